This design comes from an exercise in tuning for small area, a short achievable clock period and few clock cycles on the open sky130 flow, not from production work. Where RTL was checked, it was by simulation tests only, not by an equivalence proof against the original. Order is by start time. A run may have started before the one above it ended, and the first run may already hold edits. Not every run is shown, and edits may drop behaviour that the tests do not exercise. Function not checked in runs 1, 4 to 13, 15, 16, 18 to 20 and 27: the RTL went through the layout flow alone.

==> flow/design.v <==
module fcsu (
    input  wire        clk,
    input  wire        rst,
    input  wire        h_valid,
    output wire        h_ready,
    input  wire        h_write,
    input  wire        h_word,
    input  wire [17:0] h_addr,
    input  wire [31:0] h_wdata,
    output wire        h_done,
    output wire [31:0] h_rdata,
    output reg         in_en,
    output reg         in_we,
    output reg  [3:0]  in_wmask,
    output reg  [11:0] in_addr,
    output reg  [31:0] in_wdata,
    input  wire [31:0] in_rdata,
    output reg         out_en,
    output reg         out_we,
    output reg  [3:0]  out_wmask,
    output reg  [11:0] out_addr,
    output reg  [31:0] out_wdata,
    input  wire [31:0] out_rdata
);
    localparam [13:0] IN_CAP  = 14'd8196;
    localparam [13:0] OUT_CAP = 14'd8194;
    localparam [3:0] ST_OK        = 4'h0;
    localparam [3:0] ST_EMPTY     = 4'h1;
    localparam [3:0] ST_LEN_MIS   = 4'h2;
    localparam [3:0] ST_UNK_ITEM  = 4'h3;
    localparam [3:0] ST_TRUNC     = 4'h4;
    localparam [3:0] ST_BAD_WIDTH = 4'h5;
    localparam [3:0] ST_TOO_LONG  = 4'h6;
    localparam [3:0] ST_INV_ARG   = 4'h7;
    localparam [3:0] ST_SMP_END   = 4'h8;
    localparam [3:0] ST_NOT_ARMED = 4'h9;
    localparam [3:0] ST_ILLEGAL   = 4'hA;
    localparam [3:0] S_IDLE    = 4'd0;
    localparam [3:0] S_ACC     = 4'd1;
    localparam [3:0] S_MRD     = 4'd2;
    localparam [3:0] S_CPY_RD  = 4'd3;
    localparam [3:0] S_CPY_WR  = 4'd4;
    localparam [3:0] S_DEC_RD  = 4'd5;
    localparam [3:0] S_DEC_GOT = 4'd6;
    localparam [3:0] S_DEC_END = 4'd7;
    localparam [3:0] S_SMP_RD  = 4'd8;
    localparam [3:0] S_SMP_GOT = 4'd9;
    localparam [3:0] S_FIN     = 4'd10;
    reg [3:0] state;
    reg        rq_write;
    reg        rq_word;
    reg [17:0] rq_addr;
    reg [31:0] rq_wdata;
    reg [31:0] type_r, item_r, tlen_r, hdr_r, width_r, soff_r, slen_r;
    reg [13:0] in_len;
    reg [13:0] out_len;
    reg [3:0]  status;
    reg [1:0]  r_kind;
    reg [2:0]  r_type;
    reg [15:0] r_item;
    reg [15:0] r_seq;
    reg [2:0]  r_body_off;
    reg [13:0] r_body_len;
    reg [15:0] r_hdr;
    reg [13:0] r_declen;
    reg        r_esc;
    reg        su_armed;
    reg [2:0]  su_bps;
    reg [5:0]  su_width;
    reg [13:0] su_off;
    reg [13:0] su_count;
    reg [13:0] su_pos;
    reg [31:0] su_sample;
    reg [13:0] idx;         
    reg [13:0] cnt;         
    reg [2:0]  out_base;    
    reg [31:0] acc;         
    wire        a_reg  = (rq_addr[17:8] == 10'd0);
    wire [13:0] a_in_i = rq_addr[13:0];
    wire        a_in   = (rq_addr[17:16] == 2'd1) && (rq_addr[15:14] == 2'd0) && (a_in_i < IN_CAP);
    wire [13:0] a_out_i = rq_addr[13:0];
    wire        a_out  = (rq_addr[17:16] == 2'd2) && (rq_addr[15:14] == 2'd0) && (a_out_i < OUT_CAP);
    wire [5:0]  a_off  = rq_addr[7:2];
    function known_item;
        input [31:0] c;
        begin
            known_item = (c == 32'h0000) || (c == 32'h0018) || (c == 32'h0020) ||
                         (c == 32'h0044) || (c == 32'h008A) || (c == 32'h00B8);
        end
    endfunction
    wire [7:0] opcode  = rq_wdata[7:0];
    wire       illegal = (rq_wdata[31:8] != 24'd0) || (opcode > 8'd7);
    wire        tlen_neg  = tlen_r[31];
    wire        pack_esc  = (type_r[2:0] >= 3'd4) && (tlen_r == 32'd8194);
    wire        pack_long = !pack_esc && (tlen_r > 32'd8191);
    wire [15:0] pack_word = pack_esc ? {type_r[2:0], 13'd0} : {type_r[2:0], tlen_r[12:0]};
    wire [2:0]  up_t    = hdr_r[15:13];
    wire        up_esc  = (up_t >= 3'd4) && (hdr_r[12:0] == 13'd0);
    wire [13:0] up_decl = up_esc ? 14'd8194 : {1'b0, hdr_r[12:0]};
    function [1:0] kind_of;
        input [2:0] t;
        begin
            if (t <= 3'd3)      kind_of = 2'd0;
            else if (t == 3'd4) kind_of = 2'd1;
            else if (t == 3'd5) kind_of = 2'd2;
            else                kind_of = 2'd3;
        end
    endfunction
    wire [14:0] ctrl_total = {1'b0, in_len} + 15'd4;
    wire [15:0] ctrl_word  = {type_r[2:0], ctrl_total[12:0]};
    wire [14:0] data_total = {1'b0, in_len} + 15'd2;
    wire        data_esc   = (data_total == 15'd8194);
    wire        data_long  = !data_esc && (data_total > 15'd8191);
    wire [15:0] data_word  = data_esc ? {type_r[2:0], 13'd0} : {type_r[2:0], data_total[12:0]};
    wire        width_ok  = (width_r >= 32'd1) && (width_r <= 32'd32);
    wire [32:0] win_end   = {1'b0, soff_r} + {1'b0, slen_r};
    wire        win_bad   = win_end > {19'd0, in_len};
    wire [5:0]  width_p7  = width_r[5:0] + 6'd7;
    wire [2:0]  start_bps = width_p7[5:3];
    reg  [13:0] start_count;
    always @(*) begin
        case (start_bps)
            3'd1:    start_count = slen_r[13:0];
            3'd2:    start_count = slen_r[13:0] >> 1;
            3'd3:    start_count = slen_r[13:0] / 14'd3;
            default: start_count = slen_r[13:0] >> 2;
        endcase
    end
    wire [13:0] smp_base = su_off + su_pos * {11'd0, su_bps};
    reg [31:0] reg_rdata;
    always @(*) begin
        case (a_off)
            6'h01: reg_rdata = {28'd0, status};
            6'h02: reg_rdata = type_r;
            6'h03: reg_rdata = item_r;
            6'h04: reg_rdata = tlen_r;
            6'h05: reg_rdata = hdr_r;
            6'h06: reg_rdata = width_r;
            6'h07: reg_rdata = soff_r;
            6'h08: reg_rdata = slen_r;
            6'h09: reg_rdata = {18'd0, in_len};
            6'h0A: reg_rdata = {18'd0, out_len};
            6'h0B: reg_rdata = {30'd0, r_kind};
            6'h0C: reg_rdata = {29'd0, r_type};
            6'h0D: reg_rdata = {16'd0, r_item};
            6'h0E: reg_rdata = {16'd0, r_seq};
            6'h0F: reg_rdata = {29'd0, r_body_off};
            6'h10: reg_rdata = {18'd0, r_body_len};
            6'h11: reg_rdata = {16'd0, r_hdr};
            6'h12: reg_rdata = {18'd0, r_declen};
            6'h13: reg_rdata = {31'd0, r_esc};
            6'h14: reg_rdata = {10'd0, su_width, 5'd0, su_bps, 7'd0, su_armed};
            6'h15: reg_rdata = {18'd0, su_off};
            6'h16: reg_rdata = {18'd0, su_count};
            6'h17: reg_rdata = {18'd0, su_pos};
            6'h18: reg_rdata = su_sample;
            6'h19: reg_rdata = 32'h4643_5301;
            6'h1A: reg_rdata = {18'd0, IN_CAP};
            default: reg_rdata = 32'd0;
        endcase
    end
    wire [13:0] out_idx = {11'd0, out_base} + cnt;
    wire [7:0] in_byte_idx  = in_rdata[8*idx[1:0] +: 8];
    wire [7:0] host_in_byte = in_rdata[8*a_in_i[1:0] +: 8];
    wire [7:0] host_out_byte = out_rdata[8*a_out_i[1:0] +: 8];
    reg done_c;
    always @(*) begin
        done_c = 1'b0;
        case (state)
            S_ACC: begin
                if (!rq_write)
                    done_c = !(a_in || a_out);
                else if (a_reg && a_off == 6'h00)
                    done_c = illegal || (opcode <= 8'd2) || (opcode == 8'd6) ||
                             (opcode == 8'd3 && (type_r > 32'd3 || !known_item(item_r) || ctrl_total > 15'd8191)) ||
                             (opcode == 8'd4 && (type_r < 32'd4 || type_r > 32'd7 ||
                                                 (type_r[2:1] == 2'b10 && in_len < 14'd2) || data_long)) ||
                             (opcode == 8'd5 && in_len < 14'd2) ||
                             (opcode == 8'd7 && (!su_armed || su_pos == su_count));
                else
                    done_c = 1'b1;
            end
            S_MRD:  done_c = 1'b1;
            S_FIN:  done_c = 1'b1;
            default: done_c = 1'b0;
        endcase
    end
    assign h_ready = (state == S_IDLE);
    assign h_done  = done_c;
    assign h_rdata = (state == S_MRD) ? {24'd0, a_in ? host_in_byte : host_out_byte} :
                     a_reg ? reg_rdata : 32'd0;
    always @(*) begin
        in_en = 1'b0;  in_we = 1'b0;  in_wmask = 4'd0;  in_addr = 12'd0;  in_wdata = 32'd0;
        out_en = 1'b0; out_we = 1'b0; out_wmask = 4'd0; out_addr = 12'd0; out_wdata = 32'd0;
        case (state)
            S_ACC: begin
                if (rq_write && a_in) begin
                    in_en = 1'b1;
                    in_we = 1'b1;
                    in_addr = a_in_i[13:2];
                    if (rq_word) begin
                        in_wmask = 4'hF;
                        in_wdata = rq_wdata;
                    end else begin
                        in_wmask = 4'b0001 << a_in_i[1:0];
                        in_wdata = {4{rq_wdata[7:0]}};
                    end
                end else if (!rq_write && a_in) begin
                    in_en = 1'b1;
                    in_addr = a_in_i[13:2];
                end else if (!rq_write && a_out) begin
                    out_en = 1'b1;
                    out_addr = a_out_i[13:2];
                end else if (rq_write && a_reg && a_off == 6'h00 && !done_c) begin
                    if (opcode == 8'd3) begin
                        out_en = 1'b1;
                        out_we = 1'b1;
                        out_wmask = 4'hF;
                        out_wdata = {item_r[15:0], ctrl_word};
                    end else if (opcode == 8'd4) begin
                        out_en = 1'b1;
                        out_we = 1'b1;
                        out_wmask = 4'b0011;
                        out_wdata = {16'd0, data_word};
                    end
                end
            end
            S_CPY_RD, S_DEC_RD, S_SMP_RD: begin
                in_en = 1'b1;
                in_addr = idx[13:2];
            end
            S_CPY_WR: begin
                out_en = 1'b1;
                out_we = 1'b1;
                out_addr = out_idx[13:2];
                out_wmask = 4'b0001 << out_idx[1:0];
                out_wdata = {4{in_byte_idx}};
            end
            default: ;
        endcase
    end
    wire [15:0] dec_w    = acc[15:0];
    wire [2:0]  dec_t    = dec_w[15:13];
    wire        dec_esc  = (dec_t >= 3'd4) && (dec_w[12:0] == 13'd0);
    wire [13:0] dec_decl = dec_esc ? 14'd8194 : {1'b0, dec_w[12:0]};
    always @(posedge clk) begin
        if (rst) begin
            state <= S_IDLE;
            rq_write <= 1'b0; rq_word <= 1'b0; rq_addr <= 18'd0; rq_wdata <= 32'd0;
            type_r <= 32'd0; item_r <= 32'd0; tlen_r <= 32'd0; hdr_r <= 32'd0;
            width_r <= 32'd0; soff_r <= 32'd0; slen_r <= 32'd0;
            in_len <= 14'd0; out_len <= 14'd0; status <= ST_OK;
            r_kind <= 2'd0; r_type <= 3'd0; r_item <= 16'd0; r_seq <= 16'd0;
            r_body_off <= 3'd0; r_body_len <= 14'd0; r_hdr <= 16'd0; r_declen <= 14'd0;
            r_esc <= 1'b0;
            su_armed <= 1'b0; su_bps <= 3'd0; su_width <= 6'd0; su_off <= 14'd0;
            su_count <= 14'd0; su_pos <= 14'd0; su_sample <= 32'd0;
            idx <= 14'd0; cnt <= 14'd0; out_base <= 3'd0; acc <= 32'd0;
        end else begin
            case (state)
                S_IDLE: begin
                    if (h_valid) begin
                        rq_write <= h_write;
                        rq_word  <= h_word;
                        rq_addr  <= h_addr;
                        rq_wdata <= h_wdata;
                        state    <= S_ACC;
                    end
                end
                S_ACC: begin
                    state <= S_IDLE;
                    if (!rq_write) begin
                        if (a_in || a_out)
                            state <= S_MRD;
                    end else if (a_in) begin
                        su_armed <= 1'b0;
                    end else if (a_reg) begin
                        case (a_off)
                            6'h02: type_r  <= rq_wdata;
                            6'h03: item_r  <= rq_wdata;
                            6'h04: tlen_r  <= rq_wdata;
                            6'h05: hdr_r   <= rq_wdata;
                            6'h06: width_r <= rq_wdata;
                            6'h07: soff_r  <= rq_wdata;
                            6'h08: slen_r  <= rq_wdata;
                            6'h09: begin
                                su_armed <= 1'b0;
                                if (rq_wdata <= {18'd0, IN_CAP})
                                    in_len <= rq_wdata[13:0];
                            end
                            6'h00: begin
                                if (illegal) begin
                                    status <= ST_ILLEGAL;
                                end else begin
                                    if (opcode >= 8'd1 && opcode <= 8'd5) begin
                                        r_kind <= 2'd0; r_type <= 3'd0; r_item <= 16'd0;
                                        r_seq <= 16'd0; r_body_off <= 3'd0; r_body_len <= 14'd0;
                                        r_hdr <= 16'd0; r_declen <= 14'd0; r_esc <= 1'b0;
                                    end
                                    case (opcode)
                                        8'd0: status <= ST_OK;
                                        8'd1: begin
                                            if (type_r > 32'd7 || tlen_neg)
                                                status <= ST_INV_ARG;
                                            else if (pack_long)
                                                status <= ST_TOO_LONG;
                                            else begin
                                                r_hdr  <= pack_word;
                                                r_esc  <= pack_esc;
                                                status <= ST_OK;
                                            end
                                        end
                                        8'd2: begin
                                            if (hdr_r > 32'hFFFF)
                                                status <= ST_INV_ARG;
                                            else begin
                                                r_hdr    <= hdr_r[15:0];
                                                r_type   <= up_t;
                                                r_kind   <= kind_of(up_t);
                                                r_declen <= up_decl;
                                                r_esc    <= up_esc;
                                                status   <= ST_OK;
                                            end
                                        end
                                        8'd3: begin
                                            out_len <= 14'd0;
                                            if (type_r > 32'd3 || !known_item(item_r))
                                                status <= ST_INV_ARG;
                                            else if (ctrl_total > 15'd8191)
                                                status <= ST_TOO_LONG;
                                            else begin
                                                out_len  <= ctrl_total[13:0];
                                                r_hdr    <= ctrl_word;
                                                r_esc    <= 1'b0;
                                                status   <= ST_OK;
                                                out_base <= 3'd4;
                                                idx      <= 14'd0;
                                                cnt      <= 14'd0;
                                                state    <= (in_len == 14'd0) ? S_FIN : S_CPY_RD;
                                            end
                                        end
                                        8'd4: begin
                                            out_len <= 14'd0;
                                            if (type_r < 32'd4 || type_r > 32'd7 ||
                                                (type_r[2:1] == 2'b10 && in_len < 14'd2))
                                                status <= ST_INV_ARG;
                                            else if (data_long)
                                                status <= ST_TOO_LONG;
                                            else begin
                                                out_len  <= data_total[13:0];
                                                r_hdr    <= data_word;
                                                r_esc    <= data_esc;
                                                status   <= ST_OK;
                                                out_base <= 3'd2;
                                                idx      <= 14'd0;
                                                cnt      <= 14'd0;
                                                state    <= (in_len == 14'd0) ? S_FIN : S_CPY_RD;
                                            end
                                        end
                                        8'd5: begin
                                            if (in_len < 14'd2)
                                                status <= ST_EMPTY;
                                            else begin
                                                idx   <= 14'd0;
                                                cnt   <= 14'd0;
                                                acc   <= 32'd0;
                                                state <= S_DEC_RD;
                                            end
                                        end
                                        8'd6: begin
                                            su_sample <= 32'd0;
                                            if (!width_ok || win_bad) begin
                                                status   <= width_ok ? ST_INV_ARG : ST_BAD_WIDTH;
                                                su_armed <= 1'b0;
                                                su_bps   <= 3'd0;
                                                su_width <= 6'd0;
                                                su_off   <= 14'd0;
                                                su_count <= 14'd0;
                                                su_pos   <= 14'd0;
                                            end else begin
                                                status   <= ST_OK;
                                                su_armed <= 1'b1;
                                                su_bps   <= start_bps;
                                                su_width <= width_r[5:0];
                                                su_off   <= soff_r[13:0];
                                                su_count <= start_count;
                                                su_pos   <= 14'd0;
                                            end
                                        end
                                        8'd7: begin
                                            if (!su_armed)
                                                status <= ST_NOT_ARMED;
                                            else if (su_pos == su_count)
                                                status <= ST_SMP_END;
                                            else begin
                                                idx   <= smp_base;
                                                cnt   <= 14'd0;
                                                acc   <= 32'd0;
                                                state <= S_SMP_RD;
                                            end
                                        end
                                        default: ;
                                    endcase
                                end
                            end
                            default: ;
                        endcase
                    end
                end
                S_MRD: state <= S_IDLE;
                S_CPY_RD: state <= S_CPY_WR;
                S_CPY_WR: begin
                    cnt <= cnt + 14'd1;
                    idx <= idx + 14'd1;
                    state <= (cnt + 14'd1 == in_len) ? S_FIN : S_CPY_RD;
                end
                S_DEC_RD: state <= S_DEC_GOT;
                S_DEC_GOT: begin
                    acc <= acc | ({24'd0, in_byte_idx} << (8 * cnt[1:0]));
                    cnt <= cnt + 14'd1;
                    idx <= idx + 14'd1;
                    if (cnt == 14'd1 || cnt == 14'd3)
                        state <= S_DEC_END;
                    else
                        state <= S_DEC_RD;
                end
                S_DEC_END: begin
                    state <= S_FIN;
                    if (cnt == 14'd2) begin
                        if (in_len != dec_decl)
                            status <= ST_LEN_MIS;
                        else if (dec_t <= 3'd5 && in_len < 14'd4)
                            status <= ST_TRUNC;
                        else if (dec_t <= 3'd5)
                            state <= S_DEC_RD;    
                        else begin
                            r_kind     <= 2'd3;
                            r_type     <= dec_t;
                            r_body_off <= 3'd2;
                            r_body_len <= in_len - 14'd2;
                            r_hdr      <= dec_w;
                            r_declen   <= dec_decl;
                            r_esc      <= dec_esc;
                            status     <= ST_OK;
                        end
                    end else begin
                        if (dec_t <= 3'd4 && !known_item({16'd0, acc[31:16]}))
                            status <= ST_UNK_ITEM;
                        else begin
                            r_kind     <= kind_of(dec_t);
                            r_type     <= dec_t;
                            r_item     <= (dec_t <= 3'd4) ? acc[31:16] : 16'd0;
                            r_seq      <= (dec_t == 3'd5) ? acc[31:16] : 16'd0;
                            r_body_off <= 3'd4;
                            r_body_len <= in_len - 14'd4;
                            r_hdr      <= dec_w;
                            r_declen   <= dec_decl;
                            r_esc      <= dec_esc;
                            status     <= ST_OK;
                        end
                    end
                end
                S_SMP_RD: state <= S_SMP_GOT;
                S_SMP_GOT: begin
                    acc <= acc | ({24'd0, in_byte_idx} << (8 * cnt[1:0]));
                    cnt <= cnt + 14'd1;
                    idx <= idx + 14'd1;
                    if (cnt + 14'd1 == {11'd0, su_bps}) begin
                        su_sample <= acc | ({24'd0, in_byte_idx} << (8 * cnt[1:0]));
                        su_pos    <= su_pos + 14'd1;
                        status    <= ST_OK;
                        state     <= S_FIN;
                    end else
                        state <= S_SMP_RD;
                end
                S_FIN: state <= S_IDLE;
                default: state <= S_IDLE;
            endcase
        end
    end
endmodule
==> flow/run.sh <==
#!/bin/bash
# synth_recipe.tcl (not shown) runs the flow's synth.tcl, then flattens the netlist and writes it again
# the make line also repeats each setting of config.mk as NAME=value (left out here)
make -C /OpenROAD-flow-scripts/flow DESIGN_CONFIG=/design/flow/config.mk WORK_HOME=/design/flow/orfs CLKGATE_MAP_FILE= SYNTH_SCRIPT=/design/flow/synth_recipe.tcl finish
==> flow/config.mk <==
export PLATFORM = sky130hd
export DESIGN_NAME = fcsu
export DESIGN_NICKNAME = fcsu
export VERILOG_FILES = /design/flow/design.v
export SDC_FILE = /design/flow/constraint.sdc
export NUM_CORES = 4
export LEC_CHECK = 0
export CAP_MARGIN = 20
export CORE_MARGIN = 2
export CORE_UTILIZATION = 40
export SLEW_MARGIN = 20
==> flow/constraint.sdc <==
create_clock -name core_clock -period 10.0 [get_ports {clk}]
set_input_delay 2.0000 -clock core_clock [delete_from_list [all_inputs] [get_ports {clk}]]
set_output_delay 2.0000 -clock core_clock [all_outputs]
set_load 0.01 [all_outputs]
==> results of run 1 <==
[flip-flops by register name, indices dropped and copies added, names as in the netlist, 18 cells and up]
register,count
acc,32
hdr_r,32
item_r,32
rq_wdata,32
slen_r,32
soff_r,32
su_sample,32
tlen_r,32
type_r,32
width_r,32
rq_addr,18
[through the flow]
stage                     setup WS [ps]    util  hold WS (ps)  instance area, um2  instances
final                              1788  0.4735         457.1               39000       5729
after global routing               1807  0.4733         470.5               38990       5724
after CTS                          2078  0.4730         458.5               38960       5721
after detailed placement           2821  0.4450         444.6               36660       5606
after global placement             2943  0.4450         438.4               36650       5606
after floorplan                    4168       -         425.7               33390       4559
[worst register-to-register path, stage by stage (launching register included)]
cell,delay (ps)
dfxtp_1,770
ha_1,360
a21o_1,190
a211oi_1,330
o21ai_0,290
o21ai_0,560
inv_1,90
a311oi_1,400
ha_1,320
nand4_1,110
nor2_1,70
o21ai_0,70
a21oi_1,70
o41a_1,480
a2111oi_0,420
and4_1,240
nand4_1,110
nor4b_1,620
and4_1,490
nand2_1,400
o31ai_1,400
[kinds of logic after synthesis]
family          share of synthesized area
xor+xnor                          0.03930
buf+inv                           0.05433
fa+ha+maj                         0.04384
compound gates                     0.2572
flops                              0.3249
simple gates                       0.2518
mux                               0.02866
[routing by layer]
metal	share of wire	vias up	GRT usage
met4	0.063	4	0.2070
li1	-	16410	-
met5	0.00035	-	0
met3	0.13	527	0.1200
met2	0.41	2670	0.5517
met1	0.39	17870	0.5134
[cell type report]
type	count	area, um2	area share
Multi-Input combinational cell	3543	20850	0.5345
Timing Repair Buffer	350	3258	0.08354
Clock inverter	27	437.9	0.01123
Antenna cell	6	15.01	0.0003850
Clock buffer	88	1864	0.04780
Sequential cell	542	10850	0.2783
Tap cell	1070	1339	0.03433
Inverter	103	386.6	0.009913
[placed cells by master, fill, tap and decap left out, types with 14 or more instances in the layout]
cell type | synthesis | final
nand2b_1 | 31 | 30
mux4_2 | 29 | 29
a21oi_1 | 571 | 570
xor2_1 | 44 | 44
a211oi_1 | 71 | 71
a22oi_1 | 107 | 107
or3_1 | 17 | 17
nor3_1 | 119 | 111
nor4_1 | 59 | 57
a22o_1 | 72 | 72
clkbuf_16 | 0 | 66
buf_4 | 3 | 96
o21ai_0 | 174 | 174
a2111oi_0 | 14 | 14
dfxtp_1 | 542 | 540
a221oi_1 | 65 | 65
o21a_1 | 16 | 16
a21o_1 | 34 | 34
nor2b_1 | 31 | 30
inv_1 | 101 | 101
nand2_1 | 962 | 959
clkdlybuf4s50_1 | 0 | 251
fa_1 | 25 | 25
nand4_1 | 51 | 51
and3_1 | 35 | 35
a31oi_1 | 53 | 53
mux2i_1 | 27 | 27
nor2_1 | 358 | 347
nand3_1 | 108 | 108
xnor2_1 | 104 | 104
and2_1 | 42 | 41
or4_1 | 21 | 21
a222oi_1 | 26 | 26
ha_1 | 77 | 77
[final timing paths]
kind	from	end	slack, ps	depth (start not counted)
setup reg to reg	slen_r[1]$_SDFFE_PP0P_	su_count[1]$_SDFFE_PP0P_	3120	20
hold / removal	rq_word$_SDFFE_PP0P_	rq_word$_SDFFE_PP0P_	460	2
hold reg to reg	rq_word$_SDFFE_PP0P_	rq_word$_SDFFE_PP0P_	460	2
setup / recovery	item_r[6]$_SDFFE_PP0P_	out_wdata[8]	1790	12
==> out/qor.yml, run 1 <==
outcome: "finished clean"
min-delay-path-class: "flip-flop to flip-flop"
die-height_um: 292.9
layout-drive-gt1-share: 0.06361
port_buffers: 252
arrival_ps: 6210
ys_top_cells_by_area: "dfxtp_1 32%, nand2_1 11%, a21oi_1 8.6%"
ys_types: 97
worst-setup-path-type: "flip-flop to output port"
gr-usage-all-layers: 0.3849
first_global_vias: 33850
crit_fanout: 23
syn2layout_area_growth_pct: 16.79
ios: 253
via_per_inst: 6.542
initial_core_util: 0.4054
vias: 37480
clk_latency_ps: 660
cts_max_level: 3
drt_iter0_drc: 5774
hold_viol_final: 0
max_cap_viol_count: 0
yosys-top-cells-count: "962 x nand2_1, 571 x a21oi_1, 542 x dfxtp_1"
drt-total-wl_um: 171400
cp_slowest_cell: "o21ai_0"
worstPathCellList: "inv_1 > o21ai_0 > and4_1 > nand4_1 > a221oi_1 > o22ai_1 > nand4b_1 > buf_4 > a21oi_1 > nand2_1 > nand2_1 > clkdlybuf4s50_1"
worst_pin_slew_ps: 1189
synth_edf_count: 0
ys_seq_area_frac: 0.3249
avgSynthCellArea_um2: 7.325
postCtsHoldBufs: 0
fin_crit_sh: 0.8212
cts_setup_buffers: 0
maxSlewViolCount: 0
dp_hpwl_um: 124600
cts_root_buf: "clkbuf_16"
grt_pass1_wl_um: 243700
max_freq_mhz: 121.8
ys.flop_type: "dfxtp_1"
drc: 0
die-area_um2: 85810
crit_path_start_kind: "flip-flop"
yosysWarnings: 1
clkTransAtPathRegs_ps: 60
worst_setup_path_end_kind: "output port"
critPathMaxStageDelay_ps: 810
path_buf_inv: 3
overflow: 0
antenna_found_initial: 8
cts_buffers: 66
chipWidth_um: 292.9
wl_per_cell_um: 29.92
nets: 4827
syn_area_um2: 33390
first_pass_iters: 9
maxSlewHeadroom: 0.1959
ys_ff_latch: 542
row_count: 105
required_ps: 8000
async_flop_share: 0
rsz0062_at_grt: "no"
cts_tree: "done"
path_delay_family: "compound AO/OA/AOI/OAI gates"
syn-instance-count: 4559
setup_viol: 0
clkSinkCount: 542
core_area_um2: 82370
nFillCells: 8263
grt_max_degree: 136
period_needed_ps: 8212
ctsResizeCount: 0
place_congestion: 1.083
ant_nets: 0
cpMostUsedCell: "nand2_1"
synth_top_area_frac: 0.3249
skew_ps: 55.70
synth.most_common_cell: "nand2_1"
clk_path_buf_depth: 3
synth_largest_area_cell: "dfxtp_1"
fin_tns_setup_ps: 0
Power of run 1 is not shown: the default activity estimate is doubtful for this run.
==> run 2, diff against run 1 <==
==> flow/design.v (replaced) <==
module fcsu (
    input  wire        clk,
    input  wire        rst,
    input  wire        h_valid,
    output wire        h_ready,
    input  wire        h_write,
    input  wire        h_word,
    input  wire [17:0] h_addr,
    input  wire [31:0] h_wdata,
    output wire        h_done,
    output wire [31:0] h_rdata,
    output reg         in_en,
    output reg         in_we,
    output reg  [3:0]  in_wmask,
    output reg  [11:0] in_addr,
    output reg  [31:0] in_wdata,
    input  wire [31:0] in_rdata,
    output reg         out_en,
    output reg         out_we,
    output reg  [3:0]  out_wmask,
    output reg  [11:0] out_addr,
    output reg  [31:0] out_wdata,
    input  wire [31:0] out_rdata
);
    localparam [3:0] ST_OK        = 4'h0;
    localparam [3:0] ST_EMPTY     = 4'h1;
    localparam [3:0] ST_LEN_MIS   = 4'h2;
    localparam [3:0] ST_UNK_ITEM  = 4'h3;
    localparam [3:0] ST_TRUNC     = 4'h4;
    localparam [3:0] ST_BAD_WIDTH = 4'h5;
    localparam [3:0] ST_TOO_LONG  = 4'h6;
    localparam [3:0] ST_INV_ARG   = 4'h7;
    localparam [3:0] ST_SMP_END   = 4'h8;
    localparam [3:0] ST_NOT_ARMED = 4'h9;
    localparam [3:0] ST_ILLEGAL   = 4'hA;
    localparam [2:0] S_IDLE = 3'd0;    
    localparam [2:0] S_RDB  = 3'd1;    
    localparam [2:0] S_ENC  = 3'd2;    
    localparam [2:0] S_DEC1 = 3'd3;    
    localparam [2:0] S_DEC2 = 3'd4;    
    localparam [2:0] S_NXW  = 3'd5;    
    localparam [2:0] S_NX2  = 3'd6;    
    reg [2:0] state;
    reg       mflag;       
    reg [11:0] k;          
    reg [31:0] type_r, item_r, tlen_r, hdr_r, width_r, soff_r, slen_r;
    reg [13:0] in_len;
    reg [13:0] out_len;
    reg [3:0]  status;
    reg [15:0] r_hdr;
    reg        r_esc;
    reg [15:0] r_c;        
    reg        m_t;
    reg        m_dec;
    reg        su_armed;
    reg [5:0]  su_width;
    reg [13:0] su_off;
    reg [13:0] su_count;
    reg [13:0] su_pos;
    reg [31:0] su_sample;
    reg [13:0] su_p;       
    reg        su_rv;      
    function known_item;
        input [15:0] c;
        begin
            known_item = (c == 16'h0000) || (c == 16'h0018) || (c == 16'h0020) ||
                         (c == 16'h0044) || (c == 16'h008A) || (c == 16'h00B8);
        end
    endfunction
    function [1:0] kind_of;
        input [2:0] t;
        begin
            if (!t[2])          kind_of = 2'd0;
            else if (t == 3'd4) kind_of = 2'd1;
            else if (t == 3'd5) kind_of = 2'd2;
            else                kind_of = 2'd3;
        end
    endfunction
    wire        idle    = (state == S_IDLE);
    wire        acc     = h_valid && idle;
    wire        a_reg   = (h_addr[17:8] == 10'd0);
    wire        a_in    = (h_addr[17:14] == 4'b0100) && (h_addr[13:0] < 14'd8196);
    wire        a_out   = (h_addr[17:14] == 4'b1000) && (h_addr[13:0] < 14'd8194);
    wire [5:0]  a_off   = h_addr[7:2];
    wire        a_cmd   = (h_addr[17:2] == 16'd0);
    wire        legal   = (h_wdata[31:3] == 29'd0);
    wire [2:0]  opcode  = h_wdata[2:0];
    wire        wr_reg  = acc && h_write && a_reg;
    wire        cmd_go  = wr_reg && a_cmd;           
    wire        cmd_ok  = cmd_go && legal;
    wire        pack_inv  = (type_r[31:3] != 29'd0) || tlen_r[31];
    wire        pack_esc  = type_r[2] && (tlen_r == 32'd8194);
    wire        pack_long = (tlen_r[31:13] != 19'd0);
    wire        up_inv  = (hdr_r[31:16] != 16'd0);
    wire        up_esc  = hdr_r[15] && (hdr_r[12:0] == 13'd0);
    wire        ctrl_inv  = (type_r[31:2] != 30'd0) || !known_item(item_r[15:0]) ||
                            (item_r[31:16] != 16'd0);
    wire        ctrl_long = (in_len > 14'd8187);
    wire [13:0] ctrl_total = in_len + 14'd4;
    wire        ctrl_ok   = !ctrl_inv && !ctrl_long;
    wire        data_inv  = (type_r[31:3] != 29'd0) || !type_r[2] ||
                            (!type_r[1] && in_len < 14'd2);
    wire        data_esc  = (in_len == 14'd8192);
    wire        data_long = !data_esc && (in_len > 14'd8189);
    wire [13:0] data_total = in_len + 14'd2;
    wire        data_ok   = !data_inv && !data_long;
    wire        width_ok  = (width_r[31:6] == 26'd0) && (width_r[5:0] != 6'd0) &&
                            (width_r[5:0] <= 6'd32);
    wire [14:0] win_end   = {1'b0, soff_r[13:0]} + {1'b0, slen_r[13:0]};
    wire        win_bad   = (soff_r[31:14] != 18'd0) || (slen_r[31:14] != 18'd0) ||
                            (win_end > {1'b0, in_len});
    wire [5:0]  width_p7  = width_r[5:0] + 6'd7;
    wire [2:0]  start_bps = width_p7[5:3];
    reg  [13:0] start_count;
    always @(*) begin
        case (start_bps[1:0])
            2'd1:    start_count = slen_r[13:0];
            2'd2:    start_count = {1'b0, slen_r[13:1]};
            2'd3:    start_count = slen_r[13:0] / 14'd3;
            default: start_count = {2'b0, slen_r[13:2]};
        endcase
    end
    wire [5:0]  su_wp7  = su_width + 6'd7;
    wire [2:0]  su_bps  = su_wp7[5:3];
    wire [1:0]  su_o    = su_p[1:0];
    wire [3:0]  su_oe   = {2'b0, su_o} + {1'b0, su_bps};
    wire        su_span = (su_oe > 4'd4);              
    wire        su_more = su_armed && (su_pos != su_count);
    wire        nx_slow = su_more && (!su_rv || su_span);
    wire [63:0] su_rot2 = {in_rdata, in_rdata} >> {su_o, 3'b000};
    wire [31:0] su_rot  = su_rot2[31:0];    
    wire [2:0]  rd_type   = m_t ? r_hdr[15:13] : 3'd0;
    wire [1:0]  rd_kind   = kind_of(rd_type);
    wire [15:0] rd_item   = (rd_type[2] && rd_type[1:0] != 2'd0) ? 16'd0 : r_c;
    wire [15:0] rd_seq    = (rd_type == 3'd5) ? r_c : 16'd0;
    wire [13:0] rd_declen = !m_t ? 14'd0 : r_esc ? 14'd8194 : {1'b0, r_hdr[12:0]};
    wire        rd_off4   = !(r_hdr[15] && r_hdr[14]);
    wire [2:0]  rd_boff   = !m_dec ? 3'd0 : rd_off4 ? 3'd4 : 3'd2;
    wire [13:0] rd_blen   = !m_dec ? 14'd0 : rd_declen - {11'd0, rd_boff};
    reg [31:0] reg_rdata;
    always @(*) begin
        case (a_off)
            6'h01: reg_rdata = {28'd0, status};
            6'h02: reg_rdata = type_r;
            6'h03: reg_rdata = item_r;
            6'h04: reg_rdata = tlen_r;
            6'h05: reg_rdata = hdr_r;
            6'h06: reg_rdata = width_r;
            6'h07: reg_rdata = soff_r;
            6'h08: reg_rdata = slen_r;
            6'h09: reg_rdata = {18'd0, in_len};
            6'h0A: reg_rdata = {18'd0, out_len};
            6'h0B: reg_rdata = {30'd0, rd_kind};
            6'h0C: reg_rdata = {29'd0, rd_type};
            6'h0D: reg_rdata = {16'd0, rd_item};
            6'h0E: reg_rdata = {16'd0, rd_seq};
            6'h0F: reg_rdata = {29'd0, rd_boff};
            6'h10: reg_rdata = {18'd0, rd_blen};
            6'h11: reg_rdata = {16'd0, r_hdr};
            6'h12: reg_rdata = {18'd0, rd_declen};
            6'h13: reg_rdata = {31'd0, r_esc};
            6'h14: reg_rdata = {10'd0, su_width, 5'd0, su_bps, 7'd0, su_armed};
            6'h15: reg_rdata = {18'd0, su_off};
            6'h16: reg_rdata = {18'd0, su_count};
            6'h17: reg_rdata = {18'd0, su_pos};
            6'h18: reg_rdata = su_sample;
            6'h19: reg_rdata = 32'h4643_5301;
            6'h1A: reg_rdata = 32'd8196;
            default: reg_rdata = 32'd0;
        endcase
    end
    wire [31:0] rdb_word = mflag ? out_rdata : in_rdata;
    wire [7:0]  rdb_byte = rdb_word[8*k[1:0] +: 8];
    wire [13:0] enc_last_w = in_len + (mflag ? 14'd5 : 14'd3);
    wire        enc_last   = (k == enc_last_w[13:2]);
    wire [11:0] k_m1       = k - 12'd1;
    wire slow_cmd = cmd_ok && ((opcode == 3'd3 && ctrl_ok) || (opcode == 3'd4 && data_ok) ||
                               (opcode == 3'd5) || (opcode == 3'd7 && nx_slow));
    wire host_in  = acc && a_in;
    wire host_rdb = acc && !h_write && (a_in || a_out);
    wire fast_done = acc && !host_rdb && !slow_cmd;
    wire nx_cmd   = cmd_ok && (opcode == 3'd7);
    wire nx_step1 = (nx_cmd && su_more && su_rv) || (state == S_NXW && su_rv);
    wire nx_step2 = (state == S_NX2);
    wire nx_fin   = (nx_step1 && !su_span) || nx_step2;
    wire su_fetch = su_armed && !su_rv && ((idle && !host_in) || state == S_NXW);
    wire su_fetch2 = nx_step1 && su_span;
    reg done_c;
    always @(*) begin
        case (state)
            S_IDLE:  done_c = fast_done;
            S_RDB:   done_c = 1'b1;
            S_ENC:   done_c = enc_last;
            S_DEC2:  done_c = 1'b1;
            S_NXW:   done_c = su_rv && !su_span;
            S_NX2:   done_c = 1'b1;
            default: done_c = 1'b0;
        endcase
    end
    assign h_ready = idle;
    assign h_done  = done_c;
    assign h_rdata = (state == S_RDB) ? {24'd0, rdb_byte} :
                     a_reg ? reg_rdata : 32'd0;
    always @(*) begin
        in_en    = 1'b0;
        in_we    = 1'b0;
        in_wmask = h_word ? 4'hF : (4'b0001 << h_addr[1:0]);
        in_wdata = h_word ? h_wdata : {4{h_wdata[7:0]}};
        in_addr  = su_p[13:2];
        if (host_in) begin
            in_en   = 1'b1;
            in_we   = h_write;
            in_addr = h_addr[13:2];
        end else if (state == S_ENC) begin
            in_en   = 1'b1;
            in_addr = k;
        end else if (state == S_DEC1) begin
            in_en   = 1'b1;
            in_addr = 12'd0;
        end else if (su_fetch2) begin
            in_en   = 1'b1;
            in_addr = su_p[13:2] + 12'd1;
        end else if (su_fetch) begin
            in_en   = 1'b1;
        end
    end
    always @(*) begin
        out_en    = 1'b0;
        out_we    = 1'b0;
        out_wmask = 4'hF;
        out_addr  = h_addr[13:2];
        out_wdata = in_rdata;
        if (state == S_ENC) begin
            out_we = 1'b1;
            if (mflag) begin
                out_en    = (k != 12'd0);
                out_addr  = k_m1;
                out_wdata = {in_rdata[15:0], (k == 12'd1) ? r_hdr : r_c};
            end else begin
                out_en   = 1'b1;
                out_addr = k;
                if (k == 12'd0)
                    out_wdata = {item_r[15:0], r_hdr};
            end
        end else if (acc && !h_write && a_out) begin
            out_en = 1'b1;
        end
    end
    wire [15:0] dec_w    = in_rdata[15:0];
    wire [15:0] dec_c    = in_rdata[31:16];
    wire [2:0]  dec_t    = dec_w[15:13];
    wire        dec_esc  = dec_t[2] && (dec_w[12:0] == 13'd0);
    wire [13:0] dec_decl = dec_esc ? 14'd8194 : {1'b0, dec_w[12:0]};
    wire        dec_sub  = !(dec_t[2] && dec_t[1]);           
    integer i;
    always @(posedge clk) begin
        if (rst) begin
            state <= S_IDLE;
            mflag <= 1'b0; k <= 12'd0;
            type_r <= 32'd0; item_r <= 32'd0; tlen_r <= 32'd0; hdr_r <= 32'd0;
            width_r <= 32'd0; soff_r <= 32'd0; slen_r <= 32'd0;
            in_len <= 14'd0; out_len <= 14'd0; status <= ST_OK;
            r_hdr <= 16'd0; r_esc <= 1'b0; r_c <= 16'd0; m_t <= 1'b0; m_dec <= 1'b0;
            su_armed <= 1'b0; su_width <= 6'd0; su_off <= 14'd0;
            su_count <= 14'd0; su_pos <= 14'd0; su_sample <= 32'd0;
            su_p <= 14'd0; su_rv <= 1'b0;
        end else begin
            if (su_fetch || su_fetch2)
                su_rv <= 1'b1;
            else if (in_en)
                su_rv <= 1'b0;
            else if (nx_fin && !nx_step2 && su_oe == 4'd4)
                su_rv <= 1'b0;
            if (nx_step1)
                for (i = 0; i < 4; i = i + 1)
                    su_sample[8*i +: 8] <= (i < su_bps && i + su_o < 4) ? su_rot[8*i +: 8] : 8'd0;
            if (nx_step2)
                for (i = 0; i < 4; i = i + 1)
                    if (i < su_bps && i + su_o >= 4)
                        su_sample[8*i +: 8] <= su_rot[8*i +: 8];
            if (nx_fin) begin
                su_pos <= su_pos + 14'd1;
                su_p   <= su_p + {11'd0, su_bps};
                status <= ST_OK;
            end
            case (state)
                S_IDLE: if (acc) begin
                    if (host_rdb) begin
                        state <= S_RDB;
                        mflag <= a_out;
                        k     <= {10'd0, h_addr[1:0]};
                    end
                    if (h_write && a_in)
                        su_armed <= 1'b0;
                    if (wr_reg) begin
                        case (a_off)
                            6'h02: type_r  <= h_wdata;
                            6'h03: item_r  <= h_wdata;
                            6'h04: tlen_r  <= h_wdata;
                            6'h05: hdr_r   <= h_wdata;
                            6'h06: width_r <= h_wdata;
                            6'h07: soff_r  <= h_wdata;
                            6'h08: slen_r  <= h_wdata;
                            6'h09: begin
                                su_armed <= 1'b0;
                                if (h_wdata <= 32'd8196)
                                    in_len <= h_wdata[13:0];
                            end
                            default: ;
                        endcase
                    end
                    if (cmd_go && !legal)
                        status <= ST_ILLEGAL;
                    if (cmd_ok) begin
                        if (opcode != 3'd0 && opcode <= 3'd4) begin
                            r_hdr <= 16'd0; r_esc <= 1'b0; r_c <= 16'd0;
                            m_t <= 1'b0; m_dec <= 1'b0;
                        end
                        case (opcode)
                            3'd0: status <= ST_OK;
                            3'd1: begin
                                if (pack_inv)
                                    status <= ST_INV_ARG;
                                else if (pack_esc) begin
                                    r_hdr  <= {type_r[2:0], 13'd0};
                                    r_esc  <= 1'b1;
                                    status <= ST_OK;
                                end else if (pack_long)
                                    status <= ST_TOO_LONG;
                                else begin
                                    r_hdr  <= {type_r[2:0], tlen_r[12:0]};
                                    status <= ST_OK;
                                end
                            end
                            3'd2: begin
                                if (up_inv)
                                    status <= ST_INV_ARG;
                                else begin
                                    r_hdr  <= hdr_r[15:0];
                                    r_esc  <= up_esc;
                                    m_t    <= 1'b1;
                                    status <= ST_OK;
                                end
                            end
                            3'd3: begin
                                out_len <= 14'd0;
                                if (ctrl_inv)
                                    status <= ST_INV_ARG;
                                else if (ctrl_long)
                                    status <= ST_TOO_LONG;
                                else begin
                                    out_len <= ctrl_total;
                                    r_hdr   <= {type_r[2:0], ctrl_total[12:0]};
                                    status  <= ST_OK;
                                    mflag   <= 1'b0;
                                    k       <= 12'd0;
                                    state   <= S_ENC;
                                end
                            end
                            3'd4: begin
                                out_len <= 14'd0;
                                if (data_inv)
                                    status <= ST_INV_ARG;
                                else if (data_long)
                                    status <= ST_TOO_LONG;
                                else begin
                                    out_len <= data_total;
                                    r_hdr   <= {type_r[2:0], data_esc ? 13'd0 : data_total[12:0]};
                                    r_esc   <= data_esc;
                                    status  <= ST_OK;
                                    mflag   <= 1'b1;
                                    k       <= 12'd0;
                                    state   <= S_ENC;
                                end
                            end
                            3'd5: state <= S_DEC1;
                            3'd6: begin
                                su_sample <= 32'd0;
                                su_pos    <= 14'd0;
                                su_rv     <= 1'b0;
                                if (!width_ok || win_bad) begin
                                    status   <= width_ok ? ST_INV_ARG : ST_BAD_WIDTH;
                                    su_armed <= 1'b0;
                                    su_width <= 6'd0;
                                    su_off   <= 14'd0;
                                    su_count <= 14'd0;
                                end else begin
                                    status   <= ST_OK;
                                    su_armed <= 1'b1;
                                    su_width <= width_r[5:0];
                                    su_off   <= soff_r[13:0];
                                    su_count <= start_count;
                                    su_p     <= soff_r[13:0];
                                end
                            end
                            default: begin    
                                if (!su_armed)
                                    status <= ST_NOT_ARMED;
                                else if (su_pos == su_count)
                                    status <= ST_SMP_END;
                                else if (!su_rv)
                                    state <= S_NXW;
                                else if (su_span)
                                    state <= S_NX2;
                            end
                        endcase
                    end
                end
                S_RDB: state <= S_IDLE;
                S_ENC: begin
                    k   <= k + 12'd1;
                    r_c <= enc_last ? 16'd0 : in_rdata[31:16];
                    if (enc_last)
                        state <= S_IDLE;
                end
                S_DEC1: state <= S_DEC2;
                S_DEC2: begin
                    state <= S_IDLE;
                    r_hdr <= 16'd0; r_esc <= 1'b0; r_c <= 16'd0;
                    m_t <= 1'b0; m_dec <= 1'b0;
                    if (in_len < 14'd2)
                        status <= ST_EMPTY;
                    else if (in_len != dec_decl)
                        status <= ST_LEN_MIS;
                    else if (dec_sub && in_len < 14'd4)
                        status <= ST_TRUNC;
                    else if (dec_sub && dec_t != 3'd5 && !known_item(dec_c))
                        status <= ST_UNK_ITEM;
                    else begin
                        r_hdr  <= dec_w;
                        r_esc  <= dec_esc;
                        r_c    <= dec_sub ? dec_c : 16'd0;
                        m_t    <= 1'b1;
                        m_dec  <= 1'b1;
                        status <= ST_OK;
                    end
                end
                S_NXW: if (su_rv) begin
                    if (su_span)
                        state <= S_NX2;
                    else
                        state <= S_IDLE;
                end
                S_NX2: state <= S_IDLE;
                default: state <= S_IDLE;
            endcase
        end
    end
endmodule
==> out/qor.yml, run 2 <==
clk_latency_ps: 620  # -40 ps
outcome: "finished clean"
die-area_um2: 69850  # -19%
layout.cells.non_filler: 4645  # -19%
crit_path_start_kind: "primary input"
antenna_found_initial: 8  # unchanged
overflow: 0  # unchanged
clkSinkCount: 403  # -26%
ys_seq_area_frac: 0.2977  # -0.02722
hold_viol_final: 0  # unchanged
die-height_um: 264.3  # -9.8%
worstPathCellList: "clkdlybuf4s50_1 > nor4_1 > nand3_1 > or4_1 > nor3_2 > a31oi_2 > nor3_2 > nand3_1 > nor2_1 > xor2_1 > a22oi_1 > o21ai_0 > clkdlybuf4s50_1"
place_congestion: 1.063  # -1.9%
wl_met3_um: 17860  # -23%
fin_tns_setup_ps: 0  # unchanged
finalInstanceArea_um2: 31580  # -19%
core_area_um2: 67160  # -18%
chipWidth_um: 264.3  # -9.8%
grt_pass1_wl_um: 211700  # -13%
required_ps: 8000  # about the same
nets: 3905  # -19%
arrival_ps: 6750  # +540 ps
max_freq_mhz: 114.3  # -6.1%
ctsResizeCount: 0  # unchanged
cts_root_buf: "clkbuf_16"
setup_viol: 0  # unchanged
rsz0062_at_grt: "no"
cp_slowest_cell: "or4_1"
top_layer: "met5"
drc: 0  # unchanged
critPathMaxStageDelay_ps: 720  # -90 ps
drt_iter0_drc: 4816  # -17%
ys_top_cells_by_area: "dfxtp_1 30%, nand2_1 11%, a21oi_1 7.5%"
wl_met1_um: 55570  # -17%
maxSlewHeadroom: 0.1590  # -0.03692
first_pass_iters: 8  # -1
maxSlewViolCount: 0  # unchanged
wl_per_cell_um: 32.37  # +8.2%
via_per_inst: 6.757  # +3.3%
first_global_vias: 28050  # -17%
row_count: 95  # -9.5%
clk_path_buf_depth: 3  # unchanged
hold_ws_ps: 462.9  # +5.791 ps
placed_cell_area_um2: 30030  # -18%
cts_buffers: 47  # -29%
drt-total-wl_um: 150300  # -12%
synth_top_area_frac: 0.2977  # -0.02722
cts_max_level: 2  # -1
ys.flop_type: "dfxtp_1"
async_flop_share: 0  # unchanged
synth_largest_area_cell: "dfxtp_1"
cts_setup_buffers: 0  # unchanged
max_cap_viol_count: 0  # unchanged
skew_ps: 25.99  # -29.71 ps
min-delay-path-class: "flip-flop to flip-flop"
dp_hpwl_um: 110100  # -12%
place_inst: 4560  # -19%
initial_core_util: 0.4035  # -0.001871
synth.most_common_cell: "nand2_1"
ys_types: 97  # unchanged
synth_edf_count: 0  # unchanged
crit_fanout: 9  # -61%
syn_area_um2: 27100  # -19%
path_delay_family: "simple AND/OR/NAND/NOR gates"
worst_setup_path_end_kind: "output port"
fin_crit_sh: 0.8746  # +0.05344
syn2layout_area_growth_pct: 16.55
postCtsHoldBufs: 0  # unchanged
avgSynthCellArea_um2: 7.308  # -0.22%
gr-usage-all-layers: 0.4157  # +0.03081
layout-drive-gt1-share: 0.07323  # +0.009614
nFillCells: 6799  # -18%
cts_tree: "done"
wl_met2_um: 62170  # -12%
ys_ff_latch: 403  # -26%
worst-setup-path-type: "primary input to output port"
path_buf_inv: 2  # -1
yosysWarnings: 1  # unchanged
worst_pin_slew_ps: 1230  # +40.34 ps
period_needed_ps: 8746  # +534.4 ps
clkTransAtPathRegs_ps: 60  # about the same
grt_max_degree: 196  # +44%
yosys-top-cells-count: "761 x nand2_1, 407 x a21oi_1, 403 x dfxtp_1"
port_buffers: 248  # -1.6%
ant_nets: 0  # unchanged
mostFrequentLayoutCell: "nand2_1"
vias: 31390  # -16%
layout_common_cells: "754 x nand2_1, 407 x a21oi_1, 401 x dfxtp_1"
ios: 253  # unchanged
syn-instance-count: 3708  # -19%
run 2: layer usage:
layer	track usage	vias to the layer above
met5	0	-
met4	0.3252	12
met3	0.1186	650
met2	0.6134	2390
met1	0.5084	14830
li1	-	13510
run 2: cell type report:
| class | count | area, um2 | share of cell area |
|---|---|---|---|
| Tap cell | 873 | 1092 | 0.03458 |
| Clock inverter | 12 | 180.2 | 0.005705 |
| Clock buffer | 70 | 1354 | 0.04286 |
| Multi-Input combinational cell | 2881 | 17440 | 0.5521 |
| Timing Repair Buffer | 344 | 3221 | 0.1020 |
| Sequential cell | 403 | 8070 | 0.2555 |
| Antenna cell | 3 | 7.507 | 0.0002377 |
| Inverter | 59 | 221.5 | 0.007012 |
run 2: path summary, 6_finish.rpt:
kind | cells past startpoint | from | to | slack [ps]
max | 13 | h_wdata[28] | in_addr[11] | 1250
min | 2 | out_len[0]$_SDFFE_PP0P_ | out_len[0]$_SDFFE_PP0P_ | 460
max reg2reg | 25 | slen_r[1]$_SDFFE_PP0P_ | su_count[1]$_SDFFE_PP0P_ | 3530
min reg2reg | 2 | out_len[0]$_SDFFE_PP0P_ | out_len[0]$_SDFFE_PP0P_ | 460
run 2: cell families (layout without fill, tap and decap cells):
family                   count (synthesis)  count (layout)  synth area share
AND/OR/NAND/NOR                       1473            1473            0.2449
AO/OA/AOI/OAI                         1136            1136            0.2747
buffers and inverters                  427             485           0.06321
flip-flops                             403             403            0.2977
XOR/XNOR                               125             125           0.04040
multiplexers                            93              93           0.05499
adder cells (fa/ha/maj)                 50              50           0.02392
other                                    1               7         0.0001384
run 2: metrics by stage:
| step | util | setup WS (ps) |
|---|---|---|
| floorplan | - | 3178 |
| global placement | 0.4472 | 1443 |
| detailed placement | 0.4472 | 1393 |
| CTS | 0.4700 | 1390 |
| global route | 0.4702 | 860.0 |
| finish | 0.4703 | 1254 |
run 2: worst register-to-register path, cell delays in order (launching register included):
cell	delay [ps]
dfxtp_1	740
ha_1	350
a21o_1	170
a21oi_1	230
o21bai_1	90
a21oi_1	230
o21bai_1	110
a21oi_1	240
o21bai_1	120
a2111oi_0	710
o31ai_1	170
a21oi_1	220
xnor2_1	160
ha_1	270
a21oi_1	210
a21oi_1	100
o21ai_0	80
a21oi_1	50
o21ai_0	200
buf_4	210
nand4_1	180
buf_4	240
nor2_1	720
buf_4	350
a22oi_1	100
a31oi_1	150
Testbench counts for the RTL of run 2, summed over its fixed seeds: cycles 125,807.
Power of run 2 is not shown: the default activity estimate is doubtful for this run.
==> run 3, diff against run 2 <==
--- a/flow/config.mk
+++ b/flow/config.mk
@@ -7,2 +7,3 @@
 export LEC_CHECK = 0
+export ABC_AREA = 1
 export CAP_MARGIN = 20
==> out/qor.yml, run 3 <==
outcome: "finished clean"
via_per_inst: 6.280  # -7.1%
clkSinkCount: 403  # unchanged
r2r_end: "su_count[0]$_SDFFE_PP0P_"
whs_path_depth: 2  # unchanged
skew_ps: 44.57  # +18.58 ps
clkTransAtPathRegs_ps: 60  # about the same
cts_setup_buffers: 0  # unchanged
yosys-top-cells-count: "551 x inv_1, 477 x nor2_1, 460 x nand2_1"
place_congestion: 1.116  # +5.0%
ios: 253  # unchanged
syn-instance-count: 4006  # +8.0%
gr-usage-all-layers: 0.4286  # +0.01293
synth_largest_area_cell: "dfxtp_1"
async_flop_share: 0  # unchanged
yosysWarnings: 1  # unchanged
worstPathCellList: "clkdlybuf4s50_1 > nor2_1 > clkinv_1 > nor2_1 > inv_1 > nor2_1 > buf_4 > clkinv_1 > buf_4 > nand4_1 > nor3_1 > nor3_1 > buf_4 > inv_1 > buf_4 > a31oi_1 > clkdlybuf4s50_1"
rsz0062_at_grt: "no"
drt-total-wl_um: 150100  # -0.19%
avgSynthCellArea_um2: 6.605  # -9.6%
worst-setup-path-type: "primary input to output port"
syn_area_um2: 26460  # -2.4%
r2r_cells: 31  # +24%
ant_nets: 0  # unchanged
core_area_um2: 65630  # -2.3%
min_to: "item_r[20]$_SDFFE_PP0P_"
antenna_found_initial: 13  # +5
ctsResizeCount: 0  # unchanged
initial_core_util: 0.4031  # about the same
min-delay-path-class: "flip-flop to flip-flop"
ys_types: 67  # -31%
worst_pin_slew_ps: 1184  # -45.50 ps
first_global_vias: 28530  # +1.7%
layout_common_cells: "550 x inv_1, 467 x nor2_1, 459 x o21ai_0, 459 x nand2_1, 401 x dfxtp_1"
dp_hpwl_um: 114100  # +3.6%
grt_max_degree: 95  # -52%
cts_buffers: 50  # +6.4%
ys_top_cells_by_area: "dfxtp_1 30%, o21ai_0 8.7%, inv_1 7.8%"
first_pass_iters: 8  # unchanged
mostFrequentLayoutCell: "inv_1"
chipWidth_um: 261.2  # -1.2%
synth_top_area_frac: 0.3049  # +0.007222
setup_viol: 0  # unchanged
drc: 0  # unchanged
period_needed_ps: 8697  # -49.17 ps
vias: 31630  # +0.78%
grt_pass1_wl_um: 210200  # -0.71%
crit_fanout: 25  # +16
postCtsHoldBufs: 0  # unchanged
worst_setup_path_end_kind: "output port"
max_freq_mhz: 115.0  # +0.57%
required_ps: 8000  # about the same
wl_per_cell_um: 29.79  # -8.0%
nets: 4293  # +9.9%
reg2reg_from: "slen_r[2]$_SDFFE_PP0P_"
fin_tns_setup_ps: 0  # unchanged
syn2layout_area_growth_pct: 18.48
drt_iter0_drc: 4634  # -3.8%
clk_path_buf_depth: 3  # unchanged
synth.most_common_cell: "inv_1"
cts_root_buf: "clkbuf_16"
overflow: 0  # unchanged
ys_seq_area_frac: 0.3049  # +0.007222
synth_edf_count: 0  # unchanged
hold_viol_final: 0  # unchanged
cts_max_level: 2  # unchanged
ys.flop_type: "dfxtp_1"
die-height_um: 261.2  # -1.2%
layout-drive-gt1-share: 0.05545  # -0.01778
clk_latency_ps: 640  # +20 ps
row_count: 94  # -1.1%
crit_path_start_kind: "primary input"
max_cap_viol_count: 0  # unchanged
maxSlewViolCount: 0  # unchanged
cts_tree: "done"
cpMostUsedCell: "buf_4"
port_buffers: 248  # unchanged
r2r_setup_slack_ps: 4120  # +590 ps
fin_crit_sh: 0.8697  # -0.004917
worstHoldStart: "item_r[20]$_SDFFE_PP0P_"
cp_slowest_cell: "clkdlybuf4s50_1"
arrival_ps: 6700  # -50 ps
ys_ff_latch: 403  # unchanged
maxSlewHeadroom: 0.1981  # +0.03906
critPathMaxStageDelay_ps: 670  # -50 ps
die-area_um2: 68220  # -2.3%
==> run 3: cell types whose count changed in the layout (fill, tap and decap cells not counted), sizes merged, moves of 59 or more <==
cell	delta
xnor2	-62
a22oi	-143
nand2	-289
inv	+517
o22ai	+96
nor2	+221
a211oi	+70
nand2b	-59
o21ai	+313
a21oi	-104
==> run 3: per-layer routing <==
metal / GRT usage / vias up / share of wire
met5: 0.008333 / - / 0.00081
met4: 0.3130 / 10 / 0.090
met3: 0.1355 / 567 / 0.12
met2: 0.6284 / 2261 / 0.41
met1: 0.5270 / 14650 / 0.38
li1: - / 14150 / -
==> run 3: cells by family after synthesis <==
logic type	Yosys count	synth area share
xor+xnor	84	0.02781
simple gates	1272	0.2089
flops	403	0.3049
fa+ha+maj	50	0.02450
other cells	1	0.0001417
buf+inv	844	0.1221
mux	2	0.0007567
compound gates	1350	0.3108
==> run 3: layout make-up <==
type / count / area [um2]
inverters: 593 / 2231
clock inverters: 27 / 330.3
repair buffers: 314 / 2983
diodes: 7 / 17.52
clock buffers: 67 / 1395
fillers: 6891 / 34280
multi-input cells: 2762 / 15240
flip-flops and latches: 403 / 8070
well taps: 864 / 1081
==> run 3: worst max path at each step <==
stage                     slack, ps        from           to
after detailed placement       1660   h_addr[7]  h_rdata[16]
after global placement         1720   h_addr[7]  h_rdata[16]
after global routing           1170   h_addr[6]  h_rdata[16]
final                          1300   h_addr[7]  h_rdata[16]
after floorplan                3420  h_addr[15]  in_addr[11]
after CTS                      1630   h_addr[7]  h_rdata[16]
==> run 3: through the flow <==
step | util | worst slack (ps) | area, um2 | std cells | hold WS (ps)
after CTS | 0.4769 | 1633 | 31300 | 5028 | 487.1
after detailed placement | 0.4506 | 1661 | 29570 | 4934 | 477.3
final | 0.4776 | 1303 | 31350 | 5037 | 492.0
after global routing | 0.4775 | 1173 | 31340 | 5034 | 503.7
after global placement | 0.4506 | 1720 | 29570 | 4934 | 474.4
after floorplan | - | 3422 | 26470 | 4009 | 444.8
==> run 3: critical path: cells and delay by family <==
family	cells	cell delay [ps]
AO/OA/AOI/OAI	1	620
buffers and inverters	10	2920
AND/OR/NAND/NOR	6	1120
Power of run 3 is not shown: the default activity estimate is doubtful for this run.
==> run 4, diff against run 3 <==
==> flow/design.v (replaced) <==
module fcsu (
    input  wire        clk,
    input  wire        rst,
    input  wire        h_valid,
    output wire        h_ready,
    input  wire        h_write,
    input  wire        h_word,
    input  wire [17:0] h_addr,
    input  wire [31:0] h_wdata,
    output wire        h_done,
    output wire [31:0] h_rdata,
    output reg         in_en,
    output reg         in_we,
    output reg  [3:0]  in_wmask,
    output reg  [11:0] in_addr,
    output reg  [31:0] in_wdata,
    input  wire [31:0] in_rdata,
    output reg         out_en,
    output reg         out_we,
    output reg  [3:0]  out_wmask,
    output reg  [11:0] out_addr,
    output reg  [31:0] out_wdata,
    input  wire [31:0] out_rdata
);
    localparam [3:0] ST_OK        = 4'h0;
    localparam [3:0] ST_EMPTY     = 4'h1;
    localparam [3:0] ST_LEN_MIS   = 4'h2;
    localparam [3:0] ST_UNK_ITEM  = 4'h3;
    localparam [3:0] ST_TRUNC     = 4'h4;
    localparam [3:0] ST_BAD_WIDTH = 4'h5;
    localparam [3:0] ST_TOO_LONG  = 4'h6;
    localparam [3:0] ST_INV_ARG   = 4'h7;
    localparam [3:0] ST_SMP_END   = 4'h8;
    localparam [3:0] ST_NOT_ARMED = 4'h9;
    localparam [3:0] ST_ILLEGAL   = 4'hA;
    localparam [2:0] S_IDLE = 3'd0;    
    localparam [2:0] S_RDB  = 3'd1;    
    localparam [2:0] S_ENC  = 3'd2;    
    localparam [2:0] S_DEC1 = 3'd3;    
    localparam [2:0] S_DEC2 = 3'd4;    
    localparam [2:0] S_NXW  = 3'd5;    
    localparam [2:0] S_NX2  = 3'd6;    
    localparam [2:0] S_ENC0 = 3'd7;    
    reg [2:0]  state;
    reg        mflag;      
    reg [11:0] k;          
    reg [31:0] type_r, item_r, tlen_r, hdr_r, width_r, soff_r, slen_r;
    reg [13:0] in_len;
    reg [13:0] out_len;
    reg [3:0]  status;
    reg [15:0] r_hdr;
    reg        r_esc;
    reg [15:0] r_c;        
    reg        m_t;
    reg        m_dec;
    reg        su_armed;
    reg [5:0]  su_width;
    reg [13:0] su_off;
    reg [13:0] su_count;
    reg [13:0] su_pos;
    reg [31:0] su_sample;
    reg [13:0] su_p;       
    reg        su_rv;      
    function known_item;
        input [15:0] c;
        begin
            known_item = (c == 16'h0000) || (c == 16'h0018) || (c == 16'h0020) ||
                         (c == 16'h0044) || (c == 16'h008A) || (c == 16'h00B8);
        end
    endfunction
    function [1:0] kind_of;
        input [2:0] t;
        begin
            if (!t[2])          kind_of = 2'd0;
            else if (t == 3'd4) kind_of = 2'd1;
            else if (t == 3'd5) kind_of = 2'd2;
            else                kind_of = 2'd3;
        end
    endfunction
    function [13:0] div3;
        input [13:0] x;
        integer j;
        reg [1:0] r;
        reg [2:0] t;
        begin
            r = 2'd0;
            for (j = 13; j >= 0; j = j - 1) begin
                t = {r, x[j]};
                div3[j] = (t >= 3'd3);
                r = (t >= 3'd3) ? t - 3'd3 : t[1:0];
            end
        end
    endfunction
    wire        idle    = (state == S_IDLE);
    wire        acc     = h_valid && idle;
    wire        a_reg   = (h_addr[17:8] == 10'd0);
    wire        a_in    = (h_addr[17:14] == 4'b0100) && (h_addr[13:0] < 14'd8196);
    wire        a_out   = (h_addr[17:14] == 4'b1000) && (h_addr[13:0] < 14'd8194);
    wire [5:0]  a_off   = h_addr[7:2];
    wire        legal   = (h_wdata[31:3] == 29'd0);
    wire [2:0]  opcode  = h_wdata[2:0];
    wire        wr_reg  = acc && h_write && a_reg;
    wire        cmd_go  = wr_reg && (a_off == 6'h00);
    wire        cmd_ok  = cmd_go && legal;
    wire        op_pack = cmd_ok && (opcode == 3'd1);
    wire        op_unp  = cmd_ok && (opcode == 3'd2);
    wire        op_ctrl = cmd_ok && (opcode == 3'd3);
    wire        op_data = cmd_ok && (opcode == 3'd4);
    wire        op_dec  = cmd_ok && (opcode == 3'd5);
    wire        op_strt = cmd_ok && (opcode == 3'd6);
    wire        op_next = cmd_ok && (opcode == 3'd7);
    wire        op_res  = cmd_ok && (opcode != 3'd0) && (opcode <= 3'd4);
    wire        in_wr   = acc && h_write && a_in;
    wire        len_wr  = wr_reg && (a_off == 6'h09);
    wire [31:0] wd = h_wdata & {32{~rst}};
    wire        pack_inv  = (type_r[31:3] != 29'd0) || tlen_r[31];
    wire        pack_esc  = type_r[2] && (tlen_r == 32'd8194);
    wire        pack_long = (tlen_r[31:13] != 19'd0);
    wire        pack_ok   = !pack_inv && (pack_esc || !pack_long);
    wire        up_ok   = (hdr_r[31:16] == 16'd0);
    wire        up_esc  = hdr_r[15] && (hdr_r[12:0] == 13'd0);
    wire        ctrl_inv  = (type_r[31:2] != 30'd0) || !known_item(item_r[15:0]) ||
                            (item_r[31:16] != 16'd0);
    wire        ctrl_long = (in_len > 14'd8187);
    wire        ctrl_ok   = !ctrl_inv && !ctrl_long;
    wire        data_inv  = (type_r[31:3] != 29'd0) || !type_r[2] ||
                            (!type_r[1] && in_len < 14'd2);
    wire        data_esc  = (in_len == 14'd8192);
    wire        data_long = !data_esc && (in_len > 14'd8189);
    wire        data_ok   = !data_inv && !data_long;
    wire [13:0] enc_total = in_len + {11'd0, opcode == 3'd3, opcode != 3'd3, 1'b0};
    wire        enc_esc   = (opcode != 3'd3) && data_esc;
    wire [15:0] enc_word  = {type_r[2:0], enc_esc ? 13'd0 : enc_total[12:0]};
    wire        enc_ok    = (opcode == 3'd3) ? ctrl_ok : data_ok;
    wire        width_ok  = (width_r[31:6] == 26'd0) && (width_r[5:0] != 6'd0) &&
                            (width_r[5:0] <= 6'd32);
    wire [14:0] win_end   = {1'b0, soff_r[13:0]} + {1'b0, slen_r[13:0]};
    wire        win_bad   = (soff_r[31:14] != 18'd0) || (slen_r[31:14] != 18'd0) ||
                            (win_end > {1'b0, in_len});
    wire        start_ok  = width_ok && !win_bad;
    wire [5:0]  width_p7  = width_r[5:0] + 6'd7;
    wire [1:0]  start_b   = width_p7[4:3];           
    reg  [13:0] start_count;
    always @(*) begin
        case (start_b)
            2'd1:    start_count = slen_r[13:0];
            2'd2:    start_count = {1'b0, slen_r[13:1]};
            2'd3:    start_count = div3(slen_r[13:0]);
            default: start_count = {2'b0, slen_r[13:2]};
        endcase
    end
    wire [5:0]  su_wp7  = su_width + 6'd7;
    wire [2:0]  su_bps  = su_wp7[5:3];
    wire [1:0]  su_o    = su_p[1:0];
    wire [3:0]  su_oe   = {2'b0, su_o} + {1'b0, su_bps};
    wire        su_span = su_oe[2] && (su_oe[1:0] != 2'd0);    
    wire        su_more = su_armed && (su_pos != su_count);
    wire        nx_slow = su_more && (!su_rv || su_span);
    wire [13:0] su_pn   = su_p + {11'd0, su_bps};
    wire [2:0]  rd_type   = m_t ? r_hdr[15:13] : 3'd0;
    wire [1:0]  rd_kind   = kind_of(rd_type);
    wire [15:0] rd_item   = (rd_type[2] && rd_type[1:0] != 2'd0) ? 16'd0 : r_c;
    wire [15:0] rd_seq    = (rd_type == 3'd5) ? r_c : 16'd0;
    wire [13:0] rd_declen = !m_t ? 14'd0 : r_esc ? 14'd8194 : {1'b0, r_hdr[12:0]};
    wire        rd_off4   = !(r_hdr[15] && r_hdr[14]);
    wire [2:0]  rd_boff   = !m_dec ? 3'd0 : rd_off4 ? 3'd4 : 3'd2;
    wire [13:0] rd_blen   = m_dec ? rd_declen - {11'd0, rd_boff} : 14'd0;
    reg [31:0] reg_rdata;
    always @(*) begin
        case (a_off)
            6'h01: reg_rdata = {28'd0, status};
            6'h02: reg_rdata = type_r;
            6'h03: reg_rdata = item_r;
            6'h04: reg_rdata = tlen_r;
            6'h05: reg_rdata = hdr_r;
            6'h06: reg_rdata = width_r;
            6'h07: reg_rdata = soff_r;
            6'h08: reg_rdata = slen_r;
            6'h09: reg_rdata = {18'd0, in_len};
            6'h0A: reg_rdata = {18'd0, out_len};
            6'h0B: reg_rdata = {30'd0, rd_kind};
            6'h0C: reg_rdata = {29'd0, rd_type};
            6'h0D: reg_rdata = {16'd0, rd_item};
            6'h0E: reg_rdata = {16'd0, rd_seq};
            6'h0F: reg_rdata = {29'd0, rd_boff};
            6'h10: reg_rdata = {18'd0, rd_blen};
            6'h11: reg_rdata = {16'd0, r_hdr};
            6'h12: reg_rdata = {18'd0, rd_declen};
            6'h13: reg_rdata = {31'd0, r_esc};
            6'h14: reg_rdata = {10'd0, su_width, 5'd0, su_bps, 7'd0, su_armed};
            6'h15: reg_rdata = {18'd0, su_off};
            6'h16: reg_rdata = {18'd0, su_count};
            6'h17: reg_rdata = {18'd0, su_pos};
            6'h18: reg_rdata = su_sample;
            6'h19: reg_rdata = 32'h4643_5301;
            6'h1A: reg_rdata = 32'd8196;
            default: reg_rdata = 32'd0;
        endcase
    end
    wire        rdb      = (state == S_RDB);
    wire [1:0]  rsel     = rdb ? k[1:0] : su_o;
    wire [63:0] rot2     = {in_rdata, in_rdata} >> {rsel, 3'b000};
    wire [31:0] rot      = rot2[31:0];
    wire [7:0]  out_byte = out_rdata[8*k[1:0] +: 8];
    wire        enc      = (state == S_ENC);
    wire [11:0] enc_oa   = k - {11'd0, mflag};           
    wire        enc_last = ({enc_oa, mflag, 1'b0} >= in_len);
    wire slow_cmd  = (op_ctrl && ctrl_ok) || (op_data && data_ok) || op_dec ||
                     (op_next && nx_slow);
    wire host_in   = acc && a_in;
    wire host_rdb  = acc && !h_write && (a_in || a_out);
    wire fast_done = acc && !host_rdb && !slow_cmd;
    wire nx_step1  = (op_next && su_more && su_rv) || (state == S_NXW && su_rv);
    wire nx_step2  = (state == S_NX2);
    wire nx_fin    = (nx_step1 && !su_span) || nx_step2;
    wire su_fetch  = su_armed && !su_rv && ((idle && !host_in) || state == S_NXW);
    wire su_fetch2 = nx_step1 && su_span;
    reg done_c;
    always @(*) begin
        case (state)
            S_IDLE:  done_c = fast_done;
            S_RDB:   done_c = 1'b1;
            S_ENC:   done_c = enc_last;
            S_DEC2:  done_c = 1'b1;
            S_NXW:   done_c = su_rv && !su_span;
            S_NX2:   done_c = 1'b1;
            default: done_c = 1'b0;
        endcase
    end
    assign h_ready = idle;
    assign h_done  = done_c;
    assign h_rdata = rdb ? {24'd0, mflag ? out_byte : rot[7:0]} :
                     a_reg ? reg_rdata : 32'd0;
    always @(*) begin
        in_en    = 1'b0;
        in_we    = 1'b0;
        in_wmask = h_word ? 4'hF : (4'b0001 << h_addr[1:0]);
        in_wdata = h_word ? h_wdata : {4{h_wdata[7:0]}};
        in_addr  = su_p[13:2];
        if (host_in) begin
            in_en   = 1'b1;
            in_we   = h_write;
            in_addr = h_addr[13:2];
        end else if (enc || state == S_ENC0 || state == S_DEC1) begin
            in_en   = 1'b1;
            in_addr = k;
        end else if (su_fetch2) begin
            in_en   = 1'b1;
            in_addr = su_pn[13:2];
        end else if (su_fetch) begin
            in_en   = 1'b1;
        end
    end
    always @(*) begin
        out_en    = 1'b0;
        out_we    = enc;
        out_wmask = 4'hF;
        out_addr  = enc ? enc_oa : h_addr[13:2];
        out_wdata[15:0]  = (mflag || k == 12'd0) ? r_c : in_rdata[15:0];
        out_wdata[31:16] = mflag ? in_rdata[15:0] : (k == 12'd0) ? item_r[15:0] : in_rdata[31:16];
        if (enc)
            out_en = 1'b1;
        else if (acc && !h_write && a_out)
            out_en = 1'b1;
    end
    wire [15:0] dec_w    = in_rdata[15:0];
    wire [15:0] dec_c    = in_rdata[31:16];
    wire [2:0]  dec_t    = dec_w[15:13];
    wire        dec_esc  = dec_t[2] && (dec_w[12:0] == 13'd0);
    wire [13:0] dec_decl = dec_esc ? 14'd8194 : {1'b0, dec_w[12:0]};
    wire        dec_sub  = !(dec_t[2] && dec_t[1]);           
    wire        dec2     = (state == S_DEC2);
    wire        dec_empty = (in_len < 14'd2);
    wire        dec_lmis = (in_len != dec_decl);
    wire        dec_trnc = dec_sub && (in_len < 14'd4);
    wire        dec_unk  = dec_sub && (dec_t != 3'd5) && !known_item(dec_c);
    wire        dec_ok   = !dec_empty && !dec_lmis && !dec_trnc && !dec_unk;
    always @(posedge clk) begin
        if (rst) begin
            state <= S_IDLE;
        end else begin
            case (state)
                S_IDLE: begin
                    if (host_rdb)                   state <= S_RDB;
                    if (op_ctrl && ctrl_ok)         state <= S_ENC;
                    if (op_data && data_ok)         state <= S_ENC0;
                    if (op_dec)                     state <= S_DEC1;
                    if (op_next && su_more)
                        state <= !su_rv ? S_NXW : su_span ? S_NX2 : S_IDLE;
                end
                S_ENC0:  state <= S_ENC;
                S_ENC:   if (enc_last) state <= S_IDLE;
                S_DEC1:  state <= S_DEC2;
                S_NXW:   if (su_rv) state <= su_span ? S_NX2 : S_IDLE;
                default: state <= S_IDLE;
            endcase
        end
    end
    always @(posedge clk) begin
        if (acc)
            mflag <= op_data || (!h_write && a_out);
        if (acc)
            k <= {10'd0, h_addr[1:0] & {2{!h_write}}};
        else if (enc || state == S_ENC0)
            k <= k + 12'd1;
    end
    always @(posedge clk) begin
        if (rst || (wr_reg && a_off == 6'h02)) type_r  <= wd;
        if (rst || (wr_reg && a_off == 6'h03)) item_r  <= wd;
        if (rst || (wr_reg && a_off == 6'h04)) tlen_r  <= wd;
        if (rst || (wr_reg && a_off == 6'h05)) hdr_r   <= wd;
        if (rst || (wr_reg && a_off == 6'h06)) width_r <= wd;
        if (rst || (wr_reg && a_off == 6'h07)) soff_r  <= wd;
        if (rst || (wr_reg && a_off == 6'h08)) slen_r  <= wd;
        if (rst || (len_wr && h_wdata <= 32'd8196)) in_len <= wd[13:0];
    end
    always @(posedge clk) begin
        if (rst || op_ctrl || op_data)
            out_len <= (enc_ok && !rst) ? enc_total : 14'd0;
    end
    reg [3:0] st_nx;
    reg       st_ld;
    always @(*) begin
        st_ld = 1'b1;
        st_nx = ST_OK;
        if (cmd_go && !legal)
            st_nx = ST_ILLEGAL;
        else if (cmd_go) begin
            case (opcode)
                3'd1: st_nx = pack_inv ? ST_INV_ARG : pack_ok ? ST_OK : ST_TOO_LONG;
                3'd2: st_nx = up_ok ? ST_OK : ST_INV_ARG;
                3'd3: st_nx = ctrl_inv ? ST_INV_ARG : ctrl_long ? ST_TOO_LONG : ST_OK;
                3'd4: st_nx = data_inv ? ST_INV_ARG : data_long ? ST_TOO_LONG : ST_OK;
                3'd5: st_ld = 1'b0;
                3'd6: st_nx = !width_ok ? ST_BAD_WIDTH : win_bad ? ST_INV_ARG : ST_OK;
                3'd7: begin
                    st_nx = !su_armed ? ST_NOT_ARMED : ST_SMP_END;
                    st_ld = !su_more;
                end
                default: st_nx = ST_OK;
            endcase
        end else if (dec2)
            st_nx = dec_empty ? ST_EMPTY : dec_lmis ? ST_LEN_MIS :
                    dec_trnc ? ST_TRUNC : dec_unk ? ST_UNK_ITEM : ST_OK;
        else if (nx_fin)
            st_nx = ST_OK;
        else
            st_ld = 1'b0;
    end
    always @(posedge clk) begin
        if (rst || st_ld) status <= st_nx & {4{~rst}};
    end
    always @(posedge clk) begin
        if (rst || op_res || dec2) begin
            r_hdr <= 16'd0; r_esc <= 1'b0; m_t <= 1'b0; m_dec <= 1'b0;
            if (!rst) begin
                if (op_pack && pack_ok) begin
                    r_hdr <= {type_r[2:0], pack_esc ? 13'd0 : tlen_r[12:0]};
                    r_esc <= pack_esc;
                end
                if (op_unp && up_ok) begin
                    r_hdr <= hdr_r[15:0];
                    r_esc <= up_esc;
                    m_t   <= 1'b1;
                end
                if ((op_ctrl || op_data) && enc_ok) begin
                    r_hdr <= enc_word;
                    r_esc <= enc_esc;
                end
                if (dec2 && dec_ok) begin
                    r_hdr <= dec_w;
                    r_esc <= dec_esc;
                    m_t   <= 1'b1;
                    m_dec <= 1'b1;
                end
            end
        end
    end
    always @(posedge clk) begin
        if (rst || op_res || dec2 || enc) begin
            r_c <= 16'd0;
            if (!rst) begin
                if ((op_ctrl || op_data) && enc_ok)
                    r_c <= enc_word;
                if (dec2 && dec_ok && dec_sub)
                    r_c <= dec_c;
                if (enc && !enc_last)
                    r_c <= in_rdata[31:16];
            end
        end
    end
    wire su_dis = in_wr || len_wr;
    always @(posedge clk) begin
        if (rst || su_dis || op_strt)
            su_armed <= !rst && !su_dis && start_ok;
        if (rst || op_strt) begin
            su_width <= (start_ok && !rst) ? width_r[5:0] : 6'd0;
            su_off   <= (start_ok && !rst) ? soff_r[13:0] : 14'd0;
            su_count <= (start_ok && !rst) ? start_count : 14'd0;
        end
        if (rst || op_strt || nx_fin)
            su_pos <= (rst || op_strt) ? 14'd0 : su_pos + 14'd1;
        if (op_strt || nx_fin)
            su_p <= op_strt ? soff_r[13:0] : su_pn;
        if (rst || op_strt || su_fetch || su_fetch2 || in_en || (nx_fin && su_oe == 4'd4))
            su_rv <= !rst && !op_strt && (su_fetch || su_fetch2);
    end
    integer i;
    always @(posedge clk) begin
        for (i = 0; i < 4; i = i + 1) begin
            if (rst || op_strt || nx_step1 || (nx_step2 && i + su_o >= 4 && i < su_bps))
                su_sample[8*i +: 8] <= (!rst && !op_strt && i < su_bps &&
                                        (nx_step2 || i + su_o < 4)) ? rot[8*i +: 8] : 8'd0;
        end
    end
endmodule
--- a/flow/config.mk
+++ b/flow/config.mk
@@ -7,3 +7,2 @@
 export LEC_CHECK = 0
-export ABC_AREA = 1
 export CAP_MARGIN = 20
@@ -11,2 +10,3 @@
 export CORE_UTILIZATION = 40
+export SETUP_SLACK_MARGIN = 3.5
 export SLEW_MARGIN = 20
==> out/qor.yml, run 4 <==
cts_tree: "done"
skew_ps: 39.16  # -5.413 ps
yosys-top-cells-count: "390 x edfxtp_1, 259 x nand2_1, 208 x nor2_1"
synth_edf_count: 390  # +390
critPathMaxStageDelay_ps: 450  # -220 ps
hold_viol_final: 0  # unchanged
min-delay-path-class: "flip-flop to flip-flop"
ys_seq_area_frac: 0.4788  # +0.1739
synth_largest_area_cell: "edfxtp_1"
clkSinkCount: 403  # unchanged
clk_path_buf_depth: 3  # unchanged
gr-usage-all-layers: 0.3664  # -0.06222
diodes: 0  # -7
arrival_ps: 9990  # +3290 ps
clk_latency_ps: 630  # about the same
ys_types: 96  # +43%
ys.flop_type: "edfxtp_1"
first_pass_iters: 9  # +1
port_buffers: 248  # unchanged
worst_pin_slew_ps: 1209  # +24.57 ps
async_flop_share: 0  # unchanged
outcome: "finished clean"
period_needed_ps: 9561  # +863.8 ps
synth.most_common_cell: "edfxtp_1"
grtUsageMet1: 0.5010  # -0.02608
syn-instance-count: 2483  # -38%
path_buf_inv: 6  # -4
chipWidth_um: 254.0  # -2.7%
drc: 0  # unchanged
cts_max_level: 2  # unchanged
avgSynthCellArea_um2: 10.07  # +52%
gr-usage-met2: 0.5447  # -0.08365
timing.final.ws_setup_ps: 439.1  # -863.8 ps
ios: 253  # unchanged
die-height_um: 254.0  # -2.7%
clkTransAtPathRegs_ps: 60  # about the same
cpMostUsedCell: "ha_2"
worst-setup-path-type: "flip-flop to flip-flop"
drt_iter0_drc: 3436  # -26%
core_area_um2: 61710  # -6.0%
place_congestion: 1.015  # -9.1%
initial_core_util: 0.4052  # +0.002004
crit_fanout: 5  # -80%
row_count: 91  # -3.2%
maxSlewViolCount: 0  # unchanged
r2r_setup_slack_ps: 440  # -3680 ps
dp_hpwl_um: 88510  # -22%
wl_per_cell_um: 32.96  # +11%
antenna_found_initial: 4  # -9
postCtsHoldBufs: 0  # unchanged
cp_slowest_cell: "edfxtp_1"
overflow: 0  # unchanged
first_global_vias: 22450  # -21%
yosysWarnings: 1  # unchanged
syn2layout_area_growth_pct: 29.48
required_ps: 10430  # +2430 ps
ant_nets: 0  # unchanged
ys_top_cells_by_area: "edfxtp_1 47%, nand2_1 3.9%, ha_1 3.3%"
mostFrequentLayoutCell: "edfxtp_1"
max_freq_mhz: 104.6  # -9.0%
max_cap_viol_count: 0  # unchanged
dp_slack_ps: 94.09  # -1567 ps
synth_top_area_frac: 0.4684  # +0.1635
maxSlewHeadroom: 0.1884  # -0.009689
final_util: 0.5246  # +0.04696
syn_area_um2: 25000  # -5.5%
drt-total-wl_um: 122000  # -19%
path_delay_family: "simple AND/OR/NAND/NOR gates"
layout-drive-gt1-share: 0.1939  # +0.1384
fin_crit_sh: 0.9561  # +0.08638
nets: 3014  # -30%
cts_buffers: 47  # -6.0%
via_per_inst: 6.510  # +3.7%
met3_usage: 0.09536  # -0.04014
grt_pass1_wl_um: 167500  # -20%
vias: 24090  # -24%
die-area_um2: 64520  # -5.4%
busiest_layer: "met2"
layout_common_cells: "390 x edfxtp_1, 248 x nand2_1, 183 x clkdlybuf4s50_1"
crit_path_start_kind: "flip-flop"
rsz0062_at_grt: "yes"
setup_viol: 0  # unchanged
cts_root_buf: "clkbuf_16"
ys_ff_latch: 403  # unchanged
nFillCells: 5590  # -19%
grt_max_degree: 57  # -40%
worst_setup_path_end_kind: "flip-flop"
## run 4: what timing repair did
action	CTS	global route
setup buffers	107	31
setup endpoints to repair	54	75
pin swaps	75	58
gates resized for setup	341	97
gates cloned	1	3
## run 4: path summary, 6_finish.rpt
path	start	end	depth (start not counted)
setup / recovery	slen_r[13]$_DFFE_PP_	su_count[0]$_SDFFCE_PN0N_	58
hold / removal	k[5]$_SDFFE_PP0P_	k[5]$_SDFFE_PP0P_	2
setup reg to reg	slen_r[13]$_DFFE_PP_	su_count[0]$_SDFFCE_PN0N_	58
hold reg to reg	k[5]$_SDFFE_PP0P_	k[5]$_SDFFE_PP0P_	2
## run 4: layout make-up
cell class / instances / area (um2) / share of cell area
Clock inverter: 27 / 307.8 / 0.009508
Sequential cell: 403 / 11970 / 0.3699
Timing Repair Buffer: 462 / 4343 / 0.1342
Tap cell: 837 / 1047 / 0.03235
Multi-Input combinational cell: 1842 / 13210 / 0.4081
Inverter: 70 / 269.0 / 0.008310
Clock buffer: 59 / 1221 / 0.03772
## run 4: cell families (layout without fill, tap and decap cells)
kind of cell,after synthesis,count (layout),synth area share
AOI/OAI and AO/OA,649,649,0.1841
xor gates and xnor gates,106,106,0.03713
adders and majority gates,69,69,0.03573
buffers and inverters,243,618,0.03908
DFF,403,403,0.4788
muxes,93,93,0.04269
other,1,4,0.0001500
and+or+nand+nor,919,921,0.1823
## run 4: metrics by stage
step | cell area [um2] | TNS [ps] | hold slack (ps) | instances
after floorplan | 25210 | 0 | 492.0 | 2486
after global placement | 28680 | 0 | 570.5 | 3472
after detailed placement | 28680 | 0 | 578.3 | 3472
after CTS | 31640 | 0 | 598.1 | 3666
after global routing | 32370 | -69.04 | 633.7 | 3700
final | 32370 | 0 | 598.2 | 3700
## run 4: per-layer routing
metal,vias up,wire length [um]
met2,1773,52020
li1,10200,-
met3,295,15060
met4,4,6413
met1,11810,48450
met5,-,22
## run 4: worst min-delay path, cell delays in order, from the launching register on
cell and delay (ps):
dfxtp_1 380, o21ai_0 110, a21oi_1 60
Power of run 4 is not shown: the default activity estimate is doubtful for this run.
==> run 5, diff against run 4 <==
--- a/flow/config.mk
+++ b/flow/config.mk
@@ -10,3 +10,3 @@
 export CORE_UTILIZATION = 40
-export SETUP_SLACK_MARGIN = 3.5
+export SETUP_SLACK_MARGIN = 4.5
 export SLEW_MARGIN = 20
==> out/qor.yml, run 5 <==
outcome: "finished clean"
ys.flop_type: "edfxtp_1"
place_congestion: 1.001  # -1.3%
die-area_um2: 64520  # unchanged
syn2layout_area_growth_pct: 35.84
clk_latency_ps: 610  # -20 ps
ys_ff_latch: 403  # unchanged
skew_ps: 28.25  # -10.91 ps
first_pass_iters: 7  # -2
syn_area_um2: 25000  # unchanged
synth_edf_count: 390  # unchanged
wl_per_cell_um: 33.11  # +0.45%
dp_hpwl_um: 89120  # +0.69%
ios: 253  # unchanged
synth_largest_area_cell: "edfxtp_1"
die-height_um: 254.0  # unchanged
chipWidth_um: 254.0  # unchanged
grt_pass1_wl_um: 172200  # +2.8%
via_per_inst: 6.513  # about the same
drc: 0  # unchanged
max_freq_mhz: 105.1  # +0.48%
initial_core_util: 0.4052  # unchanged
r2r_cells: 59  # +1.7%
drt-total-wl_um: 126500  # +3.7%
cpMostUsedCell: "ha_4"
ant_nets: 0  # unchanged
maxSlewHeadroom: 0.1900  # +0.001683
met3_usage: 0.09106  # -0.004302
layout-drive-gt1-share: 0.2579  # +0.06404
cts_tree: "done"
cts_buffers: 46  # -2.1%
synth_top_area_frac: 0.4684  # unchanged
cp_slowest_cell: "edfxtp_1"
ys_types: 96  # unchanged
critPathMaxStageDelay_ps: 500  # +50 ps
gr-usage-all-layers: 0.3768  # +0.01041
hold_viol_final: 0  # unchanged
arrival_ps: 9850  # -140 ps
cts_root_buf: "clkbuf_16"
worst-setup-path-type: "flip-flop to flip-flop"
clkTransAtPathRegs_ps: 60  # about the same
ys_top_cells_by_area: "edfxtp_1 47%, nand2_1 3.9%, ha_1 3.3%"
first_global_vias: 22780  # +1.5%
vias: 24890  # +3.3%
core_area_um2: 61710  # unchanged
yosysWarnings: 1  # unchanged
synth.most_common_cell: "edfxtp_1"
fin_tns_setup_ps: 0  # unchanged
overflow: 0  # unchanged
place_inst: 3464  # -0.23%
layout_common_cells: "390 x edfxtp_1, 245 x nand2_1, 243 x buf_4"
cts_max_level: 2  # unchanged
reg2reg_from: "slen_r[11]$_DFFE_PP_"
crit_fanout: 6  # +1
fin_crit_sh: 0.9515  # -0.004602
whs_path_depth: 2  # unchanged
row_count: 91  # unchanged
grt_max_degree: 57  # unchanged
port_buffers: 248  # unchanged
period_needed_ps: 9515  # -46.02 ps
max_cap_viol_count: 0  # unchanged
required_ps: 10340  # -90 ps
yosys-top-cells-count: "390 x edfxtp_1, 259 x nand2_1, 208 x nor2_1"
busiest_layer: "met2"
clk_path_buf_depth: 3  # unchanged
worst_setup_path_end_kind: "flip-flop"
min-delay-path-class: "flip-flop to flip-flop"
antenna_found_initial: 7  # +3
syn-instance-count: 2483  # unchanged
grtUsageMet1: 0.5174  # +0.01645
worstHoldStart: "k[5]$_SDFFE_PP0P_"
async_flop_share: 0  # unchanged
layout.cells.non_filler: 3821  # +3.3%
avgSynthCellArea_um2: 10.07  # unchanged
worst_pin_slew_ps: 1212  # +3.666 ps
postCtsHoldBufs: 0  # unchanged
setup_viol: 0  # unchanged
ys_seq_area_frac: 0.4788  # unchanged
rsz0062_at_grt: "yes"
drt_iter0_drc: 3682  # +7.2%
gr-usage-met2: 0.5647  # +0.01998
startpoint: "slen_r[11]$_DFFE_PP_"
final_util: 0.5504  # +0.02577
maxSlewViolCount: 0  # unchanged
mostFrequentLayoutCell: "edfxtp_1"
nets: 3133  # +3.9%
crit_path_start_kind: "flip-flop"
clkSinkCount: 403  # unchanged
-- run 5: metrics by stage --
| stage | hold slack (ps) | worst slack [ps] | area [um2] |
|---|---|---|---|
| finish | 591.8 | 485.2 | 33960 |
| detailed placement | 588.8 | -153.8 | 28940 |
| floorplan | 492.0 | 509.1 | 25790 |
| global placement | 579.9 | 286.3 | 28930 |
| global route | 642.7 | -9.189 | 33950 |
| CTS | 594.2 | 714.2 | 32220 |
-- run 5: worst max-delay path: cells and delay by family (launching register included) --
kind	cells	cell delay (ps)
flops	1	500
buf+inv	9	930
simple gates	20	2380
compound gates	16	2730
fa+ha+maj	11	2230
mux	3	440
-- run 5: routing by layer --
metal  vias to the layer above  part of all wire
met1                     12220              0.39
li1                      10460                 -
met3                       302              0.13
met2                      1904              0.43
met4                         2             0.050
met5                         -           0.00028
-- run 5: kinds of logic (layout without fill, tap and decap cells) --
logic type	Yosys count	in the layout	share of synthesized area
buffers and inverters	243	730	0.03908
other	1	10	0.0001500
DFF	403	403	0.4788
adders and majority gates	69	69	0.03573
and+or+nand+nor	919	924	0.1823
AOI/OAI and AO/OA	649	649	0.1841
xor gates and xnor gates	106	106	0.03713
muxes	93	93	0.04269
-- run 5: timing repair --
item	in CTS	in global routing
setup buffers	143	118
resized for setup	348	245
gates cloned	5	4
pin swaps	93	85
endpoints found under the setup margin	250	195
-- run 5: final timing paths --
kind	endpoint	slack, ps
worst min register to register	k[5]$_SDFFE_PP0P_	590
worst max register to register	su_count[0]$_SDFFCE_PN0N_	490
worst min-delay path	k[5]$_SDFFE_PP0P_	590
worst max-delay path	su_count[0]$_SDFFCE_PN0N_	490
-- run 5: cell type report --
class,count,area (um2)
Timing Repair Buffer,579,5341
Antenna cell,6,15.01
Inverter,70,269.0
Clock buffer,51,1170
Multi-Input combinational cell,1845,13760
Sequential cell,403,11970
Tap cell,837,1047
Clock inverter,30,387.9
Fill cell,5381,27750
Power of run 5 is not shown: the default activity estimate is doubtful for this run.
==> run 6, diff against run 5 <==
--- a/flow/design.v
+++ b/flow/design.v
@@ -35,13 +35,14 @@
     localparam [3:0] ST_ILLEGAL   = 4'hA;
-    localparam [2:0] S_IDLE = 3'd0;    
-    localparam [2:0] S_RDB  = 3'd1;    
-    localparam [2:0] S_ENC  = 3'd2;    
-    localparam [2:0] S_DEC1 = 3'd3;    
-    localparam [2:0] S_DEC2 = 3'd4;    
-    localparam [2:0] S_NXW  = 3'd5;    
-    localparam [2:0] S_NX2  = 3'd6;    
-    localparam [2:0] S_ENC0 = 3'd7;    
-    reg [2:0]  state;
+    localparam [3:0] S_IDLE = 4'd0;    
+    localparam [3:0] S_RDB  = 4'd1;    
+    localparam [3:0] S_ENC  = 4'd2;    
+    localparam [3:0] S_DEC1 = 4'd3;    
+    localparam [3:0] S_DEC2 = 4'd4;    
+    localparam [3:0] S_NXW  = 4'd5;    
+    localparam [3:0] S_NX2  = 4'd6;    
+    localparam [3:0] S_ENC0 = 4'd7;    
+    localparam [3:0] S_DIV  = 4'd8;    
+    reg [3:0]  state;
     reg        mflag;      
-    reg [11:0] k;          
+    reg [1:0]  lane;       
     reg [31:0] type_r, item_r, tlen_r, hdr_r, width_r, soff_r, slen_r;
@@ -79,16 +80,2 @@
     endfunction
-    function [13:0] div3;
-        input [13:0] x;
-        integer j;
-        reg [1:0] r;
-        reg [2:0] t;
-        begin
-            r = 2'd0;
-            for (j = 13; j >= 0; j = j - 1) begin
-                t = {r, x[j]};
-                div3[j] = (t >= 3'd3);
-                r = (t >= 3'd3) ? t - 3'd3 : t[1:0];
-            end
-        end
-    endfunction
     wire        idle    = (state == S_IDLE);
@@ -130,3 +117,4 @@
     wire        data_ok   = !data_inv && !data_long;
-    wire [13:0] enc_total = in_len + {11'd0, opcode == 3'd3, opcode != 3'd3, 1'b0};
+    wire        enc_dat   = idle ? (opcode != 3'd3) : mflag;
+    wire [13:0] enc_total = in_len + {11'd0, !enc_dat, enc_dat, 1'b0};
     wire        enc_esc   = (opcode != 3'd3) && data_esc;
@@ -140,2 +128,3 @@
     wire        start_ok  = width_ok && !win_bad;
+    wire        start_div = start_ok && (start_b == 2'd3);
     wire [5:0]  width_p7  = width_r[5:0] + 6'd7;
@@ -147,3 +136,3 @@
             2'd2:    start_count = {1'b0, slen_r[13:1]};
-            2'd3:    start_count = div3(slen_r[13:0]);
+            2'd3:    start_count = slen_r[13:0];    
             default: start_count = {2'b0, slen_r[13:2]};
@@ -200,11 +189,16 @@
     wire        rdb      = (state == S_RDB);
-    wire [1:0]  rsel     = rdb ? k[1:0] : su_o;
+    wire [1:0]  rsel     = rdb ? lane : su_o;
     wire [63:0] rot2     = {in_rdata, in_rdata} >> {rsel, 3'b000};
     wire [31:0] rot      = rot2[31:0];
-    wire [7:0]  out_byte = out_rdata[8*k[1:0] +: 8];
+    wire [7:0]  out_byte = out_rdata[8*lane +: 8];
     wire        enc      = (state == S_ENC);
-    wire [11:0] enc_oa   = k - {11'd0, mflag};           
-    wire        enc_last = ({enc_oa, mflag, 1'b0} >= in_len);
+    wire [11:0] k        = out_len[11:0];
+    wire [13:0] k_inc    = out_len + 14'd1;
+    wire        enc_last = ({k, mflag, 1'b0} >= in_len);
+    wire        div      = (state == S_DIV);
+    wire [2:0]  div_t    = {lane, su_count[13]};
+    wire        div_q    = (div_t >= 3'd3);
+    wire        div_last = (su_pos[3:0] == 4'd13);
     wire slow_cmd  = (op_ctrl && ctrl_ok) || (op_data && data_ok) || op_dec ||
-                     (op_next && nx_slow);
+                     (op_next && nx_slow) || (op_strt && start_div);
     wire host_in   = acc && a_in;
@@ -226,2 +220,3 @@
             S_NX2:   done_c = 1'b1;
+            S_DIV:   done_c = div_last;
             default: done_c = 1'b0;
@@ -243,5 +238,8 @@
             in_addr = h_addr[13:2];
-        end else if (enc || state == S_ENC0 || state == S_DEC1) begin
+        end else if (enc || state == S_ENC0) begin
             in_en   = 1'b1;
-            in_addr = k;
+            in_addr = (enc && mflag) ? k_inc[11:0] : k;
+        end else if (state == S_DEC1) begin
+            in_en   = 1'b1;
+            in_addr = 12'd0;
         end else if (su_fetch2) begin
@@ -257,3 +255,3 @@
         out_wmask = 4'hF;
-        out_addr  = enc ? enc_oa : h_addr[13:2];
+        out_addr  = enc ? k : h_addr[13:2];
         out_wdata[15:0]  = (mflag || k == 12'd0) ? r_c : in_rdata[15:0];
@@ -289,2 +287,3 @@
                         state <= !su_rv ? S_NXW : su_span ? S_NX2 : S_IDLE;
+                    if (op_strt && start_div)       state <= S_DIV;
                 end
@@ -294,2 +293,3 @@
                 S_NXW:   if (su_rv) state <= su_span ? S_NX2 : S_IDLE;
+                S_DIV:   if (div_last) state <= S_IDLE;
                 default: state <= S_IDLE;
@@ -301,6 +301,4 @@
             mflag <= op_data || (!h_write && a_out);
-        if (acc)
-            k <= {10'd0, h_addr[1:0] & {2{!h_write}}};
-        else if (enc || state == S_ENC0)
-            k <= k + 12'd1;
+        if (acc || div)
+            lane <= acc ? (h_addr[1:0] & {2{!h_write}}) : div_q ? div_t[1:0] - 2'd3 : div_t[1:0];
     end
@@ -317,4 +315,4 @@
     always @(posedge clk) begin
-        if (rst || op_ctrl || op_data)
-            out_len <= (enc_ok && !rst) ? enc_total : 14'd0;
+        if (rst || op_ctrl || op_data || enc)
+            out_len <= (rst || !enc) ? 14'd0 : enc_last ? enc_total : k_inc;
     end
@@ -399,5 +397,6 @@
             su_count <= (start_ok && !rst) ? start_count : 14'd0;
-        end
-        if (rst || op_strt || nx_fin)
-            su_pos <= (rst || op_strt) ? 14'd0 : su_pos + 14'd1;
+        end else if (div)
+            su_count <= {su_count[12:0], div_q};
+        if (rst || op_strt || nx_fin || div)
+            su_pos <= (rst || op_strt || (div && div_last)) ? 14'd0 : su_pos + 14'd1;
         if (op_strt || nx_fin)
--- a/flow/config.mk
+++ b/flow/config.mk
@@ -10,3 +10,3 @@
 export CORE_UTILIZATION = 40
-export SETUP_SLACK_MARGIN = 4.5
+export SETUP_SLACK_MARGIN = 4.0
 export SLEW_MARGIN = 20
==> out/qor.yml, run 6 <==
outcome: "finished clean"
synth_top_area_frac: 0.4773  # +0.008885
layout_common_cells: "390 x edfxtp_1, 275 x nand2_1, 156 x nor2_1"
gr-usage-all-layers: 0.4086  # +0.03181
vias: 24090  # -3.2%
drt-total-wl_um: 132400  # +4.6%
crit_fanout: 2  # -4
crit_path_start_kind: "flip-flop"
layout.cells.non_filler: 3502  # -8.3%
place_inst: 3274  # -5.5%
min_to: "su_count[6]$_DFFE_PP_"
fin_crit_sh: 0.6719  # -0.2796
layout-drive-gt1-share: 0.2282  # -0.02970
cp_slowest_cell: "edfxtp_1"
first_pass_iters: 9  # +2
drt_iter0_drc: 3973  # +7.9%
syn-instance-count: 2350  # -5.4%
max_cap_viol_count: 0  # unchanged
clk_latency_ps: 630  # +20 ps
r2r_setup_slack_ps: 4380  # +3890 ps
ys.flop_type: "edfxtp_1"
required_ps: 8000  # -2340 ps
worstPathCellList: "ha_2 > inv_2 > fa_2 > nor2b_2 > o31a_1 > o21ai_2 > a21oi_2 > o21ai_1 > nand2b_1 > a21oi_2 > xnor2_1 > ha_1 > a21o_1 > a21oi_2 > or3b_4 > o21ai_2 > nand4_1 > nor3_4 > or4_4 > nand3_4 > buf_6"
wl_met1_um: 51670  # +5.0%
worst-setup-path-type: "flip-flop to output port"
first_global_vias: 22170  # -2.7%
setup_viol: 0  # unchanged
ys_top_cells_by_area: "edfxtp_1 48%, nand2_1 4.3%, mux4_2 3.7%"
wl_per_cell_um: 37.80  # +14%
antenna_found_initial: 8  # +1
synth_edf_count: 390  # unchanged
grt_pass1_wl_um: 180100  # +4.6%
ios: 253  # unchanged
initial_core_util: 0.4058  # +0.0006189
postCtsHoldBufs: 0  # unchanged
maxSlewViolCount: 0  # unchanged
place_congestion: 1.030  # +2.8%
path_delay_family: "simple AND/OR/NAND/NOR gates"
drc: 0  # unchanged
whs_path_depth: 2  # unchanged
worst_setup_path_end_kind: "output port"
path_buf_inv: 2  # -7
ant_nets: 0  # unchanged
worst_pin_slew_ps: 1392  # +180.0 ps
port_buffers: 248  # unchanged
overflow: 0  # unchanged
reg2reg_from: "soff_r[0]$_DFFE_PP_"
synth_largest_area_cell: "edfxtp_1"
chipWidth_um: 251.7  # -0.92%
grt_max_degree: 54  # -5.3%
cpMostUsedCell: "a21oi_2"
synth.most_common_cell: "edfxtp_1"
core_area_um2: 60470  # -2.0%
top_layer: "met5"
async_flop_share: 0  # unchanged
fin_tns_setup_ps: 0  # unchanged
arrival_ps: 4720  # -5130 ps
ys_ff_latch: 394  # -2.2%
rsz0062_at_grt: "yes"
syn2layout_area_growth_pct: 29.73
cts_tree: "done"
die-area_um2: 63340  # -1.8%
maxSlewHeadroom: 0.06613  # -0.1239
syn_area_um2: 24540  # -1.9%
dp_hpwl_um: 96760  # +8.6%
clkSinkCount: 394  # -2.2%
max_freq_mhz: 148.8  # +42%
yosys-top-cells-count: "390 x edfxtp_1, 278 x nand2_1, 174 x nor2_1"
cts_root_buf: "clkbuf_16"
mostFrequentLayoutCell: "edfxtp_1"
clkTransAtPathRegs_ps: 60  # about the same
skew_ps: 56.97  # +28.72 ps
wl_met3_um: 18650  # +17%
cts_max_level: 2  # unchanged
clk_path_buf_depth: 3  # unchanged
worstHoldStart: "su_count[5]$_DFFE_PP_"
critPathMaxStageDelay_ps: 440  # -60 ps
yosysWarnings: 1  # unchanged
r2r_cells: 21  # -64%
die-height_um: 251.7  # -0.92%
wl_met2_um: 54510  # -0.74%
row_count: 90  # -1.1%
ys_seq_area_frac: 0.4805  # +0.001740
r2r_end: "su_count[13]$_DFFE_PP_"
min-delay-path-class: "flip-flop to flip-flop"
ys_types: 88  # -8.3%
nets: 2856  # -8.8%
avgSynthCellArea_um2: 10.44  # +3.7%
cts_buffers: 46  # unchanged
via_per_inst: 6.878  # +5.6%
period_needed_ps: 6719  # -2796 ps
hold_viol_final: 0  # unchanged
==> run 6: cell types whose count changed in the layout (fill, tap and decap cells not counted), sizes merged, moves of 26 or more <==
cell	delta
buf	-103
a22oi	+29
mux4	+32
a21oi	-30
inv	-26
nor2	-37
==> run 6: cells by family after synthesis <==
group                    share of synthesized area
AND/OR/NAND/NOR                             0.1799
flip-flops                                  0.4805
multiplexers                               0.06338
buffers and inverters                      0.03931
adder cells (fa/ha/maj)                    0.03029
XOR/XNOR                                   0.04095
AO/OA/AOI/OAI                               0.1655
other                                    0.0001528
==> run 6: worst max-delay path by stage <==
stage	from	end	slack [ps]	cells after the start
after global routing	slen_r[0]$_DFFE_PP_	h_done	3130	21
after CTS	slen_r[0]$_DFFE_PP_	h_done	3250	21
final	soff_r[0]$_DFFE_PP_	h_done	3280	21
after global placement	h_wdata[24]	in_addr[4]	1840	10
after detailed placement	h_wdata[31]	in_addr[7]	1760	10
after floorplan	h_addr[8]	in_addr[7]	3850	9
==> run 6: stage by stage <==
stage	util	setup WS (ps)	hold slack [ps]	cell area, um2
finish	0.5264	3281	688.7	31830
global route	0.5263	3128	713.2	31830
CTS	0.5176	3252	671.0	31300
detailed placement	0.4623	1759	653.1	27950
global placement	0.4619	1839	644.7	27930
floorplan	-	3850	552.3	24620
==> run 6: worst reg2reg max path: cells and delay by family (launching register included) <==
family                   cells  cell delay, ps
AND/OR/NAND/NOR              6            2120
AO/OA/AOI/OAI                9            1690
adder cells (fa/ha/maj)      3             690
flip-flops                   1             440
buffers and inverters        2             320
XOR/XNOR                     1             150
==> run 6: area by class of cell <==
type	instances	area [um2]
Multi-Input combinational cell	1737	13030
Inverter	43	165.2
Clock inverter	28	297.8
Fill cell	5293	28640
Clock buffer	57	1192
Timing Repair Buffer	458	4374
Tap cell	782	978.4
Sequential cell	394	11790
Antenna cell	3	7.507
==> run 6: layer usage <==
| metal | track usage | vias up |
|---|---|---|
| met5 | 0.01004 | - |
| met4 | 0.1954 | 10 |
| met3 | 0.1267 | 349 |
| met2 | 0.5792 | 2043 |
| met1 | 0.5656 | 11980 |
| li1 | - | 9701 |
==> run 6: what timing repair did <==
action	in CTS	in global routing
gates cloned	6	0
endpoints found under the setup margin	73	61
pin swaps	128	56
resized for setup	574	95
setup buffers	100	34
Power of run 6 is not shown: the default activity estimate is doubtful for this run.
==> run 7, diff against run 6 <==
--- a/flow/config.mk
+++ b/flow/config.mk
@@ -10,3 +10,3 @@
 export CORE_UTILIZATION = 40
-export SETUP_SLACK_MARGIN = 4.0
+export SETUP_SLACK_MARGIN = 5.0
 export SLEW_MARGIN = 20
==> out/qor.yml, run 7 <==
outcome: "finished clean"
synth_fa_ha_area_frac: 0.03029  # unchanged
layout.cells.non_filler: 3560  # +1.7%
max_cap_viol_count: 0  # unchanged
mostFrequentLayoutCell: "edfxtp_1"
via_per_inst: 6.837  # -0.59%
drt_iter0_drc: 3985  # +0.30%
period_needed_ps: 6794  # +75.37 ps
drc: 0  # unchanged
startpoint: "h_addr[12]"
skew_ps: 32.95  # -24.02 ps
chipWidth_um: 251.7  # unchanged
clkTransAtPathRegs_ps: 60  # about the same
rsz0062_at_grt: "yes"
dp_hpwl_um: 90560  # -6.4%
cp_slowest_cell: "or4_4"
antenna_found_initial: 9  # +1
synth_edf_count: 390  # unchanged
first_pass_iters: 9  # unchanged
core_area_um2: 60470  # unchanged
synth_xor_area_frac: 0.04095  # unchanged
ios: 253  # unchanged
place_congestion: 1.037  # +0.67%
ant_nets: 0  # unchanged
clk_latency_ps: 620  # about the same
fin_crit_sh: 0.6794  # +0.007537
synth_top_area_frac: 0.4773  # unchanged
yosys-top-cells-count: "390 x edfxtp_1, 278 x nand2_1, 174 x nor2_1"
grt_max_degree: 53  # -1.9%
first_global_vias: 22570  # +1.8%
worst_setup_path_end_kind: "output port"
drt-total-wl_um: 130300  # -1.6%
port_buffers: 248  # unchanged
ys_ff_latch: 394  # unchanged
reg2reg_from: "slen_r[0]$_DFFE_PP_"
synth.most_common_cell: "edfxtp_1"
cts_max_level: 2  # unchanged
clkSinkCount: 394  # unchanged
required_ps: 8000  # about the same
gr-usage-all-layers: 0.4022  # -0.006447
crit_path_start_kind: "primary input"
row_count: 90  # unchanged
worstHoldStart: "su_count[0]$_DFFE_PP_"
grt_pass1_wl_um: 178500  # -0.90%
synth-simple-area-share: 0.1799  # unchanged
postCtsHoldBufs: 0  # unchanged
layout_common_cells: "390 x edfxtp_1, 268 x nand2_1, 194 x buf_4"
timing.final.ws_setup_ps: 3206  # -75.37 ps
ys_types: 88  # unchanged
initial_core_util: 0.4058  # unchanged
cts_buffers: 44  # -4.3%
place_inst: 3259  # -0.46%
synth.area.mux_share: 0.06338  # unchanged
max_freq_mhz: 147.2  # -1.1%
overflow: 0  # unchanged
syn2layout_area_growth_pct: 33.14
syn_area_um2: 24540  # unchanged
maxSlewViolCount: 0  # unchanged
syn-instance-count: 2350  # unchanged
worst-setup-path-type: "primary input to output port"
die-height_um: 251.7  # unchanged
synth_largest_area_cell: "edfxtp_1"
async_flop_share: 0  # unchanged
die-area_um2: 63340  # unchanged
ys_top_cells_by_area: "edfxtp_1 48%, nand2_1 4.3%, mux4_2 3.7%"
synth_comb_area_leader: "simple AND/OR/NAND/NOR gates"
vias: 24340  # +1.1%
hold_viol_final: 0  # unchanged
cts_root_buf: "clkbuf_16"
arrival_ps: 4790  # +70 ps
avgSynthCellArea_um2: 10.44  # unchanged
min-delay-path-class: "flip-flop to flip-flop"
yosysWarnings: 1  # unchanged
worst_pin_slew_ps: 1156  # -236.3 ps
ys.flop_type: "edfxtp_1"
maxSlewHeadroom: 0.2246  # +0.1585
crit_fanout: 7  # +5
dp_slack_ps: 1411  # -348.3 ps
cts_tree: "done"
critPathMaxStageDelay_ps: 550  # +110 ps
wl_per_cell_um: 36.60  # -3.2%
worstPathCellList: "buf_6 > or4_4 > nor4_4 > nand4_1 > nor4b_4 > buf_4 > buf_12 > o211ai_1 > xnor2_1 > a221oi_2 > a21oi_2 > buf_2"
clk_path_buf_depth: 3  # unchanged
layout-drive-gt1-share: 0.2679  # +0.03972
setup_viol: 0  # unchanged
nets: 2919  # +2.2%
fin_tns_setup_ps: 0  # unchanged
ys_seq_area_frac: 0.4805  # unchanged
synth_compound_area_frac: 0.1655  # unchanged
[run 7: final timing paths]
check,endpoint,slack [ps],cells past startpoint
worst min register to register,su_count[1]$_DFFE_PP_,690,2
worst max-delay path,in_addr[4],3210,12
worst min-delay path,su_count[1]$_DFFE_PP_,690,2
worst max register to register,su_count[13]$_DFFE_PP_,5310,22
[run 7: kinds of logic after synthesis]
family                   count (synthesis)
XOR/XNOR                               113
buffers and inverters                  224
flip-flops                             394
other                                    1
AO/OA/AOI/OAI                          576
AND/OR/NAND/NOR                        883
multiplexers                           102
adder cells (fa/ha/maj)                 57
[run 7: area by class of cell]
cell class                 instances  area [um2]
fill                            5254       27800
multi-input combinational       1741       13170
sequential                       394       11790
timing repair buffer             519        5085
clock buffer                      47        1112
tap                              782       978.4
clock inverter                    33       361.6
inverter                          43       166.4
antenna                            1       2.502
[run 7: metrics by stage]
step | cell area [um2] | hold slack, ps | util
after detailed placement | 28060 | 652.7 | 0.4641
after floorplan | 25040 | 552.3 | -
after CTS | 32120 | 670.7 | 0.5311
after global routing | 32670 | 714.3 | 0.5402
final | 32670 | 692.7 | 0.5402
after global placement | 28050 | 649.9 | 0.4639
[run 7: critical path: cells and delay by family]
family	cells	cell delay (ps)
AND/OR/NAND/NOR	4	1630
buffers and inverters	4	520
AO/OA/AOI/OAI	3	440
XOR/XNOR	1	190
[run 7: layer usage]
layer,GRT usage,up-vias,routed length [um]
li1,-,9839,-
met3,0.1357,390,19700
met1,0.5396,12000,48180
met2,0.5719,2094,53590
met5,0,-,124
met4,0.2155,18,8689
[run 7: what timing repair did]
item                                    4_1_cts  5_1_grt
endpoints found under the setup margin      427      102
pin swaps                                   132       50
endpoints found under the hold margin         0        0
gates resized for setup                     844       83
setup buffers                               175       33
cloned                                       11        0
Power of run 7 is not shown: the default activity estimate is doubtful for this run.
==> run 8, diff against run 7 <==
--- a/flow/design.v
+++ b/flow/design.v
@@ -128,3 +128,3 @@
     wire        start_ok  = width_ok && !win_bad;
-    wire        start_div = start_ok && (start_b == 2'd3);
+    wire        start_div = (start_b == 2'd3);
     wire [5:0]  width_p7  = width_r[5:0] + 6'd7;
@@ -204,2 +204,3 @@
     wire host_in   = acc && a_in;
+    wire host_sel  = idle && h_addr[16];     
     wire host_rdb  = acc && !h_write && (a_in || a_out);
@@ -209,3 +210,3 @@
     wire nx_fin    = (nx_step1 && !su_span) || nx_step2;
-    wire su_fetch  = su_armed && !su_rv && ((idle && !host_in) || state == S_NXW);
+    wire su_fetch  = su_armed && !su_rv && ((idle && !h_addr[16]) || state == S_NXW);
     wire su_fetch2 = nx_step1 && su_span;
@@ -228,24 +229,20 @@
                      a_reg ? reg_rdata : 32'd0;
+    reg [11:0] eng_addr;
     always @(*) begin
-        in_en    = 1'b0;
-        in_we    = 1'b0;
+        if (enc || state == S_ENC0)
+            eng_addr = (enc && mflag) ? k_inc[11:0] : k;
+        else if (state == S_DEC1)
+            eng_addr = 12'd0;
+        else if (su_rv)
+            eng_addr = su_pn[13:2];      
+        else
+            eng_addr = su_p[13:2];
+    end
+    always @(*) begin
+        in_en    = host_in || enc || state == S_ENC0 || state == S_DEC1 ||
+                   su_fetch2 || su_fetch;
+        in_we    = host_sel && h_write;
         in_wmask = h_word ? 4'hF : (4'b0001 << h_addr[1:0]);
         in_wdata = h_word ? h_wdata : {4{h_wdata[7:0]}};
-        in_addr  = su_p[13:2];
-        if (host_in) begin
-            in_en   = 1'b1;
-            in_we   = h_write;
-            in_addr = h_addr[13:2];
-        end else if (enc || state == S_ENC0) begin
-            in_en   = 1'b1;
-            in_addr = (enc && mflag) ? k_inc[11:0] : k;
-        end else if (state == S_DEC1) begin
-            in_en   = 1'b1;
-            in_addr = 12'd0;
-        end else if (su_fetch2) begin
-            in_en   = 1'b1;
-            in_addr = su_pn[13:2];
-        end else if (su_fetch) begin
-            in_en   = 1'b1;
-        end
+        in_addr  = host_sel ? h_addr[13:2] : eng_addr;
     end
--- a/flow/config.mk
+++ b/flow/config.mk
@@ -7,2 +7,3 @@
 export LEC_CHECK = 0
+export ABC_CLOCK_PERIOD_IN_PS = 2000
 export CAP_MARGIN = 20
@@ -10,3 +11,3 @@
 export CORE_UTILIZATION = 40
-export SETUP_SLACK_MARGIN = 5.0
+export SETUP_SLACK_MARGIN = 4.0
 export SLEW_MARGIN = 20
==> out/qor.yml, run 8 <==
outcome: "finished clean"
clk_latency_ps: 630  # about the same
synth.most_common_cell: "edfxtp_1"
cts_max_level: 2  # unchanged
maxSlewHeadroom: 0.1285  # -0.09612
ys_top_cells_by_area: "edfxtp_1 47%, nand2_1 3.7%, mux4_2 3.6%"
ant_nets: 0  # unchanged
dp_hpwl_um: 95840  # +5.8%
place_congestion: 1.024  # -1.3%
clk_path_buf_depth: 3  # unchanged
die-area_um2: 63810  # +0.74%
arrival_ps: 4220  # -570 ps
ys_seq_area_frac: 0.4769  # -0.003599
synth_top_area_frac: 0.4737  # -0.003575
clkTransAtPathRegs_ps: 60  # about the same
crit_path_start_kind: "primary input"
clkSinkCount: 394  # unchanged
syn-instance-count: 2361  # +0.47%
period_needed_ps: 6223  # -571.2 ps
vias: 24050  # -1.2%
ys_types: 96  # +9.1%
skew_ps: 62.58  # +29.62 ps
syn_area_um2: 24720  # +0.75%
avgSynthCellArea_um2: 10.47  # +0.29%
fin_tns_setup_ps: 0  # unchanged
yosysWarnings: 1  # unchanged
ios: 253  # unchanged
crit_fanout: 8  # +1
gr-usage-all-layers: 0.4048  # +0.002665
hold_viol_final: 0  # unchanged
mostFrequentLayoutCell: "edfxtp_1"
maxSlewViolCount: 0  # unchanged
cts_root_buf: "clkbuf_16"
grt_max_degree: 55  # +3.8%
worst_setup_path_end_kind: "output port"
antenna_found_initial: 8  # -1
via_per_inst: 6.949  # +1.6%
max_freq_mhz: 160.7  # +9.2%
wl_per_cell_um: 38.33  # +4.7%
row_count: 91  # +1.1%
required_ps: 8000  # about the same
port_buffers: 248  # unchanged
worst-setup-path-type: "primary input to output port"
hold_ws_ps: 718.2  # +25.46 ps
core_area_um2: 61370  # +1.5%
async_flop_share: 0  # unchanged
first_pass_iters: 9  # unchanged
drc: 0  # unchanged
die-height_um: 252.6  # +0.37%
nets: 2805  # -3.9%
ys_ff_latch: 394  # unchanged
max_cap_viol_count: 0  # unchanged
cts_buffers: 46  # +4.5%
overflow: 0  # unchanged
worst_pin_slew_ps: 1307  # +151.2 ps
syn2layout_area_growth_pct: 28.82
synth_largest_area_cell: "edfxtp_1"
rsz0062_at_grt: "yes"
yosys-top-cells-count: "390 x edfxtp_1, 244 x nand2_1, 158 x nor2_1"
ys.flop_type: "edfxtp_1"
grt_pass1_wl_um: 179600  # +0.63%
layout-drive-gt1-share: 0.2107  # -0.05719
layout_common_cells: "390 x edfxtp_1, 241 x nand2_1, 159 x clkdlybuf4s50_1"
postCtsHoldBufs: 0  # unchanged
drt-total-wl_um: 132600  # +1.8%
setup_viol: 0  # unchanged
synth_edf_count: 390  # unchanged
drt_iter0_drc: 4199  # +5.4%
first_global_vias: 22310  # -1.2%
initial_core_util: 0.4028  # -0.002931
fin_crit_sh: 0.6223  # -0.05712
r2r_setup_slack_ps: 4590  # -720 ps
chipWidth_um: 252.6  # +0.37%
min-delay-path-class: "flip-flop to flip-flop"
cts_tree: "done"
-- run 8: cell count changes in the layout (fill, tap and decap cells not counted), moves of 24 or more --
cell,before,now
nand2_1,268,241
dlygate4sd2_1,45,14
clkdlybuf4s50_1,68,159
buf_2,48,19
buf_6,65,41
buf_4,194,113
-- run 8: metal layers --
metal / GRT usage / part of all wire
met1: 0.5399 / 0.38
met3: 0.1326 / 0.14
met2: 0.5832 / 0.42
met4: 0.2137 / 0.065
met5: 0 / 0.00039
-- run 8: stage by stage --
stage / cells / utilization / setup slack, ps / cell area [um2]
after CTS: 3428 / 0.5058 / 3816 / 31040
after global placement: 3269 / 0.4544 / 1885 / 27880
after floorplan: 2364 / - / 4001 / 24740
after detailed placement: 3270 / 0.4546 / 1843 / 27900
after global routing: 3457 / 0.5188 / 3760 / 31840
final: 3460 / 0.5189 / 3777 / 31850
-- run 8: worst paths after layout --
kind                                               start                       end  cells after the start
worst max-delay path                           h_addr[4]                h_rdata[9]                      9
worst min-delay path            su_pos[13]$_SDFFCE_PP0P_  su_pos[13]$_SDFFCE_PP0P_                      2
worst min register to register  su_pos[13]$_SDFFCE_PP0P_  su_pos[13]$_SDFFCE_PP0P_                      2
worst max register to register       soff_r[1]$_DFFE_PP_    su_count[12]$_DFFE_PP_                     17
-- run 8: kinds of logic after synthesis --
| kind of cell | synth area share |
|---|---|
| simple gates | 0.1827 |
| compound gates | 0.1673 |
| flops | 0.4769 |
| buf+inv | 0.04104 |
| xor+xnor | 0.03932 |
| mux | 0.06245 |
| fa+ha+maj | 0.03006 |
| other cells | 0.0001517 |
-- run 8: critical path, cell delays in order --
cell      delay, ps
buf_12          120
buf_12          120
or4b_4          260
nor2_4           80
buf_12          150
a222oi_1        840
nand4_1         230
o21ba_4         280
buf_6           120
-- run 8: what timing repair did --
item                       4_1_cts  5_1_grt
setup buffers                   65       28
pin swaps                       74       68
gates cloned                     7        1
setup endpoints to repair       48       46
gates resized for setup        450      126
-- run 8: layout make-up --
type	instances	area [um2]
antenna	3	7.507
clock buffer	51	1170
clock inverter	35	417.9
fill	5391	29520
inverter	49	187.7
multi-input combinational	1734	13250
sequential	394	11790
tap	790	988.4
timing repair buffer	404	4035
Power of run 8 is not shown: the default activity estimate is doubtful for this run.
==> run 9, diff against run 8 <==
--- a/flow/config.mk
+++ b/flow/config.mk
@@ -7,3 +7,2 @@
 export LEC_CHECK = 0
-export ABC_CLOCK_PERIOD_IN_PS = 2000
 export CAP_MARGIN = 20
@@ -11,3 +10,3 @@
 export CORE_UTILIZATION = 40
-export SETUP_SLACK_MARGIN = 4.0
+export SETUP_SLACK_MARGIN = 4.5
 export SLEW_MARGIN = 20
==> out/qor.yml, run 9 <==
outcome: "finished clean"
cts_tree: "done"
maxSlewHeadroom: 0.1508  # +0.02236
cts_root_buf: "clkbuf_16"
maxSlewViolCount: 0  # unchanged
async_flop_share: 0  # unchanged
layout.cells.non_filler: 3536  # +2.2%
hold_viol_final: 0  # unchanged
postCtsHoldBufs: 0  # unchanged
reg2reg_from: "soff_r[2]$_DFFE_PP_"
synth_edf_count: 390  # unchanged
ys_top_cells_by_area: "edfxtp_1 47%, nand2_1 3.7%, mux4_2 3.6%"
syn-instance-count: 2361  # unchanged
dp_slack_ps: 2140  # +297.0 ps
ys_ff_latch: 394  # unchanged
clkSinkCount: 394  # unchanged
core_area_um2: 61370  # unchanged
synth_top_area_frac: 0.4737  # unchanged
required_ps: 8000  # about the same
drt_iter0_drc: 4188  # -0.26%
wl_per_cell_um: 37.22  # -2.9%
fin_tns_setup_ps: 0  # unchanged
gr-usage-all-layers: 0.3947  # -0.01009
first_global_vias: 22480  # +0.77%
layout-drive-gt1-share: 0.2451  # +0.03435
syn_area_um2: 24720  # unchanged
overflow: 0  # unchanged
ys_seq_area_frac: 0.4769  # unchanged
yosysWarnings: 1  # unchanged
crit_path_start_kind: "primary input"
first_pass_iters: 13  # +4
clkTransAtPathRegs_ps: 60  # about the same
yosys-top-cells-count: "390 x edfxtp_1, 244 x nand2_1, 158 x nor2_1"
synth.most_common_cell: "edfxtp_1"
place_inst: 3265  # -0.15%
initial_core_util: 0.4028  # unchanged
fin_crit_sh: 0.6251  # +0.002809
cts_buffers: 44  # -4.3%
setup_viol: 0  # unchanged
via_per_inst: 6.938  # -0.17%
worst-setup-path-type: "primary input to output port"
ant_nets: 0  # unchanged
row_count: 91  # unchanged
period_needed_ps: 6251  # +28.09 ps
syn2layout_area_growth_pct: 31.99
clk_latency_ps: 620  # about the same
port_buffers: 248  # unchanged
synth_largest_area_cell: "edfxtp_1"
timing.final.ws_setup_ps: 3749  # -28.09 ps
finalInstanceArea_um2: 32630  # +2.5%
clk_path_buf_depth: 3  # unchanged
ios: 253  # unchanged
cts_max_level: 2  # unchanged
multi_input_area_um2: 13380  # +0.96%
avgSynthCellArea_um2: 10.47  # unchanged
die-area_um2: 63810  # unchanged
layout.area.seq_um2: 11790  # unchanged
die-height_um: 252.6  # unchanged
layout_common_cells: "390 x edfxtp_1, 234 x nand2_1, 160 x buf_4"
max_cap_viol_count: 0  # unchanged
antenna_found_initial: 6  # -2
grt_pass1_wl_um: 175800  # -2.1%
ys.flop_type: "edfxtp_1"
mostFrequentLayoutCell: "edfxtp_1"
min-delay-path-class: "flip-flop to flip-flop"
ys_types: 96  # unchanged
vias: 24530  # +2.0%
nets: 2884  # +2.8%
crit_fanout: 6  # -2
dp_hpwl_um: 92200  # -3.8%
startpoint: "h_addr[4]"
grt_max_degree: 52  # -5.5%
max_freq_mhz: 160.0  # -0.45%
worst_setup_path_end_kind: "output port"
arrival_ps: 4250  # +30 ps
rsz0062_at_grt: "yes"
chipWidth_um: 252.6  # unchanged
drc: 0  # unchanged
skew_ps: 38.06  # -24.51 ps
placed_cell_area_um2: 28060  # +0.60%
drt-total-wl_um: 131600  # -0.75%
place_congestion: 1.048  # +2.4%
nFillCells: 5315  # -1.4%
worstHoldStart: "su_count[10]$_DFFE_PP_"
worst_pin_slew_ps: 1271  # -36.16 ps
-- run 9: cell counts after synthesis --
Identical to the previous run, type by type.
-- run 9: layout make-up --
| type | count | area share |
|---|---|---|
| clock inverters | 28 | 0.01135 |
| repair buffers | 482 | 0.1463 |
| diodes | 4 | 0.0003068 |
| multi-input cells | 1737 | 0.4099 |
| flip-flops and latches | 394 | 0.3614 |
| inverters | 49 | 0.005752 |
| well taps | 790 | 0.03029 |
| clock buffers | 52 | 0.03466 |
-- run 9: metal layers --
metal	GRT usage	routed length, um	vias up
li1	-	-	9849
met1	0.5230	48450	12060
met2	0.5659	54210	2129
met3	0.1175	18730	490
met4	0.2424	10200	4
met5	0	25	-
-- run 9: per-stage QoR --
stage	util	hold WS, ps
detailed placement	0.4573	667.7
CTS	0.5131	687.3
global route	0.5315	729.3
global placement	0.4572	663.2
finish	0.5317	708.9
floorplan	-	566.8
-- run 9: cell families after synthesis --
family / Yosys count / share of synthesized area
DFF: 394 / 0.4769
adders and majority gates: 57 / 0.03006
AOI/OAI and AO/OA: 591 / 0.1673
and+or+nand+nor: 871 / 0.1827
xor gates and xnor gates: 111 / 0.03932
other: 1 / 0.0001517
buffers and inverters: 236 / 0.04104
muxes: 100 / 0.06245
-- run 9: worst paths after layout --
check | to | slack, ps | cells past startpoint
worst max-delay path | h_rdata[11] | 3750 | 9
worst min-delay path | su_count[11]$_DFFE_PP_ | 710 | 2
worst max register to register | su_count[12]$_DFFE_PP_ | 4710 | 16
worst min register to register | su_count[11]$_DFFE_PP_ | 710 | 2
-- run 9: repair_timing --
item | 4_1_cts | 5_1_grt
pin swaps | 92 | 100
gates resized for setup | 496 | 194
setup buffers | 103 | 65
setup endpoints to repair | 238 | 91
gates cloned | 11 | 8
-- run 9: critical path, cell delays in order --
cell and delay [ps]:
buf_12 110, or4b_4 240, nor2_4 60, buf_12 140
a222oi_1 840, nand3_1 260, a221oi_2 260, a31oi_2 130
buf_2 180
Power of run 9 is not shown: the default activity estimate is doubtful for this run.
==> run 10, diff against run 9 <==
--- a/flow/design.v
+++ b/flow/design.v
@@ -46,2 +46,3 @@
     reg        mflag;      
+    reg        rdv;        
     reg [1:0]  lane;       
@@ -201,8 +202,20 @@
     wire        div_last = (su_pos[3:0] == 4'd13);
-    wire slow_cmd  = (op_ctrl && ctrl_ok) || (op_data && data_ok) || op_dec ||
-                     (op_next && nx_slow) || (op_strt && start_div);
+    reg  slow_op;
+    always @(*) begin
+        case (opcode)
+            3'd3:    slow_op = ctrl_ok;
+            3'd4:    slow_op = data_ok;
+            3'd5:    slow_op = 1'b1;
+            3'd6:    slow_op = start_div;
+            3'd7:    slow_op = nx_slow;
+            default: slow_op = 1'b0;
+        endcase
+    end
+    wire wr_slow   = h_write && (h_addr[17:16] == 2'd0) && (a_off == 6'h00) && slow_op;
+    wire rd_slow   = !h_write && !a_reg;
+    wire nx_look   = acc && h_write && (a_off == 6'h00) && (opcode == 3'd7);
     wire host_in   = acc && a_in;
     wire host_sel  = idle && h_addr[16];     
-    wire host_rdb  = acc && !h_write && (a_in || a_out);
-    wire fast_done = acc && !host_rdb && !slow_cmd;
+    wire fast_done = acc && !wr_slow && !rd_slow;
+    wire to_rdb    = acc && (rd_slow || (wr_slow && !(cmd_ok && slow_op)));
     wire nx_step1  = (op_next && su_more && su_rv) || (state == S_NXW && su_rv);
@@ -211,3 +224,4 @@
     wire su_fetch  = su_armed && !su_rv && ((idle && !h_addr[16]) || state == S_NXW);
-    wire su_fetch2 = nx_step1 && su_span;
+    wire su_fetch2 = nx_look && su_more && su_rv && su_span;    
+    wire su_fetch2r = (nx_step1 && su_span);
     reg done_c;
@@ -227,4 +241,4 @@
     assign h_done  = done_c;
-    assign h_rdata = rdb ? {24'd0, mflag ? out_byte : rot[7:0]} :
-                     a_reg ? reg_rdata : 32'd0;
+    assign h_rdata = rdb ? {24'd0, rdv ? (mflag ? out_byte : rot[7:0]) : 8'd0} :
+                     reg_rdata;
     reg [11:0] eng_addr;
@@ -278,3 +292,3 @@
                 S_IDLE: begin
-                    if (host_rdb)                   state <= S_RDB;
+                    if (to_rdb)                     state <= S_RDB;
                     if (op_ctrl && ctrl_ok)         state <= S_ENC;
@@ -298,2 +312,4 @@
             mflag <= op_data || (!h_write && a_out);
+        if (acc)
+            rdv <= !h_write && (a_in || a_out);
         if (acc || div)
@@ -400,4 +416,4 @@
             su_p <= op_strt ? soff_r[13:0] : su_pn;
-        if (rst || op_strt || su_fetch || su_fetch2 || in_en || (nx_fin && su_oe == 4'd4))
-            su_rv <= !rst && !op_strt && (su_fetch || su_fetch2);
+        if (rst || op_strt || su_fetch || in_en || (nx_fin && su_oe == 4'd4))
+            su_rv <= !rst && !op_strt && (su_fetch || su_fetch2r);
     end
--- a/flow/config.mk
+++ b/flow/config.mk
@@ -7,2 +7,3 @@
 export LEC_CHECK = 0
+export ABC_CLOCK_PERIOD_IN_PS = 1000
 export CAP_MARGIN = 20
@@ -10,3 +11,3 @@
 export CORE_UTILIZATION = 40
-export SETUP_SLACK_MARGIN = 4.5
+export SETUP_SLACK_MARGIN = 5.0
 export SLEW_MARGIN = 20
==> out/qor.yml, run 10 <==
outcome: "finished clean"
synth_xor_area_frac: 0.03976  # +0.0004366
via_per_inst: 6.795  # -2.1%
clkTransAtPathRegs_ps: 60  # about the same
max_freq_mhz: 159.5  # -0.29%
first_pass_iters: 7  # -6
dp_hpwl_um: 94230  # +2.2%
ant_nets: 0  # unchanged
synth-simple-area-share: 0.1791  # -0.003625
crit_path_start_kind: "primary input"
cts_tree: "done"
cts_root_buf: "clkbuf_16"
synth_largest_area_cell: "edfxtp_1"
hold_viol_final: 0  # unchanged
cpMostUsedCell: "buf_6"
syn2layout_area_growth_pct: 39.31
row_count: 90  # -1.1%
synth_compound_area_frac: 0.1739  # +0.006545
synth_top_area_frac: 0.4846  # +0.01085
clkSinkCount: 395  # +0.25%
yosys-top-cells-count: "391 x edfxtp_1, 284 x nand2_1, 175 x nor2_1"
maxSlewHeadroom: 0.1741  # +0.02328
antenna_found_initial: 6  # unchanged
die-area_um2: 62560  # -2.0%
rsz0062_at_grt: "yes"
vias: 24800  # +1.1%
drt-total-wl_um: 135000  # +2.6%
synth_comb_area_leader: "simple AND/OR/NAND/NOR gates"
ys.flop_type: "edfxtp_1"
synth.most_common_cell: "edfxtp_1"
path_delay_family: "buffers and inverters"
grt_max_degree: 54  # +3.8%
cts_max_level: 2  # unchanged
drt_iter0_drc: 3918  # -6.4%
crit_fanout: 7  # +1
ys_seq_area_frac: 0.4879  # +0.01092
fin_crit_sh: 0.6269  # +0.001815
ys_types: 87  # -9.4%
wl_per_cell_um: 36.99  # -0.61%
maxSlewViolCount: 0  # unchanged
path_buf_inv: 7  # +4
place_congestion: 1.040  # -0.77%
setup_viol: 0  # unchanged
first_global_vias: 23070  # +2.6%
grt_pass1_wl_um: 182900  # +4.0%
worst_setup_path_end_kind: "output port"
gr-usage-all-layers: 0.4182  # +0.02348
cp_slowest_cell: "a222oi_1"
synth_fa_ha_area_frac: 0.03067  # +0.0006101
drc: 0  # unchanged
synth_edf_count: 391  # +0.26%
max_cap_viol_count: 0  # unchanged
layout_common_cells: "391 x edfxtp_1, 260 x nand2_1, 179 x buf_4"
postCtsHoldBufs: 0  # unchanged
syn_area_um2: 24230  # -2.0%
overflow: 0  # unchanged
clk_latency_ps: 620  # about the same
required_ps: 8000  # about the same
chipWidth_um: 250.1  # -0.98%
worstPathCellList: "buf_8 > buf_12 > buf_12 > nor2b_4 > nand2_4 > buf_6 > o21bai_1 > buf_6 > buf_6 > a222oi_1 > nand4_1 > a21oi_2 > nor2_1 > buf_2"
worst_pin_slew_ps: 1230  # -41.14 ps
mostFrequentLayoutCell: "edfxtp_1"
cts_buffers: 46  # +4.5%
ios: 253  # unchanged
critPathMaxStageDelay_ps: 470  # -370 ps
period_needed_ps: 6269  # +18.15 ps
worst-setup-path-type: "primary input to output port"
skew_ps: 24.05  # -14.01 ps
syn-instance-count: 2369  # +0.34%
layout.cells.non_filler: 3649  # +3.2%
min-delay-path-class: "flip-flop to flip-flop"
core_area_um2: 60130  # -2.0%
nets: 2998  # +4.0%
synth.area.mux_share: 0.05112  # -0.01133
async_flop_share: 0  # unchanged
place_inst: 3277  # +0.37%
arrival_ps: 4270  # +20 ps
layout-drive-gt1-share: 0.3003  # +0.05527
avgSynthCellArea_um2: 10.23  # -2.3%
initial_core_util: 0.4030  # about the same
fin_tns_setup_ps: 0  # unchanged
die-height_um: 250.1  # -0.98%
yosysWarnings: 1  # unchanged
clk_path_buf_depth: 3  # unchanged
ys_top_cells_by_area: "edfxtp_1 48%, nand2_1 4.4%, a22oi_1 3.4%"
ys_ff_latch: 395  # +0.25%
port_buffers: 248  # unchanged
[run 10: kinds of logic after synthesis]
| kind of cell | Yosys count |
|---|---|
| multiplexers | 90 |
| AO/OA/AOI/OAI | 615 |
| XOR/XNOR | 110 |
| flip-flops | 395 |
| buffers and inverters | 221 |
| adder cells (fa/ha/maj) | 57 |
| other | 1 |
| AND/OR/NAND/NOR | 880 |
[run 10: path summary, 6_finish.rpt]
kind	start	endpoint	slack, ps	cells past startpoint
setup / recovery	h_addr[3]	h_rdata[11]	3730	14
hold / removal	type_r[0]$_DFFE_PP_	r_c[13]$_SDFFCE_PP0P_	690	1
setup reg to reg	slen_r[1]$_DFFE_PP_	su_count[3]$_DFFE_PP_	5150	21
hold reg to reg	type_r[0]$_DFFE_PP_	r_c[13]$_SDFFCE_PP0P_	690	1
[run 10: cell type report]
type / instances / area, um2
fillers: 5191 / 26380
multi-input cells: 1764 / 13500
flip-flops and latches: 395 / 11820
repair buffers: 568 / 5647
clock buffers: 54 / 1202
well taps: 782 / 978.4
clock inverters: 32 / 396.6
inverters: 47 / 192.7
diodes: 7 / 17.52
[run 10: per-layer routing]
layer  routed length (um)  track usage  vias to the layer above  part of all wire
li1                     -            -                    10050                 -
met1                48410       0.5231                    12140              0.36
met2                57710       0.6267                     2059              0.43
met3                16850       0.1239                      544              0.12
met4                12000       0.2806                        2             0.089
met5                   14            0                        -           0.00010
[run 10: worst register-to-register path, cell delays in order, from the launching register on]
cell and delay, ps:
edfxtp_1 540, ha_1 350, a21o_1 140, a21oi_2 70
nand2b_1 170, a211oi_2 280, nand4_1 190, a31oi_2 270
a21o_1 150, a21oi_1 80, xnor2_1 260, ha_1 300
and4_1 220, nand3_2 90, nor3_1 60, a2111o_1 460
a21oi_4 140, o211ai_1 210, nor2_4 280, nand3_4 110
buf_12 180, o21ai_1 170
[run 10: repair_timing]
item	CTS	global route
resized for setup	790	137
pin swaps	147	104
setup buffers	206	56
gates cloned	15	1
setup endpoints to repair	365	219
endpoints found under the hold margin	0	0
[run 10: per-stage QoR]
step	cell area, um2	utilization	worst slack (ps)	hold WS, ps
2_1_floorplan	25020	-	4340	554.2
4_1_cts	32740	0.5445	3785	684.8
3_5_place_dp	27900	0.4639	2025	655.4
6_report	33750	0.5613	3731	692.0
5_1_grt	33740	0.5611	3710	699.6
3_3_place_gp	27880	0.4636	1894	633.1
Power of run 10 is not shown: the default activity estimate is doubtful for this run.
==> run 11, diff against run 10 <==
--- a/flow/config.mk
+++ b/flow/config.mk
@@ -7,3 +7,3 @@
 export LEC_CHECK = 0
-export ABC_CLOCK_PERIOD_IN_PS = 1000
+export ABC_CLOCK_PERIOD_IN_PS = 2000
 export CAP_MARGIN = 20
@@ -11,3 +11,3 @@
 export CORE_UTILIZATION = 40
-export SETUP_SLACK_MARGIN = 5.0
+export SETUP_SLACK_MARGIN = 4.0
 export SLEW_MARGIN = 20
==> out/qor.yml, run 11 <==
core_area_um2: 60130  # unchanged
async_flop_share: 0  # unchanged
top_layer: "met5"
skew_ps: 29.73  # +5.679 ps
rsz0062_at_grt: "yes"
final_util: 0.5200  # -0.04132
row_count: 90  # unchanged
clk_path_buf_depth: 3  # unchanged
initial_core_util: 0.4030  # unchanged
wl_met2_um: 53550  # -7.2%
vias: 23870  # -3.7%
port_buffers: 248  # unchanged
synth_largest_area_cell: "edfxtp_1"
syn-instance-count: 2369  # unchanged
required_ps: 8000  # about the same
via_per_inst: 6.808  # +0.20%
arrival_ps: 4230  # -40 ps
grt_pass1_wl_um: 175500  # -4.0%
layout-drive-gt1-share: 0.1852  # -0.1151
period_needed_ps: 6226  # -43.92 ps
clkSinkCount: 395  # unchanged
cts_max_level: 2  # unchanged
maxSlewHeadroom: 0.1463  # -0.02779
crit_path_start_kind: "primary input"
ys_seq_area_frac: 0.4879  # unchanged
cts_buffers: 45  # -2.2%
syn2layout_area_growth_pct: 29.05
nets: 2862  # -4.5%
r2r_end: "su_count[4]$_DFFE_PP_"
avgSynthCellArea_um2: 10.23  # unchanged
nFillCells: 5461  # +5.2%
outcome: "finished clean"
ant_nets: 0  # unchanged
crit_fanout: 6  # -1
ios: 253  # unchanged
ys_top_cells_by_area: "edfxtp_1 48%, nand2_1 4.4%, a22oi_1 3.4%"
mostFrequentLayoutCell: "edfxtp_1"
first_global_vias: 22610  # -2.0%
synth_top_area_frac: 0.4846  # unchanged
min_to: "r_hdr[13]$_SDFFCE_PP0P_"
max_freq_mhz: 160.6  # +0.71%
synth.most_common_cell: "edfxtp_1"
fin_tns_setup_ps: 0  # unchanged
die-height_um: 250.1  # unchanged
wl_met1_um: 47330  # -2.2%
wl_met3_um: 16440  # -2.4%
drt_iter0_drc: 4092  # +4.4%
cts_tree: "done"
r2r_setup_slack_ps: 4190  # -960 ps
worst_pin_slew_ps: 1277  # +47.30 ps
maxSlewViolCount: 0  # unchanged
syn_area_um2: 24230  # unchanged
postCtsHoldBufs: 0  # unchanged
ys_ff_latch: 395  # unchanged
clk_latency_ps: 610  # about the same
fin_crit_sh: 0.6226  # -0.004392
whs_path_depth: 2  # +1
place_congestion: 1.067  # +2.6%
min-delay-path-class: "flip-flop to flip-flop"
reg2reg_from: "soff_r[1]$_DFFE_PP_"
worst_setup_path_end_kind: "output port"
gr-usage-all-layers: 0.3986  # -0.01964
drt-total-wl_um: 128000  # -5.2%
r2r_cells: 20  # -4.8%
clkTransAtPathRegs_ps: 60  # about the same
yosysWarnings: 1  # unchanged
overflow: 0  # unchanged
worst-setup-path-type: "primary input to output port"
setup_viol: 0  # unchanged
wl_per_cell_um: 36.52  # -1.3%
first_pass_iters: 8  # +1
layout.cells.non_filler: 3506  # -3.9%
ys.flop_type: "edfxtp_1"
dp_hpwl_um: 93540  # -0.72%
synth_edf_count: 391  # unchanged
worstHoldStart: "hdr_r[13]$_DFFE_PP_"
yosys-top-cells-count: "391 x edfxtp_1, 284 x nand2_1, 175 x nor2_1"
chipWidth_um: 250.1  # unchanged
grt_max_degree: 54  # unchanged
cts_root_buf: "clkbuf_16"
max_cap_viol_count: 0  # unchanged
hold_viol_final: 0  # unchanged
antenna_found_initial: 3  # -3
place_inst: 3286  # +0.27%
ys_types: 87  # unchanged
layout_common_cells: "391 x edfxtp_1, 274 x nand2_1, 189 x clkdlybuf4s50_1"
drc: 0  # unchanged
die-area_um2: 62560  # unchanged
[run 11: cell counts after synthesis]
No cell type changed its count.
[run 11: cells by family after synthesis]
group | synth area share
other | 0.0001548
AOI/OAI and AO/OA | 0.1739
and+or+nand+nor | 0.1791
DFF | 0.4879
xor gates and xnor gates | 0.03976
muxes | 0.05112
buffers and inverters | 0.03749
adders and majority gates | 0.03067
[run 11: critical path, cell delays in order]
cell and delay, ps:
buf_12 110, nor2b_4 150, and2_4 200, nand3_4 110, o22ai_4 100, a221o_1 330, a221oi_2 190, nand4_1 340
a2111oi_4 410, o22ai_1 120, buf_2 170
[run 11: final cells by class]
class                           instances  area, um2  area share
Inverter                               47      188.9    0.006042
Clock buffer                           56       1189     0.03801
Sequential cell                       395      11820      0.3780
Antenna cell                            3      7.507   0.0002401
Multi-Input combinational cell       1760      12510      0.4000
Timing Repair Buffer                  437       4332      0.1385
Tap cell                              782      978.4     0.03129
Clock inverter                         26      245.2    0.007843
[run 11: worst max path at each step]
stage              start           to  slack, ps  cells after the start
2_1_floorplan  h_addr[3]  h_rdata[31]       4050                      8
3_3_place_gp   h_addr[4]   h_rdata[1]       1920                     11
3_5_place_dp   h_addr[3]   h_rdata[1]       1910                      8
4_1_cts        h_addr[2]   h_rdata[7]       3760                     11
5_1_grt        h_addr[6]   h_rdata[1]       3780                     11
6_report       h_addr[6]   h_rdata[1]       3770                     11
[run 11: repair_timing]
item                                    4_1_cts  5_1_grt
resized for setup                           355       63
endpoints found under the setup margin       65       75
setup buffers                                98       25
hold endpoints to repair                      0        0
pin swaps                                    75       58
cloned                                        9        1
[run 11: stage by stage]
step | instance area [um2] | hold slack [ps] | setup slack [ps]
2_1_floorplan | 24240 | 554.2 | 4052
3_3_place_gp | 27470 | 663.0 | 1918
3_5_place_dp | 27520 | 661.0 | 1908
4_1_cts | 30830 | 675.4 | 3762
5_1_grt | 31260 | 680.3 | 3783
6_report | 31270 | 680.9 | 3774
[run 11: layer usage]
metal  track usage  vias up
met5             0        -
met4        0.2729        2
met1        0.5127    11720
met2        0.5817     1921
met3        0.1130      466
li1              -     9762
Power of run 11 is not shown: the default activity estimate is doubtful for this run.
==> run 12, diff against run 11 <==
--- a/flow/design.v
+++ b/flow/design.v
@@ -47,2 +47,4 @@
     reg        rdv;        
+    reg        rrg;        
+    reg [5:0]  ra;         
     reg [1:0]  lane;       
@@ -86,2 +88,7 @@
     wire        a_out   = (h_addr[17:14] == 4'b1000) && (h_addr[13:0] < 14'd8194);
+    wire        a_inw   = (h_addr[17:14] == 4'b0100);
+    wire        a_outw  = (h_addr[17:14] == 4'b1000);
+    wire        a_fast  = (a_off == 6'h01) || (a_off == 6'h0A) ||
+                          (a_off >= 6'h0B && a_off <= 6'h13) ||
+                          (a_off == 6'h16) || (a_off == 6'h18);
     wire [5:0]  a_off   = h_addr[7:2];
@@ -159,4 +166,3 @@
     always @(*) begin
-        case (a_off)
-            6'h01: reg_rdata = {28'd0, status};
+        case (ra)
             6'h02: reg_rdata = type_r;
@@ -169,17 +175,5 @@
             6'h09: reg_rdata = {18'd0, in_len};
-            6'h0A: reg_rdata = {18'd0, out_len};
-            6'h0B: reg_rdata = {30'd0, rd_kind};
-            6'h0C: reg_rdata = {29'd0, rd_type};
-            6'h0D: reg_rdata = {16'd0, rd_item};
-            6'h0E: reg_rdata = {16'd0, rd_seq};
-            6'h0F: reg_rdata = {29'd0, rd_boff};
-            6'h10: reg_rdata = {18'd0, rd_blen};
-            6'h11: reg_rdata = {16'd0, r_hdr};
-            6'h12: reg_rdata = {18'd0, rd_declen};
-            6'h13: reg_rdata = {31'd0, r_esc};
             6'h14: reg_rdata = {10'd0, su_width, 5'd0, su_bps, 7'd0, su_armed};
             6'h15: reg_rdata = {18'd0, su_off};
-            6'h16: reg_rdata = {18'd0, su_count};
             6'h17: reg_rdata = {18'd0, su_pos};
-            6'h18: reg_rdata = su_sample;
             6'h19: reg_rdata = 32'h4643_5301;
@@ -189,2 +183,21 @@
     end
+    reg [31:0] fast_rdata;
+    always @(*) begin
+        case (a_off)
+            6'h01: fast_rdata = {28'd0, status};
+            6'h0A: fast_rdata = {18'd0, out_len};
+            6'h0B: fast_rdata = {30'd0, rd_kind};
+            6'h0C: fast_rdata = {29'd0, rd_type};
+            6'h0D: fast_rdata = {16'd0, rd_item};
+            6'h0E: fast_rdata = {16'd0, rd_seq};
+            6'h0F: fast_rdata = {29'd0, rd_boff};
+            6'h10: fast_rdata = {18'd0, rd_blen};
+            6'h11: fast_rdata = {16'd0, r_hdr};
+            6'h12: fast_rdata = {18'd0, rd_declen};
+            6'h13: fast_rdata = {31'd0, r_esc};
+            6'h16: fast_rdata = {18'd0, su_count};
+            6'h18: fast_rdata = su_sample;
+            default: fast_rdata = 32'd0;
+        endcase
+    end
     wire        rdb      = (state == S_RDB);
@@ -214,5 +227,5 @@
     wire wr_slow   = h_write && (h_addr[17:16] == 2'd0) && (a_off == 6'h00) && slow_op;
-    wire rd_slow   = !h_write && !a_reg;
+    wire rd_slow   = !h_write && !(a_reg && a_fast);
     wire nx_look   = acc && h_write && (a_off == 6'h00) && (opcode == 3'd7);
-    wire host_in   = acc && a_in;
+    wire host_in   = acc && a_inw;
     wire host_sel  = idle && h_addr[16];     
@@ -241,4 +254,5 @@
     assign h_done  = done_c;
-    assign h_rdata = rdb ? {24'd0, rdv ? (mflag ? out_byte : rot[7:0]) : 8'd0} :
-                     reg_rdata;
+    assign h_rdata = !rdb ? fast_rdata :
+                     rrg  ? reg_rdata :
+                     {24'd0, rdv ? (mflag ? out_byte : rot[7:0]) : 8'd0};
     reg [11:0] eng_addr;
@@ -271,3 +285,3 @@
             out_en = 1'b1;
-        else if (acc && !h_write && a_out)
+        else if (acc && !h_write && a_outw)
             out_en = 1'b1;
@@ -312,4 +326,7 @@
             mflag <= op_data || (!h_write && a_out);
-        if (acc)
+        if (acc) begin
             rdv <= !h_write && (a_in || a_out);
+            rrg <= !h_write && a_reg;
+            ra  <= a_off;
+        end
         if (acc || div)
--- a/flow/config.mk
+++ b/flow/config.mk
@@ -10,3 +10,4 @@
 export CORE_MARGIN = 2
-export CORE_UTILIZATION = 40
+export CORE_UTILIZATION = 50
+export PLACE_DENSITY = 0.65
 export SETUP_SLACK_MARGIN = 4.0
==> out/qor.yml, run 12 <==
clk_path_buf_depth: 3  # unchanged
placed_cell_area_um2: 28180  # +2.4%
clkSinkCount: 402  # +1.8%
ys_top_cells_by_area: "edfxtp_1 48%, nand2_1 4.6%, nor2_1 2.9%"
first_global_vias: 22150  # -2.0%
ys.flop_type: "edfxtp_1"
synth_top_area_frac: 0.4766  # -0.007985
dp_hpwl_um: 86690  # -7.3%
cts_root_buf: "clkbuf_16"
ios: 253  # unchanged
cp_slowest_cell: "clkdlybuf4s50_1"
drt-total-wl_um: 116100  # -9.3%
antenna_found_initial: 6  # +3
dp_slack_ps: 2478  # +569.4 ps
hold_viol_final: 0  # unchanged
drt_iter0_drc: 4178  # +2.1%
mostFrequentLayoutCell: "edfxtp_1"
period_needed_ps: 6059  # -166.5 ps
initial_core_util: 0.5029  # +0.09998
required_ps: 8000  # about the same
timing.final.ws_setup_ps: 3941  # +166.5 ps
yosys-top-cells-count: "398 x edfxtp_1, 306 x nand2_1, 191 x nor2_1"
path_delay_family: "compound AO/OA/AOI/OAI gates"
syn-instance-count: 2479  # +4.6%
layout_common_cells: "398 x edfxtp_1, 301 x nand2_1, 188 x clkdlybuf4s50_1"
wl_per_cell_um: 34.00  # -6.9%
fin_tns_setup_ps: 0  # unchanged
place_congestion: 1.046  # -1.9%
top_layer: "met5"
first_pass_iters: 7  # -1
cts_buffers: 43  # -4.4%
clkTransAtPathRegs_ps: 60  # about the same
skew_ps: 21.61  # -8.118 ps
gr-usage-all-layers: 0.4330  # +0.03442
avgSynthCellArea_um2: 10.12  # -1.1%
critPathMaxStageDelay_ps: 560  # +150 ps
row_count: 82  # -8.9%
layout.cells.non_filler: 3413  # -2.7%
overflow: 0  # unchanged
rsz0062_at_grt: "yes"
outcome: "finished clean"
chipWidth_um: 228.0  # -8.9%
ant_nets: 0  # unchanged
syn2layout_area_growth_pct: 22.02
synth_largest_area_cell: "edfxtp_1"
crit_fanout: 4  # -2
cpMostUsedCell: "nor2_2"
setup_viol: 0  # unchanged
worstPathCellList: "nor3_4 > nand2b_1 > xnor2_2 > ha_1 > a21o_1 > a21oi_4 > nor2_2 > nand3_1 > nor2_2 > xor2_2 > a221oi_1 > a21oi_1 > clkdlybuf4s50_1"
wl_met2_um: 49690  # -7.2%
die-height_um: 228.0  # -8.9%
ys_ff_latch: 402  # +1.8%
finalInstanceArea_um2: 30600  # -2.1%
layout-drive-gt1-share: 0.1312  # -0.05406
port_buffers: 248  # unchanged
arrival_ps: 4060  # -170 ps
ys_types: 90  # +3.4%
postCtsHoldBufs: 0  # unchanged
synth.most_common_cell: "edfxtp_1"
place_inst: 3272  # -0.43%
async_flop_share: 0  # unchanged
layout.area.seq_um2: 12030  # +1.8%
min-delay-path-class: "flip-flop to flip-flop"
grt_max_degree: 55  # +1.9%
maxSlewHeadroom: 0.1857  # +0.03935
fin_crit_sh: 0.6059  # -0.01665
path_buf_inv: 1  # -1
max_freq_mhz: 165.0  # +2.7%
via_per_inst: 7.004  # +2.9%
syn_area_um2: 25080  # +3.5%
max_cap_viol_count: 0  # unchanged
worst_setup_path_end_kind: "output port"
yosysWarnings: 1  # unchanged
vias: 23910  # +0.15%
nets: 2879  # +0.59%
worst-setup-path-type: "flip-flop to output port"
die-area_um2: 51960  # -17%
drc: 0  # unchanged
core_area_um2: 49860  # -17%
crit_path_start_kind: "flip-flop"
cts_tree: "done"
synth_edf_count: 398  # +1.8%
cts_max_level: 2  # unchanged
clk_latency_ps: 600  # about the same
ys_seq_area_frac: 0.4798  # -0.008097
maxSlewViolCount: 0  # unchanged
worst_pin_slew_ps: 1213  # -64.52 ps
nFillCells: 4110  # -25%
wl_met3_um: 16330  # -0.64%
wl_met1_um: 41810  # -12%
grt_pass1_wl_um: 161800  # -7.8%
multi_input_area_um2: 12710  # +1.7%
run 12: changes by cell type in the layout (fill, tap and decap cells not counted), moves of 20 or more:
cell	change
o21ai_1	-20
xnor2_1	-28
a22oi_1	-25
xor2_1	+23
o21ai_0	+28
nand2_1	+27
buf_6	-22
buf_4	-30
run 12: worst paths after layout:
path,depth (start not counted),slack (ps),end,startpoint
worst min register to register,1,610,su_width[5]$_SDFFCE_PN0N_,width_r[5]$_DFFE_PP_
worst min-delay path,1,610,su_width[5]$_SDFFCE_PN0N_,width_r[5]$_DFFE_PP_
worst max register to register,18,4910,status[2]$_DFFE_PP_,slen_r[2]$_DFFE_PP_
worst max-delay path,13,3940,in_addr[5],su_width[1]$_SDFFCE_PN0N_
run 12: cell families after synthesis:
family / synth area share
compound gates: 0.1745
simple gates: 0.1843
other cells: 0.0001495
fa+ha+maj: 0.02964
xor+xnor: 0.03832
mux: 0.05483
buf+inv: 0.03857
flops: 0.4798
run 12: cell type report:
class | instances | share of cell area
multi-input combinational | 1846 | 0.4155
sequential | 402 | 0.3932
timing repair buffer | 359 | 0.1103
clock buffer | 51 | 0.03615
tap | 672 | 0.02748
clock inverter | 28 | 0.01047
inverter | 51 | 0.006542
antenna | 4 | 0.0003271
run 12: layer usage:
| layer | GRT usage | vias up |
|---|---|---|
| li1 | - | 9934 |
| met1 | 0.5661 | 11550 |
| met2 | 0.6540 | 2000 |
| met3 | 0.1219 | 420 |
| met4 | 0.2347 | 6 |
| met5 | 0 | - |
run 12: worst reg2reg max path, cell delays in order, from the launching register on:
cell       delay, ps
edfxtp_1         570
ha_1             390
nor2b_1          140
o21ai_0          230
a21boi_0         220
o211ai_1         370
nand2b_1         100
a21o_1           220
a2111oi_0        360
nand3b_1         180
ha_1             250
nand3_1          120
nor4_1            60
a21o_1           150
a31o_2           220
o2111ai_1        100
buf_4            300
a21oi_1          140
a2111oi_0        680
run 12: timing repair:
| action | 4_1_cts | 5_1_grt |
|---|---|---|
| endpoints found under the setup margin | 110 | 49 |
| pin swaps | 16 | 15 |
| resized for setup | 177 | 49 |
| cloned | 0 | 1 |
| setup buffers | 37 | 20 |
run 12: through the flow:
step,util,hold WS (ps)
after global placement,0.5647,596.4
after floorplan,-,561.7
final,0.6137,609.8
after CTS,0.6067,609.4
after detailed placement,0.5651,594.7
after global routing,0.6135,669.0
Power of run 12 is not shown: the default activity estimate is doubtful for this run.
==> run 13, diff against run 12 <==
==> flow/flow/run.sh (new file) <==
#!/bin/bash
# The standard layout (standard.sh: standard synthesis, floorplan,
# placement, CTS, routing), with two changes to how cells are chosen:
# - the port buffers are plain buf_2 cells instead of the delay buffer
#   buffer_ports picks by default;
# - timing repair may swap a cell for one of another footprint.
# ORFS's own logs stay under orfs/logs; the make output goes to standard.log.
set -euo pipefail
bash standard.sh MATCH_CELL_FOOTPRINT=0 "BUFFER_PORTS_ARGS=-buffer_cell sky130_fd_sc_hd__buf_2" finish > standard.log 2>&1
==> flow/standard.sh (new file) <==
#!/bin/bash
# synth_recipe.tcl (not shown) runs the flow's synth.tcl, then flattens the netlist and writes it again
# the make line also repeats each setting of config.mk as NAME=value (left out here)
make -C /OpenROAD-flow-scripts/flow DESIGN_CONFIG=/design/flow/config.mk WORK_HOME=/design/flow/orfs CLKGATE_MAP_FILE= SYNTH_SCRIPT=/design/flow/synth_recipe.tcl "${@:-finish}"
removed: flow/run.sh
==> out/qor.yml, run 13 <==
top_layer: "met5"
crit_fanout: 4  # unchanged
wl_met3_um: 15220  # -6.8%
r2r_end: "status[2]$_DFFE_PP_"
layout_common_cells: "398 x edfxtp_1, 303 x nand2_1, 246 x buf_2"
worst_pin_slew_ps: 1310  # +97.10 ps
hold_viol_final: 0  # unchanged
maxSlewHeadroom: 0.1205  # -0.06520
ys.flop_type: "edfxtp_1"
place_inst: 3266  # -0.18%
synth.most_common_cell: "edfxtp_1"
avgSynthCellArea_um2: 10.12  # unchanged
drt_iter0_drc: 3902  # -6.6%
period_needed_ps: 5975  # -84.14 ps
synth_largest_area_cell: "edfxtp_1"
min-delay-path-class: "flip-flop to flip-flop"
core_area_um2: 49860  # unchanged
worst_setup_path_end_kind: "output port"
r2r_cells: 18  # unchanged
critPathMaxStageDelay_ps: 480  # -80 ps
max_freq_mhz: 167.4  # +1.4%
path_delay_family: "compound AO/OA/AOI/OAI gates"
cpMostUsedCell: "a31oi_1"
chipWidth_um: 228.0  # unchanged
first_pass_iters: 8  # +1
die-height_um: 228.0  # unchanged
ys_types: 90  # unchanged
outcome: "finished clean"
clk_latency_ps: 630  # +30 ps
diodes: 0  # -4
synth_top_area_frac: 0.4766  # unchanged
yosysWarnings: 1  # unchanged
cts_max_level: 2  # unchanged
vias: 23710  # -0.83%
whs_path_depth: 2  # +1
syn2layout_area_growth_pct: 14.69
ios: 253  # unchanged
initial_core_util: 0.5029  # unchanged
layout-drive-gt1-share: 0.1863  # +0.05515
syn-instance-count: 2479  # unchanged
grt_pass1_wl_um: 161200  # -0.38%
synth_edf_count: 398  # unchanged
ys_ff_latch: 402  # unchanged
drt-total-wl_um: 115400  # -0.60%
worst-setup-path-type: "flip-flop to output port"
worstPathCellList: "nor3_2 > xnor2_2 > ha_1 > fa_2 > buf_12 > xor3_2 > o21ai_0 > a31oi_1 > a31oi_1 > o2111ai_1 > buf_2"
cts_root_buf: "clkbuf_16"
gr-usage-all-layers: 0.4324  # -0.0005695
setup_viol: 0  # unchanged
wl_per_cell_um: 34.32  # +0.93%
overflow: 0  # unchanged
min_to: "r_hdr[14]$_SDFFCE_PP0P_"
r2r_setup_slack_ps: 4870  # -40 ps
async_flop_share: 0  # unchanged
row_count: 82  # unchanged
yosys-top-cells-count: "398 x edfxtp_1, 306 x nand2_1, 191 x nor2_1"
ant_nets: 0  # unchanged
max_cap_viol_count: 0  # unchanged
layout.cells.non_filler: 3361  # -1.5%
reg2reg_from: "slen_r[2]$_DFFE_PP_"
skew_ps: 53.64  # +32.03 ps
place_congestion: 1.052  # +0.60%
clk_path_buf_depth: 3  # unchanged
fin_crit_sh: 0.5975  # -0.008414
wl_met2_um: 49750  # +0.13%
syn_area_um2: 25080  # unchanged
clkSinkCount: 402  # unchanged
nets: 2830  # -1.7%
die-area_um2: 51960  # unchanged
via_per_inst: 7.054  # +0.71%
worstHoldStart: "hdr_r[14]$_DFFE_PP_"
dp_hpwl_um: 86700  # about the same
arrival_ps: 3970  # -90 ps
fin_tns_setup_ps: 0  # unchanged
clkTransAtPathRegs_ps: 60  # about the same
required_ps: 8000  # about the same
crit_path_start_kind: "flip-flop"
cts_tree: "done"
wl_met1_um: 43230  # +3.4%
first_global_vias: 21920  # -1.1%
postCtsHoldBufs: 0  # unchanged
cp_slowest_cell: "xor3_2"
drc: 0  # unchanged
rsz0062_at_grt: "yes"
grt_max_degree: 54  # -1.8%
mostFrequentLayoutCell: "edfxtp_1"
path_buf_inv: 2  # +1
ys_top_cells_by_area: "edfxtp_1 48%, nand2_1 4.6%, nor2_1 2.9%"
cts_buffers: 44  # +2.3%
maxSlewViolCount: 0  # unchanged
antenna_found_initial: 11  # +5
ys_seq_area_frac: 0.4798  # unchanged
port_buffers: 248  # unchanged
run 13: cell counts after synthesis:
Identical to the previous run, type by type.
run 13: worst max path at each step:
stage | start | to | depth (start not counted)
after detailed placement | h_addr[3] | su_sample[11]$_SDFFCE_PN0P_ | 9
after global placement | h_addr[2] | su_sample[12]$_SDFFCE_PN0P_ | 9
final | su_width[1]$_SDFFCE_PN0N_ | h_done | 11
after floorplan | h_addr[6] | h_rdata[23] | 10
after global routing | su_width[1]$_SDFFCE_PN0N_ | in_addr[9] | 13
after CTS | h_addr[2] | h_rdata[2] | 10
run 13: cell type report:
cell class / instances / area [um2]
clock buffer: 52 / 1131
timing repair buffer: 309 / 1765
sequential: 402 / 12030
inverter: 51 / 197.7
clock inverter: 29 / 351.6
tap: 672 / 840.8
fill: 4329 / 21100
multi-input combinational: 1846 / 12440
run 13: what timing repair did:
item                                    in CTS  in global routing
endpoints found under the setup margin      44                 63
gates cloned                                 0                  0
pin swaps                                    0                  8
resized for setup                           21                 34
setup buffers                                4                  9
run 13: layer usage:
layer,GRT usage,vias up
met5,0,-
met4,0.2198,16
met3,0.1213,385
met2,0.6413,1855
met1,0.5818,11620
li1,-,9827
run 13: cell families (layout without fill, tap and decap cells):
logic type	after synthesis	count (layout)	share of synthesized area
multiplexers	103	103	0.05483
XOR/XNOR	108	108	0.03832
adder cells (fa/ha/maj)	57	57	0.02964
other	1	4	0.0001495
AO/OA/AOI/OAI	633	633	0.1745
buffers and inverters	234	441	0.03857
flip-flops	402	402	0.4798
AND/OR/NAND/NOR	941	941	0.1843
run 13: tightest hold or removal path, stage by stage, from the launching register on:
cell	delay, ps
edfxtp_1	380
a222oi_1	100
nor2_1	80
run 13: through the flow:
stage / setup slack, ps / util / instance area (um2) / hold slack [ps]
global route: 3966 / 0.5768 / 28760 / 687.9
detailed placement: 3509 / 0.5391 / 26880 / 646.1
finish: 4025 / 0.5768 / 28760 / 678.1
CTS: 3978 / 0.5710 / 28470 / 664.5
floorplan: 4100 / - / 25090 / 561.7
global placement: 3560 / 0.5391 / 26880 / 648.1
Power of run 13 is not shown: the default activity estimate is doubtful for this run.
==> run 14, diff against run 13 <==
--- a/flow/design.v
+++ b/flow/design.v
@@ -47,2 +47,3 @@
     reg        rdv;        
+    reg        el;         
     reg        rrg;        
@@ -210,3 +211,4 @@
     wire [13:0] k_inc    = out_len + 14'd1;
-    wire        enc_last = ({k, mflag, 1'b0} >= in_len);
+    wire        enc_last = el;
+    wire        el_next  = ({k_inc[11:0], mflag, 1'b0} >= in_len);
     wire        div      = (state == S_DIV);
@@ -257,12 +259,11 @@
                      {24'd0, rdv ? (mflag ? out_byte : rot[7:0]) : 8'd0};
-    reg [11:0] eng_addr;
+    wire        eng_k    = enc || state == S_ENC0;
+    wire [11:0] eng_base = eng_k ? k : su_p[13:2];
+    wire        eng_inc  = enc ? mflag : (!eng_k && su_rv);
+    reg  [11:0] eng_addr;
+    integer b;
     always @(*) begin
-        if (enc || state == S_ENC0)
-            eng_addr = (enc && mflag) ? k_inc[11:0] : k;
-        else if (state == S_DEC1)
-            eng_addr = 12'd0;
-        else if (su_rv)
-            eng_addr = su_pn[13:2];      
-        else
-            eng_addr = su_p[13:2];
+        for (b = 0; b < 12; b = b + 1)
+            eng_addr[b] = (state != S_DEC1) &&
+                          (eng_base[b] ^ (eng_inc && ((eng_base & ((12'd1 << b) - 12'd1)) == ((12'd1 << b) - 12'd1))));
     end
@@ -324,2 +325,6 @@
     always @(posedge clk) begin
+        if (op_ctrl || op_data)
+            el <= (opcode == 3'd3) ? (in_len == 14'd0) : (in_len <= 14'd2);
+        else if (enc)
+            el <= el_next;
         if (acc)
--- a/flow/config.mk
+++ b/flow/config.mk
@@ -12,3 +12,3 @@
 export PLACE_DENSITY = 0.65
-export SETUP_SLACK_MARGIN = 4.0
+export SETUP_SLACK_MARGIN = 5.0
 export SLEW_MARGIN = 20
==> out/qor.yml, run 14 <==
skew_ps: 27.79  # -25.85 ps
syn2layout_area_growth_pct: 20.48
crit_path_start_kind: "primary input"
layout-drive-gt1-share: 0.2546  # +0.06831
avgSynthCellArea_um2: 10.07  # -0.41%
fin_crit_sh: 0.5656  # -0.03188
setup_viol: 0  # unchanged
hold_viol_final: 0  # unchanged
fin_tns_setup_ps: 0  # unchanged
arrival_ps: 3660  # -310 ps
die-area_um2: 52470  # +0.98%
r2r_setup_slack_ps: 5330  # +460 ps
cp_slowest_cell: "nor4b_4"
worstPathCellList: "buf_12 > nor4b_4 > buf_4 > nand2_4 > o22ai_4 > buf_6 > buf_4 > nand2_2 > nand2_2 > a211oi_2 > o22ai_2 > buf_2"
ys_ff_latch: 403  # +0.25%
postCtsHoldBufs: 0  # unchanged
worst_pin_slew_ps: 1193  # -116.9 ps
cp.depth: 12  # +1
antenna_found_initial: 5  # -6
ys_top_cells_by_area: "edfxtp_1 47%, nand2_1 4.7%, mux2i_1 4.6%"
mostFrequentLayoutCell: "edfxtp_1"
startpoint: "h_addr[5]"
die-height_um: 229.1  # +0.49%
yosysWarnings: 1  # unchanged
synth_edf_count: 399  # +0.25%
vias: 24170  # +2.0%
period_needed_ps: 5656  # -318.8 ps
synth_largest_area_cell: "edfxtp_1"
outcome: "finished clean"
worst-setup-path-type: "primary input to output port"
ys_types: 95  # +5.6%
nFillCells: 4285  # -1.0%
endpoint: "h_rdata[8]"
max_cap_viol_count: 0  # unchanged
multi_input_area_um2: 13340  # +7.2%
path_buf_inv: 5  # +3
overflow: 0  # unchanged
synth_top_area_frac: 0.4731  # -0.003523
required_ps: 8000  # about the same
row_count: 82  # unchanged
initial_core_util: 0.5059  # +0.002937
drc: 0  # unchanged
layout.area.seq_um2: 12080  # +0.37%
clkSinkCount: 403  # +0.25%
min-delay-path-class: "flip-flop to flip-flop"
syn_area_um2: 25330  # +1.0%
clkTransAtPathRegs_ps: 60  # about the same
worst_setup_path_end_kind: "output port"
crit_fanout: 8  # +4
ios: 253  # unchanged
drt_iter0_drc: 3307  # -15%
maxSlewHeadroom: 0.1986  # +0.07811
drt-total-wl_um: 116200  # +0.77%
ys_seq_area_frac: 0.4762  # -0.003554
via_per_inst: 6.935  # -1.7%
dp_hpwl_um: 84890  # -2.1%
synth.most_common_cell: "edfxtp_1"
wl_per_cell_um: 33.35  # -2.8%
yosys-top-cells-count: "399 x edfxtp_1, 319 x nand2_1, 201 x nor2_1"
first_global_vias: 22270  # +1.6%
critPathMaxStageDelay_ps: 260  # -220 ps
r2r_end: "su_width[0]$_SDFFCE_PN0N_"
r2r_cells: 19  # +1
nets: 2957  # +4.5%
syn-instance-count: 2514  # +1.4%
maxSlewViolCount: 0  # unchanged
reg2reg_from: "slen_r[0]$_DFFE_PP_"
layout_common_cells: "399 x edfxtp_1, 292 x nand2_1, 235 x buf_2"
path_delay_family: "buffers and inverters"
first_pass_iters: 9  # +1
max_freq_mhz: 176.8  # +5.6%
core_area_um2: 50070  # +0.41%
chipWidth_um: 229.1  # +0.49%
clk_latency_ps: 600  # -30 ps
cts_buffers: 43  # -2.3%
place_congestion: 1.044  # -0.81%
gr-usage-all-layers: 0.4270  # -0.005436
port_buffers: 248  # unchanged
cts_max_level: 2  # unchanged
ant_nets: 0  # unchanged
cts_tree: "done"
cts_root_buf: "clkbuf_16"
ys.flop_type: "edfxtp_1"
grt_max_degree: 72  # +33%
clk_path_buf_depth: 3  # unchanged
grt_pass1_wl_um: 160700  # -0.29%
rsz0062_at_grt: "yes"
async_flop_share: 0  # unchanged
## run 14: cell count changes after synthesis, moves of 13 or more
cell and delta:
mux2i_1 +64, a22oi_1 -54, o21ai_0 +30, xor2_1 -23, xnor2_1 +20, a22o_1 -19
a211oi_1 +16, mux4_2 -15, mux2_2 +13, nand2_1 +13
## run 14: worst min path at each step
stage | start | endpoint | cells after the start
final | hdr_r[14]$_DFFE_PP_ | r_hdr[14]$_SDFFCE_PP0P_ | 2
after CTS | width_r[1]$_DFFE_PP_ | su_width[1]$_SDFFCE_PN0N_ | 1
after global placement | width_r[1]$_DFFE_PP_ | su_width[1]$_SDFFCE_PN0N_ | 1
after detailed placement | hdr_r[14]$_DFFE_PP_ | r_hdr[14]$_SDFFCE_PP0P_ | 2
after global routing | width_r[1]$_DFFE_PP_ | su_width[1]$_SDFFCE_PN0N_ | 1
after floorplan | su_count[3]$_DFFE_PP_ | su_count[4]$_DFFE_PP_ | 2
## run 14: logic make-up after synthesis
group	after synthesis	synth area share
and+or+nand+nor	942	0.1817
AOI/OAI and AO/OA	615	0.1659
DFF	403	0.4762
buffers and inverters	226	0.03824
muxes	165	0.07202
xor gates and xnor gates	104	0.03596
adders and majority gates	58	0.02984
other	1	0.0001481
## run 14: per-stage QoR
stage / area [um2] / setup WS [ps] / hold WS [ps] / cells / util
floorplan: 25800 / 4700 / 565.1 / 2517 / -
global placement: 27370 / 3349 / 667.0 / 3305 / 0.5467
detailed placement: 27370 / 3305 / 662.4 / 3305 / 0.5467
CTS: 29950 / 4384 / 671.9 / 3449 / 0.5981
global route: 30510 / 4310 / 687.6 / 3484 / 0.6094
finish: 30510 / 4344 / 690.3 / 3486 / 0.6095
## run 14: worst reg2reg max path, stage by stage (launching register included)
cell,delay [ps]
edfxtp_1,530
ha_1,240
inv_1,60
fa_1,390
nor2b_1,190
o2111ai_1,150
a31oi_1,350
a41o_1,260
o21a_1,110
nor2_1,50
xnor2_1,130
ha_1,310
nand4_1,140
nor2_1,120
a21oi_1,80
a211oi_1,370
o2111ai_2,320
nor2_1,260
buf_4,290
and2_1,190
## run 14: final cells by class
| cell class | instances | share of cell area |
|---|---|---|
| clock buffer | 46 | 0.03563 |
| multi-input combinational | 1896 | 0.4371 |
| timing repair buffer | 388 | 0.08652 |
| tap | 672 | 0.02755 |
| sequential | 403 | 0.3958 |
| antenna | 2 | 0.0001640 |
| inverter | 48 | 0.006315 |
| clock inverter | 31 | 0.01095 |
## run 14: timing repair
action,CTS,global route
endpoints found under the setup margin,143,136
setup buffers,57,33
pin swaps,51,25
cloned,10,2
gates resized for setup,162,50
## run 14: layer usage
metal / share of wire / vias up / GRT usage
met3: 0.13 / 387 / 0.1130
met4: 0.065 / 6 / 0.2313
met5: 0.00024 / - / 0.02114
li1: - / 10100 / -
met1: 0.37 / 11820 / 0.5654
met2: 0.43 / 1857 / 0.6385
Testbench counts for the RTL of run 14, summed over its fixed seeds: cycles 126,101.
Power of run 14 is not shown: the default activity estimate is doubtful for this run.
==> run 15, diff against run 14 <==
--- a/flow/design.v
+++ b/flow/design.v
@@ -91,5 +91,3 @@
     wire        a_outw  = (h_addr[17:14] == 4'b1000);
-    wire        a_fast  = (a_off == 6'h01) || (a_off == 6'h0A) ||
-                          (a_off >= 6'h0B && a_off <= 6'h13) ||
-                          (a_off == 6'h16) || (a_off == 6'h18);
+    wire        a_fast  = (a_off == 6'h01) || (a_off == 6'h18);
     wire [5:0]  a_off   = h_addr[7:2];
@@ -176,4 +174,15 @@
             6'h09: reg_rdata = {18'd0, in_len};
+            6'h0A: reg_rdata = {18'd0, out_len};
+            6'h0B: reg_rdata = {30'd0, rd_kind};
+            6'h0C: reg_rdata = {29'd0, rd_type};
+            6'h0D: reg_rdata = {16'd0, rd_item};
+            6'h0E: reg_rdata = {16'd0, rd_seq};
+            6'h0F: reg_rdata = {29'd0, rd_boff};
+            6'h10: reg_rdata = {18'd0, rd_blen};
+            6'h11: reg_rdata = {16'd0, r_hdr};
+            6'h12: reg_rdata = {18'd0, rd_declen};
+            6'h13: reg_rdata = {31'd0, r_esc};
             6'h14: reg_rdata = {10'd0, su_width, 5'd0, su_bps, 7'd0, su_armed};
             6'h15: reg_rdata = {18'd0, su_off};
+            6'h16: reg_rdata = {18'd0, su_count};
             6'h17: reg_rdata = {18'd0, su_pos};
@@ -184,21 +193,3 @@
     end
-    reg [31:0] fast_rdata;
-    always @(*) begin
-        case (a_off)
-            6'h01: fast_rdata = {28'd0, status};
-            6'h0A: fast_rdata = {18'd0, out_len};
-            6'h0B: fast_rdata = {30'd0, rd_kind};
-            6'h0C: fast_rdata = {29'd0, rd_type};
-            6'h0D: fast_rdata = {16'd0, rd_item};
-            6'h0E: fast_rdata = {16'd0, rd_seq};
-            6'h0F: fast_rdata = {29'd0, rd_boff};
-            6'h10: fast_rdata = {18'd0, rd_blen};
-            6'h11: fast_rdata = {16'd0, r_hdr};
-            6'h12: fast_rdata = {18'd0, rd_declen};
-            6'h13: fast_rdata = {31'd0, r_esc};
-            6'h16: fast_rdata = {18'd0, su_count};
-            6'h18: fast_rdata = su_sample;
-            default: fast_rdata = 32'd0;
-        endcase
-    end
+    wire [31:0] fast_rdata = (a_off == 6'h01) ? {28'd0, status} : su_sample;
     wire        rdb      = (state == S_RDB);
@@ -220,4 +211,4 @@
         case (opcode)
-            3'd3:    slow_op = ctrl_ok;
-            3'd4:    slow_op = data_ok;
+            3'd3:    slow_op = 1'b1;     
+            3'd4:    slow_op = 1'b1;
             3'd5:    slow_op = 1'b1;
@@ -234,3 +225,5 @@
     wire fast_done = acc && !wr_slow && !rd_slow;
-    wire to_rdb    = acc && (rd_slow || (wr_slow && !(cmd_ok && slow_op)));
+    wire real_slow = (op_ctrl && ctrl_ok) || (op_data && data_ok) || op_dec ||
+                     (op_next && nx_slow) || (op_strt && start_div);
+    wire to_rdb    = acc && (rd_slow || (wr_slow && !real_slow));
     wire nx_step1  = (op_next && su_more && su_rv) || (state == S_NXW && su_rv);
--- a/flow/config.mk
+++ b/flow/config.mk
@@ -12,3 +12,3 @@
 export PLACE_DENSITY = 0.65
-export SETUP_SLACK_MARGIN = 5.0
+export SETUP_SLACK_MARGIN = 4.5
 export SLEW_MARGIN = 20
==> out/qor.yml, run 15 <==
crit_fanout: 2  # -6
yosysWarnings: 1  # unchanged
rsz0062_at_grt: "yes"
maxSlewHeadroom: 0.1311  # -0.06751
drt-total-wl_um: 119600  # +2.9%
layout-drive-gt1-share: 0.2185  # -0.03609
max_cap_viol_count: 0  # unchanged
drc: 0  # unchanged
antenna_found_initial: 8  # +3
port_buffers: 248  # unchanged
ys_types: 87  # -8.4%
fin_tns_setup_ps: 0  # unchanged
clkTransAtPathRegs_ps: 60  # about the same
synth_largest_area_cell: "edfxtp_1"
die-height_um: 227.4  # -0.75%
cts_max_level: 2  # unchanged
clk_path_buf_depth: 3  # unchanged
syn_area_um2: 24940  # -1.5%
core_area_um2: 49050  # -2.0%
required_ps: 8000  # about the same
chipWidth_um: 227.4  # -0.75%
cts_tree: "done"
via_per_inst: 7.218  # +4.1%
worst_pin_slew_ps: 1299  # +105.6 ps
worst_setup_path_end_kind: "output port"
busiest_layer: "met2"
gr-usage-all-layers: 0.4541  # +0.02710
avgSynthCellArea_um2: 10.31  # +2.3%
synth_top_area_frac: 0.4804  # +0.007309
cts_root_buf: "clkbuf_16"
ys.flop_type: "edfxtp_1"
grtUsageMet1: 0.6265  # +0.06106
row_count: 81  # -1.2%
dp_hpwl_um: 88520  # +4.3%
drt_iter0_drc: 4012  # +21%
syn-instance-count: 2420  # -3.7%
postCtsHoldBufs: 0  # unchanged
cts_buffers: 45  # +4.7%
met3_usage: 0.1677  # +0.05461
dp_slack_ps: 3844  # +539.8 ps
min-delay-path-class: "flip-flop to flip-flop"
die-area_um2: 51690  # -1.5%
arrival_ps: 3960  # +300 ps
grt_max_degree: 80  # +11%
hold_viol_final: 0  # unchanged
outcome: "finished clean"
ys_top_cells_by_area: "edfxtp_1 48%, nand2_1 3.9%, nor2_1 2.8%"
ios: 253  # unchanged
first_pass_iters: 8  # -1
yosys-top-cells-count: "399 x edfxtp_1, 260 x nand2_1, 185 x nor2_1"
overflow: 0  # unchanged
period_needed_ps: 5957  # +300.9 ps
skew_ps: 22.70  # -5.087 ps
clk_latency_ps: 620  # +20 ps
place_congestion: 1.094  # +4.8%
first_global_vias: 21470  # -3.6%
synth_edf_count: 399  # unchanged
layout_common_cells: "399 x edfxtp_1, 255 x nand2_1, 239 x buf_2"
ys_ff_latch: 403  # unchanged
ys_seq_area_frac: 0.4836  # +0.007358
setup_viol: 0  # unchanged
max_freq_mhz: 167.9  # -5.1%
maxSlewViolCount: 0  # unchanged
wl_per_cell_um: 35.78  # +7.3%
nets: 2817  # -4.7%
synth.most_common_cell: "edfxtp_1"
syn2layout_area_growth_pct: 17.52
initial_core_util: 0.5085  # +0.002621
worst-setup-path-type: "primary input to output port"
fin_crit_sh: 0.5957  # +0.03009
mostFrequentLayoutCell: "edfxtp_1"
vias: 24140  # -0.16%
timing.final.ws_setup_ps: 4043  # -300.9 ps
async_flop_share: 0  # unchanged
crit_path_start_kind: "primary input"
gr-usage-met2: 0.6273  # -0.01128
grt_pass1_wl_um: 162800  # +1.3%
ant_nets: 0  # unchanged
clkSinkCount: 403  # unchanged
[run 15: changes by cell type after synthesis, sizes merged, moves of 17 or more]
| cell | delta |
|---|---|
| a22oi | +49 |
| nand2 | -58 |
| nor3 | +19 |
| xnor2 | -28 |
| a22o | +32 |
| xor2 | +28 |
| a211oi | -26 |
| o221ai | -18 |
| mux2i | -56 |
| buf | -17 |
| o21ai | -54 |
[run 15: final cells by class]
cell class	count	area [um2]
Tap cell	664	830.8
Fill cell	4158	19740
Clock buffer	46	1130
Antenna cell	3	7.507
Inverter	48	180.2
Multi-Input combinational cell	1799	12550
Clock inverter	38	424.2
Timing Repair Buffer	343	2122
Sequential cell	403	12070
[run 15: cell families after synthesis]
group	share of synthesized area
adders and majority gates	0.03070
other	0.0001503
DFF	0.4836
AOI/OAI and AO/OA	0.1733
and+or+nand+nor	0.1775
muxes	0.06060
xor gates and xnor gates	0.03742
buffers and inverters	0.03672
[run 15: worst max-delay path, cell delays in order]
cell,delay (ps)
buf_8,100
or4_4,540
or4b_4,540
nor3_2,120
a221o_1,140
a31oi_2,50
o221ai_2,280
buf_2,190
[run 15: metrics by stage]
| step | hold WS (ps) | instance area [um2] | instances | util |
|---|---|---|---|---|
| floorplan | 562.0 | 24990 | 2423 | - |
| global placement | 603.2 | 26740 | 3208 | 0.5452 |
| CTS | 611.2 | 28730 | 3315 | 0.5856 |
| finish | 621.3 | 29310 | 3344 | 0.5976 |
| global route | 657.3 | 29300 | 3341 | 0.5974 |
| detailed placement | 592.7 | 26760 | 3209 | 0.5456 |
[run 15: worst paths after layout]
| kind | from | to | slack (ps) | cells after the start |
|---|---|---|---|---|
| min reg2reg | width_r[5]$_DFFE_PP_ | su_width[5]$_SDFFCE_PN0N_ | 620 | 1 |
| max reg2reg | slen_r[1]$_DFFE_PP_ | su_off[10]$_SDFFCE_PN0N_ | 4860 | 21 |
| min | width_r[5]$_DFFE_PP_ | su_width[5]$_SDFFCE_PN0N_ | 620 | 1 |
| max | h_addr[16] | h_done | 4040 | 8 |
[run 15: what timing repair did]
| item | 4_1_cts | 5_1_grt |
|---|---|---|
| hold endpoints to repair | 0 | 0 |
| resized for setup | 57 | 78 |
| cloned | 1 | 1 |
| setup buffers | 21 | 25 |
| pin swaps | 6 | 19 |
| endpoints found under the setup margin | 78 | 86 |
[run 15: routing by layer]
| layer | vias to the layer above | part of all wire |
|---|---|---|
| met3 | 446 | 0.17 |
| met1 | 11590 | 0.37 |
| met5 | - | 0.00091 |
| met4 | 10 | 0.062 |
| li1 | 9762 | - |
| met2 | 2329 | 0.40 |
Power of run 15 is not shown: the default activity estimate is doubtful for this run.
==> run 16, diff against run 15 <==
--- a/flow/config.mk
+++ b/flow/config.mk
@@ -11,2 +11,5 @@
 export CORE_UTILIZATION = 50
+export CTS_BUF_LIST = sky130_fd_sc_hd__clkbuf_8 sky130_fd_sc_hd__clkbuf_16
+export CTS_CLUSTER_DIAMETER = 50
+export CTS_CLUSTER_SIZE = 10
 export PLACE_DENSITY = 0.65
==> out/qor.yml, run 16 <==
r2r_cells: 21  # unchanged
syn-instance-count: 2420  # unchanged
drt_iter0_drc: 4251  # +6.0%
overflow: 0  # unchanged
synth_largest_area_cell: "edfxtp_1"
diodes: 0  # -3
maxSlewViolCount: 0  # unchanged
ys_ff_latch: 403  # unchanged
row_count: 81  # unchanged
ys.flop_type: "edfxtp_1"
cts_tree: "done"
skew_ps: 21.71  # -0.9966 ps
avgSynthCellArea_um2: 10.31  # unchanged
clk_latency_ps: 630  # about the same
worst-setup-path-type: "primary input to output port"
setup_viol: 0  # unchanged
ys_seq_area_frac: 0.4836  # unchanged
ys_top_cells_by_area: "edfxtp_1 48%, nand2_1 3.9%, nor2_1 2.8%"
grt_max_degree: 80  # unchanged
layout-drive-gt1-share: 0.2242  # +0.005642
synth_top_area_frac: 0.4804  # unchanged
worst_setup_path_end_kind: "output port"
first_global_vias: 21670  # +0.96%
cp.depth: 8  # unchanged
maxSlewHeadroom: 0.2115  # +0.08045
nets: 2833  # +0.57%
syn2layout_area_growth_pct: 18.56
drt-total-wl_um: 120300  # +0.52%
worst_pin_slew_ps: 1174  # -124.9 ps
cts_buffers: 54  # +20%
synth.most_common_cell: "edfxtp_1"
arrival_ps: 3950  # about the same
die-height_um: 227.4  # unchanged
clk_path_buf_depth: 3  # unchanged
dp_hpwl_um: 88520  # unchanged
grt_pass1_wl_um: 163000  # about the same
clkSinkCount: 403  # unchanged
die-area_um2: 51690  # unchanged
outcome: "finished clean"
yosysWarnings: 1  # unchanged
ys_types: 87  # unchanged
path_delay_family: "simple AND/OR/NAND/NOR gates"
vias: 24120  # -0.083%
period_needed_ps: 5951  # -5.600 ps
synth_edf_count: 399  # unchanged
cts_max_level: 2  # unchanged
mostFrequentLayoutCell: "edfxtp_1"
wl_per_cell_um: 35.96  # +0.49%
clkTransAtPathRegs_ps: 60  # about the same
initial_core_util: 0.5085  # unchanged
layout_common_cells: "399 x edfxtp_1, 255 x nand2_1, 241 x buf_2"
required_ps: 8000  # about the same
ant_nets: 0  # unchanged
crit_path_start_kind: "primary input"
place_congestion: 1.094  # unchanged
min-delay-path-class: "flip-flop to flip-flop"
yosys-top-cells-count: "399 x edfxtp_1, 260 x nand2_1, 185 x nor2_1"
gr-usage-all-layers: 0.4547  # +0.0006376
syn_area_um2: 24940  # unchanged
max_freq_mhz: 168.0  # about the same
ios: 253  # unchanged
cts_root_buf: "clkbuf_16"
cp_slowest_cell: "or4b_4"
rsz0062_at_grt: "yes"
hold_viol_final: 0  # unchanged
async_flop_share: 0  # unchanged
fin_tns_setup_ps: 0  # unchanged
antenna_found_initial: 4  # -4
port_buffers: 248  # unchanged
chipWidth_um: 227.4  # unchanged
first_pass_iters: 9  # +1
whs_path_depth: 1  # unchanged
nFillCells: 4133  # -0.60%
core_area_um2: 49050  # unchanged
fin_crit_sh: 0.5951  # about the same
via_per_inst: 7.210  # -0.11%
path_buf_inv: 2  # unchanged
critPathMaxStageDelay_ps: 540  # about the same
max_cap_viol_count: 0  # unchanged
crit_fanout: 2  # unchanged
worstPathCellList: "buf_8 > or4_4 > or4b_4 > nor3_2 > a221o_1 > a31oi_2 > o221ai_2 > buf_2"
drc: 0  # unchanged
run 16: logic make-up (layout without fill, tap and decap cells):
logic type | after synthesis | in the layout | share of synthesized area
simple gates | 893 | 893 | 0.1775
compound gates | 621 | 621 | 0.1733
flops | 403 | 403 | 0.4836
buf+inv | 222 | 479 | 0.03672
mux | 116 | 117 | 0.06060
xor+xnor | 105 | 105 | 0.03742
fa+ha+maj | 59 | 59 | 0.03070
other cells | 1 | 4 | 0.0001503
run 16: worst register-to-register path, stage by stage, from the launching register on:
cell and delay, ps:
edfxtp_1 550, inv_1 230, fa_1 460, nor2b_1 140
o21ai_0 110, a21boi_0 260, o21ai_1 140, a211oi_1 320
nor2_1 140, o21bai_1 190, xor2_1 100, ha_1 300
nand4_1 90, nor2_1 160, nand3_1 170, nand2_1 90
o21ai_0 130, nor3b_2 470, nand3_1 410, nor2_4 260
buf_12 160, and2_1 140
run 16: layout make-up:
type	count	area, um2	share of cell area
Clock inverter	26	325.3	0.01100
Tap cell	664	830.8	0.02810
Multi-Input combinational cell	1799	12620	0.4269
Clock buffer	55	1376	0.04654
Inverter	48	180.2	0.006093
Timing Repair Buffer	350	2167	0.07328
Sequential cell	403	12070	0.4081
run 16: final timing paths:
check                       start                        end  slack (ps)
min          width_r[5]$_DFFE_PP_  su_width[5]$_SDFFCE_PN0N_         620
max reg2reg   slen_r[1]$_DFFE_PP_  su_width[1]$_SDFFCE_PN0N_        4850
min reg2reg  width_r[5]$_DFFE_PP_  su_width[5]$_SDFFCE_PN0N_         620
max                    h_addr[16]                     h_done        4050
run 16: routing by layer:
metal  track usage  vias to the layer above  wire length [um]
li1              -                     9758                 -
met1        0.6216                    11680             44310
met2        0.6240                     2275             48210
met3        0.1750                      395             20260
met4        0.2349                        4              7468
met5             0                        -                27
run 16: stage by stage:
step / setup slack (ps) / hold WS [ps] / utilization / cell area (um2) / instances
after floorplan: 4347 / 562.0 / - / 24990 / 2423
after global routing: 3997 / 653.3 / 0.6028 / 29570 / 3345
final: 4049 / 620.2 / 0.6028 / 29570 / 3345
after CTS: 4075 / 608.4 / 0.5889 / 28890 / 3313
after global placement: 3852 / 603.2 / 0.5452 / 26740 / 3208
after detailed placement: 3844 / 592.7 / 0.5456 / 26760 / 3209
run 16: repair_timing:
item	in CTS	in global routing
pin swaps	6	25
cloned	1	3
setup buffers	22	29
resized for setup	60	86
setup endpoints to repair	78	73
hold buffers	0	0
Power of run 16 is not shown: the default activity estimate is doubtful for this run.
==> run 17, diff against run 16 <==
==> flow/design.v: back to that of run 14 <==
--- a/flow/config.mk
+++ b/flow/config.mk
@@ -11,7 +11,4 @@
 export CORE_UTILIZATION = 50
-export CTS_BUF_LIST = sky130_fd_sc_hd__clkbuf_8 sky130_fd_sc_hd__clkbuf_16
-export CTS_CLUSTER_DIAMETER = 50
-export CTS_CLUSTER_SIZE = 10
 export PLACE_DENSITY = 0.65
-export SETUP_SLACK_MARGIN = 4.5
+export SETUP_SLACK_MARGIN = 4.0
 export SLEW_MARGIN = 20
==> out/qor.yml, run 17 <==
chipWidth_um: 229.1  # +0.76%
wl_met3_um: 14580  # -28%
yosysWarnings: 1  # unchanged
clkTransAtPathRegs_ps: 60  # about the same
synth_largest_area_cell: "edfxtp_1"
dp_slack_ps: 3266  # -578.3 ps
wl_per_cell_um: 32.45  # -9.7%
syn_area_um2: 25330  # +1.5%
ios: 253  # unchanged
ys_seq_area_frac: 0.4762  # -0.007358
row_count: 82  # +1.2%
worst_setup_path_end_kind: "output port"
port_buffers: 248  # unchanged
die-height_um: 229.1  # +0.76%
drt_iter0_drc: 3644  # -14%
ant_nets: 0  # unchanged
placed_cell_area_um2: 27090  # +1.2%
clk_latency_ps: 610  # -20 ps
core_area_um2: 50070  # +2.1%
synth_top_area_frac: 0.4731  # -0.007309
dp_hpwl_um: 83130  # -6.1%
layout_common_cells: "399 x edfxtp_1, 318 x nand2_1, 243 x buf_2"
worst_pin_slew_ps: 1151  # -23.13 ps
avgSynthCellArea_um2: 10.07  # -2.3%
skew_ps: 37.82  # +16.11 ps
period_needed_ps: 5946  # -5.080 ps
worst-setup-path-type: "flip-flop to output port"
maxSlewViolCount: 0  # unchanged
vias: 23420  # -2.9%
timing.final.ws_setup_ps: 4054  # +5.080 ps
initial_core_util: 0.5059  # -0.002621
ys.flop_type: "edfxtp_1"
first_global_vias: 21610  # -0.29%
layout-drive-gt1-share: 0.1826  # -0.04155
wl_met1_um: 42040  # -5.1%
syn2layout_area_growth_pct: 13.46
cts_max_level: 2  # unchanged
top_layer: "met5"
cts_buffers: 45  # -17%
overflow: 0  # unchanged
rsz0062_at_grt: "yes"
setup_viol: 0  # unchanged
ys_top_cells_by_area: "edfxtp_1 47%, nand2_1 4.7%, mux2i_1 4.6%"
async_flop_share: 0  # unchanged
clkSinkCount: 403  # unchanged
place_congestion: 1.061  # -3.1%
wl_met2_um: 47440  # -1.6%
antenna_found_initial: 5  # +1
required_ps: 8000  # about the same
die-area_um2: 52470  # +1.5%
hold_viol_final: 0  # unchanged
finalInstanceArea_um2: 28740  # -2.8%
crit_fanout: 41  # +39
maxSlewHeadroom: 0.2314  # +0.01986
via_per_inst: 6.883  # -4.5%
syn-instance-count: 2514  # +3.9%
mostFrequentLayoutCell: "edfxtp_1"
ys_ff_latch: 403  # unchanged
nFillCells: 4376  # +5.9%
cts_root_buf: "clkbuf_16"
yosys-top-cells-count: "399 x edfxtp_1, 319 x nand2_1, 201 x nor2_1"
grt_max_degree: 79  # -1.3%
fin_crit_sh: 0.5946  # about the same
max_cap_viol_count: 0  # unchanged
cts_tree: "done"
synth.most_common_cell: "edfxtp_1"
min-delay-path-class: "flip-flop to flip-flop"
gr-usage-all-layers: 0.4099  # -0.04484
ys_types: 95  # +9.2%
drc: 0  # unchanged
max_freq_mhz: 168.2  # about the same
synth_edf_count: 399  # unchanged
fin_tns_setup_ps: 0  # unchanged
clk_path_buf_depth: 3  # unchanged
outcome: "finished clean"
first_pass_iters: 9  # unchanged
postCtsHoldBufs: 0  # unchanged
nets: 2869  # +1.3%
crit_path_start_kind: "flip-flop"
grt_pass1_wl_um: 155400  # -4.7%
hold_ws_ps: 653.7  # +33.48 ps
drt-total-wl_um: 110400  # -8.2%
arrival_ps: 3950  # about the same
-- run 17: cell count changes after synthesis, sizes merged, moves of 14 or more --
cell    delta
nand2     +58
mux2i     +56
o21ai     +54
a22oi     -49
a22o      -32
xnor2     +28
xor2      -28
a211oi    +26
nor3      -19
o221ai    +18
buf       +17
nor2      +16
mux4      -15
clkbuf    -14
-- run 17: critical path: stages, from the launching register on --
cell	delay, ps
edfxtp_1	330
buf_4	440
nand2b_1	340
nor2_1	270
buf_4	240
a22oi_1	570
nand2_1	100
a211oi_1	640
o22ai_1	200
buf_2	190
-- run 17: area by class of cell --
type / instances / area [um2] / share of cell area
Clock buffer: 56 / 1167 / 0.04062
Clock inverter: 26 / 214.0 / 0.007445
Timing Repair Buffer: 306 / 1709 / 0.05947
Sequential cell: 403 / 12060 / 0.4198
Multi-Input combinational cell: 1888 / 12550 / 0.4367
Inverter: 48 / 183.9 / 0.006400
Tap cell: 672 / 840.8 / 0.02926
Antenna cell: 4 / 10.01 / 0.0003483
-- run 17: path summary, 6_finish.rpt --
| kind | from | to | slack [ps] | cells after the start |
|---|---|---|---|---|
| setup / recovery | ra[1]$_DFFE_PP_ | h_rdata[11] | 4050 | 9 |
| hold / removal | width_r[1]$_DFFE_PP_ | su_width[1]$_SDFFCE_PN0N_ | 650 | 1 |
| setup reg to reg | slen_r[0]$_DFFE_PP_ | su_count[13]$_DFFE_PP_ | 5010 | 19 |
| hold reg to reg | width_r[1]$_DFFE_PP_ | su_width[1]$_SDFFCE_PN0N_ | 650 | 1 |
-- run 17: logic make-up after synthesis --
family | Yosys count | share of synthesized area
XOR/XNOR | 104 | 0.03596
AO/OA/AOI/OAI | 615 | 0.1659
multiplexers | 165 | 0.07202
flip-flops | 403 | 0.4762
AND/OR/NAND/NOR | 942 | 0.1817
adder cells (fa/ha/maj) | 58 | 0.02984
other | 1 | 0.0001481
buffers and inverters | 226 | 0.03824
-- run 17: metrics by stage --
stage	cells	utilization
floorplan	2517	-
global placement	3307	0.5409
detailed placement	3307	0.5410
CTS	3389	0.5698
global route	3399	0.5738
finish	3403	0.5740
-- run 17: what timing repair did --
action                                 in CTS  in global routing
gates resized for setup                    17                 24
setup buffers                               0                  9
setup endpoints to repair                  32                 28
pin swaps                                   0                  6
endpoints found under the hold margin       0                  0
-- run 17: metal layers --
metal / track usage / up-vias
li1: - / 9900
met1: 0.5469 / 11440
met2: 0.6155 / 1736
met3: 0.1198 / 338
met4: 0.1916 / 6
met5: 0 / -
Testbench counts for the RTL of run 17, summed over its fixed seeds: cycles 126,101.
Power of run 17 is not shown: the default activity estimate is doubtful for this run.
==> run 18, diff against run 17 <==
--- a/flow/design.v
+++ b/flow/design.v
@@ -220,4 +220,4 @@
         case (opcode)
-            3'd3:    slow_op = ctrl_ok;
-            3'd4:    slow_op = data_ok;
+            3'd3:    slow_op = 1'b1;     
+            3'd4:    slow_op = 1'b1;
             3'd5:    slow_op = 1'b1;
@@ -234,3 +234,5 @@
     wire fast_done = acc && !wr_slow && !rd_slow;
-    wire to_rdb    = acc && (rd_slow || (wr_slow && !(cmd_ok && slow_op)));
+    wire real_slow = (op_ctrl && ctrl_ok) || (op_data && data_ok) || op_dec ||
+                     (op_next && nx_slow) || (op_strt && start_div);
+    wire to_rdb    = acc && (rd_slow || (wr_slow && !real_slow));
     wire nx_step1  = (op_next && su_more && su_rv) || (state == S_NXW && su_rv);
--- a/flow/config.mk
+++ b/flow/config.mk
@@ -7,3 +7,2 @@
 export LEC_CHECK = 0
-export ABC_CLOCK_PERIOD_IN_PS = 2000
 export CAP_MARGIN = 20
@@ -12,3 +11,3 @@
 export PLACE_DENSITY = 0.65
-export SETUP_SLACK_MARGIN = 4.0
+export SETUP_SLACK_MARGIN = 4.5
 export SLEW_MARGIN = 20
==> out/qor.yml, run 18 <==
core_area_um2: 49150  # -1.8%
synth_comb_area_leader: "compound AO/OA/AOI/OAI gates"
cts_buffers: 44  # -2.2%
ys_top_cells_by_area: "edfxtp_1 48%, nand2_1 4.4%, o21ai_0 2.9%"
synth.area.mux_share: 0.06157  # -0.01045
grt_pass1_wl_um: 157800  # +1.5%
worst_setup_path_end_kind: "output port"
max_freq_mhz: 175.5  # +4.4%
r2r_cells: 8  # -11
synth_xor_area_frac: 0.03534  # -0.0006206
yosysWarnings: 1  # unchanged
grtUsageMet1: 0.5698  # +0.02290
maxSlewHeadroom: 0.2378  # +0.006367
met3_usage: 0.1335  # +0.01368
worst-setup-path-type: "flip-flop to output port"
period_needed_ps: 5698  # -248.4 ps
ys_seq_area_frac: 0.4826  # +0.006365
ys.flop_type: "edfxtp_1"
overflow: 0  # unchanged
mostFrequentLayoutCell: "edfxtp_1"
r2r_end: "r_hdr[12]$_SDFFCE_PP0P_"
port_buffers: 248  # unchanged
ant_nets: 0  # unchanged
arrival_ps: 3700  # -250 ps
startpoint: "su_width[1]$_SDFFCE_PN0N_"
synth_edf_count: 399  # unchanged
first_pass_iters: 6  # -3
clkTransAtPathRegs_ps: 60  # about the same
endpoint: "h_done"
first_global_vias: 21650  # +0.19%
clk_path_buf_depth: 3  # unchanged
reg2reg_from: "type_r[4]$_DFFE_PP_"
gr-usage-met2: 0.6568  # +0.04124
crit_path_start_kind: "flip-flop"
synth-simple-area-share: 0.1711  # -0.01059
row_count: 81  # -1.2%
die-area_um2: 51790  # -1.3%
skew_ps: 29.79  # -8.031 ps
postCtsHoldBufs: 0  # unchanged
drc: 0  # unchanged
avgSynthCellArea_um2: 10.35  # +2.7%
max_cap_viol_count: 0  # unchanged
via_per_inst: 7.054  # +2.5%
setup_viol: 0  # unchanged
fin_tns_setup_ps: 0  # unchanged
cts_max_level: 2  # unchanged
syn_area_um2: 24990  # -1.3%
grt_max_degree: 55  # -30%
ys_types: 91  # -4.2%
drt-total-wl_um: 114100  # +3.3%
initial_core_util: 0.5085  # +0.002617
synth_top_area_frac: 0.4794  # +0.006323
clk_latency_ps: 620  # about the same
layout-drive-gt1-share: 0.2252  # +0.04259
min-delay-path-class: "flip-flop to flip-flop"
chipWidth_um: 227.6  # -0.65%
outcome: "finished clean"
clkSinkCount: 403  # unchanged
hold_viol_final: 0  # unchanged
gr-usage-all-layers: 0.4327  # +0.02286
syn2layout_area_growth_pct: 18.44
ys_ff_latch: 403  # unchanged
synth_compound_area_frac: 0.1798  # +0.01393
hold_ws_ps: 676.5  # +22.77 ps
worst_pin_slew_ps: 1142  # -8.411 ps
dp_hpwl_um: 84110  # +1.2%
nets: 2824  # -1.6%
synth_fa_ha_area_frac: 0.03024  # +0.0003988
synth_largest_area_cell: "edfxtp_1"
synth.most_common_cell: "edfxtp_1"
rsz0062_at_grt: "yes"
drt_iter0_drc: 3896  # +6.9%
syn-instance-count: 2416  # -3.9%
cts_tree: "done"
layout_common_cells: "399 x edfxtp_1, 281 x nand2_1, 239 x buf_2"
place_congestion: 1.037  # -2.2%
final_util: 0.6022  # +0.02827
busiest_layer: "met2"
maxSlewViolCount: 0  # unchanged
cts_root_buf: "clkbuf_16"
fin_crit_sh: 0.5698  # -0.02484
ios: 253  # unchanged
die-height_um: 227.6  # -0.65%
async_flop_share: 0  # unchanged
yosys-top-cells-count: "399 x edfxtp_1, 292 x nand2_1, 146 x nor2_1"
antenna_found_initial: 10  # +5
r2r_setup_slack_ps: 4950  # -60 ps
crit_fanout: 6  # -85%
required_ps: 8000  # about the same
vias: 23620  # +0.85%
wl_per_cell_um: 34.07  # +5.0%
run 18: cell count changes after synthesis, moves of 18 or more:
cell,change
mux2i_1,-51
and2_1,-19
and3_1,+35
nor3_1,-18
a211oi_1,-24
a21oi_1,-52
a22oi_1,+60
nand2_1,-27
a22o_1,+32
nor2_1,-55
run 18: kinds of logic after synthesis:
group / count (synthesis)
other: 1
adder cells (fa/ha/maj): 58
AND/OR/NAND/NOR: 862
multiplexers: 120
buffers and inverters: 239
XOR/XNOR: 100
AO/OA/AOI/OAI: 633
flip-flops: 403
run 18: timing repair:
action,CTS,global route
gates cloned,2,2
pin swaps,41,31
setup buffers,47,18
gates resized for setup,127,46
setup endpoints to repair,58,84
run 18: cell type report:
| cell class | count | area (um2) |
|---|---|---|
| well taps | 664 | 830.8 |
| multi-input cells | 1779 | 12570 |
| repair buffers | 361 | 2328 |
| inverters | 58 | 220.2 |
| flip-flops and latches | 403 | 12080 |
| fillers | 4083 | 19550 |
| clock buffers | 46 | 1109 |
| diodes | 3 | 7.507 |
| clock inverters | 35 | 457.9 |
run 18: worst min path at each step:
stage	from	endpoint	slack (ps)	cells past startpoint
3_5_place_dp	width_r[5]$_DFFE_PP_	su_width[5]$_SDFFCE_PN0N_	640	1
6_report	width_r[5]$_DFFE_PP_	su_width[5]$_SDFFCE_PN0N_	680	1
2_1_floorplan	type_r[0]$_DFFE_PP_	r_hdr[13]$_SDFFCE_PP0P_	550	1
4_1_cts	width_r[5]$_DFFE_PP_	su_width[5]$_SDFFCE_PN0N_	650	1
3_3_place_gp	width_r[5]$_DFFE_PP_	su_width[5]$_SDFFCE_PN0N_	630	1
5_1_grt	width_r[5]$_DFFE_PP_	su_width[5]$_SDFFCE_PN0N_	700	1
run 18: worst max-delay path: stages, from the launching register on:
cell	delay (ps)
edfxtp_1	470
nor3_4	240
xnor2_2	190
ha_1	270
fa_1	540
nor2_1	70
or2_2	300
mux2i_4	230
nor2_1	130
a2bb2oi_1	170
a221o_1	330
buf_2	140
run 18: metal layers:
| metal | part of all wire | up-vias |
|---|---|---|
| met5 | 0.00046 | - |
| met4 | 0.056 | 8 |
| met3 | 0.14 | 401 |
| met2 | 0.43 | 1927 |
| met1 | 0.37 | 11510 |
| li1 | - | 9781 |
run 18: metrics by stage:
| stage | instance area [um2] | setup WS, ps | cells |
|---|---|---|---|
| after floorplan | 25070 | 4447 | 2419 |
| after global placement | 26800 | 3583 | 3196 |
| after detailed placement | 26800 | 3547 | 3196 |
| after CTS | 29200 | 4282 | 3326 |
| after global routing | 29600 | 4219 | 3347 |
| final | 29600 | 4302 | 3349 |
Power of run 18 is not shown: the default activity estimate is doubtful for this run.
==> run 19, diff against run 18 <==
--- a/flow/design.v
+++ b/flow/design.v
@@ -184,21 +184,21 @@
     end
-    reg [31:0] fast_rdata;
-    always @(*) begin
-        case (a_off)
-            6'h01: fast_rdata = {28'd0, status};
-            6'h0A: fast_rdata = {18'd0, out_len};
-            6'h0B: fast_rdata = {30'd0, rd_kind};
-            6'h0C: fast_rdata = {29'd0, rd_type};
-            6'h0D: fast_rdata = {16'd0, rd_item};
-            6'h0E: fast_rdata = {16'd0, rd_seq};
-            6'h0F: fast_rdata = {29'd0, rd_boff};
-            6'h10: fast_rdata = {18'd0, rd_blen};
-            6'h11: fast_rdata = {16'd0, r_hdr};
-            6'h12: fast_rdata = {18'd0, rd_declen};
-            6'h13: fast_rdata = {31'd0, r_esc};
-            6'h16: fast_rdata = {18'd0, su_count};
-            6'h18: fast_rdata = su_sample;
-            default: fast_rdata = 32'd0;
-        endcase
-    end
+    wire [63:0] fd = 64'd1 << a_off;
+    wire        f_c  = (fd[13] && !(rd_type[2] && rd_type[1:0] != 2'd0)) ||
+                       (fd[14] && rd_type == 3'd5);
+    wire        f_h  = fd[17] || (fd[18] && m_t && !r_esc);
+    wire        f_dc = fd[18] && m_t && r_esc;
+    wire [31:0] fast_rdata =
+        ({32{fd[1]}}  & {28'd0, status}) |
+        ({32{fd[10]}} & {18'd0, out_len}) |
+        ({32{fd[11]}} & {30'd0, rd_kind}) |
+        ({32{fd[12]}} & {29'd0, rd_type}) |
+        ({32{f_c}}    & {16'd0, r_c}) |
+        ({32{fd[15]}} & {29'd0, rd_boff}) |
+        ({32{fd[16]}} & {18'd0, rd_blen}) |
+        ({32{fd[17]}} & {16'd0, r_hdr[15:13], 13'd0}) |
+        ({32{f_h}}    & {19'd0, r_hdr[12:0]}) |
+        ({32{f_dc}}   & 32'd8194) |
+        ({32{fd[19]}} & {31'd0, r_esc}) |
+        ({32{fd[22]}} & {18'd0, su_count}) |
+        ({32{fd[24]}} & su_sample);
     wire        rdb      = (state == S_RDB);
@@ -229,3 +229,3 @@
     wire wr_slow   = h_write && (h_addr[17:16] == 2'd0) && (a_off == 6'h00) && slow_op;
-    wire rd_slow   = !h_write && !(a_reg && a_fast);
+    wire rd_slow   = !h_write && (a_inw || a_outw || !a_fast);
     wire nx_look   = acc && h_write && (a_off == 6'h00) && (opcode == 3'd7);
@@ -258,3 +258,3 @@
     assign h_done  = done_c;
-    assign h_rdata = !rdb ? fast_rdata :
+    assign h_rdata = !rdb ? (a_reg ? fast_rdata : 32'd0) :
                      rrg  ? reg_rdata :
--- a/flow/config.mk
+++ b/flow/config.mk
@@ -11,3 +11,3 @@
 export PLACE_DENSITY = 0.65
-export SETUP_SLACK_MARGIN = 4.5
+export SETUP_SLACK_MARGIN = 5.0
 export SLEW_MARGIN = 20
==> out/qor.yml, run 19 <==
ys_ff_latch: 403  # unchanged
initial_core_util: 0.5071  # -0.001347
grt_pass1_wl_um: 156600  # -0.75%
synth_largest_area_cell: "edfxtp_1"
ys_seq_area_frac: 0.4849  # +0.002282
first_pass_iters: 9  # +3
gr-usage-all-layers: 0.4304  # -0.002377
ios: 253  # unchanged
cts_tree: "done"
setup_viol: 0  # unchanged
place_congestion: 1.043  # +0.50%
syn_area_um2: 24880  # -0.47%
clkSinkCount: 403  # unchanged
drt_iter0_drc: 4110  # +5.5%
ys_top_cells_by_area: "edfxtp_1 48%, nand2_1 4.6%, mux2i_1 3.0%"
avgSynthCellArea_um2: 10.30  # -0.47%
clk_path_buf_depth: 3  # unchanged
ant_nets: 0  # unchanged
wl_per_cell_um: 33.65  # -1.2%
row_count: 81  # unchanged
mostFrequentLayoutCell: "edfxtp_1"
async_flop_share: 0  # unchanged
cts_buffers: 45  # +2.3%
dp_hpwl_um: 83480  # -0.75%
crit_path_start_kind: "primary input"
fin_tns_setup_ps: 0  # unchanged
layout_common_cells: "399 x edfxtp_1, 299 x nand2_1, 234 x buf_2"
maxSlewHeadroom: 0.1238  # -0.1140
r2r_setup_slack_ps: 5260  # +310 ps
postCtsHoldBufs: 0  # unchanged
nFillCells: 4154  # +1.7%
yosysWarnings: 1  # unchanged
clkTransAtPathRegs_ps: 60  # about the same
grt_max_degree: 55  # unchanged
period_needed_ps: 5903  # +204.7 ps
nets: 2843  # +0.67%
vias: 23500  # -0.51%
final_util: 0.6052  # +0.002979
outcome: "finished clean"
syn-instance-count: 2416  # unchanged
skew_ps: 29.46  # -0.3253 ps
core_area_um2: 49050  # -0.21%
die-height_um: 227.1  # -0.23%
worst-setup-path-type: "primary input to output port"
chipWidth_um: 227.1  # -0.23%
synth.most_common_cell: "edfxtp_1"
yosys-top-cells-count: "399 x edfxtp_1, 302 x nand2_1, 164 x nor2_1"
gr-usage-met2: 0.6286  # -0.02818
hold_viol_final: 0  # unchanged
maxSlewViolCount: 0  # unchanged
crit_fanout: 16  # +10
ys.flop_type: "edfxtp_1"
drt-total-wl_um: 113300  # -0.70%
antenna_found_initial: 4  # -6
first_global_vias: 21640  # -0.037%
layout-drive-gt1-share: 0.2331  # +0.007869
worst_pin_slew_ps: 1301  # +158.5 ps
die-area_um2: 51550  # -0.46%
met3_usage: 0.1616  # +0.02814
max_freq_mhz: 169.4  # -3.5%
overflow: 0  # unchanged
grtUsageMet1: 0.5604  # -0.009408
port_buffers: 248  # unchanged
drc: 0  # unchanged
required_ps: 8000  # about the same
synth_top_area_frac: 0.4816  # +0.002266
busiest_layer: "met2"
max_cap_viol_count: 0  # unchanged
rsz0062_at_grt: "yes"
cts_max_level: 2  # unchanged
via_per_inst: 6.980  # -1.0%
arrival_ps: 3900  # +200 ps
min-delay-path-class: "flip-flop to flip-flop"
synth_edf_count: 399  # unchanged
diodes: 0  # -3
clk_latency_ps: 620  # about the same
syn2layout_area_growth_pct: 19.34
worst_setup_path_end_kind: "output port"
ys_types: 87  # -4.4%
cts_root_buf: "clkbuf_16"
fin_crit_sh: 0.5903  # +0.02047
run 19: cell count changes after synthesis, moves of 8 or more:
cell	before	now
mux4_2	24	8
nand2b_1	21	35
o221ai_2	0	10
nor2b_1	73	58
a211oi_1	21	45
nand2_1	292	302
mux2i_1	66	74
nor2_1	146	164
a22oi_1	87	96
clkbuf_1	136	119
run 19: stage by stage:
| step | hold slack [ps] | worst slack [ps] | cell area [um2] | std cells |
|---|---|---|---|---|
| finish | 609.7 | 4097 | 29690 | 3367 |
| global route | 639.8 | 4043 | 29690 | 3367 |
| CTS | 603.3 | 4101 | 29340 | 3349 |
| detailed placement | 589.9 | 3728 | 26920 | 3216 |
| global placement | 585.2 | 3616 | 26910 | 3215 |
| floorplan | 532.4 | 4407 | 25120 | 2419 |
run 19: repair_timing:
item | in CTS | in global routing
gates resized for setup | 119 | 38
setup buffers | 46 | 16
pin swaps | 25 | 16
gates cloned | 3 | 2
endpoints found under the setup margin | 191 | 97
run 19: path summary, 6_finish.rpt:
path / start / to / cells after the start
worst max-delay path: h_addr[8] / h_rdata[27] / 10
worst min-delay path: hdr_r[14]$_DFFE_PP_ / r_hdr[14]$_SDFFCE_PP0P_ / 2
worst max register to register: soff_r[0]$_DFFE_PP_ / status[2]$_DFFE_PP_ / 21
worst min register to register: hdr_r[14]$_DFFE_PP_ / r_hdr[14]$_SDFFCE_PP0P_ / 2
run 19: routing by layer:
layer | wire [um] | up-vias | share of wire
met5 | 32 | - | 0.00028
met2 | 47920 | 1908 | 0.42
li1 | - | 9772 | -
met4 | 7122 | 6 | 0.063
met1 | 41010 | 11410 | 0.36
met3 | 17230 | 409 | 0.15
run 19: cell families (layout without fill, tap and decap cells):
family,after synthesis,after routing,synth area share
and+or+nand+nor,878,881,0.1750
AOI/OAI and AO/OA,637,637,0.1834
DFF,403,403,0.4849
buffers and inverters,217,498,0.03631
muxes,118,118,0.05331
xor gates and xnor gates,104,104,0.03662
adders and majority gates,58,58,0.03038
other,1,4,0.0001507
run 19: final cells by class:
class	count	area (um2)	share of cell area
clock buffer	51	1170	0.03941
clock inverter	33	370.4	0.01248
inverter	56	220.2	0.007418
multi-input combinational	1802	12780	0.4304
sequential	403	12070	0.4067
tap	664	830.8	0.02799
timing repair buffer	357	2241	0.07548
timing repair inverter	1	5.005	0.0001686
run 19: worst max-delay path, cell delays in order:
cell	delay (ps)
buf_6	90
or4_4	550
nor4_4	420
nand2b_4	140
buf_12	170
nor2_4	90
buf_12	140
nand2_1	80
o21ai_2	60
buf_2	140
Power of run 19 is not shown: the default activity estimate is doubtful for this run.
==> run 20, diff against run 19 <==
--- a/flow/config.mk
+++ b/flow/config.mk
@@ -11,3 +11,3 @@
 export PLACE_DENSITY = 0.65
-export SETUP_SLACK_MARGIN = 5.0
+export SETUP_SLACK_MARGIN = 4.5
 export SLEW_MARGIN = 20
==> out/qor.yml, run 20 <==
cts_max_level: 2  # unchanged
synth_largest_area_cell: "edfxtp_1"
drt_iter0_drc: 4463  # +8.6%
syn2layout_area_growth_pct: 17.45
cts_tree: "done"
grt_pass1_wl_um: 151300  # -3.4%
whs_path_depth: 2  # unchanged
clkSinkCount: 403  # unchanged
ys.flop_type: "edfxtp_1"
cts_root_buf: "clkbuf_16"
drc: 0  # unchanged
synth_top_area_frac: 0.4816  # unchanged
min_to: "r_hdr[14]$_SDFFCE_PP0P_"
avgSynthCellArea_um2: 10.30  # unchanged
initial_core_util: 0.5071  # unchanged
max_cap_viol_count: 0  # unchanged
min-delay-path-class: "flip-flop to flip-flop"
outcome: "finished clean"
dp_hpwl_um: 81060  # -2.9%
hold_viol_final: 0  # unchanged
first_global_vias: 20980  # -3.1%
ios: 253  # unchanged
fin_crit_sh: 0.5876  # -0.002690
arrival_ps: 3880  # -20 ps
syn_area_um2: 24880  # unchanged
layout_common_cells: "399 x edfxtp_1, 296 x nand2_1, 234 x buf_2"
worstHoldStart: "hdr_r[14]$_DFFE_PP_"
ys_seq_area_frac: 0.4849  # unchanged
overflow: 0  # unchanged
die-height_um: 227.1  # unchanged
crit_path_start_kind: "primary input"
worst_setup_path_end_kind: "output port"
nFillCells: 4187  # +0.79%
place_congestion: 1.065  # +2.2%
maxSlewViolCount: 0  # unchanged
vias: 23540  # +0.14%
rsz0062_at_grt: "yes"
mostFrequentLayoutCell: "edfxtp_1"
first_pass_iters: 9  # unchanged
reg2reg_from: "slen_r[0]$_DFFE_PP_"
gr-usage-all-layers: 0.4143  # -0.01611
clkTransAtPathRegs_ps: 60  # about the same
required_ps: 8000  # about the same
final_util: 0.5957  # -0.009565
layout-drive-gt1-share: 0.2185  # -0.01458
period_needed_ps: 5876  # -26.90 ps
crit_fanout: 7  # -9
drt-total-wl_um: 109600  # -3.2%
r2r_setup_slack_ps: 5110  # -150 ps
wl_per_cell_um: 32.75  # -2.7%
worst-setup-path-type: "primary input to output port"
chipWidth_um: 227.1  # unchanged
synth.most_common_cell: "edfxtp_1"
die-area_um2: 51550  # unchanged
postCtsHoldBufs: 0  # unchanged
yosysWarnings: 1  # unchanged
r2r_end: "status[2]$_DFFE_PP_"
via_per_inst: 7.030  # +0.71%
clk_latency_ps: 620  # about the same
antenna_found_initial: 5  # +1
setup_viol: 0  # unchanged
max_freq_mhz: 170.2  # +0.46%
layout.area.seq_um2: 12070  # about the same
multi_input_area_um2: 12600  # -1.4%
worst_pin_slew_ps: 1314  # +13.79 ps
port_buffers: 248  # unchanged
grt_max_degree: 60  # +9.1%
skew_ps: 35.05  # +5.585 ps
row_count: 81  # unchanged
syn-instance-count: 2416  # unchanged
fin_tns_setup_ps: 0  # unchanged
cts_buffers: 43  # -4.4%
async_flop_share: 0  # unchanged
maxSlewHeadroom: 0.1219  # -0.001831
ys_ff_latch: 403  # unchanged
ant_nets: 0  # unchanged
ys_top_cells_by_area: "edfxtp_1 48%, nand2_1 4.6%, mux2i_1 3.0%"
clk_path_buf_depth: 3  # unchanged
core_area_um2: 49050  # unchanged
nets: 2828  # -0.53%
ys_types: 87  # unchanged
synth_edf_count: 399  # unchanged
yosys-top-cells-count: "399 x edfxtp_1, 302 x nand2_1, 164 x nor2_1"
r2r_cells: 21  # unchanged
run 20: cell counts after synthesis:
Identical to the previous run, type by type.
run 20: worst max-delay path by stage:
stage / end / cells past startpoint / slack, ps / startpoint
after CTS: h_rdata[23] / 10 / 4170 / h_addr[17]
after global routing: h_rdata[23] / 10 / 4060 / h_addr[15]
final: h_rdata[7] / 10 / 4120 / h_addr[15]
after floorplan: hdr_r[0]$_DFFE_PP_ / 6 / 3980 / h_addr[16]
after global placement: h_rdata[0] / 9 / 3620 / h_addr[3]
after detailed placement: h_rdata[7] / 10 / 3810 / h_addr[5]
run 20: what timing repair did:
item	CTS	global route
setup buffers	28	25
resized for setup	72	63
pin swaps	18	26
setup endpoints to repair	60	35
cloned	1	3
run 20: per-layer routing:
metal  wire length [um]  vias to the layer above  global-route usage
met4               5975                        4              0.1815
met5                140                        -             0.02087
li1                   -                     9745                   -
met1              40240                    11420              0.5575
met3              16320                      365              0.1276
met2              46960                     1998              0.6162
run 20: cells by family (layout without fill, tap and decap cells):
logic type / count (synthesis) / count (layout) / share of synthesized area
buffers and inverters: 217 / 477 / 0.03631
muxes: 118 / 118 / 0.05331
xor gates and xnor gates: 104 / 104 / 0.03662
AOI/OAI and AO/OA: 637 / 637 / 0.1834
DFF: 403 / 403 / 0.4849
other: 1 / 6 / 0.0001507
and+or+nand+nor: 878 / 881 / 0.1750
adders and majority gates: 58 / 58 / 0.03038
run 20: final cells by class:
type,count,share of cell area
multi-input cells,1802,0.4311
flip-flops and latches,403,0.4132
repair buffers,345,0.07323
clock buffers,56,0.03850
well taps,664,0.02843
clock inverters,20,0.008008
inverters,56,0.007366
diodes,2,0.0001713
run 20: per-stage QoR:
stage | hold slack (ps) | area [um2] | setup slack [ps] | cells
after detailed placement | 628.6 | 26850 | 3809 | 3213
after CTS | 640.2 | 28730 | 4169 | 3318
after global routing | 677.3 | 29220 | 4062 | 3348
after global placement | 632.4 | 26840 | 3619 | 3213
final | 644.0 | 29220 | 4124 | 3348
after floorplan | 532.4 | 25020 | 3984 | 2419
run 20: worst max-delay path, cell delays in order:
cell and delay [ps]:
buf_6 90, or4_4 530, nor4_4 300, nand2b_1 140
buf_12 170, buf_4 140, a41oi_2 150, nor2_1 80
o21ai_1 110, buf_2 160
Power of run 20 is not shown: the default activity estimate is doubtful for this run.
==> run 21, diff against run 20 <==
--- a/flow/design.v
+++ b/flow/design.v
@@ -62,2 +62,3 @@
     reg [5:0]  su_width;
+    reg [2:0]  su_bps;     
     reg [13:0] su_off;
@@ -149,7 +150,10 @@
     end
-    wire [5:0]  su_wp7  = su_width + 6'd7;
-    wire [2:0]  su_bps  = su_wp7[5:3];
     wire [1:0]  su_o    = su_p[1:0];
-    wire [3:0]  su_oe   = {2'b0, su_o} + {1'b0, su_bps};
-    wire        su_span = su_oe[2] && (su_oe[1:0] != 2'd0);    
+    wire        su_span = (su_bps[2] && su_o != 2'd0) ||
+                          (su_bps == 3'd3 && su_o[1]) ||
+                          (su_bps == 3'd2 && su_o == 2'd3);
+    wire        su_oe4  = (su_bps[2] && su_o == 2'd0) ||
+                          (su_bps == 3'd3 && su_o == 2'd1) ||
+                          (su_bps == 3'd2 && su_o == 2'd2) ||
+                          (su_bps == 3'd1 && su_o == 2'd3);
     wire        su_more = su_armed && (su_pos != su_count);
@@ -229,3 +233,3 @@
     wire wr_slow   = h_write && (h_addr[17:16] == 2'd0) && (a_off == 6'h00) && slow_op;
-    wire rd_slow   = !h_write && (a_inw || a_outw || !a_fast);
+    wire rd_slow   = !h_write && (!a_fast || (h_addr[17:13] != 5'd0));
     wire nx_look   = acc && h_write && (a_off == 6'h00) && (opcode == 3'd7);
@@ -258,3 +262,3 @@
     assign h_done  = done_c;
-    assign h_rdata = !rdb ? (a_reg ? fast_rdata : 32'd0) :
+    assign h_rdata = !rdb ? ((h_addr[12:8] == 5'd0) ? fast_rdata : 32'd0) :
                      rrg  ? reg_rdata :
@@ -432,2 +436,3 @@
             su_width <= (start_ok && !rst) ? width_r[5:0] : 6'd0;
+            su_bps   <= (start_ok && !rst) ? width_p7[5:3] : 3'd0;
             su_off   <= (start_ok && !rst) ? soff_r[13:0] : 14'd0;
@@ -440,3 +445,3 @@
             su_p <= op_strt ? soff_r[13:0] : su_pn;
-        if (rst || op_strt || su_fetch || in_en || (nx_fin && su_oe == 4'd4))
+        if (rst || op_strt || su_fetch || in_en || (nx_fin && su_oe4))
             su_rv <= !rst && !op_strt && (su_fetch || su_fetch2r);
--- a/flow/config.mk
+++ b/flow/config.mk
@@ -10,2 +10,5 @@
 export CORE_UTILIZATION = 50
+export CTS_BUF_LIST = sky130_fd_sc_hd__clkbuf_8
+export CTS_CLUSTER_DIAMETER = 60
+export CTS_CLUSTER_SIZE = 10
 export PLACE_DENSITY = 0.65
==> out/qor.yml, run 21 <==
rsz0062_at_grt: "yes"
min_to: "r_hdr[3]$_SDFFCE_PP0P_"
ant_nets: 0  # unchanged
worst-setup-path-type: "primary input to output port"
initial_core_util: 0.5035  # -0.003679
die-height_um: 228.1  # +0.45%
clkTransAtPathRegs_ps: 80  # +20 ps
placed_cell_area_um2: 26980  # +0.49%
place_congestion: 1.037  # -2.6%
maxSlewViolCount: 0  # unchanged
worst_setup_path_end_kind: "output port"
drt_iter0_drc: 3878  # -13%
r2r_end: "su_count[13]$_DFFE_PP_"
cts_buffers: 53  # +23%
ios: 253  # unchanged
synth_top_area_frac: 0.4809  # -0.0007804
avgSynthCellArea_um2: 10.36  # +0.62%
arrival_ps: 3800  # -80 ps
grt_max_degree: 45  # -25%
drc: 0  # unchanged
skew_ps: 59.13  # +24.08 ps
core_area_um2: 49860  # +1.7%
ys_top_cells_by_area: "edfxtp_1 48%, mux2i_1 4.5%, nand2_1 3.9%"
ys.flop_type: "edfxtp_1"
nets: 2822  # -0.21%
synth_edf_count: 402  # +0.75%
min-delay-path-class: "flip-flop to flip-flop"
grt_pass1_wl_um: 156500  # +3.4%
place_inst: 3214  # +0.031%
vias: 23100  # -1.9%
yosys-top-cells-count: "402 x edfxtp_1, 259 x nand2_1, 191 x nor2_1"
max_cap_viol_count: 0  # unchanged
worst_pin_slew_ps: 1183  # -131.9 ps
setup_viol: 0  # unchanged
r2r_setup_slack_ps: 4690  # -420 ps
syn-instance-count: 2423  # +0.29%
ys_seq_area_frac: 0.4841  # -0.0008096
synth.most_common_cell: "edfxtp_1"
dp_hpwl_um: 83000  # +2.4%
die-area_um2: 52020  # +0.90%
clkSinkCount: 406  # +0.74%
async_flop_share: 0  # unchanged
max_freq_mhz: 172.5  # +1.3%
path_buf_inv: 4  # unchanged
antenna_found_initial: 10  # +5
crit_path_start_kind: "primary input"
wl_met2_um: 47620  # +1.4%
port_buffers: 248  # unchanged
path_delay_family: "simple AND/OR/NAND/NOR gates"
clk_latency_ps: 710  # +90 ps
outcome: "finished clean"
first_pass_iters: 9  # unchanged
cts_max_level: 2  # unchanged
hold_viol_final: 0  # unchanged
layout_common_cells: "402 x edfxtp_1, 251 x nand2_1, 239 x buf_2"
mostFrequentLayoutCell: "edfxtp_1"
chipWidth_um: 228.1  # +0.45%
crit_fanout: 8  # +1
wl_met1_um: 42870  # +6.5%
r2r_cells: 19  # -9.5%
critPathMaxStageDelay_ps: 530  # about the same
layout.cells.non_filler: 3346  # -0.060%
maxSlewHeadroom: 0.2082  # +0.08624
clk_path_buf_depth: 3  # unchanged
ys_ff_latch: 406  # +0.74%
drt-total-wl_um: 111400  # +1.6%
row_count: 82  # +1.2%
synth_largest_area_cell: "edfxtp_1"
top_layer: "met5"
ys_types: 87  # unchanged
required_ps: 8000  # about the same
cts_root_buf: "clkbuf_8"
whs_path_depth: 2  # unchanged
fin_crit_sh: 0.5798  # -0.007818
cts_tree: "done"
worstHoldStart: "tlen_r[3]$_DFFE_PP_"
syn_area_um2: 25100  # +0.92%
startpoint: "h_addr[9]"
yosysWarnings: 1  # unchanged
cp_slowest_cell: "or4_4"
layout-drive-gt1-share: 0.2180  # -0.0005161
postCtsHoldBufs: 0  # unchanged
via_per_inst: 6.902  # -1.8%
overflow: 0  # unchanged
fin_tns_setup_ps: 0  # unchanged
finalInstanceArea_um2: 28940  # -0.96%
syn2layout_area_growth_pct: 15.27
gr-usage-all-layers: 0.4174  # +0.003121
first_global_vias: 21500  # +2.5%
wl_per_cell_um: 33.29  # +1.7%
period_needed_ps: 5798  # -78.18 ps
worstPathCellList: "buf_6 > or4_4 > or3_4 > buf_12 > nor2_4 > clkbuf_16 > nand2_1 > o21ai_2 > buf_2"
wl_met3_um: 14290  # -12%
reg2reg_from: "slen_r[1]$_DFFE_PP_"
final_util: 0.5803  # -0.01533
-- run 21: logic make-up (layout without fill, tap and decap cells) --
logic type | count (synthesis) | count (layout) | share of synthesized area
buffers and inverters | 228 | 471 | 0.03693
AO/OA/AOI/OAI | 567 | 567 | 0.1537
multiplexers | 169 | 169 | 0.08179
adder cells (fa/ha/maj) | 58 | 58 | 0.03010
flip-flops | 406 | 406 | 0.4841
XOR/XNOR | 103 | 103 | 0.03593
other | 1 | 8 | 0.0001494
AND/OR/NAND/NOR | 891 | 892 | 0.1774
-- run 21: per-layer routing --
metal	vias up	track usage
met5	-	0
met3	319	0.09825
met4	10	0.2045
li1	9658	-
met2	1716	0.6189
met1	11390	0.5764
-- run 21: worst max-delay path by stage --
stage	endpoint	cells after the start	slack [ps]
after detailed placement	h_rdata[14]	9	3490
after floorplan	h_rdata[11]	9	4430
after global routing	h_rdata[31]	9	4150
after CTS	h_rdata[25]	9	4210
final	h_rdata[25]	9	4200
after global placement	h_rdata[14]	9	3540
-- run 21: worst reg2reg max path, cell delays in order (launching register included) --
cell and delay [ps]:
edfxtp_1 570, ha_1 370, a211o_1 310, a21oi_1 180, o21ai_0 170, a41o_1 310
o41ai_2 390, o21bai_1 120, a21oi_1 200, xnor2_1 160, ha_1 290, a21oi_1 180
nand2_1 110, nor4_1 310, a211o_1 250, o2111ai_2 340, nor2_2 350, buf_4 300
nand3_1 110, o21ai_0 160
-- run 21: cell type report --
class / count / area, um2
sequential: 406 / 12160
inverter: 59 / 221.5
timing repair buffer: 332 / 2083
fill: 4392 / 20930
multi-input combinational: 1793 / 12650
clock inverter: 24 / 201.4
antenna: 4 / 10.01
clock buffer: 56 / 770.7
tap: 672 / 840.8
-- run 21: through the flow --
| step | hold slack, ps | setup slack [ps] |
|---|---|---|
| global placement | 637.2 | 3542 |
| CTS | 665.9 | 4212 |
| detailed placement | 655.0 | 3487 |
| global route | 681.0 | 4154 |
| finish | 676.3 | 4202 |
| floorplan | 543.9 | 4434 |
-- run 21: timing repair --
| item | CTS | global route |
|---|---|---|
| gates resized for setup | 113 | 27 |
| setup endpoints to repair | 61 | 94 |
| cloned | 2 | 0 |
| setup buffers | 41 | 5 |
| pin swaps | 50 | 24 |
Testbench counts for the RTL of run 21, summed over its fixed seeds: cycles 126,101.
Power of run 21 is not shown: the default activity estimate is doubtful for this run.
==> run 22, diff against run 21 <==
--- a/flow/config.mk
+++ b/flow/config.mk
@@ -10,5 +10,2 @@
 export CORE_UTILIZATION = 50
-export CTS_BUF_LIST = sky130_fd_sc_hd__clkbuf_8
-export CTS_CLUSTER_DIAMETER = 60
-export CTS_CLUSTER_SIZE = 10
 export PLACE_DENSITY = 0.65
==> out/qor.yml, run 22 <==
async_flop_share: 0  # unchanged
yosys-top-cells-count: "402 x edfxtp_1, 259 x nand2_1, 191 x nor2_1"
cts_tree: "done"
grt_max_degree: 45  # unchanged
place_congestion: 1.037  # unchanged
chipWidth_um: 228.1  # unchanged
layout-drive-gt1-share: 0.2204  # +0.002380
multi_input_area_um2: 12570  # -0.65%
grt_pass1_wl_um: 155600  # -0.56%
ys_types: 87  # unchanged
layout_common_cells: "402 x edfxtp_1, 253 x nand2_1, 239 x buf_2"
clkSinkCount: 406  # unchanged
row_count: 82  # unchanged
core_area_um2: 49860  # unchanged
vias: 23160  # +0.28%
clk_latency_ps: 630  # -80 ps
outcome: "finished clean"
drt_iter0_drc: 3751  # -3.3%
setup_viol: 0  # unchanged
ys.flop_type: "edfxtp_1"
worst_pin_slew_ps: 1174  # -8.547 ps
postCtsHoldBufs: 0  # unchanged
antenna_found_initial: 8  # -2
skew_ps: 35.83  # -23.30 ps
first_global_vias: 21300  # -0.95%
cp_slowest_cell: "or4_4"
period_needed_ps: 5815  # +17.23 ps
worstPathCellList: "buf_8 > or4_4 > or3_4 > buf_12 > nor2_4 > clkbuf_16 > a22o_1 > buf_2"
port_buffers: 248  # unchanged
yosysWarnings: 1  # unchanged
wl_per_cell_um: 33.21  # -0.25%
path_buf_inv: 4  # unchanged
crit_path_start_kind: "primary input"
hold_ws_ps: 675.5  # -0.7760 ps
cts_max_level: 2  # unchanged
fin_tns_setup_ps: 0  # unchanged
syn2layout_area_growth_pct: 19.01
ant_nets: 0  # unchanged
nFillCells: 4239  # -3.5%
required_ps: 8000  # about the same
synth_edf_count: 402  # unchanged
via_per_inst: 6.891  # -0.17%
arrival_ps: 3810  # about the same
fin_crit_sh: 0.5815  # +0.001723
synth.most_common_cell: "edfxtp_1"
hold_viol_final: 0  # unchanged
ys_ff_latch: 406  # unchanged
ios: 253  # unchanged
path_delay_family: "simple AND/OR/NAND/NOR gates"
avgSynthCellArea_um2: 10.36  # unchanged
ys_seq_area_frac: 0.4841  # unchanged
synth_top_area_frac: 0.4809  # unchanged
worst_setup_path_end_kind: "output port"
die-area_um2: 52020  # unchanged
worst-setup-path-type: "primary input to output port"
gr-usage-all-layers: 0.4158  # -0.001612
dp_hpwl_um: 83000  # unchanged
ys_top_cells_by_area: "edfxtp_1 48%, mux2i_1 4.5%, nand2_1 3.9%"
max_freq_mhz: 172.0  # -0.30%
synth_largest_area_cell: "edfxtp_1"
cts_root_buf: "clkbuf_16"
drt-total-wl_um: 111600  # +0.20%
drc: 0  # unchanged
crit_fanout: 8  # unchanged
nets: 2821  # -0.035%
maxSlewViolCount: 0  # unchanged
clk_path_buf_depth: 3  # unchanged
initial_core_util: 0.5035  # unchanged
min-delay-path-class: "flip-flop to flip-flop"
maxSlewHeadroom: 0.2139  # +0.005724
die-height_um: 228.1  # unchanged
syn-instance-count: 2423  # unchanged
clkTransAtPathRegs_ps: 60  # -20 ps
layout.area.seq_um2: 12160  # about the same
overflow: 0  # unchanged
rsz0062_at_grt: "yes"
first_pass_iters: 9  # unchanged
cts_buffers: 47  # -11%
mostFrequentLayoutCell: "edfxtp_1"
max_cap_viol_count: 0  # unchanged
critPathMaxStageDelay_ps: 530  # about the same
syn_area_um2: 25100  # unchanged
[run 22: cell counts after synthesis]
No cell type changed its count.
[run 22: worst paths after layout]
path                            cells after the start  slack [ps]                  start                     end
worst max-delay path                                8        4190              h_addr[9]             h_rdata[20]
worst min-delay path                                2         680  state[2]$_SDFFE_PP0P_   state[0]$_SDFFE_PP0P_
worst max register to register                     19        4700    soff_r[1]$_DFFE_PP_  su_count[13]$_DFFE_PP_
worst min register to register                      2         680  state[2]$_SDFFE_PP0P_   state[0]$_SDFFE_PP0P_
[run 22: stage by stage]
stage / instance area [um2] / instances / setup slack (ps) / util
finish: 29880 / 3361 / 4185 / 0.5992
global route: 29860 / 3354 / 4161 / 0.5988
CTS: 29500 / 3337 / 4240 / 0.5916
detailed placement: 26980 / 3214 / 3487 / 0.5411
global placement: 26980 / 3214 / 3542 / 0.5411
floorplan: 25260 / 2426 / 4434 / -
[run 22: repair_timing]
action | CTS | global route
setup buffers | 35 | 15
resized for setup | 78 | 49
endpoints found under the setup margin | 61 | 84
pin swaps | 31 | 37
cloned | 1 | 1
hold endpoints to repair | 0 | 0
[run 22: area by class of cell]
cell class              count  area share
multi-input cells        1793      0.4207
flip-flops and latches    406      0.4068
repair buffers            337     0.07165
clock buffers              48     0.03949
well taps                 672     0.02814
clock inverters            39     0.02521
inverters                  59    0.007412
diodes                      7   0.0005863
[run 22: layer usage]
| layer | up-vias | global-route usage | share of wire |
|---|---|---|---|
| met5 | - | 0 | 0.00039 |
| met4 | 6 | 0.2002 | 0.056 |
| met3 | 312 | 0.1094 | 0.13 |
| met2 | 1796 | 0.6196 | 0.43 |
| met1 | 11350 | 0.5654 | 0.38 |
| li1 | 9695 | - | - |
[run 22: cells by family after synthesis]
kind of cell,Yosys count,share of synthesized area
buf+inv,228,0.03693
other cells,1,0.0001494
simple gates,891,0.1774
flops,406,0.4841
xor+xnor,103,0.03593
fa+ha+maj,58,0.03010
compound gates,567,0.1537
mux,169,0.08179
[run 22: worst min-delay path, stage by stage, from the launching register on]
cell	delay [ps]
dfxtp_2	410
nand3b_1	140
o32ai_1	80
Power of run 22 is not shown: the default activity estimate is doubtful for this run.
==> run 23, diff against run 22 <==
==> flow/flow/run.sh (replaced) <==
#!/bin/bash
# The standard layout (standard.sh: standard synthesis, floorplan,
# placement, CTS, routing), with changes to which cells are chosen only:
# - the port buffers are plain buf_2 cells instead of the delay buffer
#   buffer_ports picks by default;
# - timing repair may swap a cell for one of another footprint;
# - besides the platform's don't-use cells, the slow wide OR / NOR gates
#   (or4 or4b or4bb or3 or3b) are not used, so that wide address decodes map to
#   NAND / NOR trees.
# ORFS's own logs stay under orfs/logs; the make output goes to standard.log.
set -euo pipefail
PLATFORM_DONT_USE="sky130_fd_sc_hd__probe_p_8 sky130_fd_sc_hd__probec_p_8 sky130_fd_sc_hd__lpflow_bleeder_1 sky130_fd_sc_hd__lpflow_clkbufkapwr_1 sky130_fd_sc_hd__lpflow_clkbufkapwr_16 sky130_fd_sc_hd__lpflow_clkbufkapwr_2 sky130_fd_sc_hd__lpflow_clkbufkapwr_4 sky130_fd_sc_hd__lpflow_clkbufkapwr_8 sky130_fd_sc_hd__lpflow_clkinvkapwr_1 sky130_fd_sc_hd__lpflow_clkinvkapwr_16 sky130_fd_sc_hd__lpflow_clkinvkapwr_2 sky130_fd_sc_hd__lpflow_clkinvkapwr_4 sky130_fd_sc_hd__lpflow_clkinvkapwr_8 sky130_fd_sc_hd__lpflow_decapkapwr_12 sky130_fd_sc_hd__lpflow_decapkapwr_3 sky130_fd_sc_hd__lpflow_decapkapwr_4 sky130_fd_sc_hd__lpflow_decapkapwr_6 sky130_fd_sc_hd__lpflow_decapkapwr_8 sky130_fd_sc_hd__lpflow_inputiso0n_1 sky130_fd_sc_hd__lpflow_inputiso0p_1 sky130_fd_sc_hd__lpflow_inputiso1n_1 sky130_fd_sc_hd__lpflow_inputiso1p_1 sky130_fd_sc_hd__lpflow_inputisolatch_1 sky130_fd_sc_hd__lpflow_isobufsrc_1 sky130_fd_sc_hd__lpflow_isobufsrc_16 sky130_fd_sc_hd__lpflow_isobufsrc_2 sky130_fd_sc_hd__lpflow_isobufsrc_4 sky130_fd_sc_hd__lpflow_isobufsrc_8 sky130_fd_sc_hd__lpflow_isobufsrckapwr_16 sky130_fd_sc_hd__lpflow_lsbuf_lh_hl_isowell_tap_1 sky130_fd_sc_hd__lpflow_lsbuf_lh_hl_isowell_tap_2 sky130_fd_sc_hd__lpflow_lsbuf_lh_hl_isowell_tap_4 sky130_fd_sc_hd__lpflow_lsbuf_lh_isowell_4 sky130_fd_sc_hd__lpflow_lsbuf_lh_isowell_tap_1 sky130_fd_sc_hd__lpflow_lsbuf_lh_isowell_tap_2 sky130_fd_sc_hd__lpflow_lsbuf_lh_isowell_tap_4 "
EXTRA_DONT_USE=" sky130_fd_sc_hd__or4_1 sky130_fd_sc_hd__or4_2 sky130_fd_sc_hd__or4_4 sky130_fd_sc_hd__or4b_1 sky130_fd_sc_hd__or4b_2 sky130_fd_sc_hd__or4b_4 sky130_fd_sc_hd__or4bb_1 sky130_fd_sc_hd__or4bb_2 sky130_fd_sc_hd__or4bb_4 sky130_fd_sc_hd__or3_1 sky130_fd_sc_hd__or3_2 sky130_fd_sc_hd__or3_4 sky130_fd_sc_hd__or3b_1 sky130_fd_sc_hd__or3b_2 sky130_fd_sc_hd__or3b_4"
bash standard.sh MATCH_CELL_FOOTPRINT=0 "BUFFER_PORTS_ARGS=-buffer_cell sky130_fd_sc_hd__buf_2" \
    "DONT_USE_CELLS=$PLATFORM_DONT_USE $EXTRA_DONT_USE" finish > standard.log 2>&1
==> out/qor.yml, run 23 <==
outcome: "finished clean"
yosys-top-cells-count: "402 x edfxtp_1, 273 x nand2_1, 198 x nor2_1"
drc: 0  # unchanged
clk_latency_ps: 620  # about the same
drt_iter0_drc: 3726  # -0.67%
nFillCells: 4200  # -0.92%
syn2layout_area_growth_pct: 18.04
ys_ff_latch: 406  # unchanged
core_area_um2: 50170  # +0.62%
clkSinkCount: 406  # unchanged
min-delay-path-class: "flip-flop to flip-flop"
ys_types: 94  # +8.0%
first_pass_iters: 9  # unchanged
yosysWarnings: 1  # unchanged
row_count: 82  # unchanged
synth_comb_area_leader: "simple AND/OR/NAND/NOR gates"
critPathMaxStageDelay_ps: 360  # -170 ps
ys_seq_area_frac: 0.4786  # -0.005486
synth_edf_count: 402  # unchanged
chipWidth_um: 229.4  # +0.56%
skew_ps: 40.08  # +4.250 ps
max_freq_mhz: 175.5  # +2.1%
maxSlewViolCount: 0  # unchanged
grt_max_degree: 44  # -2.2%
port_buffers: 248  # unchanged
fin_crit_sh: 0.5697  # -0.01176
die-area_um2: 52600  # +1.1%
via_per_inst: 6.905  # +0.21%
cts_tree: "done"
crit_path_start_kind: "primary input"
dp_hpwl_um: 84200  # +1.4%
synth-simple-area-share: 0.1791  # +0.001735
crit_fanout: 8  # unchanged
fin_tns_setup_ps: 0  # unchanged
drt-total-wl_um: 112900  # +1.2%
postCtsHoldBufs: 0  # unchanged
synth_compound_area_frac: 0.1549  # +0.001264
maxSlewHeadroom: 0.2052  # -0.008661
synth.area.mux_share: 0.08219  # +0.0004035
overflow: 0  # unchanged
avgSynthCellArea_um2: 10.42  # +0.61%
mostFrequentLayoutCell: "edfxtp_1"
clk_path_buf_depth: 3  # unchanged
dp_slack_ps: 3839  # +352.5 ps
first_global_vias: 21640  # +1.6%
arrival_ps: 3700  # -110 ps
vias: 23460  # +1.3%
period_needed_ps: 5697  # -117.6 ps
nets: 2861  # +1.4%
worst-setup-path-type: "primary input to output port"
cts_root_buf: "clkbuf_16"
cp_slowest_cell: "nor4b_4"
layout-drive-gt1-share: 0.2334  # +0.01301
cts_max_level: 2  # unchanged
ant_nets: 0  # unchanged
hold_viol_final: 0  # unchanged
clkTransAtPathRegs_ps: 60  # about the same
syn_area_um2: 25390  # +1.1%
place_congestion: 1.001  # -3.5%
worst_setup_path_end_kind: "output port"
antenna_found_initial: 9  # +1
max_cap_viol_count: 0  # unchanged
ys_top_cells_by_area: "edfxtp_1 48%, mux2i_1 4.6%, nand2_1 4.0%"
layout_common_cells: "402 x edfxtp_1, 263 x nand2_1, 239 x buf_2"
setup_viol: 0  # unchanged
worst_pin_slew_ps: 1190  # +15.71 ps
async_flop_share: 0  # unchanged
die-height_um: 229.4  # +0.56%
wl_per_cell_um: 33.23  # about the same
grt_pass1_wl_um: 157600  # +1.3%
synth_top_area_frac: 0.4754  # -0.005450
timing.final.ws_setup_ps: 4303  # +117.6 ps
required_ps: 8000  # about the same
ios: 253  # unchanged
rsz0062_at_grt: "yes"
gr-usage-all-layers: 0.4181  # +0.002308
synth.most_common_cell: "edfxtp_1"
synth_xor_area_frac: 0.03553  # -0.0004073
ys.flop_type: "edfxtp_1"
worstPathCellList: "buf_12 > nor4b_4 > nand4_1 > a21oi_2 > o21a_4 > buf_12 > nand2_1 > nand4_1 > a22oi_1 > o21ai_1 > buf_2"
cts_buffers: 47  # unchanged
syn-instance-count: 2436  # +0.54%
initial_core_util: 0.5061  # +0.002647
synth_fa_ha_area_frac: 0.02976  # -0.0003412
synth_largest_area_cell: "edfxtp_1"
run 23: timing repair:
action                                  CTS  global route
pin swaps                                57            29
endpoints found under the setup margin   55            88
setup buffers                            63            16
gates cloned                              2             2
hold endpoints to repair                  0             0
gates resized for setup                 131            38
run 23: path summary, 6_finish.rpt:
| path | from | endpoint | slack [ps] | depth (start not counted) |
|---|---|---|---|---|
| setup / recovery | h_addr[2] | h_rdata[6] | 4300 | 11 |
| hold / removal | tlen_r[8]$_DFFE_PP_ | r_hdr[8]$_SDFFCE_PP0P_ | 650 | 2 |
| setup reg to reg | soff_r[1]$_DFFE_PP_ | su_count[4]$_DFFE_PP_ | 4900 | 16 |
| hold reg to reg | tlen_r[8]$_DFFE_PP_ | r_hdr[8]$_SDFFCE_PP0P_ | 650 | 2 |
run 23: kinds of logic after synthesis:
family / Yosys count
and+or+nand+nor: 915
AOI/OAI and AO/OA: 558
DFF: 406
buffers and inverters: 223
muxes: 172
xor gates and xnor gates: 103
adders and majority gates: 58
other: 1
run 23: metrics by stage:
step | instance area (um2) | hold WS [ps] | util | cells
floorplan | 25470 | 543.9 | - | 2439
finish | 29970 | 649.3 | 0.5974 | 3398
detailed placement | 27080 | 620.6 | 0.5399 | 3224
global route | 29960 | 694.7 | 0.5972 | 3393
CTS | 29640 | 636.1 | 0.5908 | 3375
global placement | 27080 | 626.3 | 0.5397 | 3223
run 23: final cells by class:
class | count | area (um2) | share of cell area
clock inverter | 31 | 322.8 | 0.01077
sequential | 406 | 12150 | 0.4055
antenna | 5 | 12.51 | 0.0004174
inverter | 47 | 176.4 | 0.005886
clock buffer | 55 | 1206 | 0.04024
multi-input combinational | 1811 | 12830 | 0.4280
timing repair buffer | 371 | 2432 | 0.08115
tap | 672 | 840.8 | 0.02805
run 23: metal layers:
metal | wire (um) | track usage
met5 | 65 | 0
met1 | 42580 | 0.5629
met3 | 14960 | 0.1119
met4 | 6791 | 0.2021
met2 | 48530 | 0.6270
run 23: critical path, delay by kind of cell:
| kind | cells | cell delay [ps] |
|---|---|---|
| AO/OA/AOI/OAI | 4 | 560 |
| AND/OR/NAND/NOR | 4 | 720 |
| buffers and inverters | 3 | 410 |
Power of run 23 is not shown: the default activity estimate is doubtful for this run.
==> run 24, diff against run 23 <==
==> flow/flow/run.sh (replaced) <==
#!/bin/bash
# The standard layout (standard.sh: standard synthesis, floorplan,
# placement, CTS, routing), with changes to which cells are chosen only:
# - the port buffers are plain buf_2 cells instead of the delay buffer
#   buffer_ports picks by default;
# - timing repair may swap a cell for one of another footprint;
# - besides the platform's don't-use cells, the slow wide OR / NOR gates
#   (or4 or4b or4bb or3 or3b nor4 nor4b nor4bb) are not used, so that wide address decodes map to
#   NAND / NOR trees.
# ORFS's own logs stay under orfs/logs; the make output goes to standard.log.
set -euo pipefail
PLATFORM_DONT_USE="sky130_fd_sc_hd__probe_p_8 sky130_fd_sc_hd__probec_p_8 sky130_fd_sc_hd__lpflow_bleeder_1 sky130_fd_sc_hd__lpflow_clkbufkapwr_1 sky130_fd_sc_hd__lpflow_clkbufkapwr_16 sky130_fd_sc_hd__lpflow_clkbufkapwr_2 sky130_fd_sc_hd__lpflow_clkbufkapwr_4 sky130_fd_sc_hd__lpflow_clkbufkapwr_8 sky130_fd_sc_hd__lpflow_clkinvkapwr_1 sky130_fd_sc_hd__lpflow_clkinvkapwr_16 sky130_fd_sc_hd__lpflow_clkinvkapwr_2 sky130_fd_sc_hd__lpflow_clkinvkapwr_4 sky130_fd_sc_hd__lpflow_clkinvkapwr_8 sky130_fd_sc_hd__lpflow_decapkapwr_12 sky130_fd_sc_hd__lpflow_decapkapwr_3 sky130_fd_sc_hd__lpflow_decapkapwr_4 sky130_fd_sc_hd__lpflow_decapkapwr_6 sky130_fd_sc_hd__lpflow_decapkapwr_8 sky130_fd_sc_hd__lpflow_inputiso0n_1 sky130_fd_sc_hd__lpflow_inputiso0p_1 sky130_fd_sc_hd__lpflow_inputiso1n_1 sky130_fd_sc_hd__lpflow_inputiso1p_1 sky130_fd_sc_hd__lpflow_inputisolatch_1 sky130_fd_sc_hd__lpflow_isobufsrc_1 sky130_fd_sc_hd__lpflow_isobufsrc_16 sky130_fd_sc_hd__lpflow_isobufsrc_2 sky130_fd_sc_hd__lpflow_isobufsrc_4 sky130_fd_sc_hd__lpflow_isobufsrc_8 sky130_fd_sc_hd__lpflow_isobufsrckapwr_16 sky130_fd_sc_hd__lpflow_lsbuf_lh_hl_isowell_tap_1 sky130_fd_sc_hd__lpflow_lsbuf_lh_hl_isowell_tap_2 sky130_fd_sc_hd__lpflow_lsbuf_lh_hl_isowell_tap_4 sky130_fd_sc_hd__lpflow_lsbuf_lh_isowell_4 sky130_fd_sc_hd__lpflow_lsbuf_lh_isowell_tap_1 sky130_fd_sc_hd__lpflow_lsbuf_lh_isowell_tap_2 sky130_fd_sc_hd__lpflow_lsbuf_lh_isowell_tap_4 "
EXTRA_DONT_USE=" sky130_fd_sc_hd__or4_1 sky130_fd_sc_hd__or4_2 sky130_fd_sc_hd__or4_4 sky130_fd_sc_hd__or4b_1 sky130_fd_sc_hd__or4b_2 sky130_fd_sc_hd__or4b_4 sky130_fd_sc_hd__or4bb_1 sky130_fd_sc_hd__or4bb_2 sky130_fd_sc_hd__or4bb_4 sky130_fd_sc_hd__or3_1 sky130_fd_sc_hd__or3_2 sky130_fd_sc_hd__or3_4 sky130_fd_sc_hd__or3b_1 sky130_fd_sc_hd__or3b_2 sky130_fd_sc_hd__or3b_4 sky130_fd_sc_hd__nor4_1 sky130_fd_sc_hd__nor4_2 sky130_fd_sc_hd__nor4_4 sky130_fd_sc_hd__nor4b_1 sky130_fd_sc_hd__nor4b_2 sky130_fd_sc_hd__nor4b_4 sky130_fd_sc_hd__nor4bb_1 sky130_fd_sc_hd__nor4bb_2 sky130_fd_sc_hd__nor4bb_4"
bash standard.sh MATCH_CELL_FOOTPRINT=0 "BUFFER_PORTS_ARGS=-buffer_cell sky130_fd_sc_hd__buf_2" \
    "DONT_USE_CELLS=$PLATFORM_DONT_USE $EXTRA_DONT_USE" finish > standard.log 2>&1
==> out/qor.yml, run 24 <==
outcome: "finished clean"
core_area_um2: 51090  # +1.8%
clk_path_buf_depth: 3  # unchanged
overflow: 0  # unchanged
clkSinkCount: 406  # unchanged
mostFrequentLayoutCell: "edfxtp_1"
fin_crit_sh: 0.5558  # -0.01397
syn2layout_area_growth_pct: 17.00
grtUsageMet1: 0.5279  # -0.03497
cts_buffers: 45  # -4.3%
grt_pass1_wl_um: 153100  # -2.9%
crit_fanout: 5  # -3
synth_top_area_frac: 0.4699  # -0.005465
hold_viol_final: 0  # unchanged
synth_largest_area_cell: "edfxtp_1"
avgSynthCellArea_um2: 10.29  # -1.3%
antenna_found_initial: 6  # -3
port_buffers: 248  # unchanged
layout-drive-gt1-share: 0.2146  # -0.01877
cts_max_level: 2  # unchanged
synth.most_common_cell: "edfxtp_1"
skew_ps: 35.61  # -4.468 ps
drc: 0  # unchanged
ys.flop_type: "edfxtp_1"
min-delay-path-class: "flip-flop to flip-flop"
first_pass_iters: 9  # unchanged
ys_types: 93  # -1.1%
worst-setup-path-type: "primary input to output port"
worst_pin_slew_ps: 1099  # -90.98 ps
gr-usage-met2: 0.6176  # -0.009425
yosys-top-cells-count: "402 x edfxtp_1, 284 x nor2_1, 278 x nand2_1"
cts_tree: "done"
arrival_ps: 3560  # -140 ps
drt_iter0_drc: 3461  # -7.1%
max_cap_viol_count: 0  # unchanged
ios: 253  # unchanged
clk_latency_ps: 620  # about the same
max_freq_mhz: 179.9  # +2.5%
busiest_layer: "met2"
fin_tns_setup_ps: 0  # unchanged
layout_common_cells: "402 x edfxtp_1, 274 x nor2_1, 273 x nand2_1"
met3_usage: 0.1041  # -0.007802
period_needed_ps: 5558  # -139.7 ps
rsz0062_at_grt: "yes"
ys_ff_latch: 406  # unchanged
crit_path_start_kind: "primary input"
dp_hpwl_um: 82720  # -1.8%
yosysWarnings: 1  # unchanged
ant_nets: 0  # unchanged
ys_top_cells_by_area: "edfxtp_1 47%, mux2i_1 4.3%, nor2_1 4.2%"
vias: 23440  # -0.12%
maxSlewHeadroom: 0.2660  # +0.06078
ys_seq_area_frac: 0.4731  # -0.005501
die-height_um: 230.7  # +0.57%
async_flop_share: 0  # unchanged
first_global_vias: 21570  # -0.32%
nets: 2895  # +1.2%
initial_core_util: 0.5027  # -0.003367
maxSlewViolCount: 0  # unchanged
syn_area_um2: 25690  # +1.2%
chipWidth_um: 230.7  # +0.57%
worst_setup_path_end_kind: "output port"
row_count: 83  # +1.2%
die-area_um2: 53200  # +1.1%
required_ps: 8000  # about the same
setup_viol: 0  # unchanged
drt-total-wl_um: 110500  # -2.2%
wl_per_cell_um: 32.13  # -3.3%
place_congestion: 1.040  # +4.0%
via_per_inst: 6.816  # -1.3%
cts_root_buf: "clkbuf_16"
synth_edf_count: 402  # unchanged
clkTransAtPathRegs_ps: 60  # about the same
syn-instance-count: 2497  # +2.5%
grt_max_degree: 52  # +18%
gr-usage-all-layers: 0.4036  # -0.01443
[run 24: changes by cell type after synthesis, moves of 12 or more]
cell | before | now
nor2_1 | 198 | 284
a211oi_1 | 32 | 20
a222oi_1 | 37 | 24
nor4_1 | 58 | 0
mux4_2 | 26 | 40
xor2_1 | 51 | 30
xnor2_1 | 52 | 72
inv_1 | 46 | 64
and3_1 | 20 | 37
a22o_1 | 36 | 50
[run 24: path summary, 6_finish.rpt]
| check | start | endpoint | slack, ps | cells after the start |
|---|---|---|---|---|
| setup / recovery | h_addr[7] | h_rdata[6] | 4440 | 10 |
| hold reg to reg | hdr_r[13]$_DFFE_PP_ | r_hdr[13]$_SDFFCE_PP0P_ | 670 | 2 |
| hold / removal | hdr_r[13]$_DFFE_PP_ | r_hdr[13]$_SDFFCE_PP0P_ | 670 | 2 |
| setup reg to reg | soff_r[2]$_DFFE_PP_ | su_count[12]$_DFFE_PP_ | 4840 | 16 |
[run 24: cell type report]
| type | count | area, um2 |
|---|---|---|
| inverters | 65 | 249.0 |
| multi-input cells | 1861 | 13040 |
| flip-flops and latches | 406 | 12160 |
| well taps | 680 | 850.8 |
| repair buffers | 339 | 2138 |
| clock inverters | 31 | 445.4 |
| diodes | 4 | 10.01 |
| fillers | 4397 | 21040 |
| clock buffers | 52 | 1162 |
[run 24: layer usage]
metal,share of wire,vias up
met4,0.066,2
met5,0.00014,-
li1,-,9791
met2,0.44,1833
met3,0.13,406
met1,0.37,11400
[run 24: kinds of logic after synthesis]
logic type      count (synthesis)  synth area share
compound gates                531            0.1451
other cells                     1         0.0001460
flops                         406            0.4731
buf+inv                       234           0.03989
fa+ha+maj                      58           0.02942
xor+xnor                      102           0.03478
mux                           179           0.09075
simple gates                  986            0.1868
[run 24: critical path, cell delays in order]
cell      delay (ps)
buf_12           110
nand2b_4         170
nor3_4           230
and3_4           260
nand2_1          100
nor2_1           100
o21ai_0           80
a31oi_1          200
a211o_1          150
buf_2            140
[run 24: what timing repair did]
item | 4_1_cts | 5_1_grt
setup buffers | 27 | 20
endpoints found under the setup margin | 35 | 79
resized for setup | 95 | 64
gates cloned | 2 | 1
hold buffers | 0 | 0
pin swaps | 27 | 45
[run 24: through the flow]
stage               cell area, um2  worst slack, ps  utilization  hold WS (ps)  std cells
detailed placement           27410             3711       0.5365         660.6       3301
global placement             27410             3702       0.5364         660.8       3300
CTS                          29600             4408       0.5793         667.6       3413
finish                       30050             4442       0.5882         674.0       3438
floorplan                    25730             4514            -         543.8       2500
global route                 30040             4359       0.5880         715.1       3434
Power of run 24 is not shown: the default activity estimate is doubtful for this run.
==> run 25, diff against run 24 <==
--- a/flow/config.mk
+++ b/flow/config.mk
@@ -10,4 +10,7 @@
 export CORE_UTILIZATION = 50
+export CTS_BUF_LIST = sky130_fd_sc_hd__clkbuf_8
+export CTS_CLUSTER_DIAMETER = 60
+export CTS_CLUSTER_SIZE = 10
 export PLACE_DENSITY = 0.65
-export SETUP_SLACK_MARGIN = 4.5
+export SETUP_SLACK_MARGIN = 5.0
 export SLEW_MARGIN = 20
==> out/qor.yml, run 25 <==
grt_pass1_wl_um: 155900  # +1.8%
wl_met3_um: 15530  # +6.3%
drc: 0  # unchanged
r2r_setup_slack_ps: 5290  # +450 ps
cts_max_level: 2  # unchanged
first_pass_iters: 8  # -1
cts_buffers: 49  # +8.9%
top_layer: "met5"
crit_fanout: 8  # +3
ys_ff_latch: 406  # unchanged
maxSlewHeadroom: 0.2111  # -0.05497
layout.cells.non_filler: 3461  # +0.67%
min-delay-path-class: "flip-flop to flip-flop"
critPathMaxStageDelay_ps: 270  # about the same
hold_viol_final: 0  # unchanged
nFillCells: 4407  # +0.23%
row_count: 83  # unchanged
die-height_um: 230.7  # unchanged
antenna_found_initial: 10  # +4
synth_top_area_frac: 0.4699  # unchanged
synth.most_common_cell: "edfxtp_1"
max_cap_viol_count: 0  # unchanged
port_buffers: 248  # unchanged
place_congestion: 1.014  # -2.5%
endpoint: "h_rdata[7]"
wl_per_cell_um: 32.45  # +0.97%
layout-drive-gt1-share: 0.2300  # +0.01540
rsz0062_at_grt: "yes"
yosysWarnings: 1  # unchanged
multi_input_area_um2: 13200  # +1.2%
ios: 253  # unchanged
clk_path_buf_depth: 3  # unchanged
synth_edf_count: 402  # unchanged
layout_common_cells: "402 x edfxtp_1, 272 x nand2_1, 270 x nor2_1"
fin_tns_setup_ps: 0  # unchanged
maxSlewViolCount: 0  # unchanged
ys_top_cells_by_area: "edfxtp_1 47%, mux2i_1 4.3%, nor2_1 4.2%"
gr-usage-all-layers: 0.4112  # +0.007564
grt_max_degree: 52  # unchanged
worst_pin_slew_ps: 1181  # +82.28 ps
clkTransAtPathRegs_ps: 80  # +20 ps
ys.flop_type: "edfxtp_1"
crit_path_start_kind: "primary input"
whs_path_depth: 2  # unchanged
chipWidth_um: 230.7  # unchanged
synth_largest_area_cell: "edfxtp_1"
die-area_um2: 53200  # unchanged
fin_crit_sh: 0.5613  # +0.005535
ys_seq_area_frac: 0.4731  # unchanged
vias: 23620  # +0.77%
reg2reg_from: "soff_r[1]$_DFFE_PP_"
hold_ws_ps: 678.9  # +4.933 ps
drt-total-wl_um: 112300  # +1.6%
setup_viol: 0  # unchanged
cts_tree: "done"
worst_setup_path_end_kind: "output port"
drt_iter0_drc: 3909  # +13%
first_global_vias: 21610  # +0.18%
avgSynthCellArea_um2: 10.29  # unchanged
startpoint: "h_addr[3]"
mostFrequentLayoutCell: "edfxtp_1"
core_area_um2: 51090  # unchanged
period_needed_ps: 5613  # +55.35 ps
cts_root_buf: "clkbuf_8"
ys_types: 93  # unchanged
ant_nets: 0  # unchanged
initial_core_util: 0.5027  # unchanged
wl_met1_um: 41640  # +2.8%
clkSinkCount: 406  # unchanged
worst-setup-path-type: "primary input to output port"
syn2layout_area_growth_pct: 16.21
r2r_cells: 18  # +2
layout.area.seq_um2: 12160  # about the same
cp_slowest_cell: "a22oi_2"
outcome: "finished clean"
overflow: 0  # unchanged
syn-instance-count: 2497  # unchanged
skew_ps: 35.74  # +0.1275 ps
nets: 2939  # +1.5%
via_per_inst: 6.823  # about the same
final_util: 0.5842  # -0.003991
required_ps: 8000  # about the same
clk_latency_ps: 690  # +70 ps
cpMostUsedCell: "buf_12"
wl_met2_um: 48580  # +0.99%
worstPathCellList: "buf_12 > nor2b_4 > nand2_2 > o22ai_2 > a22oi_2 > buf_4 > nor2_4 > buf_12 > a221oi_4 > o221ai_2 > buf_2"
place_inst: 3300  # -0.030%
dp_hpwl_um: 82350  # -0.45%
r2r_end: "su_width[2]$_SDFFCE_PN0N_"
arrival_ps: 3610  # +50 ps
syn_area_um2: 25690  # unchanged
max_freq_mhz: 178.2  # -0.99%
yosys-top-cells-count: "402 x edfxtp_1, 284 x nor2_1, 278 x nand2_1"
async_flop_share: 0  # unchanged
## run 25: cell count changes in the layout (fill, tap and decap cells not counted), sizes merged
cell / before / now
nor2: 292 / 294
clkbuf: 55 / 54
clkinv: 19 / 10
diode: 4 / 7
buf: 336 / 372
bufinv: 9 / 0
o2111a: 1 / 2
## run 25: how the worst min path moves through the flow
stage                           from                       to
2_1_floorplan    type_r[0]$_DFFE_PP_  r_hdr[13]$_SDFFCE_PP0P_
3_3_place_gp     hdr_r[14]$_DFFE_PP_  r_hdr[14]$_SDFFCE_PP0P_
3_5_place_dp     hdr_r[14]$_DFFE_PP_  r_hdr[14]$_SDFFCE_PP0P_
4_1_cts        state[3]$_SDFFE_PP0P_    state[1]$_SDFFE_PP0P_
5_1_grt          hdr_r[14]$_DFFE_PP_  r_hdr[14]$_SDFFCE_PP0P_
6_report         hdr_r[14]$_DFFE_PP_  r_hdr[14]$_SDFFCE_PP0P_
## run 25: logic make-up after synthesis
logic type | synth area share
other | 0.0001460
XOR/XNOR | 0.03478
adder cells (fa/ha/maj) | 0.02942
flip-flops | 0.4731
AND/OR/NAND/NOR | 0.1868
buffers and inverters | 0.03989
multiplexers | 0.09075
AO/OA/AOI/OAI | 0.1451
## run 25: final cells by class
cell class	count	share of cell area
diodes	7	0.0005868
repair buffers	376	0.08631
flip-flops and latches	406	0.4074
clock inverters	13	0.003269
multi-input cells	1864	0.4423
inverters	65	0.008593
well taps	680	0.02850
clock buffers	50	0.02305
## run 25: per-stage QoR
step / setup slack, ps / area (um2)
after global placement: 3880 / 27570
after floorplan: 4657 / 25990
after global routing: 4329 / 29830
after detailed placement: 3839 / 27570
final: 4387 / 29850
after CTS: 4459 / 29400
## run 25: routing by layer
metal | up-vias | GRT usage
li1 | 9863 | -
met1 | 11480 | 0.5537
met2 | 1924 | 0.6224
met3 | 342 | 0.1052
met4 | 6 | 0.1958
met5 | - | 0
## run 25: critical path, delay by kind of cell
family / cells / cell delay (ps)
AO/OA/AOI/OAI: 4 / 710
buffers and inverters: 4 / 630
AND/OR/NAND/NOR: 3 / 260
## run 25: timing repair
| action | 4_1_cts | 5_1_grt |
|---|---|---|
| gates cloned | 5 | 2 |
| pin swaps | 36 | 30 |
| setup buffers | 58 | 26 |
| hold buffers | 0 | 0 |
| resized for setup | 131 | 40 |
| setup endpoints to repair | 102 | 113 |
Power of run 25 is not shown: the default activity estimate is doubtful for this run.
==> run 26, diff against run 25 <==
--- a/flow/config.mk
+++ b/flow/config.mk
@@ -14,3 +14,3 @@
 export PLACE_DENSITY = 0.65
-export SETUP_SLACK_MARGIN = 5.0
+export SETUP_SLACK_MARGIN = 4.5
 export SLEW_MARGIN = 20
==> out/qor.yml, run 26 <==
ys.flop_type: "edfxtp_1"
antenna_found_initial: 5  # -5
synth_largest_area_cell: "edfxtp_1"
cts_root_buf: "clkbuf_8"
nFillCells: 4488  # +1.8%
fin_crit_sh: 0.5602  # -0.001130
crit_fanout: 7  # -1
max_cap_viol_count: 0  # unchanged
layout_common_cells: "402 x edfxtp_1, 273 x nand2_1, 273 x nor2_1"
ios: 253  # unchanged
mostFrequentLayoutCell: "edfxtp_1"
worst_pin_slew_ps: 1069  # -111.8 ps
overflow: 0  # unchanged
hold_ws_ps: 691.3  # +12.33 ps
async_flop_share: 0  # unchanged
yosys-top-cells-count: "402 x edfxtp_1, 284 x nor2_1, 278 x nand2_1"
worst-setup-path-type: "primary input to output port"
syn_area_um2: 25690  # unchanged
startpoint: "h_addr[6]"
ys_seq_area_frac: 0.4731  # unchanged
cts_tree: "done"
layout.area.seq_um2: 12160  # about the same
maxSlewHeadroom: 0.2852  # +0.07418
period_needed_ps: 5602  # -11.30 ps
timing.final.ws_setup_ps: 4398  # +11.30 ps
core_area_um2: 51090  # unchanged
cts_buffers: 50  # +2.0%
synth_edf_count: 402  # unchanged
syn-instance-count: 2497  # unchanged
worst_setup_path_end_kind: "output port"
via_per_inst: 6.784  # -0.58%
die-height_um: 230.7  # unchanged
clk_latency_ps: 690  # about the same
endpoint: "h_rdata[12]"
clk_path_buf_depth: 3  # unchanged
required_ps: 8000  # about the same
drt_iter0_drc: 3376  # -14%
row_count: 83  # unchanged
first_global_vias: 21610  # unchanged
dp_hpwl_um: 82720  # +0.45%
syn2layout_area_growth_pct: 14.49
skew_ps: 45.57  # +9.833 ps
clkTransAtPathRegs_ps: 80  # about the same
yosysWarnings: 1  # unchanged
dp_slack_ps: 3711  # -128.3 ps
cp_slowest_cell: "nor2_2"
maxSlewViolCount: 0  # unchanged
worstPathCellList: "buf_12 > nor2_4 > nand2_4 > buf_4 > nor2_2 > a22o_1 > a221oi_2 > a31oi_4 > a21o_1 > buf_2"
layout-drive-gt1-share: 0.2140  # -0.01597
ys_types: 93  # unchanged
grt_pass1_wl_um: 152900  # -1.9%
drt-total-wl_um: 110700  # -1.4%
grt_max_degree: 52  # unchanged
nets: 2907  # -1.1%
ys_ff_latch: 406  # unchanged
place_congestion: 1.040  # +2.6%
r2r_cells: 16  # -2
fin_tns_setup_ps: 0  # unchanged
chipWidth_um: 230.7  # unchanged
r2r_setup_slack_ps: 4780  # -510 ps
avgSynthCellArea_um2: 10.29  # unchanged
outcome: "finished clean"
gr-usage-all-layers: 0.4030  # -0.008207
port_buffers: 248  # unchanged
die-area_um2: 53200  # unchanged
first_pass_iters: 10  # +2
reg2reg_from: "soff_r[2]$_DFFE_PP_"
hold_viol_final: 0  # unchanged
initial_core_util: 0.5027  # unchanged
synth.most_common_cell: "edfxtp_1"
r2r_end: "su_count[4]$_DFFE_PP_"
final_util: 0.5756  # -0.008620
wl_per_cell_um: 32.25  # -0.62%
min-delay-path-class: "flip-flop to flip-flop"
arrival_ps: 3600  # about the same
rsz0062_at_grt: "yes"
multi_input_area_um2: 13080  # -0.94%
drc: 0  # unchanged
ys_top_cells_by_area: "edfxtp_1 47%, mux2i_1 4.3%, nor2_1 4.2%"
crit_path_start_kind: "primary input"
max_freq_mhz: 178.5  # +0.20%
cts_max_level: 2  # unchanged
ant_nets: 0  # unchanged
setup_viol: 0  # unchanged
synth_top_area_frac: 0.4699  # unchanged
vias: 23300  # -1.4%
clkSinkCount: 406  # unchanged
critPathMaxStageDelay_ps: 340  # +70 ps
## run 26: how the worst min path moves through the flow
stage                                     from                   endpoint  cells past startpoint
after global routing      width_r[1]$_DFFE_PP_  su_width[1]$_SDFFCE_PN0N_                      1
after CTS                  hdr_r[13]$_DFFE_PP_    r_hdr[13]$_SDFFCE_PP0P_                      2
after global placement     hdr_r[13]$_DFFE_PP_    r_hdr[13]$_SDFFCE_PP0P_                      2
final                      hdr_r[13]$_DFFE_PP_    r_hdr[13]$_SDFFCE_PP0P_                      2
after detailed placement   hdr_r[13]$_DFFE_PP_    r_hdr[13]$_SDFFCE_PP0P_                      2
after floorplan            type_r[0]$_DFFE_PP_    r_hdr[13]$_SDFFCE_PP0P_                      1
## run 26: routing by layer
layer | GRT usage | wire, um | vias to the layer above
met1 | 0.5283 | 41120 | 11320
met4 | 0.2169 | 7394 | 6
met5 | 0 | 38 | -
met3 | 0.1040 | 14300 | 407
met2 | 0.6141 | 47880 | 1770
li1 | - | - | 9794
## run 26: per-stage QoR
step	std cells	instance area, um2
after detailed placement	3301	27410
after floorplan	2500	25730
after global placement	3300	27410
after global routing	3433	29410
after CTS	3410	28960
final	3434	29410
## run 26: layout make-up
cell class              count  share of cell area
diodes                      2           0.0001702
clock buffers              50             0.02340
clock inverters            24            0.005701
inverters                  65            0.008466
multi-input cells        1862              0.4447
flip-flops and latches    406              0.4133
well taps                 680             0.02893
repair buffers            345             0.07535
## run 26: kinds of logic after synthesis
group / synth area share
AOI/OAI and AO/OA: 0.1451
muxes: 0.09075
other: 0.0001460
and+or+nand+nor: 0.1868
buffers and inverters: 0.03989
xor gates and xnor gates: 0.03478
adders and majority gates: 0.02942
DFF: 0.4731
## run 26: repair_timing
item / in CTS / in global routing
gates cloned: 3 / 2
endpoints found under the setup margin: 34 / 79
hold buffers: 0 / 0
resized for setup: 106 / 64
setup buffers: 32 / 20
pin swaps: 32 / 50
## run 26: worst max-delay path, delay by kind of cell
kind | cells | cell delay, ps
and+or+nand+nor | 3 | 600
AOI/OAI and AO/OA | 4 | 600
buffers and inverters | 3 | 400
Power of run 26 is not shown: the default activity estimate is doubtful for this run.
==> run 27, diff against run 26 <==
--- a/flow/design.v
+++ b/flow/design.v
@@ -92,5 +92,3 @@
     wire        a_outw  = (h_addr[17:14] == 4'b1000);
-    wire        a_fast  = (a_off == 6'h01) || (a_off == 6'h0A) ||
-                          (a_off >= 6'h0B && a_off <= 6'h13) ||
-                          (a_off == 6'h16) || (a_off == 6'h18);
+    wire        a_fast  = (a_off == 6'h01) || (a_off == 6'h18);
     wire [5:0]  a_off   = h_addr[7:2];
@@ -180,4 +178,15 @@
             6'h09: reg_rdata = {18'd0, in_len};
+            6'h0A: reg_rdata = {18'd0, out_len};
+            6'h0B: reg_rdata = {30'd0, rd_kind};
+            6'h0C: reg_rdata = {29'd0, rd_type};
+            6'h0D: reg_rdata = {16'd0, rd_item};
+            6'h0E: reg_rdata = {16'd0, rd_seq};
+            6'h0F: reg_rdata = {29'd0, rd_boff};
+            6'h10: reg_rdata = {18'd0, rd_blen};
+            6'h11: reg_rdata = {16'd0, r_hdr};
+            6'h12: reg_rdata = {18'd0, rd_declen};
+            6'h13: reg_rdata = {31'd0, r_esc};
             6'h14: reg_rdata = {10'd0, su_width, 5'd0, su_bps, 7'd0, su_armed};
             6'h15: reg_rdata = {18'd0, su_off};
+            6'h16: reg_rdata = {18'd0, su_count};
             6'h17: reg_rdata = {18'd0, su_pos};
@@ -188,21 +197,3 @@
     end
-    wire [63:0] fd = 64'd1 << a_off;
-    wire        f_c  = (fd[13] && !(rd_type[2] && rd_type[1:0] != 2'd0)) ||
-                       (fd[14] && rd_type == 3'd5);
-    wire        f_h  = fd[17] || (fd[18] && m_t && !r_esc);
-    wire        f_dc = fd[18] && m_t && r_esc;
-    wire [31:0] fast_rdata =
-        ({32{fd[1]}}  & {28'd0, status}) |
-        ({32{fd[10]}} & {18'd0, out_len}) |
-        ({32{fd[11]}} & {30'd0, rd_kind}) |
-        ({32{fd[12]}} & {29'd0, rd_type}) |
-        ({32{f_c}}    & {16'd0, r_c}) |
-        ({32{fd[15]}} & {29'd0, rd_boff}) |
-        ({32{fd[16]}} & {18'd0, rd_blen}) |
-        ({32{fd[17]}} & {16'd0, r_hdr[15:13], 13'd0}) |
-        ({32{f_h}}    & {19'd0, r_hdr[12:0]}) |
-        ({32{f_dc}}   & 32'd8194) |
-        ({32{fd[19]}} & {31'd0, r_esc}) |
-        ({32{fd[22]}} & {18'd0, su_count}) |
-        ({32{fd[24]}} & su_sample);
+    wire [31:0] fast_rdata = a_off[0] ? {28'd0, status} : su_sample;
     wire        rdb      = (state == S_RDB);
==> out/qor.yml, run 27 <==
cts_max_level: 2  # unchanged
die-height_um: 229.7  # -0.44%
cp_slowest_cell: "a222oi_1"
min-delay-path-class: "flip-flop to flip-flop"
layout.area.seq_um2: 12150  # about the same
path_buf_inv: 4  # +1
overflow: 0  # unchanged
cts_tree: "done"
gr-usage-all-layers: 0.4196  # +0.01665
r2r_end: "su_count[5]$_DFFE_PP_"
yosys-top-cells-count: "402 x edfxtp_1, 260 x nor2_1, 237 x nand2_1"
r2r_cells: 16  # unchanged
wl_per_cell_um: 34.02  # +5.5%
ant_nets: 0  # unchanged
ios: 253  # unchanged
max_cap_viol_count: 0  # unchanged
cts_root_buf: "clkbuf_8"
syn_area_um2: 25460  # -0.88%
maxSlewViolCount: 0  # unchanged
core_area_um2: 50170  # -1.8%
maxSlewHeadroom: 0.1210  # -0.1642
yosysWarnings: 1  # unchanged
port_buffers: 248  # unchanged
chipWidth_um: 229.7  # -0.44%
synth_largest_area_cell: "edfxtp_1"
worst_setup_path_end_kind: "output port"
crit_fanout: 30  # +23
cts_buffers: 50  # unchanged
initial_core_util: 0.5075  # +0.004739
ys.flop_type: "edfxtp_1"
grt_max_degree: 49  # -5.8%
dp_hpwl_um: 82450  # -0.33%
path_delay_family: "compound AO/OA/AOI/OAI gates"
grt_pass1_wl_um: 157400  # +3.0%
layout_common_cells: "402 x edfxtp_1, 255 x nor2_1, 243 x buf_2"
rsz0062_at_grt: "yes"
place_congestion: 1.023  # -1.7%
clk_path_buf_depth: 3  # unchanged
period_needed_ps: 5643  # +41.80 ps
setup_viol: 0  # unchanged
synth_edf_count: 402  # unchanged
layout-drive-gt1-share: 0.2243  # +0.01032
multi_input_area_um2: 12660  # -3.2%
syn-instance-count: 2414  # -3.3%
mostFrequentLayoutCell: "edfxtp_1"
hold_viol_final: 0  # unchanged
endpoint: "h_rdata[7]"
ys_seq_area_frac: 0.4773  # +0.004208
postCtsHoldBufs: 0  # unchanged
first_global_vias: 21130  # -2.2%
startpoint: "ra[1]$_DFFE_PP_"
arrival_ps: 3640  # +40 ps
avgSynthCellArea_um2: 10.55  # +2.5%
drt-total-wl_um: 113800  # +2.8%
skew_ps: 25.08  # -20.49 ps
reg2reg_from: "slen_r[1]$_DFFE_PP_"
ys_top_cells_by_area: "edfxtp_1 47%, nor2_1 3.8%, nand2_1 3.5%"
antenna_found_initial: 9  # +4
drt_iter0_drc: 3792  # +12%
max_freq_mhz: 177.2  # -0.74%
row_count: 82  # -1.2%
clkTransAtPathRegs_ps: 80  # about the same
ys_types: 100  # +7.5%
synth_top_area_frac: 0.4741  # +0.004180
clkSinkCount: 406  # unchanged
worst_pin_slew_ps: 1316  # +246.6 ps
hold_ws_ps: 636.3  # -54.93 ps
async_flop_share: 0  # unchanged
fin_tns_setup_ps: 0  # unchanged
via_per_inst: 6.935  # +2.2%
clk_latency_ps: 700  # about the same
die-area_um2: 52740  # -0.87%
ys_ff_latch: 406  # unchanged
crit_path_start_kind: "flip-flop"
cp.depth: 12  # +2
outcome: "finished clean"
final_util: 0.5805  # +0.004933
critPathMaxStageDelay_ps: 620  # +280 ps
first_pass_iters: 6  # -4
worst-setup-path-type: "flip-flop to output port"
nFillCells: 4291  # -4.4%
r2r_setup_slack_ps: 5080  # +300 ps
nets: 2830  # -2.6%
drc: 0  # unchanged
vias: 23200  # -0.42%
synth.most_common_cell: "edfxtp_1"
fin_crit_sh: 0.5643  # +0.004180
required_ps: 8000  # about the same
syn2layout_area_growth_pct: 14.39  # about the same
worstPathCellList: "buf_6 > buf_4 > nor2_4 > nand2_1 > nor2_4 > buf_6 > a222oi_1 > a21boi_1 > nand4_1 > a221oi_2 > o211ai_1 > buf_2"
run 27: cell count changes after synthesis, moves of 11 or more:
cell	previous run	this run
o31ai_1	21	10
a22oi_1	13	51
nor2_1	284	260
clkbuf_1	103	92
a31oi_1	7	20
a22o_1	50	25
a21o_1	15	29
a222oi_1	24	11
a21oi_1	109	73
o2bb2ai_1	0	16
nand2_1	278	237
nand3_1	82	70
mux2i_1	110	77
run 27: layer usage:
metal  vias up  share of wire  track usage
met4         6          0.059       0.2082
met2      1989           0.41       0.5969
met3       358           0.15       0.1168
li1       9568              -            -
met1     11280           0.38       0.5886
met5         -        0.00035            0
run 27: cells by family (layout without fill, tap and decap cells):
group                      Yosys count  in the layout  synth area share
buffers and inverters              239            489           0.04226
AOI/OAI and AO/OA                  557            557            0.1587
muxes                              152            152           0.08212
other                                1              7         0.0001473
xor gates and xnor gates           102            102           0.03509
and+or+nand+nor                    899            902            0.1748
DFF                                406            406            0.4773
adders and majority gates           58             58           0.02968
run 27: repair_timing:
action,CTS,global route
pin swaps,27,22
resized for setup,87,40
cloned,5,2
endpoints found under the setup margin,102,67
setup buffers,40,21
run 27: how the worst min path moves through the flow:
stage | start | endpoint | slack (ps) | depth (start not counted)
2_1_floorplan | soff_r[0]$_DFFE_PP_ | su_p[0]$_DFFE_PP_ | 560 | 2
3_3_place_gp | hdr_r[14]$_DFFE_PP_ | r_hdr[14]$_SDFFCE_PP0P_ | 620 | 2
3_5_place_dp | su_count[12]$_DFFE_PP_ | su_count[13]$_DFFE_PP_ | 630 | 2
4_1_cts | su_count[12]$_DFFE_PP_ | su_count[13]$_DFFE_PP_ | 630 | 2
5_1_grt | su_count[12]$_DFFE_PP_ | su_count[13]$_DFFE_PP_ | 650 | 2
6_report | su_count[12]$_DFFE_PP_ | su_count[13]$_DFFE_PP_ | 640 | 2
run 27: final cells by class:
type / instances / share of cell area
Multi-Input combinational cell: 1775 / 0.4347
Sequential cell: 406 / 0.4173
Timing Repair Buffer: 347 / 0.07612
Tap cell: 672 / 0.02887
Clock buffer: 51 / 0.02410
Inverter: 73 / 0.009494
Clock inverter: 18 / 0.009107
Antenna cell: 3 / 0.0002578
run 27: per-stage QoR:
stage,setup slack [ps],cell area [um2],std cells
after global routing,4392,29120,3343
final,4357,29130,3345
after CTS,4459,28750,3319
after global placement,3385,27050,3205
after detailed placement,3296,27050,3205
after floorplan,4536,25480,2417
run 27: worst reg2reg max path: cells and delay by family (launching register included):
kind	cells	cell delay, ps
adders and majority gates	2	600
xor gates and xnor gates	1	140
AOI/OAI and AO/OA	10	2250
DFF	1	560
and+or+nand+nor	3	1220
Power of run 27 is not shown: the default activity estimate is doubtful for this run.
==> run 28, diff against run 27 <==
--- a/flow/design.v
+++ b/flow/design.v
@@ -92,3 +92,5 @@
     wire        a_outw  = (h_addr[17:14] == 4'b1000);
-    wire        a_fast  = (a_off == 6'h01) || (a_off == 6'h18);
+    wire        a_fast  = (a_off == 6'h01) || (a_off == 6'h0A) ||
+                          (a_off >= 6'h0B && a_off <= 6'h13) ||
+                          (a_off == 6'h16) || (a_off == 6'h18);
     wire [5:0]  a_off   = h_addr[7:2];
@@ -178,15 +180,4 @@
             6'h09: reg_rdata = {18'd0, in_len};
-            6'h0A: reg_rdata = {18'd0, out_len};
-            6'h0B: reg_rdata = {30'd0, rd_kind};
-            6'h0C: reg_rdata = {29'd0, rd_type};
-            6'h0D: reg_rdata = {16'd0, rd_item};
-            6'h0E: reg_rdata = {16'd0, rd_seq};
-            6'h0F: reg_rdata = {29'd0, rd_boff};
-            6'h10: reg_rdata = {18'd0, rd_blen};
-            6'h11: reg_rdata = {16'd0, r_hdr};
-            6'h12: reg_rdata = {18'd0, rd_declen};
-            6'h13: reg_rdata = {31'd0, r_esc};
             6'h14: reg_rdata = {10'd0, su_width, 5'd0, su_bps, 7'd0, su_armed};
             6'h15: reg_rdata = {18'd0, su_off};
-            6'h16: reg_rdata = {18'd0, su_count};
             6'h17: reg_rdata = {18'd0, su_pos};
@@ -197,3 +188,21 @@
     end
-    wire [31:0] fast_rdata = a_off[0] ? {28'd0, status} : su_sample;
+    wire [63:0] fd = 64'd1 << a_off;
+    wire        f_c  = (fd[13] && !(rd_type[2] && rd_type[1:0] != 2'd0)) ||
+                       (fd[14] && rd_type == 3'd5);
+    wire        f_h  = fd[17] || (fd[18] && m_t && !r_esc);
+    wire        f_dc = fd[18] && m_t && r_esc;
+    wire [31:0] fast_rdata =
+        ({32{fd[1]}}  & {28'd0, status}) |
+        ({32{fd[10]}} & {18'd0, out_len}) |
+        ({32{fd[11]}} & {30'd0, rd_kind}) |
+        ({32{fd[12]}} & {29'd0, rd_type}) |
+        ({32{f_c}}    & {16'd0, r_c}) |
+        ({32{fd[15]}} & {29'd0, rd_boff}) |
+        ({32{fd[16]}} & {18'd0, rd_blen}) |
+        ({32{fd[17]}} & {16'd0, r_hdr[15:13], 13'd0}) |
+        ({32{f_h}}    & {19'd0, r_hdr[12:0]}) |
+        ({32{f_dc}}   & 32'd8194) |
+        ({32{fd[19]}} & {31'd0, r_esc}) |
+        ({32{fd[22]}} & {18'd0, su_count}) |
+        ({32{fd[24]}} & su_sample);
     wire        rdb      = (state == S_RDB);
--- a/flow/config.mk
+++ b/flow/config.mk
@@ -14,3 +14,3 @@
 export PLACE_DENSITY = 0.65
-export SETUP_SLACK_MARGIN = 4.5
+export SETUP_SLACK_MARGIN = 4.0
 export SLEW_MARGIN = 20
==> out/qor.yml, run 28 <==
outcome: "finished clean"
syn_area_um2: 25690  # +0.89%
nFillCells: 4544  # +5.9%
first_global_vias: 21220  # +0.41%
vias: 23020  # -0.75%
first_pass_iters: 9  # +3
mostFrequentLayoutCell: "edfxtp_1"
syn2layout_area_growth_pct: 10.64
drt_iter0_drc: 4133  # +9.0%
ios: 253  # unchanged
nets: 2858  # +0.99%
ys_seq_area_frac: 0.4731  # -0.004208
fin_tns_setup_ps: 0  # unchanged
cts_buffers: 50  # unchanged
ys_types: 93  # -7.0%
layout.cells.non_filler: 3378  # +0.99%
crit_path_start_kind: "primary input"
core_area_um2: 51090  # +1.8%
syn-instance-count: 2497  # +3.4%
path_delay_family: "simple AND/OR/NAND/NOR gates"
ant_nets: 0  # unchanged
period_needed_ps: 5957  # +313.3 ps
grt_max_degree: 52  # +6.1%
maxSlewHeadroom: 0.1973  # +0.07634
worst_setup_path_end_kind: "output port"
setup_viol: 0  # unchanged
placed_cell_area_um2: 27420  # +1.4%
postCtsHoldBufs: 0  # unchanged
ys_top_cells_by_area: "edfxtp_1 47%, mux2i_1 4.3%, nor2_1 4.2%"
die-height_um: 230.7  # +0.44%
arrival_ps: 3960  # +320 ps
overflow: 0  # unchanged
chipWidth_um: 230.7  # +0.44%
path_buf_inv: 2  # -2
cpMostUsedCell: "buf_2"
max_freq_mhz: 167.9  # -5.3%
place_inst: 3305  # +3.1%
maxSlewViolCount: 0  # unchanged
required_ps: 8000  # about the same
drc: 0  # unchanged
fin_crit_sh: 0.5957  # +0.03133
antenna_found_initial: 9  # unchanged
ys.flop_type: "edfxtp_1"
multi_input_area_um2: 12660  # about the same
crit_fanout: 13  # -57%
yosys-top-cells-count: "402 x edfxtp_1, 284 x nor2_1, 278 x nand2_1"
cts_max_level: 2  # unchanged
gr-usage-all-layers: 0.4053  # -0.01431
async_flop_share: 0  # unchanged
synth.most_common_cell: "edfxtp_1"
ys_ff_latch: 406  # unchanged
worstPathCellList: "buf_2 > nand2b_1 > nor3_4 > and2_2 > nand2_1 > o21ai_0 > a2111oi_2 > o221ai_1 > buf_2"
wl_per_cell_um: 32.56  # -4.3%
hold_viol_final: 0  # unchanged
dp_hpwl_um: 83660  # +1.5%
synth_largest_area_cell: "edfxtp_1"
synth_edf_count: 402  # unchanged
layout.area.seq_um2: 12150  # about the same
rsz0062_at_grt: "yes"
drt-total-wl_um: 110000  # -3.3%
clk_latency_ps: 680  # -20 ps
cts_tree: "done"
avgSynthCellArea_um2: 10.29  # -2.5%
finalInstanceArea_um2: 28420  # -2.4%
cp_slowest_cell: "a2111oi_2"
worst_pin_slew_ps: 1200  # -116.2 ps
min-delay-path-class: "flip-flop to flip-flop"
cts_root_buf: "clkbuf_8"
critPathMaxStageDelay_ps: 370  # -250 ps
via_per_inst: 6.816  # -1.7%
clk_path_buf_depth: 3  # unchanged
die-area_um2: 53200  # +0.88%
port_buffers: 248  # unchanged
initial_core_util: 0.5027  # -0.004739
place_congestion: 1.015  # -0.74%
layout_common_cells: "402 x edfxtp_1, 281 x nor2_1, 278 x nand2_1"
clkSinkCount: 406  # unchanged
row_count: 83  # +1.2%
clkTransAtPathRegs_ps: 70  # about the same
layout-drive-gt1-share: 0.1777  # -0.04667
skew_ps: 51.85  # +26.77 ps
yosysWarnings: 1  # unchanged
grt_pass1_wl_um: 154000  # -2.2%
worst-setup-path-type: "primary input to output port"
max_cap_viol_count: 0  # unchanged
synth_top_area_frac: 0.4699  # -0.004180
## run 28: what timing repair did
action,in CTS,in global routing
pin swaps,0,2
endpoints found under the setup margin,14,15
setup buffers,0,4
resized for setup,8,9
## run 28: worst paths after layout
kind | start | to | slack (ps) | depth (start not counted)
setup / recovery | h_addr[7] | h_rdata[1] | 4040 | 9
setup reg to reg | soff_r[1]$_DFFE_PP_ | su_count[6]$_DFFE_PP_ | 4570 | 17
hold / removal | width_r[1]$_DFFE_PP_ | su_width[1]$_SDFFCE_PN0N_ | 700 | 1
hold reg to reg | width_r[1]$_DFFE_PP_ | su_width[1]$_SDFFCE_PN0N_ | 700 | 1
## run 28: area by class of cell
class                      count  share of cell area
tap                          680             0.02994
multi-input combinational   1860              0.4455
sequential                   406              0.4276
clock inverter                17            0.006560
timing repair buffer         298             0.05745
inverter                      65            0.008585
clock buffer                  50             0.02421
antenna                        2           0.0001761
## run 28: cell families (layout without fill, tap and decap cells)
logic type      after synthesis  after routing  synth area share
compound gates              531            531            0.1451
xor+xnor                    102            102           0.03478
fa+ha+maj                    58             58           0.02942
buf+inv                     234            430           0.03989
flops                       406            406            0.4731
mux                         179            179           0.09075
other cells                   1              6         0.0001460
simple gates                986            986            0.1868
## run 28: layer usage
metal  GRT usage  wire (um)  part of all wire
met2      0.6198      48030              0.44
met4      0.1831       6245             0.057
met5           0         75           0.00068
met1      0.5421      41160              0.37
met3      0.1067      14480              0.13
## run 28: through the flow
step,utilization,hold WS (ps),setup WS [ps]
floorplan,-,543.8,4320
global placement,0.5366,668.1,3655
detailed placement,0.5367,667.0,3674
CTS,0.5544,684.3,3892
global route,0.5561,735.4,3875
finish,0.5562,698.7,4043
Testbench counts for the RTL of run 28, summed over its fixed seeds: cycles 126,101.
Power of run 28 is not shown: the default activity estimate is doubtful for this run.
==> run 29, diff against run 28 <==
--- a/flow/flow/run.sh
+++ b/flow/flow/run.sh
@@ -3,3 +3,3 @@
 # placement, CTS, routing), with changes to which cells are chosen only:
-# - the port buffers are plain buf_2 cells instead of the delay buffer
+# - the port buffers are plain buf_1 cells instead of the delay buffer
 #   buffer_ports picks by default;
@@ -13,3 +13,3 @@
 EXTRA_DONT_USE=" sky130_fd_sc_hd__or4_1 sky130_fd_sc_hd__or4_2 sky130_fd_sc_hd__or4_4 sky130_fd_sc_hd__or4b_1 sky130_fd_sc_hd__or4b_2 sky130_fd_sc_hd__or4b_4 sky130_fd_sc_hd__or4bb_1 sky130_fd_sc_hd__or4bb_2 sky130_fd_sc_hd__or4bb_4 sky130_fd_sc_hd__or3_1 sky130_fd_sc_hd__or3_2 sky130_fd_sc_hd__or3_4 sky130_fd_sc_hd__or3b_1 sky130_fd_sc_hd__or3b_2 sky130_fd_sc_hd__or3b_4 sky130_fd_sc_hd__nor4_1 sky130_fd_sc_hd__nor4_2 sky130_fd_sc_hd__nor4_4 sky130_fd_sc_hd__nor4b_1 sky130_fd_sc_hd__nor4b_2 sky130_fd_sc_hd__nor4b_4 sky130_fd_sc_hd__nor4bb_1 sky130_fd_sc_hd__nor4bb_2 sky130_fd_sc_hd__nor4bb_4"
-bash standard.sh MATCH_CELL_FOOTPRINT=0 "BUFFER_PORTS_ARGS=-buffer_cell sky130_fd_sc_hd__buf_2" \
+bash standard.sh MATCH_CELL_FOOTPRINT=0 "BUFFER_PORTS_ARGS=-buffer_cell sky130_fd_sc_hd__buf_1" \
     "DONT_USE_CELLS=$PLATFORM_DONT_USE $EXTRA_DONT_USE" finish > standard.log 2>&1
--- a/flow/config.mk
+++ b/flow/config.mk
@@ -14,3 +14,3 @@
 export PLACE_DENSITY = 0.65
-export SETUP_SLACK_MARGIN = 4.0
+export SETUP_SLACK_MARGIN = 4.5
 export SLEW_MARGIN = 20
==> out/qor.yml, run 29 <==
drt-total-wl_um: 113400  # +3.0%
first_global_vias: 21510  # +1.4%
chipWidth_um: 230.7  # unchanged
hold_ws_ps: 702.6  # +3.982 ps
core_area_um2: 51090  # unchanged
min-delay-path-class: "flip-flop to flip-flop"
clkSinkCount: 406  # unchanged
yosys-top-cells-count: "402 x edfxtp_1, 284 x nor2_1, 278 x nand2_1"
avgSynthCellArea_um2: 10.29  # unchanged
die-height_um: 230.7  # unchanged
fin_crit_sh: 0.5617  # -0.03392
vias: 23480  # +2.0%
critPathMaxStageDelay_ps: 580  # +210 ps
layout.cells.non_filler: 3443  # +1.9%
clk_path_buf_depth: 3  # unchanged
place_inst: 3306  # +0.030%
cts_buffers: 50  # unchanged
required_ps: 8000  # about the same
arrival_ps: 3620  # -340 ps
layout-drive-gt1-share: 0.1504  # -0.02725
place_congestion: 0.9954  # -2.0%
synth_comb_area_leader: "simple AND/OR/NAND/NOR gates"
ys_seq_area_frac: 0.4731  # unchanged
first_pass_iters: 9  # unchanged
nets: 2920  # +2.2%
die-area_um2: 53200  # unchanged
maxSlewHeadroom: 0.1851  # -0.01223
syn_area_um2: 25690  # unchanged
initial_core_util: 0.5027  # unchanged
antenna_found_initial: 9  # unchanged
hold_viol_final: 0  # unchanged
crit_path_start_kind: "primary input"
crit_fanout: 9  # -4
syn2layout_area_growth_pct: 14.59
grt_max_degree: 52  # unchanged
fin_tns_setup_ps: 0  # unchanged
overflow: 0  # unchanged
synth-simple-area-share: 0.1868  # unchanged
max_freq_mhz: 178.0  # +6.0%
worstPathCellList: "buf_1 > mux4_2 > mux2i_1 > o221ai_2 > buf_2"
cts_tree: "done"
cts_root_buf: "clkbuf_8"
mostFrequentLayoutCell: "edfxtp_1"
worst_setup_path_end_kind: "output port"
ios: 253  # unchanged
ys_top_cells_by_area: "edfxtp_1 47%, mux2i_1 4.3%, nor2_1 4.2%"
ys_types: 93  # unchanged
drt_iter0_drc: 3383  # -18%
synth.area.mux_share: 0.09075  # unchanged
async_flop_share: 0  # unchanged
multi_input_area_um2: 13100  # +3.4%
layout.area.seq_um2: 12160  # about the same
worst-setup-path-type: "primary input to output port"
ant_nets: 0  # unchanged
rsz0062_at_grt: "yes"
nFillCells: 4511  # -0.73%
synth_xor_area_frac: 0.03478  # unchanged
worst_pin_slew_ps: 1218  # +18.06 ps
postCtsHoldBufs: 0  # unchanged
syn-instance-count: 2497  # unchanged
synth_edf_count: 402  # unchanged
synth_largest_area_cell: "edfxtp_1"
synth_fa_ha_area_frac: 0.02942  # unchanged
wl_per_cell_um: 32.92  # +1.1%
ys_ff_latch: 406  # unchanged
max_cap_viol_count: 0  # unchanged
synth_top_area_frac: 0.4699  # unchanged
row_count: 83  # unchanged
ys.flop_type: "edfxtp_1"
skew_ps: 50.91  # -0.9337 ps
grt_pass1_wl_um: 157700  # +2.4%
maxSlewViolCount: 0  # unchanged
final_util: 0.5761  # +0.01986
outcome: "finished clean"
port_buffers: 248  # unchanged
synth_compound_area_frac: 0.1451  # unchanged
layout_common_cells: "402 x edfxtp_1, 274 x nor2_1, 269 x nand2_1"
via_per_inst: 6.819  # about the same
setup_viol: 0  # unchanged
dp_hpwl_um: 85160  # +1.8%
yosysWarnings: 1  # unchanged
drc: 0  # unchanged
r2r_setup_slack_ps: 5000  # +430 ps
cp_slowest_cell: "buf_1"
clkTransAtPathRegs_ps: 70  # about the same
period_needed_ps: 5617  # -339.2 ps
synth.most_common_cell: "edfxtp_1"
cts_max_level: 2  # unchanged
clk_latency_ps: 700  # +20 ps
gr-usage-all-layers: 0.4168  # +0.01152
## run 29: cell counts after synthesis
No cell type changed its count.
## run 29: final cells by class
class | count | share of cell area
Multi-Input combinational cell | 1860 | 0.4449
Sequential cell | 406 | 0.4130
Timing Repair Buffer | 360 | 0.07307
Tap cell | 680 | 0.02891
Clock buffer | 51 | 0.02385
Inverter | 65 | 0.008714
Clock inverter | 17 | 0.007226
Antenna cell | 4 | 0.0003401
## run 29: worst paths after layout
path / startpoint / endpoint / cells after the start
hold / removal: width_r[5]$_DFFE_PP_ / su_width[5]$_SDFFCE_PN0N_ / 1
setup reg to reg: slen_r[1]$_DFFE_PP_ / su_count[13]$_DFFE_PP_ / 17
setup / recovery: in_rdata[8] / h_rdata[0] / 5
hold reg to reg: width_r[5]$_DFFE_PP_ / su_width[5]$_SDFFCE_PN0N_ / 1
## run 29: cells by family (layout without fill, tap and decap cells)
family,count (synthesis),in the layout
AOI/OAI and AO/OA,531,531
muxes,179,179
other,1,8
xor gates and xnor gates,102,102
adders and majority gates,58,58
buffers and inverters,234,493
and+or+nand+nor,986,986
DFF,406,406
## run 29: repair_timing
item,CTS,global route
gates resized for setup,157,89
setup endpoints to repair,35,79
setup buffers,41,20
pin swaps,35,48
cloned,3,1
## run 29: stage by stage
step,setup slack [ps],instance area [um2]
final,4383,29430
after global routing,4346,29420
after CTS,4438,28950
after detailed placement,3347,27150
after global placement,3382,27150
after floorplan,4514,25730
## run 29: metal layers
layer	GRT usage	vias to the layer above	part of all wire
li1	-	9808	-
met1	0.5483	11550	0.37
met2	0.6471	1748	0.44
met3	0.1129	363	0.13
met4	0.1859	6	0.057
met5	0	-	0.00036
## run 29: worst max-delay path: cells and delay by family
family                 cells  cell delay, ps
buffers and inverters      2             770
multiplexers               2             630
AO/OA/AOI/OAI              1             210
Power of run 29 is not shown: the default activity estimate is doubtful for this run.
==> run 30, diff against run 29 <==
--- a/flow/flow/run.sh
+++ b/flow/flow/run.sh
@@ -3,3 +3,3 @@
 # placement, CTS, routing), with changes to which cells are chosen only:
-# - the port buffers are plain buf_1 cells instead of the delay buffer
+# - the port buffers are plain buf_2 cells instead of the delay buffer
 #   buffer_ports picks by default;
@@ -13,3 +13,3 @@
 EXTRA_DONT_USE=" sky130_fd_sc_hd__or4_1 sky130_fd_sc_hd__or4_2 sky130_fd_sc_hd__or4_4 sky130_fd_sc_hd__or4b_1 sky130_fd_sc_hd__or4b_2 sky130_fd_sc_hd__or4b_4 sky130_fd_sc_hd__or4bb_1 sky130_fd_sc_hd__or4bb_2 sky130_fd_sc_hd__or4bb_4 sky130_fd_sc_hd__or3_1 sky130_fd_sc_hd__or3_2 sky130_fd_sc_hd__or3_4 sky130_fd_sc_hd__or3b_1 sky130_fd_sc_hd__or3b_2 sky130_fd_sc_hd__or3b_4 sky130_fd_sc_hd__nor4_1 sky130_fd_sc_hd__nor4_2 sky130_fd_sc_hd__nor4_4 sky130_fd_sc_hd__nor4b_1 sky130_fd_sc_hd__nor4b_2 sky130_fd_sc_hd__nor4b_4 sky130_fd_sc_hd__nor4bb_1 sky130_fd_sc_hd__nor4bb_2 sky130_fd_sc_hd__nor4bb_4"
-bash standard.sh MATCH_CELL_FOOTPRINT=0 "BUFFER_PORTS_ARGS=-buffer_cell sky130_fd_sc_hd__buf_1" \
+bash standard.sh MATCH_CELL_FOOTPRINT=0 "BUFFER_PORTS_ARGS=-buffer_cell sky130_fd_sc_hd__buf_2" \
     "DONT_USE_CELLS=$PLATFORM_DONT_USE $EXTRA_DONT_USE" finish > standard.log 2>&1
--- a/flow/config.mk
+++ b/flow/config.mk
@@ -14,3 +14,3 @@
 export PLACE_DENSITY = 0.65
-export SETUP_SLACK_MARGIN = 4.5
+export SETUP_SLACK_MARGIN = 4.7
 export SLEW_MARGIN = 20
==> out/qor.yml, run 30 <==
outcome: "finished clean"
maxSlewViolCount: 0  # unchanged
clk_path_buf_depth: 3  # unchanged
hold_viol_final: 0  # unchanged
cts_root_buf: "clkbuf_8"
synth.most_common_cell: "edfxtp_1"
clkSinkCount: 406  # unchanged
overflow: 0  # unchanged
ys_ff_latch: 406  # unchanged
syn_area_um2: 25690  # unchanged
avgSynthCellArea_um2: 10.29  # unchanged
chipWidth_um: 230.7  # unchanged
yosys-top-cells-count: "402 x edfxtp_1, 284 x nor2_1, 278 x nand2_1"
wl_met2_um: 49020  # -2.4%
core_area_um2: 51090  # unchanged
ios: 253  # unchanged
grt_pass1_wl_um: 155200  # -1.6%
yosysWarnings: 1  # unchanged
wl_met3_um: 14240  # +0.42%
worst-setup-path-type: "primary input to output port"
async_flop_share: 0  # unchanged
syn2layout_area_growth_pct: 14.62  # about the same
cts_buffers: 51  # +2.0%
wl_per_cell_um: 32.35  # -1.7%
ys_seq_area_frac: 0.4731  # unchanged
whs_path_depth: 2  # +1
clk_latency_ps: 690  # about the same
max_freq_mhz: 177.4  # -0.37%
rsz0062_at_grt: "yes"
antenna_found_initial: 12  # +3
drt-total-wl_um: 110800  # -2.2%
crit_path_start_kind: "primary input"
wl_met1_um: 41110  # -3.2%
ys_types: 93  # unchanged
ys_top_cells_by_area: "edfxtp_1 47%, mux2i_1 4.3%, nor2_1 4.2%"
cts_max_level: 2  # unchanged
die-height_um: 230.7  # unchanged
timing.final.ws_setup_ps: 4362  # -20.73 ps
top_layer: "met5"
mostFrequentLayoutCell: "edfxtp_1"
first_pass_iters: 7  # -2
die-area_um2: 53200  # unchanged
min-delay-path-class: "flip-flop to flip-flop"
dp_hpwl_um: 83600  # -1.8%
dp_slack_ps: 3764  # +417.5 ps
skew_ps: 26.12  # -24.79 ps
ys.flop_type: "edfxtp_1"
initial_core_util: 0.5027  # unchanged
finalInstanceArea_um2: 29440  # about the same
layout_common_cells: "402 x edfxtp_1, 274 x nand2_1, 274 x nor2_1"
place_congestion: 1.005  # +0.95%
via_per_inst: 6.787  # -0.47%
cts_tree: "done"
r2r_cells: 18  # +1
vias: 23250  # -0.96%
layout-drive-gt1-share: 0.2156  # +0.06520
grt_max_degree: 52  # unchanged
row_count: 83  # unchanged
syn-instance-count: 2497  # unchanged
fin_tns_setup_ps: 0  # unchanged
port_buffers: 248  # unchanged
max_cap_viol_count: 0  # unchanged
required_ps: 8000  # about the same
arrival_ps: 3640  # +20 ps
placed_cell_area_um2: 27470  # +1.2%
worst_setup_path_end_kind: "output port"
maxSlewHeadroom: 0.3047  # +0.1196
drt_iter0_drc: 3375  # -0.24%
period_needed_ps: 5638  # +20.73 ps
clkTransAtPathRegs_ps: 80  # about the same
setup_viol: 0  # unchanged
synth_edf_count: 402  # unchanged
drc: 0  # unchanged
nets: 2901  # -0.65%
fin_crit_sh: 0.5638  # +0.002073
synth_largest_area_cell: "edfxtp_1"
first_global_vias: 21600  # +0.44%
crit_fanout: 12  # +3
synth_top_area_frac: 0.4699  # unchanged
worst_pin_slew_ps: 1036  # -181.7 ps
ant_nets: 0  # unchanged
gr-usage-all-layers: 0.4086  # -0.008288
-- run 30: kinds of logic (layout without fill, tap and decap cells) --
logic type / after synthesis / in the layout / share of synthesized area
simple gates: 986 / 988 / 0.1868
compound gates: 531 / 531 / 0.1451
flops: 406 / 406 / 0.4731
buf+inv: 234 / 473 / 0.03989
mux: 179 / 179 / 0.09075
xor+xnor: 102 / 102 / 0.03478
fa+ha+maj: 58 / 58 / 0.02942
other cells: 1 / 9 / 0.0001460
-- run 30: worst max-delay path, cell delays in order --
cell,delay [ps]
buf_12,90
nand2b_4,140
buf_12,110
buf_12,100
nor2_4,40
buf_12,140
a222oi_1,290
a21boi_2,230
a31oi_1,110
a211o_1,240
buf_2,150
-- run 30: what timing repair did --
item,CTS,global route
gates cloned,2,0
hold buffers,0,0
gates resized for setup,122,35
endpoints found under the setup margin,58,80
pin swaps,46,23
setup buffers,36,12
-- run 30: layer usage --
metal | GRT usage | vias to the layer above
met2 | 0.6242 | 1781
li1 | - | 9780
met4 | 0.2095 | 16
met3 | 0.1044 | 340
met5 | 0 | -
met1 | 0.5391 | 11340
-- run 30: through the flow --
stage / hold WS [ps] / utilization / cells
floorplan: 543.8 / - / 2500
global placement: 633.6 / 0.5375 / 3301
detailed placement: 642.9 / 0.5376 / 3301
CTS: 658.2 / 0.5713 / 3409
global route: 690.0 / 0.5760 / 3422
finish: 667.8 / 0.5762 / 3426
-- run 30: final cells by class --
class | instances | area [um2]
antenna | 5 | 12.51
clock buffer | 51 | 701.9
clock inverter | 19 | 192.7
fill | 4501 | 21650
inverter | 65 | 256.5
multi-input combinational | 1862 | 13080
sequential | 406 | 12160
tap | 680 | 850.8
timing repair buffer | 338 | 2196
-- run 30: final timing paths --
path,slack [ps],end,start
setup / recovery,4360,h_rdata[6],h_addr[7]
hold / removal,670,r_hdr[13]$_SDFFCE_PP0P_,hdr_r[13]$_DFFE_PP_
hold reg to reg,670,r_hdr[13]$_SDFFCE_PP0P_,hdr_r[13]$_DFFE_PP_
setup reg to reg,4950,su_width[1]$_SDFFCE_PN0N_,soff_r[1]$_DFFE_PP_
Power of run 30 is not shown: the default activity estimate is doubtful for this run.
==> run 31, diff against run 30 <==
--- a/flow/config.mk
+++ b/flow/config.mk
@@ -10,7 +10,7 @@
 export CORE_UTILIZATION = 50
-export CTS_BUF_LIST = sky130_fd_sc_hd__clkbuf_8
-export CTS_CLUSTER_DIAMETER = 60
-export CTS_CLUSTER_SIZE = 10
+export CTS_BUF_LIST = sky130_fd_sc_hd__clkbuf_4
+export CTS_CLUSTER_DIAMETER = 40
+export CTS_CLUSTER_SIZE = 8
 export PLACE_DENSITY = 0.65
-export SETUP_SLACK_MARGIN = 4.7
+export SETUP_SLACK_MARGIN = 4.5
 export SLEW_MARGIN = 20
==> out/qor.yml, run 31 <==
outcome: "finished clean"
drc: 0  # unchanged
placed_cell_area_um2: 27410  # -0.20%
worstPathCellList: "buf_12 > nor2b_4 > nand2_2 > o22ai_2 > a22oi_2 > nor2_4 > buf_12 > clkbuf_16 > a222oi_1 > o21ai_1 > buf_2"
chipWidth_um: 230.7  # unchanged
ant_nets: 0  # unchanged
cts_buffers: 74  # +45%
cp_slowest_cell: "a222oi_1"
layout-drive-gt1-share: 0.2371  # +0.02146
fin_tns_setup_ps: 0  # unchanged
drt_iter0_drc: 3445  # +2.1%
max_cap_viol_count: 0  # unchanged
synth.most_common_cell: "edfxtp_1"
dp_hpwl_um: 82720  # -1.0%
antenna_found_initial: 13  # +1
overflow: 0  # unchanged
nFillCells: 4472  # -0.64%
setup_viol: 0  # unchanged
grt_max_degree: 52  # unchanged
async_flop_share: 0  # unchanged
ys_top_cells_by_area: "edfxtp_1 47%, mux2i_1 4.3%, nor2_1 4.2%"
path_delay_family: "compound AO/OA/AOI/OAI gates"
die-area_um2: 53200  # unchanged
layout_common_cells: "402 x edfxtp_1, 274 x nor2_1, 269 x nand2_1"
syn2layout_area_growth_pct: 16.16
first_global_vias: 21860  # +1.2%
finalInstanceArea_um2: 29840  # +1.3%
yosysWarnings: 1  # unchanged
row_count: 83  # unchanged
syn_area_um2: 25690  # unchanged
worst_pin_slew_ps: 1187  # +151.5 ps
gr-usage-all-layers: 0.4068  # -0.001802
arrival_ps: 3610  # -30 ps
vias: 23550  # +1.3%
place_congestion: 1.040  # +3.5%
ys_seq_area_frac: 0.4731  # unchanged
via_per_inst: 6.750  # -0.55%
rsz0062_at_grt: "yes"
clkSinkCount: 406  # unchanged
cts_max_level: 3  # +1
synth_top_area_frac: 0.4699  # unchanged
period_needed_ps: 5609  # -29.01 ps
worst_setup_path_end_kind: "output port"
cpMostUsedCell: "buf_12"
cts_tree: "done"
yosys-top-cells-count: "402 x edfxtp_1, 284 x nor2_1, 278 x nand2_1"
mostFrequentLayoutCell: "edfxtp_1"
avgSynthCellArea_um2: 10.29  # unchanged
core_area_um2: 51090  # unchanged
skew_ps: 86.07  # +59.95 ps
max_freq_mhz: 178.3  # +0.52%
min-delay-path-class: "flip-flop to flip-flop"
worst-setup-path-type: "primary input to output port"
clk_path_buf_depth: 3  # unchanged
clkTransAtPathRegs_ps: 100  # +20 ps
port_buffers: 248  # unchanged
maxSlewHeadroom: 0.2067  # -0.09802
die-height_um: 230.7  # unchanged
synth_edf_count: 402  # unchanged
required_ps: 8000  # about the same
first_pass_iters: 9  # +2
initial_core_util: 0.5027  # unchanged
grt_pass1_wl_um: 153800  # -0.93%
crit_path_start_kind: "primary input"
crit_fanout: 8  # -4
nets: 2939  # +1.3%
drt-total-wl_um: 111100  # +0.27%
fin_crit_sh: 0.5609  # -0.002901
ys_ff_latch: 406  # unchanged
critPathMaxStageDelay_ps: 340  # +50 ps
wl_per_cell_um: 31.85  # -1.5%
maxSlewViolCount: 0  # unchanged
clk_latency_ps: 890  # +200 ps
ios: 253  # unchanged
hold_viol_final: 0  # unchanged
synth_largest_area_cell: "edfxtp_1"
path_buf_inv: 4  # -1
ys.flop_type: "edfxtp_1"
cts_root_buf: "clkbuf_4"
syn-instance-count: 2497  # unchanged
ys_types: 93  # unchanged
run 31: worst register-to-register path, delay by kind of cell (launching register included):
family | cells | cell delay, ps
simple gates | 2 | 650
fa+ha+maj | 2 | 720
xor+xnor | 1 | 150
flops | 1 | 610
compound gates | 11 | 2840
run 31: cell type report:
| class | count | area (um2) | share of cell area |
|---|---|---|---|
| Multi-Input combinational cell | 1861 | 13160 | 0.4411 |
| Tap cell | 680 | 850.8 | 0.02852 |
| Timing Repair Buffer | 354 | 2365 | 0.07926 |
| Sequential cell | 406 | 12160 | 0.4077 |
| Clock buffer | 84 | 630.6 | 0.02113 |
| Inverter | 65 | 249.0 | 0.008345 |
| Antenna cell | 4 | 10.01 | 0.0003355 |
| Clock inverter | 35 | 405.4 | 0.01359 |
run 31: routing by layer:
metal  GRT usage  routed length [um]  vias up
met5           0                  98        -
met4      0.2276                7273       16
met3      0.1234               14700      398
met2      0.6178               48370     1798
met1      0.5194               40700    11420
li1            -                   -     9916
run 31: final timing paths:
check / from / slack (ps) / endpoint / depth (start not counted)
setup / recovery: h_addr[3] / 4390 / h_rdata[14] / 11
hold / removal: hdr_r[13]$_DFFE_PP_ / 700 / r_hdr[13]$_SDFFCE_PP0P_ / 2
setup reg to reg: soff_r[2]$_DFFE_PP_ / 4850 / su_count[7]$_DFFE_PP_ / 16
hold reg to reg: hdr_r[13]$_DFFE_PP_ / 700 / r_hdr[13]$_SDFFCE_PP0P_ / 2
run 31: logic make-up after synthesis:
| kind of cell | after synthesis | synth area share |
|---|---|---|
| and+or+nand+nor | 986 | 0.1868 |
| AOI/OAI and AO/OA | 531 | 0.1451 |
| DFF | 406 | 0.4731 |
| buffers and inverters | 234 | 0.03989 |
| muxes | 179 | 0.09075 |
| xor gates and xnor gates | 102 | 0.03478 |
| adders and majority gates | 58 | 0.02942 |
| other | 1 | 0.0001460 |
run 31: repair_timing:
| action | 4_1_cts | 5_1_grt |
|---|---|---|
| setup endpoints to repair | 36 | 78 |
| pin swaps | 39 | 46 |
| hold buffers | 0 | 0 |
| hold endpoints to repair | 0 | 0 |
| setup buffers | 46 | 15 |
| gates resized for setup | 125 | 83 |
| cloned | 3 | 1 |
run 31: through the flow:
stage	worst slack (ps)	utilization	hold WS [ps]	std cells
2_1_floorplan	4514	-	543.8	2500
3_3_place_gp	3702	0.5364	660.8	3300
3_5_place_dp	3711	0.5365	660.6	3301
4_1_cts	4415	0.5737	684.5	3469
5_1_grt	4363	0.5838	732.5	3486
6_report	4391	0.5840	696.3	3489
Power of run 31 is not shown: the default activity estimate is doubtful for this run.
==> run 32, diff against run 31 <==
--- a/flow/design.v
+++ b/flow/design.v
@@ -92,5 +92,4 @@
     wire        a_outw  = (h_addr[17:14] == 4'b1000);
-    wire        a_fast  = (a_off == 6'h01) || (a_off == 6'h0A) ||
-                          (a_off >= 6'h0B && a_off <= 6'h13) ||
-                          (a_off == 6'h16) || (a_off == 6'h18);
+    wire        a_fast  = (a_off == 6'h01) || (a_off == 6'h0A) || (a_off == 6'h11) ||
+                          (a_off == 6'h13) || (a_off == 6'h16) || (a_off == 6'h18);
     wire [5:0]  a_off   = h_addr[7:2];
@@ -180,2 +179,9 @@
             6'h09: reg_rdata = {18'd0, in_len};
+            6'h0B: reg_rdata = {30'd0, rd_kind};
+            6'h0C: reg_rdata = {29'd0, rd_type};
+            6'h0D: reg_rdata = {16'd0, rd_item};
+            6'h0E: reg_rdata = {16'd0, rd_seq};
+            6'h0F: reg_rdata = {29'd0, rd_boff};
+            6'h10: reg_rdata = {18'd0, rd_blen};
+            6'h12: reg_rdata = {18'd0, rd_declen};
             6'h14: reg_rdata = {10'd0, su_width, 5'd0, su_bps, 7'd0, su_armed};
@@ -189,6 +195,2 @@
     wire [63:0] fd = 64'd1 << a_off;
-    wire        f_c  = (fd[13] && !(rd_type[2] && rd_type[1:0] != 2'd0)) ||
-                       (fd[14] && rd_type == 3'd5);
-    wire        f_h  = fd[17] || (fd[18] && m_t && !r_esc);
-    wire        f_dc = fd[18] && m_t && r_esc;
     wire [31:0] fast_rdata =
@@ -196,10 +198,3 @@
         ({32{fd[10]}} & {18'd0, out_len}) |
-        ({32{fd[11]}} & {30'd0, rd_kind}) |
-        ({32{fd[12]}} & {29'd0, rd_type}) |
-        ({32{f_c}}    & {16'd0, r_c}) |
-        ({32{fd[15]}} & {29'd0, rd_boff}) |
-        ({32{fd[16]}} & {18'd0, rd_blen}) |
-        ({32{fd[17]}} & {16'd0, r_hdr[15:13], 13'd0}) |
-        ({32{f_h}}    & {19'd0, r_hdr[12:0]}) |
-        ({32{f_dc}}   & 32'd8194) |
+        ({32{fd[17]}} & {16'd0, r_hdr}) |
         ({32{fd[19]}} & {31'd0, r_esc}) |
--- a/flow/config.mk
+++ b/flow/config.mk
@@ -10,5 +10,5 @@
 export CORE_UTILIZATION = 50
-export CTS_BUF_LIST = sky130_fd_sc_hd__clkbuf_4
-export CTS_CLUSTER_DIAMETER = 40
-export CTS_CLUSTER_SIZE = 8
+export CTS_BUF_LIST = sky130_fd_sc_hd__clkbuf_8
+export CTS_CLUSTER_DIAMETER = 60
+export CTS_CLUSTER_SIZE = 10
 export PLACE_DENSITY = 0.65
==> out/qor.yml, run 32 <==
cts_tree: "done"
ys_top_cells_by_area: "edfxtp_1 48%, nor2_1 4.0%, mux4_2 3.6%"
gr-usage-all-layers: 0.4535  # +0.04676
ys.flop_type: "edfxtp_1"
whs_path_depth: 2  # unchanged
yosysWarnings: 1  # unchanged
die-area_um2: 52430  # -1.5%
worst_pin_slew_ps: 1168  # -19.23 ps
avgSynthCellArea_um2: 10.40  # +1.1%
ys_types: 88  # -5.4%
first_pass_iters: 9  # unchanged
outcome: "finished clean"
cp_slowest_cell: "edfxtp_1"
syn2layout_area_growth_pct: 15.28
syn-instance-count: 2433  # -2.6%
row_count: 82  # -1.2%
required_ps: 8000  # about the same
ant_nets: 0  # unchanged
worst_setup_path_end_kind: "output port"
synth_largest_area_cell: "edfxtp_1"
ys_seq_area_frac: 0.4802  # +0.007086
arrival_ps: 3610  # about the same
maxSlewHeadroom: 0.2010  # -0.005692
antenna_found_initial: 8  # -5
yosys-top-cells-count: "402 x edfxtp_1, 270 x nor2_1, 208 x nand2_1"
clkSinkCount: 406  # unchanged
rsz0062_at_grt: "yes"
path_delay_family: "compound AO/OA/AOI/OAI gates"
fin_crit_sh: 0.5610  # about the same
core_area_um2: 50070  # -2.0%
ios: 253  # unchanged
first_global_vias: 22020  # +0.72%
maxSlewViolCount: 0  # unchanged
crit_path_start_kind: "flip-flop"
cts_buffers: 54  # -27%
crit_fanout: 5  # -3
clkTransAtPathRegs_ps: 80  # -20 ps
finalInstanceArea_um2: 29170  # -2.2%
grt_pass1_wl_um: 167700  # +9.1%
layout.cells.non_filler: 3372  # -3.4%
drt-total-wl_um: 122200  # +10%
reg2reg_from: "soff_r[0]$_DFFE_PP_"
place_inst: 3234  # -2.0%
async_flop_share: 0  # unchanged
nFillCells: 4320  # -3.4%
startpoint: "ra[3]$_DFFE_PP_"
max_cap_viol_count: 0  # unchanged
overflow: 0  # unchanged
cts_root_buf: "clkbuf_8"
worstPathCellList: "buf_4 > nor2_1 > and3_4 > buf_4 > a22o_1 > a221oi_1 > nand4_1 > a211oi_2 > o221ai_1 > buf_2"
placed_cell_area_um2: 27110  # -1.1%
r2r_cells: 21  # +5
place_congestion: 1.092  # +5.0%
min_to: "su_count[1]$_DFFE_PP_"
hold_viol_final: 0  # unchanged
die-height_um: 229.0  # -0.73%
skew_ps: 62.50  # -23.58 ps
via_per_inst: 7.096  # +5.1%
ys_ff_latch: 406  # unchanged
clk_path_buf_depth: 3  # unchanged
port_buffers: 248  # unchanged
mostFrequentLayoutCell: "edfxtp_1"
initial_core_util: 0.5055  # +0.002730
critPathMaxStageDelay_ps: 500  # +160 ps
layout-drive-gt1-share: 0.2283  # -0.008759
syn_area_um2: 25310  # -1.5%
cpMostUsedCell: "buf_4"
vias: 23930  # +1.6%
nets: 2849  # -3.1%
max_freq_mhz: 178.3  # about the same
grt_max_degree: 47  # -9.6%
chipWidth_um: 229.0  # -0.73%
worst-setup-path-type: "flip-flop to output port"
min-delay-path-class: "flip-flop to flip-flop"
layout_common_cells: "402 x edfxtp_1, 258 x nor2_1, 243 x buf_2"
hold_ws_ps: 665.8  # -30.50 ps
drc: 0  # unchanged
synth_top_area_frac: 0.4770  # +0.007040
setup_viol: 0  # unchanged
r2r_end: "su_off[0]$_SDFFCE_PN0N_"
synth_edf_count: 402  # unchanged
wl_per_cell_um: 36.25  # +14%
dp_hpwl_um: 90680  # +9.6%
period_needed_ps: 5610  # +0.3100 ps
worstHoldStart: "su_count[0]$_DFFE_PP_"
drt_iter0_drc: 4221  # +23%
fin_tns_setup_ps: 0  # unchanged
clk_latency_ps: 730  # -160 ps
path_buf_inv: 3  # -1
cts_max_level: 2  # -1
r2r_setup_slack_ps: 4850  # about the same
synth.most_common_cell: "edfxtp_1"
run 32: cell types whose count changed after synthesis, sizes merged, moves of 10 or more:
cell | previous run | this run
a22oi | 13 | 83
a31oi | 7 | 21
a221oi | 40 | 25
buf | 65 | 52
nor2 | 291 | 274
clkbuf | 104 | 121
and3 | 38 | 28
nand2 | 279 | 208
o31ai | 21 | 10
mux2i | 111 | 48
a21o | 15 | 36
a211oi | 20 | 31
o21ai | 123 | 108
run 32: worst max path at each step:
stage	slack, ps	to	cells after the start
after floorplan	4510	h_rdata[11]	8
after global placement	3960	h_rdata[13]	7
after detailed placement	3880	h_rdata[27]	10
after CTS	4420	h_rdata[12]	13
after global routing	4410	h_rdata[12]	13
final	4390	h_rdata[6]	10
run 32: logic make-up after synthesis:
| family | count (synthesis) | synth area share |
|---|---|---|
| other | 1 | 0.0001482 |
| DFF | 406 | 0.4802 |
| adders and majority gates | 59 | 0.03026 |
| xor gates and xnor gates | 105 | 0.03663 |
| muxes | 123 | 0.07015 |
| AOI/OAI and AO/OA | 621 | 0.1732 |
| and+or+nand+nor | 881 | 0.1704 |
| buffers and inverters | 237 | 0.03901 |
run 32: per-stage QoR:
stage	util	worst slack [ps]
global route	0.5826	4407
detailed placement	0.5414	3884
global placement	0.5414	3964
floorplan	-	4512
CTS	0.5743	4424
finish	0.5827	4391
run 32: what timing repair did:
| item | CTS | global route |
|---|---|---|
| pin swaps | 17 | 21 |
| resized for setup | 103 | 63 |
| endpoints found under the setup margin | 44 | 41 |
| setup buffers | 32 | 15 |
| cloned | 4 | 3 |
| hold buffers | 0 | 0 |
run 32: routing by layer:
layer  share of wire  wire length [um]  global-route usage
met5         0.00031                38                   0
met4           0.063              7733              0.2419
met3            0.15             18440              0.1529
met2            0.41             50240              0.6407
met1            0.37             45800              0.6161
run 32: area by class of cell:
| type | instances | area [um2] | area share |
|---|---|---|---|
| Multi-Input combinational cell | 1797 | 12710 | 0.4355 |
| Sequential cell | 406 | 12160 | 0.4170 |
| Timing Repair Buffer | 349 | 2196 | 0.07527 |
| Tap cell | 672 | 840.8 | 0.02882 |
| Clock buffer | 54 | 743.2 | 0.02548 |
| Inverter | 64 | 262.8 | 0.009006 |
| Clock inverter | 28 | 256.5 | 0.008792 |
| Antenna cell | 2 | 5.005 | 0.0001715 |
run 32: worst min-delay path, stage by stage (launching register included):
cell	delay, ps
edfxtp_1	420
nand2_1	70
o31ai_1	70
Testbench counts for the RTL of run 32, summed over its fixed seeds: cycles 126,997.
Power of run 32 is not shown: the default activity estimate is doubtful for this run.
==> run 33, diff against run 32 <==
--- a/flow/design.v
+++ b/flow/design.v
@@ -92,4 +92,5 @@
     wire        a_outw  = (h_addr[17:14] == 4'b1000);
-    wire        a_fast  = (a_off == 6'h01) || (a_off == 6'h0A) || (a_off == 6'h11) ||
-                          (a_off == 6'h13) || (a_off == 6'h16) || (a_off == 6'h18);
+    wire        a_fast  = (a_off == 6'h01) || (a_off == 6'h0A) ||
+                          (a_off >= 6'h0B && a_off <= 6'h13) ||
+                          (a_off == 6'h16) || (a_off == 6'h18);
     wire [5:0]  a_off   = h_addr[7:2];
@@ -179,9 +180,2 @@
             6'h09: reg_rdata = {18'd0, in_len};
-            6'h0B: reg_rdata = {30'd0, rd_kind};
-            6'h0C: reg_rdata = {29'd0, rd_type};
-            6'h0D: reg_rdata = {16'd0, rd_item};
-            6'h0E: reg_rdata = {16'd0, rd_seq};
-            6'h0F: reg_rdata = {29'd0, rd_boff};
-            6'h10: reg_rdata = {18'd0, rd_blen};
-            6'h12: reg_rdata = {18'd0, rd_declen};
             6'h14: reg_rdata = {10'd0, su_width, 5'd0, su_bps, 7'd0, su_armed};
@@ -195,2 +189,6 @@
     wire [63:0] fd = 64'd1 << a_off;
+    wire        f_c  = (fd[13] && !(rd_type[2] && rd_type[1:0] != 2'd0)) ||
+                       (fd[14] && rd_type == 3'd5);
+    wire        f_h  = fd[17] || (fd[18] && m_t && !r_esc);
+    wire        f_dc = fd[18] && m_t && r_esc;
     wire [31:0] fast_rdata =
@@ -198,3 +196,10 @@
         ({32{fd[10]}} & {18'd0, out_len}) |
-        ({32{fd[17]}} & {16'd0, r_hdr}) |
+        ({32{fd[11]}} & {30'd0, rd_kind}) |
+        ({32{fd[12]}} & {29'd0, rd_type}) |
+        ({32{f_c}}    & {16'd0, r_c}) |
+        ({32{fd[15]}} & {29'd0, rd_boff}) |
+        ({32{fd[16]}} & {18'd0, rd_blen}) |
+        ({32{fd[17]}} & {16'd0, r_hdr[15:13], 13'd0}) |
+        ({32{f_h}}    & {19'd0, r_hdr[12:0]}) |
+        ({32{f_dc}}   & 32'd8194) |
         ({32{fd[19]}} & {31'd0, r_esc}) |
--- a/flow/config.mk
+++ b/flow/config.mk
@@ -9,3 +9,3 @@
 export CORE_MARGIN = 2
-export CORE_UTILIZATION = 50
+export CORE_UTILIZATION = 55
 export CTS_BUF_LIST = sky130_fd_sc_hd__clkbuf_8
@@ -13,3 +13,3 @@
 export CTS_CLUSTER_SIZE = 10
-export PLACE_DENSITY = 0.65
+export PLACE_DENSITY = 0.7
 export SETUP_SLACK_MARGIN = 4.5
==> out/qor.yml, run 33 <==
outcome: "finished clean"
worst-setup-path-type: "primary input to output port"
cpMostUsedCell: "buf_12"
syn-instance-count: 2497  # +2.6%
grt_pass1_wl_um: 151000  # -9.9%
hold_viol_final: 0  # unchanged
die-height_um: 220.1  # -3.9%
worst_setup_path_end_kind: "output port"
synth_xor_area_frac: 0.03478  # -0.001856
first_global_vias: 21550  # -2.1%
wl_per_cell_um: 32.41  # -11%
fin_tns_setup_ps: 0  # unchanged
ys.flop_type: "edfxtp_1"
antenna_found_initial: 6  # -2
nets: 2898  # +1.7%
clkTransAtPathRegs_ps: 80  # about the same
cts_tree: "done"
via_per_inst: 7.002  # -1.3%
port_buffers: 248  # unchanged
final_util: 0.6291  # +0.04639
worst_pin_slew_ps: 1128  # -40.36 ps
nFillCells: 3825  # -11%
max_cap_viol_count: 0  # unchanged
ant_nets: 0  # unchanged
layout-drive-gt1-share: 0.2074  # -0.02093
synth.most_common_cell: "edfxtp_1"
synth_largest_area_cell: "edfxtp_1"
finalInstanceArea_um2: 29160  # about the same
die-area_um2: 48450  # -7.6%
dp_hpwl_um: 80330  # -11%
ios: 253  # unchanged
cp_slowest_cell: "a2111oi_4"
ys_seq_area_frac: 0.4731  # -0.007086
grtUsageMet1: 0.5749  # -0.04117
yosysWarnings: 1  # unchanged
required_ps: 8000  # about the same
gr-usage-met2: 0.6506  # +0.009909
cts_root_buf: "clkbuf_8"
place_congestion: 1.085  # -0.67%
synth_edf_count: 402  # unchanged
clkSinkCount: 406  # unchanged
busiest_layer: "met2"
ys_ff_latch: 406  # unchanged
cts_max_level: 2  # unchanged
met3_usage: 0.1284  # -0.02452
initial_core_util: 0.5541  # +0.04863
avgSynthCellArea_um2: 10.29  # -1.1%
rsz0062_at_grt: "yes"
min-delay-path-class: "flip-flop to flip-flop"
arrival_ps: 3590  # -20 ps
overflow: 0  # unchanged
syn2layout_area_growth_pct: 13.53
skew_ps: 32.19  # -30.31 ps
drc: 0  # unchanged
clk_latency_ps: 700  # -30 ps
fin_crit_sh: 0.5587  # -0.002209
crit_fanout: 8  # +3
clk_path_buf_depth: 3  # unchanged
path_buf_inv: 3  # unchanged
ys_types: 93  # +5.7%
synth_fa_ha_area_frac: 0.02942  # -0.0008362
dp_slack_ps: 3753  # -130.6 ps
synth_top_area_frac: 0.4699  # -0.007040
synth_comb_area_leader: "simple AND/OR/NAND/NOR gates"
mostFrequentLayoutCell: "edfxtp_1"
drt_iter0_drc: 3831  # -9.2%
vias: 23420  # -2.1%
setup_viol: 0  # unchanged
multi_input_area_um2: 12930  # +1.7%
ys_top_cells_by_area: "edfxtp_1 47%, mux2i_1 4.3%, nor2_1 4.2%"
worstPathCellList: "buf_12 > nor2b_4 > nand2_2 > o22ai_2 > a22oi_2 > nor2_4 > buf_12 > a2111oi_4 > o221ai_1 > buf_2"
grt_max_degree: 52  # +11%
layout_common_cells: "402 x edfxtp_1, 275 x nor2_1, 273 x nand2_1"
maxSlewViolCount: 0  # unchanged
path_delay_family: "compound AO/OA/AOI/OAI gates"
async_flop_share: 0  # unchanged
row_count: 79  # -3.7%
critPathMaxStageDelay_ps: 330  # -170 ps
core_area_um2: 46360  # -7.4%
crit_path_start_kind: "primary input"
maxSlewHeadroom: 0.2465  # +0.04550
syn_area_um2: 25690  # +1.5%
synth.area.mux_share: 0.09075  # +0.02059
synth-simple-area-share: 0.1868  # +0.01643
placed_cell_area_um2: 27300  # +0.70%
yosys-top-cells-count: "402 x edfxtp_1, 284 x nor2_1, 278 x nand2_1"
period_needed_ps: 5587  # -22.09 ps
chipWidth_um: 220.1  # -3.9%
gr-usage-all-layers: 0.4413  # -0.01217
drt-total-wl_um: 108400  # -11%
synth_compound_area_frac: 0.1451  # -0.02813
first_pass_iters: 9  # unchanged
timing.final.ws_setup_ps: 4413  # +22.09 ps
layout.area.seq_um2: 12160  # about the same
cts_buffers: 50  # -7.4%
max_freq_mhz: 179.0  # +0.40%
run 33: worst paths after layout:
kind         slack (ps)  cells past startpoint                      end                 from
max                4410                     10               h_rdata[1]            h_addr[3]
min                 700                      1  r_hdr[13]$_SDFFCE_PP0P_  type_r[0]$_DFFE_PP_
max reg2reg        4880                     19   su_count[13]$_DFFE_PP_  soff_r[2]$_DFFE_PP_
min reg2reg         700                      1  r_hdr[13]$_SDFFCE_PP0P_  type_r[0]$_DFFE_PP_
run 33: layout make-up:
cell class | instances | area share
Antenna cell | 3 | 0.0002574
Clock inverter | 14 | 0.005921
Inverter | 65 | 0.008452
Multi-Input combinational cell | 1860 | 0.4433
Timing Repair Buffer | 338 | 0.07517
Sequential cell | 406 | 0.4168
Clock buffer | 51 | 0.02407
Tap cell | 607 | 0.02604
run 33: metrics by stage:
| stage | hold WS, ps | cells |
|---|---|---|
| after CTS | 675.5 | 3330 |
| after detailed placement | 666.0 | 3226 |
| final | 700.4 | 3344 |
| after global routing | 691.6 | 3341 |
| after floorplan | 543.8 | 2500 |
| after global placement | 673.9 | 3226 |
run 33: timing repair:
item / 4_1_cts / 5_1_grt
gates resized for setup: 104 / 26
setup endpoints to repair: 49 / 73
setup buffers: 36 / 10
cloned: 3 / 1
pin swaps: 26 / 20
hold buffers: 0 / 0
endpoints found under the hold margin: 0 / 0
run 33: cell families after synthesis:
kind of cell | count (synthesis)
buf+inv | 234
other cells | 1
simple gates | 986
mux | 179
xor+xnor | 102
fa+ha+maj | 58
flops | 406
compound gates | 531
run 33: layer usage:
metal  up-vias  wire (um)
met1     11260      38710
li1       9768          -
met3       435      16030
met5         -         55
met4         8       8082
met2      1943      45500
run 33: worst reg2reg max path: cells and delay by family (launching register included):
kind	cells	cell delay [ps]
AND/OR/NAND/NOR	3	580
XOR/XNOR	1	140
adder cells (fa/ha/maj)	2	700
buffers and inverters	1	290
flip-flops	1	590
AO/OA/AOI/OAI	12	2660
Testbench counts for the RTL of run 33, summed over its fixed seeds: cycles 126,101.
Power of run 33 is not shown: the default activity estimate is doubtful for this run.
==> run 34, diff against run 33 <==
--- a/flow/config.mk
+++ b/flow/config.mk
@@ -13,3 +13,3 @@
 export CTS_CLUSTER_SIZE = 10
-export PLACE_DENSITY = 0.7
+export PLACE_DENSITY = 0.75
 export SETUP_SLACK_MARGIN = 4.5
==> out/qor.yml, run 34 <==
layout.area.seq_um2: 12160  # unchanged
drt-total-wl_um: 113900  # +5.1%
path_delay_family: "compound AO/OA/AOI/OAI gates"
nets: 2924  # +0.90%
layout-drive-gt1-share: 0.2233  # +0.01596
cpMostUsedCell: "nor2_4"
initial_core_util: 0.5541  # unchanged
die-height_um: 220.1  # unchanged
hold_ws_ps: 735.7  # +35.30 ps
wl_per_cell_um: 33.70  # +4.0%
ys.flop_type: "edfxtp_1"
crit_fanout: 6  # -2
period_needed_ps: 6237  # +649.4 ps
gr-usage-all-layers: 0.4583  # +0.01700
cts_root_buf: "clkbuf_8"
drt_iter0_drc: 3952  # +3.2%
setup_viol: 0  # unchanged
outcome: "finished clean"
cp_slowest_cell: "a222oi_1"
clkSinkCount: 406  # unchanged
worst_pin_slew_ps: 1090  # -38.34 ps
chipWidth_um: 220.1  # unchanged
crit_path_start_kind: "primary input"
synth_top_area_frac: 0.4699  # unchanged
synth_fa_ha_area_frac: 0.02942  # unchanged
row_count: 79  # unchanged
async_flop_share: 0  # unchanged
yosys-top-cells-count: "402 x edfxtp_1, 284 x nor2_1, 278 x nand2_1"
critPathMaxStageDelay_ps: 860  # +530 ps
synth_edf_count: 402  # unchanged
ys_seq_area_frac: 0.4731  # unchanged
ant_nets: 0  # unchanged
synth_largest_area_cell: "edfxtp_1"
maxSlewHeadroom: 0.2736  # +0.02711
multi_input_area_um2: 13130  # +1.5%
avgSynthCellArea_um2: 10.29  # unchanged
path_buf_inv: 5  # +2
mostFrequentLayoutCell: "edfxtp_1"
vias: 23970  # +2.4%
max_freq_mhz: 160.3  # -10%
first_pass_iters: 13  # +4
syn_area_um2: 25690  # unchanged
synth.most_common_cell: "edfxtp_1"
cts_tree: "done"
maxSlewViolCount: 0  # unchanged
worst-setup-path-type: "primary input to output port"
overflow: 0  # unchanged
nFillCells: 3709  # -3.0%
yosysWarnings: 1  # unchanged
arrival_ps: 4240  # +650 ps
core_area_um2: 46360  # unchanged
fin_crit_sh: 0.6237  # +0.06494
skew_ps: 65.89  # +33.70 ps
synth_xor_area_frac: 0.03478  # unchanged
worst_setup_path_end_kind: "output port"
ys_top_cells_by_area: "edfxtp_1 47%, mux2i_1 4.3%, nor2_1 4.2%"
ios: 253  # unchanged
ys_types: 93  # unchanged
first_global_vias: 21990  # +2.0%
dp_hpwl_um: 83360  # +3.8%
antenna_found_initial: 7  # +1
final_util: 0.6397  # +0.01066
min-delay-path-class: "flip-flop to flip-flop"
max_cap_viol_count: 0  # unchanged
layout_common_cells: "402 x edfxtp_1, 274 x nor2_1, 270 x nand2_1"
port_buffers: 248  # unchanged
clk_latency_ps: 710  # about the same
ys_ff_latch: 406  # unchanged
drc: 0  # unchanged
place_congestion: 1.055  # -2.7%
grt_pass1_wl_um: 156100  # +3.3%
via_per_inst: 7.091  # +1.3%
synth.area.mux_share: 0.09075  # unchanged
syn2layout_area_growth_pct: 15.46
cts_max_level: 2  # unchanged
syn-instance-count: 2497  # unchanged
synth_comb_area_leader: "simple AND/OR/NAND/NOR gates"
worstPathCellList: "buf_16 > inv_8 > nor2_4 > nand2_2 > nor2_4 > buf_12 > buf_6 > a222oi_1 > nand2_1 > a221oi_2 > o21ai_1 > buf_2"
die-area_um2: 48450  # unchanged
fin_tns_setup_ps: 0  # unchanged
hold_viol_final: 0  # unchanged
synth_compound_area_frac: 0.1451  # unchanged
synth-simple-area-share: 0.1868  # unchanged
required_ps: 8000  # about the same
rsz0062_at_grt: "yes"
cts_buffers: 51  # +2.0%
grt_max_degree: 52  # unchanged
clk_path_buf_depth: 3  # unchanged
clkTransAtPathRegs_ps: 70  # about the same
==> run 34: metal layers <==
metal | wire, um | part of all wire | vias up | global-route usage
li1 | - | - | 9851 | -
met1 | 40140 | 0.35 | 11470 | 0.5910
met2 | 48340 | 0.42 | 2184 | 0.6783
met3 | 17340 | 0.15 | 452 | 0.1489
met4 | 7900 | 0.069 | 6 | 0.2667
met5 | 173 | 0.0015 | - | 0
==> run 34: what timing repair did <==
action | in CTS | in global routing
resized for setup | 128 | 65
pin swaps | 35 | 42
hold buffers | 0 | 0
setup buffers | 48 | 20
endpoints found under the setup margin | 59 | 89
gates cloned | 4 | 3
endpoints found under the hold margin | 0 | 0
==> run 34: final cells by class <==
cell class / instances / area share
multi-input cells: 1862 / 0.4426
flip-flops and latches: 406 / 0.4099
repair buffers: 361 / 0.08341
well taps: 607 / 0.02561
clock buffers: 52 / 0.02413
inverters: 65 / 0.008480
clock inverters: 21 / 0.005400
diodes: 6 / 0.0005063
==> run 34: logic make-up after synthesis <==
kind of cell	count (synthesis)
XOR/XNOR	102
multiplexers	179
other	1
buffers and inverters	234
AND/OR/NAND/NOR	986
AO/OA/AOI/OAI	531
flip-flops	406
adder cells (fa/ha/maj)	58
==> run 34: tightest hold or removal path: stages, from the launching register on <==
cell and delay (ps):
edfxtp_1 370, a22o_1 150, a221o_1 110
==> run 34: through the flow <==
step | cells | worst slack (ps) | area, um2
after detailed placement | 3226 | 3690 | 27290
after global placement | 3226 | 3630 | 27290
after CTS | 3351 | 4378 | 29120
final | 3380 | 3763 | 29660
after floorplan | 2500 | 4514 | 25730
after global routing | 3374 | 3798 | 29640
==> run 34: final timing paths <==
check        slack (ps)                 from                      to  depth (start not counted)
max                3760            h_addr[5]             h_rdata[13]                         12
min                 740  tlen_r[8]$_DFFE_PP_  r_hdr[8]$_SDFFCE_PP0P_                          2
max reg2reg        4810  soff_r[1]$_DFFE_PP_   su_count[2]$_DFFE_PP_                         17
min reg2reg         740  tlen_r[8]$_DFFE_PP_  r_hdr[8]$_SDFFCE_PP0P_                          2
Power of run 34 is not shown: the default activity estimate is doubtful for this run.
==> run 35, diff against run 34 <==
--- a/flow/config.mk
+++ b/flow/config.mk
@@ -13,4 +13,4 @@
 export CTS_CLUSTER_SIZE = 10
-export PLACE_DENSITY = 0.75
-export SETUP_SLACK_MARGIN = 4.5
+export PLACE_DENSITY = 0.7
+export SETUP_SLACK_MARGIN = 4.3
 export SLEW_MARGIN = 20
==> out/qor.yml, run 35 <==
layout_common_cells: "402 x edfxtp_1, 277 x nand2_1, 277 x nor2_1"
syn-instance-count: 2497  # unchanged
ys_seq_area_frac: 0.4731  # unchanged
grt_pass1_wl_um: 150600  # -3.5%
clk_latency_ps: 700  # about the same
synth_largest_area_cell: "edfxtp_1"
cts_max_level: 2  # unchanged
max_cap_viol_count: 0  # unchanged
grt_max_degree: 52  # unchanged
cts_root_buf: "clkbuf_8"
worstHoldStart: "hdr_r[13]$_DFFE_PP_"
r2r_setup_slack_ps: 4610  # -200 ps
ys_ff_latch: 406  # unchanged
min-delay-path-class: "flip-flop to flip-flop"
cts_buffers: 48  # -5.9%
arrival_ps: 3660  # -580 ps
drc: 0  # unchanged
final_util: 0.6166  # -0.02318
drt_iter0_drc: 3987  # +0.89%
port_buffers: 248  # unchanged
die-height_um: 220.1  # unchanged
synth.most_common_cell: "edfxtp_1"
outcome: "finished clean"
max_freq_mhz: 176.6  # +10%
r2r_cells: 17  # unchanged
yosysWarnings: 1  # unchanged
worst_pin_slew_ps: 1191  # +101.8 ps
chipWidth_um: 220.1  # unchanged
finalInstanceArea_um2: 28580  # -3.6%
mostFrequentLayoutCell: "edfxtp_1"
ios: 253  # unchanged
crit_fanout: 14  # +8
first_global_vias: 21350  # -2.9%
syn2layout_area_growth_pct: 11.27
min_to: "r_hdr[13]$_SDFFCE_PP0P_"
rsz0062_at_grt: "yes"
via_per_inst: 7.042  # -0.69%
syn_area_um2: 25690  # unchanged
cts_tree: "done"
placed_cell_area_um2: 27320  # +0.10%
whs_path_depth: 2  # unchanged
async_flop_share: 0  # unchanged
die-area_um2: 48450  # unchanged
fin_tns_setup_ps: 0  # unchanged
maxSlewHeadroom: 0.2041  # -0.06950
overflow: 0  # unchanged
antenna_found_initial: 7  # unchanged
gr-usage-all-layers: 0.4400  # -0.01832
place_congestion: 1.040  # -1.5%
synth_top_area_frac: 0.4699  # unchanged
nets: 2871  # -1.8%
hold_viol_final: 0  # unchanged
wl_per_cell_um: 32.70  # -3.0%
first_pass_iters: 8  # -5
worst_setup_path_end_kind: "output port"
avgSynthCellArea_um2: 10.29  # unchanged
clkTransAtPathRegs_ps: 70  # about the same
ant_nets: 0  # unchanged
r2r_end: "su_count[4]$_DFFE_PP_"
clkSinkCount: 406  # unchanged
ys_types: 93  # unchanged
initial_core_util: 0.5541  # unchanged
yosys-top-cells-count: "402 x edfxtp_1, 284 x nor2_1, 278 x nand2_1"
maxSlewViolCount: 0  # unchanged
period_needed_ps: 5662  # -574.7 ps
synth_edf_count: 402  # unchanged
worst-setup-path-type: "primary input to output port"
dp_hpwl_um: 81890  # -1.8%
required_ps: 8000  # about the same
ys_top_cells_by_area: "edfxtp_1 47%, mux2i_1 4.3%, nor2_1 4.2%"
row_count: 79  # unchanged
reg2reg_from: "soff_r[1]$_DFFE_PP_"
skew_ps: 60.00  # -5.896 ps
crit_path_start_kind: "primary input"
vias: 23390  # -2.4%
drt-total-wl_um: 108600  # -4.6%
clk_path_buf_depth: 3  # unchanged
nFillCells: 3867  # +4.3%
fin_crit_sh: 0.5662  # -0.05747
postCtsHoldBufs: 0  # unchanged
layout-drive-gt1-share: 0.1902  # -0.03317
ys.flop_type: "edfxtp_1"
setup_viol: 0  # unchanged
core_area_um2: 46360  # unchanged
==> run 35: changes by cell type in the layout (fill, tap and decap cells not counted), sizes merged <==
cell,before,now
buf,354,312
clkbuf,59,49
inv,78,73
clkinv,7,6
diode,6,7
nor2,292,291
==> run 35: layout make-up <==
cell class / count / area (um2) / area share
Antenna cell: 7 / 17.52 / 0.0006129
Clock buffer: 49 / 674.4 / 0.02359
Clock inverter: 15 / 118.9 / 0.004159
Inverter: 65 / 244.0 / 0.008536
Multi-Input combinational cell: 1861 / 12810 / 0.4480
Sequential cell: 406 / 12150 / 0.4252
Tap cell: 607 / 759.5 / 0.02657
Timing Repair Buffer: 312 / 1808 / 0.06326
==> run 35: through the flow <==
stage	setup slack (ps)	hold slack, ps	std cells
after floorplan	4320	543.8	2500
after global placement	3393	688.5	3231
after detailed placement	3298	679.3	3232
after CTS	4181	693.2	3301
after global routing	4175	733.9	3315
final	4338	707.2	3322
==> run 35: how the worst max path moves through the flow <==
stage,from,slack (ps),cells past startpoint,endpoint
floorplan,h_addr[6],4320,9,h_rdata[4]
global placement,h_addr[2],3390,8,h_rdata[1]
detailed placement,h_addr[2],3300,8,h_rdata[1]
CTS,h_addr[6],4180,10,h_rdata[1]
global route,ra[2]$_DFFE_PP_,4170,10,h_rdata[1]
finish,h_addr[2],4340,9,h_rdata[5]
==> run 35: cell families (layout without fill, tap and decap cells) <==
kind of cell | after synthesis | count (layout) | share of synthesized area
AOI/OAI and AO/OA | 531 | 531 | 0.1451
xor gates and xnor gates | 102 | 102 | 0.03478
adders and majority gates | 58 | 58 | 0.02942
buffers and inverters | 234 | 441 | 0.03989
DFF | 406 | 406 | 0.4731
muxes | 179 | 179 | 0.09075
other | 1 | 11 | 0.0001460
and+or+nand+nor | 986 | 987 | 0.1868
==> run 35: repair_timing <==
item,4_1_cts,5_1_grt
setup endpoints to repair,43,49
gates resized for setup,47,39
pin swaps,4,15
setup buffers,5,13
hold endpoints to repair,0,0
gates cloned,0,1
==> run 35: routing by layer <==
layer / wire [um] / global-route usage / vias to the layer above
met5: 41 / 0 / -
met4: 6712 / 0.2257 / 6
met3: 16110 / 0.1285 / 393
met2: 47550 / 0.6677 / 2006
met1: 38200 / 0.5747 / 11260
li1: - / - / 9725
==> run 35: worst max-delay path, cell delays in order <==
cell,delay (ps)
buf_6,150
nand2b_4,170
nor3_1,50
buf_4,200
a222oi_1,400
o21ai_1,130
a221oi_2,190
o221ai_1,160
buf_2,180
Power of run 35 is not shown: the default activity estimate is doubtful for this run.
==> run 36, diff against run 35 <==
--- a/flow/design.v
+++ b/flow/design.v
@@ -92,5 +92,4 @@
     wire        a_outw  = (h_addr[17:14] == 4'b1000);
-    wire        a_fast  = (a_off == 6'h01) || (a_off == 6'h0A) ||
-                          (a_off >= 6'h0B && a_off <= 6'h13) ||
-                          (a_off == 6'h16) || (a_off == 6'h18);
+    wire        a_fast  = (a_off == 6'h01) || (a_off == 6'h0A) || (a_off == 6'h11) ||
+                          (a_off == 6'h13) || (a_off == 6'h16) || (a_off == 6'h18);
     wire [5:0]  a_off   = h_addr[7:2];
@@ -180,2 +179,9 @@
             6'h09: reg_rdata = {18'd0, in_len};
+            6'h0B: reg_rdata = {30'd0, rd_kind};
+            6'h0C: reg_rdata = {29'd0, rd_type};
+            6'h0D: reg_rdata = {16'd0, rd_item};
+            6'h0E: reg_rdata = {16'd0, rd_seq};
+            6'h0F: reg_rdata = {29'd0, rd_boff};
+            6'h10: reg_rdata = {18'd0, rd_blen};
+            6'h12: reg_rdata = {18'd0, rd_declen};
             6'h14: reg_rdata = {10'd0, su_width, 5'd0, su_bps, 7'd0, su_armed};
@@ -189,6 +195,2 @@
     wire [63:0] fd = 64'd1 << a_off;
-    wire        f_c  = (fd[13] && !(rd_type[2] && rd_type[1:0] != 2'd0)) ||
-                       (fd[14] && rd_type == 3'd5);
-    wire        f_h  = fd[17] || (fd[18] && m_t && !r_esc);
-    wire        f_dc = fd[18] && m_t && r_esc;
     wire [31:0] fast_rdata =
@@ -196,10 +198,3 @@
         ({32{fd[10]}} & {18'd0, out_len}) |
-        ({32{fd[11]}} & {30'd0, rd_kind}) |
-        ({32{fd[12]}} & {29'd0, rd_type}) |
-        ({32{f_c}}    & {16'd0, r_c}) |
-        ({32{fd[15]}} & {29'd0, rd_boff}) |
-        ({32{fd[16]}} & {18'd0, rd_blen}) |
-        ({32{fd[17]}} & {16'd0, r_hdr[15:13], 13'd0}) |
-        ({32{f_h}}    & {19'd0, r_hdr[12:0]}) |
-        ({32{f_dc}}   & 32'd8194) |
+        ({32{fd[17]}} & {16'd0, r_hdr}) |
         ({32{fd[19]}} & {31'd0, r_esc}) |
--- a/flow/config.mk
+++ b/flow/config.mk
@@ -14,3 +14,3 @@
 export PLACE_DENSITY = 0.7
-export SETUP_SLACK_MARGIN = 4.3
+export SETUP_SLACK_MARGIN = 4.5
 export SLEW_MARGIN = 20
==> out/qor.yml, run 36 <==
outcome: "finished clean"
row_count: 78  # -1.3%
cts_tree: "done"
fin_tns_setup_ps: 0  # unchanged
synth_edf_count: 402  # unchanged
worst_setup_path_end_kind: "output port"
path_delay_family: "compound AO/OA/AOI/OAI gates"
syn_area_um2: 25310  # -1.5%
hold_viol_final: 0  # unchanged
period_needed_ps: 5555  # -107.0 ps
clkTransAtPathRegs_ps: 60  # about the same
overflow: 0  # unchanged
die-height_um: 218.5  # -0.73%
drc: 0  # unchanged
vias: 24040  # +2.7%
antenna_found_initial: 7  # unchanged
max_cap_viol_count: 0  # unchanged
setup_viol: 0  # unchanged
ys_top_cells_by_area: "edfxtp_1 48%, nor2_1 4.0%, mux4_2 3.6%"
ys_types: 88  # -5.4%
port_buffers: 248  # unchanged
place_congestion: 1.071  # +3.0%
mostFrequentLayoutCell: "edfxtp_1"
clkSinkCount: 406  # unchanged
worst_pin_slew_ps: 1173  # -18.35 ps
drt_iter0_drc: 4656  # +17%
worst-setup-path-type: "primary input to output port"
yosysWarnings: 1  # unchanged
max_freq_mhz: 180.0  # +1.9%
gr-usage-all-layers: 0.4835  # +0.04347
cp_slowest_cell: "a222oi_1"
synth_largest_area_cell: "edfxtp_1"
wl_per_cell_um: 35.75  # +9.3%
maxSlewViolCount: 0  # unchanged
maxSlewHeadroom: 0.2164  # +0.01226
ys_ff_latch: 406  # unchanged
die-area_um2: 47750  # -1.4%
final_util: 0.6368  # +0.02020
chipWidth_um: 218.5  # -0.73%
arrival_ps: 3560  # -100 ps
skew_ps: 38.15  # -21.85 ps
ant_nets: 0  # unchanged
nets: 2847  # -0.84%
avgSynthCellArea_um2: 10.40  # +1.1%
cts_max_level: 2  # unchanged
cts_buffers: 51  # +6.3%
path_buf_inv: 4  # +1
ys.flop_type: "edfxtp_1"
synth.most_common_cell: "edfxtp_1"
ios: 253  # unchanged
crit_path_start_kind: "primary input"
min-delay-path-class: "flip-flop to flip-flop"
fin_crit_sh: 0.5555  # -0.01070
required_ps: 8000  # about the same
grt_pass1_wl_um: 161800  # +7.4%
yosys-top-cells-count: "402 x edfxtp_1, 270 x nor2_1, 208 x nand2_1"
syn2layout_area_growth_pct: 14.18
clk_latency_ps: 710  # about the same
core_area_um2: 45380  # -2.1%
dp_hpwl_um: 87830  # +7.3%
drt-total-wl_um: 117400  # +8.1%
crit_fanout: 10  # -4
cpMostUsedCell: "buf_6"
async_flop_share: 0  # unchanged
ys_seq_area_frac: 0.4802  # +0.007086
first_pass_iters: 10  # +2
critPathMaxStageDelay_ps: 380  # -20 ps
initial_core_util: 0.5577  # +0.003577
first_global_vias: 21970  # +2.9%
synth_top_area_frac: 0.4770  # +0.007040
grt_max_degree: 67  # +29%
rsz0062_at_grt: "yes"
clk_path_buf_depth: 3  # unchanged
syn-instance-count: 2433  # -2.6%
via_per_inst: 7.317  # +3.9%
layout_common_cells: "402 x edfxtp_1, 261 x nor2_1, 243 x buf_2"
layout-drive-gt1-share: 0.2300  # +0.03979
worstPathCellList: "buf_6 > nor2_4 > and3_4 > buf_4 > buf_6 > a222oi_1 > a21o_1 > o221ai_1 > buf_2"
cts_root_buf: "clkbuf_8"
==> run 36: changes by cell type after synthesis, sizes merged, moves of 17 or more <==
| cell | delta |
|---|---|
| mux2i | -63 |
| a22oi | +70 |
| a21o | +21 |
| nor2 | -17 |
| nand2 | -71 |
| clkbuf | +17 |
==> run 36: area by class of cell <==
type                       count  area [um2]
tap                          600       750.7
antenna                        2       5.005
inverter                      64       257.7
multi-input combinational   1798       12710
clock inverter                15       148.9
sequential                   406       12160
fill                        3662       16480
timing repair buffer         349        2162
clock buffer                  51       701.9
==> run 36: metal layers <==
layer / track usage / wire (um)
met3: 0.1940 / 21450
met5: 0 / 40
met2: 0.6749 / 47540
met4: 0.2363 / 7626
met1: 0.6516 / 40780
==> run 36: worst register-to-register path: stages (launching register included) <==
cell and delay (ps):
edfxtp_1 540, ha_1 250, inv_1 60, fa_1 400, nor2b_1 210, o31a_1 180
o21ai_0 110, a21oi_1 290, o21ai_0 120, nand2b_1 80, a21oi_1 70, xnor2_1 170
ha_1 270, a21o_1 160, a21oi_1 200, nand2_1 80, o41ai_1 60, a31oi_1 180
nor3_4 550, nor2b_2 300, buf_4 330, and2_1 220
==> run 36: path summary, 6_finish.rpt <==
kind / slack [ps] / from / depth (start not counted) / endpoint
worst max-delay path: 4440 / h_addr[2] / 9 / h_rdata[7]
worst min-delay path: 660 / state[3]$_SDFFE_PP0P_ / 2 / state[3]$_SDFFE_PP0P_
worst max register to register: 5030 / soff_r[0]$_DFFE_PP_ / 21 / su_off[7]$_SDFFCE_PN0N_
worst min register to register: 660 / state[3]$_SDFFE_PP0P_ / 2 / state[3]$_SDFFE_PP0P_
==> run 36: cells by family (layout without fill, tap and decap cells) <==
kind of cell	Yosys count	count (layout)	share of synthesized area
XOR/XNOR	105	105	0.03663
adder cells (fa/ha/maj)	59	59	0.03026
other	1	6	0.0001482
multiplexers	123	123	0.07015
buffers and inverters	237	479	0.03901
flip-flops	406	406	0.4802
AND/OR/NAND/NOR	881	886	0.1704
AO/OA/AOI/OAI	621	621	0.1732
==> run 36: what timing repair did <==
| action | in CTS | in global routing |
|---|---|---|
| setup buffers | 21 | 29 |
| pin swaps | 17 | 27 |
| gates cloned | 3 | 5 |
| resized for setup | 84 | 82 |
| hold buffers | 0 | 0 |
| setup endpoints to repair | 39 | 32 |
==> run 36: through the flow <==
stage               setup slack, ps  std cells  hold WS [ps]  cell area [um2]
floorplan                      4512       2436         531.8            25330
global placement               4044       3159         617.1            26990
detailed placement             3917       3159         626.2            26990
CTS                            4413       3249         631.2            28340
global route                   4427       3283         648.3            28890
finish                         4445       3285         662.4            28900
Testbench counts for the RTL of run 36, summed over its fixed seeds: cycles 126,997.
Power of run 36 is not shown: the default activity estimate is doubtful for this run.
==> run 37, diff against run 36 <==
--- a/flow/config.mk
+++ b/flow/config.mk
@@ -14,3 +14,3 @@
 export PLACE_DENSITY = 0.7
-export SETUP_SLACK_MARGIN = 4.5
+export SETUP_SLACK_MARGIN = 4.3
 export SLEW_MARGIN = 20
==> out/qor.yml, run 37 <==
outcome: "finished clean"
antenna_found_initial: 9  # +2
maxSlewHeadroom: 0.1497  # -0.06670
dp_hpwl_um: 88640  # +0.92%
clk_latency_ps: 710  # about the same
startpoint: "ra[4]$_DFFE_PP_"
cts_max_level: 2  # unchanged
core_area_um2: 45380  # unchanged
worst_pin_slew_ps: 1271  # +97.77 ps
avgSynthCellArea_um2: 10.40  # unchanged
crit_path_start_kind: "flip-flop"
cts_buffers: 51  # unchanged
synth.most_common_cell: "edfxtp_1"
mostFrequentLayoutCell: "edfxtp_1"
grt_pass1_wl_um: 160700  # -0.66%
drt_iter0_drc: 4458  # -4.3%
required_ps: 8000  # about the same
wl_per_cell_um: 36.08  # +0.93%
die-area_um2: 47750  # unchanged
setup_viol: 0  # unchanged
ant_nets: 0  # unchanged
worst_setup_path_end_kind: "output port"
skew_ps: 67.20  # +29.05 ps
period_needed_ps: 5834  # +278.8 ps
synth_top_area_frac: 0.4770  # unchanged
yosys-top-cells-count: "402 x edfxtp_1, 270 x nor2_1, 208 x nand2_1"
clkSinkCount: 406  # unchanged
async_flop_share: 0  # unchanged
r2r_setup_slack_ps: 4890  # -140 ps
ys_types: 88  # unchanged
drc: 0  # unchanged
via_per_inst: 7.425  # +1.5%
syn-instance-count: 2433  # unchanged
worstHoldStart: "su_count[2]$_DFFE_PP_"
clkTransAtPathRegs_ps: 70  # about the same
cts_root_buf: "clkbuf_8"
grt_max_degree: 69  # +3.0%
ys_ff_latch: 406  # unchanged
reg2reg_from: "soff_r[1]$_DFFE_PP_"
gr-usage-all-layers: 0.4812  # -0.002326
overflow: 0  # unchanged
synth_edf_count: 402  # unchanged
critPathMaxStageDelay_ps: 560  # +180 ps
worstPathCellList: "buf_4 > nand2b_1 > nor3_1 > nand2_1 > nor2_2 > a222oi_1 > nand3_1 > a2111oi_2 > o221ai_1 > buf_2"
ys_seq_area_frac: 0.4802  # unchanged
wl_met3_um: 20160  # -6.0%
clk_path_buf_depth: 3  # unchanged
path_buf_inv: 2  # -2
min-delay-path-class: "flip-flop to flip-flop"
vias: 24190  # +0.65%
wl_met2_um: 47870  # +0.70%
nets: 2814  # -1.2%
first_global_vias: 21830  # -0.64%
syn2layout_area_growth_pct: 11.99
first_pass_iters: 11  # +1
layout-drive-gt1-share: 0.2053  # -0.02469
hold_viol_final: 0  # unchanged
worst-setup-path-type: "flip-flop to output port"
crit_fanout: 9  # -1
top_layer: "met5"
row_count: 78  # unchanged
max_freq_mhz: 171.4  # -4.8%
port_buffers: 248  # unchanged
synth_largest_area_cell: "edfxtp_1"
yosysWarnings: 1  # unchanged
initial_core_util: 0.5577  # unchanged
rsz0062_at_grt: "yes"
fin_tns_setup_ps: 0  # unchanged
cts_tree: "done"
syn_area_um2: 25310  # unchanged
max_cap_viol_count: 0  # unchanged
wl_met1_um: 42790  # +4.9%
chipWidth_um: 218.5  # unchanged
drt-total-wl_um: 117600  # +0.10%
ys.flop_type: "edfxtp_1"
ys_top_cells_by_area: "edfxtp_1 48%, nor2_1 4.0%, mux4_2 3.6%"
layout_common_cells: "402 x edfxtp_1, 262 x nor2_1, 242 x buf_2"
path_delay_family: "compound AO/OA/AOI/OAI gates"
die-height_um: 218.5  # unchanged
nFillCells: 3762  # +2.7%
ios: 253  # unchanged
maxSlewViolCount: 0  # unchanged
cp_slowest_cell: "a2111oi_2"
place_congestion: 1.117  # +4.2%
fin_crit_sh: 0.5834  # +0.02788
arrival_ps: 3830  # +270 ps
==> run 37: per-layer routing <==
layer,up-vias,GRT usage
met4,4,0.2077
met3,450,0.1791
met5,-,0
met2,2507,0.6801
met1,11600,0.6615
li1,9627,-
==> run 37: path summary, 6_finish.rpt <==
kind                            end  cells after the start
max                      h_rdata[4]                     10
min reg2reg   su_count[3]$_DFFE_PP_                      2
min           su_count[3]$_DFFE_PP_                      2
max reg2reg  su_count[10]$_DFFE_PP_                     19
==> run 37: area by class of cell <==
class / count / area (um2) / area share
diodes: 3 / 7.507 / 0.0002649
clock buffers: 52 / 715.7 / 0.02525
clock inverters: 19 / 140.1 / 0.004944
inverters: 64 / 244.0 / 0.008609
multi-input cells: 1794 / 12490 / 0.4406
flip-flops and latches: 406 / 12160 / 0.4289
well taps: 600 / 750.7 / 0.02649
repair buffers: 320 / 1841 / 0.06494
==> run 37: cell families (layout without fill, tap and decap cells) <==
group           after synthesis  count (layout)  share of synthesized area
simple gates                881             882                     0.1704
compound gates              621             621                     0.1732
flops                       406             406                     0.4802
buf+inv                     237             455                    0.03901
mux                         123             123                    0.07015
xor+xnor                    105             105                    0.03663
fa+ha+maj                    59              59                    0.03026
other cells                   1               7                  0.0001482
==> run 37: repair_timing <==
action / 4_1_cts / 5_1_grt
setup endpoints to repair: 34 / 39
gates resized for setup: 46 / 31
setup buffers: 14 / 6
pin swaps: 5 / 9
cloned: 0 / 1
hold buffers: 0 / 0
==> run 37: tightest hold or removal path: stages (launching register included) <==
cell      delay (ps)
edfxtp_1         430
nand2_1           70
o31ai_1           70
==> run 37: metrics by stage <==
stage	std cells	utilization	instance area, um2	setup slack [ps]	hold slack, ps
after floorplan	2436	-	25320	4301	531.8
after global placement	3163	0.5954	27020	3769	638.4
after detailed placement	3163	0.5954	27020	3603	640.1
after CTS	3248	0.6206	28160	4275	673.0
after global routing	3255	0.6244	28330	4265	679.4
final	3258	0.6245	28340	4166	684.9
Power of run 37 is not shown: the default activity estimate is doubtful for this run.
==> run 38, diff against run 37 <==
--- a/flow/config.mk
+++ b/flow/config.mk
@@ -14,3 +14,3 @@
 export PLACE_DENSITY = 0.7
-export SETUP_SLACK_MARGIN = 4.3
+export SETUP_SLACK_MARGIN = 4.6
 export SLEW_MARGIN = 20
==> out/qor.yml, run 38 <==
outcome: "finished clean"
drt_iter0_drc: 4767  # +6.9%
synth.most_common_cell: "edfxtp_1"
port_buffers: 248  # unchanged
maxSlewViolCount: 0  # unchanged
required_ps: 8000  # about the same
dp_hpwl_um: 87720  # -1.0%
worst_setup_path_end_kind: "output port"
synth_edf_count: 402  # unchanged
grt_max_degree: 51  # -26%
vias: 24440  # +1.0%
drt-total-wl_um: 119700  # +1.8%
ys_ff_latch: 406  # unchanged
async_flop_share: 0  # unchanged
hold_viol_final: 0  # unchanged
avgSynthCellArea_um2: 10.40  # unchanged
worst-setup-path-type: "flip-flop to output port"
chipWidth_um: 218.5  # unchanged
max_freq_mhz: 181.8  # +6.0%
ant_nets: 0  # unchanged
worstPathCellList: "nor2_1 > and3_4 > buf_12 > a22o_1 > a221oi_2 > a21boi_2 > nand4_1 > a211oi_2 > o22ai_1 > buf_2"
drc: 0  # unchanged
ys_top_cells_by_area: "edfxtp_1 48%, nor2_1 4.0%, mux4_2 3.6%"
place_congestion: 1.088  # -2.5%
die-area_um2: 47750  # unchanged
clk_latency_ps: 700  # about the same
layout_common_cells: "402 x edfxtp_1, 260 x nor2_1, 241 x buf_2"
period_needed_ps: 5502  # -331.9 ps
fin_crit_sh: 0.5502  # -0.03319
ys_types: 88  # unchanged
clkSinkCount: 406  # unchanged
cts_buffers: 52  # +2.0%
synth_largest_area_cell: "edfxtp_1"
layout-drive-gt1-share: 0.2448  # +0.03956
cts_tree: "done"
initial_core_util: 0.5577  # unchanged
min-delay-path-class: "flip-flop to flip-flop"
row_count: 78  # unchanged
setup_viol: 0  # unchanged
gr-usage-all-layers: 0.4913  # +0.01012
clkTransAtPathRegs_ps: 80  # about the same
ys_seq_area_frac: 0.4802  # unchanged
yosysWarnings: 1  # unchanged
skew_ps: 62.53  # -4.671 ps
syn-instance-count: 2433  # unchanged
yosys-top-cells-count: "402 x edfxtp_1, 270 x nor2_1, 208 x nand2_1"
grt_pass1_wl_um: 163800  # +1.9%
cp_slowest_cell: "edfxtp_1"
syn2layout_area_growth_pct: 16.50
synth_top_area_frac: 0.4770  # unchanged
mostFrequentLayoutCell: "edfxtp_1"
cts_root_buf: "clkbuf_8"
ios: 253  # unchanged
overflow: 0  # unchanged
via_per_inst: 7.377  # -0.65%
clk_path_buf_depth: 3  # unchanged
maxSlewHeadroom: 0.2656  # +0.1159
crit_fanout: 7  # -2
path_delay_family: "compound AO/OA/AOI/OAI gates"
path_buf_inv: 2  # unchanged
first_pass_iters: 11  # unchanged
max_cap_viol_count: 0  # unchanged
worst_pin_slew_ps: 1099  # -171.3 ps
postCtsHoldBufs: 0  # unchanged
cts_max_level: 2  # unchanged
die-height_um: 218.5  # unchanged
nets: 2871  # +2.0%
arrival_ps: 3500  # -330 ps
ys.flop_type: "edfxtp_1"
crit_path_start_kind: "flip-flop"
wl_per_cell_um: 36.12  # about the same
syn_area_um2: 25310  # unchanged
rsz0062_at_grt: "yes"
critPathMaxStageDelay_ps: 520  # -40 ps
fin_tns_setup_ps: 0  # unchanged
antenna_found_initial: 5  # -4
core_area_um2: 45380  # unchanged
first_global_vias: 22170  # +1.6%
run 38: cell counts after synthesis:
No cell type changed its count.
run 38: final timing paths:
kind                         start                      to  slack, ps  cells after the start
min          state[3]$_SDFFE_PP0P_   state[3]$_SDFFE_PP0P_        630                      2
min reg2reg  state[3]$_SDFFE_PP0P_   state[3]$_SDFFE_PP0P_        630                      2
max                ra[5]$_DFFE_PP_             h_rdata[10]       4500                     10
max reg2reg    soff_r[0]$_DFFE_PP_  su_count[13]$_DFFE_PP_       4740                     21
run 38: per-stage QoR:
stage               worst slack (ps)  utilization  instances  hold slack [ps]  cell area [um2]
floorplan                       4574            -       2436            531.8            25380
global placement                4007       0.5961       3161            630.2            27050
detailed placement              3869       0.5961       3161            650.5            27050
CTS                             4572       0.6373       3278            616.9            28920
global route                    4451       0.6496       3312            657.6            29480
finish                          4498       0.6497       3313            631.9            29480
run 38: area by class of cell:
type | count | area (um2)
repair buffers | 376 | 2544
clock inverters | 20 | 207.7
inverters | 64 | 265.3
multi-input cells | 1794 | 12830
flip-flops and latches | 406 | 12160
clock buffers | 52 | 715.7
well taps | 600 | 750.7
diodes | 1 | 2.502
fillers | 3627 | 15900
run 38: logic make-up (layout without fill, tap and decap cells):
| group | after synthesis | in the layout | share of synthesized area |
|---|---|---|---|
| buffers and inverters | 237 | 512 | 0.03901 |
| AO/OA/AOI/OAI | 621 | 621 | 0.1732 |
| multiplexers | 123 | 123 | 0.07015 |
| XOR/XNOR | 105 | 105 | 0.03663 |
| adder cells (fa/ha/maj) | 59 | 59 | 0.03026 |
| other | 1 | 5 | 0.0001482 |
| flip-flops | 406 | 406 | 0.4802 |
| AND/OR/NAND/NOR | 881 | 882 | 0.1704 |
run 38: repair_timing:
item                       CTS  global route
hold endpoints to repair     0             0
setup endpoints to repair   44            38
setup buffers               40            33
gates cloned                 5             1
resized for setup          139            73
pin swaps                   25            40
run 38: tightest hold or removal path, cell delays in order (launching register included):
cell	delay, ps
dfxtp_2	390
nand3_1	130
a21oi_1	70
run 38: metal layers:
metal  vias up  global-route usage  part of all wire
met4         8              0.2460             0.063
met3       485              0.2013              0.18
met5         -                   0           0.00038
met1     11680              0.6554              0.35
li1       9747                   -                 -
met2      2526              0.6877              0.41
Power of run 38 is not shown: the default activity estimate is doubtful for this run.
==> run 39, diff against run 38 <==
==> flow/flow/run.sh (replaced) <==
#!/bin/bash
# The standard layout (standard.sh: standard synthesis, floorplan,
# placement, CTS, routing), with changes to which cells are chosen only:
# - the port buffers are plain buf_2 cells instead of the delay buffer
#   buffer_ports picks by default;
# - timing repair may swap a cell for one of another footprint;
# - besides the platform's don't-use cells, the slow wide OR / NOR gates
#   (or4 or4b or4bb or3 or3b nor4 nor4b nor4bb and4 and4b and4bb nand4 nand4b nand4bb) are not used, so that wide address decodes map to
#   NAND / NOR trees.
# ORFS's own logs stay under orfs/logs; the make output goes to standard.log.
set -euo pipefail
PLATFORM_DONT_USE="sky130_fd_sc_hd__probe_p_8 sky130_fd_sc_hd__probec_p_8 sky130_fd_sc_hd__lpflow_bleeder_1 sky130_fd_sc_hd__lpflow_clkbufkapwr_1 sky130_fd_sc_hd__lpflow_clkbufkapwr_16 sky130_fd_sc_hd__lpflow_clkbufkapwr_2 sky130_fd_sc_hd__lpflow_clkbufkapwr_4 sky130_fd_sc_hd__lpflow_clkbufkapwr_8 sky130_fd_sc_hd__lpflow_clkinvkapwr_1 sky130_fd_sc_hd__lpflow_clkinvkapwr_16 sky130_fd_sc_hd__lpflow_clkinvkapwr_2 sky130_fd_sc_hd__lpflow_clkinvkapwr_4 sky130_fd_sc_hd__lpflow_clkinvkapwr_8 sky130_fd_sc_hd__lpflow_decapkapwr_12 sky130_fd_sc_hd__lpflow_decapkapwr_3 sky130_fd_sc_hd__lpflow_decapkapwr_4 sky130_fd_sc_hd__lpflow_decapkapwr_6 sky130_fd_sc_hd__lpflow_decapkapwr_8 sky130_fd_sc_hd__lpflow_inputiso0n_1 sky130_fd_sc_hd__lpflow_inputiso0p_1 sky130_fd_sc_hd__lpflow_inputiso1n_1 sky130_fd_sc_hd__lpflow_inputiso1p_1 sky130_fd_sc_hd__lpflow_inputisolatch_1 sky130_fd_sc_hd__lpflow_isobufsrc_1 sky130_fd_sc_hd__lpflow_isobufsrc_16 sky130_fd_sc_hd__lpflow_isobufsrc_2 sky130_fd_sc_hd__lpflow_isobufsrc_4 sky130_fd_sc_hd__lpflow_isobufsrc_8 sky130_fd_sc_hd__lpflow_isobufsrckapwr_16 sky130_fd_sc_hd__lpflow_lsbuf_lh_hl_isowell_tap_1 sky130_fd_sc_hd__lpflow_lsbuf_lh_hl_isowell_tap_2 sky130_fd_sc_hd__lpflow_lsbuf_lh_hl_isowell_tap_4 sky130_fd_sc_hd__lpflow_lsbuf_lh_isowell_4 sky130_fd_sc_hd__lpflow_lsbuf_lh_isowell_tap_1 sky130_fd_sc_hd__lpflow_lsbuf_lh_isowell_tap_2 sky130_fd_sc_hd__lpflow_lsbuf_lh_isowell_tap_4 "
EXTRA_DONT_USE=" sky130_fd_sc_hd__or4_1 sky130_fd_sc_hd__or4_2 sky130_fd_sc_hd__or4_4 sky130_fd_sc_hd__or4b_1 sky130_fd_sc_hd__or4b_2 sky130_fd_sc_hd__or4b_4 sky130_fd_sc_hd__or4bb_1 sky130_fd_sc_hd__or4bb_2 sky130_fd_sc_hd__or4bb_4 sky130_fd_sc_hd__or3_1 sky130_fd_sc_hd__or3_2 sky130_fd_sc_hd__or3_4 sky130_fd_sc_hd__or3b_1 sky130_fd_sc_hd__or3b_2 sky130_fd_sc_hd__or3b_4 sky130_fd_sc_hd__nor4_1 sky130_fd_sc_hd__nor4_2 sky130_fd_sc_hd__nor4_4 sky130_fd_sc_hd__nor4b_1 sky130_fd_sc_hd__nor4b_2 sky130_fd_sc_hd__nor4b_4 sky130_fd_sc_hd__nor4bb_1 sky130_fd_sc_hd__nor4bb_2 sky130_fd_sc_hd__nor4bb_4 sky130_fd_sc_hd__and4_1 sky130_fd_sc_hd__and4_2 sky130_fd_sc_hd__and4_4 sky130_fd_sc_hd__and4b_1 sky130_fd_sc_hd__and4b_2 sky130_fd_sc_hd__and4b_4 sky130_fd_sc_hd__and4bb_1 sky130_fd_sc_hd__and4bb_2 sky130_fd_sc_hd__and4bb_4 sky130_fd_sc_hd__nand4_1 sky130_fd_sc_hd__nand4_2 sky130_fd_sc_hd__nand4_4 sky130_fd_sc_hd__nand4b_1 sky130_fd_sc_hd__nand4b_2 sky130_fd_sc_hd__nand4b_4 sky130_fd_sc_hd__nand4bb_1 sky130_fd_sc_hd__nand4bb_2 sky130_fd_sc_hd__nand4bb_4"
bash standard.sh MATCH_CELL_FOOTPRINT=0 "BUFFER_PORTS_ARGS=-buffer_cell sky130_fd_sc_hd__buf_2" \
    "DONT_USE_CELLS=$PLATFORM_DONT_USE $EXTRA_DONT_USE" finish > standard.log 2>&1
--- a/flow/config.mk
+++ b/flow/config.mk
@@ -14,3 +14,3 @@
 export PLACE_DENSITY = 0.7
-export SETUP_SLACK_MARGIN = 4.6
+export SETUP_SLACK_MARGIN = 4.5
 export SLEW_MARGIN = 20
==> out/qor.yml, run 39 <==
clkSinkCount: 406  # unchanged
max_cap_viol_count: 0  # unchanged
ios: 253  # unchanged
worst_pin_slew_ps: 1300  # +200.5 ps
drt-total-wl_um: 121200  # +1.3%
async_flop_share: 0  # unchanged
die-height_um: 218.7  # about the same
syn_area_um2: 25340  # +0.14%
crit_path_start_kind: "flip-flop"
cpMostUsedCell: "or2_4"
max_freq_mhz: 178.1  # -2.0%
maxSlewViolCount: 0  # unchanged
setup_viol: 0  # unchanged
drt_iter0_drc: 4826  # +1.2%
required_ps: 8000  # about the same
first_global_vias: 21890  # -1.3%
via_per_inst: 7.345  # -0.44%
drc: 0  # unchanged
antenna_found_initial: 8  # +3
ant_nets: 0  # unchanged
yosysWarnings: 1  # unchanged
yosys-top-cells-count: "402 x edfxtp_1, 259 x nand2_1, 248 x nor2_1"
synth_top_area_frac: 0.4763  # -0.0006829
worst_setup_path_end_kind: "output port"
synth.most_common_cell: "edfxtp_1"
critPathMaxStageDelay_ps: 710  # +190 ps
ys_types: 76  # -14%
crit_fanout: 23  # +16
arrival_ps: 3610  # +110 ps
fin_tns_setup_ps: 0  # unchanged
skew_ps: 29.36  # -33.16 ps
layout_common_cells: "402 x edfxtp_1, 257 x nand2_1, 242 x buf_2"
row_count: 78  # unchanged
clk_path_buf_depth: 3  # unchanged
cp_slowest_cell: "a222oi_1"
period_needed_ps: 5614  # +111.8 ps
maxSlewHeadroom: 0.1316  # -0.1339
gr-usage-all-layers: 0.4944  # +0.003132
initial_core_util: 0.5573  # about the same
cts_max_level: 2  # unchanged
clk_latency_ps: 680  # -20 ps
ys_seq_area_frac: 0.4795  # -0.0006874
cts_buffers: 51  # -1.9%
overflow: 0  # unchanged
dp_hpwl_um: 90600  # +3.3%
chipWidth_um: 218.7  # about the same
syn-instance-count: 2450  # +0.70%
ys_top_cells_by_area: "edfxtp_1 48%, nand2_1 3.8%, nor2_1 3.7%"
ys.flop_type: "edfxtp_1"
min-delay-path-class: "flip-flop to flip-flop"
grt_max_degree: 53  # +3.9%
hold_viol_final: 0  # unchanged
rsz0062_at_grt: "yes"
place_congestion: 1.094  # +0.52%
avgSynthCellArea_um2: 10.34  # -0.55%
wl_per_cell_um: 36.61  # +1.4%
clkTransAtPathRegs_ps: 80  # about the same
cts_root_buf: "clkbuf_8"
syn2layout_area_growth_pct: 14.63
core_area_um2: 45480  # +0.22%
postCtsHoldBufs: 0  # unchanged
port_buffers: 248  # unchanged
synth_edf_count: 402  # unchanged
mostFrequentLayoutCell: "edfxtp_1"
ys_ff_latch: 406  # unchanged
cts_tree: "done"
vias: 24320  # -0.50%
layout-drive-gt1-share: 0.2263  # -0.01855
die-area_um2: 47810  # +0.14%
worstPathCellList: "or2_4 > or2_4 > nor2_1 > buf_6 > a222oi_1 > o2111ai_1 > a21oi_2 > o221ai_1 > buf_2"
first_pass_iters: 12  # +1
nets: 2870  # -0.035%
fin_crit_sh: 0.5614  # +0.01118
outcome: "finished clean"
grt_pass1_wl_um: 164900  # +0.64%
worst-setup-path-type: "flip-flop to output port"
synth_largest_area_cell: "edfxtp_1"
[run 39: cell count changes after synthesis, moves of 16 or more]
cell	change
nand3_1	+22
nand2_1	+51
and2_1	-17
nor3_1	+21
xnor2_1	-16
and3_1	+31
a22oi_1	-26
nand4_1	-53
nor2_1	-22
[run 39: cells by family after synthesis]
kind of cell | synth area share
flip-flops | 0.4795
AND/OR/NAND/NOR | 0.1720
adder cells (fa/ha/maj) | 0.02982
multiplexers | 0.07173
AO/OA/AOI/OAI | 0.1764
buffers and inverters | 0.03653
XOR/XNOR | 0.03387
other | 0.0001480
[run 39: final cells by class]
cell class / count / area [um2]
Inverter: 55 / 214.0
Clock inverter: 18 / 197.7
Fill cell: 3656 / 16430
Antenna cell: 2 / 5.005
Multi-Input combinational cell: 1829 / 12830
Tap cell: 600 / 750.7
Timing Repair Buffer: 350 / 2195
Clock buffer: 51 / 701.9
Sequential cell: 406 / 12160
[run 39: what timing repair did]
item                                    CTS  global route
endpoints found under the setup margin   74            37
pin swaps                                 8            14
setup buffers                            22            24
gates resized for setup                  82            72
gates cloned                              0             4
[run 39: critical path: cells and delay by family, from the launching register on]
kind                   cells  cell delay (ps)
AOI/OAI and AO/OA          4             1350
and+or+nand+nor            3              610
DFF                        1              580
buffers and inverters      2              370
[run 39: worst paths after layout]
kind / start / end / slack [ps] / cells past startpoint
worst max-delay path: ra[4]$_DFFE_PP_ / h_rdata[5] / 4390 / 9
worst min-delay path: state[3]$_SDFFE_PP0P_ / state[3]$_SDFFE_PP0P_ / 650 / 2
worst max register to register: slen_r[2]$_DFFE_PP_ / su_count[1]$_DFFE_PP_ / 4760 / 17
worst min register to register: state[3]$_SDFFE_PP0P_ / state[3]$_SDFFE_PP0P_ / 650 / 2
[run 39: stage by stage]
stage          std cells  hold WS, ps    util  cell area (um2)  setup slack (ps)
2_1_floorplan       2453        531.0       -            25370              4489
3_3_place_gp        3189        652.4  0.5955            27080              3721
3_5_place_dp        3190        668.2  0.5956            27090              3729
4_1_cts             3281        623.9  0.6277            28550              4495
5_1_grt             3309        659.8  0.6387            29050              4419
6_report            3311        654.2  0.6388            29050              4386
[run 39: routing by layer]
| metal | up-vias | track usage | wire length, um |
|---|---|---|---|
| met3 | 463 | 0.1960 | 20980 |
| met1 | 11630 | 0.6573 | 42610 |
| met4 | 6 | 0.2480 | 8178 |
| met5 | - | 0 | 42 |
| met2 | 2483 | 0.6995 | 49420 |
| li1 | 9739 | - | - |
Power of run 39 is not shown: the default activity estimate is doubtful for this run.

==> afterwards: timing with drivers on the ports <==
No port has a modelled driver above. Below, the same layouts with a new extraction and two added sets of constraints. Step 1, drivers: a clkbuf_16 drives clk and a buf_2 each remaining input, both assumed. Step 2 moves the port delays by t, midway between the first and last clock arrival at a register: inputs arrive t later, outputs are due t later. That takes back most of the time a late clock gives input paths. Three values: ideal, step 1, step 2; two values: the first two.
run	shift t [ns]	slack for setup (ns)	clock arrival spread, ns
run 1	0.706	1.788 / 1.716 / 2.422	0.056 / 0.056
run 2	0.674	1.254 / 1.227 / 1.227	0.026 / 0.027
run 3	0.688	1.303 / 1.272 / 1.272	0.048 / 0.047
run 4	0.669	0.439 / 0.439 / 0.439	0.042 / 0.041
run 5	0.659	0.485 / 0.485 / 0.485	0.031 / 0.031
run 6	0.657	3.281 / 3.225 / 3.251	0.057 / 0.057
run 7	0.663	3.206 / 3.171 / 3.171	0.033 / 0.033
run 8	0.656	3.777 / 3.722 / 3.660	0.063 / 0.063
run 9	0.671	3.749 / 3.670 / 3.670	0.038 / 0.039
run 10	0.665	3.731 / 3.691 / 3.691	0.029 / 0.029
run 11	0.658	3.774 / 3.716 / 3.507	0.029 / 0.030
run 12	0.655	3.941 / 3.880 / 3.621	0.022 / 0.022
run 13	0.660	4.025 / 3.964 / 3.548	0.054 / 0.054
run 14	0.644	4.344 / 4.255 / 4.255	0.028 / 0.028
run 15	0.667	4.043 / 3.998 / 3.984	0.023 / 0.023
run 16	0.679	4.049 / 4.004 / 4.004	0.023 / 0.022
run 17	0.653	4.054 / 3.990 / 3.849	0.037 / 0.038
run 18	0.664	4.302 / 4.228 / 4.020	0.030 / 0.030
run 19	0.661	4.097 / 4.061 / 4.061	0.031 / 0.031
run 20	0.665	4.124 / 4.094 / 4.094	0.035 / 0.035
run 21	0.738	4.202 / 4.162 / 4.162	0.065 / 0.065
run 22	0.671	4.185 / 4.136 / 4.136	0.039 / 0.038
run 23	0.661	4.303 / 4.222 / 3.831	0.040 / 0.040
run 24	0.667	4.442 / 4.384 / 4.384	0.041 / 0.041
run 25	0.727	4.387 / 4.327 / 4.327	0.038 / 0.038
run 26	0.720	4.398 / 4.331 / 4.331	0.046 / 0.045
run 27	0.746	4.357 / 4.301 / 3.887	0.026 / 0.025
run 28	0.713	4.043 / 4.022 / 4.022	0.051 / 0.052
run 29	0.736	4.383 / 4.317 / 4.317	0.052 / 0.052
run 30	0.739	4.362 / 4.287 / 4.287	0.026 / 0.026
run 31	0.904	4.391 / 4.326 / 4.326	0.087 / 0.087
run 32	0.758	4.390 / 4.329 / 4.102	0.062 / 0.062
run 33	0.740	4.413 / 4.324 / 4.324	0.034 / 0.034
run 34	0.734	3.763 / 3.659 / 3.659	0.067 / 0.067
run 35	0.727	4.338 / 4.290 / 4.252	0.060 / 0.060
run 36	0.746	4.445 / 4.401 / 4.112	0.041 / 0.041
run 37	0.734	4.166 / 4.107 / 3.962	0.076 / 0.075
run 38	0.732	4.498 / 4.438 / 4.458	0.063 / 0.063
run 39	0.730	4.386 / 4.326 / 4.092	0.029 / 0.030
After both steps setup and hold are still met in every run listed. For run 13, which loses most, drivers alone change the setup slack by -0.061 ns; drivers and shift together by -0.477 ns.
